This design comes from an exercise in tuning for small area, a short achievable clock period and few clock cycles on the open sky130 flow, not from production work. Where RTL was checked, it was by simulation tests only, not by an equivalence proof against the original. Runs are listed by start time; runs that overlapped did not see each other's results, and the first one shown may already differ from the original design. Not every run is shown, and edits may drop behaviour that the tests do not exercise. For runs 3 to 8, 12, 17, 18 and 23 to 26, only the layout was checked, not whether the RTL still works.

===== flow/design.v =====
module qgk (
    input  wire        clk,
    input  wire        rst,
    input  wire        reg_wr,
    input  wire [6:0]  reg_addr,
    input  wire [31:0] reg_wdata,
    output reg  [31:0] reg_rdata,
    output wire        busy,
    output reg         mem_req,
    output reg         mem_we,
    output reg  [31:0] mem_addr,
    output reg  [3:0]  mem_be,
    output reg  [31:0] mem_wdata,
    input  wire        mem_ready,
    input  wire [31:0] mem_rdata
);
    reg [31:0] cmd_r, status_r;
    reg [31:0] wptr, aptr, bptr, mptr, sptr, zptr, optr;
    reg [15:0] nch, klen;
    reg [7:0]  zw, zout, zin;
    reg [31:0] src, dst, len;
    reg [2:0]  pbit;
    reg [31:0] rqsum, rqmul;
    reg [7:0]  rqshift, rqres;
    reg [31:0] acc0, acc1, acc2, acc3;
    localparam S_IDLE   = 5'd0,
               S_DEC    = 5'd1,
               S_ZA     = 5'd2,
               S_ZB     = 5'd3,
               S_BA     = 5'd4,
               S_BB     = 5'd5,
               S_WA     = 5'd6,
               S_WB     = 5'd7,
               S_X1     = 5'd8,
               S_X2     = 5'd9,
               S_MA     = 5'd10,
               S_SA     = 5'd11,
               S_MB     = 5'd12,
               S_SB     = 5'd13,
               S_RQ_PRE = 5'd14,
               S_RQ_MUL = 5'd15,
               S_RQ_END = 5'd16,
               S_O_RD   = 5'd17,
               S_O_WR   = 5'd18,
               S_NEXT   = 5'd19,
               S_DONE   = 5'd20,
               S_U_RD   = 5'd21,
               S_U_WR   = 5'd22,
               S_P_RD   = 5'd23,
               S_P_ORD  = 5'd24,
               S_P_WR   = 5'd25,
               S_C_RD   = 5'd26,
               S_C_WR   = 5'd27,
               S_C_TRD  = 5'd28,
               S_C_TWR  = 5'd29;
    reg [4:0] state;
    reg [1:0]  wa, wo;
    reg        zpc;
    reg        is_req;
    reg [3:0]  op;
    reg [31:0] cnt;          
    reg [31:0] pk_a;         
    reg [2:0]  pk_o;         
    reg [31:0] hw_a;         
    reg [15:0] hv;           
    reg [15:0] ch;           
    reg [15:0] grp;          
    reg [2:0]  sub;          
    reg [31:0] pw, pwa, pwb, pa1, pa2;
    reg [7:0]  za, zb;
    reg [31:0] xa, xb;
    reg [31:0] ma, mb;
    reg [7:0]  sa, sb;
    reg [1:0]  rk;           
    reg [7:0]  q0, q1, q2, q3;
    reg [31:0] c1a, c2a;     
    reg [2:0]  c1o, c2o;     
    reg [1:0]  ek;           
    reg [7:0]  obyte;        
    reg [31:0] rq_pre;
    reg [63:0] rq_prod;
    reg [31:0] rq_m;
    reg [7:0]  rq_s;
    reg [1:0]  rq_wcode;
    assign busy = (state != S_IDLE);
    function [3:0] wbits(input [1:0] code);
        wbits = (code == 2'd1) ? 4'd2 : (code == 2'd2) ? 4'd4 : 4'd8;
    endfunction
    function [3:0] hsteps(input [1:0] code);
        hsteps = (code == 2'd1) ? 4'd8 : (code == 2'd2) ? 4'd4 : 4'd2;
    endfunction
    function [31:0] wlanes(input [31:0] x, input [2:0] j, input [1:0] code, input [7:0] z);
        reg [31:0] sh;
        reg [15:0] lo, hi;
        begin
            sh = x >> (wbits(code) * j);
            case (code)
                2'd1:    begin lo = {14'd0, sh[1:0]};  hi = {14'd0, sh[17:16]}; end
                2'd2:    begin lo = {12'd0, sh[3:0]};  hi = {12'd0, sh[19:16]}; end
                default: begin lo = {8'd0,  sh[7:0]};  hi = {8'd0,  sh[23:16]}; end
            endcase
            wlanes = {hi - {8'd0, z}, lo - {8'd0, z}};
        end
    endfunction
    function [31:0] smlad(input [31:0] a, input [31:0] b, input [31:0] acc);
        reg signed [31:0] p0, p1;
        reg signed [33:0] s;
        begin
            p0 = $signed(a[15:0])  * $signed(b[15:0]);
            p1 = $signed(a[31:16]) * $signed(b[31:16]);
            s  = {{2{acc[31]}}, acc} + {{2{p0[31]}}, p0} + {{2{p1[31]}}, p1};
            if (s > 34'sh0_7FFF_FFFF)
                smlad = 32'h7FFF_FFFF;
            else if (s < -34'sh0_8000_0000)
                smlad = 32'h8000_0000;
            else
                smlad = s[31:0];
        end
    endfunction
    function [31:0] rq_preshift(input [31:0] sum, input [7:0] s);
        reg [7:0]  n1;
        reg [63:0] wide;
        begin
            n1 = s[7] ? (8'd0 - s) : 8'd0;
            if (sum == 32'd0)
                rq_preshift = 32'd0;
            else if (n1 >= 8'd32)
                rq_preshift = sum[31] ? 32'h8000_0000 : 32'h7FFF_FFFF;
            else begin
                wide = {{32{sum[31]}}, sum} << n1[4:0];
                if (wide[63:31] == {33{1'b0}} || wide[63:31] == {33{1'b1}})
                    rq_preshift = wide[31:0];
                else
                    rq_preshift = sum[31] ? 32'h8000_0000 : 32'h7FFF_FFFF;
            end
        end
    endfunction
    function [7:0] rq_post(input [31:0] scaled, input [7:0] s, input [7:0] z, input [1:0] code);
        reg [31:0] sh;
        reg signed [32:0] r;
        reg [7:0]  maxv;
        begin
            if (s[7])
                sh = scaled;
            else if (s >= 8'd31)
                sh = {32{scaled[31]}};
            else
                sh = $signed(scaled) >>> s[4:0];
            r = $signed({sh[31], sh}) + $signed({25'd0, z});
            maxv = (code == 2'd1) ? 8'd3 : (code == 2'd2) ? 8'd15 : 8'd255;
            if (r < 0)
                rq_post = 8'd0;
            else if (r > $signed({25'd0, maxv}))
                rq_post = maxv;
            else
                rq_post = r[7:0];
        end
    endfunction
    wire [3:0] d_op  = reg_wdata[3:0];
    wire [1:0] d_wa  = reg_wdata[5:4];
    wire [1:0] d_wo  = reg_wdata[7:6];
    wire       d_zpc = reg_wdata[8];
    wire d_hi_zero = (reg_wdata[31:9] == 23'd0);
    wire d_req  = d_hi_zero && d_op == 4'd4 && d_wa == 2'd0 && d_wo != 2'd0 && !d_zpc;
    wire d_gemm = d_hi_zero && d_op == 4'd5 && d_wa != 2'd0 && d_wo != 2'd0;
    wire d_cdc  = d_hi_zero && (d_op == 4'd1 || d_op == 4'd2 || d_op == 4'd3) &&
                  d_wa != 2'd0 && d_wo == 2'd0 && !d_zpc;
    wire [3:0] u_mask = (wa == 2'd1) ? 4'hF : (wa == 2'd2) ? 4'h7 : 4'h3;     
    wire [1:0] n_mask = (wo == 2'd1) ? 2'h3 : 2'h1;                           
    wire dims_ok  = ((nch[1:0] & n_mask) == 2'd0) && ((klen[3:0] & u_mask) == 4'd0);
    wire align_ok = (wptr[1:0] == 2'd0) && (aptr[1:0] == 2'd0) &&
                    (bptr[1:0] == 2'd0) && (mptr[1:0] == 2'd0);
    wire [31:0] row_bytes = (wa == 2'd1) ? {18'd0, klen[15:2]} :
                            (wa == 2'd2) ? {17'd0, klen[15:1]} : {16'd0, klen};
    wire [31:0] col_bytes = (wo == 2'd1) ? {18'd0, nch[15:2]} :
                            (wo == 2'd2) ? {17'd0, nch[15:1]} : {16'd0, nch};
    wire [15:0] ngroups = (wa == 2'd1) ? {4'd0, klen[15:4]} :
                          (wa == 2'd2) ? {3'd0, klen[15:3]} : {2'd0, klen[15:2]};
    wire [31:0] la = wlanes(xa, sub, wa, za);
    wire [31:0] lb = wlanes(xb, sub, wa, zb);
    reg  [7:0]  e_q;
    reg  [31:0] e_a;
    reg  [2:0]  e_o;
    always @(*) begin
        case (ek)
            2'd0:    begin e_q = q0; e_a = c1a; e_o = c1o; end
            2'd1:    begin e_q = q2; e_a = c1a; e_o = c1o; end
            2'd2:    begin e_q = q1; e_a = c2a; e_o = c2o; end
            default: begin e_q = q3; e_a = c2a; e_o = c2o; end
        endcase
    end
    wire [3:0]  wo_bits = wbits(wo);
    wire [7:0]  e_byte  = (e_o == 3'd0) ? e_q : (obyte | (e_q << e_o));
    wire [3:0]  e_sum   = {1'b0, e_o} + wo_bits;
    wire        e_wrap  = e_sum[3];
    wire [31:0] rq_sum = (rk == 2'd0) ? acc0 : (rk == 2'd1) ? acc1 : (rk == 2'd2) ? acc2 : acc3;
    reg [31:0] baddr;    
    always @(*) begin
        case (state)
            S_ZA:    baddr = zptr + {16'd0, ch};
            S_ZB:    baddr = zptr + {16'd0, ch} + 32'd1;
            S_BA:    baddr = bptr + {14'd0, ch, 2'b00};
            S_BB:    baddr = bptr + {14'd0, ch, 2'b00} + 32'd4;
            S_WA:    baddr = pwa;
            S_WB:    baddr = pwb;
            S_X1:    baddr = pa1;
            S_X2:    baddr = pa2;
            S_MA:    baddr = mptr + {14'd0, ch, 2'b00};
            S_SA:    baddr = sptr + {16'd0, ch};
            S_MB:    baddr = mptr + {14'd0, ch, 2'b00} + 32'd4;
            S_SB:    baddr = sptr + {16'd0, ch} + 32'd1;
            S_O_RD,
            S_O_WR:  baddr = e_a;
            S_U_RD,
            S_P_ORD,
            S_P_WR,
            S_C_TRD: baddr = pk_a;
            S_U_WR,
            S_P_RD,
            S_C_RD:  baddr = hw_a;
            S_C_WR,
            S_C_TWR: baddr = pa1;
            default: baddr = 32'd0;
        endcase
    end
    always @(*) begin
        mem_addr  = {baddr[31:2], 2'b00};
        mem_req   = 1'b0;
        mem_we    = 1'b0;
        mem_be    = 4'd0;
        mem_wdata = 32'd0;
        case (state)
            S_ZA, S_ZB, S_BA, S_BB, S_WA, S_WB, S_X1, S_X2,
            S_MA, S_SA, S_MB, S_SB, S_O_RD,
            S_U_RD, S_P_RD, S_P_ORD, S_C_RD, S_C_TRD:
                mem_req = 1'b1;
            S_U_WR, S_C_TWR: begin
                mem_req   = 1'b1;
                mem_we    = 1'b1;
                mem_be    = baddr[1] ? 4'b1100 : 4'b0011;
                mem_wdata = {2{hv}};
            end
            S_P_WR: begin
                mem_req   = 1'b1;
                mem_we    = 1'b1;
                mem_be    = 4'b0001 << baddr[1:0];
                mem_wdata = {4{pk_byte}};
            end
            S_C_WR: begin
                mem_req   = 1'b1;
                mem_we    = 1'b1;
                mem_be    = 4'b1111;
                mem_wdata = cv_word;
            end
            S_O_WR: begin
                mem_req   = 1'b1;
                mem_we    = 1'b1;
                mem_be    = 4'b0001 << baddr[1:0];
                mem_wdata = {4{e_byte}};
            end
            default: ;
        endcase
    end
    wire       ack     = mem_req && mem_ready;
    wire [7:0] rd_byte = mem_rdata[{baddr[1:0], 3'b000} +: 8];
    wire [3:0]  wa_bits  = wbits(wa);
    wire [7:0]  wa_mask  = (wa == 2'd1) ? 8'h03 : (wa == 2'd2) ? 8'h0F : 8'hFF;
    wire [7:0]  pk_field = (rd_byte >> pk_o) & wa_mask;
    wire [3:0]  pk_sum   = {1'b0, pk_o} + wa_bits;
    wire [31:0] pk_a_nx  = pk_sum[3] ? pk_a + 32'd1 : pk_a;
    wire [2:0]  pk_o_nx  = pk_sum[2:0];
    wire [15:0] rd_half  = hw_a[1] ? mem_rdata[31:16] : mem_rdata[15:0];
    wire [7:0]  pk_sat   = rd_half[15] ? 8'd0 :
                           (rd_half > {8'd0, wa_mask}) ? wa_mask : rd_half[7:0];
    wire [7:0]  pk_byte  = (pk_o == 3'd0) ? hv[7:0] : (obyte | (hv[7:0] << pk_o));
    wire [31:0] cv_groups = (wa == 2'd1) ? {4'd0, len[31:4]} :
                            (wa == 2'd2) ? {3'd0, len[31:3]} : {2'd0, len[31:2]};
    wire [31:0] cv_tail   = (wa == 2'd1) ? {28'd0, len[3:0]} :
                            (wa == 2'd2) ? {29'd0, len[2:0]} : {30'd0, len[1:0]};
    wire        pbit_ok   = (wa == 2'd1) ? !pbit[0] : (wa == 2'd2) ? (pbit[1:0] == 2'd0) : (pbit == 3'd0);
    wire [31:0] cv_word   = wlanes(xa, sub, wa, zin);
    always @(*) begin
        case (reg_addr[6:2])
            5'h00:   reg_rdata = cmd_r;
            5'h01:   reg_rdata = status_r;
            5'h02:   reg_rdata = wptr;
            5'h03:   reg_rdata = aptr;
            5'h04:   reg_rdata = bptr;
            5'h05:   reg_rdata = mptr;
            5'h06:   reg_rdata = sptr;
            5'h07:   reg_rdata = zptr;
            5'h08:   reg_rdata = optr;
            5'h09:   reg_rdata = {klen, nch};
            5'h0A:   reg_rdata = {8'd0, zin, zout, zw};
            5'h0B:   reg_rdata = src;
            5'h0C:   reg_rdata = dst;
            5'h0D:   reg_rdata = len;
            5'h0E:   reg_rdata = {29'd0, pbit};
            5'h0F:   reg_rdata = rqsum;
            5'h10:   reg_rdata = rqmul;
            5'h11:   reg_rdata = {24'd0, rqshift};
            5'h12:   reg_rdata = {24'd0, rqres};
            5'h14:   reg_rdata = acc0;
            5'h15:   reg_rdata = acc1;
            5'h16:   reg_rdata = acc2;
            5'h17:   reg_rdata = acc3;
            default: reg_rdata = 32'd0;
        endcase
    end
    wire last_sub = ({1'b0, sub} == hsteps(wa) - 4'd1);
    wire last_grp = (grp == 16'd1);
    wire last_ch  = (ch + 16'd2 == nch);
    always @(posedge clk) begin
        if (rst) begin
            state    <= S_IDLE;
            cmd_r    <= 32'd0;
            status_r <= 32'd0;
            wptr     <= 32'd0;
            aptr     <= 32'd0;
            bptr     <= 32'd0;
            mptr     <= 32'd0;
            sptr     <= 32'd0;
            zptr     <= 32'd0;
            optr     <= 32'd0;
            nch      <= 16'd0;
            klen     <= 16'd0;
            zw       <= 8'd0;
            zout     <= 8'd0;
            zin      <= 8'd0;
            src      <= 32'd0;
            dst      <= 32'd0;
            len      <= 32'd0;
            pbit     <= 3'd0;
            op       <= 4'd0;
            rqsum    <= 32'd0;
            rqmul    <= 32'd0;
            rqshift  <= 8'd0;
            rqres    <= 8'd0;
            acc0     <= 32'd0;
            acc1     <= 32'd0;
            acc2     <= 32'd0;
            acc3     <= 32'd0;
            wa       <= 2'd0;
            wo       <= 2'd0;
            zpc      <= 1'b0;
            is_req   <= 1'b0;
        end else begin
            case (state)
                S_IDLE: begin
                    if (reg_wr) begin
                        case (reg_addr[6:2])
                            5'h00: begin
                                cmd_r  <= reg_wdata;
                                wa     <= d_wa;
                                wo     <= d_wo;
                                zpc    <= d_zpc;
                                is_req <= d_req;
                                op     <= d_op;
                                if (d_req || d_gemm || d_cdc)
                                    state <= S_DEC;
                                else begin
                                    status_r <= 32'h13;           
                                    state    <= S_DONE;
                                end
                            end
                            5'h02: wptr    <= reg_wdata;
                            5'h03: aptr    <= reg_wdata;
                            5'h04: bptr    <= reg_wdata;
                            5'h05: mptr    <= reg_wdata;
                            5'h06: sptr    <= reg_wdata;
                            5'h07: zptr    <= reg_wdata;
                            5'h08: optr    <= reg_wdata;
                            5'h09: begin nch <= reg_wdata[15:0]; klen <= reg_wdata[31:16]; end
                            5'h0A: begin zw <= reg_wdata[7:0]; zout <= reg_wdata[15:8]; zin <= reg_wdata[23:16]; end
                            5'h0B: src     <= reg_wdata;
                            5'h0C: dst     <= reg_wdata;
                            5'h0D: len     <= reg_wdata;
                            5'h0E: pbit    <= reg_wdata[2:0];
                            5'h0F: rqsum   <= reg_wdata;
                            5'h10: rqmul   <= reg_wdata;
                            5'h11: rqshift <= reg_wdata[7:0];
                            default: ;
                        endcase
                    end
                end
                S_DEC: begin
                    if (op == 4'd1) begin
                        pk_a <= src;
                        pk_o <= 3'd0;
                        hw_a <= dst;
                        cnt  <= len;
                        if (dst[0]) begin
                            status_r <= 32'h33;                   
                            state    <= S_DONE;
                        end else if (len == 32'd0) begin
                            status_r <= 32'h1;
                            state    <= S_DONE;
                        end else
                            state <= S_U_RD;
                    end else if (op == 4'd2) begin
                        pk_a <= dst;
                        pk_o <= pbit;
                        hw_a <= src;
                        cnt  <= len;
                        if (!pbit_ok) begin
                            status_r <= 32'h43;                   
                            state    <= S_DONE;
                        end else if (src[0]) begin
                            status_r <= 32'h33;                   
                            state    <= S_DONE;
                        end else if (len == 32'd0) begin
                            status_r <= 32'h1;
                            state    <= S_DONE;
                        end else
                            state <= S_P_RD;
                    end else if (op == 4'd3) begin
                        hw_a <= src;
                        pa1  <= dst;
                        pk_a <= src;
                        pk_o <= 3'd0;
                        if (src[1:0] != 2'd0 || dst[1:0] != 2'd0) begin
                            status_r <= 32'h33;                   
                            state    <= S_DONE;
                        end else if (cv_groups != 32'd0) begin
                            cnt   <= cv_groups;
                            state <= S_C_RD;
                        end else if (cv_tail != 32'd0) begin
                            cnt   <= cv_tail;
                            state <= S_C_TRD;
                        end else begin
                            status_r <= 32'h1;
                            state    <= S_DONE;
                        end
                    end else if (is_req) begin
                        rq_pre   <= rq_preshift(rqsum, rqshift);
                        rq_m     <= rqmul;
                        rq_s     <= rqshift;
                        rq_wcode <= wo;
                        state    <= S_RQ_MUL;
                    end else if (!dims_ok) begin
                        status_r <= 32'h23;                       
                        state    <= S_DONE;
                    end else if (!align_ok) begin
                        status_r <= 32'h33;                       
                        state    <= S_DONE;
                    end else if (nch == 16'd0) begin
                        status_r <= 32'h1;
                        state    <= S_DONE;
                    end else begin
                        ch    <= 16'd0;
                        pw    <= wptr;
                        c1a   <= optr;
                        c1o   <= 3'd0;
                        c2a   <= optr + col_bytes;
                        c2o   <= 3'd0;
                        za    <= zw;
                        zb    <= zw;
                        state <= zpc ? S_ZA : S_BA;
                    end
                end
                S_ZA: if (ack) begin za <= rd_byte; state <= S_ZB; end
                S_ZB: if (ack) begin zb <= rd_byte; state <= S_BA; end
                S_BA: if (ack) begin
                    acc0  <= mem_rdata;
                    acc1  <= mem_rdata;
                    state <= S_BB;
                end
                S_BB: if (ack) begin
                    acc2  <= mem_rdata;
                    acc3  <= mem_rdata;
                    pwa   <= pw;
                    pwb   <= pw + row_bytes;
                    pa1   <= aptr;
                    pa2   <= aptr + {15'd0, klen, 1'b0};
                    grp   <= ngroups;
                    state <= (ngroups == 16'd0) ? S_MA : S_WA;
                end
                S_WA: if (ack) begin xa <= mem_rdata; pwa <= pwa + 32'd4; state <= S_WB; end
                S_WB: if (ack) begin
                    xb    <= mem_rdata;
                    pwb   <= pwb + 32'd4;
                    sub   <= 3'd0;
                    state <= S_X1;
                end
                S_X1: if (ack) begin
                    acc0  <= smlad(la, mem_rdata, acc0);
                    acc2  <= smlad(lb, mem_rdata, acc2);
                    pa1   <= pa1 + 32'd4;
                    state <= S_X2;
                end
                S_X2: if (ack) begin
                    acc1  <= smlad(la, mem_rdata, acc1);
                    acc3  <= smlad(lb, mem_rdata, acc3);
                    pa2   <= pa2 + 32'd4;
                    sub   <= sub + 3'd1;
                    if (!last_sub)
                        state <= S_X1;
                    else if (!last_grp) begin
                        grp   <= grp - 16'd1;
                        state <= S_WA;
                    end else
                        state <= S_MA;
                end
                S_MA: if (ack) begin ma <= mem_rdata; state <= S_SA; end
                S_SA: if (ack) begin sa <= rd_byte;   state <= S_MB; end
                S_MB: if (ack) begin mb <= mem_rdata; state <= S_SB; end
                S_SB: if (ack) begin
                    sb    <= rd_byte;
                    rk    <= 2'd0;
                    pw    <= pw + {row_bytes[30:0], 1'b0};
                    state <= S_RQ_PRE;
                end
                S_RQ_PRE: begin
                    rq_pre   <= rq_preshift(rq_sum, rk[1] ? sb : sa);
                    rq_m     <= rk[1] ? mb : ma;
                    rq_s     <= rk[1] ? sb : sa;
                    rq_wcode <= wo;
                    state    <= S_RQ_MUL;
                end
                S_RQ_MUL: begin
                    rq_prod <= $signed(rq_pre) * $signed(rq_m);
                    state   <= S_RQ_END;
                end
                S_RQ_END: begin
                    if (is_req) begin
                        rqres    <= rq_post(rq_prod[63:32], rq_s, zout, rq_wcode);
                        status_r <= 32'h1;
                        state    <= S_DONE;
                    end else begin
                        case (rk)
                            2'd0: q0 <= rq_post(rq_prod[63:32], rq_s, zout, rq_wcode);
                            2'd1: q1 <= rq_post(rq_prod[63:32], rq_s, zout, rq_wcode);
                            2'd2: q2 <= rq_post(rq_prod[63:32], rq_s, zout, rq_wcode);
                            default: q3 <= rq_post(rq_prod[63:32], rq_s, zout, rq_wcode);
                        endcase
                        rk <= rk + 2'd1;
                        if (rk == 2'd3) begin
                            ek    <= 2'd0;
                            obyte <= 8'd0;
                            state <= (c1o == 3'd0) ? S_O_WR : S_O_RD;
                        end else
                            state <= S_RQ_PRE;
                    end
                end
                S_O_RD: if (ack) begin obyte <= rd_byte; state <= S_O_WR; end
                S_O_WR: if (ack) begin
                    if (ek[1]) begin
                        c2o <= e_sum[2:0];
                        if (e_wrap) c2a <= c2a + 32'd1;
                    end else begin
                        c1o <= e_sum[2:0];
                        if (e_wrap) c1a <= c1a + 32'd1;
                    end
                    ek    <= ek + 2'd1;
                    obyte <= 8'd0;
                    if (ek == 2'd3)
                        state <= S_NEXT;
                    else if (ek == 2'd1)
                        state <= (c2o == 3'd0) ? S_O_WR : S_O_RD;
                    else
                        state <= e_wrap ? S_O_WR : S_O_RD;
                end
                S_NEXT: begin
                    if (last_ch) begin
                        optr     <= c2a;
                        status_r <= 32'h1;
                        state    <= S_DONE;
                    end else begin
                        ch    <= ch + 16'd2;
                        state <= zpc ? S_ZA : S_BA;
                    end
                end
                S_U_RD: if (ack) begin
                    hv    <= {8'd0, pk_field};
                    state <= S_U_WR;
                end
                S_U_WR: if (ack) begin
                    hw_a <= hw_a + 32'd2;
                    pk_a <= pk_a_nx;
                    pk_o <= pk_o_nx;
                    cnt  <= cnt - 32'd1;
                    if (cnt == 32'd1) begin
                        status_r <= 32'h1;
                        state    <= S_DONE;
                    end else
                        state <= S_U_RD;
                end
                S_P_RD: if (ack) begin
                    hv    <= {8'd0, pk_sat};
                    obyte <= 8'd0;
                    state <= (pk_o == 3'd0) ? S_P_WR : S_P_ORD;
                end
                S_P_ORD: if (ack) begin
                    obyte <= rd_byte;
                    state <= S_P_WR;
                end
                S_P_WR: if (ack) begin
                    hw_a <= hw_a + 32'd2;
                    pk_a <= pk_a_nx;
                    pk_o <= pk_o_nx;
                    cnt  <= cnt - 32'd1;
                    if (cnt == 32'd1) begin
                        status_r <= 32'h1;
                        state    <= S_DONE;
                    end else
                        state <= S_P_RD;
                end
                S_C_RD: if (ack) begin
                    xa    <= mem_rdata;
                    hw_a  <= hw_a + 32'd4;
                    sub   <= 3'd0;
                    state <= S_C_WR;
                end
                S_C_WR: if (ack) begin
                    pa1 <= pa1 + 32'd4;
                    sub <= sub + 3'd1;
                    if (last_sub) begin
                        if (cnt != 32'd1) begin
                            cnt   <= cnt - 32'd1;
                            state <= S_C_RD;
                        end else if (cv_tail != 32'd0) begin
                            cnt   <= cv_tail;
                            pk_a  <= hw_a;
                            pk_o  <= 3'd0;
                            state <= S_C_TRD;
                        end else begin
                            status_r <= 32'h1;
                            state    <= S_DONE;
                        end
                    end
                end
                S_C_TRD: if (ack) begin
                    hv    <= {8'd0, pk_field} - {8'd0, zin};
                    state <= S_C_TWR;
                end
                S_C_TWR: if (ack) begin
                    pa1  <= pa1 + 32'd2;
                    pk_a <= pk_a_nx;
                    pk_o <= pk_o_nx;
                    cnt  <= cnt - 32'd1;
                    if (cnt == 32'd1) begin
                        status_r <= 32'h1;
                        state    <= S_DONE;
                    end else
                        state <= S_C_TRD;
                end
                S_DONE: state <= S_IDLE;
                default: state <= S_IDLE;
            endcase
        end
    end
endmodule

===== flow/run.sh =====
#!/bin/bash
# synth_recipe.tcl (not shown) runs the flow's synth.tcl, then flattens the netlist and writes it again
# the make line also repeats each setting of config.mk as NAME=value (left out here)
make -C /OpenROAD-flow-scripts/flow DESIGN_CONFIG=/design/flow/config.mk WORK_HOME=/design/flow/orfs CLKGATE_MAP_FILE= SYNTH_SCRIPT=/design/flow/synth_recipe.tcl finish

===== flow/config.mk =====
export PLATFORM = sky130hd
export DESIGN_NAME = qgk
export DESIGN_NICKNAME = qgk
export VERILOG_FILES = /design/flow/design.v
export SDC_FILE = /design/flow/constraint.sdc
export NUM_CORES = 8
export LEC_CHECK = 0
export CAP_MARGIN = 20
export CORE_MARGIN = 2
export CORE_UTILIZATION = 40
export SLEW_MARGIN = 20

===== flow/constraint.sdc =====
create_clock -name core_clock -period 16.0 [get_ports {clk}]
set_input_delay 3.2000 -clock core_clock [delete_from_list [all_inputs] [get_ports {clk}]]
set_output_delay 3.2000 -clock core_clock [all_outputs]
set_load 0.01 [all_outputs]

==> metrics.md, run 1 <==
| Metric | Value |
|---|---|
| Critical Path Sink Type | flip-flop |
| Clock-pin slew reported for the worst setup and hold paths after clock tree synthesis | 0.06 ns |
| Unrepaired setup endpoints after global routing | no |
| Cell depth of the worst hold path | 2 |
| Worst slack at placement | approximately 1.1 ns |
| Type of element launching the critical path | flip-flop |
| Cell type with the highest occurrence count on the critical path | sky130_fd_sc_hd__fa_1 |
| Number of cells on the worst reg-to-reg path | 54 |
| Fin Clk Skew | around 0.15 ns |
| Total of max-cap violations | 0 |
| CTS tree | done |
| Die footprint | around 400000 um2 |
| CTS H-Tree Depth | 4 |
| GRT Util Overall | 35.2% |
| Layout overhead on the synthesized area | 8.59% |
| Max_slew headroom | 8.70% |
| Maximum net fanout on the critical path | 19 |
| Flop-to-flop setup slack | approximately 0.97 ns |
| Iteration-0 DRC count of the detailed router | 18838 |
| Capture point of the worst reg-to-reg path | acc0[11] |
| Detailed-routing iteration count for the pre-antenna-repair pass | 10 |
| Number of synthesis warnings | 1 |
| Number of buffers inserted during clock tree synthesis | 168 |
| Synth cell types | between 90 and 100 |
| Max Clk Rate | about 0.067 GHz |
| Number of synthesized flops with an enable pin | between 600 and 700 |
| Worst-case hold slack | ~0.46 ns |
| Global-route wire length before repair | a little over 1000 mm |
| Final weighted congestion of routability-driven global placement | approximately 1.1 |
| Pin count of the biggest net entering global routing | between 150 and 200 |
| Worst Min Path Start | cmd_r[15] |
| Register bit total from synthesis | ~1300 |
| Number of hold violations in the final report | 0 |
| Hold buffer count at cts | 0 |
| Cell count after synthesis | roughly 18000 |
| Clock Tree Buf Depth | 4 |
| DP HPWL | 556 mm |
| Leading register cell type out of synthesis | sky130_fd_sc_hd__edfxtp_1 |
| Number of gates resized after cts | 0 |
| Kind of path behind the tightest hold check | reg -> reg |
| Kind of critical path | reg -> reg |
| Overall via count from detail_route | between 100k and 150k |
| Reg-to-reg startpoint | wa[0] |
| Final-stage net count | around 21000 |
| Critical path data arrival time | about 16 ns |
| Sequential-to-total area share from yosys stat | a little over a fifth |
| Cell type of the slowest stage on the worst timing path | sky130_fd_sc_hd__xnor2_2 |
| Synthesized area divided by synthesized cell count | approximately 8.5 um2 |
| Average wire per cell in the routed design | about 30 um |
| Ratio of cells with drive above 1 in the final layout | about 6% |
| Via count of the first global-routing pass | 134151 |
| Synth Cell Area | 157000 um2 |
| Delay contributed by the slowest stage of the critical path | about 0.85 ns |
| Run status | timing/DRC/antenna clean |
| Crit path setup slack, layout | 0.974 ns |
| CTS root buf | sky130_fd_sc_hd__clkbuf_16 |
| Overall overflow remaining after global route | 0 |
| Worst-skew pair later-pin latency | around 0.96 ns |
| Height of the die | roughly 630 um |
| Required time worst endpoint | around 17 ns |
| Clock sinks | 1339 |
| Number of nets with antenna violations after routing | 0 |
| Starting Density | about two fifths |
| Share of flip-flops with an asynchronous set or reset | 0% |
| Number of antenna violations at the first check in global routing | between 70 and 80 |
| Worst Max-Slew Pin Slew | ~1.4 ns |
| Number of max-slew violations in the final report | 0 |
| Total setup violations reported at the end of the flow | 0 |
| Final period utilization | between 90% and 100% |
| Number of standard-cell rows in the floorplan | between 200 and 250 |
| Post-DR vias/cell | 6.09 |
| Setup_tns | 0 ns |
| Buffer count from post-CTS setup fixing | 0 |
| Minimum clock period after layout | 15.03 ns |
| Core area | 392000 um2 |
| Final routed wirelength across all metal layers | 716 mm |
| Post-route DRC | 0 |
| Port buffer count | ~170 |
| Share of the core filled with cells | 43.6% |
| Die Width | between 600 and 700 um |
| Count of pins on the block boundary | 178 |
| Hold endpoint | cmd_r[15] |
cells by family (layout without fill, tap and decap cells):
logic type / Yosys count / after routing / synth area share (%)
other cells: 1 / 56 / 0.00239
simple gates: 6190 / 6190 / 18.1
xor+xnor: 802 / 802 / 4.47
compound gates: 3875 / 3875 / 15.5
fa+ha+maj: 2524 / 2524 / 28.4
flops: 1339 / 1339 / 21.4
mux: 611 / 611 / 4.50
buf+inv: 3156 / 2939 / 7.59
cell usage in the layout, fill, tap and decap left out, types with 72 or more instances in the layout:
master / n
sky130_fd_sc_hd__mux2i_1: 462
sky130_fd_sc_hd__a21oi_1: 1283
sky130_fd_sc_hd__or3_1: 74
sky130_fd_sc_hd__nand3_1: 359
sky130_fd_sc_hd__o22ai_1: 72
sky130_fd_sc_hd__clkbuf_16: 172
sky130_fd_sc_hd__xnor2_1: 443
sky130_fd_sc_hd__mux2_2: 72
sky130_fd_sc_hd__nor4_1: 106
sky130_fd_sc_hd__ha_1: 785
sky130_fd_sc_hd__a211oi_1: 194
sky130_fd_sc_hd__and3_1: 155
sky130_fd_sc_hd__edfxtp_1: 682
sky130_fd_sc_hd__nand2b_1: 205
sky130_fd_sc_hd__a22o_1: 84
sky130_fd_sc_hd__a31oi_1: 150
sky130_fd_sc_hd__nor2b_1: 137
sky130_fd_sc_hd__buf_4: 448
sky130_fd_sc_hd__nand4_1: 151
sky130_fd_sc_hd__fa_1: 1735
sky130_fd_sc_hd__inv_1: 1992
sky130_fd_sc_hd__dfxtp_1: 653
sky130_fd_sc_hd__a21o_1: 187
sky130_fd_sc_hd__o21ai_0: 811
sky130_fd_sc_hd__o221ai_1: 86
sky130_fd_sc_hd__a221oi_1: 144
sky130_fd_sc_hd__a22oi_1: 244
sky130_fd_sc_hd__and2_1: 658
sky130_fd_sc_hd__nand2_1: 2920
sky130_fd_sc_hd__nor3_1: 253
sky130_fd_sc_hd__xor2_1: 355
sky130_fd_sc_hd__nor2_1: 906
sky130_fd_sc_hd__clkdlybuf4s50_1: 144
per-stage QoR:
stage	cells	area (um2)
CTS	23493	170000
global route	23509	171000
floorplan	18499	157000
detailed placement	23185	165000
global placement	23185	165000
finish	23556	171000
routing by layer:
layer	vias up	global-route usage [%]	wire length, um
li1	61831	-	-
met1	71427	44.8	274000
met2	8253	51.5	299000
met3	1985	9.77	80500
met4	40	24.6	61900
met5	-	0.229	434
synthesized netlist by cell type, drive strengths merged (151+ instances only):
cell,n,area [um2]
and2,667,4170
nand2,2934,11000
edfxtp,682,20500
ha,789,9870
a22oi,244,1830
xor2,357,3130
fa,1735,34700
nor3,266,1330
nand4,151,945
clkbuf,1037,3890
nand2b,207,1290
a211oi,197,1490
and3,157,982
xnor2,445,3900
nor2,946,3550
mux2i,462,4620
a21o,187,1400
inv,1995,7490
nand3,361,1810
a21oi,1300,6510
dfxtp,657,13200
o21ai,835,4180
worst max-delay path by stage:
stage / startpoint / end / depth (start not counted)
6_report: wa[0] / acc0[11] / 54
5_1_grt: wa[0] / acc0[12] / 54
4_1_cts: wa[0] / acc2[21] / 59
3_5_place_dp: wa[0] / acc2[12] / 59
3_3_place_gp: wa[0] / acc2[13] / 59
2_1_floorplan: cmd_r[5] / acc2[29] / 57
worst max-delay path: cells and delay by family, from the launching register on:
family | cells | cell delay [ns]
AO/OA/AOI/OAI | 19 | 4.43
XOR/XNOR | 4 | 1.81
adder cells (fa/ha/maj) | 12 | 4.28
buffers and inverters | 9 | 1.24
flip-flops | 1 | 0.49
multiplexers | 1 | 0.54
AND/OR/NAND/NOR | 9 | 2.06
layout make-up:
class / instances / area (um2)
clock inverter: 76 / 790
inverter: 1999 / 7500
tap: 5220 / 6530
sequential: 1339 / 33600
timing repair buffer: 632 / 5140
multi-input combinational: 14004 / 112000
fill: 38850 / 221000
clock buffer: 232 / 4720
antenna: 54 / 135
Testbench counts, summed over its fixed seeds: cycles 70,232.
Power of run 1 is left out: the tool's default activity adds up to more than one toggle a clock period on the data nets, which glitch-free logic cannot reach.
==> run 2: changes to the inputs <==
==> flow/design.v (replaced) <==
module qgk (
    input  wire        clk,
    input  wire        rst,
    input  wire        reg_wr,
    input  wire [6:0]  reg_addr,
    input  wire [31:0] reg_wdata,
    output reg  [31:0] reg_rdata,
    output wire        busy,
    output reg         mem_req,
    output reg         mem_we,
    output reg  [31:0] mem_addr,
    output reg  [3:0]  mem_be,
    output reg  [31:0] mem_wdata,
    input  wire        mem_ready,
    input  wire [31:0] mem_rdata
);
    reg [31:0] cmd_r;
    reg        st_done, st_err;
    reg [2:0]  st_cause;
    reg [31:0] wptr, aptr, bptr, mptr, sptr, zptr, optr;
    reg [15:0] nch, klen;
    reg [7:0]  zw, zout, zin;
    reg [31:0] src, dst, len;
    reg [2:0]  pbit;
    reg [31:0] rqsum, rqmul;
    reg [7:0]  rqshift, rqres;
    reg [31:0] acc0, acc1, acc2, acc3;
    localparam S_IDLE = 5'd0,
               S_Z0   = 5'd1,    
               S_Z1   = 5'd2,
               S_BA   = 5'd3,    
               S_BB   = 5'd4,
               S_WA   = 5'd5,    
               S_WB   = 5'd6,
               S_X1   = 5'd7,    
               S_X2   = 5'd8,
               S_GW   = 5'd9,    
               S_OW   = 5'd10,   
               S_MA   = 5'd11,   
               S_MB   = 5'd12,
               S_S0   = 5'd13,
               S_S1   = 5'd14,
               S_TW   = 5'd15,   
               S_U_RD = 5'd16,   
               S_U_WR = 5'd17,   
               S_P_OR = 5'd18,   
               S_P_RD = 5'd19,   
               S_P_WR = 5'd20,   
               S_C_RD = 5'd21,   
               S_C_WR = 5'd22,   
               S_RQ   = 5'd23;   
    reg [4:0] state;
    assign busy = (state != S_IDLE);
    reg [1:0]  wa, wo;
    reg        zpc;
    reg        conv;         
    reg [31:0] pw;           
    reg [15:0] ch;           
    reg [14:0] aw;           
    reg [15:0] co;           
    reg [1:0]  owk;          
    reg        fin;          
    reg [31:0] wra, wrb;     
    reg [7:0]  za, zb;
    reg [31:0] ma, mb;
    reg [7:0]  sa, sb;
    reg [15:0] b1, b2;       
    reg [35:0] la_r;         
    reg [31:0] xr;           
    reg        xv, xc;       
    reg [31:0] wacc0, wacc1, wacc2, wacc3;
    wire [7:0] wa_mask = (wa == 2'd1) ? 8'h03 : (wa == 2'd2) ? 8'h0F : 8'hFF;
    wire [2:0] hmax = (wa == 2'd1) ? 3'd7 : (wa == 2'd2) ? 3'd3 : 3'd1;
    wire [16:0] row_bytes = (wa == 2'd1) ? {3'd0, klen[15:2]} :
                            (wa == 2'd2) ? {2'd0, klen[15:1]} : {1'b0, klen};
    wire [16:0] col_bytes = (wo == 2'd1) ? {3'd0, nch[15:2]} :
                            (wo == 2'd2) ? {2'd0, nch[15:1]} : {1'b0, nch};
    function [17:0] lanes9(input [31:0] x, input [2:0] j, input [1:0] code, input [7:0] z);
        reg [15:0] lo, hi;
        reg [7:0]  fl, fh;
        begin
            case (code)
                2'd1:    begin lo = x[15:0] >> {j, 1'b0}; hi = x[31:16] >> {j, 1'b0};
                               fl = {6'd0, lo[1:0]}; fh = {6'd0, hi[1:0]}; end
                2'd2:    begin lo = x[15:0] >> {j[1:0], 2'b0}; hi = x[31:16] >> {j[1:0], 2'b0};
                               fl = {4'd0, lo[3:0]}; fh = {4'd0, hi[3:0]}; end
                default: begin fl = j[0] ? x[15:8] : x[7:0]; fh = j[0] ? x[31:24] : x[23:16]; end
            endcase
            lanes9 = {{1'b0, fh} - {1'b0, z}, {1'b0, fl} - {1'b0, z}};
        end
    endfunction
    wire [3:0] d_op  = reg_wdata[3:0];
    wire [1:0] d_wa  = reg_wdata[5:4];
    wire [1:0] d_wo  = reg_wdata[7:6];
    wire       d_zpc = reg_wdata[8];
    wire d_hi_zero = (reg_wdata[31:9] == 23'd0);
    wire d_req  = d_hi_zero && d_op == 4'd4 && d_wa == 2'd0 && d_wo != 2'd0 && !d_zpc;
    wire d_gemm = d_hi_zero && d_op == 4'd5 && d_wa != 2'd0 && d_wo != 2'd0;
    wire d_cdc  = d_hi_zero && (d_op == 4'd1 || d_op == 4'd2 || d_op == 4'd3) &&
                  d_wa != 2'd0 && d_wo == 2'd0 && !d_zpc;
    wire [3:0] d_umask = (d_wa == 2'd1) ? 4'hF : (d_wa == 2'd2) ? 4'h7 : 4'h3;
    wire [1:0] d_nmask = (d_wo == 2'd1) ? 2'h3 : 2'h1;
    wire d_dims_ok  = ((nch[1:0] & d_nmask) == 2'd0) && ((klen[3:0] & d_umask) == 4'd0);
    wire d_align_ok = (wptr[1:0] == 2'd0) && (aptr[1:0] == 2'd0) &&
                      (bptr[1:0] == 2'd0) && (mptr[1:0] == 2'd0);
    wire d_pbit_ok  = (d_wa == 2'd1) ? !pbit[0] : (d_wa == 2'd2) ? (pbit[1:0] == 2'd0) : (pbit == 3'd0);
    wire [31:0] d_ngrp = (d_wa == 2'd1) ? {4'd0, len[31:4]} :
                         (d_wa == 2'd2) ? {3'd0, len[31:3]} : {2'd0, len[31:2]};
    wire [31:0] e_boff = (wa == 2'd1) ? {2'd0, pw[31:2]} : (wa == 2'd2) ? {1'b0, pw[31:1]} : pw;
    wire [2:0]  e_bit  = (wa == 2'd1) ? {pw[1:0], 1'b0} : (wa == 2'd2) ? {pw[0], 2'b0} : 3'd0;
    wire [3:0]  p_bsum = {1'b0, e_bit} + {1'b0, pbit};
    reg [31:0] a_base, a_off1;
    reg [16:0] a_off2;
    reg        a_cin;
    always @(*) begin
        a_base = pw;
        a_off1 = 32'd0;
        a_off2 = 17'd0;
        a_cin  = 1'b0;
        case (state)
            S_Z0:   begin a_base = zptr; a_off1 = {16'd0, ch}; end
            S_Z1:   begin a_base = zptr; a_off1 = {16'd0, ch[15:1], 1'b1}; end
            S_BA:   begin a_base = bptr; a_off1 = {14'd0, ch, 2'b00}; end
            S_BB:   begin a_base = bptr; a_off1 = {14'd0, ch[15:1], 1'b1, 2'b00}; end
            S_WA:   begin a_base = pw; end
            S_WB:   begin a_base = pw; a_off2 = row_bytes; end
            S_X1:   begin a_base = aptr; a_off1 = {15'd0, aw, 2'b00}; end
            S_X2:   begin a_base = aptr; a_off1 = {15'd0, aw, 2'b00}; a_off2 = {klen, 1'b0}; end
            S_OW:   begin a_base = optr; a_off1 = {16'd0, co}; if (owk[0]) a_off2 = col_bytes; end
            S_MA:   begin a_base = mptr; a_off1 = {14'd0, ch, 2'b00}; end
            S_MB:   begin a_base = mptr; a_off1 = {14'd0, ch[15:1], 1'b1, 2'b00}; end
            S_S0:   begin a_base = sptr; a_off1 = {16'd0, ch}; end
            S_S1:   begin a_base = sptr; a_off1 = {16'd0, ch[15:1], 1'b1}; end
            S_U_RD, S_C_RD:
                    begin a_base = src; a_off1 = e_boff; end
            S_U_WR, S_C_WR:
                    begin a_base = dst; a_off1 = {pw[30:0], 1'b0}; end
            S_P_RD: begin a_base = src; a_off1 = {pw[30:0], 1'b0}; end
            S_P_OR: begin a_base = dst; end
            S_P_WR: begin a_base = dst; a_off1 = e_boff; a_cin = p_bsum[3]; end
            default: ;
        endcase
    end
    wire [31:0] baddr = a_base + a_off1 + {15'd0, a_off2} + {31'd0, a_cin};
    wire [7:0]  rd_byte = mem_rdata[{baddr[1:0], 3'b000} +: 8];
    wire [15:0] rd_half = baddr[1] ? mem_rdata[31:16] : mem_rdata[15:0];
    wire [2:0]  cj      = (wa == 2'd1) ? pw[3:1] : (wa == 2'd2) ? {1'b0, pw[2:1]} : {2'b0, pw[1]};
    wire [17:0] cv_l    = lanes9(wra, cj, wa, zin);
    wire [31:0] cv_word = {{7{cv_l[17]}}, cv_l[17:9], {7{cv_l[8]}}, cv_l[8:0]};
    wire [15:0] u_half  = {8'd0, wra[7:0]} - {8'd0, (conv ? zin : 8'd0)};
    wire [7:0]  p_byte  = ((p_bsum[2:0] != 3'd0) ? wrb[7:0] : 8'd0) | (wra[7:0] << p_bsum[2:0]);
    wire [7:0]  o_byte  = owk[0] ? ((wo == 2'd3 && !owk[1]) ? b2[7:0] : b2[15:8])
                                 : ((wo == 2'd3 && !owk[1]) ? b1[7:0] : b1[15:8]);
    always @(*) begin
        mem_addr  = {baddr[31:2], 2'b00};
        mem_req   = 1'b0;
        mem_we    = 1'b0;
        mem_be    = 4'd0;
        mem_wdata = 32'd0;
        case (state)
            S_Z0, S_Z1, S_BA, S_BB, S_WA, S_WB, S_X1, S_X2,
            S_MA, S_MB, S_S0, S_S1, S_U_RD, S_P_OR, S_P_RD, S_C_RD:
                mem_req = 1'b1;
            S_U_WR: begin
                mem_req   = 1'b1;
                mem_we    = 1'b1;
                mem_be    = baddr[1] ? 4'b1100 : 4'b0011;
                mem_wdata = {2{u_half}};
            end
            S_C_WR: begin
                mem_req   = 1'b1;
                mem_we    = 1'b1;
                mem_be    = 4'b1111;
                mem_wdata = cv_word;
            end
            S_P_WR: begin
                mem_req   = 1'b1;
                mem_we    = 1'b1;
                mem_be    = 4'b0001 << baddr[1:0];
                mem_wdata = {4{p_byte}};
            end
            S_OW: begin
                mem_req   = 1'b1;
                mem_we    = 1'b1;
                mem_be    = 4'b0001 << baddr[1:0];
                mem_wdata = {4{o_byte}};
            end
            default: ;
        endcase
    end
    wire ack = mem_req && mem_ready;
    always @(*) begin
        case (reg_addr[6:2])
            5'h00:   reg_rdata = cmd_r;
            5'h01:   reg_rdata = {24'd0, 1'b0, st_cause, 2'b00, st_err, st_done};
            5'h02:   reg_rdata = wptr;
            5'h03:   reg_rdata = aptr;
            5'h04:   reg_rdata = bptr;
            5'h05:   reg_rdata = mptr;
            5'h06:   reg_rdata = sptr;
            5'h07:   reg_rdata = zptr;
            5'h08:   reg_rdata = optr;
            5'h09:   reg_rdata = {klen, nch};
            5'h0A:   reg_rdata = {8'd0, zin, zout, zw};
            5'h0B:   reg_rdata = src;
            5'h0C:   reg_rdata = dst;
            5'h0D:   reg_rdata = len;
            5'h0E:   reg_rdata = {29'd0, pbit};
            5'h0F:   reg_rdata = rqsum;
            5'h10:   reg_rdata = rqmul;
            5'h11:   reg_rdata = {24'd0, rqshift};
            5'h12:   reg_rdata = {24'd0, rqres};
            5'h14:   reg_rdata = acc0;
            5'h15:   reg_rdata = acc1;
            5'h16:   reg_rdata = acc2;
            5'h17:   reg_rdata = acc3;
            default: reg_rdata = 32'd0;
        endcase
    end
    wire [17:0] x3lo = {{2{xr[15]}}, xr[15:0]} + {xr[15], xr[15:0], 1'b0};
    wire [17:0] x3hi = {{2{xr[31]}}, xr[31:16]} + {xr[31], xr[31:16], 1'b0};
    wire [31:0] mac_a, mac_b;
    qgk_smlad u_mac_a (.a0(la_r[8:0]),   .a1(la_r[17:9]),  .x0(xr[15:0]), .x1(xr[31:16]),
                       .t0(x3lo), .t1(x3hi), .acc(xc ? wacc1 : wacc0), .q(mac_a));
    qgk_smlad u_mac_b (.a0(la_r[26:18]), .a1(la_r[35:27]), .x0(xr[15:0]), .x1(xr[31:16]),
                       .t0(x3lo), .t1(x3hi), .acc(xc ? wacc3 : wacc2), .q(mac_b));
    wire [2:0]  gj     = (wa == 2'd1) ? aw[2:0] : (wa == 2'd2) ? {1'b0, aw[1:0]} : {2'b0, aw[0]};
    wire [17:0] lane_a = lanes9(wra, gj, wa, za);
    wire [17:0] lane_b = lanes9(wrb, gj, wa, zb);
    localparam R_IDLE = 3'd0, R_LOAD = 3'd1, R_PSH = 3'd2, R_MUL = 3'd3, R_SHR = 3'd4, R_FIN = 3'd5;
    reg [2:0]  rq_ph;
    reg [31:0] rq_pre;
    reg        rq_pb;
    reg [31:0] rq_a;
    reg [5:0]  rq_cnt;
    reg        rq_ovf;
    reg [1:0]  rq_k;
    reg        rq_req;
    reg        rq_start, rq_start_req;    
    wire [31:0] r_sum = rq_req ? rqsum : (rq_k == 2'd0) ? acc0 : (rq_k == 2'd1) ? acc1 :
                                         (rq_k == 2'd2) ? acc2 : acc3;
    wire [31:0] r_m   = rq_req ? rqmul : rq_k[1] ? mb : ma;
    wire [7:0]  r_s   = rq_req ? rqshift : rq_k[1] ? sb : sa;
    wire [7:0]  r_n1  = r_s[7] ? (8'd0 - r_s) : 8'd0;
    wire [4:0]  r_n2  = r_s[7] ? 5'd0 : (r_s[6:5] != 2'b00) ? 5'd31 : r_s[4:0];
    function [35:0] bpp(input [2:0] b, input [31:0] m);
        reg [35:0] v;
        begin
            case (b)
                3'b001, 3'b010: v = {{4{m[31]}}, m};
                3'b011:         v = {{3{m[31]}}, m, 1'b0};
                3'b100:         v = -{{3{m[31]}}, m, 1'b0};
                3'b101, 3'b110: v = -{{4{m[31]}}, m};
                default:        v = 36'd0;
            endcase
            bpp = v;
        end
    endfunction
    wire [35:0] r_p0   = bpp({rq_pre[1:0], rq_pb}, r_m);
    wire [35:0] r_p1   = bpp(rq_pre[3:1], r_m);
    wire [35:0] r_macc = {{4{rq_a[31]}}, rq_a} + r_p0 + {r_p1[33:0], 2'b00};
    wire [31:0] r_sh  = $signed(rq_a) >>> r_n2[1:0];
    wire [32:0] r_val = {r_sh[31], r_sh} + {25'd0, zout};
    wire [7:0]  r_max = (wo == 2'd1) ? 8'd3 : (wo == 2'd2) ? 8'd15 : 8'd255;
    wire [7:0]  r_q   = r_val[32] ? 8'd0 :
                        (r_val[31:8] != 24'd0 || r_val[7:0] > r_max) ? r_max : r_val[7:0];
    always @(posedge clk) begin
        if (rst) begin
            rq_ph <= R_IDLE;
            rqres <= 8'd0;
        end else begin
            case (rq_ph)
                R_IDLE: begin
                    rq_k <= 2'd0;
                    if (rq_start || rq_start_req) begin
                        rq_req <= rq_start_req;
                        rq_ph  <= R_LOAD;
                    end
                end
                R_LOAD: begin
                    rq_pre <= r_sum;
                    rq_pb  <= 1'b0;
                    rq_a   <= 32'd0;
                    rq_ovf <= 1'b0;
                    if (r_n1 == 8'd0) begin
                        rq_cnt <= 6'd7;
                        rq_ph  <= R_MUL;
                    end else begin
                        rq_cnt <= (r_n1 >= 8'd32) ? 6'd32 : r_n1[5:0];
                        rq_ph  <= R_PSH;
                    end
                end
                R_PSH: begin
                    if (rq_cnt == 6'd1) begin
                        rq_pre <= (rq_ovf || (rq_pre[31] ^ rq_pre[30])) ?
                                  (r_sum[31] ? 32'h8000_0000 : 32'h7FFF_FFFF) : {rq_pre[30:0], 1'b0};
                        rq_cnt <= 6'd7;
                        rq_ph  <= R_MUL;
                    end else begin
                        rq_ovf <= rq_ovf | (rq_pre[31] ^ rq_pre[30]);
                        rq_pre <= {rq_pre[30:0], 1'b0};
                        rq_cnt <= rq_cnt - 6'd1;
                    end
                end
                R_MUL: begin
                    rq_a   <= r_macc[35:4];
                    rq_pb  <= rq_pre[3];
                    rq_pre <= {4'd0, rq_pre[31:4]};
                    rq_cnt <= rq_cnt - 6'd1;
                    if (rq_cnt == 6'd0) begin
                        if (r_n2[4:2] != 3'd0) begin
                            rq_cnt <= {3'd0, r_n2[4:2]} - 6'd1;
                            rq_ph  <= R_SHR;
                        end else
                            rq_ph  <= R_FIN;
                    end
                end
                R_SHR: begin
                    rq_a   <= {{4{rq_a[31]}}, rq_a[31:4]};
                    rq_cnt <= rq_cnt - 6'd1;
                    if (rq_cnt == 6'd0) rq_ph <= R_FIN;
                end
                R_FIN: begin
                    if (rq_req) begin
                        rqres <= r_q;
                        rq_ph <= R_IDLE;
                    end else begin
                        rq_k <= rq_k + 2'd1;
                        rq_ph <= (rq_k == 2'd3) ? R_IDLE : R_LOAD;
                    end
                end
                default: rq_ph <= R_IDLE;
            endcase
        end
    end
    always @(posedge clk) begin
        if (rq_ph == R_FIN && !rq_req) begin
            if (!rq_k[0])
                b1 <= (wo == 2'd1) ? {r_q[1:0], b1[15:2]} : (wo == 2'd2) ? {r_q[3:0], b1[15:4]} : {r_q, b1[15:8]};
            else
                b2 <= (wo == 2'd1) ? {r_q[1:0], b2[15:2]} : (wo == 2'd2) ? {r_q[3:0], b2[15:4]} : {r_q, b2[15:8]};
        end
    end
    wire rq_idle = (rq_ph == R_IDLE) && !rq_start;
    wire last_j   = (gj == hmax);
    wire last_aw  = ({aw, 1'b0} + 16'd2 == klen);         
    wire last_ch  = (ch + 16'd2 == nch);
    wire k_zero   = (klen == 16'd0);
    wire ow_need  = (wo != 2'd1) || !ch[1];
    wire ow_last  = (wo == 2'd3) ? (owk == 2'd3) : (owk == 2'd1);
    wire [31:0] pw_inc = pw + 32'd1;
    wire [31:0] pw_nx2 = pw + 32'd2;
    wire [31:0] c_grp_nx = (wa == 2'd1) ? {4'd0, pw_nx2[31:4]} :
                           (wa == 2'd2) ? {3'd0, pw_nx2[31:3]} : {2'd0, pw_nx2[31:2]};
    wire [31:0] c_grp_len = (wa == 2'd1) ? {4'd0, len[31:4]} :
                            (wa == 2'd2) ? {3'd0, len[31:3]} : {2'd0, len[31:2]};
    always @(posedge clk) begin
        rq_start     <= 1'b0;
        rq_start_req <= 1'b0;
        xv           <= 1'b0;
        if (rst) begin
            state    <= S_IDLE;
            cmd_r    <= 32'd0;
            st_done  <= 1'b0;
            st_err   <= 1'b0;
            st_cause <= 3'd0;
            wptr     <= 32'd0;
            aptr     <= 32'd0;
            bptr     <= 32'd0;
            mptr     <= 32'd0;
            sptr     <= 32'd0;
            zptr     <= 32'd0;
            optr     <= 32'd0;
            nch      <= 16'd0;
            klen     <= 16'd0;
            zw       <= 8'd0;
            zout     <= 8'd0;
            zin      <= 8'd0;
            src      <= 32'd0;
            dst      <= 32'd0;
            len      <= 32'd0;
            pbit     <= 3'd0;
            rqsum    <= 32'd0;
            rqmul    <= 32'd0;
            rqshift  <= 8'd0;
            acc0     <= 32'd0;
            acc1     <= 32'd0;
            acc2     <= 32'd0;
            acc3     <= 32'd0;
            wa       <= 2'd0;
            wo       <= 2'd0;
            zpc      <= 1'b0;
            conv     <= 1'b0;
        end else begin
            if (xv) begin
                if (xc) begin wacc1 <= mac_a; wacc3 <= mac_b; end
                else    begin wacc0 <= mac_a; wacc2 <= mac_b; end
            end
            case (state)
                S_IDLE: begin
                    if (reg_wr) begin
                        case (reg_addr[6:2])
                            5'h00: begin
                                cmd_r <= reg_wdata;
                                wa    <= d_wa;
                                wo    <= d_wo;
                                zpc   <= d_zpc;
                                conv  <= (d_op == 4'd3);
                                pw    <= 32'd0;
                                st_done <= 1'b1;
                                st_err  <= 1'b0;
                                st_cause <= 3'd0;
                                if (!(d_req || d_gemm || d_cdc)) begin
                                    st_err <= 1'b1; st_cause <= 3'd1;
                                end else if (d_req) begin
                                    rq_start_req <= 1'b1;
                                    state <= S_RQ;
                                end else if (d_op == 4'd5) begin
                                    if (!d_dims_ok) begin
                                        st_err <= 1'b1; st_cause <= 3'd2;
                                    end else if (!d_align_ok) begin
                                        st_err <= 1'b1; st_cause <= 3'd3;
                                    end else if (nch != 16'd0) begin
                                        ch    <= 16'd0;
                                        co    <= 16'd0;
                                        pw    <= wptr;
                                        za    <= zw;
                                        zb    <= zw;
                                        state <= d_zpc ? S_Z0 : S_BA;
                                    end
                                end else if (d_op == 4'd1) begin
                                    if (dst[0]) begin
                                        st_err <= 1'b1; st_cause <= 3'd3;
                                    end else if (len != 32'd0)
                                        state <= S_U_RD;
                                end else if (d_op == 4'd2) begin
                                    if (!d_pbit_ok) begin
                                        st_err <= 1'b1; st_cause <= 3'd4;
                                    end else if (src[0]) begin
                                        st_err <= 1'b1; st_cause <= 3'd3;
                                    end else if (len != 32'd0)
                                        state <= (pbit != 3'd0) ? S_P_OR : S_P_RD;
                                end else begin
                                    if (src[1:0] != 2'd0 || dst[1:0] != 2'd0) begin
                                        st_err <= 1'b1; st_cause <= 3'd3;
                                    end else if (d_ngrp != 32'd0)
                                        state <= S_C_RD;
                                    else if (len != 32'd0)
                                        state <= S_U_RD;
                                end
                            end
                            5'h02: wptr    <= reg_wdata;
                            5'h03: aptr    <= reg_wdata;
                            5'h04: bptr    <= reg_wdata;
                            5'h05: mptr    <= reg_wdata;
                            5'h06: sptr    <= reg_wdata;
                            5'h07: zptr    <= reg_wdata;
                            5'h08: optr    <= reg_wdata;
                            5'h09: begin nch <= reg_wdata[15:0]; klen <= reg_wdata[31:16]; end
                            5'h0A: begin zw <= reg_wdata[7:0]; zout <= reg_wdata[15:8]; zin <= reg_wdata[23:16]; end
                            5'h0B: src     <= reg_wdata;
                            5'h0C: dst     <= reg_wdata;
                            5'h0D: len     <= reg_wdata;
                            5'h0E: pbit    <= reg_wdata[2:0];
                            5'h0F: rqsum   <= reg_wdata;
                            5'h10: rqmul   <= reg_wdata;
                            5'h11: rqshift <= reg_wdata[7:0];
                            default: ;
                        endcase
                    end
                end
                S_Z0: if (ack) begin
                    za <= rd_byte;
                    zb <= mem_rdata[{baddr[1:0] + 2'd1, 3'b000} +: 8];
                    state <= (baddr[1:0] == 2'd3) ? S_Z1 : S_BA;
                end
                S_Z1: if (ack) begin zb <= rd_byte; state <= S_BA; end
                S_BA: if (ack) begin
                    wacc0 <= mem_rdata;
                    wacc1 <= mem_rdata;
                    state <= S_BB;
                end
                S_BB: if (ack) begin
                    wacc2 <= mem_rdata;
                    wacc3 <= mem_rdata;
                    aw    <= 15'd0;
                    state <= k_zero ? S_GW : S_WA;
                end
                S_WA: if (ack) begin wra <= mem_rdata; state <= S_WB; end
                S_WB: if (ack) begin
                    wrb   <= mem_rdata;
                    pw    <= (last_aw_g ? baddr : pw) + 32'd4;
                    state <= S_X1;
                end
                S_X1: if (ack) begin
                    xr    <= mem_rdata;
                    xv    <= 1'b1;
                    xc    <= 1'b0;
                    la_r  <= {lane_b, lane_a};
                    state <= S_X2;
                end
                S_X2: if (ack) begin
                    xr    <= mem_rdata;
                    xv    <= 1'b1;
                    xc    <= 1'b1;
                    aw    <= aw + 15'd1;
                    if (last_aw)
                        state <= S_GW;
                    else if (last_j)
                        state <= S_WA;
                    else
                        state <= S_X1;
                end
                S_GW: begin
                    owk <= 2'd0;
                    fin <= 1'b0;
                    if (ch == 16'd0)
                        state <= S_MA;
                    else if (rq_idle)
                        state <= ow_need ? S_OW : S_MA;
                end
                S_OW: if (ack) begin
                    owk <= owk + 2'd1;
                    if (owk[0]) co <= co + 16'd1;
                    if (ow_last) begin
                        if (fin) begin
                            optr  <= optr + {col_bytes[15:0], 1'b0};
                            state <= S_IDLE;
                        end else
                            state <= S_MA;
                    end
                end
                S_MA: if (ack) begin ma <= mem_rdata; state <= S_MB; end
                S_MB: if (ack) begin mb <= mem_rdata; state <= S_S0; end
                S_S0, S_S1: if (ack) begin
                    if (state == S_S0) begin
                        sa <= rd_byte;
                        sb <= mem_rdata[{baddr[1:0] + 2'd1, 3'b000} +: 8];
                    end else
                        sb <= rd_byte;
                    if (state == S_S0 && baddr[1:0] == 2'd3)
                        state <= S_S1;
                    else begin
                        acc0     <= wacc0;
                        acc1     <= wacc1;
                        acc2     <= wacc2;
                        acc3     <= wacc3;
                        rq_start <= 1'b1;
                        if (last_ch)
                            state <= S_TW;
                        else begin
                            ch    <= ch + 16'd2;
                            state <= zpc ? S_Z0 : S_BA;
                        end
                    end
                end
                S_TW: begin
                    owk <= 2'd0;
                    fin <= 1'b1;
                    if (rq_idle) state <= S_OW;
                end
                S_U_RD: if (ack) begin
                    wra[7:0] <= (rd_byte >> e_bit) & wa_mask;
                    state <= S_U_WR;
                end
                S_U_WR: if (ack) begin
                    pw <= pw_inc;
                    state <= (pw_inc == len) ? S_IDLE : S_U_RD;
                end
                S_P_OR: if (ack) begin wrb[7:0] <= rd_byte; state <= S_P_RD; end
                S_P_RD: if (ack) begin
                    wra[7:0] <= rd_half[15] ? 8'd0 :
                                (rd_half > {8'd0, wa_mask}) ? wa_mask : rd_half[7:0];
                    state <= S_P_WR;
                end
                S_P_WR: if (ack) begin
                    wrb[7:0] <= p_byte;
                    pw <= pw_inc;
                    state <= (pw_inc == len) ? S_IDLE : S_P_RD;
                end
                S_C_RD: if (ack) begin wra <= mem_rdata; state <= S_C_WR; end
                S_C_WR: if (ack) begin
                    pw <= pw_nx2;
                    if (cj == hmax) begin
                        if (c_grp_nx != c_grp_len)
                            state <= S_C_RD;
                        else if (pw_nx2 != len)
                            state <= S_U_RD;
                        else
                            state <= S_IDLE;
                    end
                end
                S_RQ: if (rq_idle && !rq_start_req) state <= S_IDLE;
                default: state <= S_IDLE;
            endcase
        end
    end
    wire last_aw_g = ({aw, 1'b0} + {12'd0, hmax, 1'b0} + 16'd2 == klen);
endmodule
module qgk_smlad (
    input  wire [8:0]  a0,
    input  wire [8:0]  a1,
    input  wire [15:0] x0,
    input  wire [15:0] x1,
    input  wire [17:0] t0,
    input  wire [17:0] t1,
    input  wire [31:0] acc,
    output wire [31:0] q
);
    function [17:0] pp(input [3:0] b, input [15:0] x, input [17:0] x3);
        reg [17:0] m;
        begin
            case (b)
                4'b0000, 4'b1111: m = 18'd0;
                4'b0001, 4'b0010, 4'b1101, 4'b1110: m = {{2{x[15]}}, x};
                4'b0011, 4'b0100, 4'b1011, 4'b1100: m = {x[15], x, 1'b0};
                4'b0101, 4'b0110, 4'b1001, 4'b1010: m = x3;
                default: m = {x, 2'b0};
            endcase
            m  = b[3] ? ~m : m;
            pp = {~m[17], m[16:0]};
        end
    endfunction
    wire [9:0]  e0 = {a0, 1'b0};
    wire [9:0]  e1 = {a1, 1'b0};
    wire [17:0] p00 = pp(e0[3:0], x0, t0);
    wire [17:0] p01 = pp(e0[6:3], x0, t0);
    wire [17:0] p02 = pp(e0[9:6], x0, t0);
    wire [17:0] p10 = pp(e1[3:0], x1, t1);
    wire [17:0] p11 = pp(e1[6:3], x1, t1);
    wire [17:0] p12 = pp(e1[9:6], x1, t1);
    localparam [15:0] CH = 16'b1101111110110111;
    wire [33:0] r0 = {2'b0, ~acc[31], acc[30:0]};
    wire [33:0] r1 = {CH, p00};
    wire [33:0] r2 = {13'd0, p01, 2'b0, e0[3]};
    wire [33:0] r3 = {10'd0, p02, 2'b0, e0[6], 3'b0};
    wire [33:0] r4 = {16'd0, p10};
    wire [33:0] r5 = {13'd0, p11, 2'b0, e1[3]};
    wire [33:0] r6 = {10'd0, p12, 2'b0, e1[6], 3'b0};
    wire [33:0] r7 = {27'd0, e1[9], 6'd0};
    wire [33:0] r8 = {27'd0, e0[9], 6'd0};
    wire [33:0] a1s = r0 ^ r1 ^ r2, a1c = ((r0 & r1) | (r0 & r2) | (r1 & r2)) << 1;
    wire [33:0] b1s = r3 ^ r4 ^ r5, b1c = ((r3 & r4) | (r3 & r5) | (r4 & r5)) << 1;
    wire [33:0] c1s = r6 ^ r7 ^ r8, c1c = ((r6 & r7) | (r6 & r8) | (r7 & r8)) << 1;
    wire [33:0] a2s = a1s ^ a1c ^ b1s, a2c = ((a1s & a1c) | (a1s & b1s) | (a1c & b1s)) << 1;
    wire [33:0] b2s = b1c ^ c1s ^ c1c, b2c = ((b1c & c1s) | (b1c & c1c) | (c1s & c1c)) << 1;
    wire [33:0] a3s = a2s ^ a2c ^ b2s, a3c = ((a2s & a2c) | (a2s & b2s) | (a2c & b2s)) << 1;
    wire [33:0] a4s = a3s ^ a3c ^ b2c, a4c = ((a3s & a3c) | (a3s & b2c) | (a3c & b2c)) << 1;
    wire [33:0] s = a4s + a4c;
    wire ovp = ~s[33] & (s[32] | s[31]);
    wire ovn = s[33] & ~(s[32] & s[31]);
    assign q = ovp ? 32'h7FFF_FFFF : ovn ? 32'h8000_0000 : s[31:0];
endmodule
==> run 2 against run 1 <==
Compared with the run above: still clean; worst setup slack better by 2.4 ns; critical path depth is 33 lower; clock skew is 0.088 ns lower; flip-flop and latch count is 158 lower; global-route usage is 2.3 points higher; largest cell class unchanged; core utilization is 0.64 points higher.
==> metrics.md, run 2 <==
| Metric | Value |
|---|---|
| Number of flip-flops under the largest register name | 36 |
| Post-DR vias/cell | 6.64 (+9.0%) |
| Type of element launching the critical path | flip-flop |
| Max Clk Rate | 0.0793 GHz (+19%) |
| Kind of path behind the tightest hold check | reg -> reg |
| DP HPWL | 358 mm (-36%) |
| Critical Path Sink Type | output pin |
| Count of pins on the block boundary | 178 (unchanged) |
| Flop-to-flop setup slack | 4.04 ns (+3.07 ns) |
| Synth cell types | 99 (unchanged) |
| Number of nets with antenna violations after routing | 0 (unchanged) |
| Total of max-cap violations | 0 (unchanged) |
| Main area contributors after synthesis | sky130_fd_sc_hd__edfxtp_1, sky130_fd_sc_hd__dfxtp_1, sky130_fd_sc_hd__nand2_1 |
| Worst-skew pair later-pin latency | 0.84 ns (-0.12 ns) |
| Post-Layout Cell Count | 15343 (-35%) |
| Final instance area | 108000 um2 (-37%) |
| Core area | 243000 um2 (-38%) |
| Number of buffers inserted during clock tree synthesis | 137 (-18%) |
| Hold buffer count at cts | 0 (unchanged) |
| Start point of the critical path | state[4] |
| Required time worst endpoint | 12.80 ns (-3.95 ns) |
| Number of synthesized flops with an enable pin | 545 (-20%) |
| Post-route DRC | 0 (unchanged) |
| Fraction of synthesized cell area taken by the top area cell type | 16.7% (-5.4 points) |
| CTS root buf | sky130_fd_sc_hd__clkbuf_16 |
| Clock-pin slew reported for the worst setup and hold paths after clock tree synthesis | 0.06 ns (about the same) |
| Detailed-routing iteration count for the pre-antenna-repair pass | 14 (+4) |
| Most area-hungry cell type in the Yosys netlist | sky130_fd_sc_hd__edfxtp_1 |
| Max_slew headroom | 11.9% (+3.2 points) |
| Sequential-to-total area share from yosys stat | 29.7% (+8.3 points) |
| Setup_tns | 0 ns (unchanged) |
| Maximum net fanout on the critical path | 33 (+14) |
| Cell depth of the worst hold path | 2 (unchanged) |
| Final period utilization | 78.8% (-15 points) |
| Worst Max-Slew Pin Slew | 1.31 ns (-0.0590 ns) |
| Kind of critical path | reg -> out |
| Overall overflow remaining after global route | 0 (unchanged) |
| GRT Util Overall | 37.4% (+2.3 points) |
| Worst Min Path Start | cmd_r[24] |
| Minimum clock period after layout | 12.61 ns (-2.41 ns) |
| Number of synthesis warnings | 2 (+1) |
| Buffer count from post-CTS setup fixing | 0 (unchanged) |
| Biggest register | la_r |
| Commonest non-fill, non-tap cell in the layout | sky130_fd_sc_hd__nand2_1 |
| Cell count after synthesis | 12397 (-33%) |
| Fin Clk Skew | 0.0587 ns (-0.0880 ns) |
| Height of the die | 499 um (-21%) |
| Final routed wirelength across all metal layers | 487 mm (-32%) |
| Average wire per cell in the routed design | 31.7 um (+4.4%) |
| Clock Tree Buf Depth | 3 (-1) |
| Clock sinks | 1181 (-12%) |
| Post-detailed-placement cell area | 103000 um2 (-38%) |
| Die Width | 499 um (-21%) |
| Overall via count from detail_route | 101863 (-29%) |
| Reg-to-reg startpoint | xr[1] |
| Number of gates resized after cts | 0 (unchanged) |
| Total setup violations reported at the end of the flow | 0 (unchanged) |
| CTS tree | done |
| Via count of the first global-routing pass | 92449 (-31%) |
| Cell with the most instances after synthesis | sky130_fd_sc_hd__nand2_1 |
| Run status | timing/DRC/antenna clean |
| CTS H-Tree Depth | 4 (unchanged) |
| Final-stage net count | 12710 (-39%) |
| Capture point of the worst reg-to-reg path | wacc3[22] |
| Synthesized area divided by synthesized cell count | 7.91 um2 (-6.9%) |
| Layout overhead on the synthesized area | 9.69% |
| Number of antenna violations at the first check in global routing | 47 (-38%) |
| Register bit total from synthesis | 1181 (-12%) |
| Starting Density | 40.3% (+0.18 points) |
| Number of hold violations in the final report | 0 (unchanged) |
| Share of flip-flops with an asynchronous set or reset | 0% (unchanged) |
| Global-route wire length before repair | 682 mm (-32%) |
| Top cells by count, synth | sky130_fd_sc_hd__nand2_1, sky130_fd_sc_hd__a21oi_1, sky130_fd_sc_hd__clkbuf_1 |
| Unrepaired setup endpoints after global routing | no |
| Die footprint | 249000 um2 (-37%) |
| Hold endpoint | cmd_r[24] |
| Number of standard-cell rows in the floorplan | 181 (-21%) |
| Number of cells on the worst reg-to-reg path | 35 (-35%) |
| Post-Place Cells | 15043 (-35%) |
| Ratio of cells with drive above 1 in the final layout | 7.22% (+1.2 points) |
| Port buffer count | 173 (unchanged) |
| Synth Cell Area | 98100 um2 (-38%) |
| Leading register cell type out of synthesis | sky130_fd_sc_hd__dfxtp_1 |
| Area of combinational cells with multiple inputs | 63400 um2 (-43%) |
| Reg area | 29100 um2 (-13%) |
| Share of the core filled with cells | 44.2% (+0.64 points) |
| Iteration-0 DRC count of the detailed router | 17753 (-5.8%) |
| Number of max-slew violations in the final report | 0 (unchanged) |
| Critical path data arrival time | 9.41 ns (-6.36 ns) |
| Leading cell types in the layout, fill and taps excluded | sky130_fd_sc_hd__nand2_1, sky130_fd_sc_hd__a21oi_1, sky130_fd_sc_hd__nor2_1 |
| Number of filler instances in the final layout | 23927 (-38%) |
| Final weighted congestion of routability-driven global placement | 1.06 (-1.8%) |
| Pin count of the biggest net entering global routing | 204 (+21%) |
==> run 2: cell types whose count changed in the layout (fill, tap and decap cells not counted), moves of 137 or more <==
cell	before	now
sky130_fd_sc_hd__a222oi_1	34	189
sky130_fd_sc_hd__and2_1	658	81
sky130_fd_sc_hd__edfxtp_1	682	545
sky130_fd_sc_hd__fa_1	1735	246
sky130_fd_sc_hd__ha_1	785	396
sky130_fd_sc_hd__inv_1	1992	520
sky130_fd_sc_hd__nand2_1	2920	2268
sky130_fd_sc_hd__nand2b_1	205	64
sky130_fd_sc_hd__nor3_1	253	109
==> run 2: worst max-delay path by stage <==
stage / slack (ns) / end / cells after the start
after CTS: 3.60 / mem_addr[31] / 21
after floorplan: 6.64 / mem_addr[31] / 24
after global placement: 4.54 / wacc2[13] / 35
final: 3.39 / mem_addr[31] / 21
after global routing: 2.98 / mem_addr[29] / 20
after detailed placement: 4.33 / wacc2[22] / 35
==> run 2: layout make-up <==
type	count	share of cell area (%)
multi-input cells	9635	59.0
clock buffers	192	3.64
repair buffers	498	3.92
inverters	533	1.86
diodes	41	0.0953
clock inverters	61	0.759
well taps	3202	3.72
flip-flops and latches	1181	27.0
==> run 2: cells by family (layout without fill, tap and decap cells) <==
kind of cell               Yosys count  after routing  synth area share (%)
and+or+nand+nor                   4039           4039                  17.7
AOI/OAI and AO/OA                 3779           3779                  24.5
muxes                              499            499                  5.94
buffers and inverters             1582           1284                  6.16
adders and majority gates          649            649                  10.2
xor gates and xnor gates           667            667                  5.96
DFF                               1181           1181                  29.7
other                                1             43               0.00382
==> run 2: critical path: stages, from the launching register on <==
cell and delay, ns:
sky130_fd_sc_hd__dfxtp_1 0.31, sky130_fd_sc_hd__buf_4 0.40, sky130_fd_sc_hd__clkinv_1 0.47, sky130_fd_sc_hd__nand2_1 0.66, sky130_fd_sc_hd__nor2_1 0.43, sky130_fd_sc_hd__nor2_1 0.73
sky130_fd_sc_hd__nand2_1 0.63, sky130_fd_sc_hd__a221oi_1 0.49, sky130_fd_sc_hd__fa_1 0.48, sky130_fd_sc_hd__inv_1 0.10, sky130_fd_sc_hd__ha_1 0.23, sky130_fd_sc_hd__a21o_1 0.18
sky130_fd_sc_hd__a21o_1 0.25, sky130_fd_sc_hd__a2111oi_1 0.71, sky130_fd_sc_hd__o31a_1 0.35, sky130_fd_sc_hd__a211o_1 0.18, sky130_fd_sc_hd__a31oi_1 0.16, sky130_fd_sc_hd__a21o_1 0.27
sky130_fd_sc_hd__a211o_1 0.28, sky130_fd_sc_hd__a21oi_1 0.18, sky130_fd_sc_hd__xnor2_1 0.35, sky130_fd_sc_hd__clkdlybuf4s50_1 0.72
==> run 2: metal layers <==
metal  up-vias  GRT usage (%)  routed length, um
met3      1372           13.0              69400
met2      7458           51.8             193000
li1      43646              -                  -
met4        30           21.8              33200
met5         -              0                379
met1     49357           50.0             191000
==> run 2: per-stage QoR <==
step / worst slack (ns) / hold slack (ns)
finish: 3.39 / 0.455
global route: 2.98 / 0.473
CTS: 3.60 / 0.456
detailed placement: 4.33 / 0.448
global placement: 4.54 / 0.442
floorplan: 6.64 / 0.432
Testbench counts for the RTL of run 2, summed over its fixed seeds: cycles 63,774.
Power of run 2 is not shown: the default activity estimate is doubtful for this run.
## Run 3: large edit since run 2, in outline
flow/design.v: 653 -> 1235 lines; modules unchanged: 0
  qgk: edited, 599 -> 604 lines, shown in part
  qgk_lanes: new, 26 lines
  qgk_rqstep: new, 28 lines
  qgk_smlad: edited, 54 -> 318 lines, not shown
  qgk_add18: new, 55 lines
  qgk_add32: new, 97 lines, not shown
  qgk_add36: new, 107 lines, not shown
==> module qgk, changes in run 3, first 42 of 517 lines <==
@@ -43,10 +43,11 @@
                S_TW   = 5'd15,   
-               S_U_RD = 5'd16,   
-               S_U_WR = 5'd17,   
-               S_P_OR = 5'd18,   
-               S_P_RD = 5'd19,   
-               S_P_WR = 5'd20,   
-               S_C_RD = 5'd21,   
-               S_C_WR = 5'd22,   
-               S_RQ   = 5'd23;   
+               S_OP   = 5'd16,   
+               S_U_RD = 5'd17,   
+               S_U_WR = 5'd18,   
+               S_P_OR = 5'd19,   
+               S_P_RD = 5'd20,   
+               S_P_WR = 5'd21,   
+               S_C_RD = 5'd22,   
+               S_C_WR = 5'd23,   
+               S_RQ   = 5'd24;   
     reg [4:0] state;
@@ -70,2 +71,3 @@
     reg        xv, xc;       
+    reg        bias_a, bias_b;
     reg [31:0] wacc0, wacc1, wacc2, wacc3;
@@ -77,16 +79,2 @@
                             (wo == 2'd2) ? {2'd0, nch[15:1]} : {1'b0, nch};
-    function [17:0] lanes9(input [31:0] x, input [2:0] j, input [1:0] code, input [7:0] z);
-        reg [15:0] lo, hi;
-        reg [7:0]  fl, fh;
-        begin
-            case (code)
-                2'd1:    begin lo = x[15:0] >> {j, 1'b0}; hi = x[31:16] >> {j, 1'b0};
-                               fl = {6'd0, lo[1:0]}; fh = {6'd0, hi[1:0]}; end
-                2'd2:    begin lo = x[15:0] >> {j[1:0], 2'b0}; hi = x[31:16] >> {j[1:0], 2'b0};
-                               fl = {4'd0, lo[3:0]}; fh = {4'd0, hi[3:0]}; end
-                default: begin fl = j[0] ? x[15:8] : x[7:0]; fh = j[0] ? x[31:24] : x[23:16]; end
-            endcase
-            lanes9 = {{1'b0, fh} - {1'b0, z}, {1'b0, fl} - {1'b0, z}};
-        end
-    endfunction
     wire [3:0] d_op  = reg_wdata[3:0];
@@ -106,4 +94,4 @@
==> module qgk_lanes as of run 3 <==
module qgk_lanes (
    input  wire [31:0] x,
    input  wire [2:0]  j,
    input  wire [1:0]  code,
    input  wire [7:0]  z,
    output wire [17:0] l
);
    reg [7:0] fl, fh;
    always @(*) begin
        case (code)
            2'd1: begin
                fl = {6'd0, x[{j, 1'b0} +: 2]};
                fh = {6'd0, x[{1'b1, j, 1'b0} +: 2]};
            end
            2'd2: begin
                fl = {4'd0, x[{j[1:0], 2'b00} +: 4]};
                fh = {4'd0, x[{1'b1, j[1:0], 2'b00} +: 4]};
            end
            default: begin
                fl = j[0] ? x[15:8] : x[7:0];
                fh = j[0] ? x[31:24] : x[23:16];
            end
        endcase
    end
    assign l = {{1'b0, fh} - {1'b0, z}, {1'b0, fl} - {1'b0, z}};
endmodule
==> module qgk_rqstep as of run 3 <==
module qgk_rqstep (
    input  wire [31:0] a,
    input  wire [31:0] m,
    input  wire [2:0]  d0,
    input  wire [2:0]  d1,
    output wire [35:0] s
);
    function [33:0] bsel(input [2:0] b, input [31:0] mm);
        begin
            case (b)
                3'b001, 3'b010, 3'b101, 3'b110: bsel = {{2{mm[31]}}, mm};
                3'b011, 3'b100:                 bsel = {mm[31], mm, 1'b0};
                default:                        bsel = 34'd0;
            endcase
        end
    endfunction
    wire        n0 = d0[2] & ~(d0[1] & d0[0]);
    wire        n1 = d1[2] & ~(d1[1] & d1[0]);
    wire [33:0] q0 = bsel(d0, m) ^ {34{n0}};
    wire [33:0] q1 = bsel(d1, m) ^ {34{n1}};
    wire [35:0] r0 = {{4{a[31]}}, a};
    wire [35:0] r1 = {{2{q0[33]}}, q0};
    wire [35:0] r2 = {q1, {2{n1}}};
    wire [35:0] cs = r0 ^ r1 ^ r2;
    wire [35:0] cc = (r0 & r1) | (r0 & r2) | (r1 & r2);
    wire        co;
    qgk_add36 u_add (.a(cs), .b({cc[34:0], n0}), .cin(n1), .s(s), .cout(co));
endmodule
==> module qgk_add18 as of run 3 <==
module qgk_add18 (
    input  wire [17:0] a,
    input  wire [17:0] b,
    input  wire        cin,
    output wire [17:0] s,
    output wire        cout
);
    wire [17:0] p = a ^ b;
    wire [17:0] g = a & b;
    wire g0c = g[0] | (p[0] & cin);
    wire bg1 = g[1] | (p[1] & g0c);
    wire bg2 = g[3] | (p[3] & g[2]);
    wire bp2 = p[3] & p[2];
    wire bg3 = g[5] | (p[5] & g[4]);
    wire bp3 = p[5] & p[4];
    wire bg4 = g[7] | (p[7] & g[6]);
    wire bp4 = p[7] & p[6];
    wire bg5 = g[9] | (p[9] & g[8]);
    wire bp5 = p[9] & p[8];
    wire bg6 = g[11] | (p[11] & g[10]);
    wire bp6 = p[11] & p[10];
    wire bg7 = g[13] | (p[13] & g[12]);
    wire bp7 = p[13] & p[12];
    wire bg8 = g[15] | (p[15] & g[14]);
    wire bp8 = p[15] & p[14];
    wire bg9 = g[17] | (p[17] & g[16]);
    wire bp9 = p[17] & p[16];
    wire bg10 = bg2 | (bp2 & bg1);
    wire bg11 = bg4 | (bp4 & bg3);
    wire bp11 = bp4 & bp3;
    wire bg12 = bg6 | (bp6 & bg5);
    wire bp12 = bp6 & bp5;
    wire bg13 = bg8 | (bp8 & bg7);
    wire bp13 = bp8 & bp7;
    wire bg14 = bg11 | (bp11 & bg10);
    wire bg15 = bg13 | (bp13 & bg12);
    wire bp15 = bp13 & bp12;
    wire bg16 = bg15 | (bp15 & bg14);
    wire bg17 = bg12 | (bp12 & bg14);
    wire bg18 = bg3 | (bp3 & bg10);
    wire bg19 = bg5 | (bp5 & bg14);
    wire bg20 = bg7 | (bp7 & bg17);
    wire bg21 = bg9 | (bp9 & bg16);
    wire bg22 = g[2] | (p[2] & bg1);
    wire bg23 = g[4] | (p[4] & bg10);
    wire bg24 = g[6] | (p[6] & bg18);
    wire bg25 = g[8] | (p[8] & bg14);
    wire bg26 = g[10] | (p[10] & bg19);
    wire bg27 = g[12] | (p[12] & bg17);
    wire bg28 = g[14] | (p[14] & bg20);
    wire bg29 = g[16] | (p[16] & bg16);
    wire [17:0] c = {bg29, bg16, bg28, bg20, bg27, bg17, bg26, bg19, bg25, bg14, bg24, bg18, bg23, bg10, bg22, bg1, g0c, cin};
    assign s = p ^ c;
    assign cout = bg21;
endmodule
--- a/flow/config.mk
+++ b/flow/config.mk
@@ -10,2 +10,3 @@
 export CORE_UTILIZATION = 40
+export SETUP_SLACK_MARGIN = 5
 export SLEW_MARGIN = 20
==> run 3 against run 2 <==
Compared with the run above: flip-flop and latch count increased by 10; register-to-register slack better by 1.4 ns; final cell count is 14% lower; worst setup slack improved by 1.7 ns; via count fell by 18%; synthesized cell count is 16% lower; wire length down 21%; non-clock buffer count is 79 lower; die area fell by 11%; largest cell class unchanged.
==> metrics.md, run 3 <==
| Metric | Value |
|---|---|
| Run status | timing/DRC/antenna clean |
| Via count of the first global-routing pass | 77217 (-16%) |
| Port buffer count | 173 (unchanged) |
| Number of flip-flops under the largest register name | 36 (unchanged) |
| Max_slew headroom | 14.1% (+2.2 points) |
| Minimum clock period after layout | 10.90 ns (-1.71 ns) |
| Synth cell types | 87 (-12%) |
| Most area-hungry cell type in the Yosys netlist | sky130_fd_sc_hd__edfxtp_1 |
| Core area | 217000 um2 (-11%) |
| Number of antenna violations at the first check in global routing | 11 (-77%) |
| Max Clk Rate | 0.0918 GHz (+16%) |
| Maximum net fanout on the critical path | 12 (-64%) |
| Synthesized area divided by synthesized cell count | 8.34 um2 (+5.4%) |
| Number of hold violations in the final report | 0 (unchanged) |
| Top cells by count, synth | sky130_fd_sc_hd__nand2_1, sky130_fd_sc_hd__a21oi_1, sky130_fd_sc_hd__clkbuf_1 |
| Biggest register | la_r |
| Iteration-0 DRC count of the detailed router | 12617 (-29%) |
| Clock sinks | 1191 (+0.85%) |
| Clock Tree Buf Depth | 3 (unchanged) |
| Die Width | 471 um (-5.6%) |
| Starting Density | 40.2% (-0.056 points) |
| Die footprint | 222000 um2 (-11%) |
| Global-route wire length before repair | 547 mm (-20%) |
| Height of the die | 471 um (-5.6%) |
| Sequential-to-total area share from yosys stat | 32.9% (+3.2 points) |
| Total of max-cap violations | 0 (unchanged) |
| Final-stage net count | 10862 (-15%) |
| Cell count after synthesis | 10463 (-16%) |
| Type of element launching the critical path | input port |
| Clock-pin slew reported for the worst setup and hold paths after clock tree synthesis | 0.06 ns (about the same) |
| Detailed-routing iteration count for the pre-antenna-repair pass | 12 (-2) |
| Number of standard-cell rows in the floorplan | 171 (-5.5%) |
| Reg area | 28700 um2 (-1.3%) |
| Overall via count from detail_route | 83484 (-18%) |
| Area of combinational cells with multiple inputs | 54000 um2 (-15%) |
| Total setup violations reported at the end of the flow | 0 (unchanged) |
| CTS root buf | sky130_fd_sc_hd__clkbuf_16 |
| Final weighted congestion of routability-driven global placement | 1.02 (-4.0%) |
| Synth Cell Area | 87300 um2 (-11%) |
| Critical path data arrival time | 7.70 ns (-1.71 ns) |
| Pin count of the biggest net entering global routing | 98 (-52%) |
| GRT Util Overall | 33.2% (-4.2 points) |
| Critical Path Sink Type | output pin |
| Overall overflow remaining after global route | 0 (unchanged) |
| Main area contributors after synthesis | sky130_fd_sc_hd__edfxtp_1, sky130_fd_sc_hd__dfxtp_1, sky130_fd_sc_hd__nand2_1 |
| CTS H-Tree Depth | 4 (unchanged) |
| Post-route DRC | 0 (unchanged) |
| Share of flip-flops with an asynchronous set or reset | 0% (unchanged) |
| Post-DR vias/cell | 6.36 (-4.3%) |
| CTS tree | done |
| Kind of critical path | in -> out |
| Leading cell types in the layout, fill and taps excluded | sky130_fd_sc_hd__nand2_1, sky130_fd_sc_hd__a21oi_1, sky130_fd_sc_hd__dfxtp_1 |
| Unrepaired setup endpoints after global routing | no |
| Fraction of synthesized cell area taken by the top area cell type | 16.7% (+0.035 points) |
| Final routed wirelength across all metal layers | 384 mm (-21%) |
| Cell with the most instances after synthesis | sky130_fd_sc_hd__nand2_1 |
| Register bit total from synthesis | 1191 (+0.85%) |
| Worst Max-Slew Pin Slew | 1.29 ns (-0.0190 ns) |
| DP HPWL | 278 mm (-22%) |
| Leading register cell type out of synthesis | sky130_fd_sc_hd__dfxtp_1 |
| Number of buffers inserted during clock tree synthesis | 141 (+2.9%) |
| Number of nets with antenna violations after routing | 0 (unchanged) |
| Commonest non-fill, non-tap cell in the layout | sky130_fd_sc_hd__nand2_1 |
| Kind of path behind the tightest hold check | reg -> reg |
| Final period utilization | 68.1% (-11 points) |
| Number of synthesis warnings | 3 (+1) |
| Worst-skew pair later-pin latency | 0.83 ns (about the same) |
| Number of max-slew violations in the final report | 0 (unchanged) |
| Fin Clk Skew | 0.0385 ns (-0.0202 ns) |
| Number of filler instances in the final layout | 20946 (-12%) |
| Average wire per cell in the routed design | 29.2 um (-7.9%) |
| Count of pins on the block boundary | 178 (unchanged) |
| Setup_tns | 0 ns (unchanged) |
| Required time worst endpoint | 12.80 ns (about the same) |
| Number of synthesized flops with an enable pin | 486 (-11%) |
| Layout overhead on the synthesized area | 10.9% |
| Ratio of cells with drive above 1 in the final layout | 7.27% (+0.049 points) |
run 3: changes by cell type after synthesis, moves of 106 or more:
cell / before / now
sky130_fd_sc_hd__a21oi_1: 1378 / 1058
sky130_fd_sc_hd__nand2_1: 2281 / 1974
sky130_fd_sc_hd__o21ai_0: 716 / 552
sky130_fd_sc_hd__nor2_1: 803 / 645
sky130_fd_sc_hd__a221oi_1: 148 / 288
sky130_fd_sc_hd__clkbuf_1: 900 / 760
sky130_fd_sc_hd__xnor2_1: 434 / 323
sky130_fd_sc_hd__o22ai_1: 131 / 25
run 3: metrics by stage:
stage / area [um2] / hold slack, ns / setup slack, ns / std cells / utilization, %
final: 96800 / 0.456 / 5.10 / 13135 / 44.6
after CTS: 96500 / 0.455 / 5.02 / 13115 / 44.5
after detailed placement: 91400 / 0.440 / 4.14 / 12847 / 42.1
after global placement: 91400 / 0.442 / 4.18 / 12846 / 42.1
after floorplan: 87300 / 0.409 / 6.72 / 10464 / -
after global routing: 96800 / 0.470 / 5.02 / 13128 / 44.6
run 3: cells by family (layout without fill, tap and decap cells):
family                   Yosys count  count (layout)  share of synthesized area [%]
flip-flops                      1191            1191                           32.9
buffers and inverters           1377            1185                           5.97
AND/OR/NAND/NOR                 3302            3302                           16.0
adder cells (fa/ha/maj)          638             638                           11.6
AO/OA/AOI/OAI                   2920            2920                           21.6
other                              1              11                        0.00430
multiplexers                     544             544                           6.98
XOR/XNOR                         490             490                           4.96
run 3: per-layer routing:
layer | track usage (%) | wire (um) | part of all wire (%) | vias up
met2 | 49.9 | 163000 | 43 | 5333
met5 | 0 | 205 | 0.053 | -
met4 | 20.5 | 28500 | 7.4 | 6
li1 | - | - | - | 36516
met1 | 43.2 | 149000 | 39 | 40544
met3 | 7.54 | 42800 | 11 | 1085
run 3: worst paths after layout:
path / from / end / slack [ns] / cells past startpoint
worst max-delay path: reg_addr[6] / reg_rdata[1] / 5.10 / 8
worst min-delay path: cmd_r[17] / cmd_r[17] / 0.46 / 2
worst max register to register: xr[2] / wacc3[5] / 5.42 / 32
worst min register to register: cmd_r[17] / cmd_r[17] / 0.46 / 2
run 3: critical path, cell delays in order:
cell                              delay, ns
sky130_fd_sc_hd__clkdlybuf4s50_1       0.61
sky130_fd_sc_hd__or2_2                 0.50
sky130_fd_sc_hd__nor2_1                0.83
sky130_fd_sc_hd__and2_1                1.11
sky130_fd_sc_hd__a22oi_1               0.30
sky130_fd_sc_hd__nand3_1               0.17
sky130_fd_sc_hd__or3_1                 0.29
sky130_fd_sc_hd__clkdlybuf4s50_1       0.66
run 3: final cells by class:
cell class              count  area share, %
clock inverters            68          0.801
repair buffers            419           3.92
multi-input cells        7896           55.8
well taps                2854           3.69
clock buffers             193           4.15
diodes                      9         0.0233
flip-flops and latches   1191           29.7
inverters                 505           1.97
run 3: repair_timing:
action / 4_1_cts / 5_1_grt
endpoints found under the setup margin: 55 / 113
hold buffers: 0 / 0
gates resized for setup: 53 / 43
setup buffers: 7 / 9
gates cloned: 0 / 1
pin swaps: 1 / 6
Power of run 3 is not shown: the default activity estimate is doubtful for this run.
==> run 4: changes to the inputs <==
--- a/flow/design.v
+++ b/flow/design.v
@@ -127,4 +127,4 @@
             S_P_RD: begin a_base = src; a_off1 = {pw[30:0], 1'b0}; end
-            S_P_OR: begin a_base = dst; end
-            S_P_WR: begin a_base = dst; a_off1 = e_boff; a_cin = p_bsum[3]; end
+            S_P_OR, S_P_WR:
+                    begin a_base = dst; a_off1 = e_boff; a_cin = p_bsum[3]; end
             default: ;
@@ -140,3 +140,2 @@
     wire [7:0]  rd_next = mem_rdata[{baddr[1:0] + 2'd1, 3'b000} +: 8];
-    wire [15:0] rd_half = baddr[1] ? mem_rdata[31:16] : mem_rdata[15:0];
     wire        gemm_mode = (state <= S_OP);
@@ -148,4 +147,10 @@
     wire [31:0] cv_word = {{7{lane_a[17]}}, lane_a[17:9], {7{lane_a[8]}}, lane_a[8:0]};
-    wire [15:0] u_half  = {8'd0, wra[7:0]} - {8'd0, (conv ? zin : 8'd0)};
-    wire [7:0]  p_byte  = ((p_bsum[2:0] != 3'd0) ? wrb[7:0] : 8'd0) | (wra[7:0] << p_bsum[2:0]);
+    wire [1:0]  u_lane  = src[1:0] + e_boff[1:0];
+    wire [7:0]  u_byte  = wra[{u_lane, 3'b000} +: 8];
+    wire [7:0]  u_fld   = (u_byte >> e_bit) & wa_mask;
+    wire [15:0] u_half  = {8'd0, u_fld} - {8'd0, (conv ? zin : 8'd0)};
+    wire [15:0] p_half  = (src[1] ^ pw[0]) ? wra[31:16] : wra[15:0];
+    wire [7:0]  p_sat   = p_half[15] ? 8'd0 : (p_half > {8'd0, wa_mask}) ? wa_mask : p_half[7:0];
+    wire [7:0]  p_old   = wrb[{baddr[1:0], 3'b000} +: 8];
+    wire [7:0]  p_byte  = ((p_bsum[2:0] != 3'd0) ? p_old : 8'd0) | (p_sat << p_bsum[2:0]);
     wire [15:0] o_fld   = owk[0] ? b2 : b1;
@@ -350,2 +355,32 @@
     wire rq_idle = (rq_ph == R_IDLE) && !rq_start && !rq_start_req && !rq_fin;
+    wire        h_wr = reg_wr && (state == S_IDLE);
+    wire [31:0] dz   = reg_wdata & {32{~rst}};
+    wire [4:0]  ha   = reg_addr[6:2];
+    wire        snap = ack && (state == S_S0 || state == S_S1) && !(state == S_S0 && baddr[1:0] == 2'd3);
+    always @(posedge clk) begin
+        if (rst || (h_wr && ha == 5'h00)) cmd_r   <= dz;
+        if (rst || (h_wr && ha == 5'h02)) wptr    <= dz;
+        if (rst || (h_wr && ha == 5'h03)) aptr    <= dz;
+        if (rst || (h_wr && ha == 5'h04)) bptr    <= dz;
+        if (rst || (h_wr && ha == 5'h05)) mptr    <= dz;
+        if (rst || (h_wr && ha == 5'h06)) sptr    <= dz;
+        if (rst || (h_wr && ha == 5'h07)) zptr    <= dz;
+        if (rst || (h_wr && ha == 5'h08) || state == S_OP)
+            optr <= (state == S_OP && !rst) ? baddr : dz;
+        if (rst || (h_wr && ha == 5'h09)) begin nch <= dz[15:0]; klen <= dz[31:16]; end
+        if (rst || (h_wr && ha == 5'h0A)) begin zw <= dz[7:0]; zout <= dz[15:8]; zin <= dz[23:16]; end
+        if (rst || (h_wr && ha == 5'h0B)) src     <= dz;
+        if (rst || (h_wr && ha == 5'h0C)) dst     <= dz;
+        if (rst || (h_wr && ha == 5'h0D)) len     <= dz;
+        if (rst || (h_wr && ha == 5'h0E)) pbit    <= dz[2:0];
+        if (rst || (h_wr && ha == 5'h0F)) rqsum   <= dz;
+        if (rst || (h_wr && ha == 5'h10)) rqmul   <= dz;
+        if (rst || (h_wr && ha == 5'h11)) rqshift <= dz[7:0];
+        if (rst || snap) begin
+            acc0 <= wacc0 & {32{~rst}};
+            acc1 <= wacc1 & {32{~rst}};
+            acc2 <= wacc2 & {32{~rst}};
+            acc3 <= wacc3 & {32{~rst}};
+        end
+    end
     wire last_j   = (gj == hmax);
@@ -380,3 +415,2 @@
             state    <= S_IDLE;
-            cmd_r    <= 32'd0;
             st_done  <= 1'b0;
@@ -384,25 +418,2 @@
             st_cause <= 3'd0;
-            wptr     <= 32'd0;
-            aptr     <= 32'd0;
-            bptr     <= 32'd0;
-            mptr     <= 32'd0;
-            sptr     <= 32'd0;
-            zptr     <= 32'd0;
-            optr     <= 32'd0;
-            nch      <= 16'd0;
-            klen     <= 16'd0;
-            zw       <= 8'd0;
-            zout     <= 8'd0;
-            zin      <= 8'd0;
-            src      <= 32'd0;
-            dst      <= 32'd0;
-            len      <= 32'd0;
-            pbit     <= 3'd0;
-            rqsum    <= 32'd0;
-            rqmul    <= 32'd0;
-            rqshift  <= 8'd0;
-            acc0     <= 32'd0;
-            acc1     <= 32'd0;
-            acc2     <= 32'd0;
-            acc3     <= 32'd0;
         end else begin
@@ -413,3 +424,2 @@
                             5'h00: begin
-                                cmd_r <= reg_wdata;
                                 wa    <= d_wa;
@@ -449,3 +459,3 @@
                                     end else if (len != 32'd0)
-                                        state <= (pbit != 3'd0) ? S_P_OR : S_P_RD;
+                                        state <= S_P_RD;
                                 end else begin
@@ -459,18 +469,2 @@
                             end
-                            5'h02: wptr    <= reg_wdata;
-                            5'h03: aptr    <= reg_wdata;
-                            5'h04: bptr    <= reg_wdata;
-                            5'h05: mptr    <= reg_wdata;
-                            5'h06: sptr    <= reg_wdata;
-                            5'h07: zptr    <= reg_wdata;
-                            5'h08: optr    <= reg_wdata;
-                            5'h09: begin nch <= reg_wdata[15:0]; klen <= reg_wdata[31:16]; end
-                            5'h0A: begin zw <= reg_wdata[7:0]; zout <= reg_wdata[15:8]; zin <= reg_wdata[23:16]; end
-                            5'h0B: src     <= reg_wdata;
-                            5'h0C: dst     <= reg_wdata;
-                            5'h0D: len     <= reg_wdata;
-                            5'h0E: pbit    <= reg_wdata[2:0];
-                            5'h0F: rqsum   <= reg_wdata;
-                            5'h10: rqmul   <= reg_wdata;
-                            5'h11: rqshift <= reg_wdata[7:0];
                             default: ;
@@ -534,6 +528,3 @@
                 end
-                S_OP: begin
-                    optr  <= baddr;
-                    state <= S_IDLE;
-                end
+                S_OP: state <= S_IDLE;
                 S_MA: if (ack) begin ma <= mem_rdata; state <= S_MB; end
@@ -549,6 +540,2 @@
                     else begin
-                        acc0     <= wacc0;
-                        acc1     <= wacc1;
-                        acc2     <= wacc2;
-                        acc3     <= wacc3;
                         rq_start <= 1'b1;
@@ -567,6 +554,3 @@
                 end
-                S_U_RD: if (ack) begin
-                    wra[7:0] <= (rd_byte >> e_bit) & wa_mask;
-                    state <= S_U_WR;
-                end
+                S_U_RD: if (ack) begin wra <= mem_rdata; state <= S_U_WR; end
                 S_U_WR: if (ack) begin
@@ -575,10 +559,8 @@
                 end
-                S_P_OR: if (ack) begin wrb[7:0] <= rd_byte; state <= S_P_RD; end
                 S_P_RD: if (ack) begin
-                    wra[7:0] <= rd_half[15] ? 8'd0 :
-                                (rd_half > {8'd0, wa_mask}) ? wa_mask : rd_half[7:0];
-                    state <= S_P_WR;
+                    wra   <= mem_rdata;
+                    state <= (p_bsum[2:0] != 3'd0) ? S_P_OR : S_P_WR;
                 end
+                S_P_OR: if (ack) begin wrb <= mem_rdata; state <= S_P_WR; end
                 S_P_WR: if (ack) begin
-                    wrb[7:0] <= p_byte;
                     pw <= pw_nx;
==> flow/flow/run.sh (new file) <==
#!/bin/bash
# The standard ORFS layout (standard synthesis, floorplan, placement, CTS,
# routing), with ORFS's timing repair asked to keep a setup margin of
# MARGIN ns at the design's clock period. The make output goes to
# standard_flow.log; ORFS keeps each step's log under orfs/logs/.
set -euo pipefail
MARGIN=8
bash standard.sh SETUP_SLACK_MARGIN=$MARGIN finish > standard_flow.log 2>&1
==> flow/standard.sh (new file) <==
#!/bin/bash
# synth_recipe.tcl (not shown) runs the flow's synth.tcl, then flattens the netlist and writes it again
# the make line also repeats each setting of config.mk as NAME=value (left out here)
make -C /OpenROAD-flow-scripts/flow DESIGN_CONFIG=/design/flow/config.mk WORK_HOME=/design/flow/orfs CLKGATE_MAP_FILE= SYNTH_SCRIPT=/design/flow/synth_recipe.tcl "${@:-finish}"
--- a/flow/config.mk
+++ b/flow/config.mk
@@ -10,3 +10,2 @@
 export CORE_UTILIZATION = 40
-export SETUP_SLACK_MARGIN = 5
 export SLEW_MARGIN = 20
removed: flow/run.sh
==> run 4 against run 3 <==
Compared with the run above: register-to-register slack better by 2.2 ns; wire length up 5.9%; clock-buffer cell count down 31; final cell count down 8.5%; global-route usage up 2.5 points; sequential share of layout area up 2.9 points; cell area up 11%; via count down 5.9%; core utilization up 5.3 points; first-iteration DRC count about the same.
==> metrics.md, run 4 <==
| Metric | Value |
|---|---|
| Synth cell types | 105 (+21%) |
| Layout overhead on the synthesized area | 24.0% |
| Critical path data arrival time | 6.59 ns (-1.11 ns) |
| GRT Util Overall | 35.7% (+2.5 points) |
| Critical Path Sink Type | output pin |
| Post-route DRC | 0 (unchanged) |
| Core area | 215000 um2 (-1.1%) |
| Kind of path behind the tightest hold check | reg -> reg |
| Number of synthesis warnings | 3 (unchanged) |
| Cell with the most instances after synthesis | sky130_fd_sc_hd__edfxtp_1 |
| Synthesized area divided by synthesized cell count | 10.1 um2 (+21%) |
| Fin Clk Skew | 0.0635 ns (+0.0251 ns) |
| Count of pins on the block boundary | 178 (unchanged) |
| Kind of critical path | reg -> out |
| Pin count of the biggest net entering global routing | 148 (+51%) |
| Hold buffer count at cts | 0 (unchanged) |
| Leading cell types in the layout, fill and taps excluded | sky130_fd_sc_hd__edfxtp_1, sky130_fd_sc_hd__nand2_1, sky130_fd_sc_hd__nor2_1 |
| Worst Min Path Start | rq_start_req |
| Total of max-cap violations | 0 (unchanged) |
| Max_slew headroom | 16.1% (+2.0 points) |
| Final weighted congestion of routability-driven global placement | 0.995 (-2.7%) |
| Flop-to-flop setup slack | 7.58 ns (+2.16 ns) |
| Port buffer count | 173 (unchanged) |
| Maximum net fanout on the critical path | 10 (-2) |
| Number of standard-cell rows in the floorplan | 170 (-0.58%) |
| Start point of the critical path | state[3] |
| Cell count after synthesis | 8563 (-18%) |
| Number of antenna violations at the first check in global routing | 31 (+20) |
| Share of flip-flops with an asynchronous set or reset | 0% (unchanged) |
| Worst Max-Slew Pin Slew | 1.25 ns (-0.0429 ns) |
| Setup_tns | 0 ns (unchanged) |
| Final instance area | 107000 um2 (+11%) |
| DP HPWL | 268 mm (-3.6%) |
| Total setup violations reported at the end of the flow | 0 (unchanged) |
| Via count of the first global-routing pass | 73293 (-5.1%) |
| Height of the die | 469 um (-0.53%) |
| Commonest non-fill, non-tap cell in the layout | sky130_fd_sc_hd__edfxtp_1 |
| Sequential-to-total area share from yosys stat | 40.3% (+7.4 points) |
| Clock-pin slew reported for the worst setup and hold paths after clock tree synthesis | 0.06 ns (about the same) |
| Biggest register | la_r |
| Run status | timing/DRC/antenna clean |
| Number of hold violations in the final report | 0 (unchanged) |
| Post-DR vias/cell | 6.53 (+2.8%) |
| Minimum clock period after layout | 9.79 ns (-1.10 ns) |
| Number of max-slew violations in the final report | 0 (unchanged) |
| Synth Cell Area | 86400 um2 (-1.1%) |
| Ratio of cells with drive above 1 in the final layout | 21.1% (+14 points) |
| Overall via count from detail_route | 78550 (-5.9%) |
| CTS tree | done |
| CTS H-Tree Depth | 4 (unchanged) |
| Clock Tree Buf Depth | 3 (unchanged) |
| Final period utilization | 61.2% (-6.9 points) |
| Post-detailed-placement cell area | 91200 um2 (-0.20%) |
| Number of nets with antenna violations after routing | 0 (unchanged) |
| Worst-skew pair later-pin latency | 0.84 ns (about the same) |
| CTS root buf | sky130_fd_sc_hd__clkbuf_16 |
| Detailed-routing iteration count for the pre-antenna-repair pass | 13 (+1) |
| Cell type of the slowest stage on the worst timing path | sky130_fd_sc_hd__a222oi_1 |
| Global-route wire length before repair | 558 mm (+2.1%) |
| Iteration-0 DRC count of the detailed router | 12620 (+0.024%) |
| Fraction of synthesized cell area taken by the top area cell type | 38.1% (+21 points) |
| Die Width | 469 um (-0.53%) |
| Overall overflow remaining after global route | 0 (unchanged) |
| Top cells by count, synth | sky130_fd_sc_hd__edfxtp_1, sky130_fd_sc_hd__nand2_1, sky130_fd_sc_hd__nor2_1 |
| Starting Density | 40.2% (about the same) |
| Number of buffers inserted during clock tree synthesis | 134 (-5.0%) |
| Reg-to-reg startpoint | wa[0] |
| Main area contributors after synthesis | sky130_fd_sc_hd__edfxtp_1, sky130_fd_sc_hd__fa_1, sky130_fd_sc_hd__ha_1 |
| Number of synthesized flops with an enable pin | 1097 (+130%) |
| Average wire per cell in the routed design | 33.8 um (+16%) |
| Type of element launching the critical path | flip-flop |
| Final-stage net count | 9770 (-10%) |
| Delay contributed by the slowest stage of the critical path | 0.61 ns (-0.50 ns) |
| Register bit total from synthesis | 1191 (unchanged) |
| Clock sinks | 1191 (unchanged) |
| Leading register cell type out of synthesis | sky130_fd_sc_hd__edfxtp_1 |
| Die footprint | 220000 um2 (-1.1%) |
| Unrepaired setup endpoints after global routing | yes |
| Area of combinational cells with multiple inputs | 51200 um2 (-5.2%) |
| Max Clk Rate | 0.102 GHz (+11%) |
| Number of flip-flops under the largest register name | 36 (unchanged) |
| Final routed wirelength across all metal layers | 407 mm (+5.9%) |
| Number of filler instances in the final layout | 18980 (-9.4%) |
| Reg area | 34900 um2 (+21%) |
| Required time worst endpoint | 12.80 ns (about the same) |
| Most area-hungry cell type in the Yosys netlist | sky130_fd_sc_hd__edfxtp_1 |
-- run 4: cell count changes after synthesis, moves of 36 or more --
cell | previous run | this run
sky130_fd_sc_hd__edfxtp_1 | 486 | 1097
sky130_fd_sc_hd__a22oi_1 | 227 | 286
sky130_fd_sc_hd__nand2_1 | 1974 | 778
sky130_fd_sc_hd__nor2b_1 | 103 | 274
sky130_fd_sc_hd__clkbuf_1 | 760 | 523
sky130_fd_sc_hd__dfxtp_1 | 705 | 94
sky130_fd_sc_hd__o21ai_0 | 552 | 487
sky130_fd_sc_hd__a21o_1 | 96 | 132
sky130_fd_sc_hd__nor2_1 | 645 | 607
sky130_fd_sc_hd__a21oi_1 | 1058 | 467
-- run 4: metrics by stage --
stage | hold WS [ns] | instances | utilization, % | setup WS, ns
2_1_floorplan | 0.409 | 8564 | - | 7.53
3_3_place_gp | 0.415 | 11135 | 42.5 | 4.10
3_5_place_dp | 0.424 | 11135 | 42.5 | 4.10
4_1_cts | 0.438 | 11829 | 48.3 | 6.01
5_1_grt | 0.456 | 12007 | 49.9 | 6.07
6_report | 0.440 | 12022 | 49.9 | 6.21
-- run 4: cells by family after synthesis --
logic type                 share of synthesized area, %
AOI/OAI and AO/OA                                  18.2
xor gates and xnor gates                           5.06
adders and majority gates                          11.9
buffers and inverters                              5.11
DFF                                                40.3
muxes                                              7.50
other                                           0.00434
and+or+nand+nor                                    11.9
-- run 4: worst max-delay path, delay by kind of cell, from the launching register on --
kind	cells	cell delay [ns]
flops	1	0.47
fa+ha+maj	3	0.87
simple gates	4	0.52
xor+xnor	3	0.47
buf+inv	6	0.94
compound gates	11	2.50
-- run 4: path summary, 6_finish.rpt --
kind | cells past startpoint | end
setup reg to reg | 41 | state[0]
hold / removal | 0 | rq_req
hold reg to reg | 0 | rq_req
setup / recovery | 27 | mem_addr[31]
-- run 4: per-layer routing --
layer | global-route usage [%] | routed length, um
met5 | 0 | 160
met4 | 25.5 | 37900
met3 | 9.97 | 49700
met2 | 52.3 | 170000
met1 | 45.3 | 148000
-- run 4: area by class of cell --
type,count,share of cell area [%]
diodes,17,0.0397
clock buffers,162,3.30
multi-input cells,6228,47.8
repair inverters,1,0.00701
repair buffers,998,10.3
clock inverters,80,0.808
well taps,2838,3.32
inverters,507,1.80
flip-flops and latches,1191,32.6
-- run 4: what timing repair did --
item | 4_1_cts | 5_1_grt
setup buffers | 387 | 162
resized for setup | 1158 | 439
pin swaps | 236 | 309
cloned | 65 | 10
setup endpoints to repair | 233 | 234
Power of run 4 is not shown: the default activity estimate is doubtful for this run.
--- run 5: outline of the changes from run 4 ---
flow/design.v: 1217 -> 1219 lines; modules unchanged: 6
  qgk: edited, 586 -> 588 lines, shown in part
==> module qgk, changes in run 5, first 52 of 567 lines <==
@@ -63,2 +63,3 @@
     reg        fin;          
+    reg [31:0] ba;           
     reg [31:0] wra, wrb;     
@@ -70,2 +71,3 @@
     reg [31:0] xr;           
+    reg [17:0] x3lo, x3hi;   
     reg        xv, xc;       
@@ -96,5 +98,166 @@
                  (d_wa == 2'd2) ? (len[31:3] != 29'd0) : (len[31:2] != 30'd0);
-    wire [31:0] e_boff = (wa == 2'd1) ? {2'd0, pw[31:2]} : (wa == 2'd2) ? {1'b0, pw[31:1]} : pw;
+    reg [4:0] d_st;
+    reg [2:0] d_cause;
+    always @(*) begin
+        d_st    = S_IDLE;
+        d_cause = 3'd0;
+        if (!(d_req || d_gemm || d_cdc))
+            d_cause = 3'd1;
+        else if (d_req)
+            d_st = S_RQ;
+        else if (d_op == 4'd5) begin
+            if (!d_dims_ok)
+                d_cause = 3'd2;
+            else if (!d_align_ok)
+                d_cause = 3'd3;
+            else if (nch != 16'd0)
+                d_st = d_zpc ? S_Z0 : S_BA;
+        end else if (d_op == 4'd1) begin
+            if (dst[0])
+                d_cause = 3'd3;
+            else if (len != 32'd0)
+                d_st = S_U_RD;
+        end else if (d_op == 4'd2) begin
+            if (!d_pbit_ok)
+                d_cause = 3'd4;
+            else if (src[0])
+                d_cause = 3'd3;
+            else if (len != 32'd0)
+                d_st = S_P_RD;
+        end else begin
+            if (src[1:0] != 2'd0 || dst[1:0] != 2'd0)
+                d_cause = 3'd3;
+            else if (d_grp)
+                d_st = S_C_RD;
+            else if (len != 32'd0)
+                d_st = S_U_RD;
+        end
+    end
+    wire cmd_wr = reg_wr && (state == S_IDLE) && (reg_addr[6:2] == 5'h00);
+    always @(*) begin
+        case (state)
+            S_Z0, S_Z1, S_BA, S_BB, S_WA, S_WB, S_X1, S_X2, S_OW,
removed: flow/flow/run.sh
removed: flow/standard.sh
==> flow/run.sh (new file) <==
#!/bin/bash
# synth_recipe.tcl (not shown) runs the flow's synth.tcl, then flattens the netlist and writes it again
# the make line also repeats each setting of config.mk as NAME=value (left out here)
make -C /OpenROAD-flow-scripts/flow DESIGN_CONFIG=/design/flow/config.mk WORK_HOME=/design/flow/orfs CLKGATE_MAP_FILE= SYNTH_SCRIPT=/design/flow/synth_recipe.tcl finish
--- a/flow/config.mk
+++ b/flow/config.mk
@@ -10,2 +10,3 @@
 export CORE_UTILIZATION = 40
+export SETUP_SLACK_MARGIN = 5
 export SLEW_MARGIN = 20
==> run 5 against run 4 <==
Compared with the run above: first-iteration DRC count decreased by 12%; non-clock buffer count decreased by 453; clock skew increased by 0.034 ns; critical path type is now reg -> reg; worst setup slack got worse by 3.5 ns; hold slack improved by 0.047 ns; synthesized cell count increased by 2.5%; critical endpoint is now ba[31]; still clean on timing, DRC and antenna; flip-flop and latch count increased by 66; core utilization decreased by 4.4 points.
==> metrics.md, run 5 <==
| Metric | Value |
|---|---|
| Combinational family with the most area after synthesis | compound AO/OA/AOI/OAI gates |
| Number of standard-cell rows in the floorplan | 172 (+1.2%) |
| Main area contributors after synthesis | sky130_fd_sc_hd__edfxtp_1, sky130_fd_sc_hd__fa_1, sky130_fd_sc_hd__dfxtp_1 |
| Synth Cell Area | 88200 um2 (+2.1%) |
| Kind of critical path | reg -> reg |
| Number of max-slew violations in the final report | 0 (unchanged) |
| Detailed-routing iteration count for the pre-antenna-repair pass | 10 (-3) |
| Xor-xnor portion of the synthesized cell area | 4.76% (-0.30 points) |
| Register bit total from synthesis | 1257 (+5.5%) |
| Number of nets with antenna violations after routing | 0 (unchanged) |
| Cell type with the highest occurrence count on the critical path | sky130_fd_sc_hd__ha_4 |
| Worst Max-Slew Pin Slew | 1.22 ns (-0.0237 ns) |
| Ratio of cells with drive above 1 in the final layout | 11.2% (-9.9 points) |
| Cell count after synthesis | 8779 (+2.5%) |
| Number of antenna violations at the first check in global routing | 26 (-16%) |
| Fin Clk Skew | 0.0974 ns (+0.0338 ns) |
| Sequential-to-total area share from yosys stat | 40.2% (-0.17 points) |
| Required time worst endpoint | 16.70 ns (+3.90 ns) |
| Final routed wirelength across all metal layers | 380 mm (-6.5%) |
| Cell type of the slowest stage on the worst timing path | sky130_fd_sc_hd__or4_4 |
| Biggest register | la_r |
| Max_slew headroom | 17.6% (+1.6 points) |
| Number of synthesized flops with an enable pin | 1025 (-6.6%) |
| Clock sinks | 1257 (+5.5%) |
| Flop-to-flop setup slack | 2.68 ns (-4.90 ns) |
| Overall overflow remaining after global route | 0 (unchanged) |
| Top cells by count, synth | sky130_fd_sc_hd__edfxtp_1, sky130_fd_sc_hd__nand2_1, sky130_fd_sc_hd__nor2_1 |
| Synth cell types | 110 (+4.8%) |
| Iteration-0 DRC count of the detailed router | 11107 (-12%) |
| Number of filler instances in the final layout | 20539 (+8.2%) |
| Final weighted congestion of routability-driven global placement | 1.02 (+2.2%) |
| Via count of the first global-routing pass | 70373 (-4.0%) |
| Port buffer count | 173 (unchanged) |
| Height of the die | 474 um (+1.1%) |
| GRT Util Overall | 32.9% (-2.8 points) |
| Starting Density | 40.2% (-0.052 points) |
| Leading register cell type out of synthesis | sky130_fd_sc_hd__edfxtp_1 |
| Die Width | 474 um (+1.1%) |
| Area fraction in and, or, nand and nor cells after synthesis | 11.9% (-0.065 points) |
| Setup_tns | 0 ns (unchanged) |
| Maximum net fanout on the critical path | 7 (-3) |
| Max Clk Rate | 0.0750 GHz (-26%) |
| Total setup violations reported at the end of the flow | 0 (unchanged) |
| Leading cell types in the layout, fill and taps excluded | sky130_fd_sc_hd__edfxtp_1, sky130_fd_sc_hd__nand2_1, sky130_fd_sc_hd__nor2_1 |
| Cell with the most instances after synthesis | sky130_fd_sc_hd__edfxtp_1 |
| DP HPWL | 287 mm (+6.9%) |
| Overall via count from detail_route | 75389 (-4.0%) |
| Unrepaired setup endpoints after global routing | yes |
| CTS root buf | sky130_fd_sc_hd__clkbuf_16 |
| Most area-hungry cell type in the Yosys netlist | sky130_fd_sc_hd__edfxtp_1 |
| CTS tree | done |
| Post-route DRC | 0 (unchanged) |
| Average wire per cell in the routed design | 32.3 um (-4.5%) |
| Clock Tree Buf Depth | 3 (unchanged) |
| Die footprint | 224000 um2 (+2.1%) |
| Minimum clock period after layout | 13.32 ns (+3.53 ns) |
| Largest delay contributor family on the critical path | compound AO/OA/AOI/OAI gates |
| Share of flip-flops with an asynchronous set or reset | 0% (unchanged) |
| Post-DR vias/cell | 6.40 (-2.0%) |
| Commonest non-fill, non-tap cell in the layout | sky130_fd_sc_hd__edfxtp_1 |
| Number of hold violations in the final report | 0 (unchanged) |
| Number of buffers inserted during clock tree synthesis | 149 (+11%) |
| Core area | 220000 um2 (+2.3%) |
| Clock-pin slew reported for the worst setup and hold paths after clock tree synthesis | 0.06 ns (about the same) |
| Delay contributed by the slowest stage of the critical path | 0.65 ns (+0.04 ns) |
| Type of element launching the critical path | flip-flop |
| Post-synthesis share of cell area spent on full adders, half adders and majority gates | 11.6% (-0.22 points) |
| Layout overhead on the synthesized area | 13.3% |
| Total of max-cap violations | 0 (unchanged) |
| WP buf/inv | 9 (+3) |
| Reg area | 35400 um2 (+1.6%) |
| Fraction of synthesized cell area taken by the top area cell type | 34.9% (-3.3 points) |
| Final period utilization | 83.3% (+22 points) |
| CTS H-Tree Depth | 4 (unchanged) |
| Number of flip-flops under the largest register name | 36 (unchanged) |
| Global-route wire length before repair | 532 mm (-4.7%) |
| Number of synthesis warnings | 3 (unchanged) |
| Complex-gate fraction of the synthesized area | 19.3% (+1.1 points) |
| Final-stage net count | 9483 (-2.9%) |
| Run status | timing/DRC/antenna clean |
| Critical Path Sink Type | flip-flop |
| Share of synthesized area spent on multiplexers | 6.77% (-0.74 points) |
| Worst-skew pair later-pin latency | 0.87 ns (+0.03 ns) |
| Critical path data arrival time | 14.03 ns (+7.44 ns) |
| Kind of path behind the tightest hold check | reg -> reg |
| Area of combinational cells with multiple inputs | 48900 um2 (-4.6%) |
| Pin count of the biggest net entering global routing | 148 (unchanged) |
| Count of pins on the block boundary | 178 (unchanged) |
| Synthesized area divided by synthesized cell count | 10.0 um2 (-0.36%) |
run 5: changes by cell type after synthesis, sizes merged, moves of 61 or more:
cell | before | now
o21ai | 501 | 562
dfxtp | 94 | 232
nand2 | 778 | 638
o211ai | 89 | 24
a22oi | 287 | 394
edfxtp | 1097 | 1025
a22o | 99 | 196
run 5: final cells by class:
class / instances / area share (%)
Antenna cell: 12 / 0.0300
Timing Repair Buffer: 545 / 4.72
Inverter: 515 / 1.94
Multi-Input combinational cell: 6301 / 48.9
Clock buffer: 183 / 3.99
Tap cell: 2871 / 3.59
Sequential cell: 1257 / 35.5
Clock inverter: 92 / 1.32
run 5: timing repair:
action / CTS / global route
gates cloned: 2 / 0
pin swaps: 37 / 33
setup buffers: 51 / 9
resized for setup: 73 / 39
setup endpoints to repair: 39 / 43
hold buffers: 0 / 0
run 5: routing by layer:
metal  wire [um]  vias up  part of all wire [%]  GRT usage (%)
li1            -    32379                     -              -
met1      150000    37375                    39           43.9
met2      162000     4822                    43           49.1
met3       42600      793                    11           7.87
met4       25200       20                   6.6           18.2
met5         148        -                 0.039              0
run 5: worst paths after layout:
kind / start / end / cells past startpoint
setup / recovery: wa[0] / ba[31] / 67
hold / removal: wacc1[13] / acc1[13] / 1
setup reg to reg: wa[0] / ba[31] / 67
hold reg to reg: wacc1[13] / acc1[13] / 1
run 5: per-stage QoR:
step | utilization (%) | hold slack [ns] | worst slack [ns] | instances | instance area, um2
finish | 45.5 | 0.488 | 2.68 | 11776 | 99900
floorplan | - | 0.416 | 3.92 | 8780 | 88400
global placement | 42.6 | 0.459 | 1.37 | 11420 | 93400
global route | 45.5 | 0.491 | 2.11 | 11768 | 99900
CTS | 45.3 | 0.481 | 2.77 | 11751 | 99500
detailed placement | 42.6 | 0.472 | 1.39 | 11423 | 93500
run 5: cells by family after synthesis:
kind of cell | after synthesis
AO/OA/AOI/OAI | 2510
AND/OR/NAND/NOR | 2162
adder cells (fa/ha/maj) | 650
multiplexers | 501
XOR/XNOR | 475
flip-flops | 1257
other | 1
buffers and inverters | 1223
Power of run 5 is left out: the tool's default activity adds up to more than one toggle a clock period on the data nets, which glitch-free logic cannot reach.
==> run 6: changes to the inputs <==
--- a/flow/design.v
+++ b/flow/design.v
@@ -152,6 +152,5 @@
     wire        last_j   = (gj == hmax);
-    wire        last_aw  = ({aw, 1'b0} + 16'd2 == klen);         
     wire        last_grp = ({aw, 1'b0} + {12'd0, hmax, 1'b0} + 16'd2 == klen);
-    wire        last_ch  = (ch + 16'd2 == nch);
     wire        k_zero   = (klen == 16'd0);
+    wire        ch_zero  = (ch == 16'd0);
     wire        ow_need  = (wo != 2'd1) || !ch[1];
@@ -160,4 +159,13 @@
     wire        b_cross  = (ba[1:0] == 2'd3);
+    wire [31:0] e_boff = (wa == 2'd1) ? {2'd0, pw[31:2]} : (wa == 2'd2) ? {1'b0, pw[31:1]} : pw;
     wire [2:0]  e_bit  = (wa == 2'd1) ? {pw[1:0], 1'b0} : (wa == 2'd2) ? {pw[0], 2'b0} : 3'd0;
     wire [3:0]  p_bsum = {1'b0, e_bit} + {1'b0, pbit};
+    wire        e_nbyte = (wa == 2'd3) || (wa == 2'd2 && pw[0]) || (wa == 2'd1 && pw[1:0] == 2'b11);
+    reg         f_last_aw;   
+    reg         f_last_ch;   
+    reg         f_pw_end;    
+    reg         f_c_last;    
+    wire [29:0] c_grp_pw  = (wa == 2'd1) ? {2'd0, pw[31:4]} : (wa == 2'd2) ? {1'b0, pw[31:3]} : pw[31:2];
+    wire [29:0] c_grp_len = (wa == 2'd1) ? {2'd0, len[31:4]} : (wa == 2'd2) ? {1'b0, len[31:3]} : len[31:2];
+    wire        c_tail    = (wa == 2'd1) ? (len[3:0] != 4'd0) : (wa == 2'd2) ? (len[2:0] != 3'd0) : (len[1:0] != 2'd0);
     reg  [31:0] pw_op;
@@ -173,26 +181,15 @@
     qgk_add32 u_pwadd (.a(pw), .b(pw_op), .cin(1'b1), .s(pw_nx), .cout(pw_co));
-    wire [31:0] len_cmp = (state != S_C_WR) ? len :
-                          (wa == 2'd1) ? {len[31:4], 4'd0} : (wa == 2'd2) ? {len[31:3], 3'd0} : {len[31:2], 2'd0};
-    wire        pw_end  = (pw_nx == len_cmp);
-    wire        c_tail  = (wa == 2'd1) ? (len[3:0] != 4'd0) : (wa == 2'd2) ? (len[2:0] != 3'd0) : (len[1:0] != 2'd0);
+    always @(posedge clk) begin
+        f_last_aw <= ({aw, 1'b0} + 16'd2 == klen);
+        f_last_ch <= (ch + 16'd2 == nch);
+        f_pw_end  <= (pw_nx == len);
+        f_c_last  <= (c_grp_pw + 30'd1 == c_grp_len);
+    end
     wire        rq_idle;
+    wire [4:0]  s_gap = ch_zero ? S_MA : !rq_idle ? S_GW : ow_need ? S_OW : S_MA;
     reg [4:0]  st_n;
-    reg [31:0] pw_n;
-    reg [15:0] ch_n, co_n;
-    reg [14:0] aw_n;
-    reg [1:0]  owk_n;
     always @(*) begin
-        st_n  = state;
-        pw_n  = pw;
-        ch_n  = ch;
-        co_n  = co;
-        aw_n  = aw;
-        owk_n = owk;
+        st_n = state;
         case (state)
-            S_IDLE: if (cmd_wr) begin
-                st_n = d_st;
-                pw_n = 32'd0;
-                ch_n = 16'd0;
-                co_n = 16'd0;
-            end
+            S_IDLE: if (cmd_wr) st_n = d_st;
             S_Z0:   if (ack) st_n = b_cross ? S_Z1 : S_BA;
@@ -200,29 +197,9 @@
             S_BA:   if (ack) st_n = S_BB;
-            S_BB:   if (ack) begin
-                aw_n  = 15'd0;
-                owk_n = 2'd0;
-                st_n  = !k_zero ? S_WA : (ch == 16'd0) ? S_MA : !rq_idle ? S_GW : ow_need ? S_OW : S_MA;
-            end
+            S_BB:   if (ack) st_n = !k_zero ? S_WA : s_gap;
             S_WA:   if (ack) st_n = S_WB;
-            S_WB:   if (ack) begin pw_n = pw_nx; st_n = S_X1; end
+            S_WB:   if (ack) st_n = S_X1;
             S_X1:   if (ack) st_n = S_X2;
-            S_X2:   if (ack) begin
-                aw_n = aw + 15'd1;
-                if (!last_aw)
-                    st_n = last_j ? S_WA : S_X1;
-                else
-                    st_n = (ch == 16'd0) ? S_MA : !rq_idle ? S_GW : ow_need ? S_OW : S_MA;
-            end
+            S_X2:   if (ack) st_n = !f_last_aw ? (last_j ? S_WA : S_X1) : s_gap;
             S_GW:   if (rq_idle) st_n = ow_need ? S_OW : S_MA;
-            S_OW:   if (ack) begin
-                if (!ow_cend)
-                    owk_n = 2'b10 | owk;
-                else begin
-                    owk_n = {1'b0, ~owk[0]};
-                    if (owk[0]) begin
-                        co_n = co + ((wo == 2'd3) ? 16'd2 : 16'd1);
-                        st_n = fin ? S_OP : S_MA;
-                    end
-                end
-            end
+            S_OW:   if (ack && ow_cend && owk[0]) st_n = fin ? S_OP : S_MA;
             S_OP:   st_n = S_IDLE;
@@ -230,27 +207,12 @@
             S_MB:   if (ack) st_n = S_S0;
-            S_S0, S_S1: if (ack) begin
-                if (state == S_S0 && b_cross)
-                    st_n = S_S1;
-                else if (last_ch)
-                    st_n = S_TW;
-                else begin
-                    ch_n = ch + 16'd2;
-                    st_n = zpc ? S_Z0 : S_BA;
-                end
-            end
-            S_TW:   begin
-                owk_n = 2'd0;
-                if (rq_idle) st_n = S_OW;
-            end
+            S_S0, S_S1: if (ack) st_n = (state == S_S0 && b_cross) ? S_S1 :
+                                        f_last_ch ? S_TW : zpc ? S_Z0 : S_BA;
+            S_TW:   if (rq_idle) st_n = S_OW;
             S_U_RD: if (ack) st_n = S_U_WR;
-            S_U_WR: if (ack) begin pw_n = pw_nx; st_n = pw_end ? S_IDLE : S_U_RD; end
+            S_U_WR: if (ack) st_n = f_pw_end ? S_IDLE : S_U_RD;
             S_P_RD: if (ack) st_n = (p_bsum[2:0] != 3'd0) ? S_P_OR : S_P_WR;
             S_P_OR: if (ack) st_n = S_P_WR;
-            S_P_WR: if (ack) begin pw_n = pw_nx; st_n = pw_end ? S_IDLE : S_P_RD; end
+            S_P_WR: if (ack) st_n = f_pw_end ? S_IDLE : S_P_RD;
             S_C_RD: if (ack) st_n = S_C_WR;
-            S_C_WR: if (ack) begin
-                pw_n = pw_nx;
-                if (cj == hmax)
-                    st_n = !pw_end ? S_C_RD : c_tail ? S_U_RD : S_IDLE;
-            end
+            S_C_WR: if (ack && cj == hmax) st_n = !f_c_last ? S_C_RD : c_tail ? S_U_RD : S_IDLE;
             S_RQ:   if (rq_idle) st_n = S_IDLE;
@@ -259,5 +221,26 @@
     end
-    wire [2:0]  n_ebit  = (wa == 2'd1) ? {pw_n[1:0], 1'b0} : (wa == 2'd2) ? {pw_n[0], 2'b0} : 3'd0;
-    wire [31:0] n_eboff = (wa == 2'd1) ? {2'd0, pw_n[31:2]} : (wa == 2'd2) ? {1'b0, pw_n[31:1]} : pw_n;
-    wire [3:0]  n_pbsum = {1'b0, n_ebit} + {1'b0, pbit};
+    always @(posedge clk) begin
+        if (cmd_wr) begin
+            pw <= 32'd0;
+            ch <= 16'd0;
+            co <= 16'd0;
+        end
+        if (ack && (state == S_WB || state == S_U_WR || state == S_P_WR || state == S_C_WR))
+            pw <= pw_nx;
+        if (ack && (state == S_S1 || (state == S_S0 && !b_cross)) && !f_last_ch)
+            ch <= ch + 16'd2;
+        if (ack && state == S_BB)
+            aw <= 15'd0;
+        if (ack && state == S_X2)
+            aw <= aw + 15'd1;
+        if ((ack && state == S_BB) || state == S_TW)
+            owk <= 2'd0;
+        if (ack && state == S_OW) begin
+            owk <= !ow_cend ? (2'b10 | owk) : {1'b0, ~owk[0]};
+            if (ow_cend && owk[0])
+                co <= co + ((wo == 2'd3) ? 16'd2 : 16'd1);
+        end
+    end
+    wire [1:0]  owk_n = (state == S_OW) ? (!ow_cend ? (2'b10 | owk) : {1'b0, ~owk[0]}) : 2'b00;
+    wire        from_s  = (state == S_S0 || state == S_S1);
     reg [31:0] a_base, a_off1;
@@ -271,24 +254,39 @@
         case (st_n)
-            S_Z0:   begin a_base = zptr; a_off1 = {16'd0, ch_n}; end
-            S_Z1:   begin a_base = zptr; a_off1 = {16'd0, ch_n[15:1], 1'b1}; end
-            S_BA:   begin a_base = bptr; a_off1 = {14'd0, ch_n, 2'b00}; end
-            S_BB:   begin a_base = bptr; a_off1 = {14'd0, ch_n[15:1], 1'b1, 2'b00}; end
-            S_WA:   begin a_base = wptr; a_off1 = {pw_n[29:0], 2'b00}; end
-            S_WB:   begin a_base = wptr; a_off1 = {pw_n[29:0], 2'b00}; a_off2 = row_bytes; end
-            S_X1:   begin a_base = aptr; a_off1 = {15'd0, aw_n, 2'b00}; end
-            S_X2:   begin a_base = aptr; a_off1 = {15'd0, aw_n, 2'b00}; a_off2 = {klen, 1'b0}; end
-            S_OW:   begin a_base = optr; a_off1 = {16'd0, co_n}; if (owk_n[0]) a_off2 = col_bytes; a_cin = owk_n[1]; end
+            S_Z0:   begin a_base = zptr; a_off1 = {16'd0, ch}; if (from_s) a_off2 = 17'd2; end
+            S_Z1:   begin a_base = zptr; a_off1 = {16'd0, ch[15:1], 1'b1}; end
+            S_BA:   begin a_base = bptr; a_off1 = {14'd0, ch, 2'b00}; if (from_s) a_off2 = 17'd8; end
+            S_BB:   begin a_base = bptr; a_off1 = {14'd0, ch[15:1], 1'b1, 2'b00}; end
+            S_WA:   begin a_base = wptr; a_off1 = {pw[29:0], 2'b00}; end
+            S_WB:   begin a_base = wptr; a_off1 = {pw[29:0], 2'b00}; a_off2 = row_bytes; end
+            S_X1:   begin a_base = aptr; a_off1 = {15'd0, aw, 2'b00}; if (state == S_X2) a_off2 = 17'd4; end
+            S_X2:   begin a_base = aptr; a_off1 = {15'd0, aw, 2'b00}; a_off2 = {klen, 1'b0}; end
+            S_OW:   begin a_base = optr; a_off1 = {16'd0, co}; if (owk_n[0]) a_off2 = col_bytes; a_cin = owk_n[1]; end
             S_OP:   begin a_base = optr; a_off1 = {15'd0, col_bytes}; a_off2 = col_bytes; end
-            S_MA:   begin a_base = mptr; a_off1 = {14'd0, ch_n, 2'b00}; end
-            S_MB:   begin a_base = mptr; a_off1 = {14'd0, ch_n[15:1], 1'b1, 2'b00}; end
-            S_S0:   begin a_base = sptr; a_off1 = {16'd0, ch_n}; end
-            S_S1:   begin a_base = sptr; a_off1 = {16'd0, ch_n[15:1], 1'b1}; end
-            S_U_RD, S_C_RD:
-                    begin a_base = src; a_off1 = n_eboff; end
-            S_U_WR, S_C_WR, S_P_RD:
-                    begin a_base = (st_n == S_P_RD) ? src : dst; a_off1 = {pw_n[30:0], 1'b0}; end
+            S_MA:   begin a_base = mptr; a_off1 = {14'd0, ch, 2'b00}; end
+            S_MB:   begin a_base = mptr; a_off1 = {14'd0, ch[15:1], 1'b1, 2'b00}; end
+            S_S0:   begin a_base = sptr; a_off1 = {16'd0, ch}; end
+            S_S1:   begin a_base = sptr; a_off1 = {16'd0, ch[15:1], 1'b1}; end
+            S_U_RD, S_C_RD: begin
+                a_base = src;
+                a_off1 = e_boff;
+                if (state == S_U_WR)
+                    a_cin = e_nbyte;
+                else if (state == S_C_WR)
+                    a_off2 = (wa == 2'd3) ? 17'd2 : 17'd1;
+            end
+            S_U_WR, S_C_WR: begin
+                a_base = dst;
+                a_off1 = {pw[30:0], 1'b0};
+                if (state == S_C_WR) a_off2 = 17'd4;
+            end
+            S_P_RD: begin a_base = src; a_off1 = {pw[30:0], 1'b0}; if (state == S_P_WR) a_off2 = 17'd2; end
             S_P_OR, S_P_WR:
-                    begin a_base = dst; a_off1 = n_eboff; a_cin = n_pbsum[3]; end
+                    begin a_base = dst; a_off1 = e_boff; a_cin = p_bsum[3]; end
             default: ;
         endcase
+        if (state == S_IDLE) begin
+            a_off1 = 32'd0;
+            a_off2 = 17'd0;
+            a_cin  = 1'b0;
+        end
     end
@@ -305,3 +303,2 @@
     wire [31:0] cv_word = {{7{lane_a[17]}}, lane_a[17:9], {7{lane_a[8]}}, lane_a[8:0]};
-    wire [31:0] e_boff  = (wa == 2'd1) ? {2'd0, pw[31:2]} : (wa == 2'd2) ? {1'b0, pw[31:1]} : pw;
     wire [1:0]  u_lane  = src[1:0] + e_boff[1:0];
@@ -543,8 +540,3 @@
         state <= rst ? S_IDLE : st_n;
-        ba    <= na;
-        pw    <= pw_n;
-        ch    <= ch_n;
-        co    <= co_n;
-        aw    <= aw_n;
-        owk   <= owk_n;
+        if (!(mem_req && !mem_ready)) ba <= na;
         if (rst) begin
==> run 6 against run 5 <==
Compared with the run above: still clean on timing, DRC and antenna; global-route usage fell by 0.16 points; first-iteration DRC count rose by 1.7%; wire length rose by 2.7%; die area rose by 2.5%; cell area rose by 1.1%; via count rose by 2.0%; final cell count rose by 2.0%; sequential share of layout area rose by 0.63 points; critical endpoint is now ba[31]; largest cell class unchanged.
==> metrics.md, run 6 <==
| Metric | Value |
|---|---|
| Cell type with the highest occurrence count on the critical path | sky130_fd_sc_hd__a21oi_1 |
| Synth cell types | 107 (-2.7%) |
| Number of standard-cell rows in the floorplan | 174 (+1.2%) |
| Kind of path behind the tightest hold check | reg -> reg |
| Layout overhead on the synthesized area | 11.7% |
| Maximum net fanout on the critical path | 26 (+19) |
| Post-DR vias/cell | 6.41 (about the same) |
| Top cells by count, synth | sky130_fd_sc_hd__edfxtp_1, sky130_fd_sc_hd__nand2_1, sky130_fd_sc_hd__nor2_1 |
| Height of the die | 479 um (+1.2%) |
| Total setup violations reported at the end of the flow | 0 (unchanged) |
| Run status | timing/DRC/antenna clean |
| Die footprint | 230000 um2 (+2.5%) |
| Critical Path Sink Type | flip-flop |
| Minimum clock period after layout | 10.93 ns (-2.40 ns) |
| Most area-hungry cell type in the Yosys netlist | sky130_fd_sc_hd__edfxtp_1 |
| Number of hold violations in the final report | 0 (unchanged) |
| Overall via count from detail_route | 76922 (+2.0%) |
| Clock-pin slew reported for the worst setup and hold paths after clock tree synthesis | 0.06 ns (about the same) |
| Worst-skew pair later-pin latency | 0.85 ns (-0.02 ns) |
| CTS tree | done |
| Area of combinational cells with multiple inputs | 49600 um2 (+1.5%) |
| Max Clk Rate | 0.0915 GHz (+22%) |
| Kind of critical path | in -> reg |
| Average wire per cell in the routed design | 32.5 um (+0.73%) |
| Cell type of the slowest stage on the worst timing path | sky130_fd_sc_hd__a21oi_1 |
| Setup_tns | 0 ns (unchanged) |
| Synthesized area divided by synthesized cell count | 10.1 um2 (+0.20%) |
| Core area | 225000 um2 (+2.5%) |
| Global-route wire length before repair | 542 mm (+1.9%) |
| Fraction of synthesized cell area taken by the top area cell type | 37.2% (+2.3 points) |
| Synth Cell Area | 90400 um2 (+2.5%) |
| Number of buffers inserted during clock tree synthesis | 146 (-2.0%) |
| Final period utilization | 68.3% (-15 points) |
| Final-stage net count | 9595 (+1.2%) |
| Number of max-slew violations in the final report | 0 (unchanged) |
| Fin Clk Skew | 0.0765 ns (-0.0209 ns) |
| Main area contributors after synthesis | sky130_fd_sc_hd__edfxtp_1, sky130_fd_sc_hd__fa_1, sky130_fd_sc_hd__ha_1 |
| Reg area | 36500 um2 (+2.9%) |
| Worst-case hold slack | 0.508 ns (+0.0196 ns) |
| Count of pins on the block boundary | 178 (unchanged) |
| Cell with the most instances after synthesis | sky130_fd_sc_hd__edfxtp_1 |
| Final weighted congestion of routability-driven global placement | 0.992 (-2.4%) |
| Clock Tree Buf Depth | 3 (unchanged) |
| Cell count after synthesis | 8982 (+2.3%) |
| Hold buffer count at cts | 0 (unchanged) |
| Clock sinks | 1260 (+0.24%) |
| Biggest register | la_r |
| Share of the core filled with cells | 44.9% (-0.62 points) |
| CTS root buf | sky130_fd_sc_hd__clkbuf_16 |
| Leading cell types in the layout, fill and taps excluded | sky130_fd_sc_hd__edfxtp_1, sky130_fd_sc_hd__nand2_1, sky130_fd_sc_hd__nor2_1 |
| Sequential-to-total area share from yosys stat | 40.3% (+0.14 points) |
| Type of element launching the critical path | input port |
| Post-route DRC | 0 (unchanged) |
| Required time worst endpoint | 16.56 ns (-0.14 ns) |
| Leading register cell type out of synthesis | sky130_fd_sc_hd__edfxtp_1 |
| GRT Util Overall | 32.8% (-0.16 points) |
| Detailed-routing iteration count for the pre-antenna-repair pass | 10 (unchanged) |
| Worst Max-Slew Pin Slew | 1.25 ns (+0.0317 ns) |
| CTS H-Tree Depth | 4 (unchanged) |
| Number of antenna violations at the first check in global routing | 26 (unchanged) |
| Number of nets with antenna violations after routing | 0 (unchanged) |
| Iteration-0 DRC count of the detailed router | 11292 (+1.7%) |
| DP HPWL | 289 mm (+0.79%) |
| Total of max-cap violations | 0 (unchanged) |
| Critical path data arrival time | 11.49 ns (-2.54 ns) |
| Pin count of the biggest net entering global routing | 161 (+8.8%) |
| Via count of the first global-routing pass | 71505 (+1.6%) |
| Unrepaired setup endpoints after global routing | yes |
| Number of synthesized flops with an enable pin | 1121 (+9.4%) |
| Starting Density | 40.2% (about the same) |
| Number of filler instances in the final layout | 21107 (+2.8%) |
| Die Width | 479 um (+1.2%) |
| Share of flip-flops with an asynchronous set or reset | 0% (unchanged) |
| Final routed wirelength across all metal layers | 391 mm (+2.7%) |
| Delay contributed by the slowest stage of the critical path | 0.57 ns (-0.08 ns) |
| Overall overflow remaining after global route | 0 (unchanged) |
| Max_slew headroom | 16.3% (-1.3 points) |
| Number of flip-flops under the largest register name | 36 (unchanged) |
| Register bit total from synthesis | 1260 (+0.24%) |
| Ratio of cells with drive above 1 in the final layout | 9.04% (-2.1 points) |
| Commonest non-fill, non-tap cell in the layout | sky130_fd_sc_hd__edfxtp_1 |
| Port buffer count | 173 (unchanged) |
| Number of synthesis warnings | 3 (unchanged) |
## run 6: per-stage QoR
stage / instances / setup slack [ns] / cell area (um2)
finish: 12009 / 5.07 / 101000
global route: 12000 / 4.89 / 101000
CTS: 11979 / 5.01 / 101000
detailed placement: 11698 / 2.54 / 95200
global placement: 11698 / 2.52 / 95200
floorplan: 8983 / 5.88 / 90400
## run 6: cell families (layout without fill, tap and decap cells)
family                     after synthesis  after routing  synth area share [%]
xor gates and xnor gates               528            528                  5.14
adders and majority gates              651            651                  11.4
buffers and inverters                 1228           1245                  5.41
AOI/OAI and AO/OA                     2478           2479                  18.6
and+or+nand+nor                       2295           2295                  12.1
muxes                                  541            541                  7.04
DFF                                   1260           1260                  40.3
other                                    1             18               0.00415
## run 6: repair_timing
action                     CTS  global route
gates resized for setup     49            32
setup buffers               10             5
setup endpoints to repair   16            19
cloned                       1             5
pin swaps                    4             9
## run 6: metal layers
layer / vias up / share of wire (%) / global-route usage, %
li1: 32911 / - / -
met1: 38136 / 40 / 44.0
met2: 5045 / 43 / 48.9
met3: 816 / 12 / 9.26
met4: 14 / 5.8 / 15.1
met5: - / 0.026 / 0
## run 6: path summary, 6_finish.rpt
check / to / startpoint / cells past startpoint / slack (ns)
worst min register to register: st_cause[0] / st_cause[0] / 2 / 0.51
worst max register to register: ba[31] / wa[1] / 38 / 5.38
worst max-delay path: ba[31] / reg_wdata[9] / 31 / 5.07
worst min-delay path: st_cause[0] / st_cause[0] / 2 / 0.51
## run 6: final cells by class
class,count,area share [%]
inverters,518,1.93
clock inverters,91,1.20
repair buffers,457,4.11
diodes,16,0.0396
clock buffers,179,3.79
well taps,2992,3.71
multi-input cells,6496,49.1
flip-flops and latches,1260,36.1
## run 6: worst max-delay path: cells and delay by family
family	cells	cell delay [ns]
simple gates	10	2.13
compound gates	12	2.81
fa+ha+maj	3	1.36
buf+inv	4	1.32
xor+xnor	2	0.63
Power of run 6 is not shown: the default activity estimate is doubtful for this run.
==> run 7: changes to the inputs <==
--- a/flow/design.v
+++ b/flow/design.v
@@ -152,5 +152,8 @@
     wire        last_j   = (gj == hmax);
-    wire        last_grp = ({aw, 1'b0} + {12'd0, hmax, 1'b0} + 16'd2 == klen);
-    wire        k_zero   = (klen == 16'd0);
-    wire        ch_zero  = (ch == 16'd0);
+    reg         f_last_grp;  
+    reg         f_k_zero;    
+    reg         f_ch_zero;   
+    reg         f_p_or;      
+    reg         f_p_cy;      
+    reg         f_c_tail;    
     wire        ow_need  = (wo != 2'd1) || !ch[1];
@@ -162,2 +165,5 @@
     wire [3:0]  p_bsum = {1'b0, e_bit} + {1'b0, pbit};
+    wire [1:0]  pw_lo_n  = (state == S_IDLE) ? 2'd0 : (state == S_P_WR && ack) ? pw[1:0] + 2'd1 : pw[1:0];
+    wire [2:0]  e_bit_n  = (wa == 2'd1) ? {pw_lo_n, 1'b0} : (wa == 2'd2) ? {pw_lo_n[0], 2'b0} : 3'd0;
+    wire [3:0]  p_bsum_n = {1'b0, e_bit_n} + {1'b0, pbit};
     wire        e_nbyte = (wa == 2'd3) || (wa == 2'd2 && pw[0]) || (wa == 2'd1 && pw[1:0] == 2'b11);
@@ -170,2 +176,3 @@
     wire        c_tail    = (wa == 2'd1) ? (len[3:0] != 4'd0) : (wa == 2'd2) ? (len[2:0] != 3'd0) : (len[1:0] != 2'd0);
+    wire        last_grp  = ({aw, 1'b0} + {12'd0, hmax, 1'b0} + 16'd2 == klen);
     reg  [31:0] pw_op;
@@ -173,3 +180,3 @@
         case (state)
-            S_WB:    pw_op = last_grp ? {17'd0, row_bytes[16:2]} : 32'd0;
+            S_WB:    pw_op = f_last_grp ? {17'd0, row_bytes[16:2]} : 32'd0;
             S_C_WR:  pw_op = 32'd1;
@@ -186,37 +193,45 @@
         f_c_last  <= (c_grp_pw + 30'd1 == c_grp_len);
+        f_last_grp <= last_grp;
+        f_k_zero  <= (klen == 16'd0);
+        f_ch_zero <= (ch == 16'd0);
+        f_p_or    <= (p_bsum_n[2:0] != 3'd0);
+        f_p_cy    <= p_bsum_n[3];
+        f_c_tail  <= c_tail;
     end
     wire        rq_idle;
-    wire [4:0]  s_gap = ch_zero ? S_MA : !rq_idle ? S_GW : ow_need ? S_OW : S_MA;
-    reg [4:0]  st_n;
+    wire [4:0]  s_gap = f_ch_zero ? S_MA : !rq_idle ? S_GW : ow_need ? S_OW : S_MA;
+    reg [4:0]  st_adv;
     always @(*) begin
-        st_n = state;
+        st_adv = state;
         case (state)
-            S_IDLE: if (cmd_wr) st_n = d_st;
-            S_Z0:   if (ack) st_n = b_cross ? S_Z1 : S_BA;
-            S_Z1:   if (ack) st_n = S_BA;
-            S_BA:   if (ack) st_n = S_BB;
-            S_BB:   if (ack) st_n = !k_zero ? S_WA : s_gap;
-            S_WA:   if (ack) st_n = S_WB;
-            S_WB:   if (ack) st_n = S_X1;
-            S_X1:   if (ack) st_n = S_X2;
-            S_X2:   if (ack) st_n = !f_last_aw ? (last_j ? S_WA : S_X1) : s_gap;
-            S_GW:   if (rq_idle) st_n = ow_need ? S_OW : S_MA;
-            S_OW:   if (ack && ow_cend && owk[0]) st_n = fin ? S_OP : S_MA;
-            S_OP:   st_n = S_IDLE;
-            S_MA:   if (ack) st_n = S_MB;
-            S_MB:   if (ack) st_n = S_S0;
-            S_S0, S_S1: if (ack) st_n = (state == S_S0 && b_cross) ? S_S1 :
+            S_IDLE: st_adv = S_IDLE;
+            S_Z0:   st_adv = b_cross ? S_Z1 : S_BA;
+            S_Z1:   st_adv = S_BA;
+            S_BA:   st_adv = S_BB;
+            S_BB:   st_adv = !f_k_zero ? S_WA : s_gap;
+            S_WA:   st_adv = S_WB;
+            S_WB:   st_adv = S_X1;
+            S_X1:   st_adv = S_X2;
+            S_X2:   st_adv = !f_last_aw ? (last_j ? S_WA : S_X1) : s_gap;
+            S_GW:   if (rq_idle) st_adv = ow_need ? S_OW : S_MA;
+            S_OW:   if (ow_cend && owk[0]) st_adv = fin ? S_OP : S_MA;
+            S_OP:   st_adv = S_IDLE;
+            S_MA:   st_adv = S_MB;
+            S_MB:   st_adv = S_S0;
+            S_S0, S_S1: st_adv = (state == S_S0 && b_cross) ? S_S1 :
                                         f_last_ch ? S_TW : zpc ? S_Z0 : S_BA;
-            S_TW:   if (rq_idle) st_n = S_OW;
-            S_U_RD: if (ack) st_n = S_U_WR;
-            S_U_WR: if (ack) st_n = f_pw_end ? S_IDLE : S_U_RD;
-            S_P_RD: if (ack) st_n = (p_bsum[2:0] != 3'd0) ? S_P_OR : S_P_WR;
-            S_P_OR: if (ack) st_n = S_P_WR;
-            S_P_WR: if (ack) st_n = f_pw_end ? S_IDLE : S_P_RD;
-            S_C_RD: if (ack) st_n = S_C_WR;
-            S_C_WR: if (ack && cj == hmax) st_n = !f_c_last ? S_C_RD : c_tail ? S_U_RD : S_IDLE;
-            S_RQ:   if (rq_idle) st_n = S_IDLE;
-            default: st_n = S_IDLE;
+            S_TW:   if (rq_idle) st_adv = S_OW;
+            S_U_RD: st_adv = S_U_WR;
+            S_U_WR: st_adv = f_pw_end ? S_IDLE : S_U_RD;
+            S_P_RD: st_adv = f_p_or ? S_P_OR : S_P_WR;
+            S_P_OR: st_adv = S_P_WR;
+            S_P_WR: st_adv = f_pw_end ? S_IDLE : S_P_RD;
+            S_C_RD: st_adv = S_C_WR;
+            S_C_WR: if (cj == hmax) st_adv = !f_c_last ? S_C_RD : f_c_tail ? S_U_RD : S_IDLE;
+            S_RQ:   if (rq_idle) st_adv = S_IDLE;
+            default: st_adv = S_IDLE;
         endcase
     end
+    wire [4:0] st_n = (state == S_IDLE) ? (cmd_wr ? d_st : S_IDLE) :
+                      (mem_req && !mem_ready) ? state : st_adv;
     always @(posedge clk) begin
@@ -253,3 +268,3 @@
         a_cin  = 1'b0;
-        case (st_n)
+        case (st_adv)
             S_Z0:   begin a_base = zptr; a_off1 = {16'd0, ch}; if (from_s) a_off2 = 17'd2; end
@@ -283,10 +298,5 @@
             S_P_OR, S_P_WR:
-                    begin a_base = dst; a_off1 = e_boff; a_cin = p_bsum[3]; end
+                    begin a_base = dst; a_off1 = e_boff; a_cin = f_p_cy; end
             default: ;
         endcase
-        if (state == S_IDLE) begin
-            a_off1 = 32'd0;
-            a_off2 = 17'd0;
-            a_cin  = 1'b0;
-        end
     end
@@ -310,3 +320,3 @@
     wire [7:0]  p_old   = wrb[{ba[1:0], 3'b000} +: 8];
-    wire [7:0]  p_byte  = ((p_bsum[2:0] != 3'd0) ? p_old : 8'd0) | (p_sat << p_bsum[2:0]);
+    wire [7:0]  p_byte  = (f_p_or ? p_old : 8'd0) | (p_sat << p_bsum[2:0]);
     wire [15:0] o_fld   = owk[0] ? b2 : b1;
@@ -540,3 +550,6 @@
         state <= rst ? S_IDLE : st_n;
-        if (!(mem_req && !mem_ready)) ba <= na;
+        if (state == S_IDLE)
+            ba <= (reg_wdata[3:0] == 4'd5) ? (reg_wdata[8] ? zptr : bptr) : src;
+        else if (!(mem_req && !mem_ready))
+            ba <= na;
         if (rst) begin
==> run 7 against run 6 <==
Compared with the run above: via count is 0.49% higher; worst setup slack gained 0.10 ns; critical path depth rose by 6; fmax increased by 0.97%; clock-buffer cell count grew 6.
==> metrics.md, run 7 <==
| Metric | Value |
|---|---|
| Sequential-to-total area share from yosys stat | 40.1% (-0.19 points) |
| Critical path data arrival time | 11.36 ns (-0.13 ns) |
| Worst Max-Slew Pin Slew | 1.19 ns (-0.0629 ns) |
| Commonest non-fill, non-tap cell in the layout | sky130_fd_sc_hd__edfxtp_1 |
| Top cells by count, synth | sky130_fd_sc_hd__edfxtp_1, sky130_fd_sc_hd__nand2_1, sky130_fd_sc_hd__nor2_1 |
| Average wire per cell in the routed design | 31.4 um (-3.4%) |
| Number of max-slew violations in the final report | 0 (unchanged) |
| Die Width | 481 um (+0.40%) |
| Cell count after synthesis | 9119 (+1.5%) |
| Leading cell types in the layout, fill and taps excluded | sky130_fd_sc_hd__edfxtp_1, sky130_fd_sc_hd__nand2_1, sky130_fd_sc_hd__nor2_1 |
| Cell type of the slowest stage on the worst timing path | sky130_fd_sc_hd__or4_4 |
| Fin Clk Skew | 0.0555 ns (-0.0211 ns) |
| Flop-to-flop setup slack | 5.18 ns (-0.20 ns) |
| Biggest register | la_r |
| Layout overhead on the synthesized area | 10.7% |
| Detailed-routing iteration count for the pre-antenna-repair pass | 10 (unchanged) |
| Critical Path Sink Type | flip-flop |
| Final routed wirelength across all metal layers | 380 mm (-2.7%) |
| Via count of the first global-routing pass | 72386 (+1.2%) |
| Type of element launching the critical path | flip-flop |
| Port buffer count | 173 (unchanged) |
| Synth Cell Area | 91200 um2 (+0.81%) |
| Kind of path behind the tightest hold check | reg -> reg |
| Height of the die | 481 um (+0.40%) |
| Number of synthesis warnings | 3 (unchanged) |
| Pin count of the biggest net entering global routing | 85 (-47%) |
| Overall via count from detail_route | 77300 (+0.49%) |
| Main area contributors after synthesis | sky130_fd_sc_hd__edfxtp_1, sky130_fd_sc_hd__fa_1, sky130_fd_sc_hd__ha_1 |
| Number of hold violations in the final report | 0 (unchanged) |
| Post-DR vias/cell | 6.39 (-0.19%) |
| Maximum net fanout on the critical path | 48 (+85%) |
| Share of flip-flops with an asynchronous set or reset | 0% (unchanged) |
| Unrepaired setup endpoints after global routing | yes |
| Core area | 227000 um2 (+0.96%) |
| DP HPWL | 285 mm (-1.5%) |
| Number of standard-cell rows in the floorplan | 175 (+0.57%) |
| Final period utilization | 67.6% (-0.66 points) |
| Cell with the most instances after synthesis | sky130_fd_sc_hd__edfxtp_1 |
| CTS tree | done |
| Xor-xnor portion of the synthesized cell area | 5.11% (-0.026 points) |
| CTS H-Tree Depth | 4 (unchanged) |
| Complex-gate fraction of the synthesized area | 18.4% (-0.29 points) |
| Required time worst endpoint | 16.54 ns (-0.02 ns) |
| Combinational family with the most area after synthesis | compound AO/OA/AOI/OAI gates |
| Setup_tns | 0 ns (unchanged) |
| Area fraction in and, or, nand and nor cells after synthesis | 12.2% (+0.11 points) |
| Clock-pin slew reported for the worst setup and hold paths after clock tree synthesis | 0.06 ns (about the same) |
| Number of flip-flops under the largest register name | 36 (unchanged) |
| Kind of critical path | reg -> reg |
| Synth cell types | 91 (-15%) |
| Post-route DRC | 0 (unchanged) |
| Number of nets with antenna violations after routing | 0 (unchanged) |
| GRT Util Overall | 32.0% (-0.81 points) |
| Die footprint | 232000 um2 (+0.80%) |
| Max_slew headroom | 20.5% (+4.1 points) |
| Global-route wire length before repair | 536 mm (-1.1%) |
| Total setup violations reported at the end of the flow | 0 (unchanged) |
| Clock sinks | 1266 (+0.48%) |
| Delay contributed by the slowest stage of the critical path | 0.73 ns (+0.16 ns) |
| Max Clk Rate | 0.0924 GHz (+0.97%) |
| Run status | timing/DRC/antenna clean |
| Iteration-0 DRC count of the detailed router | 11614 (+2.9%) |
| Leading register cell type out of synthesis | sky130_fd_sc_hd__edfxtp_1 |
| Cell type with the highest occurrence count on the critical path | sky130_fd_sc_hd__a21oi_1 |
| Number of synthesized flops with an enable pin | 1121 (unchanged) |
| Total of max-cap violations | 0 (unchanged) |
| Ratio of cells with drive above 1 in the final layout | 8.24% (-0.80 points) |
| CTS root buf | sky130_fd_sc_hd__clkbuf_16 |
| Clock Tree Buf Depth | 3 (unchanged) |
| Starting Density | 40.1% (-0.063 points) |
| Fraction of synthesized cell area taken by the top area cell type | 36.9% (-0.30 points) |
| Worst-skew pair later-pin latency | 0.86 ns (about the same) |
| Overall overflow remaining after global route | 0 (unchanged) |
| Number of buffers inserted during clock tree synthesis | 143 (-2.1%) |
| Post-synthesis share of cell area spent on full adders, half adders and majority gates | 11.7% (+0.30 points) |
| Final weighted congestion of routability-driven global placement | 0.990 (-0.16%) |
| Minimum clock period after layout | 10.82 ns (-0.105 ns) |
| Synthesized area divided by synthesized cell count | 10.0 um2 (-0.71%) |
| Final-stage net count | 9668 (+0.76%) |
| Number of antenna violations at the first check in global routing | 30 (+15%) |
| Register bit total from synthesis | 1266 (+0.48%) |
| Share of synthesized area spent on multiplexers | 7.35% (+0.31 points) |
| Count of pins on the block boundary | 178 (unchanged) |
| Most area-hungry cell type in the Yosys netlist | sky130_fd_sc_hd__edfxtp_1 |
[run 7: cell count changes in the layout (fill, tap and decap cells not counted), moves of 17 or more]
cell                       change
sky130_fd_sc_hd__nor2_1       +54
sky130_fd_sc_hd__nand3_1      +17
sky130_fd_sc_hd__xor2_1       +60
sky130_fd_sc_hd__buf_4        -30
sky130_fd_sc_hd__o21bai_1     -23
sky130_fd_sc_hd__inv_1        -33
sky130_fd_sc_hd__mux2i_1      +22
sky130_fd_sc_hd__a21oi_1      +58
sky130_fd_sc_hd__xnor2_1      -53
sky130_fd_sc_hd__maj3_1       +32
sky130_fd_sc_hd__nand2_1      +49
sky130_fd_sc_hd__and3_1       -38
sky130_fd_sc_hd__nor3_1       -17
[run 7: worst paths after layout]
check / start / end / cells past startpoint
max: ba[0] / ba[31] / 37
min: rq_start_req / rq_req / 0
max reg2reg: ba[0] / ba[31] / 37
min reg2reg: rq_start_req / rq_req / 0
[run 7: kinds of logic (layout without fill, tap and decap cells)]
logic type      count (synthesis)  after routing
compound gates               2478           2478
simple gates                 2371           2373
mux                           571            571
fa+ha+maj                     686            686
xor+xnor                      532            532
other cells                     1             19
buf+inv                      1214           1157
flops                        1266           1266
[run 7: repair_timing]
action	CTS	global route
setup endpoints to repair	24	19
pin swaps	1	1
setup buffers	0	5
cloned	2	0
resized for setup	9	8
hold buffers	0	0
[run 7: layout make-up]
type                    instances  area (um2)
well taps                    3009        3760
multi-input cells            6642       50300
flip-flops and latches       1266       36600
diodes                         17        42.5
fillers                     21365      126000
clock buffers                 185        3890
inverters                     487        1830
clock inverters                76         986
repair buffers                409        3510
[run 7: per-stage QoR]
step	instances	hold WS, ns	utilization, %	setup WS (ns)	area (um2)
2_1_floorplan	9120	0.416	-	5.42	91200
3_3_place_gp	11803	0.456	42.2	3.29	95800
5_1_grt	12082	0.506	44.4	4.83	101000
4_1_cts	12066	0.477	44.4	4.86	101000
6_report	12091	0.488	44.4	5.18	101000
3_5_place_dp	11803	0.454	42.2	3.26	95800
[run 7: routing by layer]
layer  part of all wire, %  track usage [%]
met2                    42             47.3
met5                 0.018                0
met4                   6.7             17.5
met3                    12             8.01
met1                    39             42.8
[run 7: critical path, delay by kind of cell, from the launching register on]
family / cells / cell delay, ns
adders and majority gates: 6 / 2.12
and+or+nand+nor: 7 / 1.91
DFF: 1 / 0.34
buffers and inverters: 6 / 1.48
xor gates and xnor gates: 3 / 0.43
AOI/OAI and AO/OA: 15 / 4.19
Power of run 7 is left out: the tool's default activity adds up to more than one toggle a clock period on the data nets, which glitch-free logic cannot reach.
==> run 8: changes to the inputs <==
--- a/flow/design.v
+++ b/flow/design.v
@@ -52,4 +52,4 @@
                S_RQ   = 5'd24;   
-    reg [4:0] state;
-    assign busy = (state != S_IDLE);
+    reg [24:0] st;
+    assign busy = !st[S_IDLE];
     reg [1:0]  wa, wo;
@@ -98,3 +98,3 @@
                  (d_wa == 2'd2) ? (len[31:3] != 29'd0) : (len[31:2] != 30'd0);
-    reg [4:0] d_st;
+    reg [4:0] d_st;         
     reg [2:0] d_cause;
@@ -135,12 +135,7 @@
     end
-    wire cmd_wr = reg_wr && (state == S_IDLE) && (reg_addr[6:2] == 5'h00);
+    wire cmd_wr = reg_wr && st[S_IDLE] && (reg_addr[6:2] == 5'h00);
     always @(*) begin
-        case (state)
-            S_Z0, S_Z1, S_BA, S_BB, S_WA, S_WB, S_X1, S_X2, S_OW,
-            S_MA, S_MB, S_S0, S_S1, S_U_RD, S_U_WR, S_P_OR, S_P_RD, S_P_WR,
-            S_C_RD, S_C_WR:
-                mem_req = 1'b1;
-            default:
-                mem_req = 1'b0;
-        endcase
+        mem_req = st[S_Z0] | st[S_Z1] | st[S_BA] | st[S_BB] | st[S_WA] | st[S_WB] | st[S_X1] |
+                  st[S_X2] | st[S_OW] | st[S_MA] | st[S_MB] | st[S_S0] | st[S_S1] | st[S_U_RD] |
+                  st[S_U_WR] | st[S_P_OR] | st[S_P_RD] | st[S_P_WR] | st[S_C_RD] | st[S_C_WR];
     end
@@ -165,3 +160,3 @@
     wire [3:0]  p_bsum = {1'b0, e_bit} + {1'b0, pbit};
-    wire [1:0]  pw_lo_n  = (state == S_IDLE) ? 2'd0 : (state == S_P_WR && ack) ? pw[1:0] + 2'd1 : pw[1:0];
+    wire [1:0]  pw_lo_n  = st[S_IDLE] ? 2'd0 : (st[S_P_WR] && ack) ? pw[1:0] + 2'd1 : pw[1:0];
     wire [2:0]  e_bit_n  = (wa == 2'd1) ? {pw_lo_n, 1'b0} : (wa == 2'd2) ? {pw_lo_n[0], 2'b0} : 3'd0;
@@ -179,7 +174,5 @@
     always @(*) begin
-        case (state)
-            S_WB:    pw_op = f_last_grp ? {17'd0, row_bytes[16:2]} : 32'd0;
-            S_C_WR:  pw_op = 32'd1;
-            default: pw_op = 32'd0;
-        endcase
+        pw_op = 32'd0;
+        if (st[S_WB] && f_last_grp) pw_op = {17'd0, row_bytes[16:2]};
+        if (st[S_C_WR])             pw_op = 32'd1;
     end
@@ -201,37 +194,41 @@
     wire        rq_idle;
-    wire [4:0]  s_gap = f_ch_zero ? S_MA : !rq_idle ? S_GW : ow_need ? S_OW : S_MA;
-    reg [4:0]  st_adv;
+    wire       c_end = (cj == hmax);                            
+    wire       s_end = (st[S_S0] && !b_cross) || st[S_S1];      
+    wire       o_end = st[S_OW] && ow_cend && owk[0];           
+    wire       gap   = (st[S_BB] && f_k_zero) || (st[S_X2] && f_last_aw);
+    wire       g_rdy = f_ch_zero || rq_idle;
+    wire       g_ow  = !f_ch_zero && ow_need;
+    reg [24:0] st_adv;
     always @(*) begin
-        st_adv = state;
-        case (state)
-            S_IDLE: st_adv = S_IDLE;
-            S_Z0:   st_adv = b_cross ? S_Z1 : S_BA;
-            S_Z1:   st_adv = S_BA;
-            S_BA:   st_adv = S_BB;
-            S_BB:   st_adv = !f_k_zero ? S_WA : s_gap;
-            S_WA:   st_adv = S_WB;
-            S_WB:   st_adv = S_X1;
-            S_X1:   st_adv = S_X2;
-            S_X2:   st_adv = !f_last_aw ? (last_j ? S_WA : S_X1) : s_gap;
-            S_GW:   if (rq_idle) st_adv = ow_need ? S_OW : S_MA;
-            S_OW:   if (ow_cend && owk[0]) st_adv = fin ? S_OP : S_MA;
-            S_OP:   st_adv = S_IDLE;
-            S_MA:   st_adv = S_MB;
-            S_MB:   st_adv = S_S0;
-            S_S0, S_S1: st_adv = (state == S_S0 && b_cross) ? S_S1 :
-                                        f_last_ch ? S_TW : zpc ? S_Z0 : S_BA;
-            S_TW:   if (rq_idle) st_adv = S_OW;
-            S_U_RD: st_adv = S_U_WR;
-            S_U_WR: st_adv = f_pw_end ? S_IDLE : S_U_RD;
-            S_P_RD: st_adv = f_p_or ? S_P_OR : S_P_WR;
-            S_P_OR: st_adv = S_P_WR;
-            S_P_WR: st_adv = f_pw_end ? S_IDLE : S_P_RD;
-            S_C_RD: st_adv = S_C_WR;
-            S_C_WR: if (cj == hmax) st_adv = !f_c_last ? S_C_RD : f_c_tail ? S_U_RD : S_IDLE;
-            S_RQ:   if (rq_idle) st_adv = S_IDLE;
-            default: st_adv = S_IDLE;
-        endcase
+        st_adv         = 25'd0;
+        st_adv[S_IDLE] = st[S_IDLE] || st[S_OP] || ((st[S_U_WR] || st[S_P_WR]) && f_pw_end) ||
+                         (st[S_C_WR] && c_end && f_c_last && !f_c_tail) || (st[S_RQ] && rq_idle);
+        st_adv[S_Z0]   = s_end && !f_last_ch && zpc;
+        st_adv[S_Z1]   = st[S_Z0] && b_cross;
+        st_adv[S_BA]   = (st[S_Z0] && !b_cross) || st[S_Z1] || (s_end && !f_last_ch && !zpc);
+        st_adv[S_BB]   = st[S_BA];
+        st_adv[S_WA]   = (st[S_BB] && !f_k_zero) || (st[S_X2] && !f_last_aw && last_j);
+        st_adv[S_WB]   = st[S_WA];
+        st_adv[S_X1]   = st[S_WB] || (st[S_X2] && !f_last_aw && !last_j);
+        st_adv[S_X2]   = st[S_X1];
+        st_adv[S_GW]   = (gap && !g_rdy) || (st[S_GW] && !rq_idle);
+        st_adv[S_OW]   = ((gap || st[S_GW]) && g_rdy && g_ow) || (st[S_OW] && !(ow_cend && owk[0])) ||
+                         (st[S_TW] && rq_idle);
+        st_adv[S_MA]   = ((gap || st[S_GW]) && g_rdy && !g_ow) || (o_end && !fin);
+        st_adv[S_OP]   = o_end && fin;
+        st_adv[S_MB]   = st[S_MA];
+        st_adv[S_S0]   = st[S_MB];
+        st_adv[S_S1]   = st[S_S0] && b_cross;
+        st_adv[S_TW]   = (s_end && f_last_ch) || (st[S_TW] && !rq_idle);
+        st_adv[S_U_RD] = (st[S_U_WR] && !f_pw_end) || (st[S_C_WR] && c_end && f_c_last && f_c_tail);
+        st_adv[S_U_WR] = st[S_U_RD];
+        st_adv[S_P_RD] = st[S_P_WR] && !f_pw_end;
+        st_adv[S_P_OR] = st[S_P_RD] && f_p_or;
+        st_adv[S_P_WR] = (st[S_P_RD] && !f_p_or) || st[S_P_OR];
+        st_adv[S_C_RD] = st[S_C_WR] && c_end && !f_c_last;
+        st_adv[S_C_WR] = st[S_C_RD] || (st[S_C_WR] && !c_end);
+        st_adv[S_RQ]   = st[S_RQ] && !rq_idle;
     end
-    wire [4:0] st_n = (state == S_IDLE) ? (cmd_wr ? d_st : S_IDLE) :
-                      (mem_req && !mem_ready) ? state : st_adv;
+    wire [24:0] st_n = st[S_IDLE] ? (cmd_wr ? (25'd1 << d_st) : (25'd1 << S_IDLE)) :
+                       (mem_req && !mem_ready) ? st : st_adv;
     always @(posedge clk) begin
@@ -242,13 +239,13 @@
         end
-        if (ack && (state == S_WB || state == S_U_WR || state == S_P_WR || state == S_C_WR))
+        if (ack && (st[S_WB] || st[S_U_WR] || st[S_P_WR] || st[S_C_WR]))
             pw <= pw_nx;
-        if (ack && (state == S_S1 || (state == S_S0 && !b_cross)) && !f_last_ch)
+        if (ack && (st[S_S1] || (st[S_S0] && !b_cross)) && !f_last_ch)
             ch <= ch + 16'd2;
-        if (ack && state == S_BB)
+        if (ack && st[S_BB])
             aw <= 15'd0;
-        if (ack && state == S_X2)
+        if (ack && st[S_X2])
             aw <= aw + 15'd1;
-        if ((ack && state == S_BB) || state == S_TW)
+        if ((ack && st[S_BB]) || st[S_TW])
             owk <= 2'd0;
-        if (ack && state == S_OW) begin
+        if (ack && st[S_OW]) begin
             owk <= !ow_cend ? (2'b10 | owk) : {1'b0, ~owk[0]};
@@ -258,46 +255,37 @@
     end
-    wire [1:0]  owk_n = (state == S_OW) ? (!ow_cend ? (2'b10 | owk) : {1'b0, ~owk[0]}) : 2'b00;
-    wire        from_s  = (state == S_S0 || state == S_S1);
-    reg [31:0] a_base, a_off1;
-    reg [16:0] a_off2;
-    reg        a_cin;
-    always @(*) begin
-        a_base = src;
-        a_off1 = 32'd0;
-        a_off2 = 17'd0;
-        a_cin  = 1'b0;
-        case (st_adv)
-            S_Z0:   begin a_base = zptr; a_off1 = {16'd0, ch}; if (from_s) a_off2 = 17'd2; end
-            S_Z1:   begin a_base = zptr; a_off1 = {16'd0, ch[15:1], 1'b1}; end
-            S_BA:   begin a_base = bptr; a_off1 = {14'd0, ch, 2'b00}; if (from_s) a_off2 = 17'd8; end
-            S_BB:   begin a_base = bptr; a_off1 = {14'd0, ch[15:1], 1'b1, 2'b00}; end
-            S_WA:   begin a_base = wptr; a_off1 = {pw[29:0], 2'b00}; end
-            S_WB:   begin a_base = wptr; a_off1 = {pw[29:0], 2'b00}; a_off2 = row_bytes; end
-            S_X1:   begin a_base = aptr; a_off1 = {15'd0, aw, 2'b00}; if (state == S_X2) a_off2 = 17'd4; end
-            S_X2:   begin a_base = aptr; a_off1 = {15'd0, aw, 2'b00}; a_off2 = {klen, 1'b0}; end
-            S_OW:   begin a_base = optr; a_off1 = {16'd0, co}; if (owk_n[0]) a_off2 = col_bytes; a_cin = owk_n[1]; end
-            S_OP:   begin a_base = optr; a_off1 = {15'd0, col_bytes}; a_off2 = col_bytes; end
-            S_MA:   begin a_base = mptr; a_off1 = {14'd0, ch, 2'b00}; end
-            S_MB:   begin a_base = mptr; a_off1 = {14'd0, ch[15:1], 1'b1, 2'b00}; end
-            S_S0:   begin a_base = sptr; a_off1 = {16'd0, ch}; end
-            S_S1:   begin a_base = sptr; a_off1 = {16'd0, ch[15:1], 1'b1}; end
-            S_U_RD, S_C_RD: begin
-                a_base = src;
-                a_off1 = e_boff;
-                if (state == S_U_WR)
-                    a_cin = e_nbyte;
-                else if (state == S_C_WR)
-                    a_off2 = (wa == 2'd3) ? 17'd2 : 17'd1;
-            end
-            S_U_WR, S_C_WR: begin
-                a_base = dst;
-                a_off1 = {pw[30:0], 1'b0};
-                if (state == S_C_WR) a_off2 = 17'd4;
-            end
-            S_P_RD: begin a_base = src; a_off1 = {pw[30:0], 1'b0}; if (state == S_P_WR) a_off2 = 17'd2; end
-            S_P_OR, S_P_WR:
-                    begin a_base = dst; a_off1 = e_boff; a_cin = f_p_cy; end
-            default: ;
-        endcase
-    end
+    wire [1:0]  owk_n = st[S_OW] ? (!ow_cend ? (2'b10 | owk) : {1'b0, ~owk[0]}) : 2'b00;
+    wire        from_s  = (st[S_S0] || st[S_S1]);
+    wire [31:0] a_base =
+        ({32{st_adv[S_Z0] | st_adv[S_Z1]}} & zptr) |
+        ({32{st_adv[S_BA] | st_adv[S_BB]}} & bptr) |
+        ({32{st_adv[S_WA] | st_adv[S_WB]}} & wptr) |
+        ({32{st_adv[S_X1] | st_adv[S_X2]}} & aptr) |
+        ({32{st_adv[S_OW] | st_adv[S_OP]}} & optr) |
+        ({32{st_adv[S_MA] | st_adv[S_MB]}} & mptr) |
+        ({32{st_adv[S_S0] | st_adv[S_S1]}} & sptr) |
+        ({32{st_adv[S_U_RD] | st_adv[S_C_RD] | st_adv[S_P_RD]}} & src) |
+        ({32{st_adv[S_U_WR] | st_adv[S_C_WR] | st_adv[S_P_OR] | st_adv[S_P_WR]}} & dst);
+    wire [31:0] a_off1 =
+        ({32{st_adv[S_Z0] | st_adv[S_S0]}} & {16'd0, ch}) |
+        ({32{st_adv[S_Z1] | st_adv[S_S1]}} & {16'd0, ch[15:1], 1'b1}) |
+        ({32{st_adv[S_BA] | st_adv[S_MA]}} & {14'd0, ch, 2'b00}) |
+        ({32{st_adv[S_BB] | st_adv[S_MB]}} & {14'd0, ch[15:1], 1'b1, 2'b00}) |
+        ({32{st_adv[S_WA] | st_adv[S_WB]}} & {pw[29:0], 2'b00}) |
+        ({32{st_adv[S_X1] | st_adv[S_X2]}} & {15'd0, aw, 2'b00}) |
+        ({32{st_adv[S_OW]}} & {16'd0, co}) |
+        ({32{st_adv[S_OP]}} & {15'd0, col_bytes}) |
+        ({32{st_adv[S_U_RD] | st_adv[S_C_RD] | st_adv[S_P_OR] | st_adv[S_P_WR]}} & e_boff) |
+        ({32{st_adv[S_U_WR] | st_adv[S_C_WR] | st_adv[S_P_RD]}} & {pw[30:0], 1'b0});
+    wire [16:0] a_off2 =
+        ({17{st_adv[S_Z0] & from_s}} & 17'd2) |
+        ({17{st_adv[S_BA] & from_s}} & 17'd8) |
+        ({17{st_adv[S_WB]}} & row_bytes) |
+        ({17{st_adv[S_X1] & st[S_X2]}} & 17'd4) |
+        ({17{st_adv[S_X2]}} & {klen, 1'b0}) |
+        ({17{(st_adv[S_OW] & owk_n[0]) | st_adv[S_OP]}} & col_bytes) |
+        ({17{(st_adv[S_U_RD] | st_adv[S_C_RD]) & st[S_C_WR]}} & ((wa == 2'd3) ? 17'd2 : 17'd1)) |
+        ({17{st_adv[S_C_WR] & st[S_C_WR]}} & 17'd4) |
+        ({17{st_adv[S_P_RD] & st[S_P_WR]}} & 17'd2);
+    wire        a_cin  = (st_adv[S_OW] & owk_n[1]) | (st_adv[S_U_RD] & st[S_U_WR] & e_nbyte) |
+                         ((st_adv[S_P_OR] | st_adv[S_P_WR]) & f_p_cy);
     wire [31:0] a_o2  = {15'd0, a_off2};
@@ -308,3 +296,3 @@
     qgk_add32 u_aadd (.a(a_ps), .b({a_pc[30:0], a_cin}), .cin(1'b0), .s(na), .cout(na_co));
-    wire        gemm_mode = (state <= S_OP);
+    wire        gemm_mode = |st[S_OP:S_IDLE];
     wire [17:0] lane_a, lane_b;
@@ -328,4 +316,3 @@
         mem_wdata = 32'd0;
-        case (state)
-            S_U_WR: begin
+        if (st[S_U_WR]) begin
                 mem_we    = 1'b1;
@@ -333,4 +320,4 @@
                 mem_wdata = {2{u_half}};
-            end
-            S_C_WR: begin
+        end
+        if (st[S_C_WR]) begin
                 mem_we    = 1'b1;
@@ -338,4 +325,4 @@
                 mem_wdata = cv_word;
-            end
-            S_P_WR: begin
+        end
+        if (st[S_P_WR]) begin
                 mem_we    = 1'b1;
@@ -343,4 +330,4 @@
                 mem_wdata = {4{p_byte}};
-            end
-            S_OW: begin
+        end
+        if (st[S_OW]) begin
                 mem_we    = 1'b1;
@@ -354,5 +341,3 @@
                 end
-            end
-            default: ;
-        endcase
+        end
     end
@@ -401,3 +386,3 @@
         x3hi <= x3hi_n;
-        la_r <= (state == S_BA || state == S_BB) ? 36'd0 : {lane_b, lane_a};
+        la_r <= (st[S_BA] || st[S_BB]) ? 36'd0 : {lane_b, lane_a};
         if (bias_a || (xv && !xc)) wacc0 <= mac_a;
@@ -512,6 +497,6 @@
     assign rq_idle = (rq_ph == R_IDLE) && !rq_start && !rq_start_req && !rq_fin;
-    wire        h_wr = reg_wr && (state == S_IDLE);
+    wire        h_wr = reg_wr && st[S_IDLE];
     wire [31:0] dz   = reg_wdata & {32{~rst}};
     wire [4:0]  ha   = reg_addr[6:2];
-    wire        snap = ack && (state == S_S1 || (state == S_S0 && !b_cross));
+    wire        snap = ack && (st[S_S1] || (st[S_S0] && !b_cross));
     always @(posedge clk) begin
@@ -524,4 +509,4 @@
         if (rst || (h_wr && ha == 5'h07)) zptr    <= dz;
-        if (rst || (h_wr && ha == 5'h08) || state == S_OP)
-            optr <= (state == S_OP && !rst) ? ba : dz;
+        if (rst || (h_wr && ha == 5'h08) || st[S_OP])
+            optr <= (st[S_OP] && !rst) ? ba : dz;
         if (rst || (h_wr && ha == 5'h09)) begin nch <= dz[15:0]; klen <= dz[31:16]; end
@@ -549,4 +534,4 @@
         bias_b       <= 1'b0;
-        state <= rst ? S_IDLE : st_n;
-        if (state == S_IDLE)
+        st    <= rst ? (25'd1 << S_IDLE) : st_n;
+        if (st[S_IDLE])
             ba <= (reg_wdata[3:0] == 4'd5) ? (reg_wdata[8] ? zptr : bptr) : src;
@@ -571,20 +556,15 @@
             end
-            case (state)
-                S_Z0: if (ack) begin za <= rd_byte; zb <= rd_next; end
-                S_Z1: if (ack) zb <= rd_byte;
-                S_BA: if (ack) bias_a <= 1'b1;
-                S_BB: if (ack) begin bias_b <= 1'b1; fin <= 1'b0; end
-                S_WA: if (ack) wra <= mem_rdata;
-                S_WB: if (ack) wrb <= mem_rdata;
-                S_X1: if (ack) begin xv <= 1'b1; xc <= 1'b0; end
-                S_X2: if (ack) begin xv <= 1'b1; xc <= 1'b1; end
-                S_MA: if (ack) ma <= mem_rdata;
-                S_MB: if (ack) mb <= mem_rdata;
-                S_S0: if (ack) begin sa <= rd_byte; sb <= rd_next; end
-                S_S1: if (ack) sb <= rd_byte;
-                S_TW: fin <= 1'b1;
-                S_U_RD, S_P_RD, S_C_RD: if (ack) wra <= mem_rdata;
-                S_P_OR: if (ack) wrb <= mem_rdata;
-                default: ;
-            endcase
+            if (ack && st[S_Z0]) begin za <= rd_byte; zb <= rd_next; end
+            if (ack && st[S_Z1]) zb <= rd_byte;
+            if (ack && st[S_BA]) bias_a <= 1'b1;
+            if (ack && st[S_BB]) begin bias_b <= 1'b1; fin <= 1'b0; end
+            if (ack && (st[S_WA] || st[S_U_RD] || st[S_P_RD] || st[S_C_RD])) wra <= mem_rdata;
+            if (ack && (st[S_WB] || st[S_P_OR])) wrb <= mem_rdata;
+            if (ack && st[S_X1]) begin xv <= 1'b1; xc <= 1'b0; end
+            if (ack && st[S_X2]) begin xv <= 1'b1; xc <= 1'b1; end
+            if (ack && st[S_MA]) ma <= mem_rdata;
+            if (ack && st[S_MB]) mb <= mem_rdata;
+            if (ack && st[S_S0]) begin sa <= rd_byte; sb <= rd_next; end
+            if (ack && st[S_S1]) sb <= rd_byte;
+            if (st[S_TW]) fin <= 1'b1;
             if (snap) rq_start <= 1'b1;
==> run 8 against run 7 <==
Compared with the run above: core utilization up 0.31 points; synthesized area barely moved; cell area rose by 0.69%; still clean on timing, DRC and antenna; hold slack worse by 0.028 ns; synthesized cell count is 1.5% lower; worst setup slack gained 0.14 ns; first-iteration DRC count is 1.8% higher; clock skew is 0.025 ns higher; highest routed layer unchanged; critical path depth shrank 10; sequential share of layout area rose by 0.13 points; fmax rose by 1.3%.
==> metrics.md, run 8 <==
| Metric | Value |
|---|---|
| Synthesized area divided by synthesized cell count | 10.2 um2 (+1.6%) |
| Number of max-slew violations in the final report | 0 (unchanged) |
| Final routed wirelength across all metal layers | 378 mm (-0.59%) |
| Total of max-cap violations | 0 (unchanged) |
| Fraction of synthesized cell area taken by the top area cell type | 36.9% (about the same) |
| Number of buffers inserted during clock tree synthesis | 148 (+3.5%) |
| Area of combinational cells with multiple inputs | 49800 um2 (-0.94%) |
| Number of synthesized flops with an enable pin | 1121 (unchanged) |
| Post-route DRC | 0 (unchanged) |
| Flop-to-flop setup slack | 7.05 ns (+1.87 ns) |
| Commonest non-fill, non-tap cell in the layout | sky130_fd_sc_hd__edfxtp_1 |
| Number of nets with antenna violations after routing | 0 (unchanged) |
| Total setup violations reported at the end of the flow | 0 (unchanged) |
| Final weighted congestion of routability-driven global placement | 0.997 (+0.70%) |
| Cell depth of the worst hold path | 0 (unchanged) |
| CTS H-Tree Depth | 4 (unchanged) |
| Starting Density | 40.2% (about the same) |
| Critical Path Sink Type | output pin |
| Unrepaired setup endpoints after global routing | no |
| GRT Util Overall | 31.7% (-0.23 points) |
| Clock-pin slew reported for the worst setup and hold paths after clock tree synthesis | 0.07 ns (about the same) |
| Ratio of cells with drive above 1 in the final layout | 8.75% (+0.51 points) |
| Layout overhead on the synthesized area | 11.4% |
| Global-route wire length before repair | 532 mm (-0.74%) |
| Leading cell types in the layout, fill and taps excluded | sky130_fd_sc_hd__edfxtp_1, sky130_fd_sc_hd__nand2_1, sky130_fd_sc_hd__nor2_1 |
| Die footprint | 232000 um2 (about the same) |
| Worst Max-Slew Pin Slew | 1.26 ns (+0.0673 ns) |
| Max Clk Rate | 0.0936 GHz (+1.3%) |
| Count of pins on the block boundary | 178 (unchanged) |
| Maximum net fanout on the critical path | 21 (-56%) |
| Sequential-to-total area share from yosys stat | 40.5% (+0.41 points) |
| Via count of the first global-routing pass | 71608 (-1.1%) |
| Cell count after synthesis | 8979 (-1.5%) |
| Reg area | 37000 um2 (+1.0%) |
| Leading register cell type out of synthesis | sky130_fd_sc_hd__edfxtp_1 |
| Crit path setup slack, layout | 5.32 ns (+0.142 ns) |
| CTS root buf | sky130_fd_sc_hd__clkbuf_16 |
| Minimum clock period after layout | 10.68 ns (-0.142 ns) |
| Synth cell types | 83 (-8.8%) |
| Synth Cell Area | 91200 um2 (about the same) |
| Port buffer count | 173 (unchanged) |
| Required time worst endpoint | 12.80 ns (-3.74 ns) |
| Number of flip-flops under the largest register name | 36 (unchanged) |
| Biggest register | la_r |
| Number of hold violations in the final report | 0 (unchanged) |
| Worst-case hold slack | 0.459 ns (-0.0282 ns) |
| Worst-skew pair later-pin latency | 0.88 ns (+0.02 ns) |
| Hold endpoint | rq_req |
| Clock sinks | 1285 (+1.5%) |
| Cell with the most instances after synthesis | sky130_fd_sc_hd__edfxtp_1 |
| Fin Clk Skew | 0.0808 ns (+0.0254 ns) |
| Register bit total from synthesis | 1285 (+1.5%) |
| Top cells by count, synth | sky130_fd_sc_hd__edfxtp_1, sky130_fd_sc_hd__nand2_1, sky130_fd_sc_hd__nor2_1 |
| Clock Tree Buf Depth | 3 (unchanged) |
| CTS tree | done |
| Number of standard-cell rows in the floorplan | 175 (unchanged) |
| Reg-to-reg startpoint | rq_ph[0] |
| Overall via count from detail_route | 76150 (-1.5%) |
| Hold buffer count at cts | 0 (unchanged) |
| Die Width | 481 um (about the same) |
| Capture point of the worst reg-to-reg path | ba[31] |
| Worst slack at placement | 5.31 ns (+2.05 ns) |
| Final-stage net count | 9559 (-1.1%) |
| Core area | 227000 um2 (unchanged) |
| Detailed-routing iteration count for the pre-antenna-repair pass | 7 (-3) |
| Share of the core filled with cells | 44.7% (+0.31 points) |
| Kind of path behind the tightest hold check | reg -> reg |
| Most area-hungry cell type in the Yosys netlist | sky130_fd_sc_hd__edfxtp_1 |
| Post-DR vias/cell | 6.36 (-0.58%) |
| Iteration-0 DRC count of the detailed router | 11823 (+1.8%) |
| Number of antenna violations at the first check in global routing | 20 (-33%) |
| Pin count of the biggest net entering global routing | 149 (+75%) |
| Max_slew headroom | 15.9% (-4.5 points) |
| Worst Min Path Start | rq_start_req |
| Share of flip-flops with an asynchronous set or reset | 0% (unchanged) |
| Critical path data arrival time | 7.48 ns (-3.88 ns) |
| Kind of critical path | reg -> out |
| Number of filler instances in the final layout | 21209 (-0.73%) |
| Average wire per cell in the routed design | 31.5 um (+0.32%) |
| Type of element launching the critical path | flip-flop |
| Final period utilization | 66.7% (-0.89 points) |
| Setup_tns | 0 ns (unchanged) |
| Height of the die | 481 um (about the same) |
| Number of cells on the worst reg-to-reg path | 31 (-16%) |
| Number of synthesis warnings | 3 (unchanged) |
| Main area contributors after synthesis | sky130_fd_sc_hd__edfxtp_1, sky130_fd_sc_hd__fa_1, sky130_fd_sc_hd__mux2i_1 |
| DP HPWL | 282 mm (-1.0%) |
| Overall overflow remaining after global route | 0 (unchanged) |
| Run status | timing/DRC/antenna clean |
run 8: cell types whose count changed after synthesis, moves of 20 or more:
cell | previous run | this run
sky130_fd_sc_hd__a21oi_1 | 623 | 491
sky130_fd_sc_hd__a221oi_1 | 236 | 286
sky130_fd_sc_hd__a222oi_1 | 76 | 103
sky130_fd_sc_hd__a22oi_1 | 373 | 258
sky130_fd_sc_hd__inv_1 | 479 | 507
sky130_fd_sc_hd__mux2i_1 | 417 | 505
sky130_fd_sc_hd__nand2_1 | 751 | 724
sky130_fd_sc_hd__nand3_1 | 154 | 123
sky130_fd_sc_hd__nand4_1 | 94 | 74
sky130_fd_sc_hd__nor2_1 | 672 | 642
run 8: worst max-delay path by stage:
stage / end / cells after the start / start / slack, ns
6_report: mem_wdata[8] / 27 / st[5] / 5.32
3_3_place_gp: mem_wdata[13] / 25 / st[4] / 5.33
3_5_place_dp: mem_wdata[11] / 25 / st[4] / 5.31
4_1_cts: mem_wdata[11] / 27 / st[5] / 5.02
5_1_grt: mem_wdata[10] / 27 / st[5] / 4.99
2_1_floorplan: mem_wdata[31] / 28 / wa[1] / 6.39
run 8: kinds of logic after synthesis:
group,after synthesis,synth area share [%]
buf+inv,1234,5.28
mux,664,8.36
fa+ha+maj,681,11.6
xor+xnor,533,5.13
flops,1285,40.5
compound gates,2324,17.5
other cells,1,0.00411
simple gates,2257,11.6
run 8: routing by layer:
metal / routed length, um / vias up / global-route usage (%)
met3: 41600 / 824 / 7.39
met4: 22400 / 14 / 16.0
met1: 151000 / 37766 / 42.8
met2: 163000 / 4807 / 47.6
li1: - / 32739 / -
met5: 101 / - / 0
run 8: final cells by class:
cell class | count | share of cell area [%]
inverter | 514 | 1.90
clock buffer | 173 | 3.77
timing repair buffer | 430 | 3.68
multi-input combinational | 6461 | 49.0
sequential | 1285 | 36.4
tap | 3009 | 3.71
antenna | 9 | 0.0222
clock inverter | 100 | 1.51
run 8: through the flow:
| stage | cell area, um2 | std cells |
|---|---|---|
| 2_1_floorplan | 91200 | 8980 |
| 3_3_place_gp | 95800 | 11678 |
| 3_5_place_dp | 95900 | 11679 |
| 4_1_cts | 101000 | 11952 |
| 5_1_grt | 102000 | 11975 |
| 6_report | 102000 | 11981 |
run 8: repair_timing:
action	in CTS	in global routing
gates resized for setup	7	10
cloned	0	2
setup buffers	0	16
setup endpoints to repair	14	16
pin swaps	0	2
run 8: critical path, stage by stage (launching register included):
cell	delay (ns)
sky130_fd_sc_hd__dfxtp_1	0.30
sky130_fd_sc_hd__buf_4	0.22
sky130_fd_sc_hd__or4_1	0.53
sky130_fd_sc_hd__nor4_1	0.17
sky130_fd_sc_hd__nand4_1	0.21
sky130_fd_sc_hd__nor4b_4	0.40
sky130_fd_sc_hd__buf_6	0.19
sky130_fd_sc_hd__nand2_1	0.07
sky130_fd_sc_hd__o21ai_2	0.15
sky130_fd_sc_hd__buf_12	0.19
sky130_fd_sc_hd__mux4_2	0.50
sky130_fd_sc_hd__mux2_2	0.29
sky130_fd_sc_hd__a221oi_2	0.23
sky130_fd_sc_hd__a31o_2	0.14
sky130_fd_sc_hd__ha_1	0.14
sky130_fd_sc_hd__inv_1	0.07
sky130_fd_sc_hd__fa_1	0.46
sky130_fd_sc_hd__a21o_1	0.22
sky130_fd_sc_hd__a21oi_2	0.19
sky130_fd_sc_hd__o21bai_1	0.12
sky130_fd_sc_hd__a21oi_2	0.19
sky130_fd_sc_hd__nor2b_1	0.06
sky130_fd_sc_hd__o21a_1	0.19
sky130_fd_sc_hd__or3_1	0.38
sky130_fd_sc_hd__a21oi_4	0.21
sky130_fd_sc_hd__buf_4	0.14
sky130_fd_sc_hd__o21bai_1	0.10
sky130_fd_sc_hd__clkdlybuf4s50_1	0.57
Power of run 8 is not shown: the default activity estimate is doubtful for this run.
==> run 9: changes to the inputs <==
--- a/flow/design.v
+++ b/flow/design.v
@@ -296,5 +296,4 @@
     qgk_add32 u_aadd (.a(a_ps), .b({a_pc[30:0], a_cin}), .cin(1'b0), .s(na), .cout(na_co));
-    wire        gemm_mode = |st[S_OP:S_IDLE];
     wire [17:0] lane_a, lane_b;
-    qgk_lanes u_lane_a (.x(wra), .j(gemm_mode ? gj : cj), .code(wa), .z(gemm_mode ? za : zin), .l(lane_a));
+    qgk_lanes u_lane_a (.x(wra), .j(conv ? cj : gj), .code(wa), .z(conv ? zin : za), .l(lane_a));
     qgk_lanes u_lane_b (.x(wrb), .j(gj), .code(wa), .z(zb), .l(lane_b));
--- a/flow/config.mk
+++ b/flow/config.mk
@@ -9,3 +9,3 @@
 export CORE_MARGIN = 2
-export CORE_UTILIZATION = 40
+export CORE_UTILIZATION = 60
 export SETUP_SLACK_MARGIN = 5
==> run 9 against run 8 <==
Compared with the run above: still clean on timing, DRC and antenna; synthesized area barely moved; global-route usage up 14 points; synthesized cell count is essentially flat; hold slack got worse by 0.016 ns; worst setup slack worse by 0.092 ns; clock-buffer cell count rose by 3; fmax decreased by 0.85%; via count up 2.5%; critical path type is now in -> out.
==> metrics.md, run 9 <==
| Metric | Value |
|---|---|
| Sequential-to-total area share from yosys stat | 40.5% (about the same) |
| Synth cell types | 99 (+19%) |
| Overall overflow remaining after global route | 0 (unchanged) |
| Number of flip-flops under the largest register name | 36 (unchanged) |
| Number of synthesis warnings | 3 (unchanged) |
| Die footprint | 155000 um2 (-33%) |
| Synth Cell Area | 91300 um2 (about the same) |
| Cell type with the highest occurrence count on the critical path | sky130_fd_sc_hd__clkdlybuf4s50_1 |
| Type of element launching the critical path | input port |
| Critical Path Sink Type | output pin |
| Number of hold violations in the final report | 0 (unchanged) |
| Pin count of the biggest net entering global routing | 107 (-28%) |
| Delay contributed by the slowest stage of the critical path | 1.25 ns (+0.68 ns) |
| Height of the die | 394 um (-18%) |
| Final weighted congestion of routability-driven global placement | 1.04 (+3.8%) |
| Max_slew headroom | 11.4% (-4.6 points) |
| Buffer count from post-CTS setup fixing | 0 (unchanged) |
| Main area contributors after synthesis | sky130_fd_sc_hd__edfxtp_1, sky130_fd_sc_hd__fa_1, sky130_fd_sc_hd__mux2i_1 |
| Maximum net fanout on the critical path | 24 (+14%) |
| Fraction of synthesized cell area taken by the top area cell type | 36.9% (about the same) |
| Total setup violations reported at the end of the flow | 0 (unchanged) |
| Final period utilization | 67.3% (+0.57 points) |
| Share of flip-flops with an asynchronous set or reset | 0% (unchanged) |
| Number of max-slew violations in the final report | 0 (unchanged) |
| Number of synthesized flops with an enable pin | 1121 (unchanged) |
| Port buffer count | 173 (unchanged) |
| Most area-hungry cell type in the Yosys netlist | sky130_fd_sc_hd__edfxtp_1 |
| Cell count after synthesis | 8975 (-0.045%) |
| Number of nets with antenna violations after routing | 0 (unchanged) |
| Ordered list of cells on the worst path | clkdlybuf4s50_1 -> nor2b_1 -> nand3_1 -> nor2_4 -> a22oi_1 -> nand4_1 -> clkdlybuf4s50_1 |
| Cell type of the slowest stage on the worst timing path | sky130_fd_sc_hd__nor2_4 |
| CTS H-Tree Depth | 4 (unchanged) |
| DP HPWL | 268 mm (-5.0%) |
| Starting Density | 60.2% (+20 points) |
| Register bit total from synthesis | 1285 (unchanged) |
| Number of filler instances in the final layout | 12146 (-43%) |
| Ratio of cells with drive above 1 in the final layout | 8.18% (-0.56 points) |
| Total of max-cap violations | 0 (unchanged) |
| Hold buffer count at cts | 0 (unchanged) |
| Top cells by count, synth | sky130_fd_sc_hd__edfxtp_1, sky130_fd_sc_hd__nand2_1, sky130_fd_sc_hd__nor2_1 |
| Number of gates resized after cts | 0 (-7) |
| CTS root buf | sky130_fd_sc_hd__clkbuf_16 |
| Leading cell types in the layout, fill and taps excluded | sky130_fd_sc_hd__edfxtp_1, sky130_fd_sc_hd__nand2_1, sky130_fd_sc_hd__nor2_1 |
| Required time worst endpoint | 12.80 ns (about the same) |
| Leading register cell type out of synthesis | sky130_fd_sc_hd__edfxtp_1 |
| Count of pins on the block boundary | 178 (unchanged) |
| Layout overhead on the synthesized area | 8.75% |
| Number of buffers inserted during clock tree synthesis | 141 (-4.7%) |
| Kind of path behind the tightest hold check | reg -> reg |
| Kind of critical path | in -> out |
| Worst-skew pair later-pin latency | 0.86 ns (-0.02 ns) |
| Biggest register | la_r |
| Via count of the first global-routing pass | 72421 (+1.1%) |
| Average wire per cell in the routed design | 33.5 um (+6.3%) |
| Clock sinks | 1285 (unchanged) |
| Number of standard-cell rows in the floorplan | 143 (-18%) |
| Final-stage net count | 9499 (-0.63%) |
| Critical path data arrival time | 7.57 ns (+0.09 ns) |
| Clock Tree Buf Depth | 3 (unchanged) |
| Unrepaired setup endpoints after global routing | no |
| Detailed-routing iteration count for the pre-antenna-repair pass | 13 (+6) |
| Max Clk Rate | 0.0928 GHz (-0.85%) |
| CTS tree | done |
| Die Width | 394 um (-18%) |
| Share of the core filled with cells | 65.5% (+21 points) |
| Overall via count from detail_route | 78025 (+2.5%) |
| Number of antenna violations at the first check in global routing | 27 (+35%) |
| Clock-pin slew reported for the worst setup and hold paths after clock tree synthesis | 0.06 ns (about the same) |
| Commonest non-fill, non-tap cell in the layout | sky130_fd_sc_hd__edfxtp_1 |
| Fin Clk Skew | 0.0672 ns (-0.0136 ns) |
| Post-DR vias/cell | 7.13 (+12%) |
| Post-route DRC | 0 (unchanged) |
| Area of combinational cells with multiple inputs | 49900 um2 (+0.14%) |
| Worst Max-Slew Pin Slew | 1.32 ns (+0.0664 ns) |
| GRT Util Overall | 46.2% (+14 points) |
| Worst-case hold slack | 0.444 ns (-0.0156 ns) |
| Core area | 152000 um2 (-33%) |
| Global-route wire length before repair | 518 mm (-2.7%) |
| Synthesized area divided by synthesized cell count | 10.2 um2 (+0.14%) |
| Reg area | 37000 um2 (about the same) |
| Cell with the most instances after synthesis | sky130_fd_sc_hd__edfxtp_1 |
| Minimum clock period after layout | 10.77 ns (+0.0920 ns) |
| Iteration-0 DRC count of the detailed router | 12349 (+4.4%) |
| Setup_tns | 0 ns (unchanged) |
| Final routed wirelength across all metal layers | 367 mm (-2.9%) |
| Run status | timing/DRC/antenna clean |
[run 9: metal layers]
layer / global-route usage, % / part of all wire (%) / up-vias
met5: 0 / 0.041 / -
met1: 58.3 / 35 / 37739
met2: 65.6 / 41 / 6140
li1: - / - / 32713
met3: 16.4 / 15 / 1417
met4: 33.7 / 9.3 / 16
[run 9: final timing paths]
path | start | end | slack [ns] | depth (start not counted)
worst min register to register | rq_start_req | rq_req | 0.44 | 0
worst max register to register | wa[1] | ba[31] | 6.49 | 28
worst max-delay path | reg_addr[4] | reg_rdata[4] | 5.23 | 7
worst min-delay path | rq_start_req | rq_req | 0.44 | 0
[run 9: cell families (layout without fill, tap and decap cells)]
| logic type | after synthesis | in the layout | synth area share [%] |
|---|---|---|---|
| compound gates | 2394 | 2394 | 18.0 |
| simple gates | 2218 | 2218 | 11.4 |
| flops | 1285 | 1285 | 40.5 |
| buf+inv | 1217 | 1137 | 5.24 |
| fa+ha+maj | 681 | 681 | 11.6 |
| mux | 660 | 660 | 8.30 |
| xor+xnor | 519 | 519 | 4.99 |
| other cells | 1 | 23 | 0.00411 |
[run 9: critical path: cells and delay by family]
family	cells	cell delay, ns
buf+inv	2	1.29
compound gates	1	0.44
simple gates	4	2.61
[run 9: layout make-up]
cell class | instances | area share (%)
Timing Repair Buffer | 378 | 3.31
Antenna cell | 21 | 0.0529
Tap cell | 2030 | 2.56
Multi-Input combinational cell | 6474 | 50.2
Clock inverter | 83 | 0.962
Sequential cell | 1285 | 37.2
Clock buffer | 176 | 3.75
Inverter | 500 | 1.89
[run 9: stage by stage]
stage | cells | setup slack [ns] | area, um2
2_1_floorplan | 8976 | 6.24 | 91300
3_3_place_gp | 10662 | 5.75 | 94400
3_5_place_dp | 10663 | 5.75 | 94400
4_1_cts | 10922 | 5.36 | 99100
5_1_grt | 10928 | 5.08 | 99200
6_report | 10947 | 5.23 | 99300
Testbench counts for the RTL of run 9, summed over its fixed seeds: cycles 62,382.
Power of run 9 is not shown: the default activity estimate is doubtful for this run.
==> run 10: changes to the inputs <==
==> flow/flow/run.sh (new file) <==
#!/bin/bash
# The standard ORFS layout (standard synthesis, floorplan, placement, CTS,
# routing), with ORFS's timing repair asked to keep a setup margin of
# MARGIN ns at the design's clock period. The make output goes to
# standard_flow.log; ORFS keeps each step's log under orfs/logs/.
set -euo pipefail
MARGIN=7.5
bash standard.sh SETUP_SLACK_MARGIN=$MARGIN finish > standard_flow.log 2>&1
==> flow/standard.sh (new file) <==
#!/bin/bash
# synth_recipe.tcl (not shown) runs the flow's synth.tcl, then flattens the netlist and writes it again
# the make line also repeats each setting of config.mk as NAME=value (left out here)
make -C /OpenROAD-flow-scripts/flow DESIGN_CONFIG=/design/flow/config.mk WORK_HOME=/design/flow/orfs CLKGATE_MAP_FILE= SYNTH_SCRIPT=/design/flow/synth_recipe.tcl "${@:-finish}"
--- a/flow/config.mk
+++ b/flow/config.mk
@@ -9,4 +9,3 @@
 export CORE_MARGIN = 2
-export CORE_UTILIZATION = 60
-export SETUP_SLACK_MARGIN = 5
+export CORE_UTILIZATION = 40
 export SLEW_MARGIN = 20
removed: flow/run.sh
==> run 10 against run 9 <==
Compared with the run above: still clean; sequential share of layout area is 1.7 points lower; wire length is 7.3% higher; register-to-register slack better by 1.3 ns; final cell count is 11% higher; clock skew is 0.019 ns lower; die area is 49% higher; critical path depth is 4 higher; cell area is 4.7% higher; synthesized area stayed put; flip-flop and latch count stayed put; fmax is 21% higher; critical path type unchanged.
==> metrics.md, run 10 <==
| Metric | Value |
|---|---|
| Run status | timing/DRC/antenna clean |
| Max_slew headroom | 14.1% (+2.8 points) |
| Port buffer count | 173 (unchanged) |
| Max Clk Rate | 0.113 GHz (+21%) |
| Cell with the most instances after synthesis | sky130_fd_sc_hd__edfxtp_1 |
| Number of antenna violations at the first check in global routing | 30 (+11%) |
| Die footprint | 232000 um2 (+49%) |
| Register bit total from synthesis | 1285 (unchanged) |
| Critical path data arrival time | 5.68 ns (-1.89 ns) |
| Height of the die | 482 um (+22%) |
| Maximum net fanout on the critical path | 18 (-25%) |
| Total of max-cap violations | 0 (unchanged) |
| Starting Density | 40.2% (-20 points) |
| Required time worst endpoint | 12.80 ns (about the same) |
| Synth cell types | 99 (unchanged) |
| Final instance area | 104000 um2 (+4.7%) |
| CTS tree | done |
| Main area contributors after synthesis | sky130_fd_sc_hd__edfxtp_1, sky130_fd_sc_hd__fa_1, sky130_fd_sc_hd__mux2i_1 |
| Final weighted congestion of routability-driven global placement | 0.998 (-3.5%) |
| Reg area | 37000 um2 (about the same) |
| Number of flip-flops under the largest register name | 36 (unchanged) |
| Leading register cell type out of synthesis | sky130_fd_sc_hd__edfxtp_1 |
| Layout overhead on the synthesized area | 13.9% |
| Core area | 227000 um2 (+50%) |
| Cell count after synthesis | 8975 (unchanged) |
| Die Width | 482 um (+22%) |
| GRT Util Overall | 32.9% (-13 points) |
| Share of flip-flops with an asynchronous set or reset | 0% (unchanged) |
| Share of the core filled with cells | 45.8% (-20 points) |
| Cell type of the slowest stage on the worst timing path | sky130_fd_sc_hd__nand4_1 |
| Worst-skew pair later-pin latency | 0.84 ns (-0.02 ns) |
| Kind of path behind the tightest hold check | reg -> reg |
| Delay contributed by the slowest stage of the critical path | 0.62 ns (-0.63 ns) |
| Fin Clk Skew | 0.0486 ns (-0.0186 ns) |
| Minimum clock period after layout | 8.88 ns (-1.89 ns) |
| Leading cell types in the layout, fill and taps excluded | sky130_fd_sc_hd__edfxtp_1, sky130_fd_sc_hd__nand2_1, sky130_fd_sc_hd__nor2_1 |
| Ordered list of cells on the worst path | buf_12 -> buf_12 -> buf_4 -> buf_8 -> nor3_2 -> buf_6 -> a22oi_2 -> nand4_1 -> a2111oi_4 -> nand4_1 -> buf_4 |
| Via count of the first global-routing pass | 73059 (+0.88%) |
| Final-stage net count | 9706 (+2.2%) |
| Total setup violations reported at the end of the flow | 0 (unchanged) |
| Critical Path Sink Type | output pin |
| Synth Cell Area | 91300 um2 (unchanged) |
| Kind of critical path | in -> out |
| Final period utilization | 55.5% (-12 points) |
| Detailed-routing iteration count for the pre-antenna-repair pass | 13 (unchanged) |
| Number of max-slew violations in the final report | 0 (unchanged) |
| Post-DR vias/cell | 6.41 (-10%) |
| Final routed wirelength across all metal layers | 394 mm (+7.3%) |
| Overall overflow remaining after global route | 0 (unchanged) |
| Sequential-to-total area share from yosys stat | 40.5% (unchanged) |
| Number of filler instances in the final layout | 21008 (+73%) |
| Number of nets with antenna violations after routing | 0 (unchanged) |
| Type of element launching the critical path | input port |
| CTS H-Tree Depth | 4 (unchanged) |
| Global-route wire length before repair | 548 mm (+5.9%) |
| Count of pins on the block boundary | 178 (unchanged) |
| CTS root buf | sky130_fd_sc_hd__clkbuf_16 |
| Setup_tns | 0 ns (unchanged) |
| Top cells by count, synth | sky130_fd_sc_hd__edfxtp_1, sky130_fd_sc_hd__nand2_1, sky130_fd_sc_hd__nor2_1 |
| Number of synthesized flops with an enable pin | 1121 (unchanged) |
| Number of hold violations in the final report | 0 (unchanged) |
| Post-route DRC | 0 (unchanged) |
| Pin count of the biggest net entering global routing | 150 (+40%) |
| Worst-case hold slack | 0.460 ns (+0.0161 ns) |
| Number of standard-cell rows in the floorplan | 175 (+22%) |
| Ratio of cells with drive above 1 in the final layout | 12.5% (+4.4 points) |
| Clock Tree Buf Depth | 3 (unchanged) |
| Most area-hungry cell type in the Yosys netlist | sky130_fd_sc_hd__edfxtp_1 |
| Commonest non-fill, non-tap cell in the layout | sky130_fd_sc_hd__edfxtp_1 |
| Clock sinks | 1285 (unchanged) |
| Iteration-0 DRC count of the detailed router | 11320 (-8.3%) |
| Biggest register | la_r |
| Overall via count from detail_route | 77789 (-0.30%) |
| Largest delay contributor family on the critical path | buffers and inverters |
| Clock-pin slew reported for the worst setup and hold paths after clock tree synthesis | 0.06 ns (about the same) |
| Fraction of synthesized cell area taken by the top area cell type | 36.9% (unchanged) |
| Number of synthesis warnings | 3 (unchanged) |
| Area of combinational cells with multiple inputs | 50800 um2 (+1.9%) |
| Post-detailed-placement cell area | 96000 um2 (+1.7%) |
| Synthesized area divided by synthesized cell count | 10.2 um2 (unchanged) |
| Average wire per cell in the routed design | 32.4 um (-3.2%) |
| Number of buffers inserted during clock tree synthesis | 145 (+2.8%) |
| DP HPWL | 284 mm (+6.0%) |
| Hold buffer count at cts | 0 (unchanged) |
| WP buf/inv | 6 (+4) |
| Worst Max-Slew Pin Slew | 1.29 ns (-0.0383 ns) |
| Unrepaired setup endpoints after global routing | yes |
[run 10: worst paths after layout]
| kind | cells after the start | slack [ns] | start | end |
|---|---|---|---|---|
| min | 0 | 0.46 | rq_start_req | rq_req |
| max | 11 | 7.12 | reg_addr[3] | reg_rdata[5] |
| min reg2reg | 0 | 0.46 | rq_start_req | rq_req |
| max reg2reg | 32 | 7.80 | wa[1] | ba[31] |
[run 10: cells by family after synthesis]
| logic type | synth area share [%] |
|---|---|
| xor gates and xnor gates | 4.99 |
| and+or+nand+nor | 11.4 |
| adders and majority gates | 11.6 |
| muxes | 8.30 |
| other | 0.00411 |
| AOI/OAI and AO/OA | 18.0 |
| buffers and inverters | 5.24 |
| DFF | 40.5 |
[run 10: cell type report]
| cell class | instances | share of cell area [%] |
|---|---|---|
| inverter | 500 | 1.81 |
| clock inverter | 89 | 0.829 |
| clock buffer | 179 | 3.85 |
| timing repair inverter | 1 | 0.00482 |
| antenna | 18 | 0.0433 |
| multi-input combinational | 6478 | 48.9 |
| timing repair buffer | 576 | 5.36 |
| tap | 3009 | 3.62 |
| sequential | 1285 | 35.6 |
[run 10: repair_timing]
| action | in CTS | in global routing |
|---|---|---|
| setup endpoints to repair | 184 | 183 |
| cloned | 13 | 4 |
| pin swaps | 81 | 64 |
| setup buffers | 123 | 31 |
| gates resized for setup | 400 | 122 |
[run 10: metal layers]
layer | track usage (%) | wire length [um] | up-vias
met2 | 48.7 | 167000 | 5006
met3 | 7.54 | 44100 | 983
met1 | 43.4 | 152000 | 38600
li1 | - | - | 33186
met4 | 20.5 | 30100 | 14
met5 | 0 | 95 | -
[run 10: stage by stage]
stage               worst slack (ns)  std cells
CTS                             7.09      12080
global placement                5.76      11671
finish                          7.12      12135
detailed placement              5.76      11676
global route                    7.07      12125
floorplan                       7.52       8976
Power of run 10 is not shown: the default activity estimate is doubtful for this run.
==> run 11: changes to the inputs <==
--- a/flow/flow/run.sh
+++ b/flow/flow/run.sh
@@ -6,3 +6,3 @@
 set -euo pipefail
-MARGIN=7.5
+MARGIN=8
 bash standard.sh SETUP_SLACK_MARGIN=$MARGIN finish > standard_flow.log 2>&1
--- a/flow/config.mk
+++ b/flow/config.mk
@@ -9,3 +9,3 @@
 export CORE_MARGIN = 2
-export CORE_UTILIZATION = 40
+export CORE_UTILIZATION = 60
 export SLEW_MARGIN = 20
==> run 11 against run 10 <==
Compared with the run above: final cell count shrank 7.4%; register-to-register slack better by 0.32 ns; worst setup slack better by 0.093 ns; hold slack improved by 0.018 ns; critical endpoint is now mem_wdata[13]; largest cell class unchanged.
==> metrics.md, run 11 <==
| Metric | Value |
|---|---|
| DP HPWL | 270 mm (-4.7%) |
| Post-DR vias/cell | 7.25 (+13%) |
| Post-Route M1 WL | 131 mm (-14%) |
| Commonest non-fill, non-tap cell in the layout | sky130_fd_sc_hd__edfxtp_1 |
| Final period utilization | 54.9% (-0.58 points) |
| CTS H-Tree Depth | 4 (unchanged) |
| Number of standard-cell rows in the floorplan | 143 (-18%) |
| Required time worst endpoint | 12.80 ns (about the same) |
| Iteration-0 DRC count of the detailed router | 14888 (+32%) |
| Global-route wire length before repair | 545 mm (-0.61%) |
| Area fraction in and, or, nand and nor cells after synthesis | 11.4% (unchanged) |
| Number of flip-flops under the largest register name | 36 (unchanged) |
| Maximum net fanout on the critical path | 8 (-10) |
| Core area | 152000 um2 (-33%) |
| Unrepaired setup endpoints after global routing | yes |
| Post-route DRC | 0 (unchanged) |
| Height of the die | 394 um (-18%) |
| Xor-xnor portion of the synthesized cell area | 4.99% (unchanged) |
| Overall overflow remaining after global route | 0 (unchanged) |
| Combinational family with the most area after synthesis | compound AO/OA/AOI/OAI gates |
| Final weighted congestion of routability-driven global placement | 1.03 (+3.5%) |
| Cell count after synthesis | 8975 (unchanged) |
| Fin Clk Skew | 0.0633 ns (+0.0146 ns) |
| Sequential-to-total area share from yosys stat | 40.5% (unchanged) |
| Biggest register | la_r |
| Fraction of synthesized cell area taken by the top area cell type | 36.9% (unchanged) |
| Post-synthesis share of cell area spent on full adders, half adders and majority gates | 11.6% (unchanged) |
| Number of hold violations in the final report | 0 (unchanged) |
| Sum of met2 wire segment lengths after detailed routing | 159 mm (-5.1%) |
| Type of element launching the critical path | flip-flop |
| GRT Util Overall | 49.0% (+16 points) |
| Run status | timing/DRC/antenna clean |
| Most area-hungry cell type in the Yosys netlist | sky130_fd_sc_hd__edfxtp_1 |
| Max Clk Rate | 0.114 GHz (+1.1%) |
| Synth cell types | 99 (unchanged) |
| Number of synthesis warnings | 3 (unchanged) |
| Max_slew headroom | 8.04% (-6.1 points) |
| Flop-to-flop setup slack | 8.12 ns (+0.32 ns) |
| Die Width | 394 um (-18%) |
| Setup_tns | 0 ns (unchanged) |
| Worst Max-Slew Pin Slew | 1.38 ns (+0.0901 ns) |
| Top cells by count, synth | sky130_fd_sc_hd__edfxtp_1, sky130_fd_sc_hd__nand2_1, sky130_fd_sc_hd__nor2_1 |
| Overall via count from detail_route | 81470 (+4.7%) |
| Layout overhead on the synthesized area | 14.3% |
| Reg-to-reg startpoint | la_r[14] |
| Synth Cell Area | 91300 um2 (unchanged) |
| Minimum clock period after layout | 8.79 ns (-0.0928 ns) |
| Leading cell types in the layout, fill and taps excluded | sky130_fd_sc_hd__edfxtp_1, sky130_fd_sc_hd__nand2_1, sky130_fd_sc_hd__nor2_1 |
| Number of nets with antenna violations after routing | 0 (unchanged) |
| Complex-gate fraction of the synthesized area | 18.0% (unchanged) |
| Count of pins on the block boundary | 178 (unchanged) |
| Cell with the most instances after synthesis | sky130_fd_sc_hd__edfxtp_1 |
| Ratio of cells with drive above 1 in the final layout | 14.2% (+1.6 points) |
| Port buffer count | 173 (unchanged) |
| CTS tree | done |
| CTS root buf | sky130_fd_sc_hd__clkbuf_16 |
| Final-stage net count | 9794 (+0.91%) |
| Via count of the first global-routing pass | 75017 (+2.7%) |
| Starting Density | 60.2% (+20 points) |
| Synthesized area divided by synthesized cell count | 10.2 um2 (unchanged) |
| Worst Min Path Start | rq_start_req |
| Share of flip-flops with an asynchronous set or reset | 0% (unchanged) |
| Critical path data arrival time | 5.59 ns (-0.09 ns) |
| Register bit total from synthesis | 1285 (unchanged) |
| Critical Path Sink Type | output pin |
| Kind of path behind the tightest hold check | reg -> reg |
| Pin count of the biggest net entering global routing | 150 (unchanged) |
| Main area contributors after synthesis | sky130_fd_sc_hd__edfxtp_1, sky130_fd_sc_hd__fa_1, sky130_fd_sc_hd__mux2i_1 |
| Start point of the critical path | wa[1] |
| Number of cells on the worst reg-to-reg path | 24 (-25%) |
| Total setup violations reported at the end of the flow | 0 (unchanged) |
| Final routed wirelength across all metal layers | 391 mm (-0.51%) |
| Clock-pin slew reported for the worst setup and hold paths after clock tree synthesis | 0.07 ns (about the same) |
| Kind of critical path | reg -> out |
| Number of antenna violations at the first check in global routing | 44 (+47%) |
| Leading register cell type out of synthesis | sky130_fd_sc_hd__edfxtp_1 |
| Average wire per cell in the routed design | 34.8 um (+7.4%) |
| Clock sinks | 1285 (unchanged) |
| Die footprint | 155000 um2 (-33%) |
| Number of max-slew violations in the final report | 0 (unchanged) |
| Detailed-routing iteration count for the pre-antenna-repair pass | 22 (+9) |
| Worst-skew pair later-pin latency | 0.87 ns (+0.03 ns) |
| Met3 wire length | 61.0 mm (+38%) |
| Top sig layer | met5 |
| Clock Tree Buf Depth | 3 (unchanged) |
| Total of max-cap violations | 0 (unchanged) |
| Cell depth of the worst hold path | 0 (unchanged) |
| Share of synthesized area spent on multiplexers | 8.30% (unchanged) |
| Number of synthesized flops with an enable pin | 1121 (unchanged) |
| Number of buffers inserted during clock tree synthesis | 142 (-2.1%) |
-- run 11: cell types whose count changed in the layout (fill, tap and decap cells not counted), sizes merged, moves of 2 or more --
cell	change
clkbuf	-24
inv	-7
buf	+119
clkinv	+2
dlymetal6s2s	-4
clkdlybuf4s15	-2
bufinv	+3
dlygate4sd2	-7
diode	+3
nor2	+2
-- run 11: logic make-up after synthesis --
kind of cell	count (synthesis)
AO/OA/AOI/OAI	2394
AND/OR/NAND/NOR	2218
flip-flops	1285
buffers and inverters	1217
adder cells (fa/ha/maj)	681
multiplexers	660
XOR/XNOR	519
other	1
-- run 11: critical path, cell delays in order, from the launching register on --
cell,delay (ns)
sky130_fd_sc_hd__edfxtp_1,0.47
sky130_fd_sc_hd__ha_4,0.23
sky130_fd_sc_hd__buf_16,0.14
sky130_fd_sc_hd__mux2i_2,0.20
sky130_fd_sc_hd__o21ai_2,0.10
sky130_fd_sc_hd__ha_4,0.18
sky130_fd_sc_hd__xnor2_4,0.14
sky130_fd_sc_hd__xnor2_4,0.14
sky130_fd_sc_hd__buf_12,0.16
sky130_fd_sc_hd__mux4_2,0.38
sky130_fd_sc_hd__mux2i_1,0.08
sky130_fd_sc_hd__mux2_4,0.28
sky130_fd_sc_hd__ha_4,0.17
sky130_fd_sc_hd__fa_2,0.36
sky130_fd_sc_hd__nor2b_1,0.17
sky130_fd_sc_hd__o21ai_1,0.11
sky130_fd_sc_hd__a21boi_1,0.19
sky130_fd_sc_hd__o21ai_1,0.10
sky130_fd_sc_hd__a21boi_1,0.20
sky130_fd_sc_hd__o21ai_1,0.11
sky130_fd_sc_hd__a22oi_2,0.23
sky130_fd_sc_hd__buf_4,0.15
sky130_fd_sc_hd__o21ai_0,0.06
sky130_fd_sc_hd__o21ai_1,0.11
sky130_fd_sc_hd__o21ai_1,0.08
sky130_fd_sc_hd__buf_2,0.16
-- run 11: metrics by stage --
stage	utilization [%]	setup slack (ns)	cell area, um2	instances	hold slack, ns
final	68.9	7.21	104000	11241	0.478
after global routing	68.8	6.98	104000	11227	0.481
after CTS	68.0	7.28	103000	11151	0.467
after detailed placement	62.5	5.82	94700	10686	0.423
after global placement	62.5	5.84	94700	10685	0.424
after floorplan	-	7.76	91600	8976	0.409
-- run 11: cell type report --
type                       instances  area (um2)
inverter                         500        1890
timing repair inverter             1        5.00
fill                           11388       47200
antenna                           21        52.6
clock buffer                     173        3800
sequential                      1285       37000
clock inverter                    86        1150
multi-input combinational       6480       51300
timing repair buffer             665        6590
tap                             2030        2540
-- run 11: worst paths after layout --
path,endpoint
max,mem_wdata[13]
min,rq_req
max reg2reg,wacc0[9]
min reg2reg,rq_req
-- run 11: metal layers --
| metal | track usage [%] | vias up |
|---|---|---|
| met1 | 59.0 | 39168 |
| met5 | 2.28 | - |
| li1 | - | 33338 |
| met3 | 21.0 | 1990 |
| met4 | 36.2 | 40 |
| met2 | 69.3 | 6934 |
-- run 11: repair_timing --
item / CTS / global route
gates cloned: 20 / 1
pin swaps: 114 / 95
gates resized for setup: 628 / 137
endpoints found under the setup margin: 224 / 197
setup buffers: 186 / 65
hold buffers: 0 / 0
Power of run 11 is not shown: the default activity estimate is doubtful for this run.
==> run 12: changes to the inputs <==
--- a/flow/design.v
+++ b/flow/design.v
@@ -146,3 +146,5 @@
     wire [2:0]  cj       = (wa == 2'd1) ? pw[3:1] : (wa == 2'd2) ? {1'b0, pw[2:1]} : {2'b0, pw[1]};
-    wire        last_j   = (gj == hmax);
+    reg         f_last_j;    
+    reg         f_c_end;     
+    wire [2:0]  cj_n = st[S_C_RD] ? 3'd0 : (st[S_C_WR] && ack) ? cj + 3'd1 : cj;
     reg         f_last_grp;  
@@ -192,5 +194,8 @@
         f_c_tail  <= c_tail;
+        f_last_j  <= (gj == hmax);
+        f_c_end   <= (cj_n == hmax);
     end
     wire        rq_idle;
-    wire       c_end = (cj == hmax);                            
+    wire       c_end = f_c_end;
+    wire       last_j = f_last_j;
     wire       s_end = (st[S_S0] && !b_cross) || st[S_S1];      
@@ -297,13 +302,12 @@
     wire [17:0] lane_a, lane_b;
-    qgk_lanes u_lane_a (.x(wra), .j(conv ? cj : gj), .code(wa), .z(conv ? zin : za), .l(lane_a));
+    qgk_lanes u_lane_a (.x(st[S_C_RD] ? mem_rdata : wra), .j(conv ? cj_n : gj), .code(wa),
+                        .z(conv ? zin : za), .l(lane_a));
     qgk_lanes u_lane_b (.x(wrb), .j(gj), .code(wa), .z(zb), .l(lane_b));
-    wire [31:0] cv_word = {{7{lane_a[17]}}, lane_a[17:9], {7{lane_a[8]}}, lane_a[8:0]};
-    wire [1:0]  u_lane  = src[1:0] + e_boff[1:0];
-    wire [7:0]  u_byte  = wra[{u_lane, 3'b000} +: 8];
-    wire [7:0]  u_fld   = (u_byte >> e_bit) & wa_mask;
+    wire [31:0] cv_word = {{7{la_r[17]}}, la_r[17:9], {7{la_r[8]}}, la_r[8:0]};
+    wire [7:0]  u_fld   = (rd_byte >> e_bit) & wa_mask;
     wire [15:0] u_half  = {8'd0, u_fld} - {8'd0, (conv ? zin : 8'd0)};
-    wire [15:0] p_half  = (src[1] ^ pw[0]) ? wra[31:16] : wra[15:0];
+    wire [15:0] p_half  = ba[1] ? mem_rdata[31:16] : mem_rdata[15:0];
     wire [7:0]  p_sat   = p_half[15] ? 8'd0 : (p_half > {8'd0, wa_mask}) ? wa_mask : p_half[7:0];
     wire [7:0]  p_old   = wrb[{ba[1:0], 3'b000} +: 8];
-    wire [7:0]  p_byte  = (f_p_or ? p_old : 8'd0) | (p_sat << p_bsum[2:0]);
+    wire [7:0]  p_byte  = (f_p_or ? p_old : 8'd0) | (wra[7:0] << p_bsum[2:0]);
     wire [15:0] o_fld   = owk[0] ? b2 : b1;
@@ -318,3 +322,3 @@
                 mem_be    = ba[1] ? 4'b1100 : 4'b0011;
-                mem_wdata = {2{u_half}};
+                mem_wdata = {2{wra[15:0]}};
         end
@@ -559,3 +563,5 @@
             if (ack && st[S_BB]) begin bias_b <= 1'b1; fin <= 1'b0; end
-            if (ack && (st[S_WA] || st[S_U_RD] || st[S_P_RD] || st[S_C_RD])) wra <= mem_rdata;
+            if (ack && (st[S_WA] || st[S_C_RD])) wra <= mem_rdata;
+            if (ack && st[S_U_RD]) wra[15:0] <= u_half;
+            if (ack && st[S_P_RD]) wra[7:0] <= p_sat;
             if (ack && (st[S_WB] || st[S_P_OR])) wrb <= mem_rdata;
==> run 12 against run 11 <==
Compared with the run above: wire length shrank 0.45%; flip-flop and latch count grew 2; cell area shrank 0.43%; via count grew 0.25%; die area grew 1.1%; still clean; critical path type is now in -> out; register-to-register slack gained 0.02 ns; fmax grew 1.5%; final cell count is essentially flat; clock skew shrank 0.0082 ns.
==> metrics.md, run 12 <==
| Metric | Value |
|---|---|
| Global-route wire length before repair | 546 mm (+0.11%) |
| Number of antenna violations at the first check in global routing | 22 (-50%) |
| Synth Cell Area | 92200 um2 (+1.1%) |
| DP HPWL | 275 mm (+1.8%) |
| Post-route DRC | 0 (unchanged) |
| Run status | timing/DRC/antenna clean |
| Required time worst endpoint | 12.80 ns (about the same) |
| Kind of critical path | in -> out |
| Cell type with the highest occurrence count on the critical path | sky130_fd_sc_hd__buf_12 |
| Xor-xnor portion of the synthesized cell area | 4.92% (-0.070 points) |
| Fin Clk Skew | 0.0550 ns (-0.00821 ns) |
| Critical Path Sink Type | output pin |
| Layout overhead on the synthesized area | 12.6% |
| Detailed-routing iteration count for the pre-antenna-repair pass | 14 (-36%) |
| Ratio of cells with drive above 1 in the final layout | 11.9% (-2.3 points) |
| Maximum net fanout on the critical path | 23 (+15) |
| Synthesized area divided by synthesized cell count | 10.1 um2 (-0.50%) |
| Total of max-cap violations | 0 (unchanged) |
| Combinational family with the most area after synthesis | compound AO/OA/AOI/OAI gates |
| Number of cells on the worst reg-to-reg path | 24 (unchanged) |
| Worst Min Path Start | rq_start_req |
| Cell type of the slowest stage on the worst timing path | sky130_fd_sc_hd__nand4_1 |
| Die footprint | 157000 um2 (+1.1%) |
| Number of flip-flops under the largest register name | 36 (unchanged) |
| Fraction of synthesized cell area taken by the top area cell type | 36.5% (-0.39 points) |
| Number of synthesis warnings | 3 (unchanged) |
| Count of pins on the block boundary | 178 (unchanged) |
| Core area | 152000 um2 (+0.47%) |
| Leading register cell type out of synthesis | sky130_fd_sc_hd__edfxtp_1 |
| Worst-skew pair later-pin latency | 0.84 ns (-0.03 ns) |
| CTS H-Tree Depth | 4 (unchanged) |
| Clock-pin slew reported for the worst setup and hold paths after clock tree synthesis | 0.06 ns (about the same) |
| Kind of path behind the tightest hold check | reg -> reg |
| Height of the die | 396 um (+0.53%) |
| Capture point of the worst reg-to-reg path | wacc1[26] |
| Cell depth of the worst hold path | 0 (unchanged) |
| Hold buffer count at cts | 0 (unchanged) |
| Sequential-to-total area share from yosys stat | 40.1% (-0.38 points) |
| Cell with the most instances after synthesis | sky130_fd_sc_hd__edfxtp_1 |
| Top cells by count, synth | sky130_fd_sc_hd__edfxtp_1, sky130_fd_sc_hd__nand2_1, sky130_fd_sc_hd__nor2_1 |
| Biggest register | la_r |
| Clock Tree Buf Depth | 3 (unchanged) |
| Clock sinks | 1287 (+0.16%) |
| Overall via count from detail_route | 81677 (+0.25%) |
| Number of standard-cell rows in the floorplan | 143 (unchanged) |
| Pin count of the biggest net entering global routing | 96 (-36%) |
| Register bit total from synthesis | 1287 (+0.16%) |
| Final-stage net count | 9807 (+0.13%) |
| Delay contributed by the slowest stage of the critical path | 0.52 ns (+0.05 ns) |
| Number of buffers inserted during clock tree synthesis | 146 (+2.8%) |
| Worst slack at placement | 5.50 ns (-0.321 ns) |
| Max_slew headroom | 17.9% (+9.8 points) |
| Minimum clock period after layout | 8.66 ns (-0.128 ns) |
| Number of nets with antenna violations after routing | 0 (unchanged) |
| Overall overflow remaining after global route | 0 (unchanged) |
| CTS tree | done |
| Post-DR vias/cell | 7.26 (+0.19%) |
| Number of synthesized flops with an enable pin | 1121 (unchanged) |
| Number of max-slew violations in the final report | 0 (unchanged) |
| Leading cell types in the layout, fill and taps excluded | sky130_fd_sc_hd__edfxtp_1, sky130_fd_sc_hd__nand2_1, sky130_fd_sc_hd__nor2_1 |
| Commonest non-fill, non-tap cell in the layout | sky130_fd_sc_hd__edfxtp_1 |
| Total setup violations reported at the end of the flow | 0 (unchanged) |
| Flop-to-flop setup slack | 8.14 ns (+0.02 ns) |
| Average wire per cell in the routed design | 34.6 um (-0.51%) |
| Synth cell types | 97 (-2.0%) |
| Cell count after synthesis | 9116 (+1.6%) |
| Complex-gate fraction of the synthesized area | 18.4% (+0.44 points) |
| GRT Util Overall | 48.5% (-0.46 points) |
| Share of synthesized area spent on multiplexers | 8.39% (+0.089 points) |
| CTS root buf | sky130_fd_sc_hd__clkbuf_16 |
| Unrepaired setup endpoints after global routing | yes |
| Most area-hungry cell type in the Yosys netlist | sky130_fd_sc_hd__edfxtp_1 |
| Via count of the first global-routing pass | 75999 (+1.3%) |
| Post-synthesis share of cell area spent on full adders, half adders and majority gates | 11.2% (-0.37 points) |
| Ordered list of cells on the worst path | buf_8 -> buf_12 -> nand3b_1 -> buf_4 -> buf_6 -> nor2_4 -> buf_12 -> a221oi_2 -> nand3_1 -> nor2_1 -> nand4_1 -> buf_2 |
| Starting Density | 60.6% (+0.35 points) |
| Main area contributors after synthesis | sky130_fd_sc_hd__edfxtp_1, sky130_fd_sc_hd__fa_1, sky130_fd_sc_hd__mux2i_1 |
| Number of hold violations in the final report | 0 (unchanged) |
| Port buffer count | 173 (unchanged) |
| Share of flip-flops with an asynchronous set or reset | 0% (unchanged) |
| Max Clk Rate | 0.115 GHz (+1.5%) |
| Iteration-0 DRC count of the detailed router | 14514 (-2.5%) |
| Final weighted congestion of routability-driven global placement | 1.03 (-0.38%) |
| Final routed wirelength across all metal layers | 390 mm (-0.45%) |
| Worst Max-Slew Pin Slew | 1.23 ns (-0.147 ns) |
| Critical path data arrival time | 5.46 ns (-0.13 ns) |
| Crit path setup slack, layout | 7.34 ns (+0.128 ns) |
| Area fraction in and, or, nand and nor cells after synthesis | 11.6% (+0.19 points) |
| Final period utilization | 54.1% (-0.80 points) |
| Hold endpoint | rq_req |
| Type of element launching the critical path | input port |
| Reg-to-reg startpoint | la_r[3] |
| Setup_tns | 0 ns (unchanged) |
| Die Width | 396 um (+0.53%) |
run 12: cell types whose count changed in the layout (fill, tap and decap cells not counted), sizes merged, moves of 20 or more:
cell / before / now
nand2: 724 / 753
a221o: 17 / 71
a22oi: 292 / 328
maj3: 37 / 17
clkdlybuf4s50: 104 / 134
o21ai: 514 / 539
a21o: 120 / 142
a22o: 208 / 187
buf: 553 / 432
xor2: 182 / 162
run 12: worst max-delay path: cells and delay by family:
family | cells | cell delay, ns
AOI/OAI and AO/OA | 1 | 0.28
and+or+nand+nor | 5 | 0.92
buffers and inverters | 6 | 0.99
run 12: cells by family (layout without fill, tap and decap cells):
| family | after synthesis | count (layout) |
|---|---|---|
| compound gates | 2464 | 2464 |
| flops | 1287 | 1287 |
| other cells | 1 | 19 |
| mux | 658 | 658 |
| xor+xnor | 518 | 518 |
| simple gates | 2267 | 2268 |
| buf+inv | 1262 | 1345 |
| fa+ha+maj | 659 | 659 |
run 12: final cells by class:
cell class	count	area (um2)
multi-input cells	6569	51600
diodes	17	42.5
clock inverters	87	1160
fillers	11579	48400
flip-flops and latches	1287	37000
well taps	2030	2540
inverters	511	1930
clock buffers	172	3840
repair buffers	575	5760
run 12: what timing repair did:
action | 4_1_cts | 5_1_grt
endpoints found under the hold margin | 0 | 0
setup buffers | 110 | 31
gates cloned | 16 | 1
pin swaps | 71 | 80
endpoints found under the setup margin | 162 | 181
gates resized for setup | 376 | 165
run 12: worst max path at each step:
stage                      from            end  slack [ns]  depth (start not counted)
finish              reg_addr[2]   reg_rdata[5]        7.34                         12
global route        reg_addr[2]   reg_rdata[5]        7.46                         12
CTS                 reg_addr[2]   reg_rdata[5]        7.59                         12
detailed placement  reg_addr[2]  reg_rdata[11]        5.50                         11
global placement    reg_addr[2]  reg_rdata[11]        5.47                         11
floorplan           reg_addr[6]  reg_rdata[20]        8.00                          9
run 12: per-stage QoR:
| stage | util [%] | hold WS (ns) | instances | cell area [um2] |
|---|---|---|---|---|
| after floorplan | - | 0.409 | 9117 | 92300 |
| after global placement | 62.7 | 0.417 | 10809 | 95500 |
| after detailed placement | 62.8 | 0.429 | 10810 | 95600 |
| after CTS | 67.5 | 0.445 | 11195 | 103000 |
| after global routing | 68.2 | 0.460 | 11233 | 104000 |
| final | 68.2 | 0.448 | 11248 | 104000 |
run 12: metal layers:
layer	vias up	track usage (%)	part of all wire [%]
met1	39321	59.9	34
met3	1745	18.9	16
met2	6964	69.1	41
met4	34	34.7	9.5
met5	-	1.85	0.24
li1	33613	-	-
Power of run 12 is not shown: the default activity estimate is doubtful for this run.
==> run 13: changes to the inputs <==
--- a/flow/design.v
+++ b/flow/design.v
@@ -298,5 +298,3 @@
     wire [31:0] a_pc  = (a_base & a_off1) | (a_base & a_o2) | (a_off1 & a_o2);
-    wire [31:0] na;
-    wire        na_co;
-    qgk_add32 u_aadd (.a(a_ps), .b({a_pc[30:0], a_cin}), .cin(1'b0), .s(na), .cout(na_co));
+    wire [31:0] na = a_ps + {a_pc[30:0], a_cin};
     wire [17:0] lane_a, lane_b;
--- a/flow/config.mk
+++ b/flow/config.mk
@@ -10,2 +10,4 @@
 export CORE_UTILIZATION = 60
+export CTS_CLUSTER_DIAMETER = 140
+export CTS_CLUSTER_SIZE = 18
 export SLEW_MARGIN = 20
==> run 13 against run 12 <==
Compared with the run above: global-route usage is 1.3 points lower; synthesized cell count is 1.2% lower; via count is 1.8% lower; flip-flop and latch count stayed put; highest routed layer unchanged; sequential share of layout area is 1.1 points higher.
==> metrics.md, run 13 <==
| Metric | Value |
|---|---|
| Run status | timing/DRC/antenna clean |
| Type of element launching the critical path | input port |
| Number of flip-flops under the largest register name | 36 (unchanged) |
| Clock Tree Buf Depth | 3 (unchanged) |
| Cell type of the slowest stage on the worst timing path | sky130_fd_sc_hd__a22oi_1 |
| Setup_tns | 0 ns (unchanged) |
| Detailed-routing iteration count for the pre-antenna-repair pass | 15 (+1) |
| GRT Util Overall | 47.2% (-1.3 points) |
| Average wire per cell in the routed design | 34.6 um (-0.15%) |
| Final-stage net count | 9639 (-1.7%) |
| Port buffer count | 173 (unchanged) |
| Biggest register | la_r |
| Pin count of the biggest net entering global routing | 108 (+13%) |
| Kind of path behind the tightest hold check | reg -> reg |
| Overall overflow remaining after global route | 0 (unchanged) |
| Worst Max-Slew Pin Slew | 1.26 ns (+0.0341 ns) |
| Kind of critical path | in -> out |
| Cell count after synthesis | 9007 (-1.2%) |
| Number of hold violations in the final report | 0 (unchanged) |
| Share of flip-flops with an asynchronous set or reset | 0% (unchanged) |
| Total of max-cap violations | 0 (unchanged) |
| Iteration-0 DRC count of the detailed router | 13701 (-5.6%) |
| Die footprint | 156000 um2 (-0.30%) |
| Final weighted congestion of routability-driven global placement | 1.05 (+1.6%) |
| CTS root buf | sky130_fd_sc_hd__clkbuf_16 |
| Max Clk Rate | 0.113 GHz (-2.3%) |
| Synth Cell Area | 92000 um2 (-0.31%) |
| Worst-skew pair later-pin latency | 0.77 ns (-0.07 ns) |
| Overall via count from detail_route | 80230 (-1.8%) |
| Number of nets with antenna violations after routing | 0 (unchanged) |
| Max_slew headroom | 15.7% (-2.2 points) |
| Delay contributed by the slowest stage of the critical path | 0.56 ns (+0.04 ns) |
| Number of buffers inserted during clock tree synthesis | 81 (-45%) |
| Main area contributors after synthesis | sky130_fd_sc_hd__edfxtp_1, sky130_fd_sc_hd__fa_1, sky130_fd_sc_hd__mux2i_1 |
| Post-DR vias/cell | 7.29 (+0.32%) |
| Commonest non-fill, non-tap cell in the layout | sky130_fd_sc_hd__edfxtp_1 |
| Unrepaired setup endpoints after global routing | yes |
| Ratio of cells with drive above 1 in the final layout | 11.0% (-0.88 points) |
| Total setup violations reported at the end of the flow | 0 (unchanged) |
| Leading register cell type out of synthesis | sky130_fd_sc_hd__edfxtp_1 |
| Fin Clk Skew | 0.0434 ns (-0.0116 ns) |
| CTS H-Tree Depth | 3 (-1) |
| Critical Path Sink Type | output pin |
| Number of standard-cell rows in the floorplan | 143 (unchanged) |
| Number of antenna violations at the first check in global routing | 16 (-27%) |
| Height of the die | 396 um (-0.15%) |
| Top cells by count, synth | sky130_fd_sc_hd__edfxtp_1, sky130_fd_sc_hd__nand2_1, sky130_fd_sc_hd__nor2_1 |
| Cell with the most instances after synthesis | sky130_fd_sc_hd__edfxtp_1 |
| Clock sinks | 1287 (unchanged) |
| Minimum clock period after layout | 8.86 ns (+0.207 ns) |
| Synthesized area divided by synthesized cell count | 10.2 um2 (+0.90%) |
| Final period utilization | 55.4% (+1.3 points) |
| DP HPWL | 273 mm (-0.96%) |
| Cell type with the highest occurrence count on the critical path | sky130_fd_sc_hd__buf_12 |
| Clock-pin slew reported for the worst setup and hold paths after clock tree synthesis | 0.09 ns (+0.03 ns) |
| Number of synthesis warnings | 3 (unchanged) |
| Final routed wirelength across all metal layers | 381 mm (-2.2%) |
| Leading cell types in the layout, fill and taps excluded | sky130_fd_sc_hd__edfxtp_1, sky130_fd_sc_hd__nand2_1, sky130_fd_sc_hd__nor2_1 |
| Die Width | 396 um (-0.15%) |
| Fraction of synthesized cell area taken by the top area cell type | 36.6% (+0.11 points) |
| Starting Density | 60.5% (-0.11 points) |
| Register bit total from synthesis | 1287 (unchanged) |
| Most area-hungry cell type in the Yosys netlist | sky130_fd_sc_hd__edfxtp_1 |
| Critical path data arrival time | 5.66 ns (+0.20 ns) |
| Count of pins on the block boundary | 178 (unchanged) |
| Ordered list of cells on the worst path | buf_6 -> buf_12 -> buf_4 -> nand3b_1 -> nor2_4 -> buf_12 -> buf_12 -> a22oi_1 -> nand4_1 -> buf_2 |
| Number of max-slew violations in the final report | 0 (unchanged) |
| CTS tree | done |
| Core area | 152000 um2 (-0.12%) |
| Post-route DRC | 0 (unchanged) |
| Maximum net fanout on the critical path | 5 (-78%) |
| Via count of the first global-routing pass | 74072 (-2.5%) |
| Global-route wire length before repair | 532 mm (-2.4%) |
| Synth cell types | 104 (+7.2%) |
| Number of synthesized flops with an enable pin | 1121 (unchanged) |
| Sequential-to-total area share from yosys stat | 40.2% (+0.12 points) |
| Required time worst endpoint | 12.80 ns (about the same) |
| Layout overhead on the synthesized area | 9.51% |
[run 13: changes by cell type after synthesis, sizes merged, moves of 31 or more]
cell	previous run	this run
a221oi	252	219
xor2	162	208
xnor2	356	319
buf	151	182
nand2	753	695
nor2	613	663
clkbuf	600	547
inv	511	407
[run 13: routing by layer]
metal / part of all wire, % / vias to the layer above / GRT usage (%)
met3: 16 / 1488 / 19.4
met5: 0.14 / - / 1.02
met1: 34 / 38804 / 58.9
met4: 8.9 / 28 / 31.5
li1: - / 33294 / -
met2: 41 / 6616 / 67.0
[run 13: cell families after synthesis]
family,Yosys count,synth area share (%)
simple gates,2236,11.5
flops,1287,40.2
other cells,1,0.00408
compound gates,2471,18.5
fa+ha+maj,671,11.3
mux,674,8.61
xor+xnor,527,5.04
buf+inv,1140,4.93
[run 13: worst paths after layout]
kind / start / to / slack, ns / depth (start not counted)
hold reg to reg: st_cause[1] / st_cause[1] / 0.46 / 2
setup / recovery: reg_addr[2] / reg_rdata[6] / 7.14 / 10
hold / removal: st_cause[1] / st_cause[1] / 0.46 / 2
setup reg to reg: rq_ph[0] / ba[29] / 8.09 / 23
[run 13: area by class of cell]
class,instances,area (um2)
Multi-Input combinational cell,6583,51700
Fill cell,11988,51400
Sequential cell,1287,37000
Timing Repair Buffer,566,5510
Tap cell,2030,2540
Clock buffer,114,2150
Inverter,411,1560
Clock inverter,9,178
Antenna cell,12,30.0
Timing Repair inverter,1,5.00
[run 13: repair_timing]
item | in CTS | in global routing
resized for setup | 336 | 167
setup buffers | 81 | 73
endpoints found under the setup margin | 183 | 185
gates cloned | 8 | 6
hold buffers | 0 | 0
pin swaps | 65 | 74
[run 13: per-stage QoR]
stage / instances / area (um2) / hold WS (ns) / utilization, % / worst slack [ns]
after floorplan: 9008 / 92000 / 0.401 / - / 7.99
after global placement: 10707 / 95200 / 0.411 / 62.6 / 5.86
after detailed placement: 10709 / 95200 / 0.410 / 62.6 / 5.84
after CTS: 10921 / 99200 / 0.434 / 65.2 / 7.41
after global routing: 11001 / 101000 / 0.444 / 66.2 / 7.28
final: 11013 / 101000 / 0.458 / 66.2 / 7.14
[run 13: critical path: cells and delay by family]
kind	cells	cell delay, ns
AOI/OAI and AO/OA	1	0.56
buffers and inverters	6	1.00
and+or+nand+nor	3	0.91
Testbench counts for the RTL of run 13, summed over its fixed seeds: cycles 62,382.
Power of run 13 is not shown: the default activity estimate is doubtful for this run.
==> run 14: changes to the inputs <==
--- a/flow/flow/run.sh
+++ b/flow/flow/run.sh
@@ -6,3 +6,3 @@
 set -euo pipefail
-MARGIN=8
+MARGIN=7.4
 bash standard.sh SETUP_SLACK_MARGIN=$MARGIN finish > standard_flow.log 2>&1
--- a/flow/config.mk
+++ b/flow/config.mk
@@ -10,4 +10,3 @@
 export CORE_UTILIZATION = 60
-export CTS_CLUSTER_DIAMETER = 140
-export CTS_CLUSTER_SIZE = 18
+export CTS_BUF_LIST = sky130_fd_sc_hd__clkbuf_8
 export SLEW_MARGIN = 20
==> run 14 against run 13 <==
Compared with the run above: still clean; die area unchanged; wire length is 0.30% lower; first-iteration DRC count decreased by 0.68%; non-clock buffer count down 103; cell area up 0.20%; critical path depth rose by 1; critical path type unchanged.
==> metrics.md, run 14 <==
| Metric | Value |
|---|---|
| Run status | timing/DRC/antenna clean |
| Biggest register | la_r |
| Type of element launching the critical path | input port |
| Synthesized area divided by synthesized cell count | 10.2 um2 (unchanged) |
| Port buffer count | 173 (unchanged) |
| Clock sinks | 1287 (unchanged) |
| Number of buffers inserted during clock tree synthesis | 216 (+170%) |
| Maximum net fanout on the critical path | 25 (+20) |
| Ratio of cells with drive above 1 in the final layout | 10.7% (-0.32 points) |
| Leading register cell type out of synthesis | sky130_fd_sc_hd__edfxtp_1 |
| Layout overhead on the synthesized area | 9.73% |
| Overall overflow remaining after global route | 0 (unchanged) |
| Area fraction in and, or, nand and nor cells after synthesis | 11.5% (unchanged) |
| Global-route wire length before repair | 535 mm (+0.53%) |
| Area of combinational cells with multiple inputs | 51200 um2 (-1.1%) |
| Reg area | 37000 um2 (about the same) |
| Leading cell types in the layout, fill and taps excluded | sky130_fd_sc_hd__edfxtp_1, sky130_fd_sc_hd__nand2_1, sky130_fd_sc_hd__nor2_1 |
| Overall via count from detail_route | 80637 (+0.51%) |
| CTS root buf | sky130_fd_sc_hd__clkbuf_8 |
| Final routed wirelength across all metal layers | 380 mm (-0.30%) |
| Post-route DRC | 0 (unchanged) |
| Cell count after synthesis | 9007 (unchanged) |
| Xor-xnor portion of the synthesized cell area | 5.04% (unchanged) |
| Hold endpoint | rq_req |
| Share of synthesized area spent on multiplexers | 8.61% (unchanged) |
| Cell depth of the worst hold path | 0 (-2) |
| Number of nets with antenna violations after routing | 0 (unchanged) |
| DP HPWL | 274 mm (+0.57%) |
| Main area contributors after synthesis | sky130_fd_sc_hd__edfxtp_1, sky130_fd_sc_hd__fa_1, sky130_fd_sc_hd__mux2i_1 |
| Final-stage net count | 9669 (+0.31%) |
| CTS tree | done |
| Worst Min Path Start | rq_start_req |
| Post-DR vias/cell | 7.20 (-1.1%) |
| Commonest non-fill, non-tap cell in the layout | sky130_fd_sc_hd__edfxtp_1 |
| Most area-hungry cell type in the Yosys netlist | sky130_fd_sc_hd__edfxtp_1 |
| Pin count of the biggest net entering global routing | 81 (-25%) |
| Ordered list of cells on the worst path | buf_6 -> buf_12 -> buf_4 -> nor3_2 -> buf_6 -> a22o_1 -> a221oi_2 -> nand3_1 -> nor2_1 -> nand4_1 -> buf_2 |
| Sequential-to-total area share from yosys stat | 40.2% (unchanged) |
| Minimum clock period after layout | 8.78 ns (-0.0871 ns) |
| Flop-to-flop setup slack | 7.63 ns (-0.46 ns) |
| Number of standard-cell rows in the floorplan | 143 (unchanged) |
| Clock Tree Buf Depth | 3 (unchanged) |
| Die footprint | 156000 um2 (unchanged) |
| Max_slew headroom | 14.4% (-1.3 points) |
| Number of max-slew violations in the final report | 0 (unchanged) |
| Number of flip-flops under the largest register name | 36 (unchanged) |
| Core area | 152000 um2 (unchanged) |
| Critical path data arrival time | 5.58 ns (-0.08 ns) |
| Via count of the first global-routing pass | 75039 (+1.3%) |
| Average wire per cell in the routed design | 33.9 um (-1.9%) |
| Critical Path Sink Type | output pin |
| CTS H-Tree Depth | 4 (+1) |
| Starting Density | 60.5% (unchanged) |
| Fin Clk Skew | 0.104 ns (+0.0608 ns) |
| Synth cell types | 104 (unchanged) |
| Number of synthesized flops with an enable pin | 1121 (unchanged) |
| Fraction of synthesized cell area taken by the top area cell type | 36.6% (unchanged) |
| Number of filler instances in the final layout | 11946 (-0.35%) |
| Final period utilization | 54.9% (-0.54 points) |
| Number of hold violations in the final report | 0 (unchanged) |
| Required time worst endpoint | 12.80 ns (about the same) |
| Share of flip-flops with an asynchronous set or reset | 0% (unchanged) |
| Final weighted congestion of routability-driven global placement | 1.05 (+0.14%) |
| Cell type of the slowest stage on the worst timing path | sky130_fd_sc_hd__nand4_1 |
| Delay contributed by the slowest stage of the critical path | 0.43 ns (-0.13 ns) |
| GRT Util Overall | 47.5% (+0.23 points) |
| Synth Cell Area | 92000 um2 (unchanged) |
| Number of antenna violations at the first check in global routing | 33 (+17) |
| Capture point of the worst reg-to-reg path | rq_a[31] |
| Max Clk Rate | 0.114 GHz (+0.99%) |
| Number of synthesis warnings | 3 (unchanged) |
| Total setup violations reported at the end of the flow | 0 (unchanged) |
| Kind of critical path | in -> out |
| Count of pins on the block boundary | 178 (unchanged) |
| Unrepaired setup endpoints after global routing | yes |
| Top cells by count, synth | sky130_fd_sc_hd__edfxtp_1, sky130_fd_sc_hd__nand2_1, sky130_fd_sc_hd__nor2_1 |
| Register bit total from synthesis | 1287 (unchanged) |
| Die Width | 396 um (unchanged) |
| Worst-skew pair later-pin latency | 1.04 ns (+0.27 ns) |
| Detailed-routing iteration count for the pre-antenna-repair pass | 10 (-5) |
| Number of cells on the worst reg-to-reg path | 27 (+17%) |
| Kind of path behind the tightest hold check | reg -> reg |
| Clock-pin slew reported for the worst setup and hold paths after clock tree synthesis | 0.07 ns (-0.02 ns) |
| Height of the die | 396 um (unchanged) |
| Iteration-0 DRC count of the detailed router | 13608 (-0.68%) |
| Complex-gate fraction of the synthesized area | 18.5% (unchanged) |
| Setup_tns | 0 ns (unchanged) |
| Reg-to-reg startpoint | rq_k[0] |
| Cell with the most instances after synthesis | sky130_fd_sc_hd__edfxtp_1 |
| Combinational family with the most area after synthesis | compound AO/OA/AOI/OAI gates |
| Cell type with the highest occurrence count on the critical path | sky130_fd_sc_hd__buf_6 |
| Total of max-cap violations | 0 (unchanged) |
| Worst Max-Slew Pin Slew | 1.28 ns (+0.0213 ns) |
| Post-synthesis share of cell area spent on full adders, half adders and majority gates | 11.3% (unchanged) |
run 14: cell counts after synthesis:
No cell type changed its count.
run 14: worst max-delay path by stage:
| stage | cells past startpoint | from | slack (ns) | to |
|---|---|---|---|---|
| 2_1_floorplan | 10 | reg_addr[2] | 7.85 | reg_rdata[20] |
| 3_3_place_gp | 10 | reg_addr[2] | 5.70 | reg_rdata[7] |
| 3_5_place_dp | 11 | reg_addr[2] | 5.89 | reg_rdata[7] |
| 4_1_cts | 13 | reg_addr[2] | 7.40 | reg_rdata[6] |
| 5_1_grt | 14 | reg_addr[2] | 7.28 | reg_rdata[2] |
| 6_report | 11 | reg_addr[2] | 7.22 | reg_rdata[0] |
run 14: worst max-delay path, delay by kind of cell:
kind | cells | cell delay, ns
buffers and inverters | 5 | 0.96
AND/OR/NAND/NOR | 4 | 0.75
AO/OA/AOI/OAI | 2 | 0.61
run 14: metrics by stage:
| stage | instance area (um2) | setup slack, ns | instances | utilization (%) | hold WS [ns] |
|---|---|---|---|---|---|
| 6_report | 101000 | 7.22 | 11193 | 66.4 | 0.438 |
| 3_5_place_dp | 95300 | 5.89 | 10713 | 62.6 | 0.414 |
| 4_1_cts | 101000 | 7.40 | 11175 | 66.2 | 0.432 |
| 3_3_place_gp | 95200 | 5.70 | 10712 | 62.6 | 0.409 |
| 5_1_grt | 101000 | 7.28 | 11183 | 66.3 | 0.446 |
| 2_1_floorplan | 92000 | 7.85 | 9008 | - | 0.401 |
run 14: kinds of logic (layout without fill, tap and decap cells):
group                    count (synthesis)  after routing
flip-flops                            1287           1287
adder cells (fa/ha/maj)                671            671
AND/OR/NAND/NOR                       2236           2237
buffers and inverters                 1140           1280
other                                    1             16
XOR/XNOR                               527            527
multiplexers                           674            674
AO/OA/AOI/OAI                         2471           2471
run 14: area by class of cell:
class	count	area share (%)
multi-input cells	6582	50.7
flip-flops and latches	1287	36.7
repair buffers	463	4.19
clock buffers	225	3.07
well taps	2030	2.52
inverters	411	1.53
clock inverters	181	1.29
diodes	14	0.0347
run 14: what timing repair did:
| item | CTS | global route |
|---|---|---|
| hold buffers | 0 | 0 |
| cloned | 5 | 0 |
| setup buffers | 51 | 2 |
| setup endpoints to repair | 78 | 124 |
| pin swaps | 28 | 10 |
| gates resized for setup | 177 | 31 |
run 14: layer usage:
| layer | vias up | track usage [%] | part of all wire (%) |
|---|---|---|---|
| li1 | 33454 | - | - |
| met1 | 38827 | 59.9 | 34 |
| met2 | 6774 | 66.9 | 41 |
| met3 | 1556 | 18.8 | 16 |
| met4 | 26 | 31.9 | 8.7 |
| met5 | - | 1.32 | 0.11 |
Power of run 14 is not shown: the default activity estimate is doubtful for this run.
==> run 15: changes to the inputs <==
--- a/flow/config.mk
+++ b/flow/config.mk
@@ -10,3 +10,4 @@
 export CORE_UTILIZATION = 60
-export CTS_BUF_LIST = sky130_fd_sc_hd__clkbuf_8
+export CTS_CLUSTER_DIAMETER = 100
+export CTS_CLUSTER_SIZE = 20
 export SLEW_MARGIN = 20
==> run 15 against run 14 <==
Compared with the run above: via count shrank 1.5%; fmax grew 1.4%; synthesized cell count is the same; clock skew shrank 0.013 ns; still clean on timing, DRC and antenna; first-iteration DRC count grew 4.6%; register-to-register slack is essentially flat.
==> metrics.md, run 15 <==
| Metric | Value |
|---|---|
| Run status | timing/DRC/antenna clean |
| Type of element launching the critical path | input port |
| Kind of path behind the tightest hold check | reg -> reg |
| Number of antenna violations at the first check in global routing | 31 (-6.1%) |
| Clock-pin slew reported for the worst setup and hold paths after clock tree synthesis | 0.09 ns (+0.02 ns) |
| Height of the die | 396 um (unchanged) |
| Total setup violations reported at the end of the flow | 0 (unchanged) |
| Clock sinks | 1287 (unchanged) |
| Reg-to-reg startpoint | la_r[2] |
| Stages on worst setup path | 11 (unchanged) |
| Max Clk Rate | 0.116 GHz (+1.4%) |
| Delay contributed by the slowest stage of the critical path | 0.49 ns (+0.06 ns) |
| Detailed-routing iteration count for the pre-antenna-repair pass | 14 (+4) |
| Flop-to-flop setup slack | 7.62 ns (about the same) |
| Number of nets with antenna violations after routing | 0 (unchanged) |
| Die Width | 396 um (unchanged) |
| Max_slew headroom | 14.7% (+0.34 points) |
| Final routed wirelength across all metal layers | 377 mm (-0.68%) |
| Number of standard-cell rows in the floorplan | 143 (unchanged) |
| Number of hold violations in the final report | 0 (unchanged) |
| Kind of critical path | in -> out |
| Number of synthesis warnings | 3 (unchanged) |
| Fraction of synthesized cell area taken by the top area cell type | 36.6% (unchanged) |
| Final period utilization | 54.1% (-0.75 points) |
| Clock Tree Buf Depth | 3 (unchanged) |
| Leading register cell type out of synthesis | sky130_fd_sc_hd__edfxtp_1 |
| Largest delay contributor family on the critical path | buffers and inverters |
| WP buf/inv | 5 (unchanged) |
| Capture point of the worst reg-to-reg path | wacc1[4] |
| Cell with the most instances after synthesis | sky130_fd_sc_hd__edfxtp_1 |
| Average wire per cell in the routed design | 34.6 um (+1.9%) |
| Overall overflow remaining after global route | 0 (unchanged) |
| Post-route DRC | 0 (unchanged) |
| Most area-hungry cell type in the Yosys netlist | sky130_fd_sc_hd__edfxtp_1 |
| Number of buffers inserted during clock tree synthesis | 78 (-64%) |
| Worst setup path endpoint | reg_rdata[4] |
| Iteration-0 DRC count of the detailed router | 14240 (+4.6%) |
| Cell type of the slowest stage on the worst timing path | sky130_fd_sc_hd__nand4_1 |
| Number of flip-flops under the largest register name | 36 (unchanged) |
| Main area contributors after synthesis | sky130_fd_sc_hd__edfxtp_1, sky130_fd_sc_hd__fa_1, sky130_fd_sc_hd__mux2i_1 |
| Unrepaired setup endpoints after global routing | yes |
| Sequential-to-total area share from yosys stat | 40.2% (unchanged) |
| Final weighted congestion of routability-driven global placement | 1.05 (unchanged) |
| Synth cell types | 104 (unchanged) |
| Start point of the critical path | reg_addr[6] |
| Total of max-cap violations | 0 (unchanged) |
| Commonest non-fill, non-tap cell in the layout | sky130_fd_sc_hd__edfxtp_1 |
| CTS root buf | sky130_fd_sc_hd__clkbuf_16 |
| Worst Max-Slew Pin Slew | 1.27 ns (-0.0184 ns) |
| Final-stage net count | 9539 (-1.3%) |
| Post-DR vias/cell | 7.28 (+1.0%) |
| Count of pins on the block boundary | 178 (unchanged) |
| Required time worst endpoint | 12.80 ns (about the same) |
| GRT Util Overall | 47.1% (-0.40 points) |
| Worst Min Path Start | rq_start_req |
| Layout overhead on the synthesized area | 7.68% |
| Worst-skew pair later-pin latency | 0.77 ns (-0.27 ns) |
| CTS tree | done |
| Maximum net fanout on the critical path | 13 (-48%) |
| Cell count after synthesis | 9007 (unchanged) |
| Ratio of cells with drive above 1 in the final layout | 8.90% (-1.8 points) |
| Global-route wire length before repair | 530 mm (-0.93%) |
| Minimum clock period after layout | 8.66 ns (-0.120 ns) |
| Number of max-slew violations in the final report | 0 (unchanged) |
| Overall via count from detail_route | 79389 (-1.5%) |
| Via count of the first global-routing pass | 73650 (-1.9%) |
| Number of synthesized flops with an enable pin | 1121 (unchanged) |
| Leading cell types in the layout, fill and taps excluded | sky130_fd_sc_hd__edfxtp_1, sky130_fd_sc_hd__nand2_1, sky130_fd_sc_hd__nor2_1 |
| CTS H-Tree Depth | 3 (-1) |
| DP HPWL | 274 mm (unchanged) |
| Setup_tns | 0 ns (unchanged) |
| Biggest register | la_r |
| Share of flip-flops with an asynchronous set or reset | 0% (unchanged) |
| Pin count of the biggest net entering global routing | 81 (unchanged) |
| Core area | 152000 um2 (unchanged) |
| Number of cells on the worst reg-to-reg path | 23 (-15%) |
| Synthesized area divided by synthesized cell count | 10.2 um2 (unchanged) |
| Register bit total from synthesis | 1287 (unchanged) |
| Critical Path Sink Type | output pin |
| Starting Density | 60.5% (unchanged) |
| Synth Cell Area | 92000 um2 (unchanged) |
| Top cells by count, synth | sky130_fd_sc_hd__edfxtp_1, sky130_fd_sc_hd__nand2_1, sky130_fd_sc_hd__nor2_1 |
| Critical path data arrival time | 5.46 ns (-0.12 ns) |
| Ordered list of cells on the worst path | buf_2 -> nand2b_4 -> buf_4 -> nor3_4 -> buf_4 -> bufbuf_16 -> a22oi_1 -> nand4_1 -> nor2_1 -> nand4_1 -> buf_2 |
| Port buffer count | 173 (unchanged) |
| Die footprint | 156000 um2 (unchanged) |
| Fin Clk Skew | 0.0912 ns (-0.0130 ns) |
-- run 15: layer usage --
layer | up-vias | wire [um] | GRT usage, %
met5 | - | 306 | 0
met4 | 30 | 32000 | 31.0
met3 | 1451 | 59400 | 17.7
met2 | 6418 | 155000 | 67.0
met1 | 38430 | 131000 | 59.8
li1 | 33060 | - | -
-- run 15: how the worst min path moves through the flow --
stage,endpoint,slack (ns),depth (start not counted)
global placement,rq_req,0.41,0
CTS,rq_req,0.44,0
detailed placement,rq_req,0.41,0
finish,rq_req,0.44,0
global route,rq_req,0.45,0
floorplan,rq_req,0.40,0
-- run 15: area by class of cell --
type,instances,area [um2]
Antenna cell,11,27.5
Clock buffer,101,2050
Clock inverter,18,359
Fill cell,12055,53100
Inverter,411,1550
Multi-Input combinational cell,6582,51200
Sequential cell,1287,37000
Tap cell,2030,2540
Timing Repair Buffer,471,4330
-- run 15: per-stage QoR --
stage / instances / cell area [um2] / util, % / hold slack (ns) / worst slack (ns)
finish: 10911 / 99000 / 65.1 / 0.437 / 7.34
global placement: 10712 / 95200 / 62.6 / 0.409 / 5.70
floorplan: 9008 / 92000 / - / 0.401 / 7.85
global route: 10900 / 99000 / 65.1 / 0.453 / 7.30
detailed placement: 10713 / 95300 / 62.6 / 0.414 / 5.89
CTS: 10888 / 98600 / 64.9 / 0.438 / 7.41
-- run 15: cell families (layout without fill, tap and decap cells) --
family / Yosys count / after routing / synth area share [%]
fa+ha+maj: 671 / 671 / 11.3
buf+inv: 1140 / 1001 / 4.93
flops: 1287 / 1287 / 40.2
compound gates: 2471 / 2471 / 18.5
mux: 674 / 674 / 8.61
simple gates: 2236 / 2237 / 11.5
xor+xnor: 527 / 527 / 5.04
other cells: 1 / 13 / 0.00408
-- run 15: worst register-to-register path, stage by stage, from the launching register on --
cell,delay (ns)
sky130_fd_sc_hd__dfxtp_4,0.75
sky130_fd_sc_hd__xor2_1,0.29
sky130_fd_sc_hd__nor2b_2,0.68
sky130_fd_sc_hd__a22o_1,0.23
sky130_fd_sc_hd__a221oi_1,0.06
sky130_fd_sc_hd__xnor2_1,0.24
sky130_fd_sc_hd__fa_1,0.80
sky130_fd_sc_hd__inv_1,0.12
sky130_fd_sc_hd__fa_1,0.47
sky130_fd_sc_hd__fa_1,0.58
sky130_fd_sc_hd__fa_1,0.49
sky130_fd_sc_hd__ha_1,0.42
sky130_fd_sc_hd__and3_4,0.24
sky130_fd_sc_hd__and3_4,0.19
sky130_fd_sc_hd__a2111oi_4,0.37
sky130_fd_sc_hd__nand3_1,0.18
sky130_fd_sc_hd__a2111oi_2,0.53
sky130_fd_sc_hd__o31ai_1,0.23
sky130_fd_sc_hd__o211ai_1,0.28
sky130_fd_sc_hd__a21oi_1,0.10
sky130_fd_sc_hd__buf_4,0.22
sky130_fd_sc_hd__nor2_2,0.10
sky130_fd_sc_hd__buf_4,0.30
sky130_fd_sc_hd__o31ai_1,0.19
-- run 15: repair_timing --
action                     in CTS  in global routing
pin swaps                      28                 18
gates cloned                    5                  1
hold buffers                    0                  0
setup buffers                  51                  8
setup endpoints to repair      78                124
resized for setup             176                 40
Power of run 15 is not shown: the default activity estimate is doubtful for this run.
==> run 16: changes to the inputs <==
--- a/flow/flow/run.sh
+++ b/flow/flow/run.sh
@@ -6,3 +6,3 @@
 set -euo pipefail
-MARGIN=7.4
+MARGIN=7.0
 bash standard.sh SETUP_SLACK_MARGIN=$MARGIN finish > standard_flow.log 2>&1
==> run 16 against run 15 <==
Compared with the run above: hold slack better by 0.0067 ns; sequential share of layout area up 0.17 points; clock skew up 0.0012 ns; worst setup slack worse by 0.39 ns; synthesized cell count unchanged; flip-flop and latch count unchanged; non-clock buffer count down 27; clock-buffer cell count unchanged; register-to-register slack worse by 0.17 ns; first-iteration DRC count down 1.2%.
==> metrics.md, run 16 <==
| Metric | Value |
|---|---|
| Cell type of the slowest stage on the worst timing path | sky130_fd_sc_hd__clkdlybuf4s50_1 |
| Iteration-0 DRC count of the detailed router | 14068 (-1.2%) |
| Number of synthesis warnings | 3 (unchanged) |
| Total setup violations reported at the end of the flow | 0 (unchanged) |
| Start point of the critical path | reg_addr[3] |
| Via count of the first global-routing pass | 73391 (-0.35%) |
| Number of standard-cell rows in the floorplan | 143 (unchanged) |
| Number of nets with antenna violations after routing | 0 (unchanged) |
| Flop-to-flop setup slack | 7.45 ns (-0.17 ns) |
| Number of max-slew violations in the final report | 0 (unchanged) |
| Cell with the most instances after synthesis | sky130_fd_sc_hd__edfxtp_1 |
| Kind of path behind the tightest hold check | reg -> reg |
| Worst-skew pair later-pin latency | 0.77 ns (about the same) |
| Delay contributed by the slowest stage of the critical path | 0.58 ns (+0.09 ns) |
| Clock-pin slew reported for the worst setup and hold paths after clock tree synthesis | 0.09 ns (about the same) |
| Worst Max-Slew Pin Slew | 1.28 ns (+0.0159 ns) |
| Cell count after synthesis | 9007 (unchanged) |
| Final weighted congestion of routability-driven global placement | 1.05 (unchanged) |
| Die Width | 396 um (unchanged) |
| Clock Tree Buf Depth | 3 (unchanged) |
| Starting Density | 60.5% (unchanged) |
| Ordered list of cells on the worst path | dlygate4sd2_1 -> nand2b_4 -> or2_4 -> buf_4 -> nor2_4 -> a22oi_1 -> nand4_1 -> nor2_1 -> nand2_1 -> clkdlybuf4s50_1 |
| GRT Util Overall | 47.0% (-0.11 points) |
| Critical path data arrival time | 5.85 ns (+0.39 ns) |
| Hold endpoint | rq_req |
| Synth Cell Area | 92000 um2 (unchanged) |
| Commonest non-fill, non-tap cell in the layout | sky130_fd_sc_hd__edfxtp_1 |
| Sequential-to-total area share from yosys stat | 40.2% (unchanged) |
| Main area contributors after synthesis | sky130_fd_sc_hd__edfxtp_1, sky130_fd_sc_hd__fa_1, sky130_fd_sc_hd__mux2i_1 |
| Number of synthesized flops with an enable pin | 1121 (unchanged) |
| Number of filler instances in the final layout | 12088 (+0.27%) |
| Most area-hungry cell type in the Yosys netlist | sky130_fd_sc_hd__edfxtp_1 |
| Required time worst endpoint | 12.80 ns (about the same) |
| Type of element launching the critical path | input port |
| Total of max-cap violations | 0 (unchanged) |
| Fraction of synthesized cell area taken by the top area cell type | 36.6% (unchanged) |
| CTS H-Tree Depth | 3 (unchanged) |
| Average wire per cell in the routed design | 34.6 um (about the same) |
| Layout overhead on the synthesized area | 7.20% |
| Worst Min Path Start | rq_start_req |
| Synth cell types | 104 (unchanged) |
| Height of the die | 396 um (unchanged) |
| Cell depth of the worst hold path | 0 (unchanged) |
| Max Clk Rate | 0.110 GHz (-4.4%) |
| Run status | timing/DRC/antenna clean |
| Register bit total from synthesis | 1287 (unchanged) |
| Ratio of cells with drive above 1 in the final layout | 8.27% (-0.63 points) |
| Setup_tns | 0 ns (unchanged) |
| Overall via count from detail_route | 79417 (+0.035%) |
| Number of buffers inserted during clock tree synthesis | 78 (unchanged) |
| Fin Clk Skew | 0.0925 ns (+0.00123 ns) |
| CTS root buf | sky130_fd_sc_hd__clkbuf_16 |
| Post-DR vias/cell | 7.29 (+0.23%) |
| Critical Path Sink Type | output pin |
| Number of antenna violations at the first check in global routing | 27 (-13%) |
| Final routed wirelength across all metal layers | 376 mm (-0.27%) |
| Core area | 152000 um2 (unchanged) |
| Share of flip-flops with an asynchronous set or reset | 0% (unchanged) |
| Detailed-routing iteration count for the pre-antenna-repair pass | 9 (-5) |
| Clock sinks | 1287 (unchanged) |
| Maximum net fanout on the critical path | 11 (-2) |
| Capture point of the worst reg-to-reg path | wacc1[4] |
| Post-route DRC | 0 (unchanged) |
| Port buffer count | 173 (unchanged) |
| Unrepaired setup endpoints after global routing | no |
| Max_slew headroom | 13.6% (-1.1 points) |
| CTS tree | done |
| Overall overflow remaining after global route | 0 (unchanged) |
| Kind of critical path | in -> out |
| Leading cell types in the layout, fill and taps excluded | sky130_fd_sc_hd__edfxtp_1, sky130_fd_sc_hd__nand2_1, sky130_fd_sc_hd__nor2_1 |
| Count of pins on the block boundary | 178 (unchanged) |
| Die footprint | 156000 um2 (unchanged) |
| Global-route wire length before repair | 529 mm (-0.20%) |
| Number of cells on the worst reg-to-reg path | 23 (unchanged) |
| Number of flip-flops under the largest register name | 36 (unchanged) |
| Minimum clock period after layout | 9.05 ns (+0.395 ns) |
| Final period utilization | 56.6% (+2.5 points) |
| Pin count of the biggest net entering global routing | 81 (unchanged) |
| Number of hold violations in the final report | 0 (unchanged) |
| Final-stage net count | 9512 (-0.28%) |
| Reg-to-reg startpoint | la_r[2] |
| Leading register cell type out of synthesis | sky130_fd_sc_hd__edfxtp_1 |
| DP HPWL | 274 mm (unchanged) |
| Synthesized area divided by synthesized cell count | 10.2 um2 (unchanged) |
| Top cells by count, synth | sky130_fd_sc_hd__edfxtp_1, sky130_fd_sc_hd__nand2_1, sky130_fd_sc_hd__nor2_1 |
| Biggest register | la_r |
-- run 16: worst max path at each step --
stage                                to  slack (ns)  cells after the start
final                     reg_rdata[18]        6.95                     10
after global routing      reg_rdata[18]        7.00                     10
after global placement     reg_rdata[7]        5.70                     10
after CTS                 reg_rdata[19]        6.93                     11
after floorplan           reg_rdata[20]        7.85                     10
after detailed placement   reg_rdata[7]        5.89                     11
-- run 16: metal layers --
layer  vias to the layer above  GRT usage [%]  share of wire, %
met5                         -          0.647             0.088
met2                      6449           66.6                41
met3                      1422           17.0                15
li1                      32992              -                 -
met1                     38532           60.1                35
met4                        22           31.5               8.5
-- run 16: kinds of logic (layout without fill, tap and decap cells) --
family                     count (synthesis)  count (layout)  share of synthesized area, %
and+or+nand+nor                         2236            2237                          11.5
xor gates and xnor gates                 527             527                          5.04
buffers and inverters                   1140             974                          4.93
AOI/OAI and AO/OA                       2471            2471                          18.5
other                                      1              19                       0.00408
DFF                                     1287            1287                          40.2
adders and majority gates                671             671                          11.3
muxes                                    674             674                          8.61
-- run 16: worst max-delay path: cells and delay by family --
kind | cells | cell delay (ns)
AO/OA/AOI/OAI | 1 | 0.14
AND/OR/NAND/NOR | 6 | 1.41
buffers and inverters | 3 | 1.09
-- run 16: timing repair --
item | CTS | global route
gates resized for setup | 114 | 11
setup endpoints to repair | 34 | 39
pin swaps | 17 | 5
cloned | 4 | 0
setup buffers | 31 | 4
hold buffers | 0 | 0
-- run 16: cell type report --
| type | count | area [um2] | share of cell area (%) |
|---|---|---|---|
| diodes | 17 | 42.5 | 0.0431 |
| clock buffers | 101 | 2050 | 2.08 |
| clock inverters | 18 | 359 | 0.364 |
| inverters | 411 | 1550 | 1.57 |
| multi-input cells | 6582 | 51000 | 51.7 |
| flip-flops and latches | 1287 | 37000 | 37.5 |
| well taps | 2030 | 2540 | 2.58 |
| repair buffers | 444 | 4030 | 4.08 |
-- run 16: stage by stage --
step	util (%)	hold WS [ns]	instances	instance area [um2]	worst slack [ns]
after CTS	64.7	0.438	10867	98400	6.93
after floorplan	-	0.401	9008	92000	7.85
after global placement	62.6	0.409	10712	95200	5.70
after detailed placement	62.6	0.414	10713	95300	5.89
final	64.8	0.443	10890	98600	6.95
after global routing	64.8	0.453	10874	98500	7.00
Power of run 16 is not shown: the default activity estimate is doubtful for this run.
==> run 17: changes to the inputs <==
--- a/flow/design.v
+++ b/flow/design.v
@@ -69,3 +69,3 @@
     reg [15:0] b1, b2;       
-    reg [35:0] la_r;         
+    reg [59:0] la_r;         
     reg [31:0] xr;           
@@ -378,6 +378,11 @@
                       .cin(1'b0), .s(x3hi_n), .cout(x3c1));
+    wire [14:0] bd_al, bd_ah, bd_bl, bd_bh;
+    qgk_benc u_benc_al (.a(lane_a[8:0]),   .d(bd_al));
+    qgk_benc u_benc_ah (.a(lane_a[17:9]),  .d(bd_ah));
+    qgk_benc u_benc_bl (.a(lane_b[8:0]),   .d(bd_bl));
+    qgk_benc u_benc_bh (.a(lane_b[17:9]),  .d(bd_bh));
     wire [31:0] mac_a, mac_b;
-    qgk_smlad u_mac_a (.a0(la_r[8:0]),   .a1(la_r[17:9]),  .x0(xr[15:0]), .x1(xr[31:16]),
+    qgk_smlad u_mac_a (.a0(la_r[14:0]),  .a1(la_r[29:15]), .x0(xr[15:0]), .x1(xr[31:16]),
                        .t0(x3lo), .t1(x3hi), .acc(bias_a ? xr : xc ? wacc1 : wacc0), .q(mac_a));
-    qgk_smlad u_mac_b (.a0(la_r[26:18]), .a1(la_r[35:27]), .x0(xr[15:0]), .x1(xr[31:16]),
+    qgk_smlad u_mac_b (.a0(la_r[44:30]), .a1(la_r[59:45]), .x0(xr[15:0]), .x1(xr[31:16]),
                        .t0(x3lo), .t1(x3hi), .acc(bias_b ? xr : xc ? wacc3 : wacc2), .q(mac_b));
@@ -387,3 +392,3 @@
         x3hi <= x3hi_n;
-        la_r <= (st[S_BA] || st[S_BB]) ? 36'd0 : {lane_b, lane_a};
+        la_r <= (st[S_BA] || st[S_BB]) ? 60'd0 : conv ? {42'd0, lane_a} : {bd_bh, bd_bl, bd_ah, bd_al};
         if (bias_a || (xv && !xc)) wacc0 <= mac_a;
@@ -631,4 +636,4 @@
 module qgk_smlad (
-    input  wire [8:0]  a0,
-    input  wire [8:0]  a1,
+    input  wire [14:0] a0,
+    input  wire [14:0] a1,
     input  wire [15:0] x0,
@@ -640,3 +645,2 @@
 );
-    wire [9:0]  e0 = {a0, 1'b0};
     wire [17:0] m0_1 = {{2{x0[15]}}, x0};
@@ -644,27 +648,23 @@
     wire [17:0] m0_4 = {x0, 2'b00};
-    wire [3:0] p00_b = e0[3:0];
-    wire p00_s1 = (p00_b == 4'b0001) | (p00_b == 4'b0010) | (p00_b == 4'b1101) | (p00_b == 4'b1110);
-    wire p00_s2 = (p00_b == 4'b0011) | (p00_b == 4'b0100) | (p00_b == 4'b1011) | (p00_b == 4'b1100);
-    wire p00_s3 = (p00_b == 4'b0101) | (p00_b == 4'b0110) | (p00_b == 4'b1001) | (p00_b == 4'b1010);
-    wire p00_s4 = (p00_b == 4'b0111) | (p00_b == 4'b1000);
-    wire p00_n = p00_b[3];
+    wire p00_s1 = a0[0];
+    wire p00_s2 = a0[1];
+    wire p00_s3 = a0[2];
+    wire p00_s4 = a0[3];
+    wire p00_n = a0[4];
     wire [17:0] p00_m = ({18{p00_s1}} & m0_1) | ({18{p00_s2}} & m0_2) | ({18{p00_s3}} & t0) | ({18{p00_s4}} & m0_4);
     wire [17:0] p00 = {~(p00_m[17] ^ p00_n), p00_m[16:0] ^ {17{p00_n}}};
-    wire [3:0] p01_b = e0[6:3];
-    wire p01_s1 = (p01_b == 4'b0001) | (p01_b == 4'b0010) | (p01_b == 4'b1101) | (p01_b == 4'b1110);
-    wire p01_s2 = (p01_b == 4'b0011) | (p01_b == 4'b0100) | (p01_b == 4'b1011) | (p01_b == 4'b1100);
-    wire p01_s3 = (p01_b == 4'b0101) | (p01_b == 4'b0110) | (p01_b == 4'b1001) | (p01_b == 4'b1010);
-    wire p01_s4 = (p01_b == 4'b0111) | (p01_b == 4'b1000);
-    wire p01_n = p01_b[3];
+    wire p01_s1 = a0[5];
+    wire p01_s2 = a0[6];
+    wire p01_s3 = a0[7];
+    wire p01_s4 = a0[8];
+    wire p01_n = a0[9];
     wire [17:0] p01_m = ({18{p01_s1}} & m0_1) | ({18{p01_s2}} & m0_2) | ({18{p01_s3}} & t0) | ({18{p01_s4}} & m0_4);
     wire [17:0] p01 = {~(p01_m[17] ^ p01_n), p01_m[16:0] ^ {17{p01_n}}};
-    wire [3:0] p02_b = e0[9:6];
-    wire p02_s1 = (p02_b == 4'b0001) | (p02_b == 4'b0010) | (p02_b == 4'b1101) | (p02_b == 4'b1110);
-    wire p02_s2 = (p02_b == 4'b0011) | (p02_b == 4'b0100) | (p02_b == 4'b1011) | (p02_b == 4'b1100);
-    wire p02_s3 = (p02_b == 4'b0101) | (p02_b == 4'b0110) | (p02_b == 4'b1001) | (p02_b == 4'b1010);
-    wire p02_s4 = (p02_b == 4'b0111) | (p02_b == 4'b1000);
-    wire p02_n = p02_b[3];
+    wire p02_s1 = a0[10];
+    wire p02_s2 = a0[11];
+    wire p02_s3 = a0[12];
+    wire p02_s4 = a0[13];
+    wire p02_n = a0[14];
     wire [17:0] p02_m = ({18{p02_s1}} & m0_1) | ({18{p02_s2}} & m0_2) | ({18{p02_s3}} & t0) | ({18{p02_s4}} & m0_4);
     wire [17:0] p02 = {~(p02_m[17] ^ p02_n), p02_m[16:0] ^ {17{p02_n}}};
-    wire [9:0]  e1 = {a1, 1'b0};
     wire [17:0] m1_1 = {{2{x1[15]}}, x1};
@@ -672,24 +672,21 @@
     wire [17:0] m1_4 = {x1, 2'b00};
-    wire [3:0] p10_b = e1[3:0];
-    wire p10_s1 = (p10_b == 4'b0001) | (p10_b == 4'b0010) | (p10_b == 4'b1101) | (p10_b == 4'b1110);
-    wire p10_s2 = (p10_b == 4'b0011) | (p10_b == 4'b0100) | (p10_b == 4'b1011) | (p10_b == 4'b1100);
-    wire p10_s3 = (p10_b == 4'b0101) | (p10_b == 4'b0110) | (p10_b == 4'b1001) | (p10_b == 4'b1010);
-    wire p10_s4 = (p10_b == 4'b0111) | (p10_b == 4'b1000);
-    wire p10_n = p10_b[3];
+    wire p10_s1 = a1[0];
+    wire p10_s2 = a1[1];
+    wire p10_s3 = a1[2];
+    wire p10_s4 = a1[3];
+    wire p10_n = a1[4];
     wire [17:0] p10_m = ({18{p10_s1}} & m1_1) | ({18{p10_s2}} & m1_2) | ({18{p10_s3}} & t1) | ({18{p10_s4}} & m1_4);
     wire [17:0] p10 = {~(p10_m[17] ^ p10_n), p10_m[16:0] ^ {17{p10_n}}};
-    wire [3:0] p11_b = e1[6:3];
-    wire p11_s1 = (p11_b == 4'b0001) | (p11_b == 4'b0010) | (p11_b == 4'b1101) | (p11_b == 4'b1110);
-    wire p11_s2 = (p11_b == 4'b0011) | (p11_b == 4'b0100) | (p11_b == 4'b1011) | (p11_b == 4'b1100);
-    wire p11_s3 = (p11_b == 4'b0101) | (p11_b == 4'b0110) | (p11_b == 4'b1001) | (p11_b == 4'b1010);
-    wire p11_s4 = (p11_b == 4'b0111) | (p11_b == 4'b1000);
-    wire p11_n = p11_b[3];
+    wire p11_s1 = a1[5];
+    wire p11_s2 = a1[6];
+    wire p11_s3 = a1[7];
+    wire p11_s4 = a1[8];
+    wire p11_n = a1[9];
     wire [17:0] p11_m = ({18{p11_s1}} & m1_1) | ({18{p11_s2}} & m1_2) | ({18{p11_s3}} & t1) | ({18{p11_s4}} & m1_4);
     wire [17:0] p11 = {~(p11_m[17] ^ p11_n), p11_m[16:0] ^ {17{p11_n}}};
-    wire [3:0] p12_b = e1[9:6];
-    wire p12_s1 = (p12_b == 4'b0001) | (p12_b == 4'b0010) | (p12_b == 4'b1101) | (p12_b == 4'b1110);
-    wire p12_s2 = (p12_b == 4'b0011) | (p12_b == 4'b0100) | (p12_b == 4'b1011) | (p12_b == 4'b1100);
-    wire p12_s3 = (p12_b == 4'b0101) | (p12_b == 4'b0110) | (p12_b == 4'b1001) | (p12_b == 4'b1010);
-    wire p12_s4 = (p12_b == 4'b0111) | (p12_b == 4'b1000);
-    wire p12_n = p12_b[3];
+    wire p12_s1 = a1[10];
+    wire p12_s2 = a1[11];
+    wire p12_s3 = a1[12];
+    wire p12_s4 = a1[13];
+    wire p12_n = a1[14];
     wire [17:0] p12_m = ({18{p12_s1}} & m1_1) | ({18{p12_s2}} & m1_2) | ({18{p12_s3}} & t1) | ({18{p12_s4}} & m1_4);
@@ -948,2 +945,26 @@
 endmodule
+module qgk_benc (
+    input  wire [8:0]  a,
+    output wire [14:0] d
+);
+    wire [9:0] e = {a, 1'b0};
+    wire [3:0] b0 = e[3:0];
+    assign d[0] = (b0 == 4'b0001) | (b0 == 4'b0010) | (b0 == 4'b1101) | (b0 == 4'b1110);
+    assign d[1] = (b0 == 4'b0011) | (b0 == 4'b0100) | (b0 == 4'b1011) | (b0 == 4'b1100);
+    assign d[2] = (b0 == 4'b0101) | (b0 == 4'b0110) | (b0 == 4'b1001) | (b0 == 4'b1010);
+    assign d[3] = (b0 == 4'b0111) | (b0 == 4'b1000);
+    assign d[4] = b0[3];
+    wire [3:0] b1 = e[6:3];
+    assign d[5] = (b1 == 4'b0001) | (b1 == 4'b0010) | (b1 == 4'b1101) | (b1 == 4'b1110);
+    assign d[6] = (b1 == 4'b0011) | (b1 == 4'b0100) | (b1 == 4'b1011) | (b1 == 4'b1100);
+    assign d[7] = (b1 == 4'b0101) | (b1 == 4'b0110) | (b1 == 4'b1001) | (b1 == 4'b1010);
+    assign d[8] = (b1 == 4'b0111) | (b1 == 4'b1000);
+    assign d[9] = b1[3];
+    wire [3:0] b2 = e[9:6];
+    assign d[10] = (b2 == 4'b0001) | (b2 == 4'b0010) | (b2 == 4'b1101) | (b2 == 4'b1110);
+    assign d[11] = (b2 == 4'b0011) | (b2 == 4'b0100) | (b2 == 4'b1011) | (b2 == 4'b1100);
+    assign d[12] = (b2 == 4'b0101) | (b2 == 4'b0110) | (b2 == 4'b1001) | (b2 == 4'b1010);
+    assign d[13] = (b2 == 4'b0111) | (b2 == 4'b1000);
+    assign d[14] = b2[3];
+endmodule
 module qgk_add18 (
--- a/flow/flow/run.sh
+++ b/flow/flow/run.sh
@@ -6,3 +6,3 @@
 set -euo pipefail
-MARGIN=7.0
+MARGIN=7.4
 bash standard.sh SETUP_SLACK_MARGIN=$MARGIN finish > standard_flow.log 2>&1
==> run 17 against run 16 <==
Compared with the run above: non-clock buffer count shrank 29; highest routed layer unchanged; still clean on timing, DRC and antenna; wire length grew 1.8%; die area shrank 0.89%; global-route usage grew 0.62 points; worst setup slack gained 0.27 ns; flip-flop and latch count grew 24; critical path type unchanged; register-to-register slack is essentially flat.
==> metrics.md, run 17 <==
| Metric | Value |
|---|---|
| Run status | timing/DRC/antenna clean |
| Port buffer count | 173 (unchanged) |
| Number of synthesized flops with an enable pin | 1121 (unchanged) |
| Unrepaired setup endpoints after global routing | yes |
| Iteration-0 DRC count of the detailed router | 13939 (-0.92%) |
| Post-synthesis share of cell area spent on full adders, half adders and majority gates | 11.1% (-0.20 points) |
| Die Width | 394 um (-0.44%) |
| Number of synthesis warnings | 3 (unchanged) |
| Main area contributors after synthesis | sky130_fd_sc_hd__edfxtp_1, sky130_fd_sc_hd__fa_1, sky130_fd_sc_hd__ha_1 |
| Critical path data arrival time | 5.58 ns (-0.27 ns) |
| Total setup violations reported at the end of the flow | 0 (unchanged) |
| Kind of critical path | in -> out |
| Share of flip-flops with an asynchronous set or reset | 0% (unchanged) |
| Most area-hungry cell type in the Yosys netlist | sky130_fd_sc_hd__edfxtp_1 |
| Combinational family with the most area after synthesis | compound AO/OA/AOI/OAI gates |
| Cell with the most instances after synthesis | sky130_fd_sc_hd__edfxtp_1 |
| Overall via count from detail_route | 78806 (-0.77%) |
| Number of hold violations in the final report | 0 (unchanged) |
| Top cells by count, synth | sky130_fd_sc_hd__edfxtp_1, sky130_fd_sc_hd__nor2_1, sky130_fd_sc_hd__nand2_1 |
| Overall overflow remaining after global route | 0 (unchanged) |
| Number of nets with antenna violations after routing | 0 (unchanged) |
| Clock Tree Buf Depth | 3 (unchanged) |
| Register bit total from synthesis | 1311 (+1.9%) |
| Worst-skew pair later-pin latency | 0.79 ns (+0.02 ns) |
| Minimum clock period after layout | 8.78 ns (-0.269 ns) |
| Pin count of the biggest net entering global routing | 163 (+100%) |
| Height of the die | 394 um (-0.44%) |
| Clock sinks | 1311 (+1.9%) |
| Fraction of synthesized cell area taken by the top area cell type | 36.9% (+0.33 points) |
| Critical Path Sink Type | output pin |
| Via count of the first global-routing pass | 72877 (-0.70%) |
| Hold buffer count at cts | 0 (unchanged) |
| Xor-xnor portion of the synthesized cell area | 6.01% (+0.97 points) |
| Setup_tns | 0 ns (unchanged) |
| Maximum net fanout on the critical path | 5 (-6) |
| Cell type of the slowest stage on the worst timing path | sky130_fd_sc_hd__nand4_1 |
| Kind of path behind the tightest hold check | reg -> reg |
| DP HPWL | 270 mm (-1.6%) |
| CTS root buf | sky130_fd_sc_hd__clkbuf_16 |
| Clock-pin slew reported for the worst setup and hold paths after clock tree synthesis | 0.09 ns (about the same) |
| Leading register cell type out of synthesis | sky130_fd_sc_hd__edfxtp_1 |
| Total of max-cap violations | 0 (unchanged) |
| Number of filler instances in the final layout | 12032 (-0.46%) |
| Required time worst endpoint | 12.80 ns (about the same) |
| Delay contributed by the slowest stage of the critical path | 0.48 ns (-0.10 ns) |
| Number of max-slew violations in the final report | 0 (unchanged) |
| Final weighted congestion of routability-driven global placement | 1.07 (+2.1%) |
| Complex-gate fraction of the synthesized area | 19.0% (+0.52 points) |
| Share of synthesized area spent on multiplexers | 6.84% (-1.8 points) |
| Max Clk Rate | 0.114 GHz (+3.1%) |
| Biggest register | la_r |
| Post-Place Cells | 10539 (-1.6%) |
| Max_slew headroom | 14.3% (+0.62 points) |
| Count of pins on the block boundary | 178 (unchanged) |
| Cell type with the highest occurrence count on the critical path | sky130_fd_sc_hd__buf_12 |
| Post-Layout Cell Count | 10756 (-1.2%) |
| Cell count after synthesis | 8862 (-1.6%) |
| Area fraction in and, or, nand and nor cells after synthesis | 10.8% (-0.61 points) |
| Final routed wirelength across all metal layers | 383 mm (+1.8%) |
| Synth Cell Area | 91100 um2 (-0.90%) |
| Commonest non-fill, non-tap cell in the layout | sky130_fd_sc_hd__edfxtp_1 |
| Final-stage net count | 9362 (-1.6%) |
| Final instance area | 98100 um2 (-0.54%) |
| Number of buffers inserted during clock tree synthesis | 80 (+2.6%) |
| Sequential-to-total area share from yosys stat | 41.1% (+0.89 points) |
| CTS tree | done |
| Post-detailed-placement cell area | 94100 um2 (-1.2%) |
| Fin Clk Skew | 0.0663 ns (-0.0261 ns) |
| Number of flip-flops under the largest register name | 60 (+67%) |
| Layout overhead on the synthesized area | 7.59% |
| Detailed-routing iteration count for the pre-antenna-repair pass | 14 (+5) |
| Leading cell types in the layout, fill and taps excluded | sky130_fd_sc_hd__edfxtp_1, sky130_fd_sc_hd__nor2_1, sky130_fd_sc_hd__nand2_1 |
| Average wire per cell in the routed design | 35.6 um (+3.0%) |
| Global-route wire length before repair | 531 mm (+0.35%) |
| Synth cell types | 103 (-0.96%) |
| Die footprint | 155000 um2 (-0.89%) |
| Post-route DRC | 0 (unchanged) |
| Number of standard-cell rows in the floorplan | 143 (unchanged) |
| GRT Util Overall | 47.6% (+0.62 points) |
| Ordered list of cells on the worst path | buf_8 -> nand2b_4 -> buf_6 -> nor3_4 -> buf_12 -> clkbuf_16 -> buf_12 -> a222oi_1 -> nand3_1 -> nor2_2 -> nand4_1 -> buf_2 |
| Number of antenna violations at the first check in global routing | 34 (+26%) |
| Ratio of cells with drive above 1 in the final layout | 7.55% (-0.72 points) |
| Core area | 151000 um2 (-0.47%) |
| Worst Max-Slew Pin Slew | 1.29 ns (+0.00421 ns) |
| Synthesized area divided by synthesized cell count | 10.3 um2 (+0.73%) |
| CTS H-Tree Depth | 3 (unchanged) |
| Post-DR vias/cell | 7.33 (+0.47%) |
| Type of element launching the critical path | input port |
| Final period utilization | 54.9% (-1.7 points) |
| Starting Density | 60.2% (-0.26 points) |
[run 17: path summary, 6_finish.rpt]
path	from	depth (start not counted)	slack, ns	endpoint
worst max-delay path	reg_addr[6]	12	7.22	reg_rdata[0]
worst min-delay path	st_cause[2]	2	0.51	st_cause[2]
worst max register to register	ba[0]	22	7.44	ba[31]
worst min register to register	st_cause[2]	2	0.51	st_cause[2]
[run 17: logic make-up (layout without fill, tap and decap cells)]
kind of cell,count (synthesis),after routing
buffers and inverters,1176,1014
flip-flops,1311,1311
other,1,27
AO/OA/AOI/OAI,2488,2488
adder cells (fa/ha/maj),645,645
multiplexers,519,519
XOR/XNOR,622,622
AND/OR/NAND/NOR,2100,2100
[run 17: repair_timing]
action                                  4_1_cts  5_1_grt
gates resized for setup                     139       64
endpoints found under the setup margin       33       39
setup buffers                                18       34
gates cloned                                  6        6
pin swaps                                    16       18
[run 17: final cells by class]
type	count	area (um2)	share of cell area, %
Multi-Input combinational cell	6376	49600	50.6
Sequential cell	1311	37500	38.2
Timing Repair Buffer	415	4150	4.23
Tap cell	2030	2540	2.59
Clock buffer	105	2120	2.16
Inverter	473	1780	1.81
Clock inverter	21	364	0.371
Antenna cell	25	62.6	0.0638
[run 17: metal layers]
metal / vias to the layer above / track usage, % / wire length (um) / part of all wire (%)
li1: 32351 / - / - / -
met1: 37860 / 59.3 / 131000 / 34
met2: 6821 / 67.4 / 156000 / 41
met3: 1748 / 17.8 / 59400 / 16
met4: 26 / 35.1 / 35700 / 9.3
met5: - / 0 / 226 / 0.059
[run 17: critical path: cells and delay by family]
| family | cells | cell delay (ns) |
|---|---|---|
| AND/OR/NAND/NOR | 5 | 0.98 |
| buffers and inverters | 6 | 0.96 |
| AO/OA/AOI/OAI | 1 | 0.42 |
[run 17: per-stage QoR]
step | hold WS (ns) | utilization, % | worst slack, ns
floorplan | 0.409 | - | 7.79
global route | 0.526 | 64.7 | 7.25
CTS | 0.504 | 64.3 | 7.39
finish | 0.505 | 64.8 | 7.22
detailed placement | 0.467 | 62.2 | 6.17
global placement | 0.460 | 62.2 | 6.22
Power of run 17 is not shown: the default activity estimate is doubtful for this run.
==> run 18: changes to the inputs <==
--- a/flow/flow/run.sh
+++ b/flow/flow/run.sh
@@ -6,3 +6,3 @@
 set -euo pipefail
-MARGIN=7.4
+MARGIN=7.6
 bash standard.sh SETUP_SLACK_MARGIN=$MARGIN finish > standard_flow.log 2>&1
--- a/flow/config.mk
+++ b/flow/config.mk
@@ -9,3 +9,3 @@
 export CORE_MARGIN = 2
-export CORE_UTILIZATION = 60
+export CORE_UTILIZATION = 55
 export CTS_CLUSTER_DIAMETER = 100
==> run 18 against run 17 <==
Compared with the run above: largest cell class unchanged; final cell count rose by 2.1%; critical path type unchanged; non-clock buffer count rose by 59; clock-buffer cell count rose by 12; highest routed layer unchanged.
==> metrics.md, run 18 <==
| Metric | Value |
|---|---|
| Run status | timing/DRC/antenna clean |
| Critical Path Sink Type | output pin |
| Number of max-slew violations in the final report | 0 (unchanged) |
| Core area | 165000 um2 (+8.9%) |
| CTS root buf | sky130_fd_sc_hd__clkbuf_16 |
| Cell with the most instances after synthesis | sky130_fd_sc_hd__edfxtp_1 |
| Register bit total from synthesis | 1311 (unchanged) |
| Hold endpoint | rq_req |
| Delay contributed by the slowest stage of the critical path | 0.31 ns (-0.17 ns) |
| Number of hold violations in the final report | 0 (unchanged) |
| Area of combinational cells with multiple inputs | 49700 um2 (+0.27%) |
| Cell type of the slowest stage on the worst timing path | sky130_fd_sc_hd__buf_4 |
| Die footprint | 169000 um2 (+9.0%) |
| Via count of the first global-routing pass | 72766 (-0.15%) |
| Worst-case hold slack | 0.458 ns (-0.0471 ns) |
| Biggest register | la_r |
| Capture point of the worst reg-to-reg path | rq_a[31] |
| Clock sinks | 1311 (unchanged) |
| Unrepaired setup endpoints after global routing | yes |
| Die Width | 411 um (+4.4%) |
| Critical path data arrival time | 5.41 ns (-0.17 ns) |
| Count of pins on the block boundary | 178 (unchanged) |
| Clock Tree Buf Depth | 3 (unchanged) |
| CTS tree | done |
| Number of nets with antenna violations after routing | 0 (unchanged) |
| Flop-to-flop setup slack | 7.80 ns (+0.36 ns) |
| Port buffer count | 173 (unchanged) |
| Leading cell types in the layout, fill and taps excluded | sky130_fd_sc_hd__edfxtp_1, sky130_fd_sc_hd__nor2_1, sky130_fd_sc_hd__nand2_1 |
| Worst Max-Slew Pin Slew | 1.32 ns (+0.0321 ns) |
| Sequential-to-total area share from yosys stat | 41.1% (unchanged) |
| Number of buffers inserted during clock tree synthesis | 78 (-2.5%) |
| DP HPWL | 280 mm (+3.9%) |
| Total of max-cap violations | 0 (unchanged) |
| Height of the die | 411 um (+4.4%) |
| Number of antenna violations at the first check in global routing | 47 (+38%) |
| Cell depth of the worst hold path | 0 (-2) |
| Minimum clock period after layout | 8.61 ns (-0.171 ns) |
| Starting Density | 55.3% (-4.9 points) |
| Clock-pin slew reported for the worst setup and hold paths after clock tree synthesis | 0.09 ns (about the same) |
| Main area contributors after synthesis | sky130_fd_sc_hd__edfxtp_1, sky130_fd_sc_hd__fa_1, sky130_fd_sc_hd__ha_1 |
| Global-route wire length before repair | 552 mm (+4.0%) |
| Number of cells on the worst reg-to-reg path | 29 (+32%) |
| Kind of critical path | in -> out |
| Max_slew headroom | 12.1% (-2.1 points) |
| GRT Util Overall | 46.0% (-1.6 points) |
| Kind of path behind the tightest hold check | reg -> reg |
| Worst-skew pair later-pin latency | 0.77 ns (-0.02 ns) |
| Detailed-routing iteration count for the pre-antenna-repair pass | 13 (-1) |
| Hold buffer count at cts | 0 (unchanged) |
| Final weighted congestion of routability-driven global placement | 0.990 (-7.4%) |
| Top cells by count, synth | sky130_fd_sc_hd__edfxtp_1, sky130_fd_sc_hd__nor2_1, sky130_fd_sc_hd__nand2_1 |
| Fraction of synthesized cell area taken by the top area cell type | 36.9% (unchanged) |
| Number of flip-flops under the largest register name | 60 (unchanged) |
| Post-DR vias/cell | 7.20 (-1.7%) |
| Synth cell types | 103 (unchanged) |
| Reg area | 37500 um2 (about the same) |
| Post-Layout Cell Count | 10977 (+2.1%) |
| Post-Place Cells | 10714 (+1.7%) |
| Reg-to-reg startpoint | rq_k[0] |
| Post-route DRC | 0 (unchanged) |
| Synthesized area divided by synthesized cell count | 10.3 um2 (unchanged) |
| Overall via count from detail_route | 79066 (+0.33%) |
| Required time worst endpoint | 12.80 ns (about the same) |
| Setup_tns | 0 ns (unchanged) |
| Number of filler instances in the final layout | 13848 (+15%) |
| Synth Cell Area | 91100 um2 (unchanged) |
| Share of flip-flops with an asynchronous set or reset | 0% (unchanged) |
| Most area-hungry cell type in the Yosys netlist | sky130_fd_sc_hd__edfxtp_1 |
| Overall overflow remaining after global route | 0 (unchanged) |
| Cell count after synthesis | 8862 (unchanged) |
| Iteration-0 DRC count of the detailed router | 14295 (+2.6%) |
| Fin Clk Skew | 0.0758 ns (+0.00946 ns) |
| Maximum net fanout on the critical path | 12 (+7) |
| Type of element launching the critical path | input port |
| Number of standard-cell rows in the floorplan | 149 (+4.2%) |
| Ratio of cells with drive above 1 in the final layout | 8.41% (+0.86 points) |
| Cell type with the highest occurrence count on the critical path | sky130_fd_sc_hd__buf_4 |
| Average wire per cell in the routed design | 36.5 um (+2.4%) |
| Number of synthesized flops with an enable pin | 1121 (unchanged) |
| Final period utilization | 53.8% (-1.1 points) |
| CTS H-Tree Depth | 3 (unchanged) |
| Final routed wirelength across all metal layers | 400 mm (+4.5%) |
| Number of synthesis warnings | 3 (unchanged) |
| Leading register cell type out of synthesis | sky130_fd_sc_hd__edfxtp_1 |
| Ordered list of cells on the worst path | buf_8 -> nand2b_4 -> buf_4 -> buf_4 -> nor2_4 -> buf_4 -> clkbuf_16 -> a22oi_1 -> nand4_1 -> nor2_1 -> nand2_1 -> dlygate4sd2_1 |
| Max Clk Rate | 0.116 GHz (+2.0%) |
| Total setup violations reported at the end of the flow | 0 (unchanged) |
| Layout overhead on the synthesized area | 8.44% |
| Final-stage net count | 9419 (+0.61%) |
| Pin count of the biggest net entering global routing | 95 (-42%) |
| Worst Min Path Start | rq_start_req |
| Commonest non-fill, non-tap cell in the layout | sky130_fd_sc_hd__edfxtp_1 |
## run 18: cell counts after synthesis
No cell type changed its count.
## run 18: per-layer routing
layer | global-route usage [%] | share of wire, %
met5 | 0.707 | 0.15
met4 | 31.6 | 9.1
met3 | 16.8 | 14
met2 | 66.0 | 41
met1 | 57.6 | 35
## run 18: worst max path at each step
stage,to,startpoint,slack (ns)
final,reg_rdata[14],reg_addr[6],7.39
after global routing,rq_a[31],rq_k[0],7.44
after CTS,reg_rdata[20],reg_addr[5],7.55
after detailed placement,reg_rdata[26],reg_addr[2],6.01
after global placement,reg_rdata[26],reg_addr[2],6.05
after floorplan,reg_rdata[16],reg_addr[6],7.79
## run 18: final cells by class
class | instances | share of cell area, %
Clock inverter | 14 | 0.191
Clock buffer | 117 | 2.15
Antenna cell | 23 | 0.0582
Sequential cell | 1311 | 37.9
Timing Repair Buffer | 474 | 4.82
Tap cell | 2189 | 2.77
Inverter | 473 | 1.80
Multi-Input combinational cell | 6376 | 50.3
## run 18: cells by family after synthesis
group	count (synthesis)	share of synthesized area (%)
AOI/OAI and AO/OA	2488	19.0
xor gates and xnor gates	622	6.01
adders and majority gates	645	11.1
buffers and inverters	1176	5.13
DFF	1311	41.1
muxes	519	6.84
other	1	0.00411
and+or+nand+nor	2100	10.8
## run 18: repair_timing
action / in CTS / in global routing
hold endpoints to repair: 0 / 0
setup buffers: 43 / 42
resized for setup: 183 / 83
cloned: 8 / 9
setup endpoints to repair: 33 / 52
pin swaps: 25 / 33
## run 18: critical path: cells and delay by family
kind | cells | cell delay (ns)
AND/OR/NAND/NOR | 5 | 0.78
buffers and inverters | 6 | 1.27
AO/OA/AOI/OAI | 1 | 0.12
## run 18: per-stage QoR
stage	setup WS, ns	instance area (um2)	utilization [%]
5_1_grt	7.44	98800	59.9
2_1_floorplan	7.79	91100	-
3_3_place_gp	6.05	94400	57.3
4_1_cts	7.55	97700	59.3
3_5_place_dp	6.01	94400	57.3
6_report	7.39	98800	60.0
Power of run 18 is not shown: the default activity estimate is doubtful for this run.
==> run 19: changes to the inputs <==
--- a/flow/design.v
+++ b/flow/design.v
@@ -197,3 +197,4 @@
     end
-    wire        rq_idle;
+    wire        rq_idle;     
+    wire        snap;        
     wire       c_end = f_c_end;
@@ -208,3 +209,3 @@
         st_adv         = 25'd0;
-        st_adv[S_IDLE] = st[S_IDLE] || st[S_OP] || ((st[S_U_WR] || st[S_P_WR]) && f_pw_end) ||
+        st_adv[S_IDLE] = st[S_IDLE] || (o_end && fin) || ((st[S_U_WR] || st[S_P_WR]) && f_pw_end) ||
                          (st[S_C_WR] && c_end && f_c_last && !f_c_tail) || (st[S_RQ] && rq_idle);
@@ -222,3 +223,2 @@
         st_adv[S_MA]   = ((gap || st[S_GW]) && g_rdy && !g_ow) || (o_end && !fin);
-        st_adv[S_OP]   = o_end && fin;
         st_adv[S_MB]   = st[S_MA];
@@ -262,2 +262,3 @@
     wire        from_s  = (st[S_S0] || st[S_S1]);
+    wire        op_adv  = o_end && fin;
     wire [31:0] a_base =
@@ -267,3 +268,3 @@
         ({32{st_adv[S_X1] | st_adv[S_X2]}} & aptr) |
-        ({32{st_adv[S_OW] | st_adv[S_OP]}} & optr) |
+        ({32{st_adv[S_OW] | op_adv}} & optr) |
         ({32{st_adv[S_MA] | st_adv[S_MB]}} & mptr) |
@@ -280,3 +281,3 @@
         ({32{st_adv[S_OW]}} & {16'd0, co}) |
-        ({32{st_adv[S_OP]}} & {15'd0, col_bytes}) |
+        ({32{op_adv}} & {15'd0, col_bytes}) |
         ({32{st_adv[S_U_RD] | st_adv[S_C_RD] | st_adv[S_P_OR] | st_adv[S_P_WR]}} & e_boff) |
@@ -289,3 +290,3 @@
         ({17{st_adv[S_X2]}} & {klen, 1'b0}) |
-        ({17{(st_adv[S_OW] & owk_n[0]) | st_adv[S_OP]}} & col_bytes) |
+        ({17{(st_adv[S_OW] & owk_n[0]) | op_adv}} & col_bytes) |
         ({17{(st_adv[S_U_RD] | st_adv[S_C_RD]) & st[S_C_WR]}} & ((wa == 2'd3) ? 17'd2 : 17'd1)) |
@@ -411,3 +412,4 @@
     reg [1:0]  rq_rem;
-    reg        rq_start, rq_start_req;
+    reg        rq_start_req;
+    wire       rq_start = snap;
     wire [31:0] r_sum = rq_req ? rqsum : (rq_k == 2'd0) ? acc0 : (rq_k == 2'd1) ? acc1 :
@@ -502,3 +504,3 @@
     end
-    assign rq_idle = (rq_ph == R_IDLE) && !rq_start && !rq_start_req && !rq_fin;
+    assign rq_idle = (rq_ph == R_IDLE) && !rq_start && !rq_start_req;
     wire        h_wr = reg_wr && st[S_IDLE];
@@ -506,3 +508,3 @@
     wire [4:0]  ha   = reg_addr[6:2];
-    wire        snap = ack && (st[S_S1] || (st[S_S0] && !b_cross));
+    assign      snap = ack && (st[S_S1] || (st[S_S0] && !b_cross));
     always @(posedge clk) begin
@@ -515,4 +517,4 @@
         if (rst || (h_wr && ha == 5'h07)) zptr    <= dz;
-        if (rst || (h_wr && ha == 5'h08) || st[S_OP])
-            optr <= (st[S_OP] && !rst) ? ba : dz;
+        if (rst || (h_wr && ha == 5'h08) || (ack && op_adv))
+            optr <= (ack && op_adv && !rst) ? na : dz;
         if (rst || (h_wr && ha == 5'h09)) begin nch <= dz[15:0]; klen <= dz[31:16]; end
@@ -535,3 +537,2 @@
     always @(posedge clk) begin
-        rq_start     <= 1'b0;
         rq_start_req <= 1'b0;
@@ -577,3 +578,2 @@
             if (st[S_TW]) fin <= 1'b1;
-            if (snap) rq_start <= 1'b1;
         end
==> run 19 against run 18 <==
Compared with the run above: die area fell by 0.27%; flip-flop and latch count fell by 2; via count fell by 1.2%; wire length fell by 3.1%; sequential share of layout area fell by 0.22 points.
==> metrics.md, run 19 <==
| Metric | Value |
|---|---|
| Run status | timing/DRC/antenna clean |
| Post-route DRC | 0 (unchanged) |
| Average wire per cell in the routed design | 35.6 um (-2.5%) |
| Setup_tns | 0 ns (unchanged) |
| Via count of the first global-routing pass | 71799 (-1.3%) |
| Ratio of cells with drive above 1 in the final layout | 9.21% (+0.80 points) |
| Total setup violations reported at the end of the flow | 0 (unchanged) |
| Fraction of synthesized cell area taken by the top area cell type | 37.0% (+0.10 points) |
| Number of max-slew violations in the final report | 0 (unchanged) |
| CTS root buf | sky130_fd_sc_hd__clkbuf_16 |
| Combinational family with the most area after synthesis | compound AO/OA/AOI/OAI gates |
| Number of antenna violations at the first check in global routing | 39 (-17%) |
| Final-stage net count | 9362 (-0.61%) |
| Global-route wire length before repair | 538 mm (-2.5%) |
| Most area-hungry cell type in the Yosys netlist | sky130_fd_sc_hd__edfxtp_1 |
| Leading register cell type out of synthesis | sky130_fd_sc_hd__edfxtp_1 |
| Cell count after synthesis | 8750 (-1.3%) |
| Number of filler instances in the final layout | 13782 (-0.48%) |
| Worst Max-Slew Pin Slew | 1.26 ns (-0.0622 ns) |
| Fin Clk Skew | 0.0786 ns (+0.00282 ns) |
| Synthesized area divided by synthesized cell count | 10.4 um2 (+1.0%) |
| Share of flip-flops with an asynchronous set or reset | 0% (unchanged) |
| Clock-pin slew reported for the worst setup and hold paths after clock tree synthesis | 0.09 ns (about the same) |
| Detailed-routing iteration count for the pre-antenna-repair pass | 21 (+8) |
| Number of nets with antenna violations after routing | 0 (unchanged) |
| Cell with the most instances after synthesis | sky130_fd_sc_hd__edfxtp_1 |
| Die footprint | 169000 um2 (-0.27%) |
| Hold endpoint | st[24] |
| Number of hold violations in the final report | 0 (unchanged) |
| CTS tree | done |
| Core area | 165000 um2 (-0.11%) |
| Max_slew headroom | 16.1% (+4.0 points) |
| Critical path data arrival time | 5.56 ns (+0.15 ns) |
| Maximum net fanout on the critical path | 6 (-6) |
| Clock Tree Buf Depth | 3 (unchanged) |
| Clock sinks | 1309 (-0.15%) |
| Kind of critical path | in -> out |
| Complex-gate fraction of the synthesized area | 19.0% (about the same) |
| Synth Cell Area | 90900 um2 (-0.27%) |
| Critical Path Sink Type | output pin |
| Iteration-0 DRC count of the detailed router | 13377 (-6.4%) |
| Kind of path behind the tightest hold check | reg -> reg |
| Type of element launching the critical path | input port |
| Leading cell types in the layout, fill and taps excluded | sky130_fd_sc_hd__edfxtp_1, sky130_fd_sc_hd__nand2_1, sky130_fd_sc_hd__nor2_1 |
| Area fraction in and, or, nand and nor cells after synthesis | 10.6% (-0.23 points) |
| Number of buffers inserted during clock tree synthesis | 77 (-1.3%) |
| Port buffer count | 173 (unchanged) |
| Top cells by count, synth | sky130_fd_sc_hd__edfxtp_1, sky130_fd_sc_hd__nand2_1, sky130_fd_sc_hd__clkbuf_1 |
| Cell depth of the worst hold path | 1 (+1) |
| Number of standard-cell rows in the floorplan | 149 (unchanged) |
| Number of synthesized flops with an enable pin | 1121 (unchanged) |
| Worst-skew pair later-pin latency | 0.78 ns (about the same) |
| Biggest register | la_r |
| Die Width | 411 um (-0.14%) |
| Number of synthesis warnings | 3 (unchanged) |
| Max Clk Rate | 0.114 GHz (-1.7%) |
| Hold buffer count at cts | 0 (unchanged) |
| Overall via count from detail_route | 78111 (-1.2%) |
| Required time worst endpoint | 12.80 ns (about the same) |
| Capture point of the worst reg-to-reg path | wacc3[1] |
| Worst Min Path Start | st[24] |
| Final weighted congestion of routability-driven global placement | 1.01 (+1.8%) |
| Post-DR vias/cell | 7.16 (-0.54%) |
| Number of cells on the worst reg-to-reg path | 21 (-28%) |
| Flop-to-flop setup slack | 7.72 ns (-0.08 ns) |
| Final routed wirelength across all metal layers | 388 mm (-3.1%) |
| Xor-xnor portion of the synthesized cell area | 6.02% (+0.017 points) |
| Unrepaired setup endpoints after global routing | yes |
| Synth cell types | 91 (-12%) |
| Share of synthesized area spent on multiplexers | 7.03% (+0.19 points) |
| Overall overflow remaining after global route | 0 (unchanged) |
| Main area contributors after synthesis | sky130_fd_sc_hd__edfxtp_1, sky130_fd_sc_hd__fa_1, sky130_fd_sc_hd__ha_1 |
| Commonest non-fill, non-tap cell in the layout | sky130_fd_sc_hd__edfxtp_1 |
| Minimum clock period after layout | 8.76 ns (+0.151 ns) |
| GRT Util Overall | 44.7% (-1.3 points) |
| Crit path setup slack, layout | 7.24 ns (-0.151 ns) |
| Reg-to-reg startpoint | xc |
| Final period utilization | 54.8% (+0.95 points) |
| Starting Density | 55.2% (-0.089 points) |
| Number of flip-flops under the largest register name | 60 (unchanged) |
| Count of pins on the block boundary | 178 (unchanged) |
| Register bit total from synthesis | 1309 (-0.15%) |
| Layout overhead on the synthesized area | 9.25% |
| Sequential-to-total area share from yosys stat | 41.2% (+0.069 points) |
| Pin count of the biggest net entering global routing | 139 (+46%) |
| CTS H-Tree Depth | 3 (unchanged) |
| DP HPWL | 277 mm (-1.1%) |
| Worst slack at placement | 5.54 ns (-0.479 ns) |
| Total of max-cap violations | 0 (unchanged) |
| Post-synthesis share of cell area spent on full adders, half adders and majority gates | 11.1% (+0.019 points) |
| Height of the die | 411 um (-0.14%) |
==> run 19: per-stage QoR <==
step	area [um2]	util, %	hold WS, ns	instances
5_1_grt	99300	60.3	0.474	10891
3_5_place_dp	94400	57.4	0.442	10624
4_1_cts	98500	59.8	0.464	10843
3_3_place_gp	94400	57.4	0.434	10624
2_1_floorplan	90900	-	0.414	8751
6_report	99300	60.3	0.466	10903
==> run 19: worst max path at each step <==
stage / from / end / cells after the start
after floorplan: reg_addr[3] / reg_rdata[22] / 8
after global placement: reg_addr[2] / reg_rdata[4] / 10
after detailed placement: reg_addr[2] / reg_rdata[4] / 10
after CTS: reg_addr[6] / reg_rdata[4] / 11
after global routing: reg_addr[2] / reg_rdata[4] / 13
final: reg_addr[3] / reg_rdata[0] / 14
==> run 19: cell type report <==
cell class / count / area, um2 / share of cell area [%]
multi-input combinational: 6269 / 49700 / 50.1
sequential: 1309 / 37400 / 37.7
timing repair buffer: 516 / 5220 / 5.25
tap: 2189 / 2740 / 2.76
clock buffer: 109 / 2070 / 2.08
inverter: 484 / 1820 / 1.83
clock inverter: 14 / 249 / 0.251
antenna: 13 / 32.5 / 0.0328
==> run 19: cells by family after synthesis <==
logic type | count (synthesis)
flip-flops | 1309
adder cells (fa/ha/maj) | 644
other | 1
AO/OA/AOI/OAI | 2449
multiplexers | 521
AND/OR/NAND/NOR | 2024
buffers and inverters | 1177
XOR/XNOR | 625
==> run 19: worst max-delay path, stage by stage <==
cell and delay [ns]:
sky130_fd_sc_hd__buf_12 0.11, sky130_fd_sc_hd__buf_12 0.13, sky130_fd_sc_hd__or3b_4 0.42, sky130_fd_sc_hd__buf_12 0.15, sky130_fd_sc_hd__buf_6 0.11, sky130_fd_sc_hd__nor2_4 0.12, sky130_fd_sc_hd__buf_12 0.14, sky130_fd_sc_hd__buf_8 0.11
sky130_fd_sc_hd__buf_4 0.13, sky130_fd_sc_hd__a22oi_2 0.06, sky130_fd_sc_hd__nand4_1 0.10, sky130_fd_sc_hd__nor2_1 0.05, sky130_fd_sc_hd__nand4_1 0.47, sky130_fd_sc_hd__buf_2 0.26
==> run 19: timing repair <==
item / 4_1_cts / 5_1_grt
endpoints found under the hold margin: 0 / 0
resized for setup: 245 / 102
endpoints found under the setup margin: 108 / 109
setup buffers: 77 / 42
pin swaps: 55 / 61
gates cloned: 19 / 2
==> run 19: per-layer routing <==
metal,wire length [um],track usage (%),vias up
met3,55400,15.7,1359
met2,161000,64.0,6145
met4,29800,26.5,22
li1,-,-,32377
met5,527,0,-
met1,142000,58.4,38208
Testbench counts for the RTL of run 19, summed over its fixed seeds: cycles 62,166.
Power of run 19 is not shown: the default activity estimate is doubtful for this run.
==> run 20: changes to the inputs <==
==> flow/flow/run.sh (replaced) <==
#!/bin/bash
# The standard ORFS layout (standard synthesis, floorplan, placement, CTS,
# routing), with two changes: the port buffers are buf_4 cells rather than the
# default delay buffers, and ORFS's timing repair is asked to keep a setup
# margin of MARGIN ns at the design's clock period. The make output goes to
# standard_flow.log; ORFS keeps each step's log under orfs/logs/.
set -euo pipefail
MARGIN=8.0
bash standard.sh SETUP_SLACK_MARGIN=$MARGIN "BUFFER_PORTS_ARGS=-buffer_cell sky130_fd_sc_hd__buf_4" finish > standard_flow.log 2>&1
==> run 20 against run 19 <==
Compared with the run above: synthesized area unchanged; flip-flop and latch count unchanged; critical path type unchanged; worst setup slack better by 0.056 ns; via count increased by 0.18%; highest routed layer unchanged; register-to-register slack better by 0.42 ns; cell area rose by 0.17%; critical endpoint is now reg_rdata[9]; clock skew shrank 0.037 ns; sequential share of layout area is essentially flat; clock-buffer cell count grew 1; core utilization up 0.10 points; largest cell class unchanged; first-iteration DRC count decreased by 0.88%.
==> metrics.md, run 20 <==
| Metric | Value |
|---|---|
| Clock sinks | 1309 (unchanged) |
| Via count of the first global-routing pass | 71923 (+0.17%) |
| Number of synthesized flops with an enable pin | 1121 (unchanged) |
| Cell depth of the worst hold path | 1 (unchanged) |
| Most area-hungry cell type in the Yosys netlist | sky130_fd_sc_hd__edfxtp_1 |
| Critical path data arrival time | 5.51 ns (-0.05 ns) |
| CTS tree | done |
| Port buffer count | 173 (unchanged) |
| Number of hold violations in the final report | 0 (unchanged) |
| Fraction of synthesized cell area taken by the top area cell type | 37.0% (unchanged) |
| Height of the die | 411 um (unchanged) |
| Post-route DRC | 0 (unchanged) |
| Biggest register | la_r |
| Synth cell types | 91 (unchanged) |
| Commonest non-fill, non-tap cell in the layout | sky130_fd_sc_hd__edfxtp_1 |
| Ratio of cells with drive above 1 in the final layout | 11.5% (+2.3 points) |
| Type of element launching the critical path | input port |
| Critical Path Sink Type | output pin |
| CTS root buf | sky130_fd_sc_hd__clkbuf_16 |
| Setup_tns | 0 ns (unchanged) |
| Post-DR vias/cell | 7.18 (+0.18%) |
| Synth Cell Area | 90900 um2 (unchanged) |
| Crit path setup slack, layout | 7.29 ns (+0.0561 ns) |
| Share of the core filled with cells | 60.4% (+0.10 points) |
| Final period utilization | 54.4% (-0.35 points) |
| Required time worst endpoint | 12.80 ns (about the same) |
| Starting Density | 55.2% (unchanged) |
| Final weighted congestion of routability-driven global placement | 1.01 (-0.21%) |
| Share of flip-flops with an asynchronous set or reset | 0% (unchanged) |
| Count of pins on the block boundary | 178 (unchanged) |
| Detailed-routing iteration count for the pre-antenna-repair pass | 13 (-38%) |
| Die Width | 411 um (unchanged) |
| DP HPWL | 277 mm (about the same) |
| Run status | timing/DRC/antenna clean |
| Register bit total from synthesis | 1309 (unchanged) |
| Top cells by count, synth | sky130_fd_sc_hd__edfxtp_1, sky130_fd_sc_hd__nand2_1, sky130_fd_sc_hd__clkbuf_1 |
| Sequential-to-total area share from yosys stat | 41.2% (unchanged) |
| Met2 layer usage reported by global route | 63.0% (-0.98 points) |
| Final-stage net count | 9362 (unchanged) |
| Clock-pin slew reported for the worst setup and hold paths after clock tree synthesis | 0.09 ns (about the same) |
| Fin Clk Skew | 0.0414 ns (-0.0373 ns) |
| GRT Util Overall | 44.6% (-0.10 points) |
| Number of standard-cell rows in the floorplan | 149 (unchanged) |
| Max Clk Rate | 0.115 GHz (+0.64%) |
| Iteration-0 DRC count of the detailed router | 13259 (-0.88%) |
| Max_slew headroom | 15.2% (-0.89 points) |
| Post-Layout Cell Count | 10903 (unchanged) |
| Overall via count from detail_route | 78248 (+0.18%) |
| M3 GR Usage | 15.0% (-0.70 points) |
| Final routed wirelength across all metal layers | 389 mm (+0.38%) |
| Clock Tree Buf Depth | 3 (unchanged) |
| Minimum clock period after layout | 8.71 ns (-0.0561 ns) |
| Overall overflow remaining after global route | 0 (unchanged) |
| Number of flip-flops under the largest register name | 60 (unchanged) |
| Kind of path behind the tightest hold check | reg -> reg |
| Global routing met1 resource utilization | 58.7% (+0.22 points) |
| Worst-skew pair later-pin latency | 0.77 ns (about the same) |
| Worst Max-Slew Pin Slew | 1.27 ns (+0.0125 ns) |
| Cell count after synthesis | 8750 (unchanged) |
| Total setup violations reported at the end of the flow | 0 (unchanged) |
| Worst slack at placement | 6.50 ns (+0.961 ns) |
| Global-route wire length before repair | 537 mm (-0.30%) |
| Number of filler instances in the final layout | 13832 (+0.36%) |
| Number of synthesis warnings | 3 (unchanged) |
| Pin count of the biggest net entering global routing | 97 (-30%) |
| Layout overhead on the synthesized area | 9.44% |
| Cell with the most instances after synthesis | sky130_fd_sc_hd__edfxtp_1 |
| Number of antenna violations at the first check in global routing | 37 (-5.1%) |
| Kind of critical path | in -> out |
| Die footprint | 169000 um2 (unchanged) |
| CTS H-Tree Depth | 3 (unchanged) |
| Number of nets with antenna violations after routing | 0 (unchanged) |
| Total of max-cap violations | 0 (unchanged) |
| Average wire per cell in the routed design | 35.7 um (+0.38%) |
| Synthesized area divided by synthesized cell count | 10.4 um2 (unchanged) |
| Number of max-slew violations in the final report | 0 (unchanged) |
| Number of buffers inserted during clock tree synthesis | 78 (+1.3%) |
| Post-Place Cells | 10590 (-0.32%) |
| Hold buffer count at cts | 0 (unchanged) |
| Number of cells on the worst reg-to-reg path | 17 (-19%) |
| Top Usage Layer GRT | met2 |
| Core area | 165000 um2 (unchanged) |
| Leading register cell type out of synthesis | sky130_fd_sc_hd__edfxtp_1 |
| Unrepaired setup endpoints after global routing | yes |
| Main area contributors after synthesis | sky130_fd_sc_hd__edfxtp_1, sky130_fd_sc_hd__fa_1, sky130_fd_sc_hd__ha_1 |
| Maximum net fanout on the critical path | 6 (unchanged) |
| Leading cell types in the layout, fill and taps excluded | sky130_fd_sc_hd__edfxtp_1, sky130_fd_sc_hd__nand2_1, sky130_fd_sc_hd__nor2_1 |
[run 20: cell counts after synthesis]
No cell type changed its count.
[run 20: cells by family (layout without fill, tap and decap cells)]
logic type	Yosys count	count (layout)	share of synthesized area, %
compound gates	2449	2449	19.0
simple gates	2024	2029	10.6
flops	1309	1309	41.2
buf+inv	1177	1122	5.06
fa+ha+maj	644	644	11.1
xor+xnor	625	625	6.02
mux	521	522	7.03
other cells	1	14	0.00413
[run 20: cell type report]
type / instances / area (um2) / share of cell area, %
diodes: 12 / 30.0 / 0.0302
clock buffers: 110 / 2090 / 2.10
clock inverters: 15 / 245 / 0.247
inverters: 484 / 1820 / 1.83
multi-input cells: 6271 / 50000 / 50.3
flip-flops and latches: 1309 / 37500 / 37.7
well taps: 2189 / 2740 / 2.75
repair buffers: 513 / 5080 / 5.11
[run 20: metal layers]
metal / vias up / share of wire [%]
li1: 32392 / -
met2: 6010 / 41
met4: 32 / 8.0
met5: - / 0.17
met3: 1380 / 14
met1: 38434 / 37
[run 20: final timing paths]
| path | from | endpoint | slack [ns] |
|---|---|---|---|
| worst min register to register | st[24] | st[24] | 0.48 |
| worst min-delay path | st[24] | st[24] | 0.48 |
| worst max register to register | la_r[9] | wacc1[18] | 8.14 |
| worst max-delay path | reg_addr[4] | reg_rdata[9] | 7.29 |
[run 20: per-stage QoR]
step	instance area [um2]	hold slack, ns
after floorplan	91000	0.414
after global placement	93800	0.436
after detailed placement	93800	0.447
after CTS	97900	0.468
after global routing	99400	0.495
final	99500	0.477
[run 20: critical path: stages]
cell	delay, ns
sky130_fd_sc_hd__buf_12	0.12
sky130_fd_sc_hd__or2_4	0.28
sky130_fd_sc_hd__buf_6	0.13
sky130_fd_sc_hd__buf_12	0.11
sky130_fd_sc_hd__nor2_4	0.15
sky130_fd_sc_hd__buf_4	0.16
sky130_fd_sc_hd__buf_12	0.12
sky130_fd_sc_hd__a22oi_1	0.08
sky130_fd_sc_hd__nor2_1	0.72
sky130_fd_sc_hd__or3_4	0.31
sky130_fd_sc_hd__buf_6	0.11
[run 20: repair_timing]
item                                   in CTS  in global routing
pin swaps                                  63                 85
endpoints found under the hold margin       0                  0
setup buffers                              74                 78
cloned                                     13                  9
setup endpoints to repair                 126                170
resized for setup                         193                174
Power of run 20 is not shown: the default activity estimate is doubtful for this run.
==> run 21: changes to the inputs <==
--- a/flow/flow/run.sh
+++ b/flow/flow/run.sh
@@ -7,3 +7,3 @@
 set -euo pipefail
-MARGIN=8.0
+MARGIN=7.6
 bash standard.sh SETUP_SLACK_MARGIN=$MARGIN "BUFFER_PORTS_ARGS=-buffer_cell sky130_fd_sc_hd__buf_4" finish > standard_flow.log 2>&1
==> run 21 against run 20 <==
Compared with the run above: register-to-register slack worse by 0.47 ns; cell area shrank 1.4%; synthesized area unchanged; critical path type unchanged; critical endpoint is now reg_rdata[0].
==> metrics.md, run 21 <==
| Metric | Value |
|---|---|
| Type of element launching the critical path | input port |
| Post-route DRC | 0 (unchanged) |
| Average wire per cell in the routed design | 35.3 um (-1.1%) |
| DP HPWL | 278 mm (+0.13%) |
| Clock-pin slew reported for the worst setup and hold paths after clock tree synthesis | 0.09 ns (about the same) |
| Cell count after synthesis | 8750 (unchanged) |
| Kind of critical path | in -> out |
| Reg area | 37400 um2 (about the same) |
| Pin count of the biggest net entering global routing | 99 (+2.1%) |
| Main area contributors after synthesis | sky130_fd_sc_hd__edfxtp_1, sky130_fd_sc_hd__fa_1, sky130_fd_sc_hd__ha_1 |
| Worst-skew pair later-pin latency | 0.77 ns (about the same) |
| Post-DR vias/cell | 7.11 (-0.88%) |
| Setup_tns | 0 ns (unchanged) |
| Worst slack at placement | 6.56 ns (+0.0608 ns) |
| Max_slew headroom | 18.5% (+3.2 points) |
| Number of synthesized flops with an enable pin | 1121 (unchanged) |
| Via count of the first global-routing pass | 71882 (-0.057%) |
| Share of flip-flops with an asynchronous set or reset | 0% (unchanged) |
| Fin Clk Skew | 0.0756 ns (+0.0342 ns) |
| Die footprint | 169000 um2 (unchanged) |
| Fraction of synthesized cell area taken by the top area cell type | 37.0% (unchanged) |
| Max Clk Rate | 0.116 GHz (+1.0%) |
| Number of flip-flops under the largest register name | 60 (unchanged) |
| CTS tree | done |
| Crit path setup slack, layout | 7.38 ns (+0.0865 ns) |
| Number of hold violations in the final report | 0 (unchanged) |
| Run status | timing/DRC/antenna clean |
| Height of the die | 411 um (unchanged) |
| Starting Density | 55.2% (unchanged) |
| Total setup violations reported at the end of the flow | 0 (unchanged) |
| Layout overhead on the synthesized area | 7.92% |
| Worst-case hold slack | 0.486 ns (+0.00876 ns) |
| Biggest register | la_r |
| Worst Min Path Start | st_cause[2] |
| Leading cell types in the layout, fill and taps excluded | sky130_fd_sc_hd__edfxtp_1, sky130_fd_sc_hd__nand2_1, sky130_fd_sc_hd__nor2_1 |
| Critical Path Sink Type | output pin |
| Ratio of cells with drive above 1 in the final layout | 9.90% (-1.6 points) |
| Final routed wirelength across all metal layers | 383 mm (-1.6%) |
| Cell depth of the worst hold path | 2 (+1) |
| Clock Tree Buf Depth | 3 (unchanged) |
| Number of buffers inserted during clock tree synthesis | 79 (+1.3%) |
| Commonest non-fill, non-tap cell in the layout | sky130_fd_sc_hd__edfxtp_1 |
| Final-stage net count | 9298 (-0.68%) |
| Area of combinational cells with multiple inputs | 49500 um2 (-0.99%) |
| Worst Max-Slew Pin Slew | 1.22 ns (-0.0480 ns) |
| Maximum net fanout on the critical path | 24 (+18) |
| Synth cell types | 91 (unchanged) |
| Sequential-to-total area share from yosys stat | 41.2% (unchanged) |
| Number of cells on the worst reg-to-reg path | 21 (+4) |
| Number of synthesis warnings | 3 (unchanged) |
| Reg-to-reg startpoint | la_r[12] |
| Final weighted congestion of routability-driven global placement | 1.01 (about the same) |
| Overall overflow remaining after global route | 0 (unchanged) |
| Clock sinks | 1309 (unchanged) |
| Die Width | 411 um (unchanged) |
| Number of standard-cell rows in the floorplan | 149 (unchanged) |
| Iteration-0 DRC count of the detailed router | 13028 (-1.7%) |
| Detailed-routing iteration count for the pre-antenna-repair pass | 12 (-1) |
| Share of the core filled with cells | 59.6% (-0.84 points) |
| Kind of path behind the tightest hold check | reg -> reg |
| Synthesized area divided by synthesized cell count | 10.4 um2 (unchanged) |
| Overall via count from detail_route | 77170 (-1.4%) |
| Number of filler instances in the final layout | 13760 (-0.52%) |
| Total of max-cap violations | 0 (unchanged) |
| Most area-hungry cell type in the Yosys netlist | sky130_fd_sc_hd__edfxtp_1 |
| Flop-to-flop setup slack | 7.67 ns (-0.47 ns) |
| Minimum clock period after layout | 8.62 ns (-0.0864 ns) |
| Top cells by count, synth | sky130_fd_sc_hd__edfxtp_1, sky130_fd_sc_hd__nand2_1, sky130_fd_sc_hd__clkbuf_1 |
| Cell with the most instances after synthesis | sky130_fd_sc_hd__edfxtp_1 |
| Number of nets with antenna violations after routing | 0 (unchanged) |
| Synth Cell Area | 90900 um2 (unchanged) |
| Critical path data arrival time | 5.42 ns (-0.09 ns) |
| CTS root buf | sky130_fd_sc_hd__clkbuf_16 |
| GRT Util Overall | 44.2% (-0.40 points) |
| Unrepaired setup endpoints after global routing | yes |
| Capture point of the worst reg-to-reg path | wacc1[15] |
| Hold buffer count at cts | 0 (unchanged) |
| Leading register cell type out of synthesis | sky130_fd_sc_hd__edfxtp_1 |
| Global-route wire length before repair | 533 mm (-0.69%) |
| Port buffer count | 173 (unchanged) |
| Number of antenna violations at the first check in global routing | 29 (-22%) |
| CTS H-Tree Depth | 3 (unchanged) |
| Final period utilization | 53.9% (-0.54 points) |
| Count of pins on the block boundary | 178 (unchanged) |
| Register bit total from synthesis | 1309 (unchanged) |
| Core area | 165000 um2 (unchanged) |
| Hold endpoint | st_cause[2] |
| Number of max-slew violations in the final report | 0 (unchanged) |
| Required time worst endpoint | 12.80 ns (about the same) |
-- run 21: cell counts after synthesis --
No cell type changed its count.
-- run 21: area by class of cell --
| cell class | count | area share [%] |
|---|---|---|
| multi-input combinational | 6266 | 50.5 |
| sequential | 1309 | 38.2 |
| timing repair buffer | 453 | 4.17 |
| tap | 2189 | 2.79 |
| clock buffer | 116 | 2.22 |
| inverter | 484 | 1.85 |
| clock inverter | 16 | 0.277 |
| antenna | 15 | 0.0383 |
-- run 21: worst max path at each step --
stage / cells after the start / start / slack, ns / end
after global routing: 11 / reg_addr[2] / 7.47 / reg_rdata[4]
final: 9 / reg_addr[4] / 7.38 / reg_rdata[0]
after CTS: 11 / reg_addr[6] / 7.58 / reg_rdata[0]
after detailed placement: 9 / reg_addr[3] / 6.56 / reg_rdata[18]
after floorplan: 8 / reg_addr[3] / 7.67 / reg_rdata[22]
after global placement: 11 / reg_addr[6] / 6.56 / reg_rdata[0]
-- run 21: kinds of logic (layout without fill, tap and decap cells) --
family / count (synthesis) / count (layout) / synth area share, %
buf+inv: 1177 / 1069 / 5.06
xor+xnor: 625 / 625 / 6.02
flops: 1309 / 1309 / 41.2
compound gates: 2449 / 2449 / 19.0
fa+ha+maj: 644 / 644 / 11.1
mux: 521 / 521 / 7.03
simple gates: 2024 / 2025 / 10.6
other cells: 1 / 17 / 0.00413
-- run 21: what timing repair did --
action	in CTS	in global routing
setup buffers	42	39
cloned	8	5
pin swaps	30	35
resized for setup	91	51
endpoints found under the setup margin	43	101
-- run 21: routing by layer --
metal  global-route usage (%)  vias to the layer above  share of wire (%)
li1                         -                    32267                  -
met1                     57.4                    37561                 36
met2                     63.2                     6008                 41
met3                     15.7                     1306                 14
met4                     27.0                       28                7.8
met5                        0                        -              0.067
-- run 21: metrics by stage --
| stage | std cells | area, um2 |
|---|---|---|
| floorplan | 8751 | 90900 |
| global placement | 10602 | 93800 |
| detailed placement | 10603 | 93900 |
| CTS | 10785 | 97300 |
| global route | 10836 | 98100 |
| finish | 10848 | 98100 |
-- run 21: critical path: stages --
cell and delay (ns):
sky130_fd_sc_hd__buf_6 0.12, sky130_fd_sc_hd__nor2_1 0.06, sky130_fd_sc_hd__nand3_1 0.19, sky130_fd_sc_hd__buf_6 0.19
sky130_fd_sc_hd__nor2_2 0.05, sky130_fd_sc_hd__buf_8 0.20, sky130_fd_sc_hd__a222oi_1 0.45, sky130_fd_sc_hd__nand4_1 0.56
sky130_fd_sc_hd__buf_4 0.36
Power of run 21 is not shown: the default activity estimate is doubtful for this run.
==> run 22: changes to the inputs <==
--- a/flow/config.mk
+++ b/flow/config.mk
@@ -9,3 +9,3 @@
 export CORE_MARGIN = 2
-export CORE_UTILIZATION = 55
+export CORE_UTILIZATION = 62
 export CTS_CLUSTER_DIAMETER = 100
==> run 22 against run 21 <==
Compared with the run above: core utilization is 7.6 points higher; still clean on timing, DRC and antenna; fmax is 0.87% lower; clock skew is 0.0057 ns lower; flip-flop and latch count stayed put; largest cell class unchanged.
==> metrics.md, run 22 <==
| Metric | Value |
|---|---|
| Run status | timing/DRC/antenna clean |
| Number of nets with antenna violations after routing | 0 (unchanged) |
| Ratio of cells with drive above 1 in the final layout | 9.83% (-0.072 points) |
| Average wire per cell in the routed design | 35.4 um (+0.25%) |
| GRT Util Overall | 48.4% (+4.2 points) |
| Cell count after synthesis | 8750 (unchanged) |
| Number of synthesis warnings | 3 (unchanged) |
| Iteration-0 DRC count of the detailed router | 14572 (+12%) |
| Layout overhead on the synthesized area | 7.59% |
| Post-route DRC | 0 (unchanged) |
| Register bit total from synthesis | 1309 (unchanged) |
| Number of max-slew violations in the final report | 0 (unchanged) |
| Fin Clk Skew | 0.0699 ns (-0.00567 ns) |
| Total of max-cap violations | 0 (unchanged) |
| Kind of critical path | in -> out |
| Detailed-routing iteration count for the pre-antenna-repair pass | 13 (+1) |
| Via count of the first global-routing pass | 72571 (+0.96%) |
| Maximum net fanout on the critical path | 7 (-71%) |
| DP HPWL | 266 mm (-4.2%) |
| Max Clk Rate | 0.115 GHz (-0.87%) |
| Number of filler instances in the final layout | 11202 (-19%) |
| Number of synthesized flops with an enable pin | 1121 (unchanged) |
| Unrepaired setup endpoints after global routing | yes |
| Leading register cell type out of synthesis | sky130_fd_sc_hd__edfxtp_1 |
| Clock Tree Buf Depth | 3 (unchanged) |
| Number of standard-cell rows in the floorplan | 140 (-6.0%) |
| Final weighted congestion of routability-driven global placement | 1.05 (+4.6%) |
| Die Width | 387 um (-5.8%) |
| Port buffer count | 173 (unchanged) |
| Worst Max-Slew Pin Slew | 1.31 ns (+0.0911 ns) |
| Main area contributors after synthesis | sky130_fd_sc_hd__edfxtp_1, sky130_fd_sc_hd__fa_1, sky130_fd_sc_hd__ha_1 |
| Synth cell types | 91 (unchanged) |
| Worst-skew pair later-pin latency | 0.77 ns (about the same) |
| CTS H-Tree Depth | 3 (unchanged) |
| Share of flip-flops with an asynchronous set or reset | 0% (unchanged) |
| Max_slew headroom | 11.6% (-6.8 points) |
| Final period utilization | 54.4% (+0.48 points) |
| Critical path data arrival time | 5.50 ns (+0.08 ns) |
| Setup_tns | 0 ns (unchanged) |
| Sequential-to-total area share from yosys stat | 41.2% (unchanged) |
| Die footprint | 150000 um2 (-11%) |
| CTS tree | done |
| Clock-pin slew reported for the worst setup and hold paths after clock tree synthesis | 0.09 ns (about the same) |
| Commonest non-fill, non-tap cell in the layout | sky130_fd_sc_hd__edfxtp_1 |
| Number of buffers inserted during clock tree synthesis | 77 (-2.5%) |
| CTS root buf | sky130_fd_sc_hd__clkbuf_16 |
| Kind of path behind the tightest hold check | reg -> reg |
| Total setup violations reported at the end of the flow | 0 (unchanged) |
| Type of element launching the critical path | input port |
| Biggest register | la_r |
| Number of hold violations in the final report | 0 (unchanged) |
| Critical Path Sink Type | output pin |
| Post-DR vias/cell | 7.48 (+5.1%) |
| Top cells by count, synth | sky130_fd_sc_hd__edfxtp_1, sky130_fd_sc_hd__nand2_1, sky130_fd_sc_hd__clkbuf_1 |
| Pin count of the biggest net entering global routing | 100 (+1.0%) |
| Height of the die | 387 um (-5.8%) |
| Overall overflow remaining after global route | 0 (unchanged) |
| Overall via count from detail_route | 79013 (+2.4%) |
| Required time worst endpoint | 12.80 ns (about the same) |
| Count of pins on the block boundary | 178 (unchanged) |
| Clock sinks | 1309 (unchanged) |
| Core area | 146000 um2 (-12%) |
| Number of antenna violations at the first check in global routing | 29 (unchanged) |
| Starting Density | 62.4% (+7.2 points) |
| Synthesized area divided by synthesized cell count | 10.4 um2 (unchanged) |
| Global-route wire length before repair | 524 mm (-1.8%) |
| Number of flip-flops under the largest register name | 60 (unchanged) |
| Synth Cell Area | 90900 um2 (unchanged) |
| Minimum clock period after layout | 8.70 ns (+0.0760 ns) |
| Final routed wirelength across all metal layers | 374 mm (-2.4%) |
| Cell with the most instances after synthesis | sky130_fd_sc_hd__edfxtp_1 |
| Final-stage net count | 9284 (-0.15%) |
| Most area-hungry cell type in the Yosys netlist | sky130_fd_sc_hd__edfxtp_1 |
| Leading cell types in the layout, fill and taps excluded | sky130_fd_sc_hd__edfxtp_1, sky130_fd_sc_hd__nand2_1, sky130_fd_sc_hd__nor2_1, sky130_fd_sc_hd__o21ai_0, sky130_fd_sc_hd__inv_1 |
| Fraction of synthesized cell area taken by the top area cell type | 37.0% (unchanged) |
run 22: cell counts after synthesis:
No cell type changed its count.
run 22: cell type report:
| type | instances | area [um2] | area share (%) |
|---|---|---|---|
| Timing Repair Buffer | 438 | 4110 | 4.20 |
| Sequential cell | 1309 | 37400 | 38.3 |
| Clock inverter | 13 | 245 | 0.251 |
| Tap cell | 1917 | 2400 | 2.45 |
| Antenna cell | 23 | 57.6 | 0.0589 |
| Clock buffer | 113 | 2100 | 2.15 |
| Multi-Input combinational cell | 6269 | 49600 | 50.7 |
| Inverter | 484 | 1820 | 1.86 |
run 22: logic make-up after synthesis:
group,synth area share (%)
AND/OR/NAND/NOR,10.6
other,0.00413
multiplexers,7.03
XOR/XNOR,6.02
AO/OA/AOI/OAI,19.0
flip-flops,41.2
buffers and inverters,5.06
adder cells (fa/ha/maj),11.1
run 22: per-stage QoR:
stage          worst slack (ns)  cells  util [%]  area, um2  hold slack, ns
2_1_floorplan              7.67   8751         -      90900           0.414
3_3_place_gp               6.53  10299      64.0      93200           0.434
3_5_place_dp               6.62  10300      64.1      93300           0.450
4_1_cts                    7.52  10478      66.4      96600           0.471
5_1_grt                    7.25  10544      67.1      97700           0.492
6_report                   7.30  10566      67.2      97800           0.483
run 22: worst max-delay path: stages:
cell and delay (ns):
sky130_fd_sc_hd__buf_16 0.12, sky130_fd_sc_hd__nand3b_1 0.13, sky130_fd_sc_hd__buf_4 0.14, sky130_fd_sc_hd__nor2_4 0.07, sky130_fd_sc_hd__buf_12 0.16, sky130_fd_sc_hd__buf_4 0.16
sky130_fd_sc_hd__a22oi_2 0.30, sky130_fd_sc_hd__nand4_1 0.18, sky130_fd_sc_hd__nor2_1 0.13, sky130_fd_sc_hd__nand4_1 0.52, sky130_fd_sc_hd__buf_4 0.37
run 22: worst paths after layout:
check         startpoint           end  slack, ns  depth (start not counted)
max          reg_addr[3]  reg_rdata[6]       7.30                         11
min               st[24]        st[24]       0.48                          1
max reg2reg     la_r[13]      wacc0[8]       7.75                         21
min reg2reg       st[24]        st[24]       0.48                          1
run 22: repair_timing:
action                                  CTS  global route
endpoints found under the setup margin   93           104
cloned                                   12             7
setup buffers                            40            55
pin swaps                                26            42
resized for setup                        95            77
hold buffers                              0             0
run 22: routing by layer:
metal / wire [um] / global-route usage (%) / part of all wire (%)
met4: 33300 / 32.2 / 8.9
met2: 150000 / 67.2 / 40
met1: 128000 / 61.3 / 34
met3: 62500 / 20.5 / 17
met5: 521 / 2.11 / 0.14
Power of run 22 is not shown: the default activity estimate is doubtful for this run.
==> run 23: changes to the inputs <==
--- a/flow/design.v
+++ b/flow/design.v
@@ -155,5 +155,6 @@
     reg         f_c_tail;    
-    wire        ow_need  = (wo != 2'd1) || !ch[1];
-    wire        o_half   = (wo == 2'd3) && !owk[1] && (ba[1:0] != 2'd3);
-    wire        ow_cend  = (wo != 2'd3) || o_half || owk[1];
+    wire        ow_need  = (wo == 2'd3) || (wo == 2'd2 && !ch[1]) || (wo == 2'd1 && ch[2:1] == 2'b00);
+    wire        o_full   = !fin || (wo == 2'd3) || (wo == 2'd2 && ch[1]) || (wo == 2'd1 && ch[2]);
+    wire        o_half   = o_full && !owk[1] && (ba[1:0] != 2'd3);
+    wire        ow_cend  = !o_full || o_half || owk[1];
     wire        b_cross  = (ba[1:0] == 2'd3);
@@ -257,3 +258,3 @@
             if (ow_cend && owk[0])
-                co <= co + ((wo == 2'd3) ? 16'd2 : 16'd1);
+                co <= co + (o_full ? 16'd2 : 16'd1);
         end
@@ -312,3 +313,3 @@
     wire [15:0] o_fld   = owk[0] ? b2 : b1;
-    wire [7:0]  o_byte  = (wo != 2'd3) ? o_fld[15:8] : owk[1] ? o_fld[15:8] : o_fld[7:0];
+    wire [7:0]  o_byte  = (!o_full || owk[1]) ? o_fld[15:8] : o_fld[7:0];
     always @(*) begin
--- a/flow/config.mk
+++ b/flow/config.mk
@@ -9,3 +9,3 @@
 export CORE_MARGIN = 2
-export CORE_UTILIZATION = 62
+export CORE_UTILIZATION = 55
 export CTS_CLUSTER_DIAMETER = 100
==> run 23 against run 22 <==
Compared with the run above: non-clock buffer count fell by 46; final cell count rose by 3.5%; still clean on timing, DRC and antenna; fmax rose by 2.0%; global-route usage fell by 4.2 points; cell area fell by 0.14%.
==> metrics.md, run 23 <==
| Metric | Value |
|---|---|
| Met3 wire length | 54.9 mm (-12%) |
| Share of flip-flops with an asynchronous set or reset | 0% (unchanged) |
| Height of the die | 411 um (+6.4%) |
| Reg-to-reg startpoint | xc |
| Max_slew headroom | 8.81% (-2.8 points) |
| Leading register cell type out of synthesis | sky130_fd_sc_hd__edfxtp_1 |
| Top sig layer | met5 |
| GRT Util Overall | 44.2% (-4.2 points) |
| Total of max-cap violations | 0 (unchanged) |
| Required time worst endpoint | 12.80 ns (about the same) |
| Final weighted congestion of routability-driven global placement | 1.01 (-3.5%) |
| Flop-to-flop setup slack | 7.56 ns (-0.19 ns) |
| Fin Clk Skew | 0.0687 ns (-0.00127 ns) |
| Register bit total from synthesis | 1309 (unchanged) |
| Synthesized area divided by synthesized cell count | 10.2 um2 (-1.6%) |
| Critical Path Sink Type | output pin |
| Global-route wire length before repair | 536 mm (+2.4%) |
| Cell count after synthesis | 8935 (+2.1%) |
| Die footprint | 169000 um2 (+13%) |
| Type of element launching the critical path | input port |
| Commonest non-fill, non-tap cell in the layout | sky130_fd_sc_hd__edfxtp_1 |
| Worst-skew pair later-pin latency | 0.78 ns (about the same) |
| Pin count of the biggest net entering global routing | 101 (+1.0%) |
| Port buffer count | 173 (unchanged) |
| Stages on worst setup path | 10 (-1) |
| Main area contributors after synthesis | sky130_fd_sc_hd__edfxtp_1, sky130_fd_sc_hd__fa_1, sky130_fd_sc_hd__ha_1 |
| Number of cells on the worst reg-to-reg path | 18 (-14%) |
| Worst Max-Slew Pin Slew | 1.36 ns (+0.0435 ns) |
| Die Width | 411 um (+6.4%) |
| DP HPWL | 278 mm (+4.5%) |
| Max Clk Rate | 0.117 GHz (+2.0%) |
| Most area-hungry cell type in the Yosys netlist | sky130_fd_sc_hd__edfxtp_1 |
| Detailed-routing iteration count for the pre-antenna-repair pass | 30 (+17) |
| Overall via count from detail_route | 77994 (-1.3%) |
| Starting Density | 55.3% (-7.1 points) |
| Post-DR vias/cell | 7.13 (-4.6%) |
| Post-route DRC | 0 (unchanged) |
| Overall overflow remaining after global route | 0 (unchanged) |
| Clock Tree Buf Depth | 3 (unchanged) |
| Synth cell types | 108 (+19%) |
| Capture point of the worst reg-to-reg path | wacc3[28] |
| CTS H-Tree Depth | 3 (unchanged) |
| Number of max-slew violations in the final report | 0 (unchanged) |
| Average wire per cell in the routed design | 35.1 um (-0.83%) |
| Via count of the first global-routing pass | 72514 (-0.079%) |
| Iteration-0 DRC count of the detailed router | 13653 (-6.3%) |
| Number of standard-cell rows in the floorplan | 149 (+6.4%) |
| Number of antenna violations at the first check in global routing | 25 (-14%) |
| Start point of the critical path | reg_addr[6] |
| Clock sinks | 1309 (unchanged) |
| Minimum clock period after layout | 8.53 ns (-0.166 ns) |
| Number of nets with antenna violations after routing | 0 (unchanged) |
| CTS root buf | sky130_fd_sc_hd__clkbuf_16 |
| Sum of met2 wire segment lengths after detailed routing | 157 mm (+5.2%) |
| Number of synthesized flops with an enable pin | 1121 (unchanged) |
| Clock-pin slew reported for the worst setup and hold paths after clock tree synthesis | 0.09 ns (about the same) |
| Count of pins on the block boundary | 178 (unchanged) |
| Critical path data arrival time | 5.33 ns (-0.17 ns) |
| Synth Cell Area | 91300 um2 (+0.46%) |
| Final period utilization | 53.3% (-1.0 points) |
| Ordered list of cells on the worst path | buf_12 -> or2_4 -> nor3_4 -> buf_6 -> a22o_4 -> a221oi_4 -> nand3_1 -> nor2_1 -> nand4_1 -> buf_4 |
| Core area | 165000 um2 (+13%) |
| Worst setup path endpoint | reg_rdata[6] |
| Layout overhead on the synthesized area | 6.95% |
| Kind of path behind the tightest hold check | reg -> reg |
| Ratio of cells with drive above 1 in the final layout | 9.09% (-0.74 points) |
| Cell with the most instances after synthesis | sky130_fd_sc_hd__edfxtp_1 |
| Kind of critical path | in -> out |
| Maximum net fanout on the critical path | 7 (unchanged) |
| Number of flip-flops under the largest register name | 60 (unchanged) |
| Total setup violations reported at the end of the flow | 0 (unchanged) |
| Unrepaired setup endpoints after global routing | yes |
| CTS tree | done |
| Post-Route M1 WL | 141 mm (+10%) |
| Final instance area | 97700 um2 (-0.14%) |
| Sequential-to-total area share from yosys stat | 41.0% (-0.19 points) |
| Fraction of synthesized cell area taken by the top area cell type | 36.9% (-0.17 points) |
| WP buf/inv | 3 (-2) |
| Number of hold violations in the final report | 0 (unchanged) |
| Top cells by count, synth | sky130_fd_sc_hd__edfxtp_1, sky130_fd_sc_hd__nand2_1, sky130_fd_sc_hd__nor2_1 |
| Post-detailed-placement cell area | 93900 um2 (+0.71%) |
| Delay contributed by the slowest stage of the critical path | 0.40 ns (-0.12 ns) |
| Cell type of the slowest stage on the worst timing path | sky130_fd_sc_hd__nand4_1 |
| Leading cell types in the layout, fill and taps excluded | sky130_fd_sc_hd__edfxtp_1, sky130_fd_sc_hd__nand2_1, sky130_fd_sc_hd__o21ai_0 |
| Run status | timing/DRC/antenna clean |
| Number of synthesis warnings | 3 (unchanged) |
| Final-stage net count | 9394 (+1.2%) |
| Largest delay contributor family on the critical path | simple AND/OR/NAND/NOR gates |
| Number of buffers inserted during clock tree synthesis | 80 (+3.9%) |
| Final routed wirelength across all metal layers | 384 mm (+2.6%) |
| Biggest register | la_r |
| Setup_tns | 0 ns (unchanged) |
run 23: repair_timing:
item | in CTS | in global routing
cloned | 2 | 3
pin swaps | 20 | 21
setup buffers | 19 | 30
gates resized for setup | 96 | 74
hold buffers | 0 | 0
endpoints found under the setup margin | 91 | 125
run 23: layer usage:
layer  vias up  global-route usage, %
li1      32640                      -
met1     38010                   58.0
met2      5993                   62.8
met3      1327                   14.5
met4        24                   27.9
met5         -                      0
run 23: how the worst min path moves through the flow:
stage                     slack (ns)     endpoint         start  depth (start not counted)
after CTS                       0.46  st_cause[1]   st_cause[1]                          2
after global routing            0.50  st_cause[2]   st_cause[2]                          2
final                           0.48  st_cause[1]   st_cause[1]                          2
after global placement          0.43       st[24]        st[24]                          1
after floorplan                 0.40       rq_req  rq_start_req                          0
after detailed placement        0.44       st[24]        st[24]                          1
run 23: cell type report:
cell class	instances	area, um2
Fill cell	14000	67300
Multi-Input combinational cell	6428	49900
Sequential cell	1309	37400
Timing Repair Buffer	392	3300
Tap cell	2189	2740
Clock buffer	106	2110
Inverter	479	1800
Clock inverter	20	309
Antenna cell	13	32.5
run 23: worst register-to-register path: cells and delay by family (launching register included):
| family | cells | cell delay (ns) |
|---|---|---|
| adder cells (fa/ha/maj) | 4 | 2.08 |
| AND/OR/NAND/NOR | 4 | 1.27 |
| flip-flops | 1 | 0.33 |
| buffers and inverters | 4 | 1.16 |
| AO/OA/AOI/OAI | 5 | 2.39 |
| multiplexers | 1 | 0.91 |
run 23: logic make-up after synthesis:
kind of cell / after synthesis / share of synthesized area [%]
AO/OA/AOI/OAI: 2526 / 19.4
adder cells (fa/ha/maj): 644 / 11.0
flip-flops: 1309 / 41.0
AND/OR/NAND/NOR: 2152 / 11.2
other: 1 / 0.00411
multiplexers: 482 / 6.16
buffers and inverters: 1200 / 5.21
XOR/XNOR: 621 / 5.96
run 23: stage by stage:
step / instances / hold WS, ns / setup slack, ns / util [%]
finish: 10936 / 0.477 / 7.47 / 59.2
global route: 10923 / 0.497 / 7.48 / 59.2
CTS: 10890 / 0.465 / 7.49 / 58.8
detailed placement: 10743 / 0.439 / 6.36 / 56.9
global placement: 10743 / 0.434 / 6.43 / 56.9
floorplan: 8936 / 0.401 / 7.70 / -
Power of run 23 is not shown: the default activity estimate is doubtful for this run.
==> run 24: changes to the inputs <==
--- a/flow/design.v
+++ b/flow/design.v
@@ -412,3 +412,3 @@
     reg        rq_freq;      
-    reg [1:0]  rq_rem;
+    reg [2:0]  rq_rem;
     reg        rq_start_req;
@@ -422,3 +422,5 @@
     wire [4:0]  r_n2  = r_s[7] ? 5'd0 : (r_s[6:5] != 2'b00) ? 5'd31 : r_s[4:0];
-    wire [3:0]  r_steps = 4'd7 + {1'b0, r_n2[4:2]};
+    wire        r_n2big = (r_n2[4:2] != 3'd0);
+    wire [3:0]  r_steps = 4'd7 + {1'b0, r_n2[4:2]} - {3'd0, r_n2big};
+    wire [2:0]  r_rem   = r_n2big ? {1'b1, r_n2[1:0]} : {1'b0, r_n2[1:0]};
     wire        r_load = (rq_ph == R_LOAD);
@@ -429,8 +431,7 @@
     qgk_rqstep u_rqstep (.a(r_ain), .m(r_m), .d0({r_dig[1:0], r_dpb}), .d1(r_dig[3:1]), .s(r_acc));
-    wire [10:0] f_lo  = rq_a[10:0] >> rq_rem;
+    wire [14:0] f_lo  = rq_a[14:0] >> rq_rem;
     wire        f_neg = rq_a[31];
-    wire [2:0]  f_hm  = (rq_rem == 2'd0) ? 3'b111 : (rq_rem == 2'd1) ? 3'b110 :
-                        (rq_rem == 2'd2) ? 3'b100 : 3'b000;
-    wire        f_h0  = (rq_a[31:11] == 21'd0) && ((rq_a[10:8] & f_hm) == 3'd0);
-    wire        f_h1  = (rq_a[31:11] == {21{1'b1}}) && ((rq_a[10:8] & f_hm) == f_hm);
+    wire [6:0]  f_hm  = 7'b1111111 << rq_rem;            
+    wire        f_h0  = (rq_a[31:15] == 17'd0) && ((rq_a[14:8] & f_hm) == 7'd0);
+    wire        f_h1  = (rq_a[31:15] == {17{1'b1}}) && ((rq_a[14:8] & f_hm) == f_hm);
     wire [8:0]  f_sum = {1'b0, f_lo[7:0]} + {1'b0, zout};
@@ -454,3 +455,3 @@
                 R_LOAD: begin
-                    rq_rem <= r_n2[1:0];
+                    rq_rem <= r_rem;
                     if (!r_psh) begin
==> run 24 against run 23 <==
Compared with the run above: worst setup slack got worse by 0.19 ns; cell area up 0.98%; critical endpoint is now reg_rdata[4]; critical path type unchanged; sequential share of layout area is 0.33 points lower; core utilization rose by 0.65 points; synthesized cell count decreased by 0.73%; still clean; clock skew shrank 0.023 ns; final cell count is 0.42% higher.
==> metrics.md, run 24 <==
| Metric | Value |
|---|---|
| Clock sinks | 1310 (+0.076%) |
| Critical path data arrival time | 5.52 ns (+0.19 ns) |
| Clock-pin slew reported for the worst setup and hold paths after clock tree synthesis | 0.08 ns (about the same) |
| Fraction of synthesized cell area taken by the top area cell type | 37.0% (+0.098 points) |
| GRT Util Overall | 44.7% (+0.56 points) |
| Worst-skew pair later-pin latency | 0.78 ns (about the same) |
| Total setup violations reported at the end of the flow | 0 (unchanged) |
| Max_slew headroom | 13.1% (+4.3 points) |
| Sequential-to-total area share from yosys stat | 41.1% (+0.10 points) |
| Cell count after synthesis | 8870 (-0.73%) |
| Leading register cell type out of synthesis | sky130_fd_sc_hd__edfxtp_1 |
| Required time worst endpoint | 12.80 ns (about the same) |
| Commonest non-fill, non-tap cell in the layout | sky130_fd_sc_hd__edfxtp_1 |
| Synth cell types | 111 (+2.8%) |
| Pin count of the biggest net entering global routing | 149 (+48%) |
| Register bit total from synthesis | 1310 (+0.076%) |
| Global-route wire length before repair | 540 mm (+0.70%) |
| Number of filler instances in the final layout | 13914 (-0.61%) |
| CTS root buf | sky130_fd_sc_hd__clkbuf_16 |
| Final period utilization | 54.5% (+1.2 points) |
| Number of synthesis warnings | 3 (unchanged) |
| Count of pins on the block boundary | 178 (unchanged) |
| Share of the core filled with cells | 59.8% (+0.65 points) |
| Leading cell types in the layout, fill and taps excluded | sky130_fd_sc_hd__edfxtp_1, sky130_fd_sc_hd__nand2_1, sky130_fd_sc_hd__nor2_1 |
| Worst Max-Slew Pin Slew | 1.27 ns (-0.0887 ns) |
| Number of nets with antenna violations after routing | 0 (unchanged) |
| Run status | timing/DRC/antenna clean |
| Number of standard-cell rows in the floorplan | 149 (unchanged) |
| Main area contributors after synthesis | sky130_fd_sc_hd__edfxtp_1, sky130_fd_sc_hd__fa_1, sky130_fd_sc_hd__ha_1 |
| Cell with the most instances after synthesis | sky130_fd_sc_hd__edfxtp_1 |
| Top cells by count, synth | sky130_fd_sc_hd__edfxtp_1, sky130_fd_sc_hd__nand2_1, sky130_fd_sc_hd__clkbuf_1, sky130_fd_sc_hd__nor2_1, sky130_fd_sc_hd__o21ai_0 |
| Most area-hungry cell type in the Yosys netlist | sky130_fd_sc_hd__edfxtp_1 |
| Flop-to-flop setup slack | 7.79 ns (+0.23 ns) |
| Final routed wirelength across all metal layers | 389 mm (+1.3%) |
| Post-Route M1 WL | 143 mm (+1.2%) |
| Number of synthesized flops with an enable pin | 1122 (+0.089%) |
| Critical Path Sink Type | output pin |
| Starting Density | 55.3% (about the same) |
| Post-route DRC | 0 (unchanged) |
| Max Clk Rate | 0.115 GHz (-2.2%) |
| Overall via count from detail_route | 77977 (-0.022%) |
| Number of max-slew violations in the final report | 0 (unchanged) |
| Synthesized area divided by synthesized cell count | 10.3 um2 (+0.56%) |
| Ratio of cells with drive above 1 in the final layout | 10.3% (+1.2 points) |
| DP HPWL | 283 mm (+1.9%) |
| Number of hold violations in the final report | 0 (unchanged) |
| Fin Clk Skew | 0.0458 ns (-0.0229 ns) |
| Detailed-routing iteration count for the pre-antenna-repair pass | 10 (-67%) |
| Final-stage net count | 9429 (+0.37%) |
| Height of the die | 411 um (about the same) |
| Post-DR vias/cell | 7.10 (-0.44%) |
| Kind of critical path | in -> out |
| CTS tree | done |
| Total of max-cap violations | 0 (unchanged) |
| CTS H-Tree Depth | 3 (unchanged) |
| Die footprint | 169000 um2 (-0.17%) |
| Final weighted congestion of routability-driven global placement | 1.02 (+0.60%) |
| Clock Tree Buf Depth | 3 (unchanged) |
| Unrepaired setup endpoints after global routing | yes |
| Synth Cell Area | 91200 um2 (-0.18%) |
| Kind of path behind the tightest hold check | reg -> reg |
| Met3 wire length | 54.3 mm (-0.94%) |
| Sum of met2 wire segment lengths after detailed routing | 160 mm (+1.8%) |
| Port buffer count | 173 (unchanged) |
| Type of element launching the critical path | input port |
| Share of flip-flops with an asynchronous set or reset | 0% (unchanged) |
| Layout overhead on the synthesized area | 8.19% |
| Maximum net fanout on the critical path | 19 (+12) |
| Setup_tns | 0 ns (unchanged) |
| Number of buffers inserted during clock tree synthesis | 81 (+1.3%) |
| Die Width | 411 um (about the same) |
| Core area | 165000 um2 (-0.11%) |
| Minimum clock period after layout | 8.72 ns (+0.188 ns) |
| Biggest register | la_r |
| Via count of the first global-routing pass | 71764 (-1.0%) |
| Overall overflow remaining after global route | 0 (unchanged) |
| Number of antenna violations at the first check in global routing | 26 (+4.0%) |
| Iteration-0 DRC count of the detailed router | 14040 (+2.8%) |
| Average wire per cell in the routed design | 35.4 um (+0.84%) |
| Top sig layer | met5 |
| Number of flip-flops under the largest register name | 60 (unchanged) |
==> run 24: logic make-up (layout without fill, tap and decap cells) <==
kind of cell               Yosys count  after routing  synth area share, %
xor gates and xnor gates           618            618                 5.95
DFF                               1310           1310                 41.1
and+or+nand+nor                   2077           2078                 10.9
adders and majority gates          641            641                 11.0
AOI/OAI and AO/OA                 2531           2531                 19.5
other                                1             15              0.00411
muxes                              506            506                 6.26
buffers and inverters             1186           1094                 5.25
==> run 24: what timing repair did <==
item,in CTS,in global routing
setup endpoints to repair,85,125
gates cloned,11,3
resized for setup,148,77
setup buffers,49,52
hold buffers,0,0
pin swaps,44,39
==> run 24: layout make-up <==
cell class / instances / area [um2] / share of cell area (%)
Clock inverter: 24 / 298 / 0.302
Antenna cell: 13 / 32.5 / 0.0330
Multi-Input combinational cell: 6376 / 49700 / 50.4
Sequential cell: 1310 / 37500 / 38.0
Timing Repair Buffer: 476 / 4380 / 4.44
Inverter: 480 / 1800 / 1.83
Tap cell: 2189 / 2740 / 2.78
Clock buffer: 114 / 2150 / 2.18
==> run 24: routing by layer <==
layer  GRT usage [%]  vias to the layer above
met5               0                        -
met1            59.2                    37993
met3            13.8                     1271
met2            63.9                     6102
met4            28.0                       14
li1                -                    32597
==> run 24: critical path, cell delays in order <==
cell	delay (ns)
sky130_fd_sc_hd__buf_12	0.12
sky130_fd_sc_hd__nand3b_1	0.23
sky130_fd_sc_hd__nor3b_2	0.09
sky130_fd_sc_hd__buf_4	0.27
sky130_fd_sc_hd__a22o_1	0.29
sky130_fd_sc_hd__a221oi_1	0.19
sky130_fd_sc_hd__and3_1	0.20
sky130_fd_sc_hd__nand4_1	0.52
sky130_fd_sc_hd__buf_4	0.38
==> run 24: final timing paths <==
check | start | endpoint | cells past startpoint
setup reg to reg | rq_k[1] | rq_a[31] | 30
hold reg to reg | st_cause[2] | st_cause[2] | 2
setup / recovery | reg_addr[6] | reg_rdata[4] | 9
hold / removal | st_cause[2] | st_cause[2] | 2
==> run 24: through the flow <==
step                      std cells  cell area, um2  setup WS, ns  hold WS, ns
after detailed placement      10714           93900          5.68        0.458
after global routing          10974           98600          7.35        0.503
after CTS                     10912           97700          7.50        0.470
after floorplan                8871           91200          7.63        0.409
final                         10982           98600          7.28        0.473
after global placement        10712           93800          5.71        0.436
Power of run 24 is not shown: the default activity estimate is doubtful for this run.
==> run 25: changes to the inputs <==
==> flow/flow/run.sh (replaced) <==
#!/bin/bash
# The standard ORFS layout (standard synthesis, floorplan, placement, CTS,
# routing), with two changes: the port buffers are buf_2 cells rather than the
# default delay buffers, and ORFS's timing repair is asked to keep a setup
# margin of MARGIN ns at the design's clock period. The make output goes to
# standard_flow.log; ORFS keeps each step's log under orfs/logs/.
set -euo pipefail
MARGIN=7.6
bash standard.sh SETUP_SLACK_MARGIN=$MARGIN "BUFFER_PORTS_ARGS=-buffer_cell sky130_fd_sc_hd__buf_2" finish > standard_flow.log 2>&1
==> run 25 against run 24 <==
Compared with the run above: still clean; flip-flop and latch count did not move; critical path depth grew 3; final cell count fell by 0.27%; synthesized cell count did not move; non-clock buffer count is 18 lower; die area unchanged; sequential share of layout area grew 0.30 points; synthesized area stayed put; register-to-register slack barely moved.
==> metrics.md, run 25 <==
| Metric | Value |
|---|---|
| CTS root buf | sky130_fd_sc_hd__clkbuf_16 |
| CTS tree | done |
| Worst setup path endpoint | reg_rdata[6] |
| Die footprint | 169000 um2 (unchanged) |
| Required time worst endpoint | 12.80 ns (about the same) |
| Number of synthesis warnings | 3 (unchanged) |
| Cell count after synthesis | 8870 (unchanged) |
| Fraction of synthesized cell area taken by the top area cell type | 37.0% (unchanged) |
| Main area contributors after synthesis | sky130_fd_sc_hd__edfxtp_1, sky130_fd_sc_hd__fa_1, sky130_fd_sc_hd__ha_1 |
| Worst Max-Slew Pin Slew | 1.28 ns (+0.0151 ns) |
| Number of max-slew violations in the final report | 0 (unchanged) |
| Starting Density | 55.3% (unchanged) |
| DP HPWL | 284 mm (about the same) |
| Type of element launching the critical path | input port |
| Number of hold violations in the final report | 0 (unchanged) |
| Kind of path behind the tightest hold check | reg -> reg |
| Layout overhead on the synthesized area | 7.36% |
| Clock Tree Buf Depth | 3 (unchanged) |
| Complex-gate fraction of the synthesized area | 19.5% (unchanged) |
| Average wire per cell in the routed design | 35.7 um (+0.76%) |
| Post-synthesis share of cell area spent on full adders, half adders and majority gates | 11.0% (unchanged) |
| Start point of the critical path | reg_addr[3] |
| Commonest non-fill, non-tap cell in the layout | sky130_fd_sc_hd__edfxtp_1 |
| Worst slack at placement | 5.41 ns (-0.274 ns) |
| Setup_tns | 0 ns (unchanged) |
| Number of antenna violations at the first check in global routing | 28 (+7.7%) |
| Number of buffers inserted during clock tree synthesis | 78 (-3.7%) |
| Run status | timing/DRC/antenna clean |
| Unrepaired setup endpoints after global routing | yes |
| Ratio of cells with drive above 1 in the final layout | 9.93% (-0.35 points) |
| Kind of critical path | in -> out |
| Leading cell types in the layout, fill and taps excluded | sky130_fd_sc_hd__edfxtp_1, sky130_fd_sc_hd__nand2_1, sky130_fd_sc_hd__nor2_1 |
| Final routed wirelength across all metal layers | 391 mm (+0.49%) |
| Capture point of the worst reg-to-reg path | rq_a[31] |
| Number of cells on the worst reg-to-reg path | 28 (-6.7%) |
| Hold buffer count at cts | 0 (unchanged) |
| Synthesized area divided by synthesized cell count | 10.3 um2 (unchanged) |
| GRT Util Overall | 44.8% (+0.11 points) |
| Maximum net fanout on the critical path | 6 (-13) |
| Reg-to-reg startpoint | rq_k[1] |
| Leading register cell type out of synthesis | sky130_fd_sc_hd__edfxtp_1 |
| Die Width | 411 um (unchanged) |
| Post-DR vias/cell | 7.16 (+0.85%) |
| Sequential-to-total area share from yosys stat | 41.1% (unchanged) |
| Core area | 165000 um2 (unchanged) |
| Share of synthesized area spent on multiplexers | 6.26% (unchanged) |
| Via count of the first global-routing pass | 72086 (+0.45%) |
| Combinational family with the most area after synthesis | compound AO/OA/AOI/OAI gates |
| Critical path data arrival time | 5.48 ns (-0.04 ns) |
| Share of flip-flops with an asynchronous set or reset | 0% (unchanged) |
| Overall via count from detail_route | 78427 (+0.58%) |
| Xor-xnor portion of the synthesized cell area | 5.95% (unchanged) |
| Final weighted congestion of routability-driven global placement | 1.03 (+0.62%) |
| Cell with the most instances after synthesis | sky130_fd_sc_hd__edfxtp_1 |
| Critical Path Sink Type | output pin |
| Final-stage net count | 9410 (-0.20%) |
| Total setup violations reported at the end of the flow | 0 (unchanged) |
| Top cells by count, synth | sky130_fd_sc_hd__edfxtp_1, sky130_fd_sc_hd__nand2_1, sky130_fd_sc_hd__clkbuf_1, sky130_fd_sc_hd__nor2_1, sky130_fd_sc_hd__o21ai_0 |
| Flop-to-flop setup slack | 7.79 ns (about the same) |
| Count of pins on the block boundary | 178 (unchanged) |
| CTS H-Tree Depth | 3 (unchanged) |
| Most area-hungry cell type in the Yosys netlist | sky130_fd_sc_hd__edfxtp_1 |
| Biggest register | la_r |
| Max Clk Rate | 0.115 GHz (+0.45%) |
| Number of nets with antenna violations after routing | 0 (unchanged) |
| Final period utilization | 54.2% (-0.25 points) |
| Total of max-cap violations | 0 (unchanged) |
| Register bit total from synthesis | 1310 (unchanged) |
| Post-route DRC | 0 (unchanged) |
| Synth cell types | 111 (unchanged) |
| Clock-pin slew reported for the worst setup and hold paths after clock tree synthesis | 0.10 ns (+0.02 ns) |
| Port buffer count | 173 (unchanged) |
| Number of standard-cell rows in the floorplan | 149 (unchanged) |
| Minimum clock period after layout | 8.68 ns (-0.0393 ns) |
| Clock sinks | 1310 (unchanged) |
| Crit path setup slack, layout | 7.32 ns (+0.0393 ns) |
| Detailed-routing iteration count for the pre-antenna-repair pass | 15 (+5) |
| Number of synthesized flops with an enable pin | 1122 (unchanged) |
| Height of the die | 411 um (unchanged) |
| Number of flip-flops under the largest register name | 60 (unchanged) |
| Pin count of the biggest net entering global routing | 144 (-3.4%) |
| Max_slew headroom | 14.6% (+1.4 points) |
| Overall overflow remaining after global route | 0 (unchanged) |
| Global-route wire length before repair | 541 mm (+0.30%) |
| Worst-skew pair later-pin latency | 0.77 ns (about the same) |
| Synth Cell Area | 91200 um2 (unchanged) |
| Iteration-0 DRC count of the detailed router | 13154 (-6.3%) |
| Area fraction in and, or, nand and nor cells after synthesis | 10.9% (unchanged) |
| Fin Clk Skew | 0.0426 ns (-0.00315 ns) |
==> run 25: area by class of cell <==
cell class / instances / area [um2]
Sequential cell: 1310 / 37500
Clock inverter: 15 / 181
Multi-Input combinational cell: 6378 / 49700
Clock buffer: 109 / 2080
Tap cell: 2189 / 2740
Inverter: 480 / 1800
Antenna cell: 13 / 32.5
Fill cell: 14155 / 66900
Timing Repair Buffer: 458 / 3870
==> run 25: worst min-delay path by stage <==
| stage | from | cells past startpoint | end |
|---|---|---|---|
| 2_1_floorplan | rq_start_req | 0 | rq_req |
| 3_3_place_gp | st[24] | 1 | st[24] |
| 3_5_place_dp | st_cause[1] | 2 | st_cause[1] |
| 4_1_cts | st_cause[1] | 2 | st_cause[1] |
| 5_1_grt | st[24] | 1 | st[24] |
| 6_report | st_cause[1] | 2 | st_cause[1] |
==> run 25: metrics by stage <==
step	utilization, %	cell area (um2)	hold slack, ns	instances
floorplan	-	91200	0.409	8871
global placement	56.7	93500	0.441	10719
detailed placement	56.7	93500	0.448	10719
CTS	58.9	97000	0.460	10900
global route	59.4	97800	0.505	10942
finish	59.4	97900	0.466	10952
==> run 25: repair_timing <==
action                                  in CTS  in global routing
endpoints found under the setup margin     115                130
pin swaps                                   43                 36
endpoints found under the hold margin        0                  0
setup buffers                               42                 32
cloned                                      15                  5
gates resized for setup                    128                 86
==> run 25: routing by layer <==
layer / track usage, % / up-vias / wire length [um]
met4: 26.8 / 14 / 30700
met5: 0 / - / 92
met2: 64.9 / 5991 / 162000
met1: 59.2 / 38555 / 145000
li1: - / 32554 / -
met3: 13.7 / 1313 / 53300
==> run 25: worst max-delay path: stages <==
cell	delay [ns]
sky130_fd_sc_hd__buf_12	0.11
sky130_fd_sc_hd__buf_12	0.12
sky130_fd_sc_hd__or3_4	0.38
sky130_fd_sc_hd__buf_6	0.14
sky130_fd_sc_hd__nor2_4	0.30
sky130_fd_sc_hd__buf_12	0.21
sky130_fd_sc_hd__buf_4	0.14
sky130_fd_sc_hd__a22oi_1	0.08
sky130_fd_sc_hd__nand4_1	0.12
sky130_fd_sc_hd__nor3_2	0.06
sky130_fd_sc_hd__nand4_1	0.35
sky130_fd_sc_hd__buf_4	0.23
==> run 25: cells by family (layout without fill, tap and decap cells) <==
kind of cell,after synthesis,after routing
buf+inv,1186,1062
xor+xnor,618,618
compound gates,2531,2531
mux,506,506
flops,1310,1310
fa+ha+maj,641,641
other cells,1,15
simple gates,2077,2080
Power of run 25 is not shown: the default activity estimate is doubtful for this run.
==> run 26: changes to the inputs <==
--- a/flow/design.v
+++ b/flow/design.v
@@ -506,3 +506,3 @@
     end
-    assign rq_idle = (rq_ph == R_IDLE) && !rq_start && !rq_start_req;
+    assign rq_idle = (rq_ph == R_IDLE) && !rq_start_req;
     wire        h_wr = reg_wr && st[S_IDLE];
==> flow/flow/run.sh (replaced) <==
#!/bin/bash
# The standard ORFS layout (standard synthesis, floorplan, placement, CTS,
# routing), with two changes: the port buffers are buf_4 cells rather than the
# default delay buffers, and ORFS's timing repair is asked to keep a setup
# margin of MARGIN ns at the design's clock period. The make output goes to
# standard_flow.log; ORFS keeps each step's log under orfs/logs/.
set -euo pipefail
MARGIN=7.6
bash standard.sh SETUP_SLACK_MARGIN=$MARGIN "BUFFER_PORTS_ARGS=-buffer_cell sky130_fd_sc_hd__buf_4" finish > standard_flow.log 2>&1
==> run 26 against run 25 <==
Compared with the run above: still clean on timing, DRC and antenna; final cell count decreased by 0.73%; hold slack better by 0.026 ns; non-clock buffer count is 46 lower; wire length decreased by 1.3%; clock skew is 0.044 ns higher; core utilization is 0.19 points lower; fmax is 2.0% higher; synthesized cell count decreased by 0.27%; global-route usage is 0.53 points lower; cell area down 0.31%.
==> metrics.md, run 26 <==
| Metric | Value |
|---|---|
| CTS H-Tree Depth | 3 (unchanged) |
| Number of flip-flops under the largest register name | 60 (unchanged) |
| Cell count after synthesis | 8846 (-0.27%) |
| Area of combinational cells with multiple inputs | 49600 um2 (-0.13%) |
| Worst Max-Slew Pin Slew | 1.24 ns (-0.0434 ns) |
| Kind of path behind the tightest hold check | reg -> reg |
| Die footprint | 169000 um2 (about the same) |
| Clock-pin slew reported for the worst setup and hold paths after clock tree synthesis | 0.09 ns (about the same) |
| Synth cell types | 98 (-12%) |
| Post-DR vias/cell | 7.12 (-0.61%) |
| Commonest non-fill, non-tap cell in the layout | sky130_fd_sc_hd__edfxtp_1 |
| Required time worst endpoint | 12.80 ns (about the same) |
| Final period utilization | 53.2% (-1.1 points) |
| Cell type of the slowest stage on the worst timing path | sky130_fd_sc_hd__a221oi_4 |
| Number of antenna violations at the first check in global routing | 29 (+3.6%) |
| Leading cell types in the layout, fill and taps excluded | sky130_fd_sc_hd__edfxtp_1, sky130_fd_sc_hd__nand2_1, sky130_fd_sc_hd__nor2_1 |
| Total of max-cap violations | 0 (unchanged) |
| Final weighted congestion of routability-driven global placement | 1.02 (-0.77%) |
| Iteration-0 DRC count of the detailed router | 12821 (-2.5%) |
| Count of pins on the block boundary | 178 (unchanged) |
| Number of hold violations in the final report | 0 (unchanged) |
| Main area contributors after synthesis | sky130_fd_sc_hd__edfxtp_1, sky130_fd_sc_hd__fa_1, sky130_fd_sc_hd__ha_1 |
| Starting Density | 55.3% (about the same) |
| Final-stage net count | 9325 (-0.90%) |
| Number of filler instances in the final layout | 14148 (-0.049%) |
| Layout overhead on the synthesized area | 6.98% |
| Hold buffer count at cts | 0 (unchanged) |
| Die Width | 411 um (about the same) |
| Clock sinks | 1310 (unchanged) |
| Pin count of the biggest net entering global routing | 151 (+4.9%) |
| Register bit total from synthesis | 1310 (unchanged) |
| Reg area | 37500 um2 (about the same) |
| Delay contributed by the slowest stage of the critical path | 0.42 ns (+0.04 ns) |
| Ordered list of cells on the worst path | buf_4 -> nand2b_4 -> buf_12 -> nor3_4 -> buf_6 -> a221oi_4 -> nand3_1 -> nor2_1 -> nand4_1 -> buf_4 |
| Synth Cell Area | 91200 um2 (about the same) |
| Port buffer count | 173 (unchanged) |
| Leading register cell type out of synthesis | sky130_fd_sc_hd__edfxtp_1 |
| Unrepaired setup endpoints after global routing | yes |
| Biggest register | la_r |
| Max_slew headroom | 17.3% (+2.8 points) |
| Minimum clock period after layout | 8.51 ns (-0.172 ns) |
| Number of synthesis warnings | 3 (unchanged) |
| Setup_tns | 0 ns (unchanged) |
| Number of nets with antenna violations after routing | 0 (unchanged) |
| Worst-skew pair later-pin latency | 0.79 ns (+0.02 ns) |
| Maximum net fanout on the critical path | 33 (+27) |
| Sequential-to-total area share from yosys stat | 41.1% (about the same) |
| Global-route wire length before repair | 535 mm (-1.1%) |
| Critical path data arrival time | 5.31 ns (-0.17 ns) |
| Post-route DRC | 0 (unchanged) |
| CTS root buf | sky130_fd_sc_hd__clkbuf_16 |
| Critical Path Sink Type | output pin |
| Fin Clk Skew | 0.0862 ns (+0.0436 ns) |
| Cell with the most instances after synthesis | sky130_fd_sc_hd__edfxtp_1 |
| Top cells by count, synth | sky130_fd_sc_hd__edfxtp_1, sky130_fd_sc_hd__nand2_1, sky130_fd_sc_hd__clkbuf_1 |
| GRT Util Overall | 44.3% (-0.53 points) |
| Fraction of synthesized cell area taken by the top area cell type | 36.9% (about the same) |
| WP buf/inv | 4 (-2) |
| Synthesized area divided by synthesized cell count | 10.3 um2 (+0.32%) |
| Share of flip-flops with an asynchronous set or reset | 0% (unchanged) |
| DP HPWL | 279 mm (-1.7%) |
| Number of synthesized flops with an enable pin | 1122 (unchanged) |
| CTS tree | done |
| Via count of the first global-routing pass | 71662 (-0.59%) |
| Height of the die | 411 um (about the same) |
| Overall via count from detail_route | 77377 (-1.3%) |
| Ratio of cells with drive above 1 in the final layout | 9.23% (-0.70 points) |
| Kind of critical path | in -> out |
| Core area | 165000 um2 (unchanged) |
| Total setup violations reported at the end of the flow | 0 (unchanged) |
| Run status | timing/DRC/antenna clean |
| Final routed wirelength across all metal layers | 386 mm (-1.3%) |
| Detailed-routing iteration count for the pre-antenna-repair pass | 12 (-3) |
| Overall overflow remaining after global route | 0 (unchanged) |
| Number of standard-cell rows in the floorplan | 149 (unchanged) |
| Largest delay contributor family on the critical path | simple AND/OR/NAND/NOR gates |
| Type of element launching the critical path | input port |
| Cell type with the highest occurrence count on the critical path | sky130_fd_sc_hd__buf_4 |
| Clock Tree Buf Depth | 3 (unchanged) |
| Average wire per cell in the routed design | 35.5 um (-0.57%) |
| Number of max-slew violations in the final report | 0 (unchanged) |
| Most area-hungry cell type in the Yosys netlist | sky130_fd_sc_hd__edfxtp_1 |
| Max Clk Rate | 0.118 GHz (+2.0%) |
| Number of buffers inserted during clock tree synthesis | 78 (unchanged) |
==> run 26: worst paths after layout <==
check                                     to         from  cells after the start  slack [ns]
worst max-delay path            reg_rdata[7]  reg_addr[6]                     10        7.49
worst min-delay path                   st[9]        st[9]                      2        0.49
worst max register to register        ba[31]        wo[1]                     25        7.81
worst min register to register         st[9]        st[9]                      2        0.49
==> run 26: layout make-up <==
class	instances	share of cell area, %
clock inverters	19	0.326
repair buffers	412	3.61
well taps	2189	2.81
diodes	15	0.0385
multi-input cells	6342	50.9
inverters	477	1.84
flip-flops and latches	1310	38.4
clock buffers	108	2.12
==> run 26: routing by layer <==
| layer | GRT usage [%] | vias up | share of wire [%] |
|---|---|---|---|
| met1 | 56.4 | 37951 | 36 |
| met2 | 65.0 | 5784 | 42 |
| met3 | 12.8 | 1321 | 13 |
| met4 | 30.9 | 26 | 8.6 |
| li1 | - | 32295 | - |
| met5 | 0 | - | 0.047 |
==> run 26: timing repair <==
item / CTS / global route
setup endpoints to repair: 44 / 37
cloned: 2 / 5
setup buffers: 11 / 30
pin swaps: 9 / 23
resized for setup: 60 / 39
==> run 26: tightest hold or removal path, cell delays in order (launching register included) <==
cell	delay [ns]
sky130_fd_sc_hd__dfxtp_1	0.32
sky130_fd_sc_hd__nor2_1	0.09
sky130_fd_sc_hd__nor3_1	0.05
==> run 26: through the flow <==
stage / instances / area [um2] / setup slack [ns] / hold slack, ns / utilization (%)
6_report: 10872 / 97600 / 7.49 / 0.492 / 59.2
5_1_grt: 10860 / 97500 / 7.53 / 0.520 / 59.2
4_1_cts: 10817 / 96800 / 7.50 / 0.493 / 58.8
3_5_place_dp: 10677 / 94000 / 6.81 / 0.472 / 57.1
3_3_place_gp: 10677 / 94000 / 6.84 / 0.458 / 57.1
2_1_floorplan: 8847 / 91200 / 7.81 / 0.409 / -
==> run 26: cells by family after synthesis <==
logic type / after synthesis / share of synthesized area (%)
AOI/OAI and AO/OA: 2455 / 18.9
and+or+nand+nor: 2073 / 10.8
DFF: 1310 / 41.1
buffers and inverters: 1195 / 5.14
adders and majority gates: 649 / 11.1
xor gates and xnor gates: 631 / 6.09
muxes: 532 / 6.97
other: 1 / 0.00411
Power of run 26 is not shown: the default activity estimate is doubtful for this run.
==> run 27: changes to the inputs <==
--- a/flow/design.v
+++ b/flow/design.v
@@ -43,12 +43,11 @@
                S_TW   = 5'd15,   
-               S_OP   = 5'd16,   
-               S_U_RD = 5'd17,   
-               S_U_WR = 5'd18,   
-               S_P_OR = 5'd19,   
-               S_P_RD = 5'd20,   
-               S_P_WR = 5'd21,   
-               S_C_RD = 5'd22,   
-               S_C_WR = 5'd23,   
-               S_RQ   = 5'd24;   
-    reg [24:0] st;
+               S_U_RD = 5'd16,   
+               S_U_WR = 5'd17,   
+               S_P_OR = 5'd18,   
+               S_P_RD = 5'd19,   
+               S_P_WR = 5'd20,   
+               S_C_RD = 5'd21,   
+               S_C_WR = 5'd22,   
+               S_RQ   = 5'd23;   
+    reg [23:0] st;
     assign busy = !st[S_IDLE];
@@ -207,5 +206,5 @@
     wire       g_ow  = !f_ch_zero && ow_need;
-    reg [24:0] st_adv;
+    reg [23:0] st_adv;
     always @(*) begin
-        st_adv         = 25'd0;
+        st_adv         = 24'd0;
         st_adv[S_IDLE] = st[S_IDLE] || (o_end && fin) || ((st[S_U_WR] || st[S_P_WR]) && f_pw_end) ||
@@ -237,3 +236,3 @@
     end
-    wire [24:0] st_n = st[S_IDLE] ? (cmd_wr ? (25'd1 << d_st) : (25'd1 << S_IDLE)) :
+    wire [23:0] st_n = st[S_IDLE] ? (cmd_wr ? (24'd1 << d_st) : (24'd1 << S_IDLE)) :
                        (mem_req && !mem_ready) ? st : st_adv;
@@ -543,3 +542,3 @@
         bias_b       <= 1'b0;
-        st    <= rst ? (25'd1 << S_IDLE) : st_n;
+        st    <= rst ? (24'd1 << S_IDLE) : st_n;
         if (st[S_IDLE])
==> run 27 against run 26 <==
Compared with the run above: now fails the layout checks on capacitance limit, slew limit; via count rose by 0.55%; die area barely moved; core utilization rose by 0.37 points; first-iteration DRC count fell by 0.25%; wire length rose by 0.46%; synthesized area barely moved; worst setup slack got worse by 0.11 ns; hold slack got worse by 0.036 ns; clock skew fell by 0.0018 ns; synthesized cell count fell by 0.10%; final cell count barely moved; clock-buffer cell count rose by 2; critical path type unchanged; critical endpoint is now reg_rdata[6].
==> metrics.md, run 27 <==
| Metric | Value |
|---|---|
| Worst Max-Slew Pin Slew | 1.53 ns (+0.294 ns) |
| Ratio of cells with drive above 1 in the final layout | 9.56% (+0.33 points) |
| Synthesized area divided by synthesized cell count | 10.3 um2 (about the same) |
| Area fraction in and, or, nand and nor cells after synthesis | 10.8% (+0.014 points) |
| CTS tree | done |
| Worst-case hold slack | 0.456 ns (-0.0359 ns) |
| DP HPWL | 274 mm (-1.8%) |
| Average wire per cell in the routed design | 35.6 um (+0.39%) |
| Worst-skew pair later-pin latency | 0.82 ns (+0.03 ns) |
| Share of synthesized area spent on multiplexers | 7.02% (+0.052 points) |
| Max_slew headroom | -3.09% (-20 points) |
| Die Width | 411 um (about the same) |
| Required time worst endpoint | 12.80 ns (about the same) |
| Overall overflow remaining after global route | 0 (unchanged) |
| Kind of path behind the tightest hold check | reg -> reg |
| Number of buffers inserted during clock tree synthesis | 79 (+1.3%) |
| Main area contributors after synthesis | sky130_fd_sc_hd__edfxtp_1, sky130_fd_sc_hd__fa_1, sky130_fd_sc_hd__ha_1 |
| Height of the die | 411 um (about the same) |
| Fin Clk Skew | 0.0844 ns (-0.00179 ns) |
| Number of nets with antenna violations after routing | 0 (unchanged) |
| Commonest non-fill, non-tap cell in the layout | sky130_fd_sc_hd__edfxtp_1 |
| Post-route DRC | 0 (unchanged) |
| Number of filler instances in the final layout | 14006 (-1.0%) |
| Starting Density | 55.3% (about the same) |
| Pin count of the biggest net entering global routing | 87 (-42%) |
| Xor-xnor portion of the synthesized cell area | 5.83% (-0.27 points) |
| Maximum net fanout on the critical path | 33 (unchanged) |
| Cell count after synthesis | 8837 (-0.10%) |
| Most area-hungry cell type in the Yosys netlist | sky130_fd_sc_hd__edfxtp_1 |
| CTS root buf | sky130_fd_sc_hd__clkbuf_16 |
| CTS H-Tree Depth | 3 (unchanged) |
| Number of antenna violations at the first check in global routing | 28 (-3.4%) |
| Post-synthesis share of cell area spent on full adders, half adders and majority gates | 11.1% (-0.039 points) |
| Final routed wirelength across all metal layers | 387 mm (+0.46%) |
| Clock-pin slew reported for the worst setup and hold paths after clock tree synthesis | 0.08 ns (about the same) |
| Clock Tree Buf Depth | 3 (unchanged) |
| Critical path data arrival time | 5.42 ns (+0.11 ns) |
| GRT Util Overall | 44.5% (+0.19 points) |
| Via count of the first global-routing pass | 71880 (+0.30%) |
| Cell with the most instances after synthesis | sky130_fd_sc_hd__edfxtp_1 |
| Die footprint | 169000 um2 (about the same) |
| Complex-gate fraction of the synthesized area | 19.1% (+0.27 points) |
| Global-route wire length before repair | 538 mm (+0.42%) |
| Synth cell types | 91 (-7.1%) |
| Core area | 165000 um2 (unchanged) |
| Final-stage net count | 9341 (+0.17%) |
| Port buffer count | 173 (unchanged) |
| Top cells by count, synth | sky130_fd_sc_hd__edfxtp_1, sky130_fd_sc_hd__nand2_1, sky130_fd_sc_hd__clkbuf_1 |
| Share of flip-flops with an asynchronous set or reset | 0% (unchanged) |
| Critical Path Sink Type | output pin |
| Final period utilization | 53.9% (+0.71 points) |
| Count of pins on the block boundary | 178 (unchanged) |
| Number of standard-cell rows in the floorplan | 149 (unchanged) |
| Number of hold violations in the final report | 0 (unchanged) |
| Detailed-routing iteration count for the pre-antenna-repair pass | 12 (unchanged) |
| Biggest register | la_r |
| Minimum clock period after layout | 8.62 ns (+0.113 ns) |
| Post-Layout Cell Count | 10880 (+0.074%) |
| Run status | finished with violations |
| Iteration-0 DRC count of the detailed router | 12789 (-0.25%) |
| Unrepaired setup endpoints after global routing | yes |
| Leading register cell type out of synthesis | sky130_fd_sc_hd__edfxtp_1 |
| Total of max-cap violations | 1 (+1) |
| Hold buffer count at cts | 0 (unchanged) |
| Number of synthesis warnings | 3 (unchanged) |
| Type of element launching the critical path | input port |
| Post-DR vias/cell | 7.15 (+0.48%) |
| Total setup violations reported at the end of the flow | 0 (unchanged) |
| Number of flip-flops under the largest register name | 60 (unchanged) |
| Post-Place Cells | 10657 (-0.19%) |
| Register bit total from synthesis | 1310 (unchanged) |
| Sequential-to-total area share from yosys stat | 41.1% (about the same) |
| Layout overhead on the synthesized area | 7.75% |
| Share of the core filled with cells | 59.6% (+0.37 points) |
| Clock sinks | 1310 (unchanged) |
| Number of max-slew violations in the final report | 3 (+3) |
| Kind of critical path | in -> out |
| Final weighted congestion of routability-driven global placement | 1.01 (-1.1%) |
| Number of synthesized flops with an enable pin | 1122 (unchanged) |
| Combinational family with the most area after synthesis | compound AO/OA/AOI/OAI gates |
| Setup_tns | 0 ns (unchanged) |
| Fraction of synthesized cell area taken by the top area cell type | 37.0% (about the same) |
| Max Clk Rate | 0.116 GHz (-1.3%) |
| Overall via count from detail_route | 77802 (+0.55%) |
| Leading cell types in the layout, fill and taps excluded | sky130_fd_sc_hd__edfxtp_1, sky130_fd_sc_hd__nand2_1, sky130_fd_sc_hd__o21ai_0 |
| Reasons for failing layout checks | capacitance limit, slew limit |
| Synth Cell Area | 91100 um2 (about the same) |
==> run 27: cell types whose count changed in the layout (fill, tap and decap cells not counted), moves of 17 or more <==
| cell | previous run | this run |
|---|---|---|
| sky130_fd_sc_hd__a221o_1 | 75 | 92 |
| sky130_fd_sc_hd__a21oi_1 | 429 | 400 |
| sky130_fd_sc_hd__xor2_1 | 234 | 287 |
| sky130_fd_sc_hd__o21ai_0 | 484 | 531 |
| sky130_fd_sc_hd__xnor2_1 | 395 | 318 |
| sky130_fd_sc_hd__buf_4 | 371 | 352 |
==> run 27: what timing repair did <==
action / CTS / global route
endpoints found under the hold margin: 0 / 0
endpoints found under the setup margin: 158 / 170
setup buffers: 36 / 34
pin swaps: 10 / 39
gates cloned: 6 / 9
resized for setup: 81 / 89
==> run 27: through the flow <==
stage,worst slack (ns),instance area [um2]
after floorplan,7.93,91100
after global placement,6.58,93900
after detailed placement,6.54,93900
after CTS,7.54,97200
after global routing,7.42,98100
final,7.38,98200
==> run 27: layout make-up <==
type                            instances  area, um2  area share [%]
Clock buffer                          110       2160            2.20
Multi-Input combinational cell       6345      49800            50.8
Tap cell                             2189       2740            2.79
Clock inverter                         15        268           0.273
Sequential cell                      1310      37500            38.2
Inverter                              483       1820            1.85
Timing Repair Buffer                  416       3850            3.92
Antenna cell                           12       30.0          0.0306
==> run 27: final timing paths <==
path / from / slack, ns / to / depth (start not counted)
max: reg_addr[2] / 7.38 / reg_rdata[6] / 10
min: st_cause[1] / 0.46 / st_cause[1] / 2
max reg2reg: xc / 7.72 / wacc2[15] / 20
min reg2reg: st_cause[1] / 0.46 / st_cause[1] / 2
==> run 27: cells by family after synthesis <==
group | Yosys count
AOI/OAI and AO/OA | 2495
and+or+nand+nor | 2066
DFF | 1310
buffers and inverters | 1185
adders and majority gates | 644
xor gates and xnor gates | 606
muxes | 530
other | 1
==> run 27: critical path: stages <==
cell,delay [ns]
sky130_fd_sc_hd__buf_6,0.11
sky130_fd_sc_hd__nand2_1,0.26
sky130_fd_sc_hd__nor3_2,0.07
sky130_fd_sc_hd__buf_6,0.26
sky130_fd_sc_hd__a22o_1,0.26
sky130_fd_sc_hd__a221oi_2,0.17
sky130_fd_sc_hd__nand3_1,0.10
sky130_fd_sc_hd__nor2_1,0.10
sky130_fd_sc_hd__nand4_1,0.49
sky130_fd_sc_hd__buf_4,0.36
==> run 27: layer usage <==
metal	part of all wire [%]	GRT usage [%]	up-vias
met4	8.3	29.2	36
met1	36	57.5	38037
met2	42	64.0	5948
li1	-	-	32424
met3	14	14.5	1357
met5	0.15	0	-
Testbench counts for the RTL of run 27, summed over its fixed seeds: cycles 61,590.
Power of run 27 is not shown: the default activity estimate is doubtful for this run.
==> run 28: changes to the inputs <==
==> flow/flow/run.sh (replaced) <==
#!/bin/bash
# The standard ORFS layout (standard synthesis, floorplan, placement, CTS,
# routing), with two changes: the port buffers are buf_2 cells rather than the
# default delay buffers, and ORFS's timing repair is asked to keep a setup
# margin of MARGIN ns at the design's clock period. The make output goes to
# standard_flow.log; ORFS keeps each step's log under orfs/logs/.
set -euo pipefail
MARGIN=7.6
bash standard.sh SETUP_SLACK_MARGIN=$MARGIN "BUFFER_PORTS_ARGS=-buffer_cell sky130_fd_sc_hd__buf_2" finish > standard_flow.log 2>&1
==> run 28 against run 27 <==
Compared with the run above: critical path type unchanged; synthesized cell count did not move; fmax decreased by 0.37%; final cell count decreased by 0.15%; worst setup slack lost 0.032 ns; first-iteration DRC count increased by 5.0%; synthesized area stayed put; sequential share of layout area grew 0.28 points; now clean on timing, DRC and antenna; non-clock buffer count down 16.
==> metrics.md, run 28 <==
| Metric | Value |
|---|---|
| Fin Clk Skew | 0.0652 ns (-0.0192 ns) |
| Height of the die | 411 um (unchanged) |
| Post-Layout Cell Count | 10864 (-0.15%) |
| Max Clk Rate | 0.116 GHz (-0.37%) |
| Leading register cell type out of synthesis | sky130_fd_sc_hd__edfxtp_1 |
| Setup_tns | 0 ns (unchanged) |
| DP HPWL | 272 mm (-0.52%) |
| Number of synthesis warnings | 3 (unchanged) |
| Biggest register | la_r |
| Number of antenna violations at the first check in global routing | 27 (-3.6%) |
| Type of element launching the critical path | input port |
| Worst Max-Slew Pin Slew | 1.25 ns (-0.281 ns) |
| CTS tree | done |
| CTS root buf | sky130_fd_sc_hd__clkbuf_16 |
| Detailed-routing iteration count for the pre-antenna-repair pass | 12 (unchanged) |
| Pin count of the biggest net entering global routing | 89 (+2.3%) |
| Most area-hungry cell type in the Yosys netlist | sky130_fd_sc_hd__edfxtp_1 |
| Post-route DRC | 0 (unchanged) |
| Synthesized area divided by synthesized cell count | 10.3 um2 (unchanged) |
| Port buffer count | 173 (unchanged) |
| Unrepaired setup endpoints after global routing | yes |
| Cell with the most instances after synthesis | sky130_fd_sc_hd__edfxtp_1 |
| Global routing met1 resource utilization | 58.0% (+0.49 points) |
| Starting Density | 55.3% (unchanged) |
| Number of nets with antenna violations after routing | 0 (unchanged) |
| Share of flip-flops with an asynchronous set or reset | 0% (unchanged) |
| Number of hold violations in the final report | 0 (unchanged) |
| Clock Tree Buf Depth | 3 (unchanged) |
| Top Usage Layer GRT | met2 |
| Total setup violations reported at the end of the flow | 0 (unchanged) |
| Maximum net fanout on the critical path | 33 (unchanged) |
| Main area contributors after synthesis | sky130_fd_sc_hd__edfxtp_1, sky130_fd_sc_hd__fa_1, sky130_fd_sc_hd__ha_1 |
| Total of max-cap violations | 0 (-1) |
| Commonest non-fill, non-tap cell in the layout | sky130_fd_sc_hd__edfxtp_1 |
| Run status | timing/DRC/antenna clean |
| Sequential-to-total area share from yosys stat | 41.1% (unchanged) |
| Fraction of synthesized cell area taken by the top area cell type | 37.0% (unchanged) |
| Cell depth of the worst hold path | 2 (unchanged) |
| Global-route wire length before repair | 528 mm (-1.8%) |
| Cell count after synthesis | 8837 (unchanged) |
| Kind of path behind the tightest hold check | reg -> reg |
| Number of flip-flops under the largest register name | 60 (unchanged) |
| Ratio of cells with drive above 1 in the final layout | 9.35% (-0.21 points) |
| Required time worst endpoint | 12.80 ns (about the same) |
| Average wire per cell in the routed design | 35.2 um (-1.2%) |
| Count of pins on the block boundary | 178 (unchanged) |
| Hold buffer count at cts | 0 (unchanged) |
| Kind of critical path | in -> out |
| Via count of the first global-routing pass | 70604 (-1.8%) |
| Max_slew headroom | 16.6% (+20 points) |
| Layout overhead on the synthesized area | 6.98% |
| Critical Path Sink Type | output pin |
| Top cells by count, synth | sky130_fd_sc_hd__edfxtp_1, sky130_fd_sc_hd__nand2_1, sky130_fd_sc_hd__clkbuf_1 |
| Final instance area | 97500 um2 (-0.71%) |
| Number of cells on the worst reg-to-reg path | 20 (unchanged) |
| Overall overflow remaining after global route | 0 (unchanged) |
| CTS H-Tree Depth | 3 (unchanged) |
| Register bit total from synthesis | 1310 (unchanged) |
| Iteration-0 DRC count of the detailed router | 13428 (+5.0%) |
| Overall via count from detail_route | 77317 (-0.62%) |
| Synth cell types | 91 (unchanged) |
| Die Width | 411 um (unchanged) |
| Minimum clock period after layout | 8.65 ns (+0.0319 ns) |
| Post-DR vias/cell | 7.12 (-0.48%) |
| Core area | 165000 um2 (unchanged) |
| Post-Place Cells | 10655 (-0.019%) |
| Final period utilization | 54.1% (+0.20 points) |
| Share of the core filled with cells | 59.1% (-0.43 points) |
| Number of synthesized flops with an enable pin | 1122 (unchanged) |
| GRT Util Overall | 43.7% (-0.78 points) |
| Critical path data arrival time | 5.45 ns (+0.03 ns) |
| Number of buffers inserted during clock tree synthesis | 79 (unchanged) |
| Final weighted congestion of routability-driven global placement | 1.01 (about the same) |
| Synth Cell Area | 91100 um2 (unchanged) |
| Met2 layer usage reported by global route | 63.8% (-0.19 points) |
| M3 GR Usage | 12.6% (-2.0 points) |
| Final routed wirelength across all metal layers | 382 mm (-1.3%) |
| Post-detailed-placement cell area | 93500 um2 (-0.49%) |
| Clock-pin slew reported for the worst setup and hold paths after clock tree synthesis | 0.08 ns (about the same) |
| Clock sinks | 1310 (unchanged) |
| Die footprint | 169000 um2 (unchanged) |
| Leading cell types in the layout, fill and taps excluded | sky130_fd_sc_hd__edfxtp_1, sky130_fd_sc_hd__nand2_1, sky130_fd_sc_hd__o21ai_0 |
| Number of max-slew violations in the final report | 0 (-3) |
| Final-stage net count | 9324 (-0.18%) |
| Worst-skew pair later-pin latency | 0.78 ns (-0.04 ns) |
| Number of standard-cell rows in the floorplan | 149 (unchanged) |
## run 28: cell counts after synthesis
Identical to the previous run, type by type.
## run 28: what timing repair did
action	4_1_cts	5_1_grt
gates resized for setup	80	95
pin swaps	11	22
gates cloned	5	5
endpoints found under the setup margin	79	123
setup buffers	21	38
## run 28: kinds of logic after synthesis
group | share of synthesized area [%]
compound gates | 19.1
buf+inv | 5.07
other cells | 0.00412
simple gates | 10.8
mux | 7.02
fa+ha+maj | 11.1
flops | 41.1
xor+xnor | 5.83
## run 28: final cells by class
cell class | count | area, um2
clock inverters | 15 | 295
diodes | 14 | 35.0
inverters | 483 | 1820
well taps | 2189 | 2740
fillers | 14038 | 67300
multi-input cells | 6344 | 49800
repair buffers | 400 | 3190
clock buffers | 109 | 2150
flip-flops and latches | 1310 | 37500
## run 28: metal layers
layer	share of wire (%)	wire (um)
met5	0.073	278
met4	7.4	28400
met3	14	52300
met2	42	160000
met1	37	141000
## run 28: path summary, 6_finish.rpt
check                                  from      endpoint  slack [ns]
worst min-delay path            st_cause[1]   st_cause[1]        0.46
worst max register to register           xc     wacc2[18]        7.73
worst max-delay path            reg_addr[2]  reg_rdata[1]        7.35
worst min register to register  st_cause[1]   st_cause[1]        0.46
## run 28: critical path, cell delays in order
cell and delay [ns]:
sky130_fd_sc_hd__buf_4 0.12, sky130_fd_sc_hd__nand2b_2 0.18, sky130_fd_sc_hd__nor3_2 0.08, sky130_fd_sc_hd__buf_12 0.21
sky130_fd_sc_hd__a22o_1 0.29, sky130_fd_sc_hd__a221oi_2 0.19, sky130_fd_sc_hd__nand3_1 0.10, sky130_fd_sc_hd__nor2_1 0.13
sky130_fd_sc_hd__nand4_1 0.54, sky130_fd_sc_hd__buf_2 0.36
## run 28: through the flow
stage                     hold WS (ns)  worst slack, ns
final                            0.457             7.35
after global placement           0.439             6.48
after detailed placement         0.442             6.46
after CTS                        0.453             7.52
after global routing             0.494             7.45
after floorplan                  0.409             7.93
Power of run 28 is not shown: the default activity estimate is doubtful for this run.
==> run 29: changes to the inputs <==
==> flow/flow/run.sh (replaced) <==
#!/bin/bash
# The standard ORFS layout (standard synthesis, floorplan, placement, CTS,
# routing), with two changes: the port buffers are buf_4 cells rather than the
# default delay buffers, and ORFS's timing repair is asked to keep a setup
# margin of MARGIN ns at the design's clock period. The make output goes to
# standard_flow.log; ORFS keeps each step's log under orfs/logs/.
set -euo pipefail
MARGIN=7.6
bash standard.sh SETUP_SLACK_MARGIN=$MARGIN "BUFFER_PORTS_ARGS=-buffer_cell sky130_fd_sc_hd__buf_4" finish > standard_flow.log 2>&1
--- a/flow/config.mk
+++ b/flow/config.mk
@@ -7,3 +7,3 @@
 export LEC_CHECK = 0
-export CAP_MARGIN = 20
+export CAP_MARGIN = 30
 export CORE_MARGIN = 2
@@ -12,2 +12,2 @@
 export CTS_CLUSTER_SIZE = 20
-export SLEW_MARGIN = 20
+export SLEW_MARGIN = 30
==> run 29 against run 28 <==
Compared with the run above: first-iteration DRC count shrank 3.0%; critical path depth grew 2; synthesized cell count unchanged; global-route usage up 0.66 points; worst setup slack got worse by 0.062 ns; fmax shrank 0.71%; die area unchanged; sequential share of layout area down 0.29 points; via count rose by 0.56%; highest routed layer unchanged.
==> metrics.md, run 29 <==
| Metric | Value |
|---|---|
| Global-route wire length before repair | 537 mm (+1.7%) |
| Leading register cell type out of synthesis | sky130_fd_sc_hd__edfxtp_1 |
| Number of buffers inserted during clock tree synthesis | 79 (unchanged) |
| Number of filler instances in the final layout | 13952 (-0.61%) |
| Max_slew headroom | 9.07% (-7.5 points) |
| Ordered list of cells on the worst path | buf_12 -> clkinvlp_4 -> nand3b_1 -> buf_6 -> buf_4 -> nor2_2 -> a22o_1 -> a221oi_2 -> nand3_1 -> nor2_1 -> nand4_1 -> buf_4 |
| Via count of the first global-routing pass | 71869 (+1.8%) |
| M3 GR Usage | 13.9% (+1.4 points) |
| Critical Path Sink Type | output pin |
| CTS tree | done |
| Die footprint | 169000 um2 (unchanged) |
| Die Width | 411 um (unchanged) |
| Final routed wirelength across all metal layers | 386 mm (+0.95%) |
| Pin count of the biggest net entering global routing | 87 (-2.2%) |
| Kind of critical path | in -> out |
| Core area | 165000 um2 (unchanged) |
| Number of flip-flops under the largest register name | 60 (unchanged) |
| Overall via count from detail_route | 77752 (+0.56%) |
| Number of hold violations in the final report | 0 (unchanged) |
| Unrepaired setup endpoints after global routing | yes |
| Height of the die | 411 um (unchanged) |
| Cell with the most instances after synthesis | sky130_fd_sc_hd__edfxtp_1 |
| Share of the core filled with cells | 59.6% (+0.47 points) |
| Ratio of cells with drive above 1 in the final layout | 9.85% (+0.50 points) |
| Cell type with the highest occurrence count on the critical path | sky130_fd_sc_hd__buf_4 |
| Number of synthesis warnings | 3 (unchanged) |
| Detailed-routing iteration count for the pre-antenna-repair pass | 8 (-4) |
| Number of antenna violations at the first check in global routing | 29 (+7.4%) |
| Number of standard-cell rows in the floorplan | 149 (unchanged) |
| Cell type of the slowest stage on the worst timing path | sky130_fd_sc_hd__nand4_1 |
| Max Clk Rate | 0.115 GHz (-0.71%) |
| Starting Density | 55.3% (unchanged) |
| Crit path setup slack, layout | 7.29 ns (-0.0620 ns) |
| Biggest register | la_r |
| Leading cell types in the layout, fill and taps excluded | sky130_fd_sc_hd__edfxtp_1, sky130_fd_sc_hd__nand2_1, sky130_fd_sc_hd__o21ai_0 |
| Total of max-cap violations | 0 (unchanged) |
| Most area-hungry cell type in the Yosys netlist | sky130_fd_sc_hd__edfxtp_1 |
| Overall overflow remaining after global route | 0 (unchanged) |
| Cell count after synthesis | 8837 (unchanged) |
| Clock-pin slew reported for the worst setup and hold paths after clock tree synthesis | 0.08 ns (about the same) |
| Count of pins on the block boundary | 178 (unchanged) |
| Type of element launching the critical path | input port |
| Average wire per cell in the routed design | 35.4 um (+0.75%) |
| Final-stage net count | 9338 (+0.15%) |
| DP HPWL | 274 mm (+0.56%) |
| Synthesized area divided by synthesized cell count | 10.3 um2 (unchanged) |
| Register bit total from synthesis | 1310 (unchanged) |
| Worst Max-Slew Pin Slew | 1.35 ns (+0.0989 ns) |
| Synth Cell Area | 91100 um2 (unchanged) |
| CTS root buf | sky130_fd_sc_hd__clkbuf_16 |
| Final period utilization | 54.5% (+0.39 points) |
| Worst slack at placement | 6.93 ns (+0.475 ns) |
| Final weighted congestion of routability-driven global placement | 1.01 (about the same) |
| Critical path data arrival time | 5.51 ns (+0.06 ns) |
| Post-DR vias/cell | 7.14 (+0.37%) |
| Kind of path behind the tightest hold check | reg -> reg |
| CTS H-Tree Depth | 3 (unchanged) |
| Clock sinks | 1310 (unchanged) |
| Number of nets with antenna violations after routing | 0 (unchanged) |
| Met2 layer usage reported by global route | 64.1% (+0.28 points) |
| Post-route DRC | 0 (unchanged) |
| Minimum clock period after layout | 8.71 ns (+0.0620 ns) |
| Clock Tree Buf Depth | 3 (unchanged) |
| Sequential-to-total area share from yosys stat | 41.1% (unchanged) |
| Setup_tns | 0 ns (unchanged) |
| Fin Clk Skew | 0.0609 ns (-0.00434 ns) |
| Number of synthesized flops with an enable pin | 1122 (unchanged) |
| Synth cell types | 91 (unchanged) |
| Maximum net fanout on the critical path | 6 (-82%) |
| Global routing met1 resource utilization | 57.7% (-0.25 points) |
| Top Usage Layer GRT | met2 |
| Number of max-slew violations in the final report | 0 (unchanged) |
| Port buffer count | 173 (unchanged) |
| Fraction of synthesized cell area taken by the top area cell type | 37.0% (unchanged) |
| Top cells by count, synth | sky130_fd_sc_hd__edfxtp_1, sky130_fd_sc_hd__nand2_1, sky130_fd_sc_hd__clkbuf_1 |
| Total setup violations reported at the end of the flow | 0 (unchanged) |
| Delay contributed by the slowest stage of the critical path | 0.44 ns (-0.10 ns) |
| Worst-skew pair later-pin latency | 0.82 ns (+0.04 ns) |
| GRT Util Overall | 44.4% (+0.66 points) |
| Main area contributors after synthesis | sky130_fd_sc_hd__edfxtp_1, sky130_fd_sc_hd__fa_1, sky130_fd_sc_hd__ha_1 |
| Required time worst endpoint | 12.80 ns (about the same) |
| Layout overhead on the synthesized area | 7.83% |
| Iteration-0 DRC count of the detailed router | 13028 (-3.0%) |
| Run status | timing/DRC/antenna clean |
| Commonest non-fill, non-tap cell in the layout | sky130_fd_sc_hd__edfxtp_1 |
| Share of flip-flops with an asynchronous set or reset | 0% (unchanged) |
-- run 29: cell counts after synthesis --
No cell type changed its count.
-- run 29: cell families (layout without fill, tap and decap cells) --
kind of cell / Yosys count / after routing / synth area share, %
buf+inv: 1185 / 1022 / 5.07
mux: 530 / 530 / 7.02
other cells: 1 / 22 / 0.00412
simple gates: 2066 / 2067 / 10.8
flops: 1310 / 1310 / 41.1
xor+xnor: 606 / 606 / 5.83
fa+ha+maj: 644 / 644 / 11.1
compound gates: 2495 / 2495 / 19.1
-- run 29: worst paths after layout --
kind,start,to,slack [ns],cells after the start
min,st_cause[1],st_cause[1],0.46,2
max,reg_addr[3],reg_rdata[4],7.29,12
min reg2reg,st_cause[1],st_cause[1],0.46,2
max reg2reg,xr[3],wacc3[3],7.73,21
-- run 29: final cells by class --
cell class / instances / area (um2) / share of cell area (%)
Clock buffer: 109 / 2150 / 2.19
Sequential cell: 1310 / 37500 / 38.2
Inverter: 483 / 1820 / 1.85
Timing Repair Buffer: 414 / 3820 / 3.89
Antenna cell: 20 / 50.0 / 0.0509
Multi-Input combinational cell: 6344 / 49900 / 50.8
Tap cell: 2189 / 2740 / 2.79
Clock inverter: 16 / 269 / 0.274
-- run 29: what timing repair did --
| action | CTS | global route |
|---|---|---|
| pin swaps | 14 | 45 |
| hold buffers | 0 | 0 |
| resized for setup | 85 | 81 |
| gates cloned | 6 | 6 |
| setup endpoints to repair | 116 | 113 |
| setup buffers | 35 | 30 |
-- run 29: stage by stage --
step           hold WS [ns]  std cells  instance area [um2]
6_report              0.457      10885                98200
5_1_grt               0.478      10870                98200
4_1_cts               0.458      10825                97400
3_5_place_dp          0.447      10659                94000
3_3_place_gp          0.442      10657                93900
2_1_floorplan         0.409       8838                91100
-- run 29: metal layers --
layer,wire (um),vias to the layer above
li1,-,32403
met4,31400,12
met2,160000,5932
met1,140000,38118
met3,53900,1287
met5,80,-
-- run 29: worst max-delay path: cells and delay by family --
kind / cells / cell delay, ns
AOI/OAI and AO/OA: 2 / 0.45
buffers and inverters: 5 / 0.82
and+or+nand+nor: 5 / 1.03
Power of run 29 is not shown: the default activity estimate is doubtful for this run.
==> run 30: changes to the inputs <==
--- a/flow/flow/run.sh
+++ b/flow/flow/run.sh
@@ -7,3 +7,3 @@
 set -euo pipefail
-MARGIN=7.6
+MARGIN=7.8
 bash standard.sh SETUP_SLACK_MARGIN=$MARGIN "BUFFER_PORTS_ARGS=-buffer_cell sky130_fd_sc_hd__buf_4" finish > standard_flow.log 2>&1
==> run 30 against run 29 <==
Compared with the run above: non-clock buffer count increased by 60; first-iteration DRC count decreased by 1.5%; fmax is 0.43% higher; still clean; core utilization grew 0.84 points; highest routed layer unchanged; clock-buffer cell count unchanged; critical endpoint is now reg_rdata[1]; cell area up 1.4%; flip-flop and latch count unchanged; hold slack worse by 0.00097 ns.
==> metrics.md, run 30 <==
| Metric | Value |
|---|---|
| Number of flip-flops under the largest register name | 60 (unchanged) |
| Fin Clk Skew | 0.0648 ns (+0.00397 ns) |
| Port buffer count | 173 (unchanged) |
| Iteration-0 DRC count of the detailed router | 12832 (-1.5%) |
| Ratio of cells with drive above 1 in the final layout | 11.2% (+1.3 points) |
| Critical Path Sink Type | output pin |
| Max_slew headroom | 23.3% (+14 points) |
| Overall via count from detail_route | 78656 (+1.2%) |
| Number of standard-cell rows in the floorplan | 149 (unchanged) |
| Required time worst endpoint | 12.80 ns (about the same) |
| Height of the die | 411 um (unchanged) |
| Die Width | 411 um (unchanged) |
| Number of hold violations in the final report | 0 (unchanged) |
| Maximum net fanout on the critical path | 5 (-1) |
| CTS tree | done |
| Share of the core filled with cells | 60.5% (+0.84 points) |
| Run status | timing/DRC/antenna clean |
| Ordered list of cells on the worst path | buf_12 -> clkinvlp_4 -> nand3b_1 -> buf_6 -> nor2_4 -> buf_12 -> buf_6 -> a22oi_2 -> nand3_1 -> nor2_1 -> nand4_1 -> buf_4 |
| Number of synthesis warnings | 3 (unchanged) |
| Cell count after synthesis | 8837 (unchanged) |
| Cell with the most instances after synthesis | sky130_fd_sc_hd__edfxtp_1 |
| Leading register cell type out of synthesis | sky130_fd_sc_hd__edfxtp_1 |
| Kind of path behind the tightest hold check | reg -> reg |
| Most area-hungry cell type in the Yosys netlist | sky130_fd_sc_hd__edfxtp_1 |
| Register bit total from synthesis | 1310 (unchanged) |
| Final-stage net count | 9399 (+0.65%) |
| Worst slack at placement | 6.93 ns (unchanged) |
| Type of element launching the critical path | input port |
| Via count of the first global-routing pass | 72757 (+1.2%) |
| Pin count of the biggest net entering global routing | 87 (unchanged) |
| Final instance area | 99600 um2 (+1.4%) |
| Synth Cell Area | 91100 um2 (unchanged) |
| Crit path setup slack, layout | 7.32 ns (+0.0375 ns) |
| Global-route wire length before repair | 548 mm (+2.2%) |
| Leading cell types in the layout, fill and taps excluded | sky130_fd_sc_hd__edfxtp_1, sky130_fd_sc_hd__nand2_1, sky130_fd_sc_hd__o21ai_0 |
| Core area | 165000 um2 (unchanged) |
| GRT Util Overall | 45.5% (+1.2 points) |
| Delay contributed by the slowest stage of the critical path | 0.62 ns (+0.18 ns) |
| Unrepaired setup endpoints after global routing | yes |
| Post-route DRC | 0 (unchanged) |
| DP HPWL | 274 mm (unchanged) |
| Total of max-cap violations | 0 (unchanged) |
| Layout overhead on the synthesized area | 9.36% |
| CTS root buf | sky130_fd_sc_hd__clkbuf_16 |
| Clock sinks | 1310 (unchanged) |
| Share of flip-flops with an asynchronous set or reset | 0% (unchanged) |
| Die footprint | 169000 um2 (unchanged) |
| Critical path data arrival time | 5.48 ns (-0.03 ns) |
| Biggest register | la_r |
| Main area contributors after synthesis | sky130_fd_sc_hd__edfxtp_1, sky130_fd_sc_hd__fa_1, sky130_fd_sc_hd__ha_1 |
| Setup_tns | 0 ns (unchanged) |
| Number of nets with antenna violations after routing | 0 (unchanged) |
| Synthesized area divided by synthesized cell count | 10.3 um2 (unchanged) |
| Post-detailed-placement cell area | 94000 um2 (unchanged) |
| Fraction of synthesized cell area taken by the top area cell type | 37.0% (unchanged) |
| Sequential-to-total area share from yosys stat | 41.1% (unchanged) |
| Number of buffers inserted during clock tree synthesis | 79 (unchanged) |
| Total setup violations reported at the end of the flow | 0 (unchanged) |
| Worst-skew pair later-pin latency | 0.83 ns (about the same) |
| Largest delay contributor family on the critical path | simple AND/OR/NAND/NOR gates |
| Cell type of the slowest stage on the worst timing path | sky130_fd_sc_hd__nand4_1 |
| Detailed-routing iteration count for the pre-antenna-repair pass | 13 (+5) |
| Overall overflow remaining after global route | 0 (unchanged) |
| Commonest non-fill, non-tap cell in the layout | sky130_fd_sc_hd__edfxtp_1 |
| Starting Density | 55.3% (unchanged) |
| Number of antenna violations at the first check in global routing | 32 (+10%) |
| Post-DR vias/cell | 7.19 (+0.63%) |
| Final period utilization | 54.2% (-0.23 points) |
| Worst Max-Slew Pin Slew | 1.15 ns (-0.199 ns) |
| Clock-pin slew reported for the worst setup and hold paths after clock tree synthesis | 0.08 ns (about the same) |
| Final weighted congestion of routability-driven global placement | 1.01 (unchanged) |
| Average wire per cell in the routed design | 36.0 um (+1.5%) |
| Minimum clock period after layout | 8.68 ns (-0.0375 ns) |
| Top cells by count, synth | sky130_fd_sc_hd__edfxtp_1, sky130_fd_sc_hd__nand2_1, sky130_fd_sc_hd__clkbuf_1 |
| Final routed wirelength across all metal layers | 394 mm (+2.0%) |
| Number of max-slew violations in the final report | 0 (unchanged) |
| Kind of critical path | in -> out |
| Count of pins on the block boundary | 178 (unchanged) |
| Number of synthesized flops with an enable pin | 1122 (unchanged) |
| Clock Tree Buf Depth | 3 (unchanged) |
| CTS H-Tree Depth | 3 (unchanged) |
| Synth cell types | 91 (unchanged) |
| WP buf/inv | 6 (+1) |
| Max Clk Rate | 0.115 GHz (+0.43%) |
run 30: cell types whose count changed in the layout (fill, tap and decap cells not counted), sizes merged:
| cell | delta |
|---|---|
| a221o | +1 |
| buf | +65 |
| bufbuf | +1 |
| clkbuf | -6 |
| diode | -3 |
run 30: worst reg2reg max path, stage by stage, from the launching register on:
cell and delay [ns]:
sky130_fd_sc_hd__dfxtp_1 0.76, sky130_fd_sc_hd__inv_2 0.43, sky130_fd_sc_hd__xnor2_1 0.34, sky130_fd_sc_hd__fa_1 0.47, sky130_fd_sc_hd__fa_1 0.49, sky130_fd_sc_hd__fa_1 0.51
sky130_fd_sc_hd__inv_1 0.05, sky130_fd_sc_hd__fa_1 0.45, sky130_fd_sc_hd__ha_1 0.34, sky130_fd_sc_hd__o21ai_0 0.13, sky130_fd_sc_hd__a21oi_1 0.43, sky130_fd_sc_hd__a21oi_1 0.15
sky130_fd_sc_hd__o21ai_1 0.52, sky130_fd_sc_hd__o2111ai_1 0.32, sky130_fd_sc_hd__a21oi_1 0.32, sky130_fd_sc_hd__o311ai_1 0.19, sky130_fd_sc_hd__a21oi_2 0.63, sky130_fd_sc_hd__nand3_2 0.73
sky130_fd_sc_hd__o21ai_0 0.59
run 30: area by class of cell:
type	instances	area (um2)
Fill cell	13818	65200
Sequential cell	1310	37500
Multi-Input combinational cell	6345	50200
Timing Repair Buffer	474	4890
Antenna cell	17	42.5
Tap cell	2189	2740
Clock inverter	16	269
Clock buffer	109	2150
Inverter	483	1820
run 30: metrics by stage:
step | hold WS [ns] | std cells
2_1_floorplan | 0.409 | 8838
3_3_place_gp | 0.442 | 10657
3_5_place_dp | 0.447 | 10659
4_1_cts | 0.458 | 10888
5_1_grt | 0.478 | 10929
6_report | 0.456 | 10943
run 30: final timing paths:
check | slack (ns) | depth (start not counted) | to | startpoint
max | 7.32 | 12 | reg_rdata[1] | reg_addr[3]
min | 0.46 | 2 | st_cause[1] | st_cause[1]
max reg2reg | 7.88 | 18 | wacc0[24] | la_r[9]
min reg2reg | 0.46 | 2 | st_cause[1] | st_cause[1]
run 30: what timing repair did:
action | CTS | global route
gates cloned | 24 | 3
hold buffers | 0 | 0
pin swaps | 64 | 73
setup buffers | 80 | 29
endpoints found under the setup margin | 146 | 134
resized for setup | 180 | 121
run 30: logic make-up (layout without fill, tap and decap cells):
| kind of cell | after synthesis | after routing | share of synthesized area (%) |
|---|---|---|---|
| AO/OA/AOI/OAI | 2495 | 2496 | 19.1 |
| AND/OR/NAND/NOR | 2066 | 2067 | 10.8 |
| flip-flops | 1310 | 1310 | 41.1 |
| buffers and inverters | 1185 | 1082 | 5.07 |
| adder cells (fa/ha/maj) | 644 | 644 | 11.1 |
| XOR/XNOR | 606 | 606 | 5.83 |
| multiplexers | 530 | 530 | 7.02 |
| other | 1 | 19 | 0.00412 |
run 30: routing by layer:
| layer | vias to the layer above | GRT usage [%] | share of wire, % |
|---|---|---|---|
| met5 | - | 0.735 | 0.085 |
| met4 | 28 | 29.4 | 8.3 |
| met3 | 1520 | 17.6 | 14 |
| met2 | 6027 | 65.1 | 41 |
| met1 | 38531 | 57.5 | 36 |
| li1 | 32550 | - | - |
Power of run 30 is not shown: the default activity estimate is doubtful for this run.
==> run 31: changes to the inputs <==
==> flow/flow/run.sh (replaced) <==
#!/bin/bash
# The standard ORFS layout (standard synthesis, floorplan, placement, CTS,
# routing), with two changes: the port buffers are buf_2 cells rather than the
# default delay buffers, and ORFS's timing repair is asked to keep a setup
# margin of MARGIN ns at the design's clock period. The make output goes to
# standard_flow.log; ORFS keeps each step's log under orfs/logs/.
set -euo pipefail
MARGIN=7.6
bash standard.sh SETUP_SLACK_MARGIN=$MARGIN "BUFFER_PORTS_ARGS=-buffer_cell sky130_fd_sc_hd__buf_2" finish > standard_flow.log 2>&1
--- a/flow/config.mk
+++ b/flow/config.mk
@@ -12,2 +12,3 @@
 export CTS_CLUSTER_SIZE = 20
+export GPL_ROUTABILITY_DRIVEN = 0
 export SLEW_MARGIN = 30
==> run 31 against run 30 <==
Compared with the run above: still clean; flip-flop and latch count unchanged; core utilization down 1.4 points; synthesized area unchanged; non-clock buffer count down 82; via count down 2.2%; first-iteration DRC count down 1.2%; largest cell class unchanged.
==> metrics.md, run 31 <==
| Metric | Value |
|---|---|
| Max Clk Rate | 0.116 GHz (+0.87%) |
| Hold buffer count at cts | 0 (unchanged) |
| Kind of critical path | in -> out |
| Total of max-cap violations | 0 (unchanged) |
| Cell type of the slowest stage on the worst timing path | sky130_fd_sc_hd__nand4_1 |
| Leading register cell type out of synthesis | sky130_fd_sc_hd__edfxtp_1 |
| Clock sinks | 1310 (unchanged) |
| Ratio of cells with drive above 1 in the final layout | 9.65% (-1.5 points) |
| Detailed-routing iteration count for the pre-antenna-repair pass | 12 (-1) |
| CTS tree | done |
| Iteration-0 DRC count of the detailed router | 12684 (-1.2%) |
| Synth cell types | 91 (unchanged) |
| Minimum clock period after layout | 8.60 ns (-0.0749 ns) |
| Run status | timing/DRC/antenna clean |
| Setup_tns | 0 ns (unchanged) |
| Die footprint | 169000 um2 (unchanged) |
| Synth Cell Area | 91100 um2 (unchanged) |
| Global routing met1 resource utilization | 56.7% (-0.75 points) |
| Kind of path behind the tightest hold check | reg -> reg |
| Leading cell types in the layout, fill and taps excluded | sky130_fd_sc_hd__edfxtp_1, sky130_fd_sc_hd__nand2_1, sky130_fd_sc_hd__o21ai_0 |
| Number of antenna violations at the first check in global routing | 26 (-19%) |
| Type of element launching the critical path | input port |
| Global-route wire length before repair | 524 mm (-4.4%) |
| Number of cells on the worst reg-to-reg path | 19 (+1) |
| Post-Layout Cell Count | 10855 (-0.80%) |
| WP buf/inv | 4 (-2) |
| Worst Max-Slew Pin Slew | 1.11 ns (-0.0359 ns) |
| Top Usage Layer GRT | met2 |
| CTS root buf | sky130_fd_sc_hd__clkbuf_16 |
| Pin count of the biggest net entering global routing | 87 (unchanged) |
| Via count of the first global-routing pass | 70697 (-2.8%) |
| Main area contributors after synthesis | sky130_fd_sc_hd__edfxtp_1, sky130_fd_sc_hd__fa_1, sky130_fd_sc_hd__ha_1 |
| Average wire per cell in the routed design | 34.8 um (-3.1%) |
| Number of buffers inserted during clock tree synthesis | 79 (unchanged) |
| Most area-hungry cell type in the Yosys netlist | sky130_fd_sc_hd__edfxtp_1 |
| Cell depth of the worst hold path | 2 (unchanged) |
| Count of pins on the block boundary | 178 (unchanged) |
| Post-DR vias/cell | 7.09 (-1.4%) |
| Commonest non-fill, non-tap cell in the layout | sky130_fd_sc_hd__edfxtp_1 |
| Fraction of synthesized cell area taken by the top area cell type | 37.0% (unchanged) |
| Top cells by count, synth | sky130_fd_sc_hd__edfxtp_1, sky130_fd_sc_hd__nand2_1, sky130_fd_sc_hd__clkbuf_1 |
| Synthesized area divided by synthesized cell count | 10.3 um2 (unchanged) |
| Post-Place Cells | 10652 (-0.066%) |
| Port buffer count | 173 (unchanged) |
| DP HPWL | 270 mm (-1.6%) |
| Capture point of the worst reg-to-reg path | wacc3[24] |
| Share of flip-flops with an asynchronous set or reset | 0% (unchanged) |
| Register bit total from synthesis | 1310 (unchanged) |
| Layout overhead on the synthesized area | 6.90% |
| Reg-to-reg startpoint | xc |
| Core area | 165000 um2 (unchanged) |
| GRT Util Overall | 43.3% (-2.2 points) |
| Total setup violations reported at the end of the flow | 0 (unchanged) |
| Delay contributed by the slowest stage of the critical path | 0.53 ns (-0.09 ns) |
| Die Width | 411 um (unchanged) |
| Number of nets with antenna violations after routing | 0 (unchanged) |
| Final period utilization | 53.8% (-0.47 points) |
| Share of the core filled with cells | 59.1% (-1.4 points) |
| Height of the die | 411 um (unchanged) |
| Max_slew headroom | 24.9% (+1.6 points) |
| Number of standard-cell rows in the floorplan | 149 (unchanged) |
| Clock-pin slew reported for the worst setup and hold paths after clock tree synthesis | 0.10 ns (+0.02 ns) |
| Number of synthesis warnings | 3 (unchanged) |
| CTS H-Tree Depth | 3 (unchanged) |
| Final-stage net count | 9315 (-0.89%) |
| Starting Density | 55.3% (unchanged) |
| Flop-to-flop setup slack | 7.79 ns (-0.09 ns) |
| M3 GR Usage | 13.2% (-4.5 points) |
| Number of flip-flops under the largest register name | 60 (unchanged) |
| Worst-skew pair later-pin latency | 0.81 ns (-0.02 ns) |
| Number of hold violations in the final report | 0 (unchanged) |
| Biggest register | la_r |
| Post-route DRC | 0 (unchanged) |
| Met2 layer usage reported by global route | 63.2% (-1.8 points) |
| Final routed wirelength across all metal layers | 378 mm (-3.9%) |
| Final instance area | 97400 um2 (-2.2%) |
| Maximum net fanout on the critical path | 33 (+28) |
| Ordered list of cells on the worst path | buf_8 -> nand2b_4 -> buf_4 -> nor2_4 -> buf_12 -> a221oi_4 -> nand3_1 -> nor2_1 -> nand4_1 -> buf_2 |
| Number of filler instances in the final layout | 13977 (+1.2%) |
| Required time worst endpoint | 12.80 ns (about the same) |
| Overall overflow remaining after global route | 0 (unchanged) |
| Cell with the most instances after synthesis | sky130_fd_sc_hd__edfxtp_1 |
| Fin Clk Skew | 0.0926 ns (+0.0277 ns) |
| Overall via count from detail_route | 76947 (-2.2%) |
| Number of max-slew violations in the final report | 0 (unchanged) |
| Clock Tree Buf Depth | 3 (unchanged) |
| Sequential-to-total area share from yosys stat | 41.1% (unchanged) |
| Largest delay contributor family on the critical path | simple AND/OR/NAND/NOR gates |
| Unrepaired setup endpoints after global routing | yes |
| Number of synthesized flops with an enable pin | 1122 (unchanged) |
| Critical Path Sink Type | output pin |
| Critical path data arrival time | 5.40 ns (-0.08 ns) |
| Hold endpoint | st_cause[1] |
| Post-detailed-placement cell area | 93500 um2 (-0.56%) |
| Cell count after synthesis | 8837 (unchanged) |
| Worst Min Path Start | st_cause[1] |
[run 31: changes by cell type in the layout (fill, tap and decap cells not counted), moves of 10 or more]
cell                       change
sky130_fd_sc_hd__buf_4       -180
sky130_fd_sc_hd__buf_2       +166
sky130_fd_sc_hd__buf_6        -30
sky130_fd_sc_hd__buf_12       -25
sky130_fd_sc_hd__a22oi_1      +22
sky130_fd_sc_hd__a22oi_2      -22
sky130_fd_sc_hd__buf_16       -16
sky130_fd_sc_hd__a221oi_1     +14
sky130_fd_sc_hd__a221oi_2     -14
sky130_fd_sc_hd__nand2_1      +10
[run 31: worst max path at each step]
| stage | startpoint | endpoint | slack [ns] | cells after the start |
|---|---|---|---|---|
| global placement | wo[1] | ba[28] | 6.92 | 25 |
| global route | reg_addr[4] | reg_rdata[1] | 7.48 | 11 |
| floorplan | reg_addr[6] | reg_rdata[13] | 7.93 | 9 |
| finish | reg_addr[6] | reg_rdata[1] | 7.40 | 10 |
| CTS | reg_addr[5] | reg_rdata[2] | 7.51 | 10 |
| detailed placement | wo[1] | ba[30] | 6.88 | 25 |
[run 31: through the flow]
stage / worst slack (ns) / hold WS, ns
global placement: 6.92 / 0.447
global route: 7.48 / 0.477
CTS: 7.51 / 0.470
floorplan: 7.93 / 0.409
finish: 7.40 / 0.476
detailed placement: 6.88 / 0.456
[run 31: kinds of logic (layout without fill, tap and decap cells)]
group | count (synthesis) | in the layout | share of synthesized area [%]
AO/OA/AOI/OAI | 2495 | 2495 | 19.1
buffers and inverters | 1185 | 1001 | 5.07
other | 1 | 14 | 0.00412
AND/OR/NAND/NOR | 2066 | 2066 | 10.8
multiplexers | 530 | 530 | 7.02
adder cells (fa/ha/maj) | 644 | 644 | 11.1
XOR/XNOR | 606 | 606 | 5.83
flip-flops | 1310 | 1310 | 41.1
[run 31: repair_timing]
item,in CTS,in global routing
cloned,4,5
setup endpoints to repair,76,94
setup buffers,35,17
pin swaps,15,29
gates resized for setup,77,90
[run 31: final cells by class]
class | instances | area, um2 | area share [%]
sequential | 1310 | 37500 | 38.5
multi-input combinational | 6343 | 49800 | 51.1
timing repair buffer | 392 | 3100 | 3.18
antenna | 12 | 30.0 | 0.0308
clock buffer | 107 | 2100 | 2.16
inverter | 483 | 1820 | 1.87
tap | 2189 | 2740 | 2.81
clock inverter | 19 | 304 | 0.312
[run 31: metal layers]
metal,vias up,part of all wire [%]
li1,32363,-
met1,37560,37
met2,5825,42
met3,1175,14
met4,24,7.4
met5,-,0.086
[run 31: worst reg2reg max path, cell delays in order, from the launching register on]
cell	delay (ns)
sky130_fd_sc_hd__edfxtp_1	0.35
sky130_fd_sc_hd__buf_6	0.38
sky130_fd_sc_hd__buf_6	0.55
sky130_fd_sc_hd__mux2i_1	0.65
sky130_fd_sc_hd__o21ai_0	0.34
sky130_fd_sc_hd__fa_1	0.59
sky130_fd_sc_hd__inv_1	0.05
sky130_fd_sc_hd__fa_1	0.47
sky130_fd_sc_hd__inv_1	0.05
sky130_fd_sc_hd__fa_1	0.61
sky130_fd_sc_hd__ha_1	0.48
sky130_fd_sc_hd__nand4_1	0.21
sky130_fd_sc_hd__nor4b_1	0.59
sky130_fd_sc_hd__o21ai_1	0.28
sky130_fd_sc_hd__a22oi_1	0.28
sky130_fd_sc_hd__a31oi_1	0.21
sky130_fd_sc_hd__o21ai_1	0.59
sky130_fd_sc_hd__buf_4	0.35
sky130_fd_sc_hd__nor2_4	0.17
sky130_fd_sc_hd__o21ai_0	0.69
Power of run 31 is not shown: the default activity estimate is doubtful for this run.
==> run 32: changes to the inputs <==
==> flow/flow/run.sh (replaced) <==
#!/bin/bash
# The standard ORFS layout (standard synthesis, floorplan, placement, CTS,
# routing), with two changes: the port buffers are buf_4 cells rather than the
# default delay buffers, and ORFS's timing repair is asked to keep a setup
# margin of MARGIN ns at the design's clock period. The make output goes to
# standard_flow.log; ORFS keeps each step's log under orfs/logs/.
set -euo pipefail
MARGIN=7.6
bash standard.sh SETUP_SLACK_MARGIN=$MARGIN "BUFFER_PORTS_ARGS=-buffer_cell sky130_fd_sc_hd__buf_4" finish > standard_flow.log 2>&1
--- a/flow/config.mk
+++ b/flow/config.mk
@@ -9,6 +9,5 @@
 export CORE_MARGIN = 2
-export CORE_UTILIZATION = 55
+export CORE_UTILIZATION = 50
 export CTS_CLUSTER_DIAMETER = 100
 export CTS_CLUSTER_SIZE = 20
-export GPL_ROUTABILITY_DRIVEN = 0
 export SLEW_MARGIN = 30
==> run 32 against run 31 <==
Compared with the run above: global-route usage is 2.2 points lower; worst setup slack better by 0.13 ns; still clean on timing, DRC and antenna; flip-flop and latch count stayed put; core utilization is 4.9 points lower; cell area is 0.66% higher; synthesized area stayed put; clock skew is 0.0065 ns higher; final cell count is 1.9% higher; sequential share of layout area is 0.27 points lower; synthesized cell count stayed put; fmax is 1.5% higher.
==> metrics.md, run 32 <==
| Metric | Value |
|---|---|
| Kind of critical path | in -> out |
| Number of synthesized flops with an enable pin | 1122 (unchanged) |
| Register bit total from synthesis | 1310 (unchanged) |
| Max Clk Rate | 0.118 GHz (+1.5%) |
| Run status | timing/DRC/antenna clean |
| Die footprint | 186000 um2 (+9.9%) |
| Global-route wire length before repair | 545 mm (+3.9%) |
| Detailed-routing iteration count for the pre-antenna-repair pass | 10 (-2) |
| Post-route DRC | 0 (unchanged) |
| Number of nets with antenna violations after routing | 0 (unchanged) |
| Maximum net fanout on the critical path | 8 (-76%) |
| Height of the die | 431 um (+4.8%) |
| Fraction of synthesized cell area taken by the top area cell type | 37.0% (unchanged) |
| Worst Max-Slew Pin Slew | 1.18 ns (+0.0640 ns) |
| Sequential-to-total area share from yosys stat | 41.1% (unchanged) |
| Synthesized area divided by synthesized cell count | 10.3 um2 (unchanged) |
| Kind of path behind the tightest hold check | reg -> reg |
| Number of flip-flops under the largest register name | 60 (unchanged) |
| Final weighted congestion of routability-driven global placement | roughly 1.0 |
| Number of filler instances in the final layout | 16007 (+15%) |
| Required time worst endpoint | 12.80 ns (about the same) |
| CTS tree | done |
| Synth cell types | 91 (unchanged) |
| Pin count of the biggest net entering global routing | 139 (+60%) |
| Clock sinks | 1310 (unchanged) |
| Main area contributors after synthesis | sky130_fd_sc_hd__edfxtp_1, sky130_fd_sc_hd__fa_1, sky130_fd_sc_hd__ha_1 |
| Number of max-slew violations in the final report | 0 (unchanged) |
| Leading cell types in the layout, fill and taps excluded | sky130_fd_sc_hd__edfxtp_1, sky130_fd_sc_hd__nand2_1, sky130_fd_sc_hd__nor2_1 |
| CTS H-Tree Depth | 3 (unchanged) |
| Total setup violations reported at the end of the flow | 0 (unchanged) |
| GRT Util Overall | 41.1% (-2.2 points) |
| Overall via count from detail_route | 76666 (-0.37%) |
| Number of buffers inserted during clock tree synthesis | 82 (+3.8%) |
| Fin Clk Skew | 0.0991 ns (+0.00653 ns) |
| Critical path data arrival time | 5.27 ns (-0.13 ns) |
| Final routed wirelength across all metal layers | 394 mm (+4.1%) |
| CTS root buf | sky130_fd_sc_hd__clkbuf_16 |
| Number of antenna violations at the first check in global routing | 19 (-27%) |
| Die Width | 431 um (+4.8%) |
| Setup_tns | 0 ns (unchanged) |
| Clock-pin slew reported for the worst setup and hold paths after clock tree synthesis | 0.09 ns (about the same) |
| Share of flip-flops with an asynchronous set or reset | 0% (unchanged) |
| Overall overflow remaining after global route | 0 (unchanged) |
| Count of pins on the block boundary | 178 (unchanged) |
| Cell with the most instances after synthesis | sky130_fd_sc_hd__edfxtp_1 |
| Number of hold violations in the final report | 0 (unchanged) |
| Reg area | 37500 um2 (about the same) |
| Clock Tree Buf Depth | 3 (unchanged) |
| Worst-skew pair later-pin latency | 0.82 ns (about the same) |
| Cell count after synthesis | 8837 (unchanged) |
| Iteration-0 DRC count of the detailed router | 10914 (-14%) |
| Port buffer count | 173 (unchanged) |
| Type of element launching the critical path | input port |
| Layout overhead on the synthesized area | 7.61% |
| Minimum clock period after layout | 8.47 ns (-0.127 ns) |
| Total of max-cap violations | 0 (unchanged) |
| Top cells by count, synth | sky130_fd_sc_hd__edfxtp_1, sky130_fd_sc_hd__nand2_1, sky130_fd_sc_hd__clkbuf_1 |
| DP HPWL | 284 mm (+5.2%) |
| Leading register cell type out of synthesis | sky130_fd_sc_hd__edfxtp_1 |
| Average wire per cell in the routed design | 35.6 um (+2.2%) |
| Final period utilization | 53.0% (-0.79 points) |
| Via count of the first global-routing pass | 71359 (+0.94%) |
| Commonest non-fill, non-tap cell in the layout | sky130_fd_sc_hd__edfxtp_1 |
| Max_slew headroom | 20.6% (-4.3 points) |
| Starting Density | 50.4% (-4.9 points) |
| Unrepaired setup endpoints after global routing | yes |
| Number of standard-cell rows in the floorplan | 156 (+4.7%) |
| Biggest register | la_r |
| Area of combinational cells with multiple inputs | 49700 um2 (-0.24%) |
| Final-stage net count | 9332 (+0.18%) |
| Post-DR vias/cell | 6.93 (-2.2%) |
| Number of synthesis warnings | 3 (unchanged) |
| Critical Path Sink Type | output pin |
| Most area-hungry cell type in the Yosys netlist | sky130_fd_sc_hd__edfxtp_1 |
| Synth Cell Area | 91100 um2 (unchanged) |
| Ratio of cells with drive above 1 in the final layout | 9.69% (+0.039 points) |
| Core area | 181000 um2 (+9.8%) |
[run 32: worst paths after layout]
check	start	to	slack (ns)	cells after the start
min	wacc1[8]	acc1[8]	0.48	1
min reg2reg	wacc1[8]	acc1[8]	0.48	1
max	reg_addr[5]	reg_rdata[4]	7.53	11
max reg2reg	rq_k[1]	rq_a[31]	7.93	32
[run 32: worst max-delay path, stage by stage]
cell                       delay (ns)
sky130_fd_sc_hd__buf_8           0.10
sky130_fd_sc_hd__nand3b_1        0.18
sky130_fd_sc_hd__buf_4           0.15
sky130_fd_sc_hd__nor2_4          0.05
sky130_fd_sc_hd__buf_12          0.17
sky130_fd_sc_hd__buf_8           0.17
sky130_fd_sc_hd__a22oi_1         0.40
sky130_fd_sc_hd__nand3_1         0.14
sky130_fd_sc_hd__nor2_1          0.12
sky130_fd_sc_hd__nand4_1         0.31
sky130_fd_sc_hd__buf_4           0.27
[run 32: through the flow]
stage,utilization [%],area [um2],std cells,hold slack [ns],setup WS (ns)
6_report,54.2,98000,11064,0.479,7.53
5_1_grt,54.2,98000,11051,0.509,7.52
4_1_cts,53.8,97400,11024,0.491,7.49
3_5_place_dp,52.1,94300,10857,0.430,6.68
3_3_place_gp,52.1,94200,10853,0.442,6.63
2_1_floorplan,-,91100,8838,0.409,7.93
[run 32: routing by layer]
layer | share of wire [%] | GRT usage (%) | routed length (um)
met1 | 37 | 53.2 | 148000
met2 | 43 | 61.9 | 170000
met3 | 11 | 9.69 | 44500
met4 | 8.0 | 26.3 | 31700
met5 | 0.023 | 0 | 89
[run 32: logic make-up (layout without fill, tap and decap cells)]
family / Yosys count / after routing / share of synthesized area (%)
buf+inv: 1185 / 1028 / 5.07
simple gates: 2066 / 2066 / 10.8
compound gates: 2495 / 2495 / 19.1
flops: 1310 / 1310 / 41.1
other cells: 1 / 15 / 0.00412
xor+xnor: 606 / 606 / 5.83
fa+ha+maj: 644 / 644 / 11.1
mux: 530 / 530 / 7.02
[run 32: what timing repair did]
action                     in CTS  in global routing
pin swaps                      14                 19
hold buffers                    0                  0
resized for setup              59                 70
setup buffers                  26                 24
gates cloned                    2                  2
setup endpoints to repair      68                 66
[run 32: layout make-up]
cell class                 count  area share, %
tap                         2370           3.02
timing repair buffer         406           3.52
clock buffer                 118           2.25
clock inverter                21          0.407
sequential                  1310           38.2
multi-input combinational   6343           50.7
antenna                       13         0.0332
inverter                     483           1.85
Power of run 32 is not shown: the default activity estimate is doubtful for this run.
==> run 33: changes to the inputs <==
==> flow/flow/run.sh (replaced) <==
#!/bin/bash
# The standard ORFS layout (standard synthesis, floorplan, placement, CTS,
# routing), with three changes: the port buffers are buf_4 cells rather than
# the default delay buffers, the pins of the register read port are placed on
# one edge (flow/io.tcl), and ORFS's timing repair is asked to keep a setup
# margin of MARGIN ns at the design's clock period. The make output goes to
# standard_flow.log; ORFS keeps each step's log under orfs/logs/.
set -euo pipefail
MARGIN=7.6
bash standard.sh SETUP_SLACK_MARGIN=$MARGIN "BUFFER_PORTS_ARGS=-buffer_cell sky130_fd_sc_hd__buf_4" \
    IO_CONSTRAINTS="$(pwd)/flow/io.tcl" finish > standard_flow.log 2>&1
==> flow/flow/io.tcl (new file) <==
# Pin placement: the register read port (reg_addr in, reg_rdata out) on one
# edge, so that its combinational path stays short.
set qgk_pins {}
for {set i 0} {$i < 7} {incr i} { lappend qgk_pins "reg_addr\[$i\]" }
for {set i 0} {$i < 32} {incr i} { lappend qgk_pins "reg_rdata\[$i\]" }
set_io_pin_constraint -pin_names $qgk_pins -region bottom:*
--- a/flow/config.mk
+++ b/flow/config.mk
@@ -9,3 +9,3 @@
 export CORE_MARGIN = 2
-export CORE_UTILIZATION = 50
+export CORE_UTILIZATION = 55
 export CTS_CLUSTER_DIAMETER = 100
==> run 33 against run 32 <==
Compared with the run above: still clean on timing, DRC and antenna; register-to-register slack got worse by 0.31 ns; sequential share of layout area fell by 0.14 points; fmax fell by 1.1%; synthesized cell count did not move; clock skew fell by 0.048 ns; hold slack got worse by 0.0011 ns; final cell count fell by 1.3%; global-route usage rose by 4.0 points; via count rose by 1.9%.
==> metrics.md, run 33 <==
| Metric | Value |
|---|---|
| Run status | timing/DRC/antenna clean |
| Max Clk Rate | 0.117 GHz (-1.1%) |
| Cell with the most instances after synthesis | sky130_fd_sc_hd__edfxtp_1 |
| Final period utilization | 53.6% (+0.61 points) |
| Cell count after synthesis | 8837 (unchanged) |
| Post-DR vias/cell | 7.16 (+3.3%) |
| Reg area | 37500 um2 (about the same) |
| Count of pins on the block boundary | 178 (unchanged) |
| Synth cell types | 91 (unchanged) |
| Overall via count from detail_route | 78118 (+1.9%) |
| Number of buffers inserted during clock tree synthesis | 80 (-2.4%) |
| Unrepaired setup endpoints after global routing | yes |
| Setup_tns | 0 ns (unchanged) |
| Starting Density | 55.3% (+4.9 points) |
| Type of element launching the critical path | input port |
| Leading register cell type out of synthesis | sky130_fd_sc_hd__edfxtp_1 |
| Kind of critical path | in -> out |
| Worst Max-Slew Pin Slew | 1.18 ns (+0.00114 ns) |
| Total of max-cap violations | 0 (unchanged) |
| Clock-pin slew reported for the worst setup and hold paths after clock tree synthesis | 0.09 ns (about the same) |
| Worst-skew pair later-pin latency | 0.79 ns (-0.03 ns) |
| CTS tree | done |
| Die footprint | 169000 um2 (-9.0%) |
| Capture point of the worst reg-to-reg path | ba[14] |
| Share of flip-flops with an asynchronous set or reset | 0% (unchanged) |
| Worst Min Path Start | st_cause[0] |
| Total setup violations reported at the end of the flow | 0 (unchanged) |
| Top cells by count, synth | sky130_fd_sc_hd__edfxtp_1, sky130_fd_sc_hd__nand2_1, sky130_fd_sc_hd__clkbuf_1 |
| Number of synthesized flops with an enable pin | 1122 (unchanged) |
| Average wire per cell in the routed design | 36.1 um (+1.3%) |
| DP HPWL | 282 mm (-0.62%) |
| Critical Path Sink Type | output pin |
| Number of synthesis warnings | 3 (unchanged) |
| Final weighted congestion of routability-driven global placement | 1.03 (+1.9%) |
| Clock Tree Buf Depth | 3 (unchanged) |
| Reg-to-reg startpoint | wo[1] |
| Overall overflow remaining after global route | 0 (unchanged) |
| Worst slack at placement | 6.77 ns (+0.0886 ns) |
| Maximum net fanout on the critical path | 6 (-2) |
| Final-stage net count | 9371 (+0.42%) |
| Number of nets with antenna violations after routing | 0 (unchanged) |
| Fin Clk Skew | 0.0514 ns (-0.0477 ns) |
| Number of hold violations in the final report | 0 (unchanged) |
| Via count of the first global-routing pass | 71387 (+0.039%) |
| Synth Cell Area | 91100 um2 (unchanged) |
| Leading cell types in the layout, fill and taps excluded | sky130_fd_sc_hd__edfxtp_1, sky130_fd_sc_hd__nand2_1, sky130_fd_sc_hd__nor2_1 |
| Detailed-routing iteration count for the pre-antenna-repair pass | 15 (+5) |
| Number of flip-flops under the largest register name | 60 (unchanged) |
| Area of combinational cells with multiple inputs | 49900 um2 (+0.51%) |
| Clock sinks | 1310 (unchanged) |
| Synthesized area divided by synthesized cell count | 10.3 um2 (unchanged) |
| Start point of the critical path | reg_addr[3] |
| Kind of path behind the tightest hold check | reg -> reg |
| Required time worst endpoint | 12.80 ns (about the same) |
| Register bit total from synthesis | 1310 (unchanged) |
| Critical path data arrival time | 5.37 ns (+0.10 ns) |
| Flop-to-flop setup slack | 7.62 ns (-0.31 ns) |
| Sequential-to-total area share from yosys stat | 41.1% (unchanged) |
| Most area-hungry cell type in the Yosys netlist | sky130_fd_sc_hd__edfxtp_1 |
| Main area contributors after synthesis | sky130_fd_sc_hd__edfxtp_1, sky130_fd_sc_hd__fa_1, sky130_fd_sc_hd__ha_1 |
| Port buffer count | 173 (unchanged) |
| Crit path setup slack, layout | 7.43 ns (-0.0976 ns) |
| Number of filler instances in the final layout | 13854 (-13%) |
| Minimum clock period after layout | 8.57 ns (+0.0976 ns) |
| Iteration-0 DRC count of the detailed router | 13403 (+23%) |
| Hold endpoint | st_cause[0] |
| Layout overhead on the synthesized area | 7.99% |
| Post-route DRC | 0 (unchanged) |
| Number of cells on the worst reg-to-reg path | 26 (-19%) |
| GRT Util Overall | 45.1% (+4.0 points) |
| CTS H-Tree Depth | 3 (unchanged) |
| Global-route wire length before repair | 542 mm (-0.53%) |
| Ratio of cells with drive above 1 in the final layout | 10.6% (+0.91 points) |
| Final routed wirelength across all metal layers | 394 mm (about the same) |
| Number of max-slew violations in the final report | 0 (unchanged) |
| Pin count of the biggest net entering global routing | 142 (+2.2%) |
| Number of antenna violations at the first check in global routing | 20 (+1) |
| Number of standard-cell rows in the floorplan | 149 (-4.5%) |
| Fraction of synthesized cell area taken by the top area cell type | 37.0% (unchanged) |
| Core area | 165000 um2 (-8.9%) |
| CTS root buf | sky130_fd_sc_hd__clkbuf_16 |
| Commonest non-fill, non-tap cell in the layout | sky130_fd_sc_hd__edfxtp_1 |
| Cell depth of the worst hold path | 1 (unchanged) |
| Biggest register | la_r |
| Max_slew headroom | 20.5% (-0.077 points) |
| Height of the die | 411 um (-4.6%) |
| Die Width | 411 um (-4.6%) |
==> run 33: cell types whose count changed in the layout (fill, tap and decap cells not counted), sizes merged <==
cell	change
bufbuf	+2
clkinv	-2
inv	+3
bufinv	+2
diode	+4
clkbuf	-12
buf	+37
==> run 33: cell families (layout without fill, tap and decap cells) <==
group                    after synthesis  count (layout)  share of synthesized area [%]
AO/OA/AOI/OAI                       2495            2495                           19.1
buffers and inverters               1185            1058                           5.07
adder cells (fa/ha/maj)              644             644                           11.1
other                                  1              19                        0.00412
flip-flops                          1310            1310                           41.1
multiplexers                         530             530                           7.02
AND/OR/NAND/NOR                     2066            2066                           10.8
XOR/XNOR                             606             606                           5.83
==> run 33: area by class of cell <==
cell class	instances	share of cell area, %
Antenna cell	17	0.0432
Inverter	483	1.85
Tap cell	2189	2.78
Clock buffer	104	2.14
Timing Repair Buffer	447	3.99
Sequential cell	1310	38.1
Multi-Input combinational cell	6343	50.8
Clock inverter	24	0.348
==> run 33: timing repair <==
item / CTS / global route
pin swaps: 21 / 32
hold buffers: 0 / 0
setup endpoints to repair: 46 / 81
gates cloned: 5 / 6
resized for setup: 97 / 82
setup buffers: 46 / 31
==> run 33: how the worst max path moves through the flow <==
stage                     to  slack [ns]
6_report       reg_rdata[25]        7.43
5_1_grt         reg_rdata[4]        7.46
4_1_cts        reg_rdata[28]        7.52
3_5_place_dp   reg_rdata[15]        6.77
3_3_place_gp   reg_rdata[13]        6.62
2_1_floorplan  reg_rdata[13]        7.93
==> run 33: critical path, cell delays in order <==
cell	delay [ns]
sky130_fd_sc_hd__buf_12	0.09
sky130_fd_sc_hd__clkinvlp_4	0.13
sky130_fd_sc_hd__nand3b_1	0.22
sky130_fd_sc_hd__buf_6	0.15
sky130_fd_sc_hd__nor2_4	0.07
sky130_fd_sc_hd__clkbuf_16	0.20
sky130_fd_sc_hd__buf_12	0.14
sky130_fd_sc_hd__a22oi_2	0.16
sky130_fd_sc_hd__nand4_1	0.12
sky130_fd_sc_hd__nand4b_1	0.54
sky130_fd_sc_hd__buf_4	0.34
==> run 33: layer usage <==
metal  up-vias  global-route usage, %  routed length, um
li1      32489                      -                  -
met1     38031                   58.4             142000
met2      6162                   63.7             160000
met3      1418                   13.7              53900
met4        18                   33.4              37600
met5         -                      0                236
==> run 33: metrics by stage <==
| stage | cell area [um2] | hold slack, ns | cells | util, % |
|---|---|---|---|---|
| after floorplan | 91100 | 0.409 | 8838 | - |
| after global placement | 94000 | 0.450 | 10679 | 57.0 |
| after detailed placement | 94100 | 0.451 | 10681 | 57.1 |
| after CTS | 97500 | 0.467 | 10860 | 59.2 |
| after global routing | 98400 | 0.497 | 10904 | 59.7 |
| final | 98400 | 0.478 | 10917 | 59.7 |
Power of run 33 is not shown: the default activity estimate is doubtful for this run.
==> run 34: changes to the inputs <==
==> flow/flow/run.sh (replaced) <==
#!/bin/bash
# The standard ORFS layout (standard synthesis, floorplan, placement, CTS,
# routing), with two changes: the port buffers are buf_4 cells rather than the
# default delay buffers, and ORFS's timing repair is asked to keep a setup
# margin of MARGIN ns at the design's clock period. The make output goes to
# standard_flow.log; ORFS keeps each step's log under orfs/logs/.
set -euo pipefail
MARGIN=7.6
bash standard.sh SETUP_SLACK_MARGIN=$MARGIN "BUFFER_PORTS_ARGS=-buffer_cell sky130_fd_sc_hd__buf_4" finish > standard_flow.log 2>&1
--- a/flow/config.mk
+++ b/flow/config.mk
@@ -9,3 +9,3 @@
 export CORE_MARGIN = 2
-export CORE_UTILIZATION = 55
+export CORE_UTILIZATION = 45
 export CTS_CLUSTER_DIAMETER = 100
removed: flow/flow/io.tcl
==> run 34 against run 33 <==
Compared with the run above: flip-flop and latch count stayed put; critical path depth is 3 lower; register-to-register slack better by 0.18 ns; cell area is 0.18% higher; first-iteration DRC count is 12% lower; fmax is 3.1% lower; clock-buffer cell count is 2 lower; core utilization is 11 points lower; via count is 2.9% lower; sequential share of layout area is 0.058 points lower; critical path type unchanged.
==> metrics.md, run 34 <==
| Metric | Value |
|---|---|
| Run status | timing/DRC/antenna clean |
| Via count of the first global-routing pass | 71441 (+0.076%) |
| Max Clk Rate | 0.113 GHz (-3.1%) |
| Port buffer count | 173 (unchanged) |
| Flop-to-flop setup slack | 7.80 ns (+0.18 ns) |
| Hold buffer count at cts | 0 (unchanged) |
| Worst setup path endpoint | reg_rdata[5] |
| Worst-skew pair later-pin latency | 0.80 ns (about the same) |
| Number of max-slew violations in the final report | 0 (unchanged) |
| Core area | 202000 um2 (+22%) |
| Die Width | 454 um (+10%) |
| Final-stage net count | 9333 (-0.41%) |
| Critical path data arrival time | 5.65 ns (+0.28 ns) |
| Number of filler instances in the final layout | 18274 (+32%) |
| Biggest register | la_r |
| Main area contributors after synthesis | sky130_fd_sc_hd__edfxtp_1, sky130_fd_sc_hd__fa_1, sky130_fd_sc_hd__ha_1 |
| Cell type of the slowest stage on the worst timing path | sky130_fd_sc_hd__nand4_1 |
| Leading register cell type out of synthesis | sky130_fd_sc_hd__edfxtp_1 |
| Clock-pin slew reported for the worst setup and hold paths after clock tree synthesis | 0.10 ns (about the same) |
| Number of antenna violations at the first check in global routing | 22 (+10%) |
| Count of pins on the block boundary | 178 (unchanged) |
| Number of nets with antenna violations after routing | 0 (unchanged) |
| CTS H-Tree Depth | 3 (unchanged) |
| Layout overhead on the synthesized area | 8.18% |
| Top cells by count, synth | sky130_fd_sc_hd__edfxtp_1, sky130_fd_sc_hd__nand2_1, sky130_fd_sc_hd__clkbuf_1 |
| Die footprint | 206000 um2 (+22%) |
| Required time worst endpoint | 12.80 ns (about the same) |
| Fraction of synthesized cell area taken by the top area cell type | 37.0% (unchanged) |
| Fin Clk Skew | 0.0670 ns (+0.0156 ns) |
| Setup_tns | 0 ns (unchanged) |
| Detailed-routing iteration count for the pre-antenna-repair pass | 14 (-1) |
| Total setup violations reported at the end of the flow | 0 (unchanged) |
| Minimum clock period after layout | 8.85 ns (+0.277 ns) |
| Kind of critical path | in -> out |
| Sequential-to-total area share from yosys stat | 41.1% (unchanged) |
| Global-route wire length before repair | 533 mm (-1.7%) |
| Ratio of cells with drive above 1 in the final layout | 10.2% (-0.37 points) |
| Clock sinks | 1310 (unchanged) |
| Average wire per cell in the routed design | 33.4 um (-7.3%) |
| Number of standard-cell rows in the floorplan | 165 (+11%) |
| Number of hold violations in the final report | 0 (unchanged) |
| Most area-hungry cell type in the Yosys netlist | sky130_fd_sc_hd__edfxtp_1 |
| Final routed wirelength across all metal layers | 380 mm (-3.5%) |
| GRT Util Overall | 35.9% (-9.2 points) |
| Maximum net fanout on the critical path | 33 (+27) |
| Type of element launching the critical path | input port |
| Kind of path behind the tightest hold check | reg -> reg |
| Share of flip-flops with an asynchronous set or reset | 0% (unchanged) |
| Post-route DRC | 0 (unchanged) |
| Capture point of the worst reg-to-reg path | ba[30] |
| Register bit total from synthesis | 1310 (unchanged) |
| WP buf/inv | 4 (-2) |
| Synth cell types | 91 (unchanged) |
| Iteration-0 DRC count of the detailed router | 11751 (-12%) |
| Max_slew headroom | 26.7% (+6.1 points) |
| Synth Cell Area | 91100 um2 (unchanged) |
| DP HPWL | 278 mm (-1.5%) |
| Leading cell types in the layout, fill and taps excluded | sky130_fd_sc_hd__edfxtp_1, sky130_fd_sc_hd__nand2_1, sky130_fd_sc_hd__o21ai_0 |
| Cell count after synthesis | 8837 (unchanged) |
| Synthesized area divided by synthesized cell count | 10.3 um2 (unchanged) |
| Largest delay contributor family on the critical path | simple AND/OR/NAND/NOR gates |
| CTS tree | done |
| CTS root buf | sky130_fd_sc_hd__clkbuf_16 |
| Pin count of the biggest net entering global routing | 146 (+2.8%) |
| Clock Tree Buf Depth | 3 (unchanged) |
| Number of flip-flops under the largest register name | 60 (unchanged) |
| Cell depth of the worst hold path | 0 (-1) |
| Number of synthesized flops with an enable pin | 1122 (unchanged) |
| Unrepaired setup endpoints after global routing | yes |
| Number of buffers inserted during clock tree synthesis | 82 (+2.5%) |
| Height of the die | 454 um (+10%) |
| Stages on worst setup path | 8 (-3) |
| Overall via count from detail_route | 75869 (-2.9%) |
| Reg-to-reg startpoint | ba[1] |
| Final weighted congestion of routability-driven global placement | 0.983 (-4.3%) |
| Starting Density | 45.2% (-10 points) |
| Number of synthesis warnings | 3 (unchanged) |
| Commonest non-fill, non-tap cell in the layout | sky130_fd_sc_hd__edfxtp_1 |
| Total of max-cap violations | 0 (unchanged) |
| Cell with the most instances after synthesis | sky130_fd_sc_hd__edfxtp_1 |
| Cell type with the highest occurrence count on the critical path | sky130_fd_sc_hd__buf_4 |
| Start point of the critical path | reg_addr[6] |
| Ordered list of cells on the worst path | buf_6 -> nand2b_4 -> buf_4 -> nor3_2 -> buf_8 -> a22oi_1 -> nand4_1 -> buf_4 |
| Final period utilization | 55.3% (+1.7 points) |
| Number of cells on the worst reg-to-reg path | 22 (-15%) |
| Critical Path Sink Type | output pin |
| Post-DR vias/cell | 6.68 (-6.7%) |
| Worst Max-Slew Pin Slew | 1.09 ns (-0.0911 ns) |
| Overall overflow remaining after global route | 0 (unchanged) |
| Delay contributed by the slowest stage of the critical path | 0.82 ns (+0.28 ns) |
## run 34: cell counts after synthesis
No cell type changed its count.
## run 34: final cells by class
| cell class | instances | area [um2] | area share [%] |
|---|---|---|---|
| Multi-Input combinational cell | 6343 | 49900 | 50.6 |
| Sequential cell | 1310 | 37500 | 38.0 |
| Timing Repair Buffer | 407 | 3500 | 3.55 |
| Tap cell | 2672 | 3340 | 3.39 |
| Clock buffer | 102 | 2170 | 2.20 |
| Inverter | 483 | 1820 | 1.84 |
| Clock inverter | 23 | 327 | 0.331 |
| Antenna cell | 20 | 50.0 | 0.0508 |
## run 34: worst min path at each step
stage	startpoint	to	slack [ns]
global placement	rq_start_req	rq_req	0.42
finish	rq_start_req	rq_req	0.48
detailed placement	rq_start_req	rq_req	0.44
global route	rq_start_req	rq_req	0.49
CTS	rq_start_req	rq_req	0.47
floorplan	rq_start_req	rq_req	0.41
## run 34: per-stage QoR
step	cell area [um2]	setup WS, ns	instances	util, %	hold WS (ns)
6_report	98600	7.15	11360	48.9	0.478
5_1_grt	98500	7.22	11352	48.9	0.486
4_1_cts	97800	7.53	11312	48.5	0.475
3_5_place_dp	94700	6.95	11156	46.9	0.442
3_3_place_gp	94600	6.97	11156	46.9	0.417
2_1_floorplan	91100	7.93	8838	-	0.409
## run 34: layer usage
layer | up-vias | GRT usage, % | wire [um] | part of all wire (%)
met5 | - | 0 | 63 | 0.017
met4 | 10 | 20.9 | 26500 | 7.0
met3 | 955 | 9.13 | 44700 | 12
met2 | 4967 | 53.5 | 163000 | 43
met1 | 37540 | 47.2 | 145000 | 38
li1 | 32397 | - | - | -
## run 34: what timing repair did
item                                    in CTS  in global routing
gates resized for setup                     73                 74
setup buffers                               28                 27
gates cloned                                 3                  1
endpoints found under the setup margin      37                 84
pin swaps                                   10                 31
endpoints found under the hold margin        0                  0
## run 34: cells by family after synthesis
logic type	count (synthesis)	synth area share, %
other	1	0.00412
buffers and inverters	1185	5.07
adders and majority gates	644	11.1
AOI/OAI and AO/OA	2495	19.1
and+or+nand+nor	2066	10.8
DFF	1310	41.1
xor gates and xnor gates	606	5.83
muxes	530	7.02
Power of run 34 is not shown: the default activity estimate is doubtful for this run.
==> run 35: changes to the inputs <==
--- a/flow/flow/run.sh
+++ b/flow/flow/run.sh
@@ -7,3 +7,3 @@
 set -euo pipefail
-MARGIN=7.6
+MARGIN=7.7
 bash standard.sh SETUP_SLACK_MARGIN=$MARGIN "BUFFER_PORTS_ARGS=-buffer_cell sky130_fd_sc_hd__buf_4" finish > standard_flow.log 2>&1
--- a/flow/config.mk
+++ b/flow/config.mk
@@ -9,3 +9,3 @@
 export CORE_MARGIN = 2
-export CORE_UTILIZATION = 45
+export CORE_UTILIZATION = 50
 export CTS_CLUSTER_DIAMETER = 100
==> run 35 against run 34 <==
Compared with the run above: wire length rose by 4.2%; largest cell class unchanged; clock skew rose by 0.014 ns; hold slack improved by 0.020 ns; still clean; worst setup slack improved by 0.37 ns; non-clock buffer count rose by 11; sequential share of layout area barely moved; core utilization rose by 5.6 points; critical path depth rose by 3.
==> metrics.md, run 35 <==
| Metric | Value |
|---|---|
| Hold buffer count at cts | 0 (unchanged) |
| Share of flip-flops with an asynchronous set or reset | 0% (unchanged) |
| Overall overflow remaining after global route | 0 (unchanged) |
| Worst-skew pair later-pin latency | 0.81 ns (about the same) |
| Critical Path Sink Type | output pin |
| Die Width | 431 um (-5.1%) |
| DP HPWL | 284 mm (+2.2%) |
| Ordered list of cells on the worst path | buf_12 -> clkinvlp_4 -> nand3b_1 -> buf_6 -> nor2_4 -> a22o_1 -> a221oi_4 -> nand3_1 -> nor2_1 -> nand4_1 -> buf_4 |
| Clock Tree Buf Depth | 3 (unchanged) |
| Total setup violations reported at the end of the flow | 0 (unchanged) |
| CTS tree | done |
| Minimum clock period after layout | 8.48 ns (-0.370 ns) |
| Most area-hungry cell type in the Yosys netlist | sky130_fd_sc_hd__edfxtp_1 |
| Number of synthesis warnings | 3 (unchanged) |
| Unrepaired setup endpoints after global routing | yes |
| Post-DR vias/cell | 6.96 (+4.2%) |
| Cell with the most instances after synthesis | sky130_fd_sc_hd__edfxtp_1 |
| Average wire per cell in the routed design | 35.8 um (+7.0%) |
| Delay contributed by the slowest stage of the critical path | 0.37 ns (-0.45 ns) |
| Count of pins on the block boundary | 178 (unchanged) |
| Total of max-cap violations | 0 (unchanged) |
| Biggest register | la_r |
| Top cells by count, synth | sky130_fd_sc_hd__edfxtp_1, sky130_fd_sc_hd__nand2_1, sky130_fd_sc_hd__clkbuf_1 |
| Height of the die | 431 um (-5.1%) |
| Clock-pin slew reported for the worst setup and hold paths after clock tree synthesis | 0.08 ns (-0.02 ns) |
| Max Clk Rate | 0.118 GHz (+4.4%) |
| Global-route wire length before repair | 548 mm (+2.9%) |
| Ratio of cells with drive above 1 in the final layout | 10.1% (-0.098 points) |
| Clock sinks | 1310 (unchanged) |
| Sequential-to-total area share from yosys stat | 41.1% (unchanged) |
| Required time worst endpoint | 12.80 ns (about the same) |
| Synth Cell Area | 91100 um2 (unchanged) |
| Worst Max-Slew Pin Slew | 1.21 ns (+0.118 ns) |
| Via count of the first global-routing pass | 71534 (+0.13%) |
| Cell count after synthesis | 8837 (unchanged) |
| Main area contributors after synthesis | sky130_fd_sc_hd__edfxtp_1, sky130_fd_sc_hd__fa_1, sky130_fd_sc_hd__ha_1 |
| Final weighted congestion of routability-driven global placement | 1.01 (+2.5%) |
| Starting Density | 50.4% (+5.2 points) |
| Pin count of the biggest net entering global routing | 139 (-4.8%) |
| Core area | 181000 um2 (-10%) |
| Type of element launching the critical path | input port |
| Synth cell types | 91 (unchanged) |
| Die footprint | 186000 um2 (-9.9%) |
| Register bit total from synthesis | 1310 (unchanged) |
| Fraction of synthesized cell area taken by the top area cell type | 37.0% (unchanged) |
| Overall via count from detail_route | 77032 (+1.5%) |
| Number of buffers inserted during clock tree synthesis | 82 (unchanged) |
| Number of flip-flops under the largest register name | 60 (unchanged) |
| Number of antenna violations at the first check in global routing | 20 (-9.1%) |
| Final period utilization | 53.0% (-2.3 points) |
| Number of max-slew violations in the final report | 0 (unchanged) |
| Number of standard-cell rows in the floorplan | 156 (-5.5%) |
| Run status | timing/DRC/antenna clean |
| GRT Util Overall | 41.4% (+5.5 points) |
| Final routed wirelength across all metal layers | 396 mm (+4.2%) |
| Maximum net fanout on the critical path | 5 (-85%) |
| Iteration-0 DRC count of the detailed router | 11303 (-3.8%) |
| Layout overhead on the synthesized area | 8.20% (about the same) |
| Critical path data arrival time | 5.28 ns (-0.37 ns) |
| Port buffer count | 173 (unchanged) |
| Post-route DRC | 0 (unchanged) |
| Detailed-routing iteration count for the pre-antenna-repair pass | 9 (-5) |
| Kind of critical path | in -> out |
| Commonest non-fill, non-tap cell in the layout | sky130_fd_sc_hd__edfxtp_1 |
| Synthesized area divided by synthesized cell count | 10.3 um2 (unchanged) |
| Cell type of the slowest stage on the worst timing path | sky130_fd_sc_hd__nand4_1 |
| Max_slew headroom | 18.7% (-7.9 points) |
| Number of synthesized flops with an enable pin | 1122 (unchanged) |
| Number of nets with antenna violations after routing | 0 (unchanged) |
| Setup_tns | 0 ns (unchanged) |
| Kind of path behind the tightest hold check | reg -> reg |
| CTS root buf | sky130_fd_sc_hd__clkbuf_16 |
| CTS H-Tree Depth | 3 (unchanged) |
| Final-stage net count | 9344 (+0.12%) |
| Fin Clk Skew | 0.0809 ns (+0.0138 ns) |
| Number of hold violations in the final report | 0 (unchanged) |
| Leading register cell type out of synthesis | sky130_fd_sc_hd__edfxtp_1 |
| Leading cell types in the layout, fill and taps excluded | sky130_fd_sc_hd__edfxtp_1, sky130_fd_sc_hd__nand2_1, sky130_fd_sc_hd__o21ai_0 |
[run 35: kinds of logic (layout without fill, tap and decap cells)]
family | after synthesis | after routing | synth area share, %
xor gates and xnor gates | 606 | 606 | 5.83
and+or+nand+nor | 2066 | 2066 | 10.8
buffers and inverters | 1185 | 1040 | 5.07
AOI/OAI and AO/OA | 2495 | 2495 | 19.1
DFF | 1310 | 1310 | 41.1
adders and majority gates | 644 | 644 | 11.1
other | 1 | 11 | 0.00412
muxes | 530 | 530 | 7.02
[run 35: worst paths after layout]
kind	start	to	slack (ns)	cells after the start
worst max-delay path	reg_addr[3]	reg_rdata[6]	7.52	11
worst min-delay path	wacc1[8]	acc1[8]	0.50	1
worst min register to register	wacc1[8]	acc1[8]	0.50	1
worst max register to register	ba[0]	ba[30]	7.88	27
[run 35: worst max-delay path, delay by kind of cell]
family | cells | cell delay [ns]
simple gates | 5 | 0.85
buf+inv | 4 | 0.67
compound gates | 2 | 0.54
[run 35: through the flow]
stage | instance area (um2) | util, % | std cells | setup slack [ns] | hold slack [ns]
final | 98600 | 54.5 | 11072 | 7.52 | 0.497
after global routing | 98600 | 54.5 | 11063 | 7.59 | 0.509
after CTS | 98000 | 54.2 | 11051 | 7.68 | 0.491
after detailed placement | 94300 | 52.1 | 10857 | 6.68 | 0.430
after global placement | 94200 | 52.1 | 10853 | 6.63 | 0.442
after floorplan | 91100 | - | 8838 | 7.93 | 0.409
[run 35: routing by layer]
layer,part of all wire [%],wire (um),GRT usage [%],up-vias
met2,43,170000,62.1,5241
met3,11,44600,10.0,1143
met5,0.021,84,0,-
met1,38,149000,53.6,38217
met4,8.1,32200,27.0,14
li1,-,-,-,32417
[run 35: what timing repair did]
action                                  in CTS  in global routing
gates resized for setup                     99                 84
setup buffers                               49                  8
pin swaps                                   30                 29
endpoints found under the setup margin      70                104
hold endpoints to repair                     0                  0
cloned                                       6                  2
[run 35: cell type report]
class                           instances  area [um2]
Fill cell                           15932       82400
Multi-Input combinational cell       6343       49800
Sequential cell                      1310       37500
Timing Repair Buffer                  418        3840
Tap cell                             2370        2970
Clock buffer                          118        2210
Inverter                              483        1820
Clock inverter                         21         399
Antenna cell                            9        22.5
Power of run 35 is not shown: the default activity estimate is doubtful for this run.
==> run 36: changes to the inputs <==
--- a/flow/flow/run.sh
+++ b/flow/flow/run.sh
@@ -7,3 +7,3 @@
 set -euo pipefail
-MARGIN=7.7
+MARGIN=7.6
 bash standard.sh SETUP_SLACK_MARGIN=$MARGIN "BUFFER_PORTS_ARGS=-buffer_cell sky130_fd_sc_hd__buf_4" finish > standard_flow.log 2>&1
--- a/flow/config.mk
+++ b/flow/config.mk
@@ -12,2 +12,3 @@
 export CTS_CLUSTER_SIZE = 20
+export PLACE_DENSITY = 0.7
 export SLEW_MARGIN = 30
==> run 36 against run 35 <==
Compared with the run above: synthesized cell count did not move; clock-buffer cell count fell by 11; final cell count shrank 0.38%; synthesized area is the same; hold slack got worse by 0.039 ns; critical path depth increased by 2; clock skew down 0.025 ns; die area did not move; flip-flop and latch count stayed put; worst setup slack lost 0.11 ns; sequential share of layout area grew 0.28 points.
==> metrics.md, run 36 <==
| Metric | Value |
|---|---|
| Complex-gate fraction of the synthesized area | 19.1% (unchanged) |
| Area fraction in and, or, nand and nor cells after synthesis | 10.8% (unchanged) |
| Final instance area | 97900 um2 (-0.73%) |
| Post-route DRC | 0 (unchanged) |
| CTS tree | done |
| Detailed-routing iteration count for the pre-antenna-repair pass | 9 (unchanged) |
| Clock-pin slew reported for the worst setup and hold paths after clock tree synthesis | 0.09 ns (about the same) |
| Minimum clock period after layout | 8.58 ns (+0.105 ns) |
| Layout overhead on the synthesized area | 7.41% |
| CTS H-Tree Depth | 3 (unchanged) |
| Fraction of synthesized cell area taken by the top area cell type | 37.0% (unchanged) |
| Ratio of cells with drive above 1 in the final layout | 9.49% (-0.64 points) |
| Leading cell types in the layout, fill and taps excluded | sky130_fd_sc_hd__edfxtp_1, sky130_fd_sc_hd__nand2_1, sky130_fd_sc_hd__o21ai_0 |
| Number of antenna violations at the first check in global routing | 23 (+15%) |
| Main area contributors after synthesis | sky130_fd_sc_hd__edfxtp_1, sky130_fd_sc_hd__fa_1, sky130_fd_sc_hd__ha_1 |
| GRT Util Overall | 37.8% (-3.6 points) |
| Worst-skew pair later-pin latency | 0.78 ns (-0.03 ns) |
| Final routed wirelength across all metal layers | 361 mm (-8.8%) |
| Kind of critical path | in -> out |
| Required time worst endpoint | 12.80 ns (about the same) |
| Commonest non-fill, non-tap cell in the layout | sky130_fd_sc_hd__edfxtp_1 |
| Max Clk Rate | 0.116 GHz (-1.2%) |
| Worst Max-Slew Pin Slew | 1.14 ns (-0.0698 ns) |
| DP HPWL | 263 mm (-7.3%) |
| Maximum net fanout on the critical path | 6 (+1) |
| Combinational family with the most area after synthesis | compound AO/OA/AOI/OAI gates |
| Die footprint | 186000 um2 (unchanged) |
| Number of synthesized flops with an enable pin | 1122 (unchanged) |
| Height of the die | 431 um (unchanged) |
| Post-synthesis share of cell area spent on full adders, half adders and majority gates | 11.1% (unchanged) |
| Clock sinks | 1310 (unchanged) |
| Most area-hungry cell type in the Yosys netlist | sky130_fd_sc_hd__edfxtp_1 |
| Port buffer count | 173 (unchanged) |
| Synth Cell Area | 91100 um2 (unchanged) |
| Share of synthesized area spent on multiplexers | 7.02% (unchanged) |
| Post-DR vias/cell | 6.97 (+0.22%) |
| CTS root buf | sky130_fd_sc_hd__clkbuf_16 |
| Global-route wire length before repair | 512 mm (-6.7%) |
| Max_slew headroom | 24.1% (+5.4 points) |
| Register bit total from synthesis | 1310 (unchanged) |
| Synth cell types | 91 (unchanged) |
| Die Width | 431 um (unchanged) |
| Setup_tns | 0 ns (unchanged) |
| Post-detailed-placement cell area | 94200 um2 (-0.15%) |
| Number of nets with antenna violations after routing | 0 (unchanged) |
| Sequential-to-total area share from yosys stat | 41.1% (unchanged) |
| Final weighted congestion of routability-driven global placement | 1.04 (+3.3%) |
| Final-stage net count | 9306 (-0.41%) |
| Final period utilization | 53.7% (+0.66 points) |
| Critical Path Sink Type | output pin |
| Critical path data arrival time | 5.38 ns (+0.10 ns) |
| Iteration-0 DRC count of the detailed router | 12793 (+13%) |
| Biggest register | la_r |
| Unrepaired setup endpoints after global routing | yes |
| Synthesized area divided by synthesized cell count | 10.3 um2 (unchanged) |
| Hold buffer count at cts | 0 (unchanged) |
| Cell count after synthesis | 8837 (unchanged) |
| Xor-xnor portion of the synthesized cell area | 5.83% (unchanged) |
| Pin count of the biggest net entering global routing | 99 (-29%) |
| Count of pins on the block boundary | 178 (unchanged) |
| Core area | 181000 um2 (unchanged) |
| Top cells by count, synth | sky130_fd_sc_hd__edfxtp_1, sky130_fd_sc_hd__nand2_1, sky130_fd_sc_hd__clkbuf_1 |
| Worst-case hold slack | 0.459 ns (-0.0385 ns) |
| Starting Density | 50.4% (unchanged) |
| Cell with the most instances after synthesis | sky130_fd_sc_hd__edfxtp_1 |
| Number of buffers inserted during clock tree synthesis | 79 (-3.7%) |
| Overall overflow remaining after global route | 0 (unchanged) |
| Number of synthesis warnings | 3 (unchanged) |
| Number of max-slew violations in the final report | 0 (unchanged) |
| Number of hold violations in the final report | 0 (unchanged) |
| Type of element launching the critical path | input port |
| Overall via count from detail_route | 76906 (-0.16%) |
| Total of max-cap violations | 0 (unchanged) |
| Number of flip-flops under the largest register name | 60 (unchanged) |
| Clock Tree Buf Depth | 3 (unchanged) |
| Fin Clk Skew | 0.0555 ns (-0.0253 ns) |
| Kind of path behind the tightest hold check | reg -> reg |
| Average wire per cell in the routed design | 32.7 um (-8.5%) |
| Number of standard-cell rows in the floorplan | 156 (unchanged) |
| Total setup violations reported at the end of the flow | 0 (unchanged) |
| Run status | timing/DRC/antenna clean |
| Via count of the first global-routing pass | 72528 (+1.4%) |
| Leading register cell type out of synthesis | sky130_fd_sc_hd__edfxtp_1 |
| Share of flip-flops with an asynchronous set or reset | 0% (unchanged) |
## run 36: cell type report
| class | instances | area [um2] |
|---|---|---|
| multi-input combinational | 6343 | 49800 |
| clock inverter | 18 | 282 |
| antenna | 16 | 40.0 |
| fill | 15679 | 83100 |
| sequential | 1310 | 37500 |
| tap | 2370 | 2970 |
| clock buffer | 107 | 2080 |
| inverter | 483 | 1820 |
| timing repair buffer | 383 | 3430 |
## run 36: worst paths after layout
kind                     start            to  slack [ns]  depth (start not counted)
setup / recovery   reg_addr[3]  reg_rdata[6]        7.42                         13
hold reg to reg   rq_start_req        rq_req        0.46                          0
setup reg to reg         ba[0]        ba[30]        7.53                         24
hold / removal    rq_start_req        rq_req        0.46                          0
## run 36: per-stage QoR
stage,utilization (%),instances,setup slack (ns)
2_1_floorplan,-,8838,7.93
5_1_grt,54.1,11021,7.42
3_5_place_dp,52.1,10837,7.04
4_1_cts,53.8,11004,7.56
3_3_place_gp,51.9,10833,6.82
6_report,54.1,11030,7.42
## run 36: critical path, cell delays in order
cell,delay [ns]
sky130_fd_sc_hd__buf_12,0.10
sky130_fd_sc_hd__clkinvlp_4,0.11
sky130_fd_sc_hd__nand3b_1,0.15
sky130_fd_sc_hd__buf_4,0.14
sky130_fd_sc_hd__buf_6,0.09
sky130_fd_sc_hd__nor2_4,0.04
sky130_fd_sc_hd__buf_12,0.14
sky130_fd_sc_hd__a22o_1,0.22
sky130_fd_sc_hd__a221oi_2,0.22
sky130_fd_sc_hd__nand3_1,0.13
sky130_fd_sc_hd__nor2_2,0.13
sky130_fd_sc_hd__nand4_1,0.38
sky130_fd_sc_hd__buf_4,0.31
## run 36: what timing repair did
item,CTS,global route
gates cloned,6,0
endpoints found under the hold margin,0,0
resized for setup,78,63
setup buffers,36,8
pin swaps,15,31
endpoints found under the setup margin,46,45
## run 36: layer usage
metal	wire length, um	part of all wire [%]	global-route usage, %	up-vias
met1	128000	36	47.8	37431
met2	153000	42	56.1	5890
met4	28300	7.8	24.3	22
li1	-	-	-	32334
met3	50900	14	11.8	1229
met5	187	0.052	0	-
## run 36: cell families after synthesis
logic type                 after synthesis
AOI/OAI and AO/OA                     2495
and+or+nand+nor                       2066
DFF                                   1310
buffers and inverters                 1185
adders and majority gates              644
xor gates and xnor gates               606
muxes                                  530
other                                    1
Power of run 36 is not shown: the default activity estimate is doubtful for this run.
==> run 37: changes to the inputs <==
--- a/flow/config.mk
+++ b/flow/config.mk
@@ -12,3 +12,3 @@
 export CTS_CLUSTER_SIZE = 20
-export PLACE_DENSITY = 0.7
+export PLACE_DENSITY = 0.55
 export SLEW_MARGIN = 30
==> run 37 against run 36 <==
Compared with the run above: synthesized area stayed put; critical endpoint is now reg_rdata[20]; worst setup slack got worse by 0.12 ns; flip-flop and latch count is the same; register-to-register slack improved by 0.24 ns; via count down 0.86%; sequential share of layout area is 0.080 points higher; wire length is 8.5% higher; die area stayed put; clock skew decreased by 0.0021 ns; non-clock buffer count decreased by 9.
==> metrics.md, run 37 <==
| Metric | Value |
|---|---|
| CTS root buf | sky130_fd_sc_hd__clkbuf_16 |
| Number of nets with antenna violations after routing | 0 (unchanged) |
| Synth Cell Area | 91100 um2 (unchanged) |
| Synthesized area divided by synthesized cell count | 10.3 um2 (unchanged) |
| Setup_tns | 0 ns (unchanged) |
| Clock-pin slew reported for the worst setup and hold paths after clock tree synthesis | 0.09 ns (about the same) |
| Critical path data arrival time | 5.51 ns (+0.13 ns) |
| Via count of the first global-routing pass | 71651 (-1.2%) |
| Leading cell types in the layout, fill and taps excluded | sky130_fd_sc_hd__edfxtp_1, sky130_fd_sc_hd__nand2_1, sky130_fd_sc_hd__o21ai_0 |
| Commonest non-fill, non-tap cell in the layout | sky130_fd_sc_hd__edfxtp_1 |
| Port buffer count | 173 (unchanged) |
| Layout overhead on the synthesized area | 7.24% |
| Iteration-0 DRC count of the detailed router | 11427 (-11%) |
| Number of max-slew violations in the final report | 0 (unchanged) |
| Number of synthesized flops with an enable pin | 1122 (unchanged) |
| Number of standard-cell rows in the floorplan | 156 (unchanged) |
| Die footprint | 186000 um2 (unchanged) |
| Reg area | 37500 um2 (about the same) |
| Number of synthesis warnings | 3 (unchanged) |
| Ratio of cells with drive above 1 in the final layout | 9.36% (-0.12 points) |
| Final-stage net count | 9298 (-0.086%) |
| Average wire per cell in the routed design | 35.5 um (+8.6%) |
| GRT Util Overall | 41.0% (+3.2 points) |
| Delay contributed by the slowest stage of the critical path | 0.73 ns (+0.35 ns) |
| CTS tree | done |
| Count of pins on the block boundary | 178 (unchanged) |
| Final weighted congestion of routability-driven global placement | 0.993 (-4.6%) |
| Fin Clk Skew | 0.0534 ns (-0.00212 ns) |
| Number of hold violations in the final report | 0 (unchanged) |
| Fraction of synthesized cell area taken by the top area cell type | 37.0% (unchanged) |
| Most area-hungry cell type in the Yosys netlist | sky130_fd_sc_hd__edfxtp_1 |
| CTS H-Tree Depth | 3 (unchanged) |
| Final routed wirelength across all metal layers | 392 mm (+8.5%) |
| Leading register cell type out of synthesis | sky130_fd_sc_hd__edfxtp_1 |
| Minimum clock period after layout | 8.71 ns (+0.122 ns) |
| Sequential-to-total area share from yosys stat | 41.1% (unchanged) |
| Main area contributors after synthesis | sky130_fd_sc_hd__edfxtp_1, sky130_fd_sc_hd__fa_1, sky130_fd_sc_hd__ha_1 |
| Hold buffer count at cts | 0 (unchanged) |
| Total of max-cap violations | 0 (unchanged) |
| Worst Max-Slew Pin Slew | 1.12 ns (-0.0213 ns) |
| Unrepaired setup endpoints after global routing | yes |
| Ordered list of cells on the worst path | buf_12 -> clkinvlp_4 -> nand2_4 -> nor2_4 -> clkbuf_8 -> a22oi_1 -> nand4_1 -> nor2_1 -> nand2_1 -> buf_4 |
| Max Clk Rate | 0.115 GHz (-1.4%) |
| Final period utilization | 54.4% (+0.76 points) |
| Biggest register | la_r |
| Area of combinational cells with multiple inputs | 49700 um2 (about the same) |
| Synth cell types | 91 (unchanged) |
| Kind of path behind the tightest hold check | reg -> reg |
| Share of flip-flops with an asynchronous set or reset | 0% (unchanged) |
| Post-DR vias/cell | 6.92 (-0.81%) |
| Detailed-routing iteration count for the pre-antenna-repair pass | 9 (unchanged) |
| Number of flip-flops under the largest register name | 60 (unchanged) |
| Max_slew headroom | 24.9% (+0.74 points) |
| Type of element launching the critical path | input port |
| Number of filler instances in the final layout | 16092 (+2.6%) |
| Top cells by count, synth | sky130_fd_sc_hd__edfxtp_1, sky130_fd_sc_hd__nand2_1, sky130_fd_sc_hd__clkbuf_1 |
| Critical Path Sink Type | output pin |
| Pin count of the biggest net entering global routing | 149 (+51%) |
| Number of antenna violations at the first check in global routing | 41 (+78%) |
| Cell type of the slowest stage on the worst timing path | sky130_fd_sc_hd__a22oi_1 |
| Core area | 181000 um2 (unchanged) |
| Global-route wire length before repair | 543 mm (+6.2%) |
| Number of buffers inserted during clock tree synthesis | 80 (+1.3%) |
| Kind of critical path | in -> out |
| Maximum net fanout on the critical path | 32 (+26) |
| Die Width | 431 um (unchanged) |
| Height of the die | 431 um (unchanged) |
| Cell count after synthesis | 8837 (unchanged) |
| Run status | timing/DRC/antenna clean |
| Overall overflow remaining after global route | 0 (unchanged) |
| Clock sinks | 1310 (unchanged) |
| Cell with the most instances after synthesis | sky130_fd_sc_hd__edfxtp_1 |
| Worst-skew pair later-pin latency | 0.78 ns (about the same) |
| Overall via count from detail_route | 76247 (-0.86%) |
| Starting Density | 50.4% (unchanged) |
| DP HPWL | 282 mm (+7.2%) |
| Required time worst endpoint | 12.80 ns (about the same) |
| Total setup violations reported at the end of the flow | 0 (unchanged) |
| Clock Tree Buf Depth | 3 (unchanged) |
| Register bit total from synthesis | 1310 (unchanged) |
| Post-route DRC | 0 (unchanged) |
run 37: changes by cell type in the layout (fill, tap and decap cells not counted), moves of 7 or more:
cell,before,now
sky130_fd_sc_hd__clkbuf_16,79,86
sky130_fd_sc_hd__nand2_1,631,638
sky130_fd_sc_hd__buf_16,8,1
sky130_fd_sc_hd__nor2b_1,212,223
sky130_fd_sc_hd__a221oi_1,238,245
sky130_fd_sc_hd__nor2b_2,21,10
sky130_fd_sc_hd__buf_4,323,333
sky130_fd_sc_hd__buf_6,27,12
sky130_fd_sc_hd__dfxtp_1,174,156
sky130_fd_sc_hd__dfxtp_2,12,31
run 37: final timing paths:
| check | startpoint | to | slack (ns) | depth (start not counted) |
|---|---|---|---|---|
| worst max-delay path | reg_addr[3] | reg_rdata[20] | 7.29 | 10 |
| worst min-delay path | st_cause[1] | st_cause[1] | 0.45 | 2 |
| worst max register to register | ba[1] | ba[30] | 7.77 | 22 |
| worst min register to register | st_cause[1] | st_cause[1] | 0.45 | 2 |
run 37: routing by layer:
layer / global-route usage, % / part of all wire, % / vias to the layer above
met4: 24.4 / 7.2 / 36
met2: 60.7 / 43 / 5109
met3: 11.6 / 12 / 1098
met1: 53.4 / 38 / 37646
met5: 0 / 0.063 / -
li1: - / - / 32358
run 37: worst max-delay path: cells and delay by family:
kind	cells	cell delay, ns
AOI/OAI and AO/OA	1	0.73
buffers and inverters	4	0.73
and+or+nand+nor	5	0.80
run 37: logic make-up after synthesis:
group | synth area share (%)
simple gates | 10.8
buf+inv | 5.07
flops | 41.1
compound gates | 19.1
fa+ha+maj | 11.1
other cells | 0.00412
mux | 7.02
xor+xnor | 5.83
run 37: stage by stage:
stage / util [%] / setup slack [ns] / hold slack [ns] / cells / instance area, um2
floorplan: - / 7.93 / 0.409 / 8838 / 91100
global placement: 52.1 / 7.02 / 0.437 / 10839 / 94200
detailed placement: 52.1 / 7.00 / 0.437 / 10841 / 94300
CTS: 53.7 / 7.52 / 0.449 / 10982 / 97100
global route: 54.0 / 7.42 / 0.473 / 11015 / 97700
finish: 54.0 / 7.29 / 0.453 / 11025 / 97700
run 37: repair_timing:
| item | CTS | global route |
|---|---|---|
| resized for setup | 57 | 54 |
| setup buffers | 10 | 21 |
| setup endpoints to repair | 39 | 46 |
| gates cloned | 2 | 4 |
| pin swaps | 9 | 14 |
run 37: area by class of cell:
class / instances / area share, %
inverters: 483 / 1.86
clock inverters: 19 / 0.303
multi-input cells: 6343 / 50.9
well taps: 2370 / 3.03
diodes: 16 / 0.0410
flip-flops and latches: 1310 / 38.4
clock buffers: 110 / 2.21
repair buffers: 374 / 3.29
Power of run 37 is not shown: the default activity estimate is doubtful for this run.
==> run 38: changes to the inputs <==
--- a/flow/design.v
+++ b/flow/design.v
@@ -393,3 +393,3 @@
         x3hi <= x3hi_n;
-        la_r <= (st[S_BA] || st[S_BB]) ? 60'd0 : conv ? {42'd0, lane_a} : {bd_bh, bd_bl, bd_ah, bd_al};
+        la_r <= (st[S_BA] || st[S_BB]) ? 60'd0 : {bd_bh, bd_bl, bd_ah[14:3], conv ? lane_a : {bd_ah[2:0], bd_al}};
         if (bias_a || (xv && !xc)) wacc0 <= mac_a;
@@ -411,3 +411,3 @@
     reg        rq_freq;      
-    reg [2:0]  rq_rem;
+    reg [3:0]  rq_rem;
     reg        rq_start_req;
@@ -421,5 +421,5 @@
     wire [4:0]  r_n2  = r_s[7] ? 5'd0 : (r_s[6:5] != 2'b00) ? 5'd31 : r_s[4:0];
-    wire        r_n2big = (r_n2[4:2] != 3'd0);
-    wire [3:0]  r_steps = 4'd7 + {1'b0, r_n2[4:2]} - {3'd0, r_n2big};
-    wire [2:0]  r_rem   = r_n2big ? {1'b1, r_n2[1:0]} : {1'b0, r_n2[1:0]};
+    wire        r_n2big = r_n2[4];
+    wire [3:0]  r_steps = r_n2big ? 4'd8 + {2'b0, r_n2[3:2]} : 4'd7;
+    wire [3:0]  r_rem   = r_n2big ? {2'b11, r_n2[1:0]} : r_n2[3:0];
     wire        r_load = (rq_ph == R_LOAD);
@@ -430,7 +430,7 @@
     qgk_rqstep u_rqstep (.a(r_ain), .m(r_m), .d0({r_dig[1:0], r_dpb}), .d1(r_dig[3:1]), .s(r_acc));
-    wire [14:0] f_lo  = rq_a[14:0] >> rq_rem;
+    wire [22:0] f_lo  = rq_a[22:0] >> rq_rem;
     wire        f_neg = rq_a[31];
-    wire [6:0]  f_hm  = 7'b1111111 << rq_rem;            
-    wire        f_h0  = (rq_a[31:15] == 17'd0) && ((rq_a[14:8] & f_hm) == 7'd0);
-    wire        f_h1  = (rq_a[31:15] == {17{1'b1}}) && ((rq_a[14:8] & f_hm) == f_hm);
+    wire [14:0] f_hm  = 15'h7FFF << rq_rem;              
+    wire        f_h0  = (rq_a[31:23] == 9'd0) && ((rq_a[22:8] & f_hm) == 15'd0);
+    wire        f_h1  = (rq_a[31:23] == {9{1'b1}}) && ((rq_a[22:8] & f_hm) == f_hm);
     wire [8:0]  f_sum = {1'b0, f_lo[7:0]} + {1'b0, zout};
--- a/flow/flow/run.sh
+++ b/flow/flow/run.sh
@@ -7,3 +7,3 @@
 set -euo pipefail
-MARGIN=7.6
+MARGIN=7.7
 bash standard.sh SETUP_SLACK_MARGIN=$MARGIN "BUFFER_PORTS_ARGS=-buffer_cell sky130_fd_sc_hd__buf_4" finish > standard_flow.log 2>&1
--- a/flow/config.mk
+++ b/flow/config.mk
@@ -12,3 +12,2 @@
 export CTS_CLUSTER_SIZE = 20
-export PLACE_DENSITY = 0.55
 export SLEW_MARGIN = 30
==> run 38 against run 37 <==
Compared with the run above: first-iteration DRC count up 1.7%; core utilization up 0.14 points; synthesized cell count up 0.32%; synthesized area up 0.56%; cell area up 1.1%; worst setup slack better by 0.23 ns; still clean on timing, DRC and antenna; clock skew down 0.0076 ns; via count up 0.76%.
==> metrics.md, run 38 <==
| Metric | Value |
|---|---|
| Number of nets with antenna violations after routing | 0 (unchanged) |
| Overall overflow remaining after global route | 0 (unchanged) |
| Synth Cell Area | 91600 um2 (+0.56%) |
| Minimum clock period after layout | 8.48 ns (-0.231 ns) |
| Kind of path behind the tightest hold check | reg -> reg |
| Number of synthesis warnings | 3 (unchanged) |
| Final routed wirelength across all metal layers | 388 mm (-1.1%) |
| Fraction of synthesized cell area taken by the top area cell type | 36.8% (-0.17 points) |
| Xor-xnor portion of the synthesized cell area | 5.92% (+0.092 points) |
| Commonest non-fill, non-tap cell in the layout | sky130_fd_sc_hd__edfxtp_1 |
| Most area-hungry cell type in the Yosys netlist | sky130_fd_sc_hd__edfxtp_1 |
| Final period utilization | 53.0% (-1.4 points) |
| Number of flip-flops under the largest register name | 60 (unchanged) |
| Fin Clk Skew | 0.0459 ns (-0.00756 ns) |
| Run status | timing/DRC/antenna clean |
| Required time worst endpoint | 12.80 ns (about the same) |
| Clock sinks | 1311 (+0.076%) |
| Clock Tree Buf Depth | 3 (unchanged) |
| Height of the die | 432 um (+0.28%) |
| GRT Util Overall | 40.5% (-0.48 points) |
| Ratio of cells with drive above 1 in the final layout | 10.2% (+0.80 points) |
| CTS tree | done |
| Area fraction in and, or, nand and nor cells after synthesis | 11.0% (+0.19 points) |
| Starting Density | 50.2% (-0.15 points) |
| Cell with the most instances after synthesis | sky130_fd_sc_hd__edfxtp_1 |
| Critical Path Sink Type | output pin |
| Via count of the first global-routing pass | 71896 (+0.34%) |
| Critical path data arrival time | 5.28 ns (-0.23 ns) |
| Complex-gate fraction of the synthesized area | 18.9% (-0.27 points) |
| Detailed-routing iteration count for the pre-antenna-repair pass | 10 (+1) |
| Post-route DRC | 0 (unchanged) |
| Core area | 182000 um2 (+0.86%) |
| Total of max-cap violations | 0 (unchanged) |
| Hold buffer count at cts | 0 (unchanged) |
| Count of pins on the block boundary | 178 (unchanged) |
| Maximum net fanout on the critical path | 6 (-81%) |
| Number of synthesized flops with an enable pin | 1123 (+0.089%) |
| Cell count after synthesis | 8865 (+0.32%) |
| Global-route wire length before repair | 542 mm (-0.33%) |
| Final weighted congestion of routability-driven global placement | 1.03 (+4.1%) |
| Clock-pin slew reported for the worst setup and hold paths after clock tree synthesis | 0.09 ns (about the same) |
| Unrepaired setup endpoints after global routing | yes |
| Die footprint | 187000 um2 (+0.56%) |
| Post-synthesis share of cell area spent on full adders, half adders and majority gates | 11.0% (-0.035 points) |
| Kind of critical path | in -> out |
| Biggest register | la_r |
| Worst Max-Slew Pin Slew | 1.15 ns (+0.0372 ns) |
| Pin count of the biggest net entering global routing | 102 (-32%) |
| Setup_tns | 0 ns (unchanged) |
| Average wire per cell in the routed design | 34.9 um (-1.9%) |
| Worst-skew pair later-pin latency | 0.76 ns (-0.02 ns) |
| CTS root buf | sky130_fd_sc_hd__clkbuf_16 |
| Final-stage net count | 9370 (+0.77%) |
| Layout overhead on the synthesized area | 7.84% |
| Share of flip-flops with an asynchronous set or reset | 0% (unchanged) |
| Total setup violations reported at the end of the flow | 0 (unchanged) |
| Synth cell types | 103 (+13%) |
| Port buffer count | 173 (unchanged) |
| Number of antenna violations at the first check in global routing | 23 (-44%) |
| Iteration-0 DRC count of the detailed router | 11622 (+1.7%) |
| Die Width | 432 um (+0.28%) |
| Leading register cell type out of synthesis | sky130_fd_sc_hd__edfxtp_1 |
| Max Clk Rate | 0.118 GHz (+2.7%) |
| Number of buffers inserted during clock tree synthesis | 79 (-1.3%) |
| Overall via count from detail_route | 76830 (+0.76%) |
| Leading cell types in the layout, fill and taps excluded | sky130_fd_sc_hd__edfxtp_1, sky130_fd_sc_hd__nand2_1, sky130_fd_sc_hd__nor2_1 |
| Number of max-slew violations in the final report | 0 (unchanged) |
| Number of hold violations in the final report | 0 (unchanged) |
| DP HPWL | 289 mm (+2.5%) |
| Top cells by count, synth | sky130_fd_sc_hd__edfxtp_1, sky130_fd_sc_hd__nand2_1, sky130_fd_sc_hd__nor2_1 |
| Sequential-to-total area share from yosys stat | 40.9% (-0.20 points) |
| Number of filler instances in the final layout | 16097 (+0.031%) |
| Register bit total from synthesis | 1311 (+0.076%) |
| Share of synthesized area spent on multiplexers | 7.18% (+0.16 points) |
| Combinational family with the most area after synthesis | compound AO/OA/AOI/OAI gates |
| Post-DR vias/cell | 6.91 (about the same) |
| Max_slew headroom | 23.1% (-1.8 points) |
| Type of element launching the critical path | input port |
| CTS H-Tree Depth | 3 (unchanged) |
| Main area contributors after synthesis | sky130_fd_sc_hd__edfxtp_1, sky130_fd_sc_hd__fa_1, sky130_fd_sc_hd__ha_1 |
| Number of standard-cell rows in the floorplan | 157 (+0.64%) |
| Synthesized area divided by synthesized cell count | 10.3 um2 (+0.25%) |
[run 38: final timing paths]
| path | start | endpoint | slack [ns] | cells past startpoint |
|---|---|---|---|---|
| worst max-delay path | reg_addr[2] | reg_rdata[4] | 7.52 | 13 |
| worst min-delay path | rq_start_req | rq_req | 0.46 | 0 |
| worst max register to register | ba[1] | ba[30] | 7.85 | 24 |
| worst min register to register | rq_start_req | rq_req | 0.46 | 0 |
[run 38: metal layers]
layer / track usage [%] / wire length, um / up-vias
li1: - / - / 32543
met1: 53.2 / 146000 / 38125
met2: 61.1 / 169000 / 5137
met3: 8.21 / 42400 / 1017
met4: 26.0 / 30200 / 8
met5: 0 / 47 / -
[run 38: area by class of cell]
class / instances / area, um2 / share of cell area, %
flip-flops and latches: 1311 / 37500 / 38.0
inverters: 475 / 1790 / 1.81
well taps: 2385 / 2980 / 3.02
diodes: 14 / 35.0 / 0.0355
repair buffers: 424 / 3770 / 3.82
clock buffers: 109 / 2110 / 2.14
multi-input cells: 6375 / 50400 / 51.0
clock inverters: 19 / 236 / 0.239
[run 38: what timing repair did]
action | CTS | global route
pin swaps | 28 | 22
cloned | 5 | 2
setup buffers | 37 | 20
gates resized for setup | 129 | 72
endpoints found under the setup margin | 51 | 56
[run 38: metrics by stage]
stage / area (um2) / hold slack, ns / util (%) / std cells / setup slack [ns]
3_5_place_dp: 94700 / 0.422 / 51.9 / 10905 / 6.14
4_1_cts: 98100 / 0.455 / 53.8 / 11075 / 7.56
3_3_place_gp: 94600 / 0.427 / 51.8 / 10905 / 6.10
2_1_floorplan: 91600 / 0.409 / - / 8866 / 7.96
6_report: 98800 / 0.462 / 54.1 / 11112 / 7.52
5_1_grt: 98800 / 0.466 / 54.1 / 11106 / 7.54
[run 38: kinds of logic (layout without fill, tap and decap cells)]
family | count (synthesis) | after routing
AOI/OAI and AO/OA | 2437 | 2437
xor gates and xnor gates | 619 | 619
adders and majority gates | 647 | 647
buffers and inverters | 1180 | 1027
DFF | 1311 | 1311
muxes | 544 | 544
other | 1 | 16
and+or+nand+nor | 2126 | 2126
[run 38: worst max-delay path, cell delays in order]
cell	delay [ns]
sky130_fd_sc_hd__buf_16	0.11
sky130_fd_sc_hd__clkinv_4	0.05
sky130_fd_sc_hd__buf_12	0.13
sky130_fd_sc_hd__or3_4	0.35
sky130_fd_sc_hd__buf_4	0.16
sky130_fd_sc_hd__buf_4	0.13
sky130_fd_sc_hd__nor2_4	0.25
sky130_fd_sc_hd__a22o_1	0.19
sky130_fd_sc_hd__a221oi_2	0.04
sky130_fd_sc_hd__o21ai_1	0.12
sky130_fd_sc_hd__nor2_1	0.06
sky130_fd_sc_hd__nand4_1	0.26
sky130_fd_sc_hd__buf_4	0.20
Testbench counts for the RTL of run 38, summed over its fixed seeds: cycles 61,292.
Power of run 38 is not shown: the default activity estimate is doubtful for this run.
==> run 39: changes to the inputs <==
--- a/flow/flow/run.sh
+++ b/flow/flow/run.sh
@@ -7,3 +7,3 @@
 set -euo pipefail
-MARGIN=7.7
+MARGIN=7.6
 bash standard.sh SETUP_SLACK_MARGIN=$MARGIN "BUFFER_PORTS_ARGS=-buffer_cell sky130_fd_sc_hd__buf_4" finish > standard_flow.log 2>&1
==> run 39 against run 38 <==
Compared with the run above: register-to-register slack worse by 0.08 ns; critical path depth down 2; synthesized cell count unchanged; synthesized area unchanged; cell area down 0.52%; wire length down 0.17%; non-clock buffer count down 23; hold slack worse by 0.0019 ns; final cell count down 0.13%; global-route usage down 0.11 points.
==> metrics.md, run 39 <==
| Metric | Value |
|---|---|
| Run status | timing/DRC/antenna clean |
| Setup_tns | 0 ns (unchanged) |
| Number of flip-flops under the largest register name | 60 (unchanged) |
| Number of nets with antenna violations after routing | 0 (unchanged) |
| GRT Util Overall | 40.4% (-0.11 points) |
| Cell depth of the worst hold path | 0 (unchanged) |
| Number of buffers inserted during clock tree synthesis | 79 (unchanged) |
| Kind of path behind the tightest hold check | reg -> reg |
| Worst-skew pair later-pin latency | 0.76 ns (about the same) |
| Max_slew headroom | 21.3% (-1.8 points) |
| Share of the core filled with cells | 53.9% (-0.28 points) |
| Maximum net fanout on the critical path | 15 (+9) |
| Post-detailed-placement cell area | 94700 um2 (unchanged) |
| Reg area | 37500 um2 (about the same) |
| Cell with the most instances after synthesis | sky130_fd_sc_hd__edfxtp_1 |
| Core area | 182000 um2 (unchanged) |
| Critical Path Sink Type | output pin |
| Layout overhead on the synthesized area | 7.28% |
| Met2 layer usage reported by global route | 61.4% (+0.24 points) |
| Max Clk Rate | 0.118 GHz (about the same) |
| Synth Cell Area | 91600 um2 (unchanged) |
| Post-DR vias/cell | 6.92 (about the same) |
| Top cells by count, synth | sky130_fd_sc_hd__edfxtp_1, sky130_fd_sc_hd__nand2_1, sky130_fd_sc_hd__nor2_1 |
| Die Width | 432 um (unchanged) |
| Total setup violations reported at the end of the flow | 0 (unchanged) |
| Most area-hungry cell type in the Yosys netlist | sky130_fd_sc_hd__edfxtp_1 |
| Synth cell types | 103 (unchanged) |
| Number of cells on the worst reg-to-reg path | 24 (unchanged) |
| Final weighted congestion of routability-driven global placement | 1.03 (unchanged) |
| Count of pins on the block boundary | 178 (unchanged) |
| Global routing met1 resource utilization | 53.0% (-0.12 points) |
| Height of the die | 432 um (unchanged) |
| Type of element launching the critical path | input port |
| Global-route wire length before repair | 540 mm (-0.24%) |
| Unrepaired setup endpoints after global routing | yes |
| Clock sinks | 1311 (unchanged) |
| DP HPWL | 289 mm (unchanged) |
| Iteration-0 DRC count of the detailed router | 11564 (-0.50%) |
| Required time worst endpoint | 12.80 ns (about the same) |
| Biggest register | la_r |
| Overall via count from detail_route | 76766 (-0.083%) |
| Main area contributors after synthesis | sky130_fd_sc_hd__edfxtp_1, sky130_fd_sc_hd__fa_1, sky130_fd_sc_hd__ha_1 |
| Capture point of the worst reg-to-reg path | ba[30] |
| CTS H-Tree Depth | 3 (unchanged) |
| Number of hold violations in the final report | 0 (unchanged) |
| Sequential-to-total area share from yosys stat | 40.9% (unchanged) |
| Delay contributed by the slowest stage of the critical path | 0.30 ns (-0.05 ns) |
| Clock-pin slew reported for the worst setup and hold paths after clock tree synthesis | 0.09 ns (about the same) |
| Cell count after synthesis | 8865 (unchanged) |
| Average wire per cell in the routed design | 34.9 um (about the same) |
| Fin Clk Skew | 0.0430 ns (-0.00288 ns) |
| Overall overflow remaining after global route | 0 (unchanged) |
| Worst slack at placement | 6.14 ns (unchanged) |
| Number of max-slew violations in the final report | 0 (unchanged) |
| Crit path setup slack, layout | 7.52 ns (-0.00239 ns) |
| Final-stage net count | 9347 (-0.25%) |
| CTS tree | done |
| Total of max-cap violations | 0 (unchanged) |
| Leading register cell type out of synthesis | sky130_fd_sc_hd__edfxtp_1 |
| Number of standard-cell rows in the floorplan | 157 (unchanged) |
| Detailed-routing iteration count for the pre-antenna-repair pass | 10 (unchanged) |
| Number of antenna violations at the first check in global routing | 23 (unchanged) |
| Cell type with the highest occurrence count on the critical path | sky130_fd_sc_hd__buf_4 |
| CTS root buf | sky130_fd_sc_hd__clkbuf_16 |
| WP buf/inv | 6 (unchanged) |
| Register bit total from synthesis | 1311 (unchanged) |
| Worst Min Path Start | rq_start_req |
| Ordered list of cells on the worst path | buf_16 -> clkinv_8 -> buf_12 -> buf_4 -> nor3_4 -> clkbuf_16 -> a22o_4 -> a221oi_4 -> o2111a_1 -> nand4_1 -> buf_4 |
| Number of synthesized flops with an enable pin | 1123 (unchanged) |
| Fraction of synthesized cell area taken by the top area cell type | 36.8% (unchanged) |
| Die footprint | 187000 um2 (unchanged) |
| Number of synthesis warnings | 3 (unchanged) |
| Leading cell types in the layout, fill and taps excluded | sky130_fd_sc_hd__edfxtp_1, sky130_fd_sc_hd__nand2_1, sky130_fd_sc_hd__nor2_1 |
| Commonest non-fill, non-tap cell in the layout | sky130_fd_sc_hd__edfxtp_1 |
| Reg-to-reg startpoint | ba[1] |
| Number of filler instances in the final layout | 16147 (+0.31%) |
| Ratio of cells with drive above 1 in the final layout | 9.71% (-0.46 points) |
| Cell type of the slowest stage on the worst timing path | sky130_fd_sc_hd__a221oi_4 |
| Hold endpoint | rq_req |
| Clock Tree Buf Depth | 3 (unchanged) |
| Final instance area | 98300 um2 (-0.52%) |
| Kind of critical path | in -> out |
| Final period utilization | 53.0% (about the same) |
| Top Usage Layer GRT | met2 |
| Critical path data arrival time | 5.28 ns (about the same) |
| Share of flip-flops with an asynchronous set or reset | 0% (unchanged) |
| Final routed wirelength across all metal layers | 387 mm (-0.17%) |
| Largest delay contributor family on the critical path | buffers and inverters |
| Post-route DRC | 0 (unchanged) |
| Area of combinational cells with multiple inputs | 50200 um2 (-0.34%) |
| Pin count of the biggest net entering global routing | 102 (unchanged) |
| Hold buffer count at cts | 0 (unchanged) |
| Flop-to-flop setup slack | 7.77 ns (-0.08 ns) |
| Worst Max-Slew Pin Slew | 1.18 ns (+0.0271 ns) |
| Port buffer count | 173 (unchanged) |
| Minimum clock period after layout | 8.48 ns (+0.00239 ns) |
| Via count of the first global-routing pass | 71828 (-0.095%) |
| Synthesized area divided by synthesized cell count | 10.3 um2 (unchanged) |
| Starting Density | 50.2% (unchanged) |
| M3 GR Usage | 8.34% (+0.13 points) |
==> run 39: cell counts after synthesis <==
No cell type changed its count.
==> run 39: area by class of cell <==
class | instances | share of cell area, %
sequential | 1311 | 38.2
timing repair buffer | 401 | 3.46
antenna | 22 | 0.0560
clock buffer | 109 | 2.15
tap | 2385 | 3.04
multi-input combinational | 6375 | 51.1
clock inverter | 19 | 0.241
inverter | 475 | 1.83
==> run 39: cell families after synthesis <==
| kind of cell | Yosys count | synth area share [%] |
|---|---|---|
| AND/OR/NAND/NOR | 2126 | 11.0 |
| AO/OA/AOI/OAI | 2437 | 18.9 |
| multiplexers | 544 | 7.18 |
| XOR/XNOR | 619 | 5.92 |
| adder cells (fa/ha/maj) | 647 | 11.0 |
| other | 1 | 0.00409 |
| flip-flops | 1311 | 40.9 |
| buffers and inverters | 1180 | 5.13 |
==> run 39: layer usage <==
metal  part of all wire [%]  wire length (um)
met1                     38            146000
met2                     44            170000
met5                 0.0067                26
met4                    7.4             28500
met3                     11             42200
==> run 39: worst max path at each step <==
| stage | startpoint | endpoint | slack [ns] | depth (start not counted) |
|---|---|---|---|---|
| after floorplan | reg_addr[5] | reg_rdata[21] | 7.96 | 8 |
| after global placement | reg_addr[2] | reg_rdata[2] | 6.10 | 12 |
| after detailed placement | reg_addr[2] | reg_rdata[2] | 6.14 | 12 |
| after CTS | reg_addr[5] | reg_rdata[2] | 7.54 | 11 |
| after global routing | rq_k[1] | rq_a[31] | 7.51 | 33 |
| final | reg_addr[2] | reg_rdata[7] | 7.52 | 11 |
==> run 39: stage by stage <==
stage / cells / hold WS (ns)
global placement: 10905 / 0.427
CTS: 11065 / 0.455
detailed placement: 10905 / 0.422
finish: 11097 / 0.460
floorplan: 8866 / 0.409
global route: 11084 / 0.466
==> run 39: timing repair <==
action	CTS	global route
gates resized for setup	89	59
setup endpoints to repair	47	35
setup buffers	29	8
cloned	3	2
pin swaps	15	20
Power of run 39 is not shown: the default activity estimate is doubtful for this run.
==> run 40: changes to the inputs <==
--- a/flow/config.mk
+++ b/flow/config.mk
@@ -9,3 +9,3 @@
 export CORE_MARGIN = 2
-export CORE_UTILIZATION = 50
+export CORE_UTILIZATION = 48
 export CTS_CLUSTER_DIAMETER = 100
==> run 40 against run 39 <==
Compared with the run above: sequential share of layout area shrank 0.29 points; hold slack gained 0.0082 ns; cell area grew 0.74%; die area grew 4.1%; core utilization shrank 1.7 points; synthesized cell count is the same; critical endpoint is now reg_rdata[18].
==> metrics.md, run 40 <==
| Metric | Value |
|---|---|
| Run status | timing/DRC/antenna clean |
| Overall via count from detail_route | 76312 (-0.59%) |
| Height of the die | 441 um (+2.0%) |
| Clock Tree Buf Depth | 3 (unchanged) |
| Number of nets with antenna violations after routing | 0 (unchanged) |
| Number of filler instances in the final layout | 17035 (+5.5%) |
| Clock-pin slew reported for the worst setup and hold paths after clock tree synthesis | 0.08 ns (about the same) |
| Share of flip-flops with an asynchronous set or reset | 0% (unchanged) |
| Reg area | 37500 um2 (about the same) |
| Worst Min Path Start | rq_start_req |
| Required time worst endpoint | 12.80 ns (about the same) |
| Post-Place Cells | 11038 (+1.2%) |
| Iteration-0 DRC count of the detailed router | 11558 (-0.052%) |
| Leading cell types in the layout, fill and taps excluded | sky130_fd_sc_hd__edfxtp_1, sky130_fd_sc_hd__nand2_1, sky130_fd_sc_hd__nor2_1 |
| Detailed-routing iteration count for the pre-antenna-repair pass | 9 (-1) |
| Ratio of cells with drive above 1 in the final layout | 10.2% (+0.49 points) |
| Post-Layout Cell Count | 11269 (+1.5%) |
| Type of element launching the critical path | input port |
| Minimum clock period after layout | 8.57 ns (+0.0919 ns) |
| Fraction of synthesized cell area taken by the top area cell type | 36.8% (unchanged) |
| Global-route wire length before repair | 530 mm (-1.9%) |
| Total of max-cap violations | 0 (unchanged) |
| CTS root buf | sky130_fd_sc_hd__clkbuf_16 |
| Overall overflow remaining after global route | 0 (unchanged) |
| Number of max-slew violations in the final report | 0 (unchanged) |
| Final period utilization | 53.6% (+0.57 points) |
| Average wire per cell in the routed design | 33.5 um (-4.1%) |
| CTS tree | done |
| Pin count of the biggest net entering global routing | 149 (+46%) |
| Critical path data arrival time | 5.37 ns (+0.09 ns) |
| Start point of the critical path | reg_addr[2] |
| Maximum net fanout on the critical path | 32 (+17) |
| Register bit total from synthesis | 1311 (unchanged) |
| Starting Density | 48.2% (-2.0 points) |
| Fin Clk Skew | 0.0748 ns (+0.0318 ns) |
| Number of antenna violations at the first check in global routing | 30 (+30%) |
| Final routed wirelength across all metal layers | 377 mm (-2.6%) |
| Leading register cell type out of synthesis | sky130_fd_sc_hd__edfxtp_1 |
| Cell count after synthesis | 8865 (unchanged) |
| Count of pins on the block boundary | 178 (unchanged) |
| Worst-skew pair later-pin latency | 0.79 ns (+0.03 ns) |
| Cell with the most instances after synthesis | sky130_fd_sc_hd__edfxtp_1 |
| Commonest non-fill, non-tap cell in the layout | sky130_fd_sc_hd__edfxtp_1 |
| Main area contributors after synthesis | sky130_fd_sc_hd__edfxtp_1, sky130_fd_sc_hd__fa_1, sky130_fd_sc_hd__ha_1 |
| Total setup violations reported at the end of the flow | 0 (unchanged) |
| Max Clk Rate | 0.117 GHz (-1.1%) |
| Kind of path behind the tightest hold check | reg -> reg |
| Synth cell types | 103 (unchanged) |
| Die footprint | 194000 um2 (+4.1%) |
| Unrepaired setup endpoints after global routing | yes |
| Clock sinks | 1311 (unchanged) |
| Max_slew headroom | 24.8% (+3.6 points) |
| Area of combinational cells with multiple inputs | 50200 um2 (about the same) |
| Final-stage net count | 9384 (+0.40%) |
| Critical Path Sink Type | output pin |
| Port buffer count | 173 (unchanged) |
| Number of buffers inserted during clock tree synthesis | 83 (+5.1%) |
| Final weighted congestion of routability-driven global placement | 1.05 (+1.2%) |
| Post-route DRC | 0 (unchanged) |
| Core area | 190000 um2 (+4.1%) |
| Biggest register | la_r |
| Number of standard-cell rows in the floorplan | 160 (+1.9%) |
| Die Width | 441 um (+2.0%) |
| GRT Util Overall | 37.9% (-2.5 points) |
| Number of flip-flops under the largest register name | 60 (unchanged) |
| Synth Cell Area | 91600 um2 (unchanged) |
| Synthesized area divided by synthesized cell count | 10.3 um2 (unchanged) |
| Sequential-to-total area share from yosys stat | 40.9% (unchanged) |
| CTS H-Tree Depth | 3 (unchanged) |
| Via count of the first global-routing pass | 71857 (+0.040%) |
| Top cells by count, synth | sky130_fd_sc_hd__edfxtp_1, sky130_fd_sc_hd__nand2_1, sky130_fd_sc_hd__nor2_1 |
| Kind of critical path | in -> out |
| Worst Max-Slew Pin Slew | 1.12 ns (-0.0634 ns) |
| Layout overhead on the synthesized area | 8.08% |
| Reg-to-reg startpoint | ba[1] |
| DP HPWL | 279 mm (-3.6%) |
| Post-DR vias/cell | 6.77 (-2.1%) |
| Number of hold violations in the final report | 0 (unchanged) |
| Most area-hungry cell type in the Yosys netlist | sky130_fd_sc_hd__edfxtp_1 |
| Number of synthesis warnings | 3 (unchanged) |
| Number of synthesized flops with an enable pin | 1123 (unchanged) |
| Setup_tns | 0 ns (unchanged) |
==> run 40: cell count changes in the layout (fill, tap and decap cells not counted), moves of 6 or more <==
cell                       change
sky130_fd_sc_hd__o21ai_1      +11
sky130_fd_sc_hd__buf_12       +12
sky130_fd_sc_hd__o21ai_0      -10
sky130_fd_sc_hd__buf_4        +29
sky130_fd_sc_hd__diode_2       +9
sky130_fd_sc_hd__clkbuf_1      -8
sky130_fd_sc_hd__buf_8         -6
==> run 40: kinds of logic after synthesis <==
kind of cell | share of synthesized area (%)
compound gates | 18.9
xor+xnor | 5.92
other cells | 0.00409
fa+ha+maj | 11.0
buf+inv | 5.13
simple gates | 11.0
flops | 40.9
mux | 7.18
==> run 40: critical path, stage by stage <==
cell and delay [ns]:
sky130_fd_sc_hd__buf_16 0.10, sky130_fd_sc_hd__inv_4 0.04, sky130_fd_sc_hd__buf_12 0.12, sky130_fd_sc_hd__or3_4 0.42
sky130_fd_sc_hd__nor2_2 0.16, sky130_fd_sc_hd__buf_12 0.27, sky130_fd_sc_hd__a22o_1 0.31, sky130_fd_sc_hd__a221oi_1 0.08
sky130_fd_sc_hd__and3_1 0.19, sky130_fd_sc_hd__nand3_1 0.23, sky130_fd_sc_hd__buf_4 0.19
==> run 40: layout make-up <==
type                       instances  share of cell area, %
sequential                      1311                   37.9
inverter                         475                   1.81
clock inverter                    26                  0.335
antenna                           31                 0.0783
timing repair buffer             434                   3.81
clock buffer                     106                   2.22
multi-input combinational       6375                   50.7
tap                             2511                   3.17
==> run 40: through the flow <==
step / hold slack [ns] / setup WS, ns / util (%) / instance area [um2]
6_report: 0.469 / 7.43 / 52.1 / 99000
5_1_grt: 0.465 / 7.48 / 52.1 / 99000
4_1_cts: 0.458 / 7.50 / 51.8 / 98400
3_5_place_dp: 0.428 / 6.01 / 50.0 / 94900
3_3_place_gp: 0.442 / 5.99 / 49.9 / 94800
2_1_floorplan: 0.409 / 7.96 / - / 91600
==> run 40: final timing paths <==
check | to | slack, ns | cells past startpoint
max | reg_rdata[18] | 7.43 | 11
min | rq_req | 0.47 | 0
max reg2reg | ba[30] | 7.83 | 23
min reg2reg | rq_req | 0.47 | 0
==> run 40: routing by layer <==
metal  wire length [um]  up-vias  GRT usage, %
li1                   -    32556             -
met1             145000    37611          51.0
met2             161000     5140          56.0
met3              44700      991          8.95
met4              25500       14          21.3
met5                 92        -             0
==> run 40: timing repair <==
action                                  in CTS  in global routing
endpoints found under the setup margin      42                 35
pin swaps                                   26                 24
gates cloned                                 4                  3
hold endpoints to repair                     0                  0
hold buffers                                 0                  0
setup buffers                               44                 16
resized for setup                          102                 48
Power of run 40 is not shown: the default activity estimate is doubtful for this run.
==> run 41: changes to the inputs <==
--- a/flow/config.mk
+++ b/flow/config.mk
@@ -9,3 +9,3 @@
 export CORE_MARGIN = 2
-export CORE_UTILIZATION = 48
+export CORE_UTILIZATION = 52
 export CTS_CLUSTER_DIAMETER = 100
==> run 41 against run 40 <==
Compared with the run above: via count increased by 0.69%; highest routed layer unchanged; cell area down 0.42%; final cell count fell by 1.9%.
==> metrics.md, run 41 <==
| Metric | Value |
|---|---|
| Clock-pin slew reported for the worst setup and hold paths after clock tree synthesis | 0.08 ns (about the same) |
| Post-DR vias/cell | 6.95 (+2.6%) |
| Minimum clock period after layout | 8.51 ns (-0.0653 ns) |
| Fin Clk Skew | 0.0471 ns (-0.0277 ns) |
| Share of flip-flops with an asynchronous set or reset | 0% (unchanged) |
| Number of cells on the worst reg-to-reg path | 27 (+17%) |
| Main area contributors after synthesis | sky130_fd_sc_hd__edfxtp_1, sky130_fd_sc_hd__fa_1, sky130_fd_sc_hd__ha_1 |
| Final routed wirelength across all metal layers | 387 mm (+2.6%) |
| Height of the die | 424 um (-3.9%) |
| Number of synthesized flops with an enable pin | 1123 (unchanged) |
| Total of max-cap violations | 0 (unchanged) |
| Post-Layout Cell Count | 11059 (-1.9%) |
| Maximum net fanout on the critical path | 12 (-63%) |
| Delay contributed by the slowest stage of the critical path | 0.44 ns (+0.02 ns) |
| Port buffer count | 173 (unchanged) |
| CTS root buf | sky130_fd_sc_hd__clkbuf_16 |
| Leading register cell type out of synthesis | sky130_fd_sc_hd__edfxtp_1 |
| Final period utilization | 53.2% (-0.41 points) |
| Clock Tree Buf Depth | 3 (unchanged) |
| Max Clk Rate | 0.118 GHz (+0.77%) |
| Number of synthesis warnings | 3 (unchanged) |
| Stages on worst setup path | 10 (-1) |
| Cell count after synthesis | 8865 (unchanged) |
| Global-route wire length before repair | 541 mm (+2.1%) |
| Hold buffer count at cts | 0 (unchanged) |
| Number of nets with antenna violations after routing | 0 (unchanged) |
| Core area | 176000 um2 (-7.6%) |
| Cell type of the slowest stage on the worst timing path | sky130_fd_sc_hd__nand4_1 |
| Leading cell types in the layout, fill and taps excluded | sky130_fd_sc_hd__edfxtp_1, sky130_fd_sc_hd__nand2_1, sky130_fd_sc_hd__nor2_1 |
| Final-stage net count | 9356 (-0.30%) |
| Average wire per cell in the routed design | 35.0 um (+4.6%) |
| Post-Place Cells | 10848 (-1.7%) |
| Worst Max-Slew Pin Slew | 1.10 ns (-0.0186 ns) |
| Starting Density | 52.2% (+4.0 points) |
| Cell with the most instances after synthesis | sky130_fd_sc_hd__edfxtp_1 |
| Worst-skew pair later-pin latency | 0.79 ns (about the same) |
| Critical path data arrival time | 5.31 ns (-0.06 ns) |
| Pin count of the biggest net entering global routing | 176 (+18%) |
| Detailed-routing iteration count for the pre-antenna-repair pass | 7 (-2) |
| Count of pins on the block boundary | 178 (unchanged) |
| Top cells by count, synth | sky130_fd_sc_hd__edfxtp_1, sky130_fd_sc_hd__nand2_1, sky130_fd_sc_hd__nor2_1 |
| Share of the core filled with cells | 56.2% (+4.1 points) |
| Commonest non-fill, non-tap cell in the layout | sky130_fd_sc_hd__edfxtp_1 |
| Run status | timing/DRC/antenna clean |
| Max_slew headroom | 26.7% (+1.9 points) |
| Number of standard-cell rows in the floorplan | 154 (-3.8%) |
| Via count of the first global-routing pass | 71934 (+0.11%) |
| Most area-hungry cell type in the Yosys netlist | sky130_fd_sc_hd__edfxtp_1 |
| Iteration-0 DRC count of the detailed router | 11920 (+3.1%) |
| Number of flip-flops under the largest register name | 60 (unchanged) |
| Number of antenna violations at the first check in global routing | 19 (-37%) |
| Register bit total from synthesis | 1311 (unchanged) |
| DP HPWL | 287 mm (+3.2%) |
| Setup_tns | 0 ns (unchanged) |
| Final weighted congestion of routability-driven global placement | 0.984 (-5.9%) |
| Required time worst endpoint | 12.80 ns (about the same) |
| Type of element launching the critical path | input port |
| Overall via count from detail_route | 76839 (+0.69%) |
| Synth cell types | 103 (unchanged) |
| Biggest register | la_r |
| Number of hold violations in the final report | 0 (unchanged) |
| Post-route DRC | 0 (unchanged) |
| Critical Path Sink Type | output pin |
| Number of max-slew violations in the final report | 0 (unchanged) |
| Ordered list of cells on the worst path | buf_4 -> nand3b_1 -> nor2_4 -> buf_12 -> a22o_1 -> a221oi_2 -> nand3_1 -> nor2_1 -> nand4_1 -> buf_4 |
| GRT Util Overall | 42.0% (+4.2 points) |
| Layout overhead on the synthesized area | 7.63% |
| Unrepaired setup endpoints after global routing | yes |
| Fraction of synthesized cell area taken by the top area cell type | 36.8% (unchanged) |
| Ratio of cells with drive above 1 in the final layout | 9.88% (-0.32 points) |
| Synthesized area divided by synthesized cell count | 10.3 um2 (unchanged) |
| WP buf/inv | 3 (-2) |
| Number of buffers inserted during clock tree synthesis | 81 (-2.4%) |
| Overall overflow remaining after global route | 0 (unchanged) |
| Die Width | 424 um (-3.9%) |
| Kind of critical path | in -> out |
| Largest delay contributor family on the critical path | simple AND/OR/NAND/NOR gates |
| CTS H-Tree Depth | 3 (unchanged) |
| CTS tree | done |
| Die footprint | 180000 um2 (-7.6%) |
| Clock sinks | 1311 (unchanged) |
| Synth Cell Area | 91600 um2 (unchanged) |
| Cell depth of the worst hold path | 2 (+2) |
| Sequential-to-total area share from yosys stat | 40.9% (unchanged) |
| Total setup violations reported at the end of the flow | 0 (unchanged) |
| Cell type with the highest occurrence count on the critical path | sky130_fd_sc_hd__buf_4 |
| Kind of path behind the tightest hold check | reg -> reg |
run 41: cell counts after synthesis:
No cell type changed its count.
run 41: kinds of logic after synthesis:
logic type | Yosys count | share of synthesized area (%)
muxes | 544 | 7.18
buffers and inverters | 1180 | 5.13
AOI/OAI and AO/OA | 2437 | 18.9
other | 1 | 0.00409
and+or+nand+nor | 2126 | 11.0
adders and majority gates | 647 | 11.0
DFF | 1311 | 40.9
xor gates and xnor gates | 619 | 5.92
run 41: repair_timing:
item                                    CTS  global route
gates cloned                              5             1
endpoints found under the setup margin   62            42
hold endpoints to repair                  0             0
setup buffers                            44             9
pin swaps                                22            15
resized for setup                       105            48
run 41: path summary, 6_finish.rpt:
kind	from	endpoint	slack, ns
max reg2reg	wo[1]	ba[30]	7.95
min	st[9]	st[9]	0.49
min reg2reg	st[9]	st[9]	0.49
max	reg_addr[5]	reg_rdata[2]	7.49
run 41: final cells by class:
class	instances	area (um2)
flip-flops and latches	1311	37500
well taps	2340	2930
multi-input cells	6375	50200
fillers	15126	76900
diodes	22	55.1
inverters	475	1800
clock buffers	105	2130
clock inverters	23	343
repair buffers	408	3630
run 41: metal layers:
metal	GRT usage, %	share of wire [%]
met1	53.6	37
met2	64.5	44
met3	10.2	11
met4	26.1	7.9
met5	0	0.036
run 41: per-stage QoR:
| stage | area [um2] | worst slack [ns] | hold slack, ns |
|---|---|---|---|
| floorplan | 91600 | 7.96 | 0.409 |
| global placement | 94400 | 6.04 | 0.479 |
| detailed placement | 94700 | 6.02 | 0.479 |
| CTS | 98100 | 7.53 | 0.495 |
| global route | 98600 | 7.51 | 0.509 |
| finish | 98600 | 7.49 | 0.495 |
run 41: tightest hold or removal path: stages (launching register included):
cell and delay [ns]:
sky130_fd_sc_hd__dfxtp_1 0.32, sky130_fd_sc_hd__nor2_1 0.10, sky130_fd_sc_hd__nor3_1 0.05
Power of run 41 is not shown: the default activity estimate is doubtful for this run.

## separate check: timing with driven ports
No port has a modelled driver above. Below, the same layouts with a new extraction and two added sets of constraints.
Step 1 sets driving cells, clkbuf_16 on the clock port and buf_2 on the other inputs (assumed; they add their load-dependent delay and slew).
Step 2, shift: input delay + t, output delay - t, t = (earliest + latest rising clock arrival at the registers) / 2. This alone moves slack from input paths to output paths.
a / b / c = ideal / step 1 / step 2; a / b = the first two.
| run | shift t [ns] | slack for setup (ns) | hold WS [ns] | latest minus earliest clock arrival (ns) | worst register clock-pin slew, ns |
|---|---|---|---|---|---|
| run 1 | 1.006 | 0.974 / 0.974 / 0.974 | 0.457 / 0.457 / 0.457 | 0.150 / 0.149 | 0.07 / 0.07 |
| run 2 | 0.918 | 3.388 / 3.285 / 4.044 | 0.455 / 0.455 / 0.455 | 0.066 / 0.066 | 0.08 / 0.08 |
| run 3 | 0.899 | 5.102 / 5.070 / 5.070 | 0.456 / 0.456 / 0.456 | 0.045 / 0.045 | 0.07 / 0.07 |
| run 4 | 0.899 | 6.205 / 6.119 / 7.017 | 0.440 / 0.440 / 0.440 | 0.065 / 0.065 | 0.07 / 0.07 |
| run 5 | 0.928 | 2.675 / 2.675 / 2.675 | 0.488 / 0.488 / 0.488 | 0.098 / 0.098 | 0.07 / 0.07 |
| run 6 | 0.908 | 5.075 / 5.115 / 4.206 | 0.508 / 0.508 / 0.508 | 0.078 / 0.077 | 0.08 / 0.08 |
| run 7 | 0.929 | 5.180 / 5.160 / 5.180 | 0.488 / 0.488 / 0.488 | 0.059 / 0.059 | 0.07 / 0.07 |
| run 8 | 0.931 | 5.322 / 5.231 / 5.571 | 0.459 / 0.459 / 0.459 | 0.084 / 0.084 | 0.07 / 0.07 |
| run 9 | 0.915 | 5.230 / 5.206 / 5.206 | 0.444 / 0.444 / 0.444 | 0.069 / 0.069 | 0.07 / 0.07 |
| run 10 | 0.915 | 7.121 / 7.020 / 7.020 | 0.460 / 0.460 / 0.460 | 0.054 / 0.054 | 0.07 / 0.07 |
| run 11 | 0.922 | 7.213 / 7.123 / 7.213 | 0.478 / 0.478 / 0.478 | 0.071 / 0.072 | 0.07 / 0.07 |
| run 12 | 0.912 | 7.342 / 7.303 / 7.303 | 0.448 / 0.448 / 0.448 | 0.057 / 0.057 | 0.07 / 0.07 |
| run 13 | 0.827 | 7.135 / 7.103 / 7.103 | 0.458 / 0.458 / 0.458 | 0.048 / 0.047 | 0.11 / 0.11 |
| run 14 | 1.063 | 7.222 / 7.183 / 7.183 | 0.438 / 0.438 / 0.438 | 0.117 / 0.117 | 0.08 / 0.08 |
| run 15 | 0.806 | 7.343 / 7.313 / 7.313 | 0.437 / 0.437 / 0.437 | 0.094 / 0.095 | 0.10 / 0.10 |
| run 16 | 0.806 | 6.948 / 6.924 / 6.924 | 0.443 / 0.443 / 0.443 | 0.095 / 0.095 | 0.10 / 0.10 |
| run 17 | 0.841 | 7.217 / 7.137 / 7.000 | 0.505 / 0.505 / 0.505 | 0.070 / 0.070 | 0.10 / 0.10 |
| run 18 | 0.827 | 7.388 / 7.347 / 7.126 | 0.458 / 0.458 / 0.458 | 0.076 / 0.076 | 0.10 / 0.10 |
| run 19 | 0.832 | 7.237 / 7.177 / 6.932 | 0.466 / 0.466 / 0.466 | 0.080 / 0.080 | 0.10 / 0.10 |
| run 20 | 0.846 | 7.293 / 7.089 / 7.089 | 0.477 / 0.477 / 0.477 | 0.042 / 0.042 | 0.10 / 0.10 |
| run 21 | 0.819 | 7.379 / 7.254 / 6.908 | 0.486 / 0.486 / 0.486 | 0.083 / 0.083 | 0.10 / 0.10 |
| run 22 | 0.825 | 7.303 / 7.134 / 6.941 | 0.483 / 0.483 / 0.483 | 0.071 / 0.071 | 0.11 / 0.11 |
| run 23 | 0.836 | 7.470 / 7.266 / 6.864 | 0.477 / 0.477 / 0.477 | 0.068 / 0.069 | 0.10 / 0.10 |
| run 24 | 0.855 | 7.281 / 7.209 / 6.937 | 0.473 / 0.473 / 0.473 | 0.047 / 0.047 | 0.10 / 0.10 |
| run 25 | 0.839 | 7.321 / 7.267 / 6.855 | 0.466 / 0.466 / 0.466 | 0.044 / 0.044 | 0.10 / 0.10 |
| run 26 | 0.844 | 7.493 / 7.446 / 7.231 | 0.492 / 0.492 / 0.492 | 0.090 / 0.090 | 0.10 / 0.10 |
| run 27 | 0.869 | 7.380 / 7.329 / 7.329 | 0.456 / 0.456 / 0.456 | 0.084 / 0.084 | 0.10 / 0.10 |
| run 28 | 0.842 | 7.348 / 7.307 / 7.266 | 0.457 / 0.457 / 0.457 | 0.067 / 0.068 | 0.10 / 0.10 |
| run 29 | 0.882 | 7.286 / 7.217 / 7.217 | 0.457 / 0.457 / 0.457 | 0.064 / 0.064 | 0.10 / 0.10 |
| run 30 | 0.891 | 7.324 / 7.253 / 7.253 | 0.456 / 0.456 / 0.456 | 0.066 / 0.066 | 0.10 / 0.10 |
| run 31 | 0.863 | 7.399 / 7.345 / 7.280 | 0.476 / 0.476 / 0.476 | 0.092 / 0.093 | 0.10 / 0.10 |
| run 32 | 0.867 | 7.525 / 7.458 / 7.245 | 0.479 / 0.479 / 0.479 | 0.103 / 0.103 | 0.10 / 0.10 |
| run 33 | 0.861 | 7.428 / 7.271 / 7.271 | 0.478 / 0.478 / 0.478 | 0.065 / 0.065 | 0.10 / 0.10 |
| run 34 | 0.850 | 7.150 / 7.086 / 7.086 | 0.478 / 0.478 / 0.478 | 0.072 / 0.072 | 0.10 / 0.10 |
| run 35 | 0.858 | 7.521 / 7.421 / 7.248 | 0.497 / 0.497 / 0.497 | 0.086 / 0.086 | 0.10 / 0.10 |
| run 36 | 0.838 | 7.415 / 7.350 / 7.318 | 0.459 / 0.459 / 0.459 | 0.067 / 0.066 | 0.10 / 0.10 |
| run 37 | 0.853 | 7.293 / 7.223 / 7.223 | 0.453 / 0.453 / 0.453 | 0.058 / 0.057 | 0.10 / 0.10 |
| run 38 | 0.825 | 7.524 / 7.284 / 7.284 | 0.462 / 0.462 / 0.462 | 0.049 / 0.049 | 0.10 / 0.10 |
| run 39 | 0.824 | 7.522 / 7.315 / 7.315 | 0.460 / 0.460 / 0.460 | 0.045 / 0.045 | 0.10 / 0.10 |
| run 40 | 0.852 | 7.430 / 7.166 / 7.166 | 0.469 / 0.469 / 0.469 | 0.079 / 0.079 | 0.10 / 0.10 |
| run 41 | 0.861 | 7.495 / 7.297 / 7.297 | 0.495 / 0.495 / 0.495 | 0.048 / 0.049 | 0.10 / 0.10 |
The setup slack of run 6, which loses most, moves by +0.040 ns with the drivers and by -0.869 ns with both steps.
